Background: an optimization exercise with open tools, aiming at small area, a short achievable clock period and few clock cycles per item. Do not read the settings as production practice. At most, simulation tests tie the RTL to the original design; equivalence was not proved. Runs are listed by start time; runs that overlapped did not see each other's results, and the first one shown may already differ from the original design. The series may have gaps, and a smaller design here may also do less where the tests do not look. The RTL of runs 5, 10 to 14, 20, 22 to 24, 27, 28 and 32 to 36 was laid out without a check of its function.

==> flow/run.sh <==
#!/bin/bash
# synth_recipe.tcl (not shown) runs the flow's synth.tcl, then flattens the netlist and writes it again
# the make line also repeats each setting of config.mk as NAME=value (left out here)
make -C /OpenROAD-flow-scripts/flow DESIGN_CONFIG=/design/flow/config.mk WORK_HOME=/design/flow/orfs CLKGATE_MAP_FILE= SYNTH_SCRIPT=/design/flow/synth_recipe.tcl finish
==> flow/config.mk <==
export PLATFORM = sky130hd
export DESIGN_NAME = hdlc_frame
export DESIGN_NICKNAME = hdlc_frame
export VERILOG_FILES = /design/flow/design.v
export SDC_FILE = /design/flow/constraint.sdc
export NUM_CORES = 4
export LEC_CHECK = 0
export CAP_MARGIN = 20
export CORE_MARGIN = 2
export CORE_UTILIZATION = 40
export SLEW_MARGIN = 20
==> flow/constraint.sdc <==
create_clock -name core_clock -period 6.5 [get_ports {clk}]
set_input_delay 1.3000 -clock core_clock [delete_from_list [all_inputs] [get_ports {clk}]]
set_output_delay 1.3000 -clock core_clock [all_outputs]
set_load 0.01 [all_outputs]
==> flow/design.v <==
module hdlc_frame (
    input  wire        clk,
    input  wire        rst,           
    input  wire        start,
    input  wire [16:0] cfg_nbits,     
    output wire        busy,
    output reg         done,
    input  wire        b_valid,
    output wire        b_ready,
    input  wire        b_data,
    output reg         f_valid,
    input  wire        f_ready,
    output reg  [12:0] f_addr,
    output reg  [7:0]  f_data,
    output reg         d_valid,
    input  wire        d_ready,
    output reg  [2:0]  d_class,
    output reg         d_crc_ok,
    output reg  [2:0]  d_resid,
    output reg  [16:0] d_start,
    output reg  [16:0] d_len,
    output reg  [16:0] d_dlen,
    output reg  [13:0] d_off,
    output reg  [13:0] d_nbytes,
    output reg  [15:0] d_crc_calc,
    output reg  [15:0] d_crc_rx,
    output reg  [13:0] r_ncand,
    output reg  [13:0] r_naccept,
    output reg  [13:0] r_ncrc_ok,
    output reg  [13:0] r_nrej_short,
    output reg  [13:0] r_nrej_inact,
    output reg  [13:0] r_ndrop_len,
    output reg  [13:0] r_ndrop_addr,
    output reg  [13:0] r_nframe_bytes,
    output reg  [16:0] r_tailbits
);
    localparam [2:0] CL_ACCEPT   = 3'd0,
                     CL_REJ_SHORT = 3'd1,
                     CL_REJ_INACT = 3'd2,
                     CL_DROP_LEN  = 3'd3,
                     CL_DROP_ADDR = 3'd4;
    localparam [2:0] ST_IDLE  = 3'd0,
                     ST_BITS  = 3'd1,    
                     ST_BWAIT = 3'd2,    
                     ST_PART  = 3'd3,    
                     ST_DESC  = 3'd4,    
                     ST_FILL  = 3'd5;    
    reg  [2:0]  state;
    reg  [16:0] nbits;
    reg  [16:0] bidx;         
    reg  [16:0] pos;          
    reg  [7:0]  win;          
    reg  [3:0]  wcnt;         
    reg  [16:0] clen;         
    reg  [3:0]  ones;         
    reg         inactive;     
    reg  [16:0] dlen;         
    reg  [7:0]  sbyte;        
    reg  [13:0] nfull;        
    reg  [7:0]  byte0;
    reg  [7:0]  hist0;        
    reg  [7:0]  hist1;        
    reg  [15:0] crc;          
    reg         cand_end;     
    reg         part_done;    
    reg  [13:0] off;          
    reg  [13:0] fptr;         
    assign busy    = (state != ST_IDLE);
    assign b_ready = (state == ST_BITS);
    function [15:0] crc_byte(input [15:0] c, input [7:0] v);
        integer i;
        reg [15:0] t;
        begin
            t = c ^ {8'd0, v};
            for (i = 0; i < 8; i = i + 1)
                t = t[0] ? ((t >> 1) ^ 16'h8408) : (t >> 1);
            crc_byte = t;
        end
    endfunction
    wire [7:0]  win_n   = {b_data, win[7:1]};
    wire        leaving = (wcnt == 4'd8);            
    wire        x       = win[0];
    wire [3:0]  wcnt_n  = leaving ? 4'd8 : (wcnt + 4'd1);
    wire        flag    = (wcnt_n == 4'd8) && (win_n == 8'h7E);
    wire        last    = (bidx == nbits - 17'd1);
    wire        del0    = !x && (ones >= 4'd5);       
    wire        keep    = leaving && !del0;
    wire [7:0]  sbyte_n = {x, sbyte[7:1]};
    wire        byte_c  = keep && (dlen[2:0] == 3'd7);
    wire [2:0]  resid    = dlen[2:0];
    wire        has_part = (resid != 3'd0);
    wire [7:0]  part     = sbyte >> (4'd8 - {1'b0, resid});
    wire [15:0] crc_out  = crc ^ 16'hFFFF;
    wire        crc_good = (crc_out == {hist1, hist0});
    task push_byte(input [7:0] v);
        begin
            if (nfull == 14'd0)
                byte0 <= v;
            if (nfull >= 14'd2)
                crc <= crc_byte(crc, hist0);
            hist0 <= hist1;
            hist1 <= v;
            nfull <= nfull + 14'd1;
        end
    endtask
    always @(posedge clk) begin
        if (rst) begin
            state          <= ST_IDLE;
            done           <= 1'b0;
            f_valid        <= 1'b0;
            f_addr         <= 13'd0;
            f_data         <= 8'd0;
            d_valid        <= 1'b0;
            d_class        <= 3'd0;
            d_crc_ok       <= 1'b0;
            d_resid        <= 3'd0;
            d_start        <= 17'd0;
            d_len          <= 17'd0;
            d_dlen         <= 17'd0;
            d_off          <= 14'd0;
            d_nbytes       <= 14'd0;
            d_crc_calc     <= 16'd0;
            d_crc_rx       <= 16'd0;
            r_ncand        <= 14'd0;
            r_naccept      <= 14'd0;
            r_ncrc_ok      <= 14'd0;
            r_nrej_short   <= 14'd0;
            r_nrej_inact   <= 14'd0;
            r_ndrop_len    <= 14'd0;
            r_ndrop_addr   <= 14'd0;
            r_nframe_bytes <= 14'd0;
            r_tailbits     <= 17'd0;
            nbits          <= 17'd0;
            bidx           <= 17'd0;
            pos            <= 17'd0;
            win            <= 8'd0;
            wcnt           <= 4'd0;
            clen           <= 17'd0;
            ones           <= 4'd0;
            inactive       <= 1'b0;
            dlen           <= 17'd0;
            sbyte          <= 8'd0;
            nfull          <= 14'd0;
            byte0          <= 8'd0;
            hist0          <= 8'd0;
            hist1          <= 8'd0;
            crc            <= 16'hFFFF;
            cand_end       <= 1'b0;
            off            <= 14'd0;
            fptr           <= 14'd0;
            part_done      <= 1'b0;
        end else begin
            done <= 1'b0;
            case (state)
            ST_IDLE: begin
                if (start) begin
                    nbits          <= cfg_nbits;
                    bidx           <= 17'd0;
                    pos            <= 17'd0;
                    wcnt           <= 4'd0;
                    clen           <= 17'd0;
                    ones           <= 4'd0;
                    inactive       <= 1'b0;
                    dlen           <= 17'd0;
                    nfull          <= 14'd0;
                    crc            <= 16'hFFFF;
                    off            <= 14'd0;
                    fptr           <= 14'd0;
                    part_done      <= 1'b0;
                    cand_end       <= 1'b0;
                    r_ncand        <= 14'd0;
                    r_naccept      <= 14'd0;
                    r_ncrc_ok      <= 14'd0;
                    r_nrej_short   <= 14'd0;
                    r_nrej_inact   <= 14'd0;
                    r_ndrop_len    <= 14'd0;
                    r_ndrop_addr   <= 14'd0;
                    state          <= (cfg_nbits == 17'd0) ? ST_FILL : ST_BITS;
                end
            end
            ST_BITS: begin
                if (b_valid) begin
                    bidx <= bidx + 17'd1;
                    win  <= win_n;
                    wcnt <= wcnt_n;
                    if (leaving) begin
                        clen <= clen + 17'd1;
                        if (x) begin
                            if (ones != 4'd15) ones <= ones + 4'd1;
                            if (ones == 4'd14) inactive <= 1'b1;
                        end else begin
                            ones <= 4'd0;
                        end
                        if (keep) begin
                            sbyte <= sbyte_n;
                            dlen  <= dlen + 17'd1;
                        end
                        if (byte_c) begin
                            push_byte(sbyte_n);
                            f_valid <= 1'b1;
                            f_addr  <= off[12:0] + nfull[12:0];
                            f_data  <= sbyte_n;
                        end
                    end
                    if (flag) begin
                        cand_end <= 1'b1;
                        wcnt     <= 4'd0;
                        state    <= byte_c ? ST_BWAIT : ST_PART;
                    end else if (last) begin
                        cand_end <= 1'b0;
                        state    <= byte_c ? ST_BWAIT : ST_FILL;
                    end else if (byte_c) begin
                        state    <= ST_BWAIT;
                    end
                end
            end
            ST_BWAIT: begin
                if (f_ready) begin
                    f_valid <= 1'b0;
                    if (cand_end)
                        state <= ST_PART;
                    else if (bidx == nbits)
                        state <= ST_FILL;
                    else
                        state <= ST_BITS;
                end
            end
            ST_PART: begin
                d_start    <= pos;
                d_len      <= clen;
                d_off      <= off;
                d_crc_ok   <= 1'b0;
                d_crc_calc <= 16'd0;
                d_crc_rx   <= 16'd0;
                if (f_valid) begin
                    if (f_ready) f_valid <= 1'b0;
                end else if (clen < 17'd8) begin
                    d_class      <= CL_REJ_SHORT;
                    d_resid      <= 3'd0;
                    d_dlen       <= 17'd0;
                    d_nbytes     <= 14'd0;
                    r_nrej_short <= r_nrej_short + 14'd1;
                    d_valid      <= 1'b1;
                    state        <= ST_DESC;
                end else if (inactive) begin
                    d_class      <= CL_REJ_INACT;
                    d_resid      <= 3'd0;
                    d_dlen       <= 17'd0;
                    d_nbytes     <= 14'd0;
                    r_nrej_inact <= r_nrej_inact + 14'd1;
                    d_valid      <= 1'b1;
                    state        <= ST_DESC;
                end else if (has_part && !part_done) begin
                    push_byte(part);
                    part_done <= 1'b1;
                    f_valid   <= 1'b1;
                    f_addr    <= off[12:0] + nfull[12:0];
                    f_data    <= part;
                end else begin
                    d_resid  <= resid;
                    d_dlen   <= dlen;
                    d_nbytes <= nfull;
                    off      <= off + nfull;
                    if (nfull < 14'd5) begin
                        d_class     <= CL_DROP_LEN;
                        r_ndrop_len <= r_ndrop_len + 14'd1;
                    end else if (byte0 != 8'hFF) begin
                        d_class      <= CL_DROP_ADDR;
                        r_ndrop_addr <= r_ndrop_addr + 14'd1;
                    end else begin
                        d_class    <= CL_ACCEPT;
                        d_crc_calc <= crc_out;
                        d_crc_rx   <= {hist1, hist0};
                        d_crc_ok   <= crc_good;
                        r_naccept  <= r_naccept + 14'd1;
                        if (crc_good)
                            r_ncrc_ok <= r_ncrc_ok + 14'd1;
                    end
                    d_valid <= 1'b1;
                    state   <= ST_DESC;
                end
            end
            ST_DESC: begin
                if (d_ready) begin
                    d_valid  <= 1'b0;
                    r_ncand  <= r_ncand + 14'd1;
                    pos      <= bidx;
                    clen     <= 17'd0;
                    ones     <= 4'd0;
                    inactive <= 1'b0;
                    dlen     <= 17'd0;
                    nfull    <= 14'd0;
                    crc       <= 16'hFFFF;
                    cand_end  <= 1'b0;
                    part_done <= 1'b0;
                    fptr      <= off;
                    state     <= (bidx == nbits) ? ST_FILL : ST_BITS;
                end
            end
            ST_FILL: begin
                if (f_valid) begin
                    if (f_ready) f_valid <= 1'b0;
                end else if (fptr[1:0] != 2'd0) begin
                    f_valid <= 1'b1;
                    f_addr  <= fptr[12:0];
                    f_data  <= 8'd0;
                    fptr    <= fptr + 14'd1;
                end else begin
                    r_nframe_bytes <= off;
                    r_tailbits     <= nbits - pos;
                    done           <= 1'b1;
                    state          <= ST_IDLE;
                end
            end
            default: state <= ST_IDLE;
            endcase
        end
    end
endmodule
==> summary.txt, run 1 <==
synth cell count leaders=464 x dfxtp_1, 456 x nand2_1, 306 x nor2_1; Total Routed Length=65900 µm; Final Setup Violations=0; Ys Warns=1; GRT Total Usage=22.8%; Met1 Wirelength=roughly 30000 µm; share of the synthesized area in the top cell type=a little over two fifths; Clock Pin Slew Worst Setup and Hold Paths=approximately 0.060 ns; share of cells above drive strength 1=5.08%; largest net degree at the start of global routing=154; clk sinks=464; uppermost layer routed=met5; Initial Util=roughly 40%; post-synthesis register bit count=464; nets=about 3000; number of remaining DRC errors=0; Final Non-Filler Cells=3609; Synth area leaders=dfxtp_1 43%, nand2_1 7.9%, a21oi_1 5.9%, nor2_1 5.3%, xnor2_1 5.0%; EDFF count, synth=0; min Tclk post-route=3.95 ns; met2 wire len=30600 µm; CTS Buf Count=49; Max-slew headroom=29.1%; DPL Wire Length=47600 µm; vias in the first global route=18500; htree depth=2; antenna violations before repair=3; CP Data Required Time=6.96 ns; count leader, synth=dfxtp_1; Skew-Pair Late Insertion Delay=about 0.6 ns; Final Cycle Share=60.7%; Synth cell types=82; worst path bufs/invs=1; Syn-to-layout area delta=23.9%; core area=about 53000 µm²; Crit. End Element=flop; synthesized area=21600 µm²; post-CTS setup buffer count=0; Post-Place Cells=3519; Clock Tree Root=clkbuf_16; PostCTS Resize Cnt=0; top cell type by total area after synthesis=dfxtp_1; die span in y=between 200 and 250 µm; delay-heaviest family, CP=compound AO/OA/AOI/OAI gates; WP depth=9; CP max FO=18; via/cell ratio=between 5 and 6; Met3 Routed Length=3970 µm; drt first pass iters=5; Crit Reg-Reg Startpoint=dlen[0]; HP Start=r_tailbits[12]; crit path from=dlen[0]; wire length per cell=18.3 µm; Slew @ Worst Pin=1.06 ns; register area share after synthesis=between 40 and 50%; setup TNS=0 ns; asr flop ratio synth=0%; CTS Buffer Depth=3; hold buffer count at CTS=0; CTS tree=done; RSZ-0062 raised after global routing=false; Die ar.=roughly 56000 µm²; synthesized instance count=2661; slowest CP cell=a21oi_2; # IOs=just under 300; Via Count=between 15000 and 20000; grt ovf=0; Crit Path Category=flop to flop; Worst setup SP type=flop; predominant post-synthesis flop cell=dfxtp_1; max-slew violation count=0; GP Congestion=approximately 0.9; Worst R2R Path Depth=9; status=timing/DRC/antenna clean; Die Wd=236 µm; 1st-iter DRT viols=~1600; ANT nets after route=0; FMAX=253 MHz; post-synthesis average cell area=8.10 µm²; Hold Fails Final Rpt=0; max-cap viol count=0; hold-critical path depth=2; Hold Crit Class=flop to flop; Rows=85; first-pass GRT wire length=103000 µm; input/output buffers=296; WP data arrival=4.41 ns; critical path cell sequence=inv_1, ha_1, ha_1, nor2_1, a41oi_2, a21oi_2, and3_1, mux2i_1, nor2_1; CP peak stage delay=0.78 ns; skew final=0.0208 ns
[cell families after synthesis]
family	after synthesis	synth area share (%)
simple gates	1171	24.9
compound gates	528	15.2
flops	464	43.1
buf+inv	216	3.90
xor+xnor	190	7.72
fa+ha+maj	56	3.32
mux	36	1.93
[path summary, 6_finish.rpt]
kind	end	slack, ns
max	byte0[0]	2.55
min	r_tailbits[12]	0.45
max reg2reg	byte0[0]	2.55
min reg2reg	r_tailbits[12]	0.45
[sequential cells by signal, summed over array words and instances, names as in the netlist, 16 cells and up]
signal and count:
pos 17, dlen 17, nbits 17, bidx 17
d_start 17, d_crc_rx 16, r_tailbits 17, d_crc_calc 16
d_dlen 17, crc 16, d_len 17, clen 17
[area by class of cell]
class	instances	area (µm²)
Sequential cell	464	9290
Fill cell	5109	26800
Clock buffer	69	1450
Multi-Input combinational cell	1981	11500
Clock inverter	20	260
Tap cell	696	871
Inverter	58	218
Timing Repair Buffer	320	3160
Antenna cell	1	2.50
[worst min-delay path: stages, from the launching register on]
cell and delay [ns]:
dfxtp_1 0.31, nand2_1 0.05, a21oi_1 0.05
[metrics by stage]
step                setup WS (ns)  hold WS, ns  util (%)  cell area, µm²
finish                       2.55        0.453      49.9           26700
global route                 2.25        0.471      49.9           26700
CTS                          2.55        0.456      49.9           26700
detailed placement           2.12        0.446      46.7           25000
global placement             2.16        0.445      46.7           25000
floorplan                    3.28        0.440         -           21600
[per-layer routing]
layer	up-vias	track usage [%]
li1	9648	-
met1	9346	30.3
met2	500	37.4
met3	85	4.37
met4	2	7.01
met5	-	0
[cell usage in the layout (no fill, tap or decap), types with 50 or more instances in the layout]
| cell type | netlist | routed |
|---|---|---|
| a21oi_1 | 253 | 251 |
| clkdlybuf4s50_1 | 0 | 295 |
| nor3_1 | 62 | 62 |
| xnor2_1 | 123 | 123 |
| nand2_1 | 456 | 454 |
| o21ai_0 | 81 | 81 |
| ha_1 | 54 | 54 |
| xor2_1 | 67 | 67 |
| inv_1 | 58 | 58 |
| nor2_1 | 306 | 306 |
| nand3_1 | 103 | 103 |
| clkbuf_16 | 0 | 50 |
| dfxtp_1 | 464 | 464 |
Testbench counts, summed over its fixed seeds: cycles 171,033, bits 150,748.
Power of run 1 is not shown: the default activity estimate is doubtful for this run.
==> run 2: changes to the inputs <==
==> flow/design.v (replaced) <==
module hdlc_frame (
    input  wire        clk,
    input  wire        rst,           
    input  wire        start,
    input  wire [16:0] cfg_nbits,     
    output wire        busy,
    output reg         done,
    input  wire        b_valid,
    output wire        b_ready,
    input  wire        b_data,
    output reg         f_valid,
    input  wire        f_ready,
    output wire [12:0] f_addr,
    output reg  [7:0]  f_data,
    output reg         d_valid,
    input  wire        d_ready,
    output reg  [2:0]  d_class,
    output reg         d_crc_ok,
    output wire [2:0]  d_resid,
    output wire [16:0] d_start,
    output wire [16:0] d_len,
    output wire [16:0] d_dlen,
    output wire [13:0] d_off,
    output wire [13:0] d_nbytes,
    output wire [15:0] d_crc_calc,
    output wire [15:0] d_crc_rx,
    output wire [13:0] r_ncand,
    output wire [13:0] r_naccept,
    output wire [13:0] r_ncrc_ok,
    output wire [13:0] r_nrej_short,
    output wire [13:0] r_nrej_inact,
    output wire [13:0] r_ndrop_len,
    output wire [13:0] r_ndrop_addr,
    output wire [13:0] r_nframe_bytes,
    output wire [16:0] r_tailbits
);
    localparam [2:0] CL_ACCEPT    = 3'd0,
                     CL_REJ_SHORT = 3'd1,
                     CL_REJ_INACT = 3'd2,
                     CL_DROP_LEN  = 3'd3,
                     CL_DROP_ADDR = 3'd4;
    localparam [1:0] ST_RUN   = 2'd0,
                     ST_DRAIN = 2'd1,
                     ST_FILL  = 2'd2;
    localparam [15:0] CRC_INIT_N = ~16'hF321;
    reg         busy_r;
    reg         b_ready_r;
    reg  [1:0]  st;
    reg  [16:0] rem;          
    reg         a_v, a_d;     
    reg         k_v, k_d;     
    reg  [6:0]  w;            
    reg  [2:0]  wcnt;         
    reg  [3:0]  ones;         
    reg         inact;        
    reg         a_ok;         
    reg         fresh;        
    reg         flushing;     
    reg  [15:0] pos;
    reg  [16:0] len;
    reg  [15:0] dlen;
    reg  [15:0] sr;
    reg  [15:0] ccal;
    reg  [12:0] off;
    reg  [12:0] nb;
    reg  [12:0] fa;
    reg  [13:0] c_ncand;
    reg  [10:0] c_naccept;
    reg  [10:0] c_ncrc_ok;
    reg  [13:0] c_nrej_short;
    reg  [11:0] c_nrej_inact;
    reg  [12:0] c_ndrop_len;
    reg  [10:0] c_ndrop_addr;
    assign busy       = busy_r;
    assign b_ready    = b_ready_r;
    assign f_addr     = fa;
    assign d_resid    = dlen[2:0];
    assign d_start    = {1'b0, pos};
    assign d_len      = len;
    assign d_dlen     = {1'b0, dlen};
    assign d_off      = {1'b0, off};
    assign d_nbytes   = {1'b0, nb};
    assign d_crc_calc = ccal;
    assign d_crc_rx   = sr;
    assign r_ncand        = c_ncand;
    assign r_naccept      = {3'd0, c_naccept};
    assign r_ncrc_ok      = {3'd0, c_ncrc_ok};
    assign r_nrej_short   = c_nrej_short;
    assign r_nrej_inact   = {2'd0, c_nrej_inact};
    assign r_ndrop_len    = {1'b0, c_ndrop_len};
    assign r_ndrop_addr   = {3'd0, c_ndrop_addr};
    assign r_nframe_bytes = {1'b0, off};
    assign r_tailbits     = len;
    function [15:0] crc_step_n(input [15:0] cn, input b);
        reg [15:0] c;
        begin
            c = ~cn;
            c = c[0] ^ b ? ((c >> 1) ^ 16'h8408) : (c >> 1);
            crc_step_n = ~c;
        end
    endfunction
    wire        run     = busy_r && (st == ST_RUN);
    wire        full    = (wcnt == 3'd7);
    wire        flag    = full && !a_d && !w[0] && (w[6:1] == 6'b111111);
    wire        ev_flag = run && a_v && flag;
    wire        ev_lv   = run && a_v && full && !flag;
    wire        x       = w[0];
    wire        adv     = (d_class != CL_REJ_SHORT) && (d_class != CL_REJ_INACT);
    wire [12:0] fa_inc  = fa + 13'd1;
    wire [16:0] len_e   = fresh ? 17'd0 : len;
    wire [15:0] dlen_e  = fresh ? 16'd0 : dlen;
    wire [15:0] sr_e    = fresh ? 16'd0 : sr;
    wire [15:0] ccal_e  = fresh ? CRC_INIT_N : ccal;
    wire [12:0] off_e   = (fresh && adv) ? fa_inc : off;
    wire [15:0] pos_adv = pos + len[15:0] + 16'd8;
    wire        del0    = !x && (ones >= 4'd5);
    wire        keep    = !del0;
    wire        byte_c  = keep && (dlen_e[2:0] == 3'd7);
    wire        first_b = (dlen_e[15:3] == 13'd0);
    wire        short_c = fresh || (len[16:3] == 14'd0);
    wire        le32    = (dlen[15:6] == 10'd0) && !(dlen[5] && (dlen[4:0] != 5'd0));
    wire [2:0]  cls     = short_c ? CL_REJ_SHORT :
                          inact   ? CL_REJ_INACT :
                          le32    ? CL_DROP_LEN  :
                          !a_ok   ? CL_DROP_ADDR : CL_ACCEPT;
    wire        rej     = short_c || inact;
    wire        need_fl = !rej && (dlen[2:0] != 3'd0);
    wire [15:0] sr_fl   = {1'b0, sr[15:1]};
    wire [15:0] ccal_fl = crc_step_n(ccal, sr[0]);
    wire        fl_last = (ones[2:0] == 3'd7);
    wire        hold    = a_v && ((fresh && (ev_lv || ev_flag) && (d_valid || flushing)) ||
                                  (ev_lv && byte_c && f_valid));
    wire        use_a   = a_v && !hold;
    wire        xfer    = b_valid && b_ready_r;
    wire [16:0] rem_n   = rem - {16'd0, xfer};
    wire        k_v_n   = a_v && hold && (k_v || xfer);
    wire [12:0] fill_a  = fresh ? off : fa_inc;
    always @(posedge clk) begin
        if (rst) begin
            busy_r    <= 1'b0;
            b_ready_r <= 1'b0;
            done      <= 1'b0;
            f_valid   <= 1'b0;
            d_valid   <= 1'b0;
            a_v       <= 1'b0;
            k_v       <= 1'b0;
            flushing  <= 1'b0;
            st        <= ST_RUN;
        end else begin
            done <= 1'b0;
            if (f_ready) f_valid <= 1'b0;
            if (d_ready) d_valid <= 1'b0;
            if (!busy_r) begin
                b_ready_r <= 1'b0;
                if (start) begin
                    busy_r       <= 1'b1;
                    st           <= ST_RUN;
                    rem          <= cfg_nbits;
                    a_v          <= 1'b0;
                    k_v          <= 1'b0;
                    wcnt         <= 3'd0;
                    ones         <= 4'd0;
                    inact        <= 1'b0;
                    a_ok         <= 1'b1;
                    fresh        <= 1'b1;
                    flushing     <= 1'b0;
                    pos          <= 16'hFFF8;
                    len          <= 17'd0;
                    off          <= 13'd0;
                    d_class      <= CL_REJ_SHORT;
                    c_ncand      <= 14'd0;
                    c_naccept    <= 11'd0;
                    c_ncrc_ok    <= 11'd0;
                    c_nrej_short <= 14'd0;
                    c_nrej_inact <= 12'd0;
                    c_ndrop_len  <= 13'd0;
                    c_ndrop_addr <= 11'd0;
                end
            end else begin
                rem       <= rem_n;
                k_v       <= k_v_n;
                b_ready_r <= run && (rem_n != 17'd0) && !k_v_n;
                if (a_v && hold) begin
                    if (xfer) k_d <= b_data;
                end else if (k_v) begin
                    a_v <= 1'b1;
                    a_d <= k_d;
                end else begin
                    a_v <= xfer;
                    a_d <= b_data;
                end
                if (use_a && run) begin
                    w <= {a_d, w[6:1]};
                    if (flag)
                        wcnt <= 3'd0;
                    else if (!full)
                        wcnt <= wcnt + 3'd1;
                end
                if (use_a && ev_lv) begin
                    if (fresh) begin
                        pos   <= pos_adv;
                        off   <= off_e;
                        fresh <= 1'b0;
                    end
                    len <= len_e + 17'd1;
                    if (x) begin
                        if (ones != 4'd15) ones <= ones + 4'd1;
                        if (ones == 4'd14) inact <= 1'b1;
                    end else begin
                        ones <= 4'd0;
                    end
                    if (keep) begin
                        dlen <= dlen_e + 16'd1;
                        sr   <= {x, sr_e[15:1]};
                        ccal <= crc_step_n(ccal_e, sr_e[0]);
                        if (first_b && !x) a_ok <= 1'b0;
                    end else begin
                        dlen <= dlen_e;
                        sr   <= sr_e;
                        ccal <= ccal_e;
                    end
                    if (byte_c) begin
                        f_valid <= 1'b1;
                        f_data  <= {x, sr_e[15:9]};
                        fa      <= first_b ? off_e : fa_inc;
                    end
                end
                if (use_a && ev_flag) begin
                    if (fresh) begin
                        pos <= pos_adv;
                        len <= 17'd0;
                        off <= off_e;
                    end
                    fresh   <= 1'b1;
                    inact   <= 1'b0;
                    a_ok    <= 1'b1;
                    d_class <= cls;
                    c_ncand <= c_ncand + 14'd1;
                    case (cls)
                    CL_ACCEPT:    c_naccept    <= c_naccept + 11'd1;
                    CL_REJ_SHORT: c_nrej_short <= c_nrej_short + 14'd1;
                    CL_REJ_INACT: c_nrej_inact <= c_nrej_inact + 12'd1;
                    CL_DROP_LEN:  c_ndrop_len  <= c_ndrop_len + 13'd1;
                    default:      c_ndrop_addr <= c_ndrop_addr + 11'd1;
                    endcase
                    if (rej) begin
                        dlen <= 16'd0;
                        nb   <= 13'd0;
                    end else begin
                        nb <= dlen[15:3] + {12'd0, (dlen[2:0] != 3'd0)};
                    end
                    if (need_fl) begin
                        flushing <= 1'b1;
                        ones     <= {1'b0, dlen[2:0]};
                    end else begin
                        ones     <= 4'd0;
                        d_valid  <= 1'b1;
                        d_crc_ok <= (cls == CL_ACCEPT) && (ccal == sr);
                        if (cls == CL_ACCEPT && ccal == sr)
                            c_ncrc_ok <= c_ncrc_ok + 11'd1;
                        if (cls != CL_ACCEPT) begin
                            sr   <= 16'd0;
                            ccal <= 16'd0;
                        end
                    end
                end
                if (flushing && !f_valid) begin
                    sr   <= sr_fl;
                    ccal <= ccal_fl;
                    ones <= ones + 4'd1;
                    if (fl_last) begin
                        ones     <= 4'd0;
                        flushing <= 1'b0;
                        f_valid  <= 1'b1;
                        f_data   <= sr_fl[15:8];
                        fa       <= (dlen[15:3] == 13'd0) ? off : fa_inc;
                        d_valid  <= 1'b1;
                        d_crc_ok <= (d_class == CL_ACCEPT) && (ccal_fl == sr_fl);
                        if (d_class == CL_ACCEPT && ccal_fl == sr_fl)
                            c_ncrc_ok <= c_ncrc_ok + 11'd1;
                        if (d_class != CL_ACCEPT) begin
                            sr   <= 16'd0;
                            ccal <= 16'd0;
                        end
                    end
                end
                case (st)
                ST_RUN: begin
                    if (rem == 17'd0 && !a_v && !k_v && !flushing && !d_valid)
                        st <= ST_DRAIN;
                end
                ST_DRAIN: begin
                    if (fresh) off <= off_e;
                    if (wcnt != 3'd0) begin
                        len   <= len_e + 17'd1;
                        wcnt  <= wcnt - 3'd1;
                        fresh <= 1'b0;
                    end else begin
                        len   <= len_e;
                        fresh <= 1'b1;
                        st    <= ST_FILL;
                    end
                end
                default: begin  
                    if (!f_valid) begin
                        if (fill_a[1:0] != 2'd0) begin
                            f_valid <= 1'b1;
                            f_data  <= 8'd0;
                            fa      <= fill_a;
                            fresh   <= 1'b0;
                        end else begin
                            done   <= 1'b1;
                            busy_r <= 1'b0;
                        end
                    end
                end
                endcase
            end
        end
    end
endmodule
==> run 2 against run 1 <==
  * Largest cell class is now registers
  * Synthesized cell count decreased by 36%
  * Sequential share of layout area increased by 3.6 points
  * Critical path type unchanged
  * Worst setup slack improved by 0.13 ns
  * Maximum frequency increased by 3.5%
  * Cell count fell by 32%
  * Clock skew shrank 0.0086 ns
  * Global-route usage decreased by 1.8 points
  * Clock-buffer cell count shrank 28
  * Critical path depth did not move
  * Utilization up 0.19 points
  * Non-clock buffer count is 24 lower
  * Die area shrank 23%
==> summary.txt, run 2 <==
status=timing/DRC/antenna clean; hold buffer count at CTS=0; synth cell count leaders=254 x edfxtp_1, 217 x nor2_1, 143 x nand2_1; Finished Cell Area=roughly 20000 µm²; max-slew violation count=0; antenna violations before repair=0; skew final=0.0122 ns; via/cell ratio=between 5 and 6; Final Setup Violations=0; Crit Path Category=flop to flop; clk sinks=between 200 and 300; vias in the first global route=13000; fillers=3714; Synth cell types=78; Skew-Pair Late Insertion Delay=about 0.58 ns; Post-Place Cell Area=19400 µm²; Slew @ Worst Pin=roughly 1.0 ns; share of cells above drive strength 1=around 4.7%; grt ovf=0; post-CTS setup buffer count=0; post-synthesis register bit count=264; CTS tree=done; CP most frequent cell=ha_1; htree depth=1; PostCTS Resize Cnt=0; 1st-iter DRT viols=1273; nets=1974; DPL Wire Length=32300 µm; Die Wd=207 µm; number of remaining DRC errors=0; Ys Warns=1; most common cell after layout, fill and taps aside=clkdlybuf4s50_1; CP peak stage delay=0.82 ns; register area share after synthesis=a little under half; max-cap viol count=0; ANT nets after route=0; Max-slew headroom=32.3%; input/output buffers=279; Clock Tree Root=clkbuf_16; GRT Total Usage=21.0%; EDFF count, synth=254; Via Count=13800; largest net degree at the start of global routing=80; Synth area leaders=edfxtp_1 46%, nor2_1 5.0%, ha_1 4.0%, xnor2_1 3.8%, a21oi_1 3.4%; Hold Fails Final Rpt=0; first-pass GRT wire length=a little over 70000 µm; top cell type by total area after synthesis=edfxtp_1; setup TNS=0 ns; most frequent cells in the layout=279 x clkdlybuf4s50_1, 254 x edfxtp_1, 214 x nor2_1; critical path cell sequence=buf_12, nor2b_1, ha_1, ha_1, o211ai_1, and2_1, o31a_1, mux2i_1, nor2_1; area of the multi-input gates=7820 µm²; Crit. End Element=flop; Syn-to-layout area delta=24.1%; min Tclk post-route=roughly 3.8 ns; worst path bufs/invs=1; Final Cycle Share=58.7%; post-synthesis average cell area=9.72 µm²; delay-heaviest family, CP=compound AO/OA/AOI/OAI gates; predominant post-synthesis flop cell=edfxtp_1; register area=7830 µm²; met2 wire len=21100 µm; Rows=between 70 and 80; Initial Util=about two fifths; Total Routed Length=46200 µm; count leader, synth=edfxtp_1; CTS Buffer Depth=3; Met3 Routed Length=~2900 µm; drt first pass iters=5; Hold Crit Class=flop to flop; synthesized area=16500 µm²; wire length per cell=18.8 µm; share of the synthesized area in the top cell type=between 40% and 50%; CTS Buf Count=30; Clock Pin Slew Worst Setup and Hold Paths=0.06 ns; worst setup margin=roughly 2.7 ns; core area=40700 µm²; top flop regs=len: 17 flops, rem: 17 flops; n_diodes=0; RSZ-0062 raised after global routing=false; # IOs=297; CP max FO=51; Worst setup SP type=flop; Worst R2R Path Depth=9; uppermost layer routed=met4; GP Congestion=around 0.82; hold-critical path depth=0; slowest CP cell=edfxtp_1; die span in y=approximately 210 µm; Met1 Wirelength=21400 µm; synthesized instance count=1692; WP data arrival=around 4.1 ns; CP Data Required Time=~7 ns; WP depth=9; asr flop ratio synth=0%; Die ar.=42800 µm²; FMAX=262 MHz; pre-CTS setup slack=2.12 ns
-- run 2: changes by cell type after synthesis, moves of 30 or more --
cell / change
edfxtp_1: +254
nor2_1: -89
nand4_1: -30
nand2_1: -313
clkbuf_1: -73
dfxtp_1: -454
nor3_1: -30
xnor2_1: -52
buf_4: +47
a21oi_1: -141
-- run 2: cell families (layout without fill, tap and decap cells) --
| kind of cell | after synthesis | in the layout | synth area share [%] |
|---|---|---|---|
| buffers and inverters | 180 | 393 | 5.38 |
| and+or+nand+nor | 654 | 654 | 19.1 |
| adders and majority gates | 53 | 53 | 4.08 |
| xor gates and xnor gates | 134 | 134 | 7.13 |
| AOI/OAI and AO/OA | 371 | 371 | 14.5 |
| muxes | 35 | 35 | 2.16 |
| DFF | 264 | 264 | 47.6 |
| other | 1 | 17 | 0.0228 |
-- run 2: final timing paths --
kind,startpoint,endpoint,slack [ns]
setup / recovery,fresh,off[3],2.68
hold / removal,w[5],w[4],0.45
setup reg to reg,fresh,off[3],2.68
hold reg to reg,w[5],w[4],0.45
-- run 2: worst reg2reg max path, delay by kind of cell, from the launching register on --
kind,cells,cell delay (ns)
compound gates,2,1.24
simple gates,3,0.41
flops,1,0.82
fa+ha+maj,2,0.46
mux,1,0.29
buf+inv,1,0.33
-- run 2: routing by layer --
| layer | vias to the layer above | global-route usage (%) |
|---|---|---|
| li1 | 6563 | - |
| met1 | 6683 | 30.5 |
| met2 | 450 | 33.3 |
| met3 | 55 | 2.61 |
| met4 | 0 | 5.52 |
| met5 | - | 0 |
-- run 2: final cells by class --
| class | count | share of cell area [%] |
|---|---|---|
| clock buffer | 41 | 4.34 |
| clock inverter | 15 | 0.588 |
| inverter | 41 | 0.772 |
| multi-input combinational | 1264 | 38.3 |
| sequential | 264 | 38.4 |
| tap | 532 | 3.26 |
| timing repair buffer | 296 | 14.4 |
-- run 2: through the flow --
| stage | std cells | util, % | hold slack [ns] |
|---|---|---|---|
| 2_1_floorplan | 1708 | - | 0.426 |
| 3_3_place_gp | 2396 | 47.6 | 0.433 |
| 3_5_place_dp | 2396 | 47.6 | 0.440 |
| 4_1_cts | 2452 | 50.1 | 0.455 |
| 5_1_grt | 2453 | 50.1 | 0.467 |
| 6_report | 2453 | 50.1 | 0.453 |
Testbench counts for the RTL of run 2, summed over its fixed seeds: cycles 151,380, bits 150,748.
Power of run 2 is not shown: the default activity estimate is doubtful for this run.
==> run 3: changes to the inputs <==
--- a/flow/config.mk
+++ b/flow/config.mk
@@ -7,2 +7,3 @@
 export LEC_CHECK = 0
+export ABC_CLOCK_PERIOD_IN_PS = 2500
 export CAP_MARGIN = 20
@@ -10,2 +11,3 @@
 export CORE_UTILIZATION = 40
+export SETUP_SLACK_MARGIN = 3.5
 export SLEW_MARGIN = 20
==> run 3 against run 2 <==
  * Routed wire length grew 8.4%
  * Maximum frequency rose by 26%
  * Area after synthesis unchanged
  * Critical path type is now flop to output pin
  * Critical endpoint is now d_len[1]
==> summary.txt, run 3 <==
CP Data Required Time=between 5 and 6 ns; setup TNS=0 ns; Crit Reg-Reg Startpoint=fresh; WP data arrival=1.73 ns; wire length per cell=19.4 µm; post-synthesis average cell area=9.72 µm²; Synth cell types=78; critical path cell sequence=buf_4, clkdlybuf4s50_1; synth cell count leaders=254 x edfxtp_1, 217 x nor2_1, 143 x nand2_1; DPL Wire Length=32300 µm; max-cap viol count=0; skew final=0.0137 ns; Ys Warns=1; RR Endpoint=ccal[14]; first-pass GRT wire length=around 76000 µm; Initial Util=a little over 40%; Worst setup SP type=flop; delay-heaviest family, CP=buffers and inverters; asr flop ratio synth=0%; Syn-to-layout area delta=32.8%; worst path bufs/invs=2; CP peak stage delay=between 0.5 and 0.6 ns; vias in the first global route=roughly 13000; htree depth=1; most common cell after layout, fill and taps aside=clkdlybuf4s50_1; Via Count=14500; Slew @ Worst Pin=about 1.1 ns; # IOs=approximately 300; status=timing/DRC/antenna clean; top cell type by total area after synthesis=edfxtp_1; drt first pass iters=6; most frequent cells in the layout=264 x clkdlybuf4s50_1, 254 x edfxtp_1, 211 x nor2_1; Hold Fails Final Rpt=0; CTS Buffer Depth=3; largest net degree at the start of global routing=75; Final Non-Filler Cells=2583; Clock Pin Slew Worst Setup and Hold Paths=about 0.060 ns; register area share after synthesis=47.6%; top flop regs=len: 17 flops, rem: 17 flops; CP endpoint=d_len[1]; Rows=74; Clock Tree Root=clkbuf_16; synthesized area=about 16000 µm²; Worst R2R Path Depth=12; Die ar.=42800 µm²; Crit Path Category=flop to output pin; die span in y=207 µm; number of remaining DRC errors=0; 1st-iter DRT viols=roughly 1100; share of the synthesized area in the top cell type=46.4%; Core Util, Final=53.6%; Final Cycle Share=46.7%; Synth area leaders=edfxtp_1 46%, nor2_1 5.0%, ha_1 4.0%, xnor2_1 3.8%, a21oi_1 3.4%; core area=40700 µm²; crit path from=len[1]; Die Wd=207 µm; Skew-Pair Late Insertion Delay=around 0.58 ns; Crit. End Element=output pin; Final Setup Violations=0; EDFF count, synth=254; Max-slew headroom=27.1%; GRT Total Usage=22.4%; RSZ-0062 raised after global routing=true; CP max FO=4; ANT nets after route=0; CTS tree=done; synthesized instance count=1692; input/output buffers=279; nets=2106; grt ovf=0; Hold Crit Class=flop to flop; Worst R2R Setup Slack=3.58 ns; clk sinks=264; max-slew violation count=0; GP Congestion=around 0.85; share of cells above drive strength 1=12.8%; min Tclk post-route=3.03 ns; CTS Buf Count=31; FMAX=330 MHz; Total Routed Length=50100 µm; slowest CP cell=clkdlybuf4s50_1; via/cell ratio=5.59; count leader, synth=edfxtp_1; predominant post-synthesis flop cell=edfxtp_1; antenna violations before repair=1; post-synthesis register bit count=between 200 and 300; Post-Place Cells=2397; WP depth=2
==> run 3: what timing repair did <==
| item | CTS | global route |
|---|---|---|
| hold buffers | 0 | 0 |
| pin swaps | 3 | 13 |
| gates resized for setup | 36 | 41 |
| gates cloned | 2 | 0 |
| setup buffers | 71 | 58 |
| endpoints found under the setup margin | 305 | 252 |
==> run 3: kinds of logic after synthesis <==
group / share of synthesized area (%)
adder cells (fa/ha/maj): 4.08
AND/OR/NAND/NOR: 19.1
flip-flops: 47.6
buffers and inverters: 5.38
XOR/XNOR: 7.13
other: 0.0228
multiplexers: 2.16
AO/OA/AOI/OAI: 14.5
==> run 3: area by class of cell <==
type	count	area, µm²
antenna	1	2.50
clock buffer	35	791
clock inverter	19	163
fill	3686	18900
inverter	41	166
multi-input combinational	1264	8140
sequential	264	7830
tap	532	666
timing repair buffer	427	4090
==> run 3: worst min path at each step <==
stage	slack, ns	from	to	depth (start not counted)
after floorplan	0.43	w[3]	w[2]	0
after global placement	0.43	w[6]	w[5]	0
after detailed placement	0.44	w[6]	w[5]	0
after CTS	0.46	w[6]	w[5]	0
after global routing	0.46	w[3]	w[2]	0
final	0.46	w[3]	w[2]	0
==> run 3: per-stage QoR <==
step,worst slack [ns],hold slack [ns],area [µm²]
2_1_floorplan,2.86,0.426,16700
3_3_place_gp,2.75,0.434,19500
3_5_place_dp,2.69,0.444,19500
4_1_cts,3.39,0.463,21200
5_1_grt,3.40,0.464,21900
6_report,3.47,0.461,21900
==> run 3: metal layers <==
metal / GRT usage (%) / routed length [µm] / up-vias
li1: - / - / 6831
met1: 32.2 / 22500 / 7023
met2: 35.8 / 23300 / 538
met3: 3.39 / 3490 / 58
met4: 5.29 / 768 / 0
met5: 0 / 0 / -
Power of run 3 is not shown: the default activity estimate is doubtful for this run.
==> run 4: changes to the inputs <==
--- a/flow/config.mk
+++ b/flow/config.mk
@@ -7,3 +7,2 @@
 export LEC_CHECK = 0
-export ABC_CLOCK_PERIOD_IN_PS = 2500
 export CAP_MARGIN = 20
==> run 4 against run 3 <==
  * Still clean on timing, DRC and antenna
  * Register-to-register slack is essentially flat
  * Hold slack is the same
  * Worst setup slack is the same
  * Routed wire length is the same
  * Area after synthesis is the same
  * Utilization is the same
  * Via count is the same
  * Non-clock buffer count is the same
  * Sequential share of layout area is the same
  * Highest routed layer unchanged
==> summary.txt, run 4 <==
status=timing/DRC/antenna clean; number of remaining DRC errors=0; min Tclk post-route=3.03 ns; core area=40700 µm²; Total Routed Length=50100 µm; CTS tree=done; nets=2106; Hold EP=w[2]; share of cells above drive strength 1=12.8%; Syn-to-layout area delta=32.8%; first-pass GRT wire length=75900 µm; register area share after synthesis=47.6%; Final Setup Violations=0; via/cell ratio=5.59; Crit Reg-Reg Startpoint=fresh; max-cap viol count=0; fillers=approximately 3700; register area=7830 µm²; Slew @ Worst Pin=1.09 ns; grt ovf=0; hold-critical path depth=0; HP Start=w[3]; Post-Place Cells=2397; Max-slew headroom=27.1%; synthesized instance count=between 1500 and 2000; DPL Wire Length=32300 µm; CTS Buf Count=31; CTS Buffer Depth=3; htree depth=1; most frequent cells in the layout=264 x clkdlybuf4s50_1, 254 x edfxtp_1, 211 x nor2_1; RR Endpoint=ccal[14]; GP Congestion=0.847; CP Data Required Time=5.20 ns; Final Cycle Share=46.7%; Synth cell types=78; EDFF count, synth=254; largest net degree at the start of global routing=between 70 and 80; Clock Pin Slew Worst Setup and Hold Paths=0.06 ns; Clock Tree Root=clkbuf_16; Die ar.=42800 µm²; drt first pass iters=6; asr flop ratio synth=0%; # IOs=297; post-synthesis average cell area=9.72 µm²; count leader, synth=edfxtp_1; most common cell after layout, fill and taps aside=clkdlybuf4s50_1; synth cell count leaders=254 x edfxtp_1, 217 x nor2_1, 143 x nand2_1; synthesized area=roughly 16000 µm²; predominant post-synthesis flop cell=edfxtp_1; wire length per cell=19.4 µm; post-synthesis register bit count=264; die span in y=207 µm; Final Non-Filler Cells=2583; area of the multi-input gates=8140 µm²; Via Count=14500; Initial Util=40.4%; Skew-Pair Late Insertion Delay=0.58 ns; top cell type by total area after synthesis=edfxtp_1; Ys Warns=1; CP max FO=4; Hold Fails Final Rpt=0; RSZ-0062 raised after global routing=true; Worst R2R Path Depth=12; input/output buffers=279; share of the synthesized area in the top cell type=46.4%; crit path from=len[1]; FMAX=330 MHz; max-slew violation count=0; Crit Path Category=flop to output pin; Die Wd=207 µm; skew final=0.0137 ns; vias in the first global route=~13000; Rows=74; WP data arrival=1.73 ns; top flop regs=len: 17 flops, rem: 17 flops; Crit. End Element=output pin; GRT Total Usage=22.4%; clk sinks=about 260; ANT nets after route=0; setup TNS=0 ns; Hold Crit Class=flop to flop; 1st-iter DRT viols=approximately 1100; antenna violations before repair=1; Synth area leaders=edfxtp_1 46%, nor2_1 5.0%, ha_1 4.0%, xnor2_1 3.8%, a21oi_1 3.4%; Worst R2R Setup Slack=3.58 ns; Worst setup SP type=flop
-- run 4: cell counts in the layout (fill, tap and decap cells not counted) --
Identical to the previous run, type by type.
-- run 4: metal layers --
metal / part of all wire, % / global-route usage, %
met1: 45 / 32.2
met2: 47 / 35.8
met3: 7.0 / 3.39
met4: 1.5 / 5.29
met5: 0 / 0
-- run 4: timing repair --
| item | in CTS | in global routing |
|---|---|---|
| pin swaps | 3 | 13 |
| gates cloned | 2 | 0 |
| setup endpoints to repair | 305 | 252 |
| setup buffers | 71 | 58 |
| gates resized for setup | 36 | 41 |
| hold buffers | 0 | 0 |
-- run 4: cell families after synthesis --
family,Yosys count,synth area share (%)
compound gates,371,14.5
xor+xnor,134,7.13
fa+ha+maj,53,4.08
buf+inv,180,5.38
flops,264,47.6
mux,35,2.16
other cells,1,0.0228
simple gates,654,19.1
-- run 4: through the flow --
stage	setup slack (ns)	util [%]	hold slack, ns	cell area, µm²
finish	3.47	53.6	0.461	21900
global placement	2.75	47.8	0.434	19500
detailed placement	2.69	47.8	0.444	19500
global route	3.40	53.6	0.464	21900
CTS	3.39	52.0	0.463	21200
floorplan	2.86	-	0.426	16700
-- run 4: final cells by class --
cell class              count  area share [%]
clock buffers              35            3.62
diodes                      1          0.0115
repair buffers            427            18.7
well taps                 532            3.05
inverters                  41           0.761
clock inverters            19           0.744
multi-input cells        1264            37.2
flip-flops and latches    264            35.8
-- run 4: critical path, stage by stage, from the launching register on --
cell	delay [ns]
edfxtp_1	0.48
buf_4	0.16
clkdlybuf4s50_1	0.53
-- run 4: worst max path at each step --
stage                                  to  slack, ns  depth (start not counted)
after floorplan                c_ncand[0]       2.86                          5
after global placement             off[8]       2.75                          4
after detailed placement           off[6]       2.69                          4
after CTS                 c_ndrop_addr[7]       3.39                          5
after global routing              len[16]       3.40                         10
final                            d_len[1]       3.47                          2
Power of run 4 is not shown: the default activity estimate is doubtful for this run.
==> run 5: changes to the inputs <==
--- a/flow/design.v
+++ b/flow/design.v
@@ -41,5 +41,6 @@
                      CL_DROP_ADDR = 3'd4;
-    localparam [1:0] ST_RUN   = 2'd0,
-                     ST_DRAIN = 2'd1,
-                     ST_FILL  = 2'd2;
+    localparam [1:0] ST_INIT  = 2'd0,
+                     ST_RUN   = 2'd1,
+                     ST_DRAIN = 2'd2,
+                     ST_FILL  = 2'd3;
     localparam [15:0] CRC_INIT_N = ~16'hF321;
@@ -138,13 +139,3 @@
     always @(posedge clk) begin
-        if (rst) begin
-            busy_r    <= 1'b0;
-            b_ready_r <= 1'b0;
-            done      <= 1'b0;
-            f_valid   <= 1'b0;
-            d_valid   <= 1'b0;
-            a_v       <= 1'b0;
-            k_v       <= 1'b0;
-            flushing  <= 1'b0;
-            st        <= ST_RUN;
-        end else begin
+        begin
             done <= 1'b0;
@@ -155,25 +146,28 @@
                 if (start) begin
-                    busy_r       <= 1'b1;
-                    st           <= ST_RUN;
-                    rem          <= cfg_nbits;
-                    a_v          <= 1'b0;
-                    k_v          <= 1'b0;
-                    wcnt         <= 3'd0;
-                    ones         <= 4'd0;
-                    inact        <= 1'b0;
-                    a_ok         <= 1'b1;
-                    fresh        <= 1'b1;
-                    flushing     <= 1'b0;
-                    pos          <= 16'hFFF8;
-                    len          <= 17'd0;
-                    off          <= 13'd0;
-                    d_class      <= CL_REJ_SHORT;
-                    c_ncand      <= 14'd0;
-                    c_naccept    <= 11'd0;
-                    c_ncrc_ok    <= 11'd0;
-                    c_nrej_short <= 14'd0;
-                    c_nrej_inact <= 12'd0;
-                    c_ndrop_len  <= 13'd0;
-                    c_ndrop_addr <= 11'd0;
+                    busy_r <= 1'b1;
+                    st     <= ST_INIT;
+                    rem    <= cfg_nbits;
                 end
+            end else if (st == ST_INIT) begin
+                st           <= ST_RUN;
+                b_ready_r    <= (rem != 17'd0);
+                a_v          <= 1'b0;
+                k_v          <= 1'b0;
+                wcnt         <= 3'd0;
+                ones         <= 4'd0;
+                inact        <= 1'b0;
+                a_ok         <= 1'b1;
+                fresh        <= 1'b1;
+                flushing     <= 1'b0;
+                pos          <= 16'hFFF8;
+                len          <= 17'd0;
+                off          <= 13'd0;
+                d_class      <= CL_REJ_SHORT;
+                c_ncand      <= 14'd0;
+                c_naccept    <= 11'd0;
+                c_ncrc_ok    <= 11'd0;
+                c_nrej_short <= 14'd0;
+                c_nrej_inact <= 12'd0;
+                c_ndrop_len  <= 13'd0;
+                c_ndrop_addr <= 11'd0;
             end else begin
@@ -303,3 +297,3 @@
                 end
-                default: begin  
+                ST_FILL: begin
                     if (!f_valid) begin
@@ -316,2 +310,3 @@
                 end
+                ST_INIT: ;
                 endcase
@@ -319,2 +314,12 @@
         end
+        if (rst) begin
+            busy_r    <= 1'b0;
+            b_ready_r <= 1'b0;
+            done      <= 1'b0;
+            f_valid   <= 1'b0;
+            d_valid   <= 1'b0;
+            a_v       <= 1'b0;
+            k_v       <= 1'b0;
+            flushing  <= 1'b0;
+        end
     end
--- a/flow/config.mk
+++ b/flow/config.mk
@@ -10,3 +10,3 @@
 export CORE_UTILIZATION = 40
-export SETUP_SLACK_MARGIN = 3.5
+export SETUP_SLACK_MARGIN = 4.0
 export SLEW_MARGIN = 20
==> run 5 against run 4 <==
  * First-iteration DRC count grew 45%
  * Area after synthesis grew 0.49%
  * Non-clock buffer count increased by 286
  * Clock skew grew 0.0053 ns
  * Cell count is 12% higher
  * Utilization is 8.2 points higher
  * Hold slack got worse by 0.0036 ns
  * Worst setup slack improved by 0.15 ns
  * Routed wire length grew 22%
  * Design area grew 15%
  * Maximum frequency rose by 5.4%
  * Critical path depth is 2 higher
  * Highest routed layer unchanged
==> summary.txt, run 5 <==
max-slew violation count=0; # IOs=297; RSZ-0062 raised after global routing=true; Final Setup Violations=0; hold buffer count at CTS=0; Crit. End Element=output pin; Total Routed Length=61000 µm; Hold Crit Class=flop to flop; GR Layer Usage met3=3.89%; n_diodes=0; adder-cell share of the synthesized area=4.06%; grt ovf=0; count leader, synth=edfxtp_1; Die Wd=207 µm; GP Congestion=0.839; EDFF count, synth=between 200 and 300; share of cells above drive strength 1=42.7%; synth cell count leaders=256 x edfxtp_1, 223 x nor2_1, 138 x nand2_1; Core Util, Final=61.8%; nets=2423; fillers=around 3300; GR Util met2=42.2%; Hold Fails Final Rpt=0; Ys Warns=1; Clock Tree Root=clkbuf_16; Initial Util=40.5%; Slew @ Worst Pin=around 0.8 ns; CTS Buf Count=31; via/cell ratio=5.76; GRT Total Usage=25.3%; number of remaining DRC errors=0; core area=about 41000 µm²; Finished Cell Area=between 20000 and 30000 µm²; largest net degree at the start of global routing=74; Crit Path Category=flop to output pin; most frequent cells in the layout=316 x buf_4, 256 x edfxtp_1, 201 x nor2_1; CTS Buffer Depth=3; Max-slew headroom=47.2%; CP max FO=3; post-synthesis average cell area=just under 10 µm²; gr busiest metal=met2; largest family of logic cells by synthesized area=simple AND/OR/NAND/NOR gates; Skew-Pair Late Insertion Delay=0.59 ns; Syn-to-layout area delta=52.7%; xor/xnor share of the synthesized area=6.68%; 1st-iter DRT viols=1576; wire length per cell=21.0 µm; DPL Wire Length=33600 µm; FMAX=347 MHz; asr flop ratio synth=0%; ANT nets after route=0; top cell type by total area after synthesis=edfxtp_1; most common cell after layout, fill and taps aside=buf_4; drt first pass iters=6; synthesized area=16500 µm²; Final Cycle Share=about 44%; predominant post-synthesis flop cell=edfxtp_1; skew final=0.0190 ns; post-synthesis register bit count=264; share of the synthesized area in the top cell type=46.5%; Post-Place Cell Area=approximately 20000 µm²; hold-critical path depth=0; Worst R2R Path Depth=11; CTS tree=done; synthesized instance count=1713; CP Data Required Time=5.20 ns; register area=about 7900 µm²; Worst setup SP type=flop; setup TNS=0 ns; met1 Use GR=around 34%; post-synthesis simple-gate area fraction=roughly 19%; multiplexer share of the synthesized area=1.34%; Die ar.=43000 µm²; vias in the first global route=~16000; die span in y=between 200 and 250 µm; Clock Pin Slew Worst Setup and Hold Paths=roughly 0.06 ns; top flop regs=len: 17 flops, rem: 17 flops; min Tclk post-route=2.88 ns; Via Count=between 15000 and 20000; status=timing/DRC/antenna clean; Synth area leaders=edfxtp_1 46%, nor2_1 5.1%, xor2_1 4.0%, ha_1 3.9%, a21oi_1 3.8%; register area share after synthesis=a little under half; antenna violations before repair=0; Synth cell types=80; input/output buffers=279; htree depth=1; first-pass GRT wire length=88800 µm; WP data arrival=1.58 ns; clk sinks=264; Rows=74; post-synthesis compound-gate area fraction=16.2%; area of the multi-input gates=9540 µm²; max-cap viol count=0
-- run 5: what timing repair did --
| item | in CTS | in global routing |
|---|---|---|
| pin swaps | 47 | 93 |
| resized for setup | 1142 | 305 |
| setup endpoints to repair | 605 | 333 |
| endpoints found under the hold margin | 0 | 0 |
| gates cloned | 9 | 15 |
| setup buffers | 329 | 83 |
-- run 5: final cells by class --
class | count | share of cell area, %
clock buffers | 39 | 3.31
well taps | 532 | 2.64
flip-flops and latches | 264 | 31.1
multi-input cells | 1283 | 37.8
inverters | 49 | 0.858
repair buffers | 713 | 23.2
repair inverters | 4 | 0.243
clock inverters | 18 | 0.863
-- run 5: kinds of logic after synthesis --
logic type | count (synthesis)
AO/OA/AOI/OAI | 414
XOR/XNOR | 126
adder cells (fa/ha/maj) | 53
buffers and inverters | 192
AND/OR/NAND/NOR | 641
multiplexers | 22
other | 1
flip-flops | 264
-- run 5: path summary, 6_finish.rpt --
check | from | to | slack [ns]
setup / recovery | len[8] | r_tailbits[8] | 3.62
hold / removal | w[4] | w[3] | 0.46
setup reg to reg | len[1] | pos[13] | 3.68
hold reg to reg | w[4] | w[3] | 0.46
-- run 5: through the flow --
step / setup WS, ns / hold WS [ns] / std cells
after floorplan: 3.46 / 0.417 / 1729
after global placement: 2.86 / 0.437 / 2408
after detailed placement: 2.72 / 0.445 / 2409
after CTS: 3.61 / 0.461 / 2804
after global routing: 3.61 / 0.481 / 2902
final: 3.62 / 0.458 / 2902
-- run 5: routing by layer --
metal | share of wire, % | vias up
li1 | - | 7583
met1 | 40 | 8093
met2 | 48 | 868
met3 | 8.4 | 167
met4 | 3.5 | 0
met5 | 0 | -
-- run 5: critical path, cell delays in order (launching register included) --
cell and delay, ns:
edfxtp_1 0.51, buf_6 0.17, buf_6 0.11, buf_6 0.10, buf_6 0.11
Power of run 5 is not shown: the default activity estimate is doubtful for this run.
==> run 6: changes to the inputs <==
--- a/flow/design.v
+++ b/flow/design.v
@@ -67,9 +67,19 @@
     reg  [12:0] fa;
-    reg  [13:0] c_ncand;
-    reg  [10:0] c_naccept;
-    reg  [10:0] c_ncrc_ok;
-    reg  [13:0] c_nrej_short;
-    reg  [11:0] c_nrej_inact;
-    reg  [12:0] c_ndrop_len;
-    reg  [10:0] c_ndrop_addr;
+    reg  [2:0]  ph;
+    reg         clr;
+    wire        ph0 = (ph == 3'd0);
+    reg         i_ncand, i_naccept, i_ncrc_ok, i_nrej_short, i_nrej_inact,
+                i_ndrop_len, i_ndrop_addr;
+    wire        pend_any;
+    wire [13:0] c_ncand, c_naccept, c_ncrc_ok, c_nrej_short, c_nrej_inact,
+                c_ndrop_len, c_ndrop_addr;
+    wire [6:0]  pend_v;
+    assign pend_any = |pend_v;
+    hdlc_ring_cnt u_ncand      (.clk(clk), .clr(clr), .first(ph0), .inc(i_ncand),      .q(c_ncand),      .pend(pend_v[0]));
+    hdlc_ring_cnt u_naccept    (.clk(clk), .clr(clr), .first(ph0), .inc(i_naccept),    .q(c_naccept),    .pend(pend_v[1]));
+    hdlc_ring_cnt u_ncrc_ok    (.clk(clk), .clr(clr), .first(ph0), .inc(i_ncrc_ok),    .q(c_ncrc_ok),    .pend(pend_v[2]));
+    hdlc_ring_cnt u_nrej_short (.clk(clk), .clr(clr), .first(ph0), .inc(i_nrej_short), .q(c_nrej_short), .pend(pend_v[3]));
+    hdlc_ring_cnt u_nrej_inact (.clk(clk), .clr(clr), .first(ph0), .inc(i_nrej_inact), .q(c_nrej_inact), .pend(pend_v[4]));
+    hdlc_ring_cnt u_ndrop_len  (.clk(clk), .clr(clr), .first(ph0), .inc(i_ndrop_len),  .q(c_ndrop_len),  .pend(pend_v[5]));
+    hdlc_ring_cnt u_ndrop_addr (.clk(clk), .clr(clr), .first(ph0), .inc(i_ndrop_addr), .q(c_ndrop_addr), .pend(pend_v[6]));
     assign busy       = busy_r;
@@ -86,8 +96,8 @@
     assign r_ncand        = c_ncand;
-    assign r_naccept      = {3'd0, c_naccept};
-    assign r_ncrc_ok      = {3'd0, c_ncrc_ok};
+    assign r_naccept      = c_naccept;
+    assign r_ncrc_ok      = c_ncrc_ok;
     assign r_nrej_short   = c_nrej_short;
-    assign r_nrej_inact   = {2'd0, c_nrej_inact};
-    assign r_ndrop_len    = {1'b0, c_ndrop_len};
-    assign r_ndrop_addr   = {3'd0, c_ndrop_addr};
+    assign r_nrej_inact   = c_nrej_inact;
+    assign r_ndrop_len    = c_ndrop_len;
+    assign r_ndrop_addr   = c_ndrop_addr;
     assign r_nframe_bytes = {1'b0, off};
@@ -137,2 +147,3 @@
     wire        k_v_n   = a_v && hold && (k_v || xfer);
+    wire        i_any   = i_ncand | i_ncrc_ok;
     wire [12:0] fill_a  = fresh ? off : fa_inc;
@@ -140,3 +151,12 @@
         begin
-            done <= 1'b0;
+            done         <= 1'b0;
+            i_ncand      <= 1'b0;
+            i_naccept    <= 1'b0;
+            i_ncrc_ok    <= 1'b0;
+            i_nrej_short <= 1'b0;
+            i_nrej_inact <= 1'b0;
+            i_ndrop_len  <= 1'b0;
+            i_ndrop_addr <= 1'b0;
+            ph           <= (ph == 3'd6) ? 3'd0 : ph + 3'd1;
+            if (ph == 3'd6) clr <= 1'b0;
             if (f_ready) f_valid <= 1'b0;
@@ -165,9 +185,4 @@
                 d_class      <= CL_REJ_SHORT;
-                c_ncand      <= 14'd0;
-                c_naccept    <= 11'd0;
-                c_ncrc_ok    <= 11'd0;
-                c_nrej_short <= 14'd0;
-                c_nrej_inact <= 12'd0;
-                c_ndrop_len  <= 13'd0;
-                c_ndrop_addr <= 11'd0;
+                ph           <= 3'd0;
+                clr          <= 1'b1;
             end else begin
@@ -231,10 +246,8 @@
                     d_class <= cls;
-                    c_ncand <= c_ncand + 14'd1;
-                    case (cls)
-                    CL_ACCEPT:    c_naccept    <= c_naccept + 11'd1;
-                    CL_REJ_SHORT: c_nrej_short <= c_nrej_short + 14'd1;
-                    CL_REJ_INACT: c_nrej_inact <= c_nrej_inact + 12'd1;
-                    CL_DROP_LEN:  c_ndrop_len  <= c_ndrop_len + 13'd1;
-                    default:      c_ndrop_addr <= c_ndrop_addr + 11'd1;
-                    endcase
+                    i_ncand      <= 1'b1;
+                    i_naccept    <= (cls == CL_ACCEPT);
+                    i_nrej_short <= (cls == CL_REJ_SHORT);
+                    i_nrej_inact <= (cls == CL_REJ_INACT);
+                    i_ndrop_len  <= (cls == CL_DROP_LEN);
+                    i_ndrop_addr <= (cls == CL_DROP_ADDR);
                     if (rej) begin
@@ -253,3 +266,3 @@
                         if (cls == CL_ACCEPT && ccal == sr)
-                            c_ncrc_ok <= c_ncrc_ok + 11'd1;
+                            i_ncrc_ok <= 1'b1;
                         if (cls != CL_ACCEPT) begin
@@ -273,3 +286,3 @@
                         if (d_class == CL_ACCEPT && ccal_fl == sr_fl)
-                            c_ncrc_ok <= c_ncrc_ok + 11'd1;
+                            i_ncrc_ok <= 1'b1;
                         if (d_class != CL_ACCEPT) begin
@@ -304,3 +317,3 @@
                             fresh   <= 1'b0;
-                        end else begin
+                        end else if (ph == 3'd6 && !pend_any && !i_any) begin
                             done   <= 1'b1;
@@ -325,2 +338,21 @@
     end
+endmodule
+module hdlc_ring_cnt (
+    input  wire        clk,
+    input  wire        clr,      
+    input  wire        first,    
+    input  wire        inc,      
+    output wire [13:0] q,
+    output reg         pend
+);
+    reg  [13:0] r;
+    reg         cy;
+    wire        cin = first ? pend : cy;
+    wire [2:0]  s   = {1'b0, r[1:0]} + {2'b00, cin};
+    assign q = r;
+    always @(posedge clk) begin
+        r    <= {clr ? 2'b00 : s[1:0], r[13:2]};
+        cy   <= s[2];
+        pend <= inc | (pend & !first);
+    end
 endmodule
--- a/flow/config.mk
+++ b/flow/config.mk
@@ -10,3 +10,3 @@
 export CORE_UTILIZATION = 40
-export SETUP_SLACK_MARGIN = 4.0
+export SETUP_SLACK_MARGIN = 3.0
 export SLEW_MARGIN = 20
==> run 6 against run 5 <==
  * Die area decreased by 12%
  * Design area decreased by 25%
  * Still clean on timing, DRC and antenna
  * Routed wire length decreased by 33%
  * Sequential share of layout area increased by 9.8 points
==> summary.txt, run 6 <==
CP Data Required Time=6.88 ns; WP data arrival=3.80 ns; post-synthesis register bit count=301; CTS Buf Count=35; GP Congestion=0.850; synthesized instance count=1394; Die Wd=around 190 µm; crit path from=b_valid; share of the synthesized area in the top cell type=about a third; CP endpoint=b_ready_r; Crit. End Element=flop; Hold Crit Class=flop to flop; Clock Tree Root=clkbuf_16; largest net degree at the start of global routing=a little under 60; drt first pass iters=8; input/output buffers=291; vias in the first global route=11300; clk sinks=301; predominant post-synthesis flop cell=edfxtp_1; Hold Fails Final Rpt=0; antenna violations before repair=1; RR Endpoint=pos[2]; ANT nets after route=0; status=timing/DRC/antenna clean; setup TNS=0 ns; EDFF count, synth=170; GRT Total Usage=slightly above 20%; Crit Reg-Reg Startpoint=fresh; wire length per cell=19.3 µm; Synth area leaders=edfxtp_1 35%, dfxtp_1 18%, ha_1 5.1%, nor2_1 3.1%, nand2_1 3.0%; RSZ-0062 raised after global routing=true; post-synthesis average cell area=10.4 µm²; met2 wire len=between 15000 and 20000 µm; Synth cell types=81; top cell type by total area after synthesis=edfxtp_1; Syn-to-layout area delta=29.6%; Final Cycle Share=52.7%; nets=1717; via/cell ratio=5.53; Die ar.=37900 µm²; number of remaining DRC errors=0; Rows=just under 70; die span in y=195 µm; n_diodes=0; htree depth=2; Initial Util=40.7%; Skew-Pair Late Insertion Delay=0.51 ns; Worst R2R Path Depth=9; min Tclk post-route=3.42 ns; CTS Buffer Depth=3; Met3 Routed Length=around 3100 µm; Worst R2R Setup Slack=3.23 ns; first-pass GRT wire length=between 60000 and 70000 µm; Crit Path Category=primary input to flop; most common cell after layout, fill and taps aside=clkdlybuf4s50_1; count leader, synth=edfxtp_1; synth cell count leaders=170 x edfxtp_1, 131 x dfxtp_1, 122 x nor2_1; grt ovf=0; CP max FO=12; Slew @ Worst Pin=0.919 ns; worst setup margin=roughly 3.1 ns; synthesized area=about 15000 µm²; # IOs=around 300; FMAX=292 MHz; most frequent cells in the layout=291 x clkdlybuf4s50_1, 170 x edfxtp_1, 130 x dfxtp_1; Worst setup SP type=primary input; hold slack=0.338 ns; asr flop ratio synth=0%; Final Setup Violations=0; core area=35700 µm²; top flop regs=len: 17 flops, rem: 17 flops; pre-CTS setup slack=between 2 and 2.5 ns; skew final=~0.014 ns; Via Count=11700; Clock Pin Slew Worst Setup and Hold Paths=0.06 ns; Core Util, Final=between 50% and 60%; 1st-iter DRT viols=932; share of cells above drive strength 1=7.29%; Total Routed Length=approximately 40000 µm; Max-slew headroom=38.3%; Met1 Wirelength=18500 µm; register area share after synthesis=53.1%; max-slew violation count=0; Ys Warns=2; DPL Wire Length=around 28000 µm; CTS tree=done; uppermost layer routed=met5; max-cap viol count=0
==> run 6: repair_timing <==
action | 4_1_cts | 5_1_grt
endpoints found under the setup margin | 67 | 84
setup buffers | 0 | 1
pin swaps | 1 | 1
hold buffers | 0 | 0
gates resized for setup | 8 | 8
gates cloned | 1 | 1
==> run 6: routing by layer <==
metal  track usage [%]  vias up
met5                 0        -
met4              4.27        2
met3              5.00       47
met2              33.4      455
met1              28.6     5644
li1                  -     5569
==> run 6: cell type report <==
class                      count  area, µm²
multi-input combinational    956       6270
tap                          461        577
fill                        3251      16900
sequential                   301       7730
clock buffer                  49       1010
timing repair buffer         302       3010
clock inverter                14        111
timing repair inverter         1       7.51
inverter                      36        151
==> run 6: metrics by stage <==
stage | instance area [µm²] | instances
2_1_floorplan | 14600 | 1398
3_3_place_gp | 17600 | 2054
3_5_place_dp | 17600 | 2054
4_1_cts | 18800 | 2118
5_1_grt | 18900 | 2120
6_report | 18900 | 2120
==> run 6: critical path, stage by stage <==
cell	delay, ns
clkdlybuf4s50_1	0.45
and2_4	0.16
ha_4	0.16
or4b_2	0.77
o41a_1	0.36
nor2_1	0.12
o2111a_1	0.20
o2111ai_1	0.11
nand2_1	0.09
a21oi_1	0.06
==> run 6: cells by family after synthesis <==
kind of cell	synth area share (%)
flops	53.1
xor+xnor	4.09
mux	2.05
compound gates	15.4
fa+ha+maj	5.21
simple gates	15.2
buf+inv	4.87
other cells	0.0258
==> run 6: worst min-delay path by stage <==
| stage | from | endpoint | slack [ns] | depth (start not counted) |
|---|---|---|---|---|
| after floorplan | u_naccept.r[2] | u_naccept.r[0] | 0.38 | 0 |
| after global placement | u_ndrop_addr.r[9] | u_ndrop_addr.r[7] | 0.33 | 0 |
| after detailed placement | u_ncrc_ok.r[5] | u_ncrc_ok.r[3] | 0.34 | 0 |
| after CTS | u_ncand.r[9] | u_ncand.r[7] | 0.33 | 0 |
| after global routing | u_ncand.r[9] | u_ncand.r[7] | 0.35 | 0 |
| final | u_ncand.r[9] | u_ncand.r[7] | 0.34 | 0 |
Testbench counts for the RTL of run 6, summed over its fixed seeds: cycles 151,534, bits 150,748.
Power of run 6 is not shown: the default activity estimate is doubtful for this run.
==> run 7: changes to the inputs <==
--- a/flow/config.mk
+++ b/flow/config.mk
@@ -10,3 +10,3 @@
 export CORE_UTILIZATION = 40
-export SETUP_SLACK_MARGIN = 3.0
+export SETUP_SLACK_MARGIN = 3.5
 export SLEW_MARGIN = 20
==> run 7 against run 6 <==
  * Global-route usage is 0.83 points higher
  * Design area is 3.6% higher
  * Still clean
  * Highest routed layer is now met4
  * Cell count rose by 3.3%
  * Via count rose by 4.4%
  * Critical path type is now flop to output pin
  * Area after synthesis unchanged
==> summary.txt, run 7 <==
setup TNS=0 ns; CTS tree=done; Die ar.=approximately 38000 µm²; die span in y=~190 µm; post-synthesis compound-gate area fraction=approximately 15%; slowest CP cell=clkdlybuf4s50_1; multiplexer share of the synthesized area=around 2.0%; Skew-Pair Late Insertion Delay=0.53 ns; input/output buffers=291; Rows=69; CTS Buf Count=34; first-pass GRT wire length=65700 µm; min Tclk post-route=between 2 and 3 ns; drt first pass iters=6; post-synthesis register bit count=301; adder-cell share of the synthesized area=5.21%; Synth area leaders=edfxtp_1 35%, dfxtp_1 18%, ha_1 5.1%, nor2_1 3.1%, nand2_1 3.0%; post-synthesis average cell area=10.4 µm²; 1st-iter DRT viols=963; FMAX=about 340 MHz; vias in the first global route=between 10000 and 15000; most common cell after layout, fill and taps aside=clkdlybuf4s50_1; DPL Wire Length=27900 µm; xor/xnor share of the synthesized area=4.09%; Synth cell types=81; Slew @ Worst Pin=around 0.86 ns; status=timing/DRC/antenna clean; critical path cell sequence=clkdlybuf4s50_1; synthesized instance count=1394; RSZ-0062 raised after global routing=true; nets=1792; largest net degree at the start of global routing=41; wire length per cell=19.7 µm; Crit Reg-Reg Startpoint=wcnt[0]; Worst R2R Path Depth=10; via/cell ratio=roughly 5.6; asr flop ratio synth=0%; max-slew violation count=0; synth cell count leaders=170 x edfxtp_1, 131 x dfxtp_1, 122 x nor2_1; register area share after synthesis=53.1%; number of remaining DRC errors=0; post-synthesis simple-gate area fraction=15.2%; RR Endpoint=sr[11]; antenna violations before repair=0; # IOs=about 300; predominant post-synthesis flop cell=edfxtp_1; clk sinks=301; Crit Path Category=flop to output pin; Max-slew headroom=42.5%; hold buffer count at CTS=0; Hold Fails Final Rpt=0; most frequent cells in the layout=290 x clkdlybuf4s50_1, 170 x edfxtp_1, 129 x dfxtp_1; Final Cycle Share=45.7%; Worst R2R Setup Slack=roughly 3.6 ns; share of the synthesized area in the top cell type=35.1%; Syn-to-layout area delta=34.3%; CTS Buffer Depth=3; CP Data Required Time=5.20 ns; Hold EP=u_ndrop_addr.r[0]; max-cap viol count=0; synthesized area=14600 µm²; Die Wd=~190 µm; grt ovf=0; Worst setup SP type=flop; Via Count=12200; EDFF count, synth=between 150 and 200; ANT nets after route=0; top cell type by total area after synthesis=edfxtp_1; delay-heaviest family, CP=buffers and inverters; HP Start=u_ndrop_addr.r[2]; Final Setup Violations=0; Ys Warns=2; WP data arrival=between 1.5 and 2 ns; hold-critical path depth=0; largest family of logic cells by synthesized area=compound AO/OA/AOI/OAI gates; Hold Crit Class=flop to flop; Clock Tree Root=clkbuf_16; htree depth=2; Initial Util=between 40% and 50%; CP max FO=6; core area=35700 µm²; area of the multi-input gates=6430 µm²; Total Routed Length=43100 µm; CP peak stage delay=0.61 ns; worst path bufs/invs=1; top flop regs=len: 17 flops, rem: 17 flops; count leader, synth=edfxtp_1; skew final=0.0164 ns; GP Congestion=0.822; register area=7730 µm²; GRT Total Usage=21.6%; share of cells above drive strength 1=between 10% and 20%; fillers=roughly 3200; n_diodes=0; Crit. End Element=output pin; Clock Pin Slew Worst Setup and Hold Paths=0.06 ns
[run 7: cell types whose count changed in the layout (fill, tap and decap cells not counted), moves of 3 or more]
cell | previous run | this run
inv_6 | 3 | 0
clkbuf_1 | 7 | 12
buf_4 | 10 | 75
nor3_2 | 0 | 3
clkinv_1 | 2 | 5
clkinv_2 | 6 | 3
o21ai_0 | 84 | 80
clkbuf_8 | 6 | 0
nor3_1 | 25 | 22
buf_6 | 0 | 4
[run 7: cells by family (layout without fill, tap and decap cells)]
| family | Yosys count | after routing |
|---|---|---|
| AO/OA/AOI/OAI | 348 | 349 |
| XOR/XNOR | 68 | 68 |
| adder cells (fa/ha/maj) | 60 | 60 |
| buffers and inverters | 142 | 472 |
| flip-flops | 301 | 301 |
| multiplexers | 28 | 28 |
| other | 1 | 5 |
| AND/OR/NAND/NOR | 446 | 447 |
[run 7: layer usage]
metal	up-vias	track usage [%]	wire, µm
li1	5724	-	-
met1	5948	29.5	18900
met2	502	34.1	19800
met3	59	5.07	3510
met4	0	6.56	834
met5	-	0	0
[run 7: final cells by class]
class,instances,area share (%)
clock inverters,12,0.531
flip-flops and latches,301,39.6
well taps,461,2.95
multi-input cells,957,32.9
inverters,36,0.794
repair buffers,375,18.6
clock buffers,46,4.58
repair inverters,3,0.0896
[run 7: how the worst max path moves through the flow]
stage            start           endpoint  slack [ns]  depth (start not counted)
6_report        off[1]           d_off[1]        3.53                          1
3_3_place_gp   b_valid          b_ready_r        2.57                         10
4_1_cts        dlen[6]          d_dlen[6]        3.50                          1
2_1_floorplan  b_valid            rem[12]        3.14                          9
5_1_grt         off[1]  r_nframe_bytes[1]        3.47                          1
3_5_place_dp     fresh             off[8]        2.54                          7
[run 7: worst reg2reg max path, stage by stage, from the launching register on]
cell and delay, ns:
edfxtp_1 0.39, ha_1 0.20, nand2_2 0.11, or3_4 0.43, or3_4 0.53, clkinv_8 0.19
o21ai_1 0.13, nand2_2 0.24, o21ai_4 0.08, buf_4 0.18, a22o_1 0.19
[run 7: what timing repair did]
action                                  4_1_cts  5_1_grt
endpoints found under the setup margin      218      158
gates resized for setup                      33       25
cloned                                        4        3
pin swaps                                    12        5
setup buffers                                36       35
[run 7: through the flow]
step	instance area, µm²	hold WS [ns]	utilization (%)	instances	worst slack [ns]
after floorplan	14700	0.382	-	1398	3.14
after global placement	17700	0.333	49.4	2055	2.57
after detailed placement	17700	0.336	49.4	2055	2.54
after CTS	19200	0.339	53.6	2153	3.50
after global routing	19600	0.349	54.7	2191	3.47
final	19600	0.346	54.7	2191	3.53
Power of run 7 is not shown: the default activity estimate is doubtful for this run.
==> run 8: changes to the inputs <==
--- a/flow/config.mk
+++ b/flow/config.mk
@@ -10,3 +10,3 @@
 export CORE_UTILIZATION = 40
-export SETUP_SLACK_MARGIN = 3.5
+export SETUP_SLACK_MARGIN = 3.75
 export SLEW_MARGIN = 20
==> run 8 against run 7 <==
  * Critical path depth is 8 higher
  * Sequential share of layout area decreased by 2.3 points
  * Hold slack worse by 0.0012 ns
  * Via count grew 3.7%
  * Global-route usage is 0.99 points higher
  * Largest cell class unchanged
  * Design area is 6.1% higher
  * Die area is the same
  * Non-clock buffer count increased by 104
  * Area after synthesis unchanged
  * Register-to-register slack improved by 0.20 ns
  * First-iteration DRC count increased by 12%
  * Still clean on timing, DRC and antenna
==> summary.txt, run 8 <==
Syn-to-layout area delta=42.5%; post-synthesis simple-gate area fraction=15.2%; CTS Buffer Depth=3; fillers=around 3100; CTS Buf Count=35; WP data arrival=3.02 ns; pre-CTS setup slack=approximately 2.1 ns; synthesized area=14600 µm²; Die Wd=195 µm; worst setup margin=~3.8 ns; top flop regs=len: 17 flops, rem: 17 flops; drt first pass iters=6; EDFF count, synth=170; clk sinks=301; hold buffer count at CTS=0; multiplexer share of the synthesized area=approximately 2.0%; post-synthesis average cell area=10.4 µm²; share of the synthesized area in the top cell type=around a third; antenna violations before repair=0; area of the multi-input gates=~6700 µm²; Slew @ Worst Pin=0.848 ns; skew final=0.0203 ns; RSZ-0062 raised after global routing=true; Post-Place Cell Area=17600 µm²; Final Cycle Share=between 40% and 50%; synthesized instance count=1394; input/output buffers=291; max-slew violation count=0; Worst setup SP type=primary input; first-pass GRT wire length=68200 µm; Rows=69; status=timing/DRC/antenna clean; predominant post-synthesis flop cell=edfxtp_1; 1st-iter DRT viols=1080; largest net degree at the start of global routing=35; Die ar.=37900 µm²; n_diodes=0; Via Count=12700; Synth area leaders=edfxtp_1 35%, dfxtp_1 18%, ha_1 5.1%, nor2_1 3.1%, nand2_1 3.0%; vias in the first global route=12100; post-synthesis compound-gate area fraction=about 15%; # IOs=around 300; Initial Util=40.7%; largest family of logic cells by synthesized area=compound AO/OA/AOI/OAI gates; xor/xnor share of the synthesized area=4.09%; Clock Tree Root=clkbuf_16; Total Routed Length=44800 µm; GP Congestion=around 0.82; most common cell after layout, fill and taps aside=buf_4; post-synthesis register bit count=301; asr flop ratio synth=0%; Max-slew headroom=between 40% and 50%; via/cell ratio=5.51; Finished Cell Area=20700 µm²; CP Data Required Time=6.77 ns; CTS tree=done; die span in y=a little under 200 µm; Synth cell types=81; GRT Total Usage=22.6%; Clock Pin Slew Worst Setup and Hold Paths=0.06 ns; share of cells above drive strength 1=between 10% and 20%; top cell type by total area after synthesis=edfxtp_1; synth cell count leaders=170 x edfxtp_1, 131 x dfxtp_1, 122 x nor2_1; DPL Wire Length=27900 µm; CP max FO=4; wire length per cell=19.5 µm; number of remaining DRC errors=0; Skew-Pair Late Insertion Delay=0.53 ns; Final Setup Violations=0; register area share after synthesis=53.1%; Core Util, Final=58.0%; max-cap viol count=0; Crit. End Element=flop; count leader, synth=edfxtp_1; Ys Warns=2; register area=slightly below 8000 µm²; Crit Path Category=primary input to flop; htree depth=2; Worst R2R Setup Slack=3.79 ns; Hold Crit Class=flop to flop; adder-cell share of the synthesized area=5.21%; FMAX=364 MHz; Hold Fails Final Rpt=0; min Tclk post-route=2.75 ns; most frequent cells in the layout=174 x buf_4, 170 x edfxtp_1, 165 x dlygate4sd2_1; grt ovf=0; core area=35700 µm²; ANT nets after route=0; nets=1899; setup TNS=0 ns
## run 8: cell counts after synthesis
No cell type changed its count.
## run 8: logic make-up after synthesis
family          Yosys count
buf+inv                 142
compound gates          348
other cells               1
flops                   301
mux                      28
xor+xnor                 68
fa+ha+maj                60
simple gates            446
## run 8: metal layers
metal,vias to the layer above,wire length [µm],GRT usage [%]
li1,5956,-,-
met5,-,0,0
met1,6083,19700,30.9
met2,554,20200,35.5
met4,0,1330,7.52
met3,88,3610,4.98
## run 8: critical path: stages
cell	delay, ns
buf_6	0.06
and2_4	0.14
ha_4	0.15
ha_4	0.12
or3b_4	0.37
or2_4	0.26
or3b_4	0.41
xor2_2	0.13
a21oi_1	0.07
## run 8: cell type report
cell class                      instances  area share [%]
Timing Repair inverter                  3           0.103
Inverter                               36           0.748
Multi-Input combinational cell        959            32.4
Tap cell                              461            2.78
Clock inverter                         14           0.748
Sequential cell                       301            37.3
Timing Repair Buffer                  479            21.3
Clock buffer                           49            4.67
## run 8: final timing paths
kind / from / end / cells past startpoint
worst max-delay path: b_valid / rem[12] / 9
worst min-delay path: u_nrej_short.r[5] / u_nrej_short.r[3] / 0
worst max register to register: busy_r / fa[11] / 8
worst min register to register: u_nrej_short.r[5] / u_nrej_short.r[3] / 0
## run 8: repair_timing
item,4_1_cts,5_1_grt
resized for setup,224,105
setup buffers,130,47
pin swaps,21,28
gates cloned,6,3
setup endpoints to repair,419,140
## run 8: per-stage QoR
stage                     hold WS (ns)  std cells
after global placement           0.332       2053
after floorplan                  0.382       1398
after detailed placement         0.335       2053
final                            0.345       2302
after CTS                        0.342       2252
after global routing             0.352       2302
Power of run 8 is not shown: the default activity estimate is doubtful for this run.
==> run 9: changes to the inputs <==
==> flow/flow/run.sh (new file) <==
#!/bin/bash
set -o pipefail
cp standard.sh standard_sh.txt
export BUFFER_PORTS_ARGS="-buffer_cell sky130_fd_sc_hd__buf_1"
bash standard.sh > standard.log 2>&1
==> flow/standard.sh (new file) <==
#!/bin/bash
# synth_recipe.tcl (not shown) runs the flow's synth.tcl, then flattens the netlist and writes it again
# the make line also repeats each setting of config.mk as NAME=value (left out here)
make -C /OpenROAD-flow-scripts/flow DESIGN_CONFIG=/design/flow/config.mk WORK_HOME=/design/flow/orfs CLKGATE_MAP_FILE= SYNTH_SCRIPT=/design/flow/synth_recipe.tcl "${@:-finish}"
--- a/flow/config.mk
+++ b/flow/config.mk
@@ -10,3 +10,3 @@
 export CORE_UTILIZATION = 40
-export SETUP_SLACK_MARGIN = 3.75
+export SETUP_SLACK_MARGIN = 3.5
 export SLEW_MARGIN = 20
removed: flow/run.sh
==> run 9 against run 8 <==
  * Synthesized cell count stayed put
  * Highest routed layer unchanged
  * First-iteration DRC count is 20% lower
  * Sequential share of layout area is 6.6 points higher
==> summary.txt, run 9 <==
register area share after synthesis=53.1%; nets=approximately 1800; met1 Use GR=27.8%; ANT nets after route=0; clk sinks=301; 1st-iter DRT viols=867; Final Setup Violations=0; hold buffer count at CTS=0; asr flop ratio synth=0%; # IOs=297; post-synthesis average cell area=10.4 µm²; worst path bufs/invs=1; Skew-Pair Late Insertion Delay=0.51 ns; share of the synthesized area in the top cell type=about a third; delay-heaviest family, CP=simple AND/OR/NAND/NOR gates; RSZ-0062 raised after global routing=false; CP peak stage delay=0.41 ns; Crit Path Category=primary input to flop; Crit. End Element=flop; Via Count=12000; GP Congestion=between 0.8 and 0.9; via/cell ratio=around 5.5; wire length per cell=18.7 µm; Max-slew headroom=43.2%; top cell type by total area after synthesis=edfxtp_1; Clock Pin Slew Worst Setup and Hold Paths=0.06 ns; most common cell after layout, fill and taps aside=buf_1; die span in y=between 150 and 200 µm; FMAX=342 MHz; slowest CP cell=or3b_4; first-pass GRT wire length=61900 µm; core area=35700 µm²; n_diodes=0; Clock Tree Root=clkbuf_16; Ys Warns=2; vias in the first global route=between 10000 and 15000; synth cell count leaders=170 x edfxtp_1, 131 x dfxtp_1, 122 x nor2_1; top flop regs=len: 17 flops, rem: 17 flops; CP max FO=5; post-synthesis register bit count=301; max-slew violation count=0; Core Util, Final=49.3%; Hold Fails Final Rpt=0; Synth area leaders=edfxtp_1 35%, dfxtp_1 18%, ha_1 5.1%, nor2_1 3.1%, nand2_1 3.0%; max-cap viol count=0; input/output buffers=291; status=timing/DRC/antenna clean; CTS Buffer Depth=3; Syn-to-layout area delta=21.1%; Hold Crit Class=flop to flop; GR Util met2=32.5%; worst setup margin=3.58 ns; DPL Wire Length=27000 µm; predominant post-synthesis flop cell=edfxtp_1; CP Data Required Time=6.77 ns; drt first pass iters=8; Worst setup SP type=primary input; hold slack=0.341 ns; number of remaining DRC errors=0; synthesized instance count=1394; Die Wd=195 µm; EDFF count, synth=170; CTS Buf Count=34; WP data arrival=3.19 ns; synthesized area=14600 µm²; Rows=69; gr busiest metal=met2; Final Cycle Share=45.0%; Total Routed Length=40600 µm; critical path cell sequence=buf_1, and2_4, ha_4, ha_4, or3b_4, or2_4, or3b_4, xor2_1, a21oi_1; pre-CTS setup slack=2.07 ns; min Tclk post-route=2.92 ns; grt ovf=0; GRT Total Usage=20.3%; skew final=approximately 0.014 ns; Slew @ Worst Pin=between 0.8 and 0.9 ns; largest net degree at the start of global routing=52; GR Layer Usage met3=4.30%; CTS tree=done; share of cells above drive strength 1=10.8%; Initial Util=between 40% and 50%; count leader, synth=edfxtp_1; setup TNS=0 ns; Die ar.=between 30000 and 40000 µm²; most frequent cells in the layout=291 x buf_1, 170 x edfxtp_1, 130 x dfxtp_1; htree depth=2; antenna violations before repair=0; Synth cell types=~80
## run 9: cell counts after synthesis
Identical to the previous run, type by type.
## run 9: layer usage
layer / up-vias / part of all wire (%)
li1: 5671 / -
met1: 5778 / 45
met2: 478 / 46
met3: 56 / 7.2
met4: 0 / 1.9
met5: - / 0
## run 9: metrics by stage
stage,cell area (µm²),cells
2_1_floorplan,14700,1398
3_3_place_gp,15800,2052
3_5_place_dp,15800,2052
4_1_cts,17300,2130
5_1_grt,17600,2166
6_report,17600,2166
## run 9: area by class of cell
cell class / count / area, µm²
fillers: 3352 / 18100
flip-flops and latches: 301 / 7730
multi-input cells: 958 / 6410
repair buffers: 345 / 1550
clock buffers: 41 / 951
well taps: 461 / 577
clock inverters: 21 / 245
inverters: 36 / 155
repair inverters: 3 / 18.8
## run 9: timing repair
action                     CTS  global route
resized for setup           28            16
setup endpoints to repair  161            96
pin swaps                    2             4
cloned                       4             2
setup buffers               12            34
## run 9: final timing paths
kind	cells after the start	from	slack (ns)	end
setup reg to reg	9	len[6]	3.59	sr[13]
hold reg to reg	0	u_ncand.r[9]	0.34	u_ncand.r[7]
setup / recovery	9	b_valid	3.58	rem[12]
hold / removal	0	u_ncand.r[9]	0.34	u_ncand.r[7]
## run 9: cell families (layout without fill, tap and decap cells)
| kind of cell | Yosys count | in the layout | synth area share [%] |
|---|---|---|---|
| DFF | 301 | 301 | 53.1 |
| muxes | 28 | 28 | 2.05 |
| AOI/OAI and AO/OA | 348 | 350 | 15.4 |
| and+or+nand+nor | 446 | 447 | 15.2 |
| xor gates and xnor gates | 68 | 68 | 4.09 |
| buffers and inverters | 142 | 446 | 4.87 |
| adders and majority gates | 60 | 60 | 5.21 |
| other | 1 | 5 | 0.0258 |
Power of run 9 is not shown: the default activity estimate is doubtful for this run.
==> run 10: changes to the inputs <==
--- a/flow/design.v
+++ b/flow/design.v
@@ -54,2 +54,5 @@
     reg  [2:0]  wcnt;         
+    reg         wfull;        
+    reg         wpre;         
+    reg         xq;           
     reg  [3:0]  ones;         
@@ -70,3 +73,3 @@
     wire        ph0 = (ph == 3'd0);
-    reg         i_ncand, i_naccept, i_ncrc_ok, i_nrej_short, i_nrej_inact,
+    wire        i_ncand, i_naccept, i_ncrc_ok, i_nrej_short, i_nrej_inact,
                 i_ndrop_len, i_ndrop_addr;
@@ -113,4 +116,4 @@
     wire        run     = busy_r && (st == ST_RUN);
-    wire        full    = (wcnt == 3'd7);
-    wire        flag    = full && !a_d && !w[0] && (w[6:1] == 6'b111111);
+    wire        full    = wfull;
+    wire        flag    = full && wpre && !a_d;
     wire        ev_flag = run && a_v && flag;
@@ -145,5 +148,14 @@
     wire        xfer    = b_valid && b_ready_r;
-    wire [16:0] rem_n   = rem - {16'd0, xfer};
+    wire [16:0] rem_q   = rem - {16'd0, xq};
+    wire        rem_ok  = (rem_q[16:1] != 16'd0) || (rem_q[0] && !xfer);
     wire        k_v_n   = a_v && hold && (k_v || xfer);
-    wire        i_any   = i_ncand | i_ncrc_ok;
+    wire        fl_go   = flushing && !f_valid;
+    assign i_ncand      = use_a && ev_flag;
+    assign i_naccept    = i_ncand && (cls == CL_ACCEPT);
+    assign i_nrej_short = i_ncand && (cls == CL_REJ_SHORT);
+    assign i_nrej_inact = i_ncand && (cls == CL_REJ_INACT);
+    assign i_ndrop_len  = i_ncand && (cls == CL_DROP_LEN);
+    assign i_ndrop_addr = i_ncand && (cls == CL_DROP_ADDR);
+    assign i_ncrc_ok    = (i_ncand && !need_fl && (cls == CL_ACCEPT) && (ccal == sr)) ||
+                          (fl_go && fl_last && (d_class == CL_ACCEPT) && (ccal_fl == sr_fl));
     wire [12:0] fill_a  = fresh ? off : fa_inc;
@@ -152,9 +164,3 @@
             done         <= 1'b0;
-            i_ncand      <= 1'b0;
-            i_naccept    <= 1'b0;
-            i_ncrc_ok    <= 1'b0;
-            i_nrej_short <= 1'b0;
-            i_nrej_inact <= 1'b0;
-            i_ndrop_len  <= 1'b0;
-            i_ndrop_addr <= 1'b0;
+            xq           <= xfer;
             ph           <= (ph == 3'd6) ? 3'd0 : ph + 3'd1;
@@ -176,2 +182,3 @@
                 wcnt         <= 3'd0;
+                wfull        <= 1'b0;
                 ones         <= 4'd0;
@@ -188,5 +195,5 @@
             end else begin
-                rem       <= rem_n;
+                rem       <= rem_q;
                 k_v       <= k_v_n;
-                b_ready_r <= run && (rem_n != 17'd0) && !k_v_n;
+                b_ready_r <= run && rem_ok && !k_v_n;
                 if (a_v && hold) begin
@@ -201,7 +208,11 @@
                 if (use_a && run) begin
-                    w <= {a_d, w[6:1]};
-                    if (flag)
-                        wcnt <= 3'd0;
-                    else if (!full)
-                        wcnt <= wcnt + 3'd1;
+                    w    <= {a_d, w[6:1]};
+                    wpre <= a_d && !w[1] && (w[6:2] == 5'b11111);
+                    if (flag) begin
+                        wcnt  <= 3'd0;
+                        wfull <= 1'b0;
+                    end else if (!full) begin
+                        wcnt  <= wcnt + 3'd1;
+                        wfull <= (wcnt == 3'd6);
+                    end
                 end
@@ -246,8 +257,2 @@
                     d_class <= cls;
-                    i_ncand      <= 1'b1;
-                    i_naccept    <= (cls == CL_ACCEPT);
-                    i_nrej_short <= (cls == CL_REJ_SHORT);
-                    i_nrej_inact <= (cls == CL_REJ_INACT);
-                    i_ndrop_len  <= (cls == CL_DROP_LEN);
-                    i_ndrop_addr <= (cls == CL_DROP_ADDR);
                     if (rej) begin
@@ -265,4 +270,2 @@
                         d_crc_ok <= (cls == CL_ACCEPT) && (ccal == sr);
-                        if (cls == CL_ACCEPT && ccal == sr)
-                            i_ncrc_ok <= 1'b1;
                         if (cls != CL_ACCEPT) begin
@@ -285,4 +288,2 @@
                         d_crc_ok <= (d_class == CL_ACCEPT) && (ccal_fl == sr_fl);
-                        if (d_class == CL_ACCEPT && ccal_fl == sr_fl)
-                            i_ncrc_ok <= 1'b1;
                         if (d_class != CL_ACCEPT) begin
@@ -295,3 +296,3 @@
                 ST_RUN: begin
-                    if (rem == 17'd0 && !a_v && !k_v && !flushing && !d_valid)
+                    if (rem == 17'd0 && !xq && !a_v && !k_v && !flushing && !d_valid)
                         st <= ST_DRAIN;
@@ -300,2 +301,3 @@
                     if (fresh) off <= off_e;
+                    wfull <= 1'b0;
                     if (wcnt != 3'd0) begin
@@ -317,3 +319,3 @@
                             fresh   <= 1'b0;
-                        end else if (ph == 3'd6 && !pend_any && !i_any) begin
+                        end else if (ph == 3'd6 && !pend_any) begin
                             done   <= 1'b1;
@@ -336,2 +338,3 @@
             flushing  <= 1'b0;
+            xq        <= 1'b0;
         end
==> flow/run.sh (new file) <==
#!/bin/bash
# synth_recipe.tcl (not shown) runs the flow's synth.tcl, then flattens the netlist and writes it again
# the make line also repeats each setting of config.mk as NAME=value (left out here)
make -C /OpenROAD-flow-scripts/flow DESIGN_CONFIG=/design/flow/config.mk WORK_HOME=/design/flow/orfs CLKGATE_MAP_FILE= SYNTH_SCRIPT=/design/flow/synth_recipe.tcl finish
removed: flow/flow/run.sh
removed: flow/standard.sh
==> run 10 against run 9 <==
  * Global-route usage rose by 2.1 points
  * Worst setup slack lost 0.16 ns
  * Critical path depth decreased by 6
  * First-iteration DRC count is 25% higher
  * Synthesized cell count grew 2.7%
  * Utilization is 5.0 points higher
  * Clock-buffer cell count rose by 8
  * Critical path type is now flop to output pin
  * Highest routed layer unchanged
==> summary.txt, run 10 <==
CP peak stage delay=about 0.48 ns; Worst setup SP type=flop; RR Endpoint=fa[2]; top cell type by total area after synthesis=edfxtp_1; synthesized area=14800 µm²; post-synthesis average cell area=10.3 µm²; Hold Crit Class=flop to flop; predominant post-synthesis flop cell=edfxtp_1; Die Wd=approximately 200 µm; wire length per cell=~20 µm; synthesized instance count=1432; n_diodes=0; EDFF count, synth=around 170; Clock Pin Slew Worst Setup and Hold Paths=0.06 ns; Hold EP=u_ncrc_ok.r[0]; Ys Warns=2; Clock Tree Root=clkbuf_16; CP Data Required Time=between 5 and 6 ns; most common cell after layout, fill and taps aside=clkdlybuf4s50_1; Via Count=12600; largest net degree at the start of global routing=56; CP max FO=5; status=timing/DRC/antenna clean; share of the synthesized area in the top cell type=34.9%; Crit. End Element=output pin; Initial Util=40.5%; share of cells above drive strength 1=11.9%; Worst R2R Path Depth=8; Syn-to-layout area delta=34.1%; Total Routed Length=44300 µm; Worst R2R Setup Slack=3.59 ns; GRT Total Usage=22.4%; skew final=~0.022 ns; ANT nets after route=0; RSZ-0062 raised after global routing=true; GP Congestion=0.856; first-pass GRT wire length=roughly 69000 µm; min Tclk post-route=around 3.1 ns; Hold Fails Final Rpt=0; post-synthesis register bit count=297; area of the multi-input gates=~6700 µm²; Skew-Pair Late Insertion Delay=0.52 ns; fillers=3229; via/cell ratio=5.61; Slew @ Worst Pin=0.833 ns; grt ovf=0; synth cell count leaders=172 x edfxtp_1, 161 x nor2_1, 125 x dfxtp_1; clk sinks=~300; register area=7670 µm²; # IOs=297; CTS tree=done; Crit Reg-Reg Startpoint=dlen[11]; Rows=70; most frequent cells in the layout=289 x clkdlybuf4s50_1, 172 x edfxtp_1, 152 x nor2_1; Max-slew headroom=43.9%; slowest CP cell=edfxtp_1; hold-critical path depth=0; drt first pass iters=6; register area share after synthesis=51.9%; antenna violations before repair=0; max-cap viol count=0; die span in y=196 µm; CTS Buffer Depth=3; Synth cell types=85; top flop regs=len: 17 flops, rem: 17 flops; Final Setup Violations=0; HP Start=u_ncrc_ok.r[2]; critical path cell sequence=buf_4, buf_4, clkdlybuf4s50_1; 1st-iter DRT viols=1083; count leader, synth=edfxtp_1; setup TNS=0 ns; CP most frequent cell=buf_4; DPL Wire Length=29800 µm; htree depth=2; number of remaining DRC errors=0; WP data arrival=1.78 ns; max-slew violation count=0; input/output buffers=291; FMAX=324 MHz; asr flop ratio synth=0%; nets=between 1500 and 2000; core area=36500 µm²; Die ar.=38500 µm²; Final Cycle Share=between 40% and 50%; Crit Path Category=flop to output pin; CTS Buf Count=35; Synth area leaders=edfxtp_1 35%, dfxtp_1 17%, ha_1 5.1%, nor2_1 4.1%, nand2_1 2.9%; vias in the first global route=around 12000
## run 10: cell types whose count changed after synthesis, sizes merged, moves of 7 or more
cell    change
nor2       +40
xor2       +11
buf         +9
nand3       +8
a211oi     +16
clkbuf     -13
a21o        -9
and3        -9
o211ai      -7
## run 10: how the worst max path moves through the flow
stage | startpoint | to | slack (ns) | cells after the start
4_1_cts | dlen[8] | d_dlen[8] | 3.52 | 1
3_3_place_gp | fresh | off[0] | 2.52 | 10
2_1_floorplan | fresh | len[14] | 3.54 | 13
5_1_grt | len[1] | r_tailbits[1] | 3.38 | 3
3_5_place_dp | fresh | off[1] | 2.40 | 10
6_report | len[1] | d_len[1] | 3.42 | 3
## run 10: stage by stage
stage / area [µm²] / hold WS, ns / std cells / util, % / setup WS (ns)
final: 19800 / 0.345 / 2239 / 54.3 / 3.42
after global routing: 19800 / 0.350 / 2239 / 54.3 / 3.38
after CTS: 19500 / 0.346 / 2221 / 53.5 / 3.52
after detailed placement: 17800 / 0.336 / 2103 / 48.8 / 2.40
after global placement: 17800 / 0.333 / 2103 / 48.8 / 2.52
after floorplan: 14800 / 0.382 / 1436 / - / 3.54
## run 10: final cells by class
type	count	area share, %
clock buffers	49	5.27
well taps	468	2.95
inverters	32	0.681
multi-input cells	1008	33.6
clock inverters	14	0.555
repair buffers	371	18.2
flip-flops and latches	297	38.7
## run 10: metal layers
| metal | vias to the layer above | global-route usage, % | wire length, µm |
|---|---|---|---|
| li1 | 5875 | - | - |
| met1 | 6042 | 30.2 | 19000 |
| met3 | 75 | 5.05 | 4070 |
| met5 | - | 0 | 0 |
| met4 | 0 | 6.26 | 1070 |
| met2 | 571 | 36.1 | 20100 |
## run 10: timing repair
item	CTS	global route
gates cloned	4	2
setup buffers	51	16
endpoints found under the setup margin	163	83
pin swaps	2	8
resized for setup	29	39
hold buffers	0	0
## run 10: logic make-up after synthesis
family,share of synthesized area (%)
AOI/OAI and AO/OA,15.6
other,0.0254
buffers and inverters,4.65
DFF,51.9
and+or+nand+nor,16.3
muxes,1.93
adders and majority gates,5.21
xor gates and xnor gates,4.50
## run 10: critical path: cells and delay by family, from the launching register on
family   cells  cell delay, ns
buf+inv      3            0.78
flops        1            0.48
Power of run 10 is not shown: the default activity estimate is doubtful for this run.
==> run 11: changes to the inputs <==
==> flow/flow/run.sh (new file) <==
#!/bin/bash
set -o pipefail
cp standard.sh standard_sh.txt
export BUFFER_PORTS_ARGS="-buffer_cell sky130_fd_sc_hd__buf_1"
bash standard.sh > standard.log 2>&1
==> flow/standard.sh (new file) <==
#!/bin/bash
# synth_recipe.tcl (not shown) runs the flow's synth.tcl, then flattens the netlist and writes it again
# the make line also repeats each setting of config.mk as NAME=value (left out here)
make -C /OpenROAD-flow-scripts/flow DESIGN_CONFIG=/design/flow/config.mk WORK_HOME=/design/flow/orfs CLKGATE_MAP_FILE= SYNTH_SCRIPT=/design/flow/synth_recipe.tcl "${@:-finish}"
--- a/flow/config.mk
+++ b/flow/config.mk
@@ -10,3 +10,3 @@
 export CORE_UTILIZATION = 40
-export SETUP_SLACK_MARGIN = 3.5
+export SETUP_SLACK_MARGIN = 3.75
 export SLEW_MARGIN = 20
removed: flow/run.sh
==> run 11 against run 10 <==
  * Die area unchanged
  * Register-to-register slack improved by 0.18 ns
  * Non-clock buffer count grew 26
  * First-iteration DRC count up 0.74%
  * Worst setup slack improved by 0.35 ns
  * Sequential share of layout area increased by 2.6 points
  * Synthesized cell count is the same
  * Cell count rose by 1.3%
==> summary.txt, run 11 <==
Die Wd=196 µm; CTS tree=done; htree depth=2; most common cell after layout, fill and taps aside=buf_1; via/cell ratio=roughly 5.6; CP most frequent cell=buf_4; input/output buffers=291; slowest CP cell=edfxtp_1; antenna violations before repair=0; predominant post-synthesis flop cell=edfxtp_1; hold buffer count at CTS=0; Slew @ Worst Pin=0.970 ns; skew final=0.0261 ns; register area share after synthesis=between 50% and 60%; wire length per cell=19.9 µm; post-synthesis average cell area=approximately 10 µm²; critical path cell sequence=buf_4, buf_4, buf_1; Worst R2R Path Depth=12; synthesized area=14800 µm²; asr flop ratio synth=0%; grt ovf=0; most frequent cells in the layout=291 x buf_1, 172 x edfxtp_1, 148 x nor2_1; multiplexer share of the synthesized area=1.93%; CP peak stage delay=0.44 ns; GRT Total Usage=22.4%; die span in y=196 µm; Ys Warns=2; hold-critical path depth=0; CTS Buffer Depth=3; post-synthesis register bit count=just under 300; max-cap viol count=0; synth cell count leaders=172 x edfxtp_1, 161 x nor2_1, 125 x dfxtp_1; share of cells above drive strength 1=roughly 15%; Final Setup Violations=0; share of the synthesized area in the top cell type=34.9%; n_diodes=0; HP Start=u_naccept.r[7]; Die ar.=38500 µm²; worst path bufs/invs=3; Skew-Pair Late Insertion Delay=0.55 ns; Worst R2R Setup Slack=3.77 ns; Synth area leaders=edfxtp_1 35%, dfxtp_1 17%, ha_1 5.1%, nor2_1 4.1%, nand2_1 2.9%; Syn-to-layout area delta=25.8%; vias in the first global route=11800; Rows=70; core area=36500 µm²; delay-heaviest family, CP=buffers and inverters; GP Congestion=0.869; WP data arrival=1.44 ns; FMAX=between 300 and 400 MHz; CP Data Required Time=roughly 5.2 ns; Core Util, Final=50.9%; adder-cell share of the synthesized area=5.21%; largest family of logic cells by synthesized area=simple AND/OR/NAND/NOR gates; Crit. End Element=output pin; RSZ-0062 raised after global routing=true; first-pass GRT wire length=67600 µm; xor/xnor share of the synthesized area=roughly 4.5%; Crit Path Category=flop to output pin; status=timing/DRC/antenna clean; min Tclk post-route=2.74 ns; ANT nets after route=0; Clock Pin Slew Worst Setup and Hold Paths=around 0.06 ns; synthesized instance count=1432; Via Count=12800; top flop regs=len: 17 flops, rem: 17 flops; Hold EP=u_naccept.r[5]; Final Cycle Share=42.1%; post-synthesis compound-gate area fraction=15.6%; DPL Wire Length=around 29000 µm; Worst setup SP type=flop; Initial Util=between 40% and 50%; setup TNS=0 ns; largest net degree at the start of global routing=52; Total Routed Length=about 45000 µm; drt first pass iters=6; max-slew violation count=0; Synth cell types=85; Hold Fails Final Rpt=0; count leader, synth=edfxtp_1; RR Endpoint=pos[15]; Crit Reg-Reg Startpoint=fresh; clk sinks=297; 1st-iter DRT viols=1091; Clock Tree Root=clkbuf_16; CTS Buf Count=35; top cell type by total area after synthesis=edfxtp_1; Max-slew headroom=34.7%; CP max FO=7; EDFF count, synth=172; nets=1859; Hold Crit Class=flop to flop; number of remaining DRC errors=0; fillers=3304; post-synthesis simple-gate area fraction=between 10% and 20%; crit path from=len[0]; # IOs=a little under 300
run 11: cell families after synthesis:
kind of cell / count (synthesis)
xor+xnor: 76
flops: 297
compound gates: 348
other cells: 1
mux: 27
buf+inv: 134
fa+ha+maj: 61
simple gates: 488
run 11: how the worst max path moves through the flow:
stage / cells past startpoint / to
5_1_grt: 12 / ccal[1]
6_report: 3 / d_len[0]
4_1_cts: 12 / len[11]
3_5_place_dp: 10 / off[10]
2_1_floorplan: 9 / pos[14]
3_3_place_gp: 10 / off[0]
run 11: through the flow:
step	area, µm²	instances	hold slack, ns	worst slack [ns]
floorplan	14800	1436	0.382	3.76
global placement	16000	2102	0.332	2.94
detailed placement	16000	2102	0.335	2.84
CTS	18100	2227	0.347	3.67
global route	18600	2269	0.354	3.66
finish	18600	2269	0.345	3.76
run 11: area by class of cell:
class                           instances  area, µm²  share of cell area, %
Sequential cell                       297       7670                   41.2
Tap cell                              468        586                   3.15
Timing Repair inverter                  1       5.00                 0.0269
Inverter                               32        144                  0.774
Multi-Input combinational cell       1010       6890                   37.0
Clock buffer                           51       1100                   5.93
Clock inverter                         13        119                  0.639
Timing Repair Buffer                  397       2080                   11.2
run 11: what timing repair did:
item,CTS,global route
gates cloned,8,1
pin swaps,17,16
setup buffers,53,41
gates resized for setup,57,47
endpoints found under the setup margin,192,176
run 11: per-layer routing:
metal,GRT usage (%),share of wire (%),vias up
li1,-,-,5922
met1,30.5,43,6184
met2,34.4,45,600
met3,4.90,8.5,94
met4,9.34,3.0,0
met5,0,0,-
Power of run 11 is not shown: the default activity estimate is doubtful for this run.
==> run 12: changes to the inputs <==
--- a/flow/design.v
+++ b/flow/design.v
@@ -236,6 +236,2 @@
                         if (first_b && !x) a_ok <= 1'b0;
-                    end else begin
-                        dlen <= dlen_e;
-                        sr   <= sr_e;
-                        ccal <= ccal_e;
                     end
--- a/flow/config.mk
+++ b/flow/config.mk
@@ -10,3 +10,3 @@
 export CORE_UTILIZATION = 40
-export SETUP_SLACK_MARGIN = 3.75
+export SETUP_SLACK_MARGIN = 4.0
 export SLEW_MARGIN = 20
==> run 12 against run 11 <==
  * Routed wire length is 1.2% higher
  * Design area is 8.8% higher
  * Non-clock buffer count is 153 higher
  * Cell count is 4.9% higher
  * First-iteration DRC count is 22% lower
  * Maximum frequency is 1.5% higher
  * Worst setup slack better by 0.041 ns
  * Sequential cell count stayed put
  * Die area is 0.68% lower
  * Via count is 0.91% higher
==> summary.txt, run 12 <==
status=timing/DRC/antenna clean; input/output buffers=291; count leader, synth=edfxtp_1; Ys Warns=2; Clock Tree Root=clkbuf_16; largest net degree at the start of global routing=56; Max-slew headroom=46.5%; Hold Fails Final Rpt=0; Total Routed Length=45600 µm; Worst setup SP type=flop; die span in y=196 µm; Skew-Pair Late Insertion Delay=0.57 ns; WP data arrival=approximately 3.1 ns; Crit Path Category=flop to flop; adder-cell share of the synthesized area=5.25%; wire length per cell=19.2 µm; Hold Crit Class=flop to flop; share of the synthesized area in the top cell type=around a third; post-synthesis average cell area=10.6 µm²; Die Wd=approximately 200 µm; post-synthesis register bit count=297; core area=36300 µm²; most common cell after layout, fill and taps aside=buf_1; setup TNS=0 ns; multiplexer share of the synthesized area=2.72%; grt ovf=0; largest family of logic cells by synthesized area=simple AND/OR/NAND/NOR gates; CTS Buf Count=35; top flop regs=len: 17 flops, rem: 17 flops; top cell type by total area after synthesis=edfxtp_1; share of cells above drive strength 1=25.9%; GRT Total Usage=22.4%; FMAX=371 MHz; predominant post-synthesis flop cell=edfxtp_1; # IOs=297; Rows=70; vias in the first global route=12100; first-pass GRT wire length=67400 µm; min Tclk post-route=2.70 ns; via/cell ratio=5.43; xor/xnor share of the synthesized area=4.77%; register area share after synthesis=a little over half; CP max FO=2; post-synthesis compound-gate area fraction=14.5%; 1st-iter DRT viols=about 850; Crit. End Element=flop; CTS tree=done; synthesized area=14700 µm²; Initial Util=between 40% and 50%; Finished Cell Area=20200 µm²; drt first pass iters=5; hold-critical path depth=0; DPL Wire Length=roughly 28000 µm; RSZ-0062 raised after global routing=true; GP Congestion=0.838; post-synthesis simple-gate area fraction=about 16%; Clock Pin Slew Worst Setup and Hold Paths=0.06 ns; EDFF count, synth=172; Post-Place Cells=2059; Synth cell types=83; Core Util, Final=a little under three fifths; Synth area leaders=edfxtp_1 35%, dfxtp_1 17%, ha_1 5.1%, nor2_1 3.0%, nand2_1 2.9%; Final Cycle Share=between 40 and 50%; Slew @ Worst Pin=approximately 0.80 ns; clk sinks=slightly below 300; Post-Place Cell Area=16000 µm²; ANT nets after route=0; max-cap viol count=0; Final Setup Violations=0; Via Count=12900; Die ar.=about 38000 µm²; number of remaining DRC errors=0; Syn-to-layout area delta=37.8%; asr flop ratio synth=0%; Worst R2R Path Depth=11; max-slew violation count=0; synth cell count leaders=172 x edfxtp_1, 125 x dfxtp_1, 119 x nor2_1; skew final=0.0169 ns; synthesized instance count=1391; Worst R2R Setup Slack=3.80 ns; nets=around 2000; CTS Buffer Depth=3; htree depth=2; CP Data Required Time=6.92 ns; Final Non-Filler Cells=2380; most frequent cells in the layout=253 x buf_1, 223 x buf_4, 172 x edfxtp_1; hold buffer count at CTS=0; antenna violations before repair=3
-- run 12: changes by cell type in the layout (fill, tap and decap cells not counted), moves of 19 or more --
cell	before	now
buf_6	4	55
nor2_1	148	110
buf_1	291	253
a21oi_1	79	60
o21ai_0	77	42
buf_4	91	223
-- run 12: kinds of logic (layout without fill, tap and decap cells) --
group | count (synthesis) | after routing
buf+inv | 141 | 653
other cells | 1 | 6
mux | 38 | 39
fa+ha+maj | 61 | 61
compound gates | 318 | 319
simple gates | 455 | 457
xor+xnor | 80 | 80
flops | 297 | 297
-- run 12: area by class of cell --
class,count,area (µm²)
Clock buffer,54,1030
Timing Repair inverter,1,7.51
Sequential cell,297,7680
Timing Repair Buffer,550,3530
Clock inverter,9,109
Multi-Input combinational cell,961,7140
Antenna cell,1,2.50
Inverter,39,158
Tap cell,468,586
Fill cell,3113,16100
-- run 12: through the flow --
stage	hold slack, ns	setup slack [ns]
detailed placement	0.334	2.84
global placement	0.334	2.93
CTS	0.348	3.79
global route	0.353	3.73
finish	0.348	3.80
floorplan	0.382	3.61
-- run 12: critical path: stages (launching register included) --
cell and delay (ns):
edfxtp_1 0.44, ha_1 0.31, ha_2 0.18, inv_2 0.04
fa_2 0.37, nor2b_2 0.14, o31a_1 0.19, o2111ai_2 0.15
a41oi_2 0.18, xnor2_1 0.10, or3_1 0.35, nand3_1 0.09
-- run 12: timing repair --
item	4_1_cts	5_1_grt
setup buffers	154	95
resized for setup	125	124
hold endpoints to repair	0	0
endpoints found under the setup margin	353	244
pin swaps	28	39
cloned	4	4
-- run 12: final timing paths --
kind                                   startpoint                 to
worst max register to register             len[1]            pos[15]
worst min-delay path            u_nrej_inact.r[4]  u_nrej_inact.r[2]
worst max-delay path                       len[1]            pos[15]
worst min register to register  u_nrej_inact.r[4]  u_nrej_inact.r[2]
-- run 12: metal layers --
metal	global-route usage, %	share of wire (%)	vias up
li1	-	-	6088
met1	29.2	42	6183
met2	36.2	47	550
met3	5.44	8.1	91
met4	8.00	2.9	4
met5	0	0.055	-
Power of run 12 is not shown: the default activity estimate is doubtful for this run.
==> run 13: changes to the inputs <==
--- a/flow/config.mk
+++ b/flow/config.mk
@@ -10,2 +10,4 @@
 export CORE_UTILIZATION = 40
+export CTS_BUF_LIST = sky130_fd_sc_hd__clkbuf_8
+export CTS_CLUSTER_SIZE = 30
 export SETUP_SLACK_MARGIN = 4.0
==> run 13 against run 12 <==
  * Synthesized cell count stayed put
  * Highest routed layer unchanged
  * Hold slack got worse by 0.027 ns
  * Sequential cell count is the same
  * Critical endpoint unchanged
  * Design area rose by 2.0%
==> summary.txt, run 13 <==
status=timing/DRC/antenna clean; min Tclk post-route=2.75 ns; Synth cell types=83; Final Cycle Share=42.4%; synthesized area=around 15000 µm²; htree depth=2; core area=about 36000 µm²; CTS Buffer Depth=3; Clock Pin Slew Worst Setup and Hold Paths=about 0.070 ns; largest net degree at the start of global routing=56; Hold Crit Class=flop to flop; Slew @ Worst Pin=0.761 ns; Initial Util=40.4%; setup TNS=0 ns; most frequent cells in the layout=228 x buf_4, 172 x edfxtp_1, 144 x buf_1; grt ovf=0; post-synthesis register bit count=297; Die ar.=38300 µm²; drt first pass iters=7; most common cell after layout, fill and taps aside=buf_4; Rows=70; WP data arrival=3.27 ns; register area share after synthesis=52.2%; # IOs=just under 300; Crit Reg-Reg Startpoint=len[1]; Via Count=13200; first-pass GRT wire length=68400 µm; RR Endpoint=pos[15]; top cell type by total area after synthesis=edfxtp_1; EDFF count, synth=172; GRT Total Usage=22.7%; synth cell count leaders=172 x edfxtp_1, 125 x dfxtp_1, 119 x nor2_1; CTS tree=done; Synth area leaders=edfxtp_1 35%, dfxtp_1 17%, ha_1 5.1%, nor2_1 3.0%, nand2_1 2.9%; Worst setup SP type=flop; antenna violations before repair=3; Hold Fails Final Rpt=0; 1st-iter DRT viols=936; Die Wd=196 µm; synthesized instance count=1391; Max-slew headroom=about half; Skew-Pair Late Insertion Delay=0.65 ns; vias in the first global route=12600; asr flop ratio synth=0%; die span in y=196 µm; wire length per cell=19.4 µm; clk sinks=297; Final Setup Violations=0; RSZ-0062 raised after global routing=true; HP Start=u_ndrop_len.r[3]; count leader, synth=edfxtp_1; Hold EP=u_ndrop_len.r[1]; predominant post-synthesis flop cell=edfxtp_1; nets=2000; max-cap viol count=0; hold-critical path depth=0; input/output buffers=291; Clock Tree Root=clkbuf_8; hold buffer count at CTS=0; Syn-to-layout area delta=40.6%; Worst R2R Setup Slack=3.75 ns; skew final=0.0418 ns; GP Congestion=0.838; Worst R2R Path Depth=11; share of the synthesized area in the top cell type=35.2%; max-slew violation count=0; number of remaining DRC errors=0; Crit Path Category=flop to flop; CTS Buf Count=51; ANT nets after route=0; DPL Wire Length=27600 µm; Ys Warns=2; CP max FO=2; Total Routed Length=47200 µm; Crit. End Element=flop; CP Data Required Time=7.01 ns; top flop regs=len: 17 flops, rem: 17 flops; Core Util, Final=56.8%; share of cells above drive strength 1=34.3%; FMAX=363 MHz; post-synthesis average cell area=10.6 µm²; via/cell ratio=between 5 and 6
==> run 13: worst max-delay path by stage <==
stage,from,to,cells past startpoint
4_1_cts,len[1],r_tailbits[1],2
3_3_place_gp,st[0],off[3],6
5_1_grt,len[0],pos[15],11
2_1_floorplan,fresh,ccal[14],12
6_report,len[1],pos[15],11
3_5_place_dp,st[0],off[10],6
==> run 13: per-stage QoR <==
step / setup WS (ns) / area, µm² / cells / hold WS (ns)
2_1_floorplan: 3.61 / 15000 / 1395 / 0.382
3_3_place_gp: 2.93 / 16000 / 2059 / 0.334
3_5_place_dp: 2.84 / 16000 / 2059 / 0.334
4_1_cts: 3.78 / 19200 / 2346 / 0.339
5_1_grt: 3.68 / 20600 / 2426 / 0.333
6_report: 3.75 / 20600 / 2427 / 0.321
==> run 13: layout make-up <==
class,count,area [µm²]
timing repair inverter,1,7.51
clock buffer,60,826
timing repair buffer,563,3790
sequential,297,7680
antenna,1,2.50
fill,3071,15700
multi-input combinational,962,7300
tap,468,586
inverter,39,158
clock inverter,36,283
==> run 13: routing by layer <==
layer	share of wire (%)	track usage, %	vias up	routed length, µm
li1	-	-	6171	-
met1	42	28.9	6285	19800
met4	4.1	10.7	4	1940
met3	8.0	5.94	146	3760
met2	46	36.1	609	21700
met5	0.055	0	-	26
==> run 13: logic make-up after synthesis <==
| logic type | Yosys count | synth area share, % |
|---|---|---|
| DFF | 297 | 52.2 |
| other | 1 | 0.0255 |
| AOI/OAI and AO/OA | 318 | 14.5 |
| xor gates and xnor gates | 80 | 4.77 |
| adders and majority gates | 61 | 5.25 |
| buffers and inverters | 141 | 4.85 |
| muxes | 38 | 2.72 |
| and+or+nand+nor | 455 | 15.6 |
==> run 13: repair_timing <==
action / CTS / global route
gates resized for setup: 175 / 226
endpoints found under the setup margin: 434 / 375
setup buffers: 187 / 75
gates cloned: 4 / 5
pin swaps: 36 / 65
hold endpoints to repair: 0 / 0
==> run 13: worst max-delay path, stage by stage, from the launching register on <==
cell	delay (ns)
edfxtp_1	0.44
ha_1	0.31
ha_2	0.18
inv_2	0.05
fa_2	0.35
nor2b_2	0.14
o31a_1	0.20
o2111ai_2	0.18
a41oi_2	0.21
xnor2_1	0.11
or3_1	0.35
nand3_1	0.09
Power of run 13 is not shown: the default activity estimate is doubtful for this run.
==> run 14: changes to the inputs <==
--- a/flow/design.v
+++ b/flow/design.v
@@ -124,5 +124,6 @@
     wire [16:0] len_e   = fresh ? 17'd0 : len;
-    wire [15:0] dlen_e  = fresh ? 16'd0 : dlen;
-    wire [15:0] sr_e    = fresh ? 16'd0 : sr;
-    wire [15:0] ccal_e  = fresh ? CRC_INIT_N : ccal;
+    wire [16:0] len_i   = fresh ? 17'd1 : len + 17'd1;
+    wire [15:0] dlen_i  = fresh ? 16'd1 : dlen + 16'd1;
+    wire [15:0] sr_i    = {x, fresh ? 15'd0 : sr[15:1]};
+    wire [15:0] ccal_i  = fresh ? crc_step_n(CRC_INIT_N, 1'b0) : crc_step_n(ccal, sr[0]);
     wire [12:0] off_e   = (fresh && adv) ? fa_inc : off;
@@ -131,4 +132,4 @@
     wire        keep    = !del0;
-    wire        byte_c  = keep && (dlen_e[2:0] == 3'd7);
-    wire        first_b = (dlen_e[15:3] == 13'd0);
+    wire        byte_c  = keep && !fresh && (dlen[2:0] == 3'd7);
+    wire        first_b = fresh || (dlen[15:3] == 13'd0);
     wire        short_c = fresh || (len[16:3] == 14'd0);
@@ -224,3 +225,3 @@
                     end
-                    len <= len_e + 17'd1;
+                    len <= len_i;
                     if (x) begin
@@ -232,5 +233,5 @@
                     if (keep) begin
-                        dlen <= dlen_e + 16'd1;
-                        sr   <= {x, sr_e[15:1]};
-                        ccal <= crc_step_n(ccal_e, sr_e[0]);
+                        dlen <= dlen_i;
+                        sr   <= sr_i;
+                        ccal <= ccal_i;
                         if (first_b && !x) a_ok <= 1'b0;
@@ -239,3 +240,3 @@
                         f_valid <= 1'b1;
-                        f_data  <= {x, sr_e[15:9]};
+                        f_data  <= sr_i[15:8];
                         fa      <= first_b ? off_e : fa_inc;
@@ -299,3 +300,3 @@
                     if (wcnt != 3'd0) begin
-                        len   <= len_e + 17'd1;
+                        len   <= len_i;
                         wcnt  <= wcnt - 3'd1;
--- a/flow/config.mk
+++ b/flow/config.mk
@@ -10,5 +10,3 @@
 export CORE_UTILIZATION = 40
-export CTS_BUF_LIST = sky130_fd_sc_hd__clkbuf_8
-export CTS_CLUSTER_SIZE = 30
-export SETUP_SLACK_MARGIN = 4.0
+export SETUP_SLACK_MARGIN = 3.75
 export SLEW_MARGIN = 20
==> run 14 against run 13 <==
  * Critical path type unchanged
  * Non-clock buffer count is 170 lower
  * Die area is 2.3% lower
  * Synthesized cell count is 1.2% lower
  * Clock skew is 0.024 ns lower
  * Maximum frequency is 4.1% lower
  * Via count is 8.2% lower
  * Area after synthesis is 2.4% lower
  * Largest cell class unchanged
  * Design area is 13% lower
==> summary.txt, run 14 <==
EDFF count, synth=172; Syn-to-layout area delta=25.0%; max-cap viol count=0; Core Util, Final=50.6%; number of remaining DRC errors=0; worst path bufs/invs=1; nets=1797; Crit. End Element=flop; GP Congestion=0.858; drt first pass iters=7; DPL Wire Length=26700 µm; 1st-iter DRT viols=837; GRT Total Usage=21.0%; WP data arrival=3.13 ns; Max-slew headroom=40.4%; crit path from=len[0]; Synth area leaders=edfxtp_1 36%, dfxtp_1 17%, ha_1 5.3%, nor2_1 3.7%, a21oi_1 3.5%; synthesized area=14300 µm²; first-pass GRT wire length=63800 µm; Clock Pin Slew Worst Setup and Hold Paths=0.06 ns; Synth cell types=80; Hold Fails Final Rpt=0; CP peak stage delay=0.47 ns; Met1 Wirelength=18800 µm; RSZ-0062 raised after global routing=true; CTS Buffer Depth=3; min Tclk post-route=2.87 ns; CTS tree=done; Final Setup Violations=0; asr flop ratio synth=0%; count leader, synth=edfxtp_1; area of the multi-input gates=6380 µm²; Met3 Routed Length=2830 µm; grt ovf=0; register area=7670 µm²; synth cell count leaders=172 x edfxtp_1, 143 x nor2_1, 125 x dfxtp_1; htree depth=2; CTS Buf Count=35; Initial Util=40.5%; core area=35400 µm²; met2 wire len=18900 µm; slowest CP cell=edfxtp_1; uppermost layer routed=met5; Worst setup SP type=flop; RR Endpoint=pos[15]; Worst R2R Setup Slack=3.63 ns; Worst R2R Path Depth=11; status=timing/DRC/antenna clean; fillers=3309; most common cell after layout, fill and taps aside=buf_1; CP endpoint=pos[15]; wire length per cell=19.0 µm; predominant post-synthesis flop cell=edfxtp_1; Total Routed Length=41600 µm; register area share after synthesis=53.5%; post-synthesis average cell area=10.4 µm²; input/output buffers=about 290; top flop regs=len: 17 flops, rem: 17 flops; WP depth=11; Final Cycle Share=44.2%; Ys Warns=2; Rows=between 60 and 70; max-slew violation count=0; top cell type by total area after synthesis=edfxtp_1; ANT nets after route=0; FMAX=348 MHz; Skew-Pair Late Insertion Delay=0.52 ns; most frequent cells in the layout=291 x buf_1, 172 x edfxtp_1, 138 x nor2_1; largest net degree at the start of global routing=35; Crit Path Category=flop to flop; critical path cell sequence=ha_1, ha_4, fa_2, a211oi_2, o21bai_2, o2111ai_2, buf_4, a21oi_2, o211ai_1, o31ai_2, mux2i_1; # IOs=297; vias in the first global route=11500; antenna violations before repair=2; die span in y=193 µm; Via Count=12100; post-synthesis register bit count=between 200 and 300; delay-heaviest family, CP=compound AO/OA/AOI/OAI gates; Slew @ Worst Pin=0.893 ns; synthesized instance count=1375; Crit Reg-Reg Startpoint=len[0]; CP max FO=3; Die ar.=between 30000 and 40000 µm²; share of the synthesized area in the top cell type=36.0%; clk sinks=297; Clock Tree Root=clkbuf_16; Hold Crit Class=flop to flop; CP Data Required Time=6.76 ns; Die Wd=193 µm; n_diodes=0; via/cell ratio=5.53; skew final=0.0174 ns; share of cells above drive strength 1=approximately an eighth; setup TNS=0 ns
==> run 14: cell families after synthesis <==
| logic type | after synthesis | synth area share [%] |
|---|---|---|
| multiplexers | 17 | 1.20 |
| buffers and inverters | 130 | 4.72 |
| AND/OR/NAND/NOR | 473 | 16.2 |
| XOR/XNOR | 69 | 4.22 |
| AO/OA/AOI/OAI | 326 | 14.7 |
| flip-flops | 297 | 53.5 |
| adder cells (fa/ha/maj) | 62 | 5.46 |
| other | 1 | 0.0262 |
==> run 14: final cells by class <==
type,count,share of cell area (%)
clock buffers,46,5.65
repair inverters,1,0.0279
multi-input cells,955,35.6
well taps,461,3.22
flip-flops and latches,297,42.8
inverters,28,0.650
repair buffers,393,11.1
clock inverters,14,0.936
==> run 14: metrics by stage <==
stage	cell area (µm²)	hold slack, ns	setup slack [ns]	std cells
after floorplan	14400	0.382	3.75	1379
after global routing	17900	0.358	3.49	2195
final	17900	0.350	3.63	2195
after detailed placement	15500	0.335	2.78	2037
after CTS	17400	0.349	3.73	2154
after global placement	15500	0.331	2.89	2037
==> run 14: how the worst min path moves through the flow <==
stage                      startpoint                end  cells past startpoint
CTS                    u_naccept.r[3]     u_naccept.r[1]                      0
global route        u_nrej_inact.r[6]  u_nrej_inact.r[4]                      0
finish                 u_ncrc_ok.r[6]     u_ncrc_ok.r[4]                      0
global placement    u_nrej_inact.r[4]  u_nrej_inact.r[2]                      0
detailed placement  u_nrej_short.r[9]  u_nrej_short.r[7]                      0
floorplan              u_naccept.r[2]     u_naccept.r[0]                      0
==> run 14: routing by layer <==
layer | up-vias | GRT usage [%]
met5 | - | 0
met1 | 5834 | 29.2
li1 | 5713 | -
met2 | 497 | 33.1
met4 | 2 | 6.96
met3 | 83 | 3.82
==> run 14: repair_timing <==
item / in CTS / in global routing
hold buffers: 0 / 0
cloned: 5 / 0
setup endpoints to repair: 161 / 103
pin swaps: 14 / 23
gates resized for setup: 41 / 41
setup buffers: 52 / 40
Power of run 14 is not shown: the default activity estimate is doubtful for this run.
==> run 15: changes to the inputs <==
--- a/flow/design.v
+++ b/flow/design.v
@@ -63,2 +63,3 @@
     reg  [15:0] pos;
+    reg  [15:0] tix;          
     reg  [16:0] len;
@@ -129,3 +130,2 @@
     wire [12:0] off_e   = (fresh && adv) ? fa_inc : off;
-    wire [15:0] pos_adv = pos + len[15:0] + 16'd8;
     wire        del0    = !x && (ones >= 4'd5);
@@ -189,3 +189,3 @@
                 flushing     <= 1'b0;
-                pos          <= 16'hFFF8;
+                tix          <= 16'hFFF9;
                 len          <= 17'd0;
@@ -209,2 +209,3 @@
                 if (use_a && run) begin
+                    tix  <= tix + 16'd1;
                     w    <= {a_d, w[6:1]};
@@ -221,3 +222,3 @@
                     if (fresh) begin
-                        pos   <= pos_adv;
+                        pos   <= tix;
                         off   <= off_e;
@@ -246,3 +247,3 @@
                     if (fresh) begin
-                        pos <= pos_adv;
+                        pos <= tix;
                         len <= 17'd0;
==> run 15 against run 14 <==
  * Routed wire length shrank 3.2%
  * Design area shrank 3.1%
  * Worst setup slack gained 0.13 ns
  * Sequential share of layout area up 4.1 points
  * Clock skew rose by 0.0056 ns
  * First-iteration DRC count up 2.6%
  * Critical path depth down 4
  * Register-to-register slack improved by 0.13 ns
  * Die area up 0.98%
  * Non-clock buffer count shrank 66
  * Hold slack got worse by 0.0084 ns
  * Clock-buffer cell count rose by 5
  * Critical path type unchanged
==> summary.txt, run 15 <==
status=timing/DRC/antenna clean; n_diodes=0; Rows=69; CTS Buf Count=36; wire length per cell=about 19 µm; synth cell count leaders=188 x edfxtp_1, 134 x nor2_1, 125 x dfxtp_1; core area=35600 µm²; CTS tree=done; Crit Reg-Reg Startpoint=dlen[1]; Crit Path Category=flop to flop; share of the synthesized area in the top cell type=39.0%; input/output buffers=291; FMAX=365 MHz; Clock Pin Slew Worst Setup and Hold Paths=~0.06 ns; synthesized area=14500 µm²; max-slew violation count=0; Clock Tree Root=clkbuf_16; min Tclk post-route=2.74 ns; synthesized instance count=1344; first-pass GRT wire length=61700 µm; register area share after synthesis=~56%; asr flop ratio synth=0%; Final Cycle Share=42.2%; fillers=3289; nets=1669; # IOs=297; largest net degree at the start of global routing=58; post-synthesis average cell area=about 11 µm²; most common cell after layout, fill and taps aside=buf_1; drt first pass iters=5; Initial Util=40.7%; Total Routed Length=40300 µm; GP Congestion=roughly 0.83; Skew-Pair Late Insertion Delay=0.54 ns; RSZ-0062 raised after global routing=true; 1st-iter DRT viols=between 800 and 900; grt ovf=0; most frequent cells in the layout=291 x buf_1, 188 x edfxtp_1, 129 x nor2_1; clk sinks=~310; WP data arrival=3.02 ns; Ys Warns=2; register area=8150 µm²; Crit. End Element=flop; htree depth=2; Slew @ Worst Pin=between 0.9 and 1 ns; via/cell ratio=5.50; CP Data Required Time=6.78 ns; DPL Wire Length=27000 µm; Worst setup SP type=flop; HP Start=u_nrej_inact.r[6]; predominant post-synthesis flop cell=edfxtp_1; GRT Total Usage=between 20% and 30%; CP max FO=9; die span in y=194 µm; post-synthesis register bit count=313; Hold Fails Final Rpt=0; vias in the first global route=between 10000 and 15000; Die Wd=194 µm; share of cells above drive strength 1=under 10%; number of remaining DRC errors=0; Hold Crit Class=flop to flop; top cell type by total area after synthesis=edfxtp_1; antenna violations before repair=1; area of the multi-input gates=5840 µm²; top flop regs=len: 17 flops, rem: 17 flops; Final Setup Violations=0; crit path from=dlen[1]; max-cap viol count=0; CTS Buffer Depth=3; skew final=0.0230 ns; EDFF count, synth=188; Via Count=~12000; count leader, synth=edfxtp_1; ANT nets after route=0; Max-slew headroom=37.3%; Synth area leaders=edfxtp_1 39%, dfxtp_1 17%, nor2_1 3.5%, nand2_1 3.1%, ha_1 2.9%; Die ar.=37700 µm²; hold buffer count at CTS=0; setup TNS=0 ns; Synth cell types=74; Syn-to-layout area delta=20.0%
-- run 15: changes by cell type in the layout (fill, tap and decap cells not counted), sizes merged, moves of 16 or more --
cell    previous run  this run
a21oi             99        79
buf              392       325
edfxtp           172       188
ha                61        33
nand3             28        45
o21ai             73        40
-- run 15: final timing paths --
path | to | slack, ns | cells past startpoint
worst min register to register | u_nrej_inact.r[4] | 0.34 | 0
worst max-delay path | ccal[1] | 3.76 | 7
worst max register to register | ccal[1] | 3.76 | 7
worst min-delay path | u_nrej_inact.r[4] | 0.34 | 0
-- run 15: cells by family after synthesis --
family	after synthesis	synth area share [%]
other	1	0.0259
buffers and inverters	136	4.74
xor gates and xnor gates	66	3.99
AOI/OAI and AO/OA	277	13.0
DFF	313	56.3
muxes	38	2.71
adders and majority gates	33	2.85
and+or+nand+nor	480	16.4
-- run 15: metrics by stage --
stage / cells / util [%] / hold WS (ns) / setup WS [ns] / cell area (µm²)
3_3_place_gp: 2004 / 44.1 / 0.333 / 3.17 / 15700
3_5_place_dp: 2004 / 44.1 / 0.334 / 3.02 / 15700
4_1_cts: 2081 / 48.0 / 0.345 / 3.58 / 17100
2_1_floorplan: 1348 / - / 0.382 / 3.85 / 14500
5_1_grt: 2101 / 48.8 / 0.348 / 3.64 / 17400
6_report: 2101 / 48.8 / 0.342 / 3.76 / 17400
-- run 15: critical path, cell delays in order, from the launching register on --
cell and delay [ns]:
edfxtp_1 0.46, ha_1 0.26, ha_1 0.20, and2_1 0.30
or4b_2 0.80, buf_4 0.20, o221ai_1 0.18, nand2_1 0.07
-- run 15: final cells by class --
type / instances / share of cell area, %
Clock buffer: 51 / 6.11
Clock inverter: 15 / 1.01
Inverter: 30 / 0.778
Multi-Input combinational cell: 903 / 33.6
Sequential cell: 313 / 46.9
Tap cell: 461 / 3.32
Timing Repair Buffer: 327 / 8.21
Timing Repair inverter: 1 / 0.0288
-- run 15: layer usage --
metal | vias up | routed length [µm] | track usage, % | share of wire (%)
li1 | 5452 | - | - | -
met2 | 499 | 18500 | 32.6 | 46
met3 | 64 | 3200 | 4.68 | 7.9
met5 | - | 16 | 0 | 0.040
met1 | 5542 | 17600 | 27.5 | 44
met4 | 2 | 872 | 5.67 | 2.2
-- run 15: repair_timing --
item | CTS | global route
pin swaps | 3 | 4
gates cloned | 4 | 3
setup buffers | 7 | 17
endpoints found under the setup margin | 153 | 189
gates resized for setup | 19 | 20
Testbench counts for the RTL of run 15, summed over its fixed seeds: cycles 151,534, bits 150,748.
Power of run 15 is not shown: the default activity estimate is doubtful for this run.
==> run 16: changes to the inputs <==
--- a/flow/config.mk
+++ b/flow/config.mk
@@ -10,2 +10,4 @@
 export CORE_UTILIZATION = 40
+export CTS_CLUSTER_DIAMETER = 150
+export CTS_CLUSTER_SIZE = 20
 export SETUP_SLACK_MARGIN = 3.75
==> run 16 against run 15 <==
  * Design area is 4.5% lower
  * Synthesized cell count stayed put
  * Clock-buffer cell count is 21 lower
  * Still clean
==> summary.txt, run 16 <==
Synth area leaders=edfxtp_1 39%, dfxtp_1 17%, nor2_1 3.5%, nand2_1 3.1%, ha_1 2.9%; fillers=3377; wire length per cell=18.8 µm; input/output buffers=291; top flop regs=len: 17 flops, rem: 17 flops; GR Layer Usage met3=approximately 3.7%; 1st-iter DRT viols=roughly 780; most common cell after layout, fill and taps aside=buf_1; asr flop ratio synth=0%; Syn-to-layout area delta=14.6%; most frequent cells in the layout=291 x buf_1, 188 x edfxtp_1, 129 x nor2_1; Total Routed Length=38700 µm; GR Util met2=31.9%; skew final=0.0171 ns; share of the synthesized area in the top cell type=between 30 and 40%; largest net degree at the start of global routing=58; GP Congestion=about 0.83; adder-cell share of the synthesized area=between 2 and 3%; core area=approximately 36000 µm²; Hold Fails Final Rpt=0; predominant post-synthesis flop cell=edfxtp_1; largest family of logic cells by synthesized area=simple AND/OR/NAND/NOR gates; Crit Path Category=flop to flop; FMAX=365 MHz; n_diodes=0; ANT nets after route=0; Die ar.=37700 µm²; worst setup margin=roughly 3.8 ns; critical path cell sequence=inv_1, ha_1, nand2b_1, a311oi_1, buf_4, or4b_4, or4_4, a21oi_2; register area share after synthesis=56.3%; post-synthesis compound-gate area fraction=between 10% and 20%; DPL Wire Length=approximately 27000 µm; CP peak stage delay=0.57 ns; max-cap viol count=0; Core Util, Final=46.6%; share of cells above drive strength 1=6.88%; grt ovf=0; Via Count=11300; CTS tree=done; Worst setup SP type=flop; crit path from=ones[1]; CTS Buf Count=19; slowest CP cell=or4b_4; number of remaining DRC errors=0; synthesized area=around 14000 µm²; htree depth=1; Worst R2R Setup Slack=3.76 ns; hold buffer count at CTS=0; min Tclk post-route=2.74 ns; Die Wd=approximately 190 µm; delay-heaviest family, CP=simple AND/OR/NAND/NOR gates; register area=8150 µm²; xor/xnor share of the synthesized area=3.99%; Skew-Pair Late Insertion Delay=roughly 0.52 ns; Final Cycle Share=42.1%; Final Setup Violations=0; post-synthesis average cell area=around 11 µm²; GRT Total Usage=19.6%; CP max FO=11; HP Start=u_ncand.r[2]; multiplexer share of the synthesized area=under 10%; Max-slew headroom=39.6%; gr busiest metal=met2; Crit Reg-Reg Startpoint=ones[1]; Hold Crit Class=flop to flop; # IOs=297; clk sinks=313; post-synthesis register bit count=313; Clock Tree Root=clkbuf_16; Crit. End Element=flop; Clock Pin Slew Worst Setup and Hold Paths=~0.09 ns; via/cell ratio=5.47; vias in the first global route=10500; synth cell count leaders=188 x edfxtp_1, 134 x nor2_1, 125 x dfxtp_1; Rows=a little under 70; post-synthesis simple-gate area fraction=16.4%; Initial Util=40.7%; nets=1645; Ys Warns=2; status=timing/DRC/antenna clean; RSZ-0062 raised after global routing=true; Synth cell types=74; setup TNS=0 ns; die span in y=194 µm; CP Data Required Time=6.89 ns; area of the multi-input gates=5820 µm²; worst path bufs/invs=2; pre-CTS setup slack=around 3.0 ns; met1 Use GR=26.9%; drt first pass iters=5; max-slew violation count=0; Slew @ Worst Pin=0.906 ns; synthesized instance count=~1300; CTS Buffer Depth=3; count leader, synth=edfxtp_1; EDFF count, synth=188; WP data arrival=3.13 ns; top cell type by total area after synthesis=edfxtp_1; first-pass GRT wire length=around 60000 µm; antenna violations before repair=1
## run 16: cell counts after synthesis
Identical to the previous run, type by type.
## run 16: layer usage
layer	vias to the layer above	share of wire, %
li1	5383	-
met1	5416	45
met2	429	46
met3	47	7.6
met4	2	1.8
met5	-	0.041
## run 16: final cells by class
type                       count  area share [%]
timing repair inverter         1          0.0302
sequential                   313            49.1
clock buffer                  30            3.12
timing repair buffer         322            8.24
multi-input combinational    901            35.1
inverter                      30           0.815
tap                          461            3.48
clock inverter                 2           0.106
## run 16: metrics by stage
stage | cells | instance area, µm² | hold slack (ns)
2_1_floorplan | 1348 | 14500 | 0.382
3_3_place_gp | 2004 | 15700 | 0.333
3_5_place_dp | 2004 | 15700 | 0.334
4_1_cts | 2046 | 16400 | 0.347
5_1_grt | 2060 | 16600 | 0.352
6_report | 2060 | 16600 | 0.346
## run 16: worst paths after layout
kind              depth (start not counted)            to
setup / recovery                          8      dlen[13]
hold / removal                            0  u_ncand.r[0]
setup reg to reg                          8      dlen[13]
hold reg to reg                           0  u_ncand.r[0]
## run 16: worst register-to-register path: stages (launching register included)
cell and delay [ns]:
edfxtp_1 0.41, inv_1 0.08, ha_1 0.17, nand2b_1 0.17
a311oi_1 0.30, buf_4 0.23, or4b_4 0.57, or4_4 0.52
a21oi_2 0.15
## run 16: logic make-up (layout without fill, tap and decap cells)
| group | after synthesis | after routing |
|---|---|---|
| and+or+nand+nor | 480 | 480 |
| xor gates and xnor gates | 66 | 66 |
| DFF | 313 | 313 |
| buffers and inverters | 136 | 385 |
| adders and majority gates | 33 | 33 |
| other | 1 | 5 |
| muxes | 38 | 38 |
| AOI/OAI and AO/OA | 277 | 279 |
## run 16: what timing repair did
item / 4_1_cts / 5_1_grt
resized for setup: 21 / 17
pin swaps: 3 / 2
endpoints found under the setup margin: 153 / 171
gates cloned: 2 / 1
setup buffers: 8 / 13
Power of run 16 is not shown: the default activity estimate is doubtful for this run.
==> run 17: changes to the inputs <==
--- a/flow/config.mk
+++ b/flow/config.mk
@@ -11,3 +11,3 @@
 export CTS_CLUSTER_DIAMETER = 150
-export CTS_CLUSTER_SIZE = 20
+export CTS_CLUSTER_SIZE = 25
 export SETUP_SLACK_MARGIN = 3.75
==> run 17 against run 16 <==
  * Via count increased by 0.26%
  * Design area about the same
  * Still clean
  * Hold slack got worse by 0.0091 ns
  * Cell count unchanged
  * Synthesized cell count unchanged
  * Largest cell class unchanged
  * Critical endpoint is now fa[6]
  * Clock skew increased by 0.010 ns
  * First-iteration DRC count increased by 1.8%
  * Non-clock buffer count increased by 4
==> summary.txt, run 17 <==
htree depth=1; Final Setup Violations=0; CTS Buf Count=16; top flop regs=len: 17 flops, rem: 17 flops; Syn-to-layout area delta=14.5%; n_diodes=0; drt first pass iters=7; status=timing/DRC/antenna clean; Ys Warns=2; DPL Wire Length=27000 µm; Worst R2R Setup Slack=3.80 ns; WP data arrival=2.97 ns; grt ovf=0; top cell type by total area after synthesis=edfxtp_1; asr flop ratio synth=0%; Crit. End Element=flop; GP Congestion=approximately 0.83; fillers=3376; Clock Tree Root=clkbuf_16; Initial Util=40.7%; Hold Crit Class=flop to flop; Die ar.=37700 µm²; Clock Pin Slew Worst Setup and Hold Paths=0.11 ns; register area share after synthesis=around 56%; post-synthesis register bit count=313; Skew-Pair Late Insertion Delay=around 0.53 ns; wire length per cell=18.9 µm; FMAX=371 MHz; critical path cell sequence=buf_4, ha_1, ha_1, and2_1, and2_1, a21oi_2, nor2_1, a221o_1; Crit Path Category=flop to flop; setup TNS=0 ns; slowest CP cell=edfxtp_1; hold buffer count at CTS=0; predominant post-synthesis flop cell=edfxtp_1; Rows=69; Total Routed Length=39000 µm; vias in the first global route=between 10000 and 15000; CP Data Required Time=6.77 ns; Die Wd=roughly 190 µm; GRT Total Usage=19.7%; min Tclk post-route=2.70 ns; Slew @ Worst Pin=0.900 ns; worst path bufs/invs=1; synth cell count leaders=188 x edfxtp_1, 134 x nor2_1, 125 x dfxtp_1; Hold Fails Final Rpt=0; synthesized instance count=1344; Worst setup SP type=flop; 1st-iter DRT viols=789; first-pass GRT wire length=60200 µm; core area=35600 µm²; CP max FO=14; most frequent cells in the layout=291 x buf_1, 188 x edfxtp_1, 129 x nor2_1; clk sinks=313; number of remaining DRC errors=0; # IOs=297; die span in y=194 µm; Final Cycle Share=41.5%; RSZ-0062 raised after global routing=true; post-synthesis average cell area=between 10 and 15 µm²; nets=1647; ANT nets after route=0; antenna violations before repair=1; synthesized area=14500 µm²; max-cap viol count=0; Synth area leaders=edfxtp_1 39%, dfxtp_1 17%, nor2_1 3.5%, nand2_1 3.1%, ha_1 2.9%; Synth cell types=74; CTS tree=done; CTS Buffer Depth=3; delay-heaviest family, CP=simple AND/OR/NAND/NOR gates; count leader, synth=edfxtp_1; input/output buffers=291; skew final=0.0274 ns; CP peak stage delay=0.44 ns; Max-slew headroom=39.9%; share of cells above drive strength 1=7.00%; hold slack=around 0.34 ns; EDFF count, synth=188; largest net degree at the start of global routing=between 50 and 60; most common cell after layout, fill and taps aside=buf_1; share of the synthesized area in the top cell type=between 30% and 40%; max-slew violation count=0; via/cell ratio=5.49; Via Count=11300
[run 17: path summary, 6_finish.rpt]
kind | startpoint | end | depth (start not counted)
worst max register to register | ones[0] | fa[6] | 8
worst min-delay path | u_nrej_short.r[2] | u_nrej_short.r[0] | 0
worst max-delay path | ones[0] | fa[6] | 8
worst min register to register | u_nrej_short.r[2] | u_nrej_short.r[0] | 0
[run 17: cells by family (layout without fill, tap and decap cells)]
kind of cell	Yosys count	in the layout	synth area share (%)
simple gates	480	480	16.4
flops	313	313	56.3
compound gates	277	280	13.0
buf+inv	136	384	4.74
xor+xnor	66	66	3.99
mux	38	38	2.71
fa+ha+maj	33	33	2.85
other cells	1	5	0.0259
[run 17: what timing repair did]
item,CTS,global route
pin swaps,3,4
setup endpoints to repair,153,174
setup buffers,8,16
gates cloned,3,2
resized for setup,22,17
[run 17: metrics by stage]
step | util, % | std cells | worst slack (ns) | cell area [µm²]
2_1_floorplan | - | 1348 | 3.85 | 14500
3_3_place_gp | 44.1 | 2004 | 3.17 | 15700
3_5_place_dp | 44.1 | 2004 | 3.02 | 15700
4_1_cts | 45.9 | 2042 | 3.60 | 16300
5_1_grt | 46.6 | 2060 | 3.69 | 16600
6_report | 46.6 | 2060 | 3.80 | 16600
[run 17: worst register-to-register path, cell delays in order, from the launching register on]
cell,delay (ns)
edfxtp_1,0.44
buf_4,0.17
ha_1,0.22
ha_1,0.27
and2_1,0.36
and2_1,0.31
a21oi_2,0.32
nor2_1,0.09
a221o_1,0.27
[run 17: layer usage]
metal	share of wire, %	GRT usage (%)
met2	46	32.0
met3	8.2	3.81
met5	0.041	0
met4	1.8	4.35
met1	44	27.2
[run 17: area by class of cell]
class,instances,area [µm²],share of cell area [%]
Clock buffer,25,434,2.62
Clock inverter,2,32.5,0.196
Inverter,30,135,0.815
Multi-Input combinational cell,902,5840,35.2
Sequential cell,313,8150,49.2
Tap cell,461,577,3.48
Timing Repair Buffer,326,1400,8.45
Timing Repair inverter,1,5.00,0.0302
Power of run 17 is not shown: the default activity estimate is doubtful for this run.
==> run 18: changes to the inputs <==
--- a/flow/design.v
+++ b/flow/design.v
@@ -59,2 +59,3 @@
     reg         inact;        
+    reg         ge5;          
     reg         a_ok;         
@@ -130,3 +131,3 @@
     wire [12:0] off_e   = (fresh && adv) ? fa_inc : off;
-    wire        del0    = !x && (ones >= 4'd5);
+    wire        del0    = !x && ge5;
     wire        keep    = !del0;
@@ -185,2 +186,3 @@
                 ones         <= 4'd0;
+                ge5          <= 1'b0;
                 inact        <= 1'b0;
@@ -230,4 +232,6 @@
                         if (ones == 4'd14) inact <= 1'b1;
+                        ge5 <= (ones >= 4'd4);
                     end else begin
                         ones <= 4'd0;
+                        ge5  <= 1'b0;
                     end
@@ -253,2 +257,3 @@
                     inact   <= 1'b0;
+                    ge5     <= 1'b0;
                     a_ok    <= 1'b1;
--- a/flow/config.mk
+++ b/flow/config.mk
@@ -12,3 +12,3 @@
 export CTS_CLUSTER_SIZE = 25
-export SETUP_SLACK_MARGIN = 3.75
+export SETUP_SLACK_MARGIN = 4.0
 export SLEW_MARGIN = 20
==> run 18 against run 17 <==
  * Clock skew fell by 0.0092 ns
  * Critical path type is now flop to output pin
  * Clock-buffer cell count rose by 1
  * Global-route usage rose by 1.7 points
  * Utilization rose by 3.9 points
  * Largest cell class unchanged
  * First-iteration DRC count rose by 13%
  * Worst setup slack improved by 0.18 ns
  * Highest routed layer unchanged
  * Non-clock buffer count rose by 125
  * Register-to-register slack improved by 0.24 ns
  * Hold slack barely moved
  * Maximum frequency rose by 7.0%
  * Synthesized cell count fell by 0.22%
  * Sequential share of layout area fell by 3.7 points
==> summary.txt, run 18 <==
Rows=69; skew final=roughly 0.018 ns; DPL Wire Length=27600 µm; share of cells above drive strength 1=16.4%; Synth cell types=81; htree depth=1; Initial Util=40.7%; top cell type by total area after synthesis=edfxtp_1; predominant post-synthesis flop cell=edfxtp_1; post-synthesis register bit count=314; RSZ-0062 raised after global routing=true; via/cell ratio=5.44; wire length per cell=19.6 µm; Final Cycle Share=38.8%; hold-critical path depth=0; Clock Tree Root=clkbuf_16; GRT Total Usage=21.4%; FMAX=397 MHz; HP Start=u_ncrc_ok.r[9]; input/output buffers=291; setup TNS=0 ns; GP Congestion=0.842; Worst R2R Setup Slack=between 4 and 5 ns; Met1 Wirelength=18100 µm; Ys Warns=2; CP max FO=6; CP Data Required Time=between 5 and 6 ns; Max-slew headroom=24.2%; Syn-to-layout area delta=24.0%; CTS Buffer Depth=3; Total Routed Length=between 40000 and 50000 µm; Crit Path Category=flop to output pin; grt ovf=0; CTS Buf Count=16; Via Count=11900; top flop regs=len: 17 flops, rem: 17 flops; Slew @ Worst Pin=1.12 ns; WP data arrival=1.22 ns; Worst setup SP type=flop; slowest CP cell=edfxtp_1; max-cap viol count=0; Post-Place Cells=roughly 2000; Crit. End Element=output pin; Crit Reg-Reg Startpoint=len[8]; delay-heaviest family, CP=flip-flops; clk sinks=314; synthesized area=14500 µm²; antenna violations before repair=2; share of the synthesized area in the top cell type=39.1%; RR Endpoint=ccal[15]; nets=1773; uppermost layer routed=met5; Skew-Pair Late Insertion Delay=0.53 ns; Hold Fails Final Rpt=0; post-synthesis average cell area=10.8 µm²; CTS tree=done; n_diodes=0; Final Non-Filler Cells=2189; Hold Crit Class=flop to flop; most common cell after layout, fill and taps aside=buf_1; Final Setup Violations=0; ANT nets after route=0; Synth area leaders=edfxtp_1 39%, dfxtp_1 17%, nor2_1 3.7%, nand2_1 2.7%, ha_1 2.7%; die span in y=195 µm; Met3 Routed Length=roughly 3300 µm; critical path cell sequence=buf_6; drt first pass iters=5; number of remaining DRC errors=0; first-pass GRT wire length=64500 µm; worst path bufs/invs=1; Hold EP=u_ncrc_ok.r[7]; synthesized instance count=about 1300; Clock Pin Slew Worst Setup and Hold Paths=about 0.10 ns; register area share after synthesis=56.3%; CP peak stage delay=0.52 ns; 1st-iter DRT viols=around 900; Die Wd=between 150 and 200 µm; synth cell count leaders=189 x edfxtp_1, 143 x nor2_1, 125 x dfxtp_1; vias in the first global route=11400; asr flop ratio synth=0%; most frequent cells in the layout=273 x buf_1, 189 x edfxtp_1, 145 x buf_4; Die ar.=37900 µm²; Worst R2R Path Depth=8; EDFF count, synth=~190; hold buffer count at CTS=0; min Tclk post-route=2.52 ns; # IOs=about 300; status=timing/DRC/antenna clean; largest net degree at the start of global routing=slightly above 70; max-slew violation count=0; core area=between 30000 and 40000 µm²; met2 wire len=about 20000 µm; count leader, synth=edfxtp_1
## run 18: changes by cell type after synthesis, moves of 7 or more
cell and delta:
a211oi_1 -7, a21oi_1 -11, clkbuf_1 -11, mux2i_1 +7, nand2_1 -12, nor2_1 +9
o21ai_0 +18, o221ai_1 -7, xnor2_1 -16, xor2_1 +21
## run 18: how the worst max path moves through the flow
stage	startpoint	slack [ns]	cells past startpoint	end
6_report	dlen[0]	3.98	1	d_dlen[0]
3_5_place_dp	dlen[1]	3.18	8	inact
3_3_place_gp	dlen[1]	3.31	8	ge5
2_1_floorplan	busy_r	4.01	3	a_d
5_1_grt	dlen[0]	3.93	1	d_resid[0]
4_1_cts	flushing	3.93	7	fa[3]
## run 18: kinds of logic after synthesis
kind of cell    after synthesis  synth area share [%]
fa+ha+maj                    31                  2.67
compound gates              262                  11.9
simple gates                486                  16.9
flops                       314                  56.3
mux                          44                  3.11
other cells                   1                0.0258
xor+xnor                     71                  4.28
buf+inv                     132                  4.83
## run 18: what timing repair did
action                     4_1_cts  5_1_grt
pin swaps                        7       14
gates cloned                     5        3
setup endpoints to repair      326      186
setup buffers                   92       55
gates resized for setup         77       46
## run 18: stage by stage
stage                     setup WS, ns  hold WS [ns]  instance area (µm²)  util (%)
after CTS                         3.93         0.335                17300      48.6
after floorplan                   4.01         0.382                14600         -
final                             3.98         0.337                18000      50.5
after global routing              3.93         0.343                18000      50.5
after global placement            3.31         0.334                15700      44.1
after detailed placement          3.18         0.333                15700      44.1
## run 18: cell type report
class	count	area [µm²]
clock buffer	26	438
clock inverter	2	32.5
fill	3265	17600
inverter	31	130
multi-input combinational	904	6080
sequential	314	8190
tap	461	577
timing repair buffer	451	2570
## run 18: per-layer routing
metal  vias to the layer above  track usage, %
met2                       478            35.5
met5                         -               0
met3                        77            4.20
li1                       5623               -
met4                         4            6.18
met1                      5731            28.5
Testbench counts for the RTL of run 18, summed over its fixed seeds: cycles 151,534, bits 150,748.
Power of run 18 is not shown: the default activity estimate is doubtful for this run.
==> run 19: changes to the inputs <==
--- a/flow/config.mk
+++ b/flow/config.mk
@@ -12,3 +12,3 @@
 export CTS_CLUSTER_SIZE = 25
-export SETUP_SLACK_MARGIN = 4.0
+export SETUP_SLACK_MARGIN = 3.75
 export SLEW_MARGIN = 20
==> run 19 against run 18 <==
  * Non-clock buffer count fell by 127
  * Hold slack improved by 0.0042 ns
  * Critical endpoint is now f_addr[0]
  * Routed wire length fell by 7.7%
  * Global-route usage fell by 1.5 points
  * Clock skew rose by 0.0048 ns
  * Design area fell by 7.9%
==> summary.txt, run 19 <==
status=timing/DRC/antenna clean; Synth cell types=between 80 and 90; count leader, synth=edfxtp_1; antenna violations before repair=0; grt ovf=0; Die Wd=~190 µm; post-synthesis register bit count=314; RSZ-0062 raised after global routing=true; Clock Pin Slew Worst Setup and Hold Paths=between 0.1 and 0.15 ns; max-slew violation count=0; DPL Wire Length=27300 µm; Max-slew headroom=between 30% and 40%; n_diodes=0; top flop regs=len: 17 flops, rem: 17 flops; synthesized instance count=between 1000 and 1500; FMAX=376 MHz; drt first pass iters=5; Slew @ Worst Pin=0.915 ns; Final Non-Filler Cells=2060; skew final=roughly 0.023 ns; CP max FO=6; 1st-iter DRT viols=between 900 and 1000; CTS tree=done; Hold Crit Class=flop to flop; Rows=69; Die ar.=37900 µm²; Via Count=11300; Total Routed Length=39500 µm; share of the synthesized area in the top cell type=a little under 40%; Synth area leaders=edfxtp_1 39%, dfxtp_1 17%, nor2_1 3.7%, nand2_1 2.7%, ha_1 2.7%; predominant post-synthesis flop cell=edfxtp_1; core area=35700 µm²; Syn-to-layout area delta=14.2%; Clock Tree Root=clkbuf_16; die span in y=about 190 µm; via/cell ratio=5.48; EDFF count, synth=189; first-pass GRT wire length=60700 µm; Initial Util=40.7%; most common cell after layout, fill and taps aside=buf_1; Final Cycle Share=about two fifths; GRT Total Usage=19.9%; post-synthesis average cell area=10.8 µm²; Final Setup Violations=0; ANT nets after route=0; hold slack=~0.34 ns; Hold Fails Final Rpt=0; number of remaining DRC errors=0; nets=1644; Ys Warns=2; htree depth=1; Crit Path Category=flop to output pin; Post-Place Cells=2007; Skew-Pair Late Insertion Delay=between 0.5 and 0.6 ns; CTS Buffer Depth=3; Worst setup SP type=flop; Crit. End Element=output pin; # IOs=just under 300; synth cell count leaders=189 x edfxtp_1, 143 x nor2_1, 125 x dfxtp_1; top cell type by total area after synthesis=edfxtp_1; most frequent cells in the layout=291 x buf_1, 189 x edfxtp_1, 140 x nor2_1; clk sinks=314; CTS Buf Count=16; max-cap viol count=0; GP Congestion=0.846; largest net degree at the start of global routing=74; wire length per cell=19.2 µm; register area share after synthesis=56.3%; asr flop ratio synth=0%; setup TNS=0 ns; CP Data Required Time=5.20 ns; hold buffer count at CTS=0; WP data arrival=1.36 ns; vias in the first global route=around 11000; input/output buffers=291; min Tclk post-route=2.66 ns; share of cells above drive strength 1=6.69%; synthesized area=around 15000 µm²
[run 19: worst paths after layout]
| check | start | to | slack [ns] | cells after the start |
|---|---|---|---|---|
| max | fa[0] | f_addr[0] | 3.84 | 2 |
| min | u_nrej_inact.r[4] | u_nrej_inact.r[2] | 0.34 | 0 |
| max reg2reg | dlen[1] | off[4] | 3.89 | 8 |
| min reg2reg | u_nrej_inact.r[4] | u_nrej_inact.r[2] | 0.34 | 0 |
[run 19: metrics by stage]
| step | utilization, % | cell area [µm²] | setup WS, ns |
|---|---|---|---|
| 2_1_floorplan | - | 14600 | 3.85 |
| 3_3_place_gp | 44.1 | 15700 | 3.17 |
| 3_5_place_dp | 44.1 | 15700 | 3.07 |
| 4_1_cts | 45.9 | 16400 | 3.67 |
| 5_1_grt | 46.5 | 16600 | 3.71 |
| 6_report | 46.5 | 16600 | 3.84 |
[run 19: critical path: stages (launching register included)]
cell	delay, ns
edfxtp_1	0.50
buf_4	0.20
buf_1	0.13
[run 19: repair_timing]
action                                  in CTS  in global routing
gates cloned                                 2                  2
endpoints found under the setup margin     174                111
setup buffers                                5                 16
pin swaps                                    4                  5
gates resized for setup                     20                 18
[run 19: logic make-up after synthesis]
| kind of cell | Yosys count | synth area share, % |
|---|---|---|
| and+or+nand+nor | 486 | 16.9 |
| other | 1 | 0.0258 |
| xor gates and xnor gates | 71 | 4.28 |
| muxes | 44 | 3.11 |
| buffers and inverters | 132 | 4.83 |
| DFF | 314 | 56.3 |
| AOI/OAI and AO/OA | 262 | 11.9 |
| adders and majority gates | 31 | 2.67 |
[run 19: area by class of cell]
cell class / count / area [µm²]
Clock inverter: 1 / 16.3
Multi-Input combinational cell: 902 / 5850
Inverter: 31 / 123
Timing Repair Buffer: 324 / 1390
Tap cell: 461 / 577
Fill cell: 3369 / 19100
Sequential cell: 314 / 8180
Clock buffer: 27 / 463
[run 19: layer usage]
metal | global-route usage, % | vias to the layer above | routed length (µm)
li1 | - | 5352 | -
met1 | 27.4 | 5460 | 17600
met2 | 33.0 | 429 | 18600
met3 | 3.18 | 49 | 2630
met4 | 4.67 | 0 | 687
met5 | 0 | - | 0
Power of run 19 is not shown: the default activity estimate is doubtful for this run.
==> run 20: changes to the inputs <==
--- a/flow/design.v
+++ b/flow/design.v
@@ -136,3 +136,3 @@
     wire        short_c = fresh || (len[16:3] == 14'd0);
-    wire        le32    = (dlen[15:6] == 10'd0) && !(dlen[5] && (dlen[4:0] != 5'd0));
+    wire        le32    = (nb[12:3] == 10'd0) && (nb[2:0] < 3'd5);    
     wire [2:0]  cls     = short_c ? CL_REJ_SHORT :
@@ -239,2 +239,6 @@
                         dlen <= dlen_i;
+                        if (fresh)
+                            nb <= 13'd1;
+                        else if (dlen[2:0] == 3'd0)
+                            nb <= nb + 13'd1;
                         sr   <= sr_i;
@@ -263,4 +267,2 @@
                         nb   <= 13'd0;
-                    end else begin
-                        nb <= dlen[15:3] + {12'd0, (dlen[2:0] != 3'd0)};
                     end
==> run 20 against run 19 <==
  * Global-route usage is 0.41 points lower
  * Via count decreased by 0.27%
  * Area after synthesis down 0.91%
  * Utilization decreased by 0.077 points
  * Largest cell class unchanged
==> summary.txt, run 20 <==
FMAX=374 MHz; DPL Wire Length=roughly 26000 µm; Max-slew headroom=38.7%; most common cell after layout, fill and taps aside=buf_1; CP endpoint=fa[7]; Via Count=between 10000 and 15000; GRT Total Usage=19.5%; max-slew violation count=0; multiplexer share of the synthesized area=3.10%; share of the synthesized area in the top cell type=39.4%; min Tclk post-route=approximately 2.7 ns; count leader, synth=edfxtp_1; WP data arrival=a little under 3 ns; EDFF count, synth=about 190; RSZ-0062 raised after global routing=true; drt first pass iters=7; Skew-Pair Late Insertion Delay=0.53 ns; Rows=69; die span in y=194 µm; Syn-to-layout area delta=14.6%; GR Util met2=31.3%; Crit Path Category=flop to flop; RR Endpoint=fa[7]; post-synthesis simple-gate area fraction=about 18%; register area share after synthesis=56.8%; input/output buffers=291; CP max FO=46; register area=8180 µm²; largest family of logic cells by synthesized area=simple AND/OR/NAND/NOR gates; Final Setup Violations=0; GR Layer Usage met3=3.53%; clk sinks=314; Hold Crit Class=flop to flop; grt ovf=0; first-pass GRT wire length=59600 µm; post-synthesis compound-gate area fraction=a little under an eighth; most frequent cells in the layout=291 x buf_1, 189 x edfxtp_1, 136 x nor2_1; synthesized instance count=1340; Die ar.=about 38000 µm²; Total Routed Length=38300 µm; area of the multi-input gates=5770 µm²; CTS Buf Count=16; slowest CP cell=or4_4; Slew @ Worst Pin=roughly 0.9 ns; ANT nets after route=0; Worst setup SP type=flop; post-synthesis register bit count=about 310; gr busiest metal=met2; nets=1647; n_diodes=0; share of cells above drive strength 1=roughly 6.2%; top cell type by total area after synthesis=edfxtp_1; adder-cell share of the synthesized area=2.61%; wire length per cell=between 15 and 20 µm; xor/xnor share of the synthesized area=4.02%; status=timing/DRC/antenna clean; asr flop ratio synth=0%; Crit. End Element=flop; GP Congestion=0.848; Final Non-Filler Cells=2062; Post-Place Cells=~2000; Ys Warns=2; vias in the first global route=around 11000; CTS tree=done; 1st-iter DRT viols=~630; number of remaining DRC errors=0; antenna violations before repair=0; largest net degree at the start of global routing=61; CTS Buffer Depth=3; fillers=3379; Worst R2R Setup Slack=around 3.8 ns; Die Wd=194 µm; Crit Reg-Reg Startpoint=fresh; Clock Tree Root=clkbuf_16; Clock Pin Slew Worst Setup and Hold Paths=roughly 0.11 ns; Initial Util=about two fifths; via/cell ratio=5.46; CP peak stage delay=0.70 ns; Final Cycle Share=41.1%; hold buffer count at CTS=0; met1 Use GR=a little over a quarter; top flop regs=len: 17 flops, rem: 17 flops; synthesized area=14400 µm²; # IOs=between 200 and 300; synth cell count leaders=189 x edfxtp_1, 142 x nor2_1, 127 x nand2_1; CP Data Required Time=6.78 ns; Hold Fails Final Rpt=0; setup TNS=0 ns; post-synthesis average cell area=10.7 µm²; htree depth=1; crit path from=fresh; max-cap viol count=0; skew final=around 0.026 ns; Synth cell types=between 70 and 80; Synth area leaders=edfxtp_1 39%, dfxtp_1 17%, nor2_1 3.7%, nand2_1 3.3%, mux2i_1 2.7%; core area=35500 µm²; critical path cell sequence=buf_12, inv_1, nand2_1, or4_4, nor2_4, o211ai_1, a32o_1; predominant post-synthesis flop cell=edfxtp_1; Worst R2R Path Depth=7
[run 20: timing repair]
item / CTS / global route
gates cloned: 2 / 0
endpoints found under the setup margin: 182 / 55
pin swaps: 5 / 2
setup buffers: 21 / 2
resized for setup: 21 / 12
[run 20: worst min-delay path by stage]
stage | end | slack [ns] | startpoint | cells after the start
4_1_cts | u_ndrop_addr.r[2] | 0.35 | u_ndrop_addr.r[4] | 0
2_1_floorplan | u_naccept.r[0] | 0.38 | u_naccept.r[2] | 0
6_report | u_naccept.r[2] | 0.35 | u_naccept.r[4] | 0
3_3_place_gp | u_ndrop_len.r[3] | 0.33 | u_ndrop_len.r[5] | 0
5_1_grt | u_ndrop_addr.r[6] | 0.36 | u_ndrop_addr.r[8] | 0
3_5_place_dp | u_naccept.r[5] | 0.33 | u_naccept.r[7] | 0
[run 20: kinds of logic after synthesis]
group	Yosys count
buffers and inverters	117
and+or+nand+nor	508
DFF	314
muxes	44
other	1
AOI/OAI and AO/OA	260
xor gates and xnor gates	66
adders and majority gates	30
[run 20: cell type report]
cell class,instances,share of cell area (%)
clock buffer,24,2.61
clock inverter,2,0.197
inverter,20,0.470
multi-input combinational,915,35.0
sequential,314,49.6
tap,461,3.50
timing repair buffer,326,8.62
[run 20: metal layers]
| layer | routed length (µm) | up-vias |
|---|---|---|
| li1 | - | 5366 |
| met1 | 17200 | 5389 |
| met2 | 17400 | 450 |
| met3 | 2810 | 55 |
| met4 | 859 | 0 |
| met5 | 0 | - |
[run 20: worst max-delay path, delay by kind of cell (launching register included)]
family / cells / cell delay, ns
flip-flops: 1 / 0.46
AND/OR/NAND/NOR: 3 / 1.06
AO/OA/AOI/OAI: 2 / 0.40
buffers and inverters: 2 / 0.46
[run 20: per-stage QoR]
step / cell area [µm²] / utilization, % / setup slack, ns / hold WS, ns
2_1_floorplan: 14400 / - / 3.85 / 0.382
3_3_place_gp: 15700 / 44.1 / 2.99 / 0.334
3_5_place_dp: 15700 / 44.1 / 2.94 / 0.334
5_1_grt: 16500 / 46.5 / 3.75 / 0.357
6_report: 16500 / 46.5 / 3.83 / 0.350
4_1_cts: 16400 / 46.3 / 3.75 / 0.349
Power of run 20 is not shown: the default activity estimate is doubtful for this run.
==> run 21: changes to the inputs <==
--- a/flow/design.v
+++ b/flow/design.v
@@ -136,3 +136,3 @@
     wire        short_c = fresh || (len[16:3] == 14'd0);
-    wire        le32    = (nb[12:3] == 10'd0) && (nb[2:0] < 3'd5);    
+    wire        le32    = (dlen[15:6] == 10'd0) && !(dlen[5] && (dlen[4:0] != 5'd0));
     wire [2:0]  cls     = short_c ? CL_REJ_SHORT :
@@ -239,6 +239,2 @@
                         dlen <= dlen_i;
-                        if (fresh)
-                            nb <= 13'd1;
-                        else if (dlen[2:0] == 3'd0)
-                            nb <= nb + 13'd1;
                         sr   <= sr_i;
@@ -267,2 +263,4 @@
                         nb   <= 13'd0;
+                    end else begin
+                        nb <= dlen[15:3] + {12'd0, (dlen[2:0] != 3'd0)};
                     end
--- a/flow/config.mk
+++ b/flow/config.mk
@@ -9,3 +9,3 @@
 export CORE_MARGIN = 2
-export CORE_UTILIZATION = 40
+export CORE_UTILIZATION = 60
 export CTS_CLUSTER_DIAMETER = 150
==> run 21 against run 20 <==
  * Still clean
  * Utilization up 23 points
  * Synthesized cell count about the same
  * Sequential cell count unchanged
  * Area after synthesis up 0.92%
  * Global-route usage up 7.3 points
  * Cell count down 7.1%
  * Via count up 0.41%
  * Worst setup slack better by 0.019 ns
  * Highest routed layer unchanged
==> summary.txt, run 21 <==
status=timing/DRC/antenna clean; most frequent cells in the layout=291 x buf_1, 189 x edfxtp_1, 140 x nor2_1; count leader, synth=edfxtp_1; Clock Tree Root=clkbuf_16; Synth area leaders=edfxtp_1 39%, dfxtp_1 17%, nor2_1 3.7%, nand2_1 2.7%, ha_1 2.7%; nets=1642; max-cap viol count=0; # IOs=297; critical path cell sequence=buf_1; Crit Path Category=flop to output pin; Ys Warns=2; most common cell after layout, fill and taps aside=buf_1; Syn-to-layout area delta=12.7%; Rows=56; wire length per cell=between 15 and 20 µm; hold buffer count at CTS=0; delay-heaviest family, CP=flip-flops; grt ovf=0; number of remaining DRC errors=0; ANT nets after route=0; setup TNS=0 ns; DPL Wire Length=around 25000 µm; share of the synthesized area in the top cell type=39.1%; post-synthesis average cell area=10.8 µm²; Hold Fails Final Rpt=0; 1st-iter DRT viols=~1000; die span in y=160 µm; max-slew violation count=0; top flop regs=len: 17 flops, rem: 17 flops; input/output buffers=291; GRT Total Usage=between 20% and 30%; Clock Pin Slew Worst Setup and Hold Paths=0.11 ns; synthesized area=14500 µm²; GP Congestion=0.911; CTS Buf Count=16; fillers=approximately 1900; via/cell ratio=5.90; Final Non-Filler Cells=1915; worst setup margin=3.84 ns; Initial Util=about three fifths; CP max FO=10; FMAX=~380 MHz; RSZ-0062 raised after global routing=true; Die Wd=160 µm; slowest CP cell=edfxtp_1; largest net degree at the start of global routing=61; worst path bufs/invs=1; antenna violations before repair=0; drt first pass iters=7; Final Cycle Share=40.8%; Final Setup Violations=0; Via Count=between 10000 and 15000; synth cell count leaders=189 x edfxtp_1, 143 x nor2_1, 125 x dfxtp_1; first-pass GRT wire length=approximately 56000 µm; Total Routed Length=between 30000 and 40000 µm; CP peak stage delay=between 0.6 and 0.7 ns; asr flop ratio synth=0%; core area=around 24000 µm²; Crit. End Element=output pin; Skew-Pair Late Insertion Delay=0.52 ns; Die ar.=25500 µm²; CP Data Required Time=5.20 ns; skew final=0.0188 ns; WP data arrival=between 1 and 1.5 ns; top cell type by total area after synthesis=edfxtp_1; post-synthesis register bit count=314; Synth cell types=81; Worst setup SP type=flop; EDFF count, synth=approximately 190; vias in the first global route=10300; pre-CTS setup slack=2.93 ns; share of cells above drive strength 1=~6.5%; min Tclk post-route=2.66 ns; register area share after synthesis=between 50 and 60%; htree depth=1; synthesized instance count=around 1300; clk sinks=314; Post-Place Cells=between 1500 and 2000; predominant post-synthesis flop cell=edfxtp_1; Slew @ Worst Pin=roughly 0.98 ns; Hold Crit Class=flop to flop; Max-slew headroom=34.2%; CTS Buffer Depth=3; n_diodes=0; CTS tree=done
[run 21: cell types whose count changed in the layout (fill, tap and decap cells not counted), sizes merged, moves of 7 or more]
cell | before | now
nand2 | 128 | 106
a21o | 3 | 12
buf | 326 | 318
inv | 20 | 28
xor2 | 35 | 43
o21ai | 67 | 60
o31ai | 2 | 9
[run 21: routing by layer]
layer  vias to the layer above  track usage [%]  part of all wire [%]
met5                         -                0                     0
met4                         0             5.08                   1.5
met3                        41             4.22                   8.2
met2                       521             43.3                    48
met1                      5370             38.8                    43
li1                       5374                -                     -
[run 21: path summary, 6_finish.rpt]
| kind | from | end | slack (ns) | cells after the start |
|---|---|---|---|---|
| min reg2reg | u_nrej_short.r[4] | u_nrej_short.r[2] | 0.35 | 0 |
| max | dlen[6] | d_dlen[6] | 3.84 | 1 |
| min | u_nrej_short.r[4] | u_nrej_short.r[2] | 0.35 | 0 |
| max reg2reg | len[5] | ccal[10] | 3.84 | 7 |
[run 21: cells by family (layout without fill, tap and decap cells)]
logic type / Yosys count / in the layout / share of synthesized area (%)
AO/OA/AOI/OAI: 262 / 267 / 11.9
multiplexers: 44 / 44 / 3.11
AND/OR/NAND/NOR: 486 / 488 / 16.9
XOR/XNOR: 71 / 71 / 4.28
adder cells (fa/ha/maj): 31 / 31 / 2.67
buffers and inverters: 132 / 376 / 4.83
flip-flops: 314 / 314 / 56.3
other: 1 / 5 / 0.0258
[run 21: timing repair]
action                     in CTS  in global routing
resized for setup              12                 22
setup buffers                   5                 10
setup endpoints to repair     175                105
pin swaps                       2                  7
cloned                          1                  6
[run 21: final cells by class]
cell class / count / area, µm² / share of cell area, %
clock inverter: 2 / 32.5 / 0.199
tap: 319 / 399 / 2.44
clock buffer: 25 / 434 / 2.65
timing repair buffer: 318 / 1320 / 8.08
sequential: 314 / 8180 / 49.9
inverter: 31 / 125 / 0.764
multi-input combinational: 906 / 5890 / 35.9
[run 21: worst register-to-register path, cell delays in order, from the launching register on]
cell      delay (ns)
edfxtp_1        0.54
nor4_1          0.40
a41oi_2         0.41
a21oi_4         0.32
a311o_2         0.28
nor2_4          0.08
buf_12          0.15
a22o_1          0.22
[run 21: metrics by stage]
stage               hold slack (ns)  util, %  instance area [µm²]
CTS                           0.351     68.3                16100
detailed placement            0.335     65.9                15600
global route                  0.350     69.4                16400
floorplan                     0.382        -                14600
global placement              0.332     65.9                15600
finish                        0.347     69.4                16400
Testbench counts for the RTL of run 21, summed over its fixed seeds: cycles 151,534, bits 150,748.
Power of run 21 is not shown: the default activity estimate is doubtful for this run.
==> run 22: changes to the inputs <==
--- a/flow/design.v
+++ b/flow/design.v
@@ -136,3 +136,3 @@
     wire        short_c = fresh || (len[16:3] == 14'd0);
-    wire        le32    = (dlen[15:6] == 10'd0) && !(dlen[5] && (dlen[4:0] != 5'd0));
+    wire        le32    = (nb[12:3] == 10'd0) && (nb[2:0] < 3'd5);    
     wire [2:0]  cls     = short_c ? CL_REJ_SHORT :
@@ -239,2 +239,6 @@
                         dlen <= dlen_i;
+                        if (fresh)
+                            nb <= 13'd1;
+                        else if (dlen[2:0] == 3'd0)
+                            nb <= nb + 13'd1;
                         sr   <= sr_i;
@@ -263,4 +267,2 @@
                         nb   <= 13'd0;
-                    end else begin
-                        nb <= dlen[15:3] + {12'd0, (dlen[2:0] != 3'd0)};
                     end
==> run 22 against run 21 <==
  * Largest cell class unchanged
  * Synthesized cell count hardly changed
  * Critical endpoint is now d_dlen[7]
  * Still clean
  * First-iteration DRC count up 14%
  * Cell count rose by 0.78%
  * Via count increased by 1.3%
  * Worst setup slack better by 0.020 ns
  * Register-to-register slack improved by 0.04 ns
  * Area after synthesis fell by 0.91%
  * Critical path depth stayed put
  * Sequential share of layout area about the same
  * Global-route usage is 0.65 points higher
  * Routed wire length fell by 0.40%
  * Critical path type unchanged
==> summary.txt, run 22 <==
wire length per cell=18.8 µm; Final Cycle Share=40.5%; Worst R2R Path Depth=6; Crit. End Element=output pin; critical path cell sequence=buf_1; Rows=56; count leader, synth=edfxtp_1; setup TNS=0 ns; FMAX=380 MHz; htree depth=1; input/output buffers=291; fillers=1833; n_diodes=0; Worst setup SP type=flop; # IOs=297; predominant post-synthesis flop cell=edfxtp_1; Initial Util=61.1%; RSZ-0062 raised after global routing=false; max-slew violation count=0; top flop regs=len: 17 flops, rem: 17 flops; nets=1656; RR Endpoint=fa[6]; CTS Buffer Depth=3; first-pass GRT wire length=56900 µm; Die Wd=159 µm; worst path bufs/invs=1; 1st-iter DRT viols=1191; largest net degree at the start of global routing=87; die span in y=159 µm; CTS Buf Count=16; Crit Path Category=flop to output pin; Syn-to-layout area delta=13.8%; number of remaining DRC errors=0; share of cells above drive strength 1=6.95%; Hold Fails Final Rpt=0; top cell type by total area after synthesis=edfxtp_1; slowest CP cell=edfxtp_1; vias in the first global route=10700; GP Congestion=0.834; EDFF count, synth=roughly 190; max-cap viol count=0; delay-heaviest family, CP=flip-flops; DPL Wire Length=24300 µm; antenna violations before repair=0; via/cell ratio=roughly 5.9; status=timing/DRC/antenna clean; Clock Tree Root=clkbuf_16; Hold Crit Class=flop to flop; Worst R2R Setup Slack=3.88 ns; asr flop ratio synth=0%; CTS tree=done; Synth cell types=74; Finished Cell Area=16400 µm²; Post-Place Cell Area=15500 µm²; core area=around 24000 µm²; Slew @ Worst Pin=0.880 ns; synth cell count leaders=189 x edfxtp_1, 142 x nor2_1, 127 x nand2_1; HP Start=u_nrej_short.r[3]; share of the synthesized area in the top cell type=39.4%; Hold EP=u_nrej_short.r[1]; register area share after synthesis=56.8%; Final Setup Violations=0; Max-slew headroom=41.3%; synthesized instance count=roughly 1300; Total Routed Length=36300 µm; Die ar.=about 25000 µm²; min Tclk post-route=2.63 ns; most frequent cells in the layout=291 x buf_1, 189 x edfxtp_1, 138 x nor2_1; ANT nets after route=0; hold-critical path depth=0; WP data arrival=1.33 ns; post-synthesis average cell area=10.7 µm²; Ys Warns=2; CP max FO=9; clk sinks=roughly 310; grt ovf=0; most common cell after layout, fill and taps aside=buf_1; drt first pass iters=5; Crit Reg-Reg Startpoint=st[1]; Via Count=~11000; GRT Total Usage=27.5%; hold buffer count at CTS=0; Synth area leaders=edfxtp_1 39%, dfxtp_1 17%, nor2_1 3.7%, nand2_1 3.3%, mux2i_1 2.7%; CP Data Required Time=5.20 ns; Clock Pin Slew Worst Setup and Hold Paths=0.11 ns; Skew-Pair Late Insertion Delay=0.52 ns; CP peak stage delay=0.56 ns; skew final=0.0237 ns; synthesized area=between 10000 and 15000 µm²; post-synthesis register bit count=314
-- run 22: metal layers --
metal | up-vias | wire length, µm | track usage (%)
met3 | 65 | 2710 | 4.44
li1 | 5387 | - | -
met2 | 533 | 16900 | 44.1
met5 | - | 0 | 0
met1 | 5471 | 15800 | 39.1
met4 | 0 | 828 | 7.31
-- run 22: worst max path at each step --
| stage | startpoint | slack, ns | to | cells after the start |
|---|---|---|---|---|
| floorplan | dlen[0] | 3.85 | a_ok | 8 |
| global placement | busy_r | 2.74 | ccal[3] | 6 |
| detailed placement | busy_r | 2.56 | ccal[10] | 6 |
| CTS | fresh | 3.76 | ccal[11] | 6 |
| global route | rem[0] | 3.72 | b_ready_r | 9 |
| finish | dlen[7] | 3.87 | d_dlen[7] | 1 |
-- run 22: through the flow --
stage,util (%),worst slack [ns],hold slack [ns],instances
floorplan,-,3.85,0.382,1344
global placement,65.7,2.74,0.331,1866
detailed placement,65.7,2.56,0.334,1866
CTS,68.9,3.76,0.350,1919
global route,69.6,3.72,0.348,1930
finish,69.6,3.87,0.351,1930
-- run 22: area by class of cell --
| type | instances | area [µm²] | share of cell area [%] |
|---|---|---|---|
| Clock buffer | 25 | 434 | 2.65 |
| Clock inverter | 2 | 32.5 | 0.199 |
| Inverter | 20 | 81.3 | 0.496 |
| Multi-Input combinational cell | 915 | 5800 | 35.4 |
| Sequential cell | 314 | 8180 | 49.9 |
| Tap cell | 319 | 399 | 2.44 |
| Timing Repair Buffer | 335 | 1460 | 8.93 |
-- run 22: logic make-up (layout without fill, tap and decap cells) --
kind of cell / Yosys count / count (layout) / share of synthesized area, %
AND/OR/NAND/NOR: 508 / 510 / 17.7
other: 1 / 5 / 0.0261
multiplexers: 44 / 44 / 3.10
XOR/XNOR: 66 / 66 / 4.02
buffers and inverters: 117 / 382 / 4.29
AO/OA/AOI/OAI: 260 / 260 / 11.5
adder cells (fa/ha/maj): 30 / 30 / 2.61
flip-flops: 314 / 314 / 56.8
-- run 22: timing repair --
| item | 4_1_cts | 5_1_grt |
|---|---|---|
| resized for setup | 17 | 17 |
| hold endpoints to repair | 0 | 0 |
| setup buffers | 26 | 9 |
| setup endpoints to repair | 199 | 60 |
| cloned | 0 | 2 |
| pin swaps | 3 | 2 |
Power of run 22 is not shown: the default activity estimate is doubtful for this run.
==> run 23: changes to the inputs <==
--- a/flow/design.v
+++ b/flow/design.v
@@ -49,2 +49,3 @@
     reg  [1:0]  st;
+    reg         run_r;        
     reg  [16:0] rem;          
@@ -117,3 +118,3 @@
     endfunction
-    wire        run     = busy_r && (st == ST_RUN);
+    wire        run     = run_r;
     wire        full    = wfull;
@@ -180,2 +181,3 @@
                 st           <= ST_RUN;
+                run_r        <= 1'b1;
                 b_ready_r    <= (rem != 17'd0);
@@ -302,3 +304,6 @@
                     if (rem == 17'd0 && !xq && !a_v && !k_v && !flushing && !d_valid)
-                        st <= ST_DRAIN;
+                    begin
+                        st    <= ST_DRAIN;
+                        run_r <= 1'b0;
+                    end
                 end
@@ -336,2 +341,3 @@
             busy_r    <= 1'b0;
+            run_r     <= 1'b0;
             b_ready_r <= 1'b0;
==> run 23 against run 22 <==
  * First-iteration DRC count is 1.1% lower
  * Maximum frequency is 2.4% lower
  * Utilization is 1.5 points lower
  * Synthesized cell count is 1.7% higher
  * Non-clock buffer count is 19 lower
  * Still clean on timing, DRC and antenna
  * Highest routed layer unchanged
  * Critical endpoint is now fa[10]
  * Routed wire length is 0.36% higher
  * Hold slack worse by 0.0059 ns
  * Global-route usage hardly changed
  * Sequential share of layout area hardly changed
==> summary.txt, run 23 <==
status=timing/DRC/antenna clean; RSZ-0062 raised after global routing=true; n_diodes=0; antenna violations before repair=0; CTS Buf Count=16; Total Routed Length=36400 µm; asr flop ratio synth=0%; via/cell ratio=5.89; EDFF count, synth=189; share of the synthesized area in the top cell type=38.8%; Initial Util=60.6%; wire length per cell=18.8 µm; CP max FO=43; CP peak stage delay=0.66 ns; Worst R2R Setup Slack=3.80 ns; Ys Warns=2; Synth area leaders=edfxtp_1 39%, dfxtp_1 17%, nand2_1 3.6%, nor2_1 3.4%, ha_1 2.9%; slowest CP cell=or3_1; Worst setup SP type=flop; die span in y=160 µm; Die Wd=160 µm; fillers=1943; post-synthesis average cell area=10.7 µm²; area of the multi-input gates=between 5000 and 6000 µm²; Die ar.=25600 µm²; Clock Tree Root=clkbuf_16; share of cells above drive strength 1=5.84%; nets=1659; Clock Pin Slew Worst Setup and Hold Paths=0.12 ns; register area share after synthesis=56.1%; Syn-to-layout area delta=12.4%; core area=24100 µm²; worst path bufs/invs=1; Slew @ Worst Pin=0.963 ns; synthesized area=14600 µm²; synth cell count leaders=189 x edfxtp_1, 141 x nand2_1, 133 x nor2_1; critical path cell sequence=buf_6, o21ai_2, nand3_4, or3_1, nand2_2, o32ai_1, o41ai_1; predominant post-synthesis flop cell=edfxtp_1; 1st-iter DRT viols=1178; HP Start=u_nrej_inact.r[4]; max-slew violation count=0; grt ovf=0; Skew-Pair Late Insertion Delay=0.52 ns; first-pass GRT wire length=57100 µm; CP Data Required Time=between 6 and 7 ns; min Tclk post-route=2.70 ns; hold-critical path depth=0; Hold Fails Final Rpt=0; htree depth=1; number of remaining DRC errors=0; ANT nets after route=0; DPL Wire Length=24900 µm; Max-slew headroom=a little over a third; post-synthesis register bit count=between 300 and 400; largest net degree at the start of global routing=85; CTS Buffer Depth=3; most common cell after layout, fill and taps aside=buf_1; input/output buffers=slightly below 300; WP data arrival=3.02 ns; max-cap viol count=0; CTS tree=done; Via Count=11400; delay-heaviest family, CP=simple AND/OR/NAND/NOR gates; Worst R2R Path Depth=7; Hold Crit Class=flop to flop; Final Setup Violations=0; Crit Path Category=flop to flop; setup TNS=0 ns; Hold EP=u_nrej_inact.r[2]; drt first pass iters=5; clk sinks=315; FMAX=370 MHz; top flop regs=len: 17 flops, rem: 17 flops; top cell type by total area after synthesis=edfxtp_1; register area=8200 µm²; GRT Total Usage=27.4%; most frequent cells in the layout=291 x buf_1, 189 x edfxtp_1, 139 x nand2_1; GP Congestion=~0.86; Crit. End Element=flop; RR Endpoint=fa[10]; Final Cycle Share=between 40% and 50%; Rows=57; Synth cell types=79; skew final=between 0.02 and 0.03 ns; synthesized instance count=around 1400; vias in the first global route=10400; # IOs=297; Crit Reg-Reg Startpoint=fresh; count leader, synth=edfxtp_1
-- run 23: cell count changes in the layout (fill, tap and decap cells not counted), moves of 8 or more --
cell	before	now
o21ai_0	62	40
buf_4	39	22
nor2b_1	22	31
a22oi_1	3	13
a21oi_1	70	62
nand2_1	126	139
inv_1	18	27
and3_1	10	18
xor2_1	35	48
-- run 23: cell type report --
type | instances | share of cell area [%]
clock buffer | 26 | 2.80
clock inverter | 1 | 0.0686
inverter | 29 | 0.708
multi-input combinational | 922 | 36.0
sequential | 315 | 49.9
tap | 324 | 2.47
timing repair buffer | 316 | 7.98
timing repair inverter | 1 | 0.0305
-- run 23: what timing repair did --
item	4_1_cts	5_1_grt
pin swaps	5	2
gates resized for setup	27	7
cloned	4	0
setup buffers	6	10
hold buffers	0	0
setup endpoints to repair	272	67
-- run 23: worst reg2reg max path, delay by kind of cell, from the launching register on --
family | cells | cell delay, ns
AO/OA/AOI/OAI | 3 | 0.66
AND/OR/NAND/NOR | 3 | 1.18
buffers and inverters | 1 | 0.23
flip-flops | 1 | 0.42
-- run 23: kinds of logic (layout without fill, tap and decap cells) --
logic type                 count (synthesis)  in the layout  synth area share [%]
DFF                                      315            315                  56.1
and+or+nand+nor                          520            522                  17.3
other                                      1              5                0.0257
buffers and inverters                    133            373                  4.81
muxes                                     42             42                  2.93
adders and majority gates                 34             34                  2.91
AOI/OAI and AO/OA                        242            243                  11.3
xor gates and xnor gates                  76             76                  4.56
-- run 23: metal layers --
| layer | vias up | wire [µm] | GRT usage [%] |
|---|---|---|---|
| met5 | - | 0 | 0 |
| met1 | 5484 | 15700 | 38.4 |
| met3 | 45 | 2980 | 5.38 |
| met2 | 483 | 17100 | 45.0 |
| li1 | 5381 | - | - |
| met4 | 0 | 616 | 5.61 |
-- run 23: metrics by stage --
step	std cells	instance area, µm²	worst slack (ns)	utilization [%]	hold WS [ns]
2_1_floorplan	1367	14600	3.75	-	0.382
3_3_place_gp	1887	15600	3.04	64.8	0.334
3_5_place_dp	1887	15600	2.93	64.8	0.334
4_1_cts	1924	16300	3.75	67.7	0.343
5_1_grt	1934	16400	3.66	68.1	0.342
6_report	1934	16400	3.80	68.1	0.345
-- run 23: how the worst max path moves through the flow --
| stage | end | from | cells after the start | slack, ns |
|---|---|---|---|---|
| 2_1_floorplan | w[0] | st[0] | 7 | 3.75 |
| 6_report | fa[10] | fresh | 7 | 3.80 |
| 3_5_place_dp | dlen[13] | fresh | 7 | 2.93 |
| 5_1_grt | len[14] | fresh | 7 | 3.66 |
| 3_3_place_gp | dlen[13] | fresh | 7 | 3.04 |
| 4_1_cts | sr[4] | fresh | 8 | 3.75 |
Power of run 23 is not shown: the default activity estimate is doubtful for this run.
==> run 24: changes to the inputs <==
--- a/flow/design.v
+++ b/flow/design.v
@@ -164,2 +164,26 @@
     wire [12:0] fill_a  = fresh ? off : fa_inc;
+    wire        in_init  = busy_r && (st == ST_INIT);
+    wire        in_drain = busy_r && (st == ST_DRAIN);
+    wire        in_fill  = busy_r && (st == ST_FILL);
+    wire        ld_lv    = use_a && ev_lv;
+    wire        ld_fg    = use_a && ev_flag;
+    wire        dlen_ld  = (ld_lv && keep) || (ld_fg && rej);
+    wire [15:0] dlen_nv  = ld_fg ? 16'd0 : dlen_i;
+    wire [15:0] dlen_d   = ({16{dlen_ld}} & dlen_nv) | ({16{!dlen_ld}} & dlen);
+    wire        fa_l1    = ld_lv && byte_c;
+    wire        fa_l2    = fl_go && fl_last;
+    wire        fa_l3    = in_fill && !f_valid && (fill_a[1:0] != 2'd0);
+    wire        fa_ld    = fa_l1 || fa_l2 || fa_l3;
+    wire        fa_soff  = fa_l1 ? (first_b && !(fresh && adv)) :
+                           fa_l2 ? (dlen[15:3] == 13'd0) : fresh;
+    wire [12:0] fa_nv    = fa_soff ? off : fa_inc;
+    wire [12:0] fa_d     = ({13{fa_ld}} & fa_nv) | ({13{!fa_ld}} & fa);
+    wire        off_ld   = in_init || (fresh && adv && ((use_a && (ev_lv || ev_flag)) || in_drain));
+    wire [12:0] off_nv   = in_init ? 13'd0 : fa_inc;
+    wire [12:0] off_d    = ({13{off_ld}} & off_nv) | ({13{!off_ld}} & off);
+    always @(posedge clk) begin
+        dlen <= dlen_d;
+        fa   <= fa_d;
+        off  <= off_d;
+    end
     always @(posedge clk) begin
@@ -195,3 +219,2 @@
                 len          <= 17'd0;
-                off          <= 13'd0;
                 d_class      <= CL_REJ_SHORT;
@@ -227,3 +250,2 @@
                         pos   <= tix;
-                        off   <= off_e;
                         fresh <= 1'b0;
@@ -240,3 +262,2 @@
                     if (keep) begin
-                        dlen <= dlen_i;
                         if (fresh)
@@ -252,3 +273,2 @@
                         f_data  <= sr_i[15:8];
-                        fa      <= first_b ? off_e : fa_inc;
                     end
@@ -259,3 +279,2 @@
                         len <= 17'd0;
-                        off <= off_e;
                     end
@@ -267,3 +286,2 @@
                     if (rej) begin
-                        dlen <= 16'd0;
                         nb   <= 13'd0;
@@ -292,3 +310,2 @@
                         f_data   <= sr_fl[15:8];
-                        fa       <= (dlen[15:3] == 13'd0) ? off : fa_inc;
                         d_valid  <= 1'b1;
@@ -310,3 +327,2 @@
                 ST_DRAIN: begin
-                    if (fresh) off <= off_e;
                     wfull <= 1'b0;
@@ -327,3 +343,2 @@
                             f_data  <= 8'd0;
-                            fa      <= fill_a;
                             fresh   <= 1'b0;
==> run 24 against run 23 <==
  * Hold slack worse by 0.0080 ns
  * First-iteration DRC count is 11% lower
  * Global-route usage is 1.3 points lower
  * Design area is 3.4% lower
  * Sequential share of layout area is 1.8 points higher
  * Register-to-register slack worse by 0.02 ns
  * Via count is 7.7% lower
  * Area after synthesis is 2.8% lower
  * Clock skew is 0.0040 ns lower
  * Largest cell class unchanged
  * Highest routed layer is now met5
==> summary.txt, run 24 <==
Post-Place Cells=around 1800; share of cells above drive strength 1=5.68%; count leader, synth=edfxtp_1; adder-cell share of the synthesized area=between 2 and 3%; top cell type by total area after synthesis=edfxtp_1; wire length per cell=roughly 19 µm; CP max FO=62; min Tclk post-route=2.72 ns; Hold Fails Final Rpt=0; clk sinks=315; htree depth=1; Final Non-Filler Cells=1815; GR Layer Usage met3=between 5 and 6%; grt ovf=0; max-cap viol count=0; most frequent cells in the layout=291 x buf_1, 189 x edfxtp_1, 125 x dfxtp_1; synth cell count leaders=189 x edfxtp_1, 126 x dfxtp_1, 122 x nor2_1; Via Count=10500; GRT Total Usage=between 20% and 30%; Die ar.=24900 µm²; Rows=56; xor/xnor share of the synthesized area=4.44%; RSZ-0062 raised after global routing=true; CP peak stage delay=roughly 0.44 ns; Hold EP=u_nrej_short.r[0]; synthesized instance count=between 1000 and 1500; via/cell ratio=5.79; Synth cell types=81; setup TNS=0 ns; n_diodes=0; post-synthesis compound-gate area fraction=11.2%; gr busiest metal=met2; HP Start=u_nrej_short.r[2]; largest net degree at the start of global routing=63; DPL Wire Length=23700 µm; fillers=1872; multiplexer share of the synthesized area=between 3 and 4%; nets=1545; first-pass GRT wire length=51900 µm; vias in the first global route=9726; hold buffer count at CTS=0; synthesized area=14200 µm²; Total Routed Length=33600 µm; Slew @ Worst Pin=0.879 ns; max-slew violation count=0; critical path cell sequence=inv_1, ha_1, clkinvlp_4, nand2_1, clkinv_8, nand2_1, nor2_1, buf_4; Max-slew headroom=40.9%; CTS Buf Count=16; Syn-to-layout area delta=11.8%; WP data arrival=slightly below 3 ns; EDFF count, synth=189; input/output buffers=291; 1st-iter DRT viols=1048; number of remaining DRC errors=0; Final Cycle Share=41.9%; hold slack=0.337 ns; Clock Pin Slew Worst Setup and Hold Paths=0.10 ns; post-synthesis simple-gate area fraction=between 10% and 20%; CP Data Required Time=6.75 ns; CTS tree=done; Skew-Pair Late Insertion Delay=0.52 ns; Synth area leaders=edfxtp_1 40%, dfxtp_1 18%, nor2_1 3.2%, ha_1 3.0%, mux2i_1 2.7%; GP Congestion=0.899; Worst setup SP type=flop; post-synthesis register bit count=315; Clock Tree Root=clkbuf_16; CTS Buffer Depth=3; slowest CP cell=edfxtp_1; skew final=0.0245 ns; Worst R2R Path Depth=8; hold-critical path depth=0; Worst R2R Setup Slack=3.78 ns; Hold Crit Class=flop to flop; drt first pass iters=5; core area=23300 µm²; share of the synthesized area in the top cell type=40.0%; antenna violations before repair=1; met1 Use GR=37.3%; ANT nets after route=0; register area=8200 µm²; worst path bufs/invs=4; CP most frequent cell=nand2_1; FMAX=367 MHz; Crit Path Category=flop to flop; register area share after synthesis=57.8%; Final Setup Violations=0; most common cell after layout, fill and taps aside=buf_1; Crit. End Element=flop; delay-heaviest family, CP=buffers and inverters; predominant post-synthesis flop cell=edfxtp_1; status=timing/DRC/antenna clean; Initial Util=roughly three fifths; largest family of logic cells by synthesized area=simple AND/OR/NAND/NOR gates; asr flop ratio synth=0%; area of the multi-input gates=5430 µm²; post-synthesis average cell area=11.3 µm²; Die Wd=158 µm; die span in y=158 µm; Ys Warns=2; # IOs=297; GR Util met2=41.6%; Crit Reg-Reg Startpoint=st[0]
[run 24: cell types whose count changed after synthesis, sizes merged, moves of 11 or more]
cell,before,now
nand2,142,84
nor2,135,123
xor2,48,33
o211ai,2,14
a21oi,63,46
inv,29,41
buf,70,58
xnor2,28,39
nor2b,33,22
a22oi,13,2
[run 24: kinds of logic (layout without fill, tap and decap cells)]
| group | count (synthesis) | in the layout |
|---|---|---|
| compound gates | 224 | 224 |
| xor+xnor | 72 | 72 |
| fa+ha+maj | 34 | 34 |
| buf+inv | 131 | 372 |
| flops | 315 | 315 |
| mux | 51 | 51 |
| other cells | 1 | 5 |
| simple gates | 423 | 423 |
[run 24: per-stage QoR]
| stage | utilization (%) | setup WS (ns) | area (µm²) |
|---|---|---|---|
| floorplan | - | 3.84 | 14200 |
| global placement | 65.4 | 3.15 | 15200 |
| detailed placement | 65.4 | 3.00 | 15200 |
| CTS | 67.8 | 3.76 | 15800 |
| global route | 68.0 | 3.65 | 15900 |
| finish | 68.0 | 3.78 | 15900 |
[run 24: final cells by class]
class	count	area share [%]
flip-flops and latches	315	51.7
multi-input cells	809	34.2
repair buffers	303	7.56
clock buffers	25	2.74
well taps	319	2.52
inverters	42	1.10
clock inverters	2	0.174
[run 24: per-layer routing]
metal  share of wire (%)  vias up
li1                    -     5031
met4                 1.8        2
met5               0.036        -
met3                 7.7       46
met2                  45      426
met1                  45     5012
[run 24: repair_timing]
action / CTS / global route
endpoints found under the setup margin: 215 / 91
setup buffers: 4 / 0
pin swaps: 1 / 0
gates resized for setup: 20 / 11
[run 24: worst max-delay path by stage]
stage          depth (start not counted)      to  startpoint  slack (ns)
5_1_grt                                8    flop       st[0]        3.65
3_5_place_dp                           7    flop        flop        3.00
4_1_cts                                6  rem[6]       st[0]        3.76
2_1_floorplan                          7    flop       st[0]        3.84
3_3_place_gp                           7    flop        flop        3.15
6_report                               8    flop       st[0]        3.78
Power of run 24 is not shown: the default activity estimate is doubtful for this run.
==> run 25: changes to the inputs <==
==> flow/design.v: back to that of run 18 <==
--- a/flow/config.mk
+++ b/flow/config.mk
@@ -9,3 +9,3 @@
 export CORE_MARGIN = 2
-export CORE_UTILIZATION = 60
+export CORE_UTILIZATION = 40
 export CTS_CLUSTER_DIAMETER = 150
@@ -14 +14,2 @@
 export SLEW_MARGIN = 20
+export TNS_END_PERCENT = 5
==> run 25 against run 24 <==
  * Clock skew about the same
  * Global-route usage decreased by 6.2 points
  * Synthesized cell count increased by 7.2%
  * Clock-buffer cell count increased by 2
  * Non-clock buffer count increased by 5
  * Cell count increased by 13%
  * Critical path type is now flop to output pin
==> summary.txt, run 25 <==
most frequent cells in the layout=291 x buf_1, 189 x edfxtp_1, 140 x nor2_1; post-synthesis average cell area=10.8 µm²; xor/xnor share of the synthesized area=about 4.3%; Final Cycle Share=~43%; post-synthesis compound-gate area fraction=11.9%; Via Count=11200; EDFF count, synth=189; clk sinks=314; Clock Tree Root=clkbuf_16; max-cap viol count=0; Hold Crit Class=flop to flop; core area=~36000 µm²; Die ar.=37900 µm²; die span in y=between 150 and 200 µm; Max-slew headroom=between 40% and 50%; largest family of logic cells by synthesized area=simple AND/OR/NAND/NOR gates; Post-Place Cells=about 2000; input/output buffers=a little under 300; vias in the first global route=10800; Hold Fails Final Rpt=0; Worst setup SP type=flop; Worst R2R Path Depth=6; Skew-Pair Late Insertion Delay=~0.53 ns; first-pass GRT wire length=60700 µm; Final Setup Violations=0; wire length per cell=roughly 19 µm; Total Routed Length=39000 µm; Crit. End Element=output pin; drt first pass iters=5; grt ovf=0; Worst R2R Setup Slack=3.73 ns; WP data arrival=approximately 1.5 ns; CP max FO=about 60; synthesized instance count=1341; area of the multi-input gates=between 5000 and 6000 µm²; setup TNS=0 ns; CTS Buf Count=16; Clock Pin Slew Worst Setup and Hold Paths=0.10 ns; fillers=3378; post-synthesis simple-gate area fraction=16.9%; count leader, synth=edfxtp_1; synthesized area=14500 µm²; antenna violations before repair=1; GP Congestion=0.860; via/cell ratio=5.47; largest net degree at the start of global routing=71; Initial Util=40.7%; hold buffer count at CTS=0; DPL Wire Length=27700 µm; synth cell count leaders=189 x edfxtp_1, 143 x nor2_1, 125 x dfxtp_1; Die Wd=between 150 and 200 µm; nets=1628; RSZ-0062 raised after global routing=true; CTS Buffer Depth=3; GRT Total Usage=20.0%; most common cell after layout, fill and taps aside=buf_1; top cell type by total area after synthesis=edfxtp_1; htree depth=1; predominant post-synthesis flop cell=edfxtp_1; # IOs=297; Synth cell types=81; Rows=69; Slew @ Worst Pin=approximately 0.84 ns; HP Start=u_nrej_short.r[9]; CP Data Required Time=5.20 ns; skew final=0.0241 ns; number of remaining DRC errors=0; share of cells above drive strength 1=between 5 and 6%; Hold EP=u_nrej_short.r[7]; 1st-iter DRT viols=953; register area=8180 µm²; max-slew violation count=0; asr flop ratio synth=0%; Crit Reg-Reg Startpoint=len[12]; top flop regs=len: 17 flops, rem: 17 flops; Syn-to-layout area delta=12.8%; Synth area leaders=edfxtp_1 39%, dfxtp_1 17%, nor2_1 3.7%, nand2_1 2.7%, ha_1 2.7%; Crit Path Category=flop to output pin; RR Endpoint=d_valid; share of the synthesized area in the top cell type=39.1%; post-synthesis register bit count=314; multiplexer share of the synthesized area=3.11%; adder-cell share of the synthesized area=2.67%; hold-critical path depth=0; CTS tree=done; status=timing/DRC/antenna clean; min Tclk post-route=2.82 ns; Ys Warns=2; Finished Cell Area=~16000 µm²; register area share after synthesis=about 56%; FMAX=~360 MHz; ANT nets after route=0; Post-Place Cell Area=15700 µm²; Final Non-Filler Cells=2045
[run 25: logic make-up (layout without fill, tap and decap cells)]
group | Yosys count | count (layout)
flip-flops | 314 | 314
other | 1 | 6
AND/OR/NAND/NOR | 486 | 487
AO/OA/AOI/OAI | 262 | 264
multiplexers | 44 | 44
adder cells (fa/ha/maj) | 31 | 31
buffers and inverters | 132 | 367
XOR/XNOR | 71 | 71
[run 25: metrics by stage]
step / hold WS [ns] / setup WS (ns) / util (%)
finish: 0.353 / 3.68 / 46.0
global route: 0.364 / 3.59 / 46.0
CTS: 0.355 / 3.51 / 45.7
detailed placement: 0.335 / 3.15 / 44.2
global placement: 0.333 / 3.28 / 44.2
floorplan: 0.382 / 3.68 / -
[run 25: worst max-delay path by stage]
stage / startpoint / to / cells past startpoint
2_1_floorplan: dlen[0] / tix[0] / 7
3_3_place_gp: dlen[1] / a_ok / 8
3_5_place_dp: dlen[1] / ge5 / 8
4_1_cts: busy_r / busy / 2
5_1_grt: st[0] / ccal[15] / 7
6_report: busy_r / busy / 2
[run 25: cell type report]
cell class | count | area share (%)
antenna | 1 | 0.0153
clock buffer | 27 | 2.82
clock inverter | 1 | 0.0992
inverter | 31 | 0.748
multi-input combinational | 902 | 35.4
sequential | 314 | 49.9
tap | 461 | 3.52
timing repair buffer | 308 | 7.51
[run 25: layer usage]
layer  global-route usage, %  vias to the layer above  wire length, µm
li1                        -                     5314                -
met1                    27.3                     5406            17200
met2                    33.1                      424            18300
met3                    3.68                       41             2860
met4                    4.30                        0              629
met5                       0                        -                0
[run 25: worst max-delay path: stages, from the launching register on]
cell and delay [ns]:
dfxtp_2 0.35, buf_6 0.41, buf_1 0.22
[run 25: what timing repair did]
| item | in CTS | in global routing |
|---|---|---|
| setup buffers | 3 | 1 |
| setup endpoints to repair | 159 | 201 |
| pin swaps | 2 | 2 |
| resized for setup | 8 | 14 |
| gates cloned | 1 | 2 |
Testbench counts for the RTL of run 25, summed over its fixed seeds: cycles 151,534, bits 150,748.
Power of run 25 is not shown: the default activity estimate is doubtful for this run.
==> run 26: changes to the inputs <==
--- a/flow/config.mk
+++ b/flow/config.mk
@@ -12,3 +12,3 @@
 export CTS_CLUSTER_SIZE = 25
-export SETUP_SLACK_MARGIN = 3.75
+export SETUP_SLACK_MARGIN = 3.85
 export SLEW_MARGIN = 20
==> run 26 against run 25 <==
  * Synthesized cell count did not move
  * Largest cell class unchanged
  * Maximum frequency rose by 2.1%
  * Sequential cell count did not move
  * Design area rose by 0.59%
  * Routed wire length rose by 0.35%
  * Still clean
==> summary.txt, run 26 <==
number of remaining DRC errors=0; setup TNS=0 ns; register area share after synthesis=a little under three fifths; top cell type by total area after synthesis=edfxtp_1; predominant post-synthesis flop cell=edfxtp_1; Met1 Wirelength=17100 µm; Crit. End Element=output pin; Synth area leaders=edfxtp_1 39%, dfxtp_1 17%, nor2_1 3.7%, nand2_1 2.7%, ha_1 2.7%; max-cap viol count=0; Hold Crit Class=flop to flop; RSZ-0062 raised after global routing=true; Die Wd=195 µm; count leader, synth=edfxtp_1; Core Util, Final=between 40% and 50%; antenna violations before repair=1; first-pass GRT wire length=between 60000 and 70000 µm; CTS Buf Count=16; Ys Warns=2; share of the synthesized area in the top cell type=39.1%; clk sinks=314; via/cell ratio=5.49; Slew @ Worst Pin=between 0.8 and 0.9 ns; max-slew violation count=0; ANT nets after route=0; GP Congestion=approximately 0.86; share of cells above drive strength 1=5.91%; top flop regs=len: 17 flops, rem: 17 flops; Rows=slightly below 70; fillers=roughly 3400; drt first pass iters=5; Initial Util=between 40 and 50%; wire length per cell=19.1 µm; Max-slew headroom=45.7%; most common cell after layout, fill and taps aside=buf_1; Final Cycle Share=42.4%; CP Data Required Time=5.20 ns; most frequent cells in the layout=291 x buf_1, 189 x edfxtp_1, 140 x nor2_1; core area=35700 µm²; Final Setup Violations=0; Hold Fails Final Rpt=0; Clock Tree Root=clkbuf_16; hold buffer count at CTS=0; nets=1636; worst setup margin=3.74 ns; CP max FO=59; status=timing/DRC/antenna clean; slowest CP cell=dfxtp_2; post-synthesis average cell area=10.8 µm²; Synth cell types=81; min Tclk post-route=2.76 ns; Clock Pin Slew Worst Setup and Hold Paths=around 0.10 ns; Worst setup SP type=flop; post-synthesis register bit count=314; DPL Wire Length=27700 µm; Total Routed Length=39100 µm; hold-critical path depth=0; # IOs=297; Crit Path Category=flop to output pin; uppermost layer routed=met4; met2 wire len=18500 µm; Skew-Pair Late Insertion Delay=around 0.53 ns; pre-CTS setup slack=3.15 ns; Worst R2R Path Depth=8; Via Count=11300; FMAX=363 MHz; CTS tree=done; critical path cell sequence=buf_8, buf_1; CP peak stage delay=0.36 ns; EDFF count, synth=189; grt ovf=0; register area=8180 µm²; vias in the first global route=10700; synthesized instance count=around 1300; Syn-to-layout area delta=13.5%; synth cell count leaders=189 x edfxtp_1, 143 x nor2_1, 125 x dfxtp_1; 1st-iter DRT viols=between 900 and 1000; Met3 Routed Length=between 2000 and 3000 µm; area of the multi-input gates=5830 µm²; die span in y=195 µm; synthesized area=approximately 15000 µm²; skew final=0.0232 ns; input/output buffers=around 290; CTS Buffer Depth=3; largest net degree at the start of global routing=71; htree depth=1; asr flop ratio synth=0%; GRT Total Usage=20.0%; WP data arrival=approximately 1.5 ns; Die ar.=37900 µm²
run 26: layout make-up:
cell class / count / area share (%)
flip-flops and latches: 314 / 49.6
clock inverters: 1 / 0.0986
well taps: 461 / 3.50
inverters: 31 / 0.744
multi-input cells: 903 / 35.3
diodes: 1 / 0.0152
clock buffers: 27 / 2.81
repair buffers: 315 / 7.91
run 26: final timing paths:
kind	start	slack [ns]	endpoint
max	busy_r	3.74	busy
min	u_nrej_short.r[9]	0.35	u_nrej_short.r[7]
max reg2reg	st[1]	3.79	ccal[10]
min reg2reg	u_nrej_short.r[9]	0.35	u_nrej_short.r[7]
run 26: timing repair:
action	4_1_cts	5_1_grt
endpoints found under the setup margin	193	199
gates cloned	1	3
setup buffers	3	8
pin swaps	3	7
resized for setup	11	19
run 26: cell families (layout without fill, tap and decap cells):
| kind of cell | count (synthesis) | in the layout | share of synthesized area [%] |
|---|---|---|---|
| other | 1 | 6 | 0.0258 |
| buffers and inverters | 132 | 374 | 4.83 |
| flip-flops | 314 | 314 | 56.3 |
| multiplexers | 44 | 44 | 3.11 |
| adder cells (fa/ha/maj) | 31 | 31 | 2.67 |
| XOR/XNOR | 71 | 71 | 4.28 |
| AND/OR/NAND/NOR | 486 | 488 | 16.9 |
| AO/OA/AOI/OAI | 262 | 264 | 11.9 |
run 26: per-layer routing:
metal / vias up / GRT usage, %
met2: 418 / 33.1
met1: 5451 / 27.3
met3: 41 / 3.73
met4: 0 / 4.30
met5: - / 0
li1: 5352 / -
run 26: through the flow:
step / hold WS, ns / area [µm²] / std cells
3_5_place_dp: 0.335 / 15700 / 2009
4_1_cts: 0.355 / 16300 / 2041
6_report: 0.353 / 16500 / 2053
3_3_place_gp: 0.333 / 15700 / 2009
5_1_grt: 0.364 / 16500 / 2052
2_1_floorplan: 0.382 / 14600 / 1345
run 26: worst max-delay path: cells and delay by family (launching register included):
family | cells | cell delay [ns]
buffers and inverters | 2 | 0.57
DFF | 1 | 0.36
Power of run 26 is not shown: the default activity estimate is doubtful for this run.
==> run 27: changes to the inputs <==
--- a/flow/design.v
+++ b/flow/design.v
@@ -153,3 +153,5 @@
     wire        k_v_n   = a_v && hold && (k_v || xfer);
-    wire        fl_go   = flushing && !f_valid;
+    wire        fl_go   = flushing && !ones[3] && !f_valid;
+    wire        fl_desc = flushing && ones[3];
+    wire        crc_eq  = (ccal == sr);
     assign i_ncand      = use_a && ev_flag;
@@ -160,4 +162,4 @@
     assign i_ndrop_addr = i_ncand && (cls == CL_DROP_ADDR);
-    assign i_ncrc_ok    = (i_ncand && !need_fl && (cls == CL_ACCEPT) && (ccal == sr)) ||
-                          (fl_go && fl_last && (d_class == CL_ACCEPT) && (ccal_fl == sr_fl));
+    assign i_ncrc_ok    = (i_ncand && !need_fl && (cls == CL_ACCEPT) && crc_eq) ||
+                          (fl_desc && (d_class == CL_ACCEPT) && crc_eq);
     wire [12:0] fill_a  = fresh ? off : fa_inc;
@@ -272,3 +274,3 @@
                         d_valid  <= 1'b1;
-                        d_crc_ok <= (cls == CL_ACCEPT) && (ccal == sr);
+                        d_crc_ok <= (cls == CL_ACCEPT) && crc_eq;
                         if (cls != CL_ACCEPT) begin
@@ -279,3 +281,3 @@
                 end
-                if (flushing && !f_valid) begin
+                if (fl_go) begin
                     sr   <= sr_fl;
@@ -284,4 +286,2 @@
                     if (fl_last) begin
-                        ones     <= 4'd0;
-                        flushing <= 1'b0;
                         f_valid  <= 1'b1;
@@ -289,8 +289,12 @@
                         fa       <= (dlen[15:3] == 13'd0) ? off : fa_inc;
-                        d_valid  <= 1'b1;
-                        d_crc_ok <= (d_class == CL_ACCEPT) && (ccal_fl == sr_fl);
-                        if (d_class != CL_ACCEPT) begin
-                            sr   <= 16'd0;
-                            ccal <= 16'd0;
-                        end
+                    end
+                end
+                if (fl_desc) begin
+                    ones     <= 4'd0;
+                    flushing <= 1'b0;
+                    d_valid  <= 1'b1;
+                    d_crc_ok <= (d_class == CL_ACCEPT) && crc_eq;
+                    if (d_class != CL_ACCEPT) begin
+                        sr   <= 16'd0;
+                        ccal <= 16'd0;
                     end
@@ -316,3 +320,3 @@
                 ST_FILL: begin
-                    if (!f_valid) begin
+                    if (!f_valid || f_ready) begin
                         if (fill_a[1:0] != 2'd0) begin
--- a/flow/config.mk
+++ b/flow/config.mk
@@ -12,4 +12,3 @@
 export CTS_CLUSTER_SIZE = 25
-export SETUP_SLACK_MARGIN = 3.85
+export SETUP_SLACK_MARGIN = 3.75
 export SLEW_MARGIN = 20
-export TNS_END_PERCENT = 5
==> run 27 against run 26 <==
  * Maximum frequency increased by 0.78%
  * Clock-buffer cell count decreased by 2
  * Register-to-register slack worse by 0.03 ns
  * Global-route usage down 0.73 points
  * Critical path depth is 4 higher
  * Sequential cell count did not move
  * First-iteration DRC count up 1.5%
  * Critical endpoint is now fa[2]
  * Utilization is 0.59 points higher
  * Non-clock buffer count up 32
  * Synthesized cell count down 1.9%
  * Via count is 0.87% lower
  * Highest routed layer unchanged
==> summary.txt, run 27 <==
max-slew violation count=0; GP Congestion=approximately 0.85; critical path cell sequence=or4_4, or4_4, o21a_4, mux2_4, a22oi_2, o221ai_1; register area=8180 µm²; setup TNS=0 ns; largest family of logic cells by synthesized area=simple AND/OR/NAND/NOR gates; Initial Util=40.4%; GRT Total Usage=roughly a fifth; area of the multi-input gates=5670 µm²; Via Count=around 11000; skew final=about 0.035 ns; DPL Wire Length=26000 µm; Die Wd=roughly 190 µm; synth cell count leaders=189 x edfxtp_1, 140 x nor2_1, 125 x dfxtp_1; Syn-to-layout area delta=15.9%; ANT nets after route=0; met1 Use GR=28.3%; number of remaining DRC errors=0; CP max FO=5; top cell type by total area after synthesis=edfxtp_1; most common cell after layout, fill and taps aside=buf_1; 1st-iter DRT viols=about 970; EDFF count, synth=189; status=timing/DRC/antenna clean; WP data arrival=3.00 ns; CP Data Required Time=6.76 ns; CTS tree=done; multiplexer share of the synthesized area=just under 3%; FMAX=365 MHz; Ys Warns=2; Hold Crit Class=flop to flop; xor/xnor share of the synthesized area=4.04%; min Tclk post-route=2.74 ns; CTS Buffer Depth=3; Synth cell types=75; vias in the first global route=between 10000 and 15000; Clock Pin Slew Worst Setup and Hold Paths=approximately 0.12 ns; grt ovf=0; synthesized instance count=1315; slowest CP cell=or4_4; Total Routed Length=38000 µm; nets=between 1500 and 2000; Final Setup Violations=0; asr flop ratio synth=0%; max-cap viol count=0; fillers=3380; Max-slew headroom=between 40% and 50%; via/cell ratio=5.44; Die ar.=37300 µm²; Rows=~70; post-synthesis simple-gate area fraction=between 15 and 20%; post-synthesis average cell area=roughly 11 µm²; Crit. End Element=flop; RSZ-0062 raised after global routing=true; GR Util met2=29.3%; count leader, synth=edfxtp_1; post-synthesis compound-gate area fraction=13.0%; share of cells above drive strength 1=8.80%; input/output buffers=approximately 290; Final Cycle Share=42.1%; Hold Fails Final Rpt=0; # IOs=297; synthesized area=14300 µm²; die span in y=193 µm; drt first pass iters=5; predominant post-synthesis flop cell=edfxtp_1; largest net degree at the start of global routing=73; share of the synthesized area in the top cell type=approximately 40%; CP most frequent cell=or4_4; Crit Path Category=flop to flop; adder-cell share of the synthesized area=under 10%; clk sinks=314; most frequent cells in the layout=291 x buf_1, 189 x edfxtp_1, 135 x nor2_1; htree depth=1; antenna violations before repair=2; top flop regs=len: 17 flops, rem: 17 flops; Skew-Pair Late Insertion Delay=0.53 ns; Slew @ Worst Pin=0.895 ns; CP peak stage delay=0.64 ns; CTS Buf Count=16; core area=35400 µm²; register area share after synthesis=57.1%; GR Layer Usage met3=3.00%; Clock Tree Root=clkbuf_16; first-pass GRT wire length=57000 µm; gr busiest metal=met2; post-synthesis register bit count=about 310; Synth area leaders=edfxtp_1 40%, dfxtp_1 17%, nor2_1 3.7%, nand2_1 2.9%, ha_1 2.7%; wire length per cell=18.5 µm; hold buffer count at CTS=0; Worst setup SP type=flop
run 27: through the flow:
step	std cells	hold slack (ns)	area (µm²)	utilization (%)	worst slack, ns
2_1_floorplan	1319	0.382	14400	-	3.68
3_3_place_gp	1977	0.332	15500	43.9	3.16
3_5_place_dp	1977	0.335	15500	43.9	3.01
4_1_cts	2040	0.338	16400	46.3	3.75
5_1_grt	2052	0.353	16600	46.8	3.70
6_report	2054	0.346	16600	46.8	3.76
run 27: worst paths after layout:
kind                               startpoint           end  slack (ns)  cells past startpoint
worst max-delay path                 dlen[12]         fa[2]        3.76                      6
worst min register to register  u_ncand.r[11]  u_ncand.r[9]        0.35                      0
worst max register to register       dlen[12]         fa[2]        3.76                      6
worst min-delay path            u_ncand.r[11]  u_ncand.r[9]        0.35                      0
run 27: cell type report:
cell class | instances | area share, %
clock inverter | 2 | 0.196
antenna | 2 | 0.0302
tap | 461 | 3.48
inverter | 29 | 0.747
clock buffer | 25 | 2.62
multi-input combinational | 874 | 34.2
timing repair buffer | 347 | 9.40
sequential | 314 | 49.3
run 27: repair_timing:
item                                    CTS  global route
cloned                                    2             1
resized for setup                        26            23
endpoints found under the setup margin  118            75
pin swaps                                 9             8
setup buffers                            34            11
run 27: cell families after synthesis:
| family | count (synthesis) |
|---|---|
| other | 1 |
| buffers and inverters | 133 |
| xor gates and xnor gates | 66 |
| DFF | 314 |
| and+or+nand+nor | 451 |
| AOI/OAI and AO/OA | 279 |
| adders and majority gates | 31 |
| muxes | 40 |
run 27: critical path: cells and delay by family (launching register included):
kind | cells | cell delay, ns
simple gates | 2 | 1.20
flops | 1 | 0.42
mux | 1 | 0.31
compound gates | 3 | 0.54
run 27: layer usage:
metal  part of all wire [%]  up-vias
met5                      0        -
li1                       -     5299
met4                    2.5        0
met1                     46     5350
met2                     44      457
met3                    7.6       58
Power of run 27 is not shown: the default activity estimate is doubtful for this run.
==> run 28: changes to the inputs <==
--- a/flow/design.v
+++ b/flow/design.v
@@ -136,3 +136,3 @@
     wire        short_c = fresh || (len[16:3] == 14'd0);
-    wire        le32    = (dlen[15:6] == 10'd0) && !(dlen[5] && (dlen[4:0] != 5'd0));
+    wire        le32    = (nb[12:3] == 10'd0) && (nb[2:0] < 3'd5);    
     wire [2:0]  cls     = short_c ? CL_REJ_SHORT :
@@ -241,2 +241,6 @@
                         dlen <= dlen_i;
+                        if (fresh)
+                            nb <= 13'd1;
+                        else if (dlen[2:0] == 3'd0)
+                            nb <= nb + 13'd1;
                         sr   <= sr_i;
@@ -265,4 +269,2 @@
                         nb   <= 13'd0;
-                    end else begin
-                        nb <= dlen[15:3] + {12'd0, (dlen[2:0] != 3'd0)};
                     end
==> run 28 against run 27 <==
  * Still clean
  * Area after synthesis rose by 1.7%
  * Sequential share of layout area up 0.16 points
  * Worst setup slack better by 0.063 ns
  * Synthesized cell count rose by 3.7%
  * Cell count up 0.39%
  * Maximum frequency grew 2.4%
  * Clock-buffer cell count increased by 1
  * Hold slack is essentially flat
  * Routed wire length grew 3.7%
  * Critical endpoint is now f_valid
  * First-iteration DRC count decreased by 13%
  * Global-route usage is 1.1 points higher
==> summary.txt, run 28 <==
post-synthesis register bit count=around 310; CP peak stage delay=0.53 ns; grt ovf=0; Met1 Wirelength=17500 µm; Total Routed Length=39400 µm; slowest CP cell=dfxtp_1; RR Endpoint=tix[0]; post-synthesis average cell area=10.7 µm²; Crit. End Element=output pin; # IOs=297; max-slew violation count=0; GP Congestion=0.841; first-pass GRT wire length=62100 µm; Synth area leaders=edfxtp_1 39%, dfxtp_1 17%, nor2_1 3.8%, nand2_1 3.0%, mux2i_1 2.8%; vias in the first global route=11000; n_diodes=0; crit path from=f_valid; Synth cell types=72; Worst R2R Path Depth=7; status=timing/DRC/antenna clean; predominant post-synthesis flop cell=edfxtp_1; CTS tree=done; Slew @ Worst Pin=between 0.9 and 1 ns; ANT nets after route=0; Final Setup Violations=0; top cell type by total area after synthesis=edfxtp_1; Post-Place Cell Area=15800 µm²; Worst R2R Setup Slack=between 3 and 4 ns; Hold Fails Final Rpt=0; Hold Crit Class=flop to flop; die span in y=195 µm; Die ar.=37900 µm²; min Tclk post-route=2.67 ns; antenna violations before repair=0; EDFF count, synth=189; WP depth=1; share of the synthesized area in the top cell type=39.0%; CP Data Required Time=5.20 ns; WP data arrival=1.37 ns; asr flop ratio synth=0%; met2 wire len=18000 µm; largest net degree at the start of global routing=72; Syn-to-layout area delta=13.5%; max-cap viol count=0; input/output buffers=291; Max-slew headroom=roughly 38%; clk sinks=approximately 310; CP max FO=7; DPL Wire Length=27100 µm; share of cells above drive strength 1=5.50%; skew final=0.0268 ns; synthesized instance count=around 1400; Ys Warns=2; htree depth=1; CTS Buf Count=16; synth cell count leaders=189 x edfxtp_1, 147 x nor2_1, 125 x dfxtp_1; delay-heaviest family, CP=flip-flops; GRT Total Usage=20.3%; 1st-iter DRT viols=849; top flop regs=len: 17 flops, rem: 17 flops; core area=35700 µm²; Worst setup SP type=flop; wire length per cell=19.1 µm; Crit Path Category=flop to output pin; synthesized area=between 10000 and 15000 µm²; CTS Buffer Depth=3; number of remaining DRC errors=0; drt first pass iters=5; worst path bufs/invs=1; RSZ-0062 raised after global routing=true; hold slack=between 0.3 and 0.4 ns; Clock Tree Root=clkbuf_16; Clock Pin Slew Worst Setup and Hold Paths=0.11 ns; Initial Util=40.7%; FMAX=374 MHz; Finished Cell Area=16500 µm²; uppermost layer routed=met4; Met3 Routed Length=approximately 2800 µm; Final Cycle Share=41.1%; most frequent cells in the layout=291 x buf_1, 189 x edfxtp_1, 144 x nor2_1; CP endpoint=f_valid; register area share after synthesis=56.2%; nets=1646; Die Wd=195 µm; count leader, synth=edfxtp_1; Skew-Pair Late Insertion Delay=0.53 ns; critical path cell sequence=buf_1; via/cell ratio=5.54; most common cell after layout, fill and taps aside=buf_1; Rows=a little under 70; Via Count=11400; setup TNS=0 ns; Crit Reg-Reg Startpoint=dlen[0]
## run 28: cell count changes in the layout (fill, tap and decap cells not counted), sizes merged, moves of 7 or more
| cell | delta |
|---|---|
| a211oi | +10 |
| a22oi | -7 |
| a311oi | -8 |
| a31oi | -10 |
| buf | -37 |
| mux2i | +12 |
| nand3 | +12 |
| nand4 | +7 |
| nor3 | -9 |
| nor4 | +9 |
| o31ai | +7 |
## run 28: final cells by class
class / instances / area [µm²]
clock buffers: 26 / 459
multi-input cells: 920 / 5860
fillers: 3416 / 19200
well taps: 461 / 577
clock inverters: 1 / 16.3
flip-flops and latches: 314 / 8180
repair inverters: 1 / 7.51
inverters: 28 / 113
repair buffers: 311 / 1310
## run 28: what timing repair did
item | 4_1_cts | 5_1_grt
pin swaps | 2 | 0
gates resized for setup | 29 | 11
setup buffers | 8 | 2
cloned | 3 | 0
hold buffers | 0 | 0
setup endpoints to repair | 222 | 90
## run 28: stage by stage
stage / util [%] / setup WS (ns) / instances
CTS: 46.0 / 3.79 / 2060
finish: 46.2 / 3.83 / 2062
global placement: 44.1 / 2.97 / 2022
detailed placement: 44.1 / 2.87 / 2022
global route: 46.2 / 3.74 / 2062
floorplan: - / 3.78 / 1368
## run 28: how the worst min path moves through the flow
stage                         startpoint             end  slack, ns  depth (start not counted)
after floorplan           u_naccept.r[2]  u_naccept.r[0]       0.38                          0
after global placement      u_ncand.r[6]    u_ncand.r[4]       0.33                          0
after detailed placement    u_ncand.r[4]    u_ncand.r[2]       0.33                          0
after CTS                 u_ncrc_ok.r[3]  u_ncrc_ok.r[1]       0.34                          0
after global routing      u_ncrc_ok.r[3]  u_ncrc_ok.r[1]       0.35                          0
final                     u_ncrc_ok.r[3]  u_ncrc_ok.r[1]       0.35                          0
## run 28: kinds of logic (layout without fill, tap and decap cells)
| family | after synthesis | after routing | synth area share, % |
|---|---|---|---|
| and+or+nand+nor | 494 | 494 | 16.7 |
| DFF | 314 | 314 | 56.2 |
| AOI/OAI and AO/OA | 273 | 274 | 12.3 |
| buffers and inverters | 135 | 367 | 4.68 |
| xor gates and xnor gates | 69 | 69 | 4.15 |
| muxes | 48 | 48 | 3.36 |
| adders and majority gates | 30 | 30 | 2.58 |
| other | 1 | 5 | 0.0258 |
## run 28: per-layer routing
layer	track usage, %	up-vias
met5	0	-
met4	6.45	0
met3	3.31	60
met2	32.8	450
met1	28.0	5519
li1	-	5402
Power of run 28 is not shown: the default activity estimate is doubtful for this run.
==> run 29: changes to the inputs <==
==> flow/design.v: back to that of run 18 <==
--- a/flow/config.mk
+++ b/flow/config.mk
@@ -7,3 +7,3 @@
 export LEC_CHECK = 0
-export CAP_MARGIN = 20
+export CAP_MARGIN = 0
 export CORE_MARGIN = 2
@@ -13,2 +13,2 @@
 export SETUP_SLACK_MARGIN = 3.75
-export SLEW_MARGIN = 20
+export SLEW_MARGIN = 0
==> run 29 against run 28 <==
  * Area after synthesis fell by 0.18%
  * Maximum frequency is essentially flat
  * Cell count shrank 0.19%
  * Non-clock buffer count grew 10
  * Highest routed layer unchanged
  * Clock-buffer cell count is 1 higher
  * Clock skew grew 0.0069 ns
  * Routed wire length down 1.1%
  * Worst setup slack gained 0.0012 ns
  * Still clean on timing, DRC and antenna
  * Largest cell class unchanged
  * Via count down 2.1%
  * Sequential share of layout area down 0.20 points
==> summary.txt, run 29 <==
asr flop ratio synth=0%; Via Count=11200; via/cell ratio=between 5 and 6; Clock Tree Root=clkbuf_16; Final Setup Violations=0; CTS tree=done; post-synthesis average cell area=10.8 µm²; EDFF count, synth=189; WP depth=2; slowest CP cell=dfxtp_2; delay-heaviest family, CP=buffers and inverters; synthesized area=14500 µm²; skew final=between 0.03 and 0.04 ns; share of cells above drive strength 1=6.57%; antenna violations before repair=0; Syn-to-layout area delta=14.2%; top cell type by total area after synthesis=edfxtp_1; Initial Util=40.7%; grt ovf=0; clk sinks=between 300 and 400; Crit Path Category=flop to output pin; CP max FO=59; register area share after synthesis=56.3%; Crit Reg-Reg Startpoint=dlen[1]; CP Data Required Time=5.20 ns; CTS Buf Count=16; Worst setup SP type=flop; top flop regs=len: 17 flops, rem: 17 flops; Final Cycle Share=41.1%; most frequent cells in the layout=291 x buf_1, 189 x edfxtp_1, 140 x nor2_1; Post-Place Cell Area=15700 µm²; input/output buffers=291; nets=between 1500 and 2000; Rows=about 70; DPL Wire Length=27300 µm; count leader, synth=edfxtp_1; first-pass GRT wire length=60500 µm; CP peak stage delay=0.36 ns; setup TNS=0 ns; RR Endpoint=off[4]; Finished Cell Area=between 15000 and 20000 µm²; synth cell count leaders=189 x edfxtp_1, 143 x nor2_1, 125 x dfxtp_1; ANT nets after route=0; critical path cell sequence=buf_12, buf_1; Synth area leaders=edfxtp_1 39%, dfxtp_1 17%, nor2_1 3.7%, nand2_1 2.7%, ha_1 2.7%; CTS Buffer Depth=3; GRT Total Usage=19.8%; Synth cell types=81; max-cap viol count=0; min Tclk post-route=2.67 ns; RSZ-0062 raised after global routing=false; worst path bufs/invs=2; Clock Pin Slew Worst Setup and Hold Paths=0.10 ns; synthesized instance count=1341; FMAX=between 300 and 400 MHz; vias in the first global route=10700; Worst R2R Path Depth=8; die span in y=195 µm; Ys Warns=2; Hold Crit Class=flop to flop; status=timing/DRC/antenna clean; most common cell after layout, fill and taps aside=buf_1; Slew @ Worst Pin=0.914 ns; Max-slew headroom=39.0%; number of remaining DRC errors=0; drt first pass iters=5; Worst R2R Setup Slack=3.86 ns; Total Routed Length=between 30000 and 40000 µm; hold buffer count at CTS=0; Die ar.=roughly 38000 µm²; CP endpoint=busy; share of the synthesized area in the top cell type=39.1%; Crit. End Element=output pin; Die Wd=195 µm; n_diodes=0; post-synthesis register bit count=314; 1st-iter DRT viols=~980; GP Congestion=about 0.85; wire length per cell=19.0 µm; crit path from=busy_r; WP data arrival=1.37 ns; Hold Fails Final Rpt=0; largest net degree at the start of global routing=74; # IOs=297; htree depth=1; core area=between 30000 and 40000 µm²; max-slew violation count=0; predominant post-synthesis flop cell=edfxtp_1; Skew-Pair Late Insertion Delay=between 0.5 and 0.6 ns
run 29: cell count changes in the layout (fill, tap and decap cells not counted), moves of 5 or more:
| cell | delta |
|---|---|
| a31oi_1 | +11 |
| o221ai_1 | -9 |
| nand2b_1 | -6 |
| a211oi_1 | -11 |
| nor3_1 | +19 |
| o21ai_1 | -19 |
| o21ai_0 | +15 |
| nand2_1 | -10 |
| nand3b_1 | +5 |
| buf_4 | +10 |
| mux2i_1 | -5 |
| a21oi_1 | -9 |
| a22oi_1 | +8 |
run 29: logic make-up (layout without fill, tap and decap cells):
kind of cell	after synthesis	in the layout	synth area share, %
compound gates	262	264	11.9
other cells	1	5	0.0258
mux	44	44	3.11
buf+inv	132	380	4.83
simple gates	486	488	16.9
flops	314	314	56.3
xor+xnor	71	71	4.28
fa+ha+maj	31	31	2.67
run 29: worst min path at each step:
stage | startpoint | endpoint | slack [ns] | cells past startpoint
2_1_floorplan | u_naccept.r[2] | u_naccept.r[0] | 0.38 | 0
3_3_place_gp | u_ndrop_addr.r[3] | u_ndrop_addr.r[1] | 0.33 | 0
3_5_place_dp | u_ncand.r[5] | u_ncand.r[3] | 0.33 | 0
4_1_cts | u_nrej_inact.r[4] | u_nrej_inact.r[2] | 0.34 | 0
5_1_grt | u_nrej_inact.r[4] | u_nrej_inact.r[2] | 0.35 | 0
6_report | u_nrej_inact.r[4] | u_nrej_inact.r[2] | 0.34 | 0
run 29: through the flow:
stage               worst slack [ns]  util [%]  hold WS, ns  instances
finish                          3.83      46.5        0.336       2058
floorplan                       3.85         -        0.382       1345
CTS                             3.69      45.9        0.339       2042
global placement                3.17      44.1        0.334       2007
global route                    3.74      46.5        0.346       2058
detailed placement              3.06      44.1        0.335       2007
run 29: repair_timing:
item,4_1_cts,5_1_grt
endpoints found under the setup margin,176,108
resized for setup,21,21
cloned,2,2
hold endpoints to repair,0,0
pin swaps,4,5
setup buffers,5,14
run 29: layout make-up:
class,instances,area (µm²)
well taps,461,577
clock buffers,27,463
fillers,3383,19100
repair buffers,321,1360
multi-input cells,903,5870
inverters,31,123
clock inverters,1,16.3
flip-flops and latches,314,8180
run 29: layer usage:
metal	track usage, %	vias to the layer above	wire [µm]
met2	32.6	461	18200
met3	3.54	52	2830
met4	5.53	0	994
met1	26.9	5336	17000
met5	0	-	0
li1	-	5343	-
Testbench counts for the RTL of run 29, summed over its fixed seeds: cycles 151,534, bits 150,748.
Power of run 29 is not shown: the default activity estimate is doubtful for this run.
==> run 30: changes to the inputs <==
--- a/flow/config.mk
+++ b/flow/config.mk
@@ -7,3 +7,3 @@
 export LEC_CHECK = 0
-export CAP_MARGIN = 0
+export CAP_MARGIN = 20
 export CORE_MARGIN = 2
@@ -12,3 +12,4 @@
 export CTS_CLUSTER_SIZE = 25
+export PLACE_DENSITY = 0.75
 export SETUP_SLACK_MARGIN = 3.75
-export SLEW_MARGIN = 0
+export SLEW_MARGIN = 20
==> run 30 against run 29 <==
  * Still clean
  * First-iteration DRC count grew 23%
  * Global-route usage shrank 0.14 points
  * Worst setup slack lost 0.0044 ns
  * Sequential cell count is the same
  * Critical path type is now flop to flop
  * Critical endpoint is now ccal[12]
  * Largest cell class unchanged
==> summary.txt, run 30 <==
status=timing/DRC/antenna clean; Rows=69; Synth area leaders=edfxtp_1 39%, dfxtp_1 17%, nor2_1 3.7%, nand2_1 2.7%, ha_1 2.7%; Clock Tree Root=clkbuf_16; skew final=0.0261 ns; synthesized instance count=between 1000 and 1500; GP Congestion=0.892; CTS Buf Count=16; Die Wd=between 150 and 200 µm; RR Endpoint=ccal[12]; GRT Total Usage=between 15 and 20%; synthesized area=14500 µm²; htree depth=1; nets=1649; grt ovf=0; most common cell after layout, fill and taps aside=buf_1; # IOs=between 200 and 300; Syn-to-layout area delta=14.1%; clk sinks=314; synth cell count leaders=189 x edfxtp_1, 143 x nor2_1, 125 x dfxtp_1; Max-slew headroom=35.2%; post-synthesis average cell area=~11 µm²; Via Count=11600; Crit Path Category=flop to flop; share of cells above drive strength 1=approximately 6.8%; top cell type by total area after synthesis=edfxtp_1; Hold Crit Class=flop to flop; Hold EP=u_ndrop_len.r[4]; first-pass GRT wire length=60200 µm; FMAX=374 MHz; predominant post-synthesis flop cell=edfxtp_1; drt first pass iters=6; hold slack=0.338 ns; n_diodes=0; post-synthesis compound-gate area fraction=about an eighth; Die ar.=37900 µm²; Final Cycle Share=between 40% and 50%; hold buffer count at CTS=0; CTS tree=done; xor/xnor share of the synthesized area=approximately 4.3%; Hold Fails Final Rpt=0; crit path from=dlen[0]; Skew-Pair Late Insertion Delay=0.52 ns; min Tclk post-route=2.68 ns; number of remaining DRC errors=0; multiplexer share of the synthesized area=3.11%; WP data arrival=3.06 ns; core area=35700 µm²; setup TNS=0 ns; input/output buffers=291; largest net degree at the start of global routing=72; Worst setup SP type=flop; asr flop ratio synth=0%; Ys Warns=2; Worst R2R Path Depth=7; Slew @ Worst Pin=0.972 ns; Total Routed Length=approximately 39000 µm; 1st-iter DRT viols=1206; hold-critical path depth=0; ANT nets after route=0; vias in the first global route=around 11000; Initial Util=40.7%; max-cap viol count=0; Synth cell types=81; Final Setup Violations=0; largest family of logic cells by synthesized area=simple AND/OR/NAND/NOR gates; CP max FO=12; most frequent cells in the layout=291 x buf_1, 189 x edfxtp_1, 140 x nor2_1; max-slew violation count=0; antenna violations before repair=0; die span in y=195 µm; fillers=3285; adder-cell share of the synthesized area=~2.7%; CP Data Required Time=6.89 ns; post-synthesis simple-gate area fraction=16.9%; count leader, synth=edfxtp_1; wire length per cell=19.0 µm; share of the synthesized area in the top cell type=a little under 40%; post-synthesis register bit count=around 310; EDFF count, synth=approximately 190; RSZ-0062 raised after global routing=true; HP Start=u_ndrop_len.r[6]; register area share after synthesis=between 50% and 60%; area of the multi-input gates=5820 µm²; top flop regs=len: 17 flops, rem: 17 flops; CTS Buffer Depth=3; Clock Pin Slew Worst Setup and Hold Paths=approximately 0.10 ns; register area=8180 µm²; Crit Reg-Reg Startpoint=dlen[0]; DPL Wire Length=27700 µm; Crit. End Element=flop; Worst R2R Setup Slack=3.82 ns; via/cell ratio=5.63
-- run 30: cell types whose count changed in the layout (fill, tap and decap cells not counted), moves of 2 or more --
cell	previous run	this run
buf_4	26	34
a21oi_2	0	2
a21oi_4	5	3
clkbuf_1	10	8
o21ai_0	54	56
-- run 30: area by class of cell --
cell class / instances / share of cell area (%)
well taps: 461 / 3.48
inverters: 31 / 0.740
multi-input cells: 903 / 35.1
clock inverters: 1 / 0.0981
clock buffers: 25 / 2.75
repair buffers: 328 / 8.49
flip-flops and latches: 314 / 49.3
-- run 30: cell families after synthesis --
family	count (synthesis)
and+or+nand+nor	486
DFF	314
AOI/OAI and AO/OA	262
buffers and inverters	132
xor gates and xnor gates	71
muxes	44
adders and majority gates	31
other	1
-- run 30: routing by layer --
metal,GRT usage [%],up-vias,share of wire [%]
li1,-,5376,-
met1,26.1,5562,41
met2,33.3,596,48
met3,2.93,72,7.7
met4,6.07,0,3.2
met5,0,-,0
-- run 30: stage by stage --
step	setup WS [ns]	utilization [%]	instance area, µm²	cells
final	3.82	46.5	16600	2063
after global routing	3.71	46.5	16600	2063
after CTS	3.74	46.0	16400	2044
after detailed placement	2.80	44.1	15700	2007
after global placement	3.02	44.1	15700	2007
after floorplan	3.85	-	14600	1345
-- run 30: what timing repair did --
action	CTS	global route
setup endpoints to repair	214	65
cloned	2	2
setup buffers	9	17
resized for setup	17	14
pin swaps	4	6
-- run 30: worst max-delay path by stage --
| stage | endpoint | slack [ns] | depth (start not counted) |
|---|---|---|---|
| global placement | ccal[3] | 3.02 | 7 |
| global route | ccal[1] | 3.71 | 9 |
| floorplan | len[0] | 3.85 | 5 |
| finish | ccal[12] | 3.82 | 7 |
| detailed placement | ccal[3] | 2.80 | 7 |
| CTS | ccal[1] | 3.74 | 7 |
-- run 30: critical path, stage by stage, from the launching register on --
cell,delay [ns]
edfxtp_1,0.52
ha_1,0.27
ha_1,0.21
nand2b_1,0.18
o31ai_1,0.16
or3_4,0.46
o21ai_2,0.51
a22o_1,0.23
Power of run 30 is not shown: the default activity estimate is doubtful for this run.
==> run 31: changes to the inputs <==
==> flow/flow/run.sh (replaced) <==
#!/bin/bash
set -o pipefail
cp standard.sh standard_sh.txt
export BUFFER_PORTS_ARGS="-buffer_cell sky130_fd_sc_hd__buf_2"
bash standard.sh > standard.log 2>&1
--- a/flow/config.mk
+++ b/flow/config.mk
@@ -12,4 +12,3 @@
 export CTS_CLUSTER_SIZE = 25
-export PLACE_DENSITY = 0.75
-export SETUP_SLACK_MARGIN = 3.75
+export SETUP_SLACK_MARGIN = 3.9
 export SLEW_MARGIN = 20
==> run 31 against run 30 <==
  * Largest cell class unchanged
  * Hold slack improved by 0.0041 ns
  * Sequential cell count stayed put
  * Clock-buffer cell count did not move
  * Register-to-register slack better by 0.14 ns
  * Still clean on timing, DRC and antenna
  * Synthesized cell count did not move
  * Cell count is 1.8% higher
  * Design area up 4.8%
  * First-iteration DRC count shrank 19%
  * Critical path type is now flop to output pin
==> summary.txt, run 31 <==
status=timing/DRC/antenna clean; hold slack=0.342 ns; asr flop ratio synth=0%; post-synthesis average cell area=between 10 and 15 µm²; Die ar.=37900 µm²; worst setup margin=3.87 ns; die span in y=195 µm; Initial Util=40.7%; fillers=around 3400; synthesized instance count=between 1000 and 1500; Hold Crit Class=flop to flop; Synth cell types=81; DPL Wire Length=27900 µm; top flop regs=len: 17 flops, rem: 17 flops; slowest CP cell=edfxtp_1; ANT nets after route=0; # IOs=297; synthesized area=14500 µm²; clk sinks=314; RSZ-0062 raised after global routing=true; area of the multi-input gates=about 5900 µm²; 1st-iter DRT viols=slightly below 1000; GP Congestion=0.851; htree depth=1; predominant post-synthesis flop cell=edfxtp_1; vias in the first global route=around 11000; count leader, synth=edfxtp_1; Syn-to-layout area delta=19.6%; grt ovf=0; Rows=~70; GRT Total Usage=20.6%; Die Wd=195 µm; Crit. End Element=output pin; share of cells above drive strength 1=roughly 28%; synth cell count leaders=189 x edfxtp_1, 143 x nor2_1, 125 x dfxtp_1; Final Cycle Share=40.4%; nets=about 1700; top cell type by total area after synthesis=edfxtp_1; skew final=0.0159 ns; register area share after synthesis=56.3%; CTS Buffer Depth=3; Via Count=11600; min Tclk post-route=2.63 ns; hold buffer count at CTS=0; Post-Place Cell Area=16100 µm²; Slew @ Worst Pin=between 1 and 1.5 ns; delay-heaviest family, CP=flip-flops; CP max FO=7; drt first pass iters=5; number of remaining DRC errors=0; critical path cell sequence=buf_4, buf_2; worst path bufs/invs=2; share of the synthesized area in the top cell type=about two fifths; core area=35700 µm²; Skew-Pair Late Insertion Delay=0.52 ns; most common cell after layout, fill and taps aside=buf_2; Total Routed Length=approximately 41000 µm; input/output buffers=291; Hold Fails Final Rpt=0; antenna violations before repair=3; max-cap viol count=0; post-synthesis register bit count=314; Final Setup Violations=0; Max-slew headroom=32.2%; EDFF count, synth=189; Clock Tree Root=clkbuf_16; Worst setup SP type=flop; most frequent cells in the layout=291 x buf_2, 189 x edfxtp_1, 139 x nor2_1; FMAX=about 380 MHz; Clock Pin Slew Worst Setup and Hold Paths=about 0.1 ns; largest net degree at the start of global routing=71; Crit Path Category=flop to output pin; CP peak stage delay=~0.5 ns; Synth area leaders=edfxtp_1 39%, dfxtp_1 17%, nor2_1 3.7%, nand2_1 2.7%, ha_1 2.7%; CTS Buf Count=16; Ys Warns=2; Finished Cell Area=17400 µm²; setup TNS=0 ns; WP data arrival=roughly 1.3 ns; first-pass GRT wire length=62300 µm; pre-CTS setup slack=about 3.1 ns; register area=8180 µm²; CP Data Required Time=5.20 ns; via/cell ratio=5.53; CTS tree=done; wire length per cell=~20 µm; max-slew violation count=0
## run 31: cell counts after synthesis
Identical to the previous run, type by type.
## run 31: final cells by class
cell class | instances | area share (%)
flip-flops and latches | 314 | 47.1
inverters | 31 | 0.734
diodes | 1 | 0.0144
repair buffers | 363 | 12.0
multi-input cells | 904 | 34.1
well taps | 461 | 3.32
clock inverters | 2 | 0.187
clock buffers | 25 | 2.50
## run 31: per-stage QoR
step                      instances  util [%]
after detailed placement       2005      45.1
final                          2101      48.7
after floorplan                1345         -
after global placement         2005      45.1
after global routing           2100      48.7
after CTS                      2064      47.8
## run 31: kinds of logic (layout without fill, tap and decap cells)
kind of cell               after synthesis  in the layout  synth area share [%]
and+or+nand+nor                        486            488                  16.9
DFF                                    314            314                  56.3
AOI/OAI and AO/OA                      262            265                  11.9
buffers and inverters                  132            421                  4.83
xor gates and xnor gates                71             71                  4.28
muxes                                   44             44                  3.11
adders and majority gates               31             31                  2.67
other                                    1              6                0.0258
## run 31: final timing paths
path / from / endpoint / slack, ns / cells after the start
max: dlen[1] / d_dlen[1] / 3.87 / 2
min: u_ndrop_len.r[4] / u_ndrop_len.r[2] / 0.34 / 0
max reg2reg: sr[15] / d_crc_ok / 3.96 / 7
min reg2reg: u_ndrop_len.r[4] / u_ndrop_len.r[2] / 0.34 / 0
## run 31: metal layers
| metal | up-vias | part of all wire (%) | track usage, % |
|---|---|---|---|
| li1 | 5433 | - | - |
| met1 | 5581 | 44 | 27.9 |
| met2 | 522 | 46 | 33.6 |
| met3 | 71 | 7.6 | 3.85 |
| met4 | 2 | 2.6 | 6.44 |
| met5 | - | 0.034 | 0 |
## run 31: repair_timing
| action | CTS | global route |
|---|---|---|
| gates cloned | 5 | 2 |
| pin swaps | 6 | 6 |
| resized for setup | 34 | 16 |
| setup buffers | 27 | 34 |
| endpoints found under the setup margin | 216 | 117 |
## run 31: worst register-to-register path: stages (launching register included)
cell and delay, ns:
edfxtp_1 0.51, buf_4 0.23, xor2_1 0.17, nor4_1 0.26
nand4_1 0.26, nor4_1 0.72, nand3_1 0.15, nand3b_1 0.11
Power of run 31 is not shown: the default activity estimate is doubtful for this run.
==> run 32: changes to the inputs <==
==> flow/design.v: back to that of run 28 <==
==> flow/flow/run.sh (replaced) <==
#!/bin/bash
set -o pipefail
cp standard.sh standard_sh.txt
export BUFFER_PORTS_ARGS="-buffer_cell sky130_fd_sc_hd__buf_1"
bash standard.sh > standard.log 2>&1
--- a/flow/config.mk
+++ b/flow/config.mk
@@ -9,6 +9,6 @@
 export CORE_MARGIN = 2
-export CORE_UTILIZATION = 40
+export CORE_UTILIZATION = 60
 export CTS_CLUSTER_DIAMETER = 150
 export CTS_CLUSTER_SIZE = 25
-export SETUP_SLACK_MARGIN = 3.9
+export SETUP_SLACK_MARGIN = 3.75
 export SLEW_MARGIN = 20
==> run 32 against run 31 <==
  * Still clean
  * Hold slack is essentially flat
  * Register-to-register slack worse by 0.16 ns
  * Non-clock buffer count shrank 46
  * Die area down 33%
  * First-iteration DRC count grew 14%
  * Area after synthesis up 0.18%
  * Utilization rose by 21 points
  * Sequential cell count did not move
  * Via count is 0.75% lower
  * Routed wire length down 12%
  * Cell count down 8.2%
==> summary.txt, run 32 <==
Hold EP=u_ncand.r[1]; Die ar.=25500 µm²; share of the synthesized area in the top cell type=39.0%; asr flop ratio synth=0%; max-slew violation count=0; Max-slew headroom=36.1%; top flop regs=len: 17 flops, rem: 17 flops; HP Start=u_ncand.r[3]; EDFF count, synth=189; Crit. End Element=flop; number of remaining DRC errors=0; Ys Warns=2; worst path bufs/invs=0; 1st-iter DRT viols=1118; RR Endpoint=len[6]; wire length per cell=18.9 µm; Rows=56; critical path cell sequence=and4b_1, nand3_4, or3_1, and3_4, o21ai_0, o21ai_1; Crit Path Category=flop to flop; CTS Buffer Depth=3; Final Setup Violations=0; Die Wd=160 µm; Worst setup SP type=flop; n_diodes=0; hold-critical path depth=0; Worst R2R Path Depth=6; largest net degree at the start of global routing=65; CTS Buf Count=16; largest family of logic cells by synthesized area=simple AND/OR/NAND/NOR gates; Syn-to-layout area delta=12.8%; Hold Crit Class=flop to flop; CP Data Required Time=approximately 6.8 ns; post-synthesis average cell area=10.7 µm²; min Tclk post-route=2.70 ns; synth cell count leaders=189 x edfxtp_1, 147 x nor2_1, 125 x dfxtp_1; Slew @ Worst Pin=0.959 ns; status=timing/DRC/antenna clean; Worst R2R Setup Slack=about 3.8 ns; ANT nets after route=0; Crit Reg-Reg Startpoint=st[1]; GRT Total Usage=27.3%; first-pass GRT wire length=57500 µm; Via Count=11500; Initial Util=about 62%; Synth cell types=72; DPL Wire Length=24900 µm; top cell type by total area after synthesis=edfxtp_1; synthesized instance count=1364; setup TNS=0 ns; RSZ-0062 raised after global routing=true; Synth area leaders=edfxtp_1 39%, dfxtp_1 17%, nor2_1 3.8%, nand2_1 3.0%, mux2i_1 2.8%; multiplexer share of the synthesized area=around 3.4%; post-synthesis compound-gate area fraction=12.3%; via/cell ratio=5.98; post-synthesis simple-gate area fraction=16.7%; core area=23600 µm²; share of cells above drive strength 1=5.78%; # IOs=297; clk sinks=314; post-synthesis register bit count=314; max-cap viol count=0; Hold Fails Final Rpt=0; Clock Pin Slew Worst Setup and Hold Paths=0.11 ns; delay-heaviest family, CP=simple AND/OR/NAND/NOR gates; xor/xnor share of the synthesized area=under 10%; Clock Tree Root=clkbuf_16; count leader, synth=edfxtp_1; CP max FO=16; input/output buffers=a little under 300; CP peak stage delay=0.60 ns; Skew-Pair Late Insertion Delay=0.52 ns; nets=approximately 1700; adder-cell share of the synthesized area=2.58%; register area share after synthesis=56.2%; drt first pass iters=5; htree depth=1; grt ovf=0; vias in the first global route=about 11000; predominant post-synthesis flop cell=edfxtp_1; most frequent cells in the layout=291 x buf_1, 189 x edfxtp_1, 144 x nor2_1; antenna violations before repair=1; WP data arrival=roughly 3.0 ns; synthesized area=roughly 15000 µm²; die span in y=160 µm; GP Congestion=about 0.89; Final Cycle Share=between 40% and 50%; CTS tree=done; skew final=0.0186 ns; most common cell after layout, fill and taps aside=buf_1; Total Routed Length=36400 µm; FMAX=371 MHz; slowest CP cell=edfxtp_1
-- run 32: cell count changes after synthesis, sizes merged, moves of 6 or more --
| cell | previous run | this run |
|---|---|---|
| nor3 | 40 | 20 |
| a211oi | 15 | 25 |
| buf | 68 | 62 |
| a31oi | 19 | 7 |
| nand2 | 106 | 115 |
| mux2i | 35 | 41 |
| o221ai | 2 | 11 |
| a22oi | 8 | 0 |
| clkbuf | 33 | 45 |
| nand2b | 11 | 17 |
| a21oi | 67 | 77 |
-- run 32: per-layer routing --
layer | part of all wire, % | routed length [µm] | GRT usage (%)
met5 | 0 | 0 | 0
met4 | 1.9 | 681 | 5.58
met3 | 8.2 | 2970 | 4.65
met2 | 47 | 17000 | 45.1
met1 | 43 | 15800 | 38.4
-- run 32: layout make-up --
class	instances	area, µm²
Sequential cell	314	8180
Fill cell	1876	7200
Multi-Input combinational cell	922	5890
Timing Repair Buffer	317	1360
Clock buffer	26	438
Tap cell	319	399
Inverter	28	113
Clock inverter	2	32.5
-- run 32: per-stage QoR --
step	std cells	hold slack (ns)	instance area, µm²	util (%)	worst slack (ns)
2_1_floorplan	1368	0.382	14600	-	3.78
3_3_place_gp	1881	0.331	15600	66.0	3.07
3_5_place_dp	1881	0.335	15600	66.0	2.98
4_1_cts	1918	0.342	16300	69.0	3.76
5_1_grt	1928	0.348	16400	69.5	3.65
6_report	1928	0.342	16400	69.5	3.80
-- run 32: cells by family (layout without fill, tap and decap cells) --
kind of cell	Yosys count	count (layout)
other	1	5
flip-flops	314	314
AO/OA/AOI/OAI	273	274
XOR/XNOR	69	69
AND/OR/NAND/NOR	494	496
buffers and inverters	135	373
multiplexers	48	48
adder cells (fa/ha/maj)	30	30
-- run 32: how the worst max path moves through the flow --
stage | start | depth (start not counted) | endpoint | slack (ns)
4_1_cts | st[0] | 6 | f_valid | 3.76
2_1_floorplan | dlen[0] | 9 | a_ok | 3.78
3_5_place_dp | dlen[0] | 8 | off[12] | 2.98
6_report | st[1] | 6 | len[6] | 3.80
5_1_grt | st[1] | 6 | f_valid | 3.65
3_3_place_gp | dlen[0] | 8 | off[8] | 3.07
-- run 32: worst reg2reg max path: stages (launching register included) --
cell	delay, ns
edfxtp_1	0.60
and4b_1	0.49
nand3_4	0.22
or3_1	0.54
and3_4	0.30
o21ai_0	0.19
o21ai_1	0.10
-- run 32: what timing repair did --
action | 4_1_cts | 5_1_grt
pin swaps | 1 | 3
endpoints found under the setup margin | 149 | 183
gates cloned | 2 | 2
resized for setup | 34 | 11
setup buffers | 7 | 8
hold buffers | 0 | 0
Power of run 32 is not shown: the default activity estimate is doubtful for this run.
==> run 33: changes to the inputs <==
--- a/flow/design.v
+++ b/flow/design.v
@@ -49,2 +49,4 @@
     reg  [1:0]  st;
+    reg         run_r;        
+    reg         d7;           
     reg  [16:0] rem;          
@@ -117,3 +119,3 @@
     endfunction
-    wire        run     = busy_r && (st == ST_RUN);
+    wire        run     = run_r;
     wire        full    = wfull;
@@ -133,6 +135,6 @@
     wire        keep    = !del0;
-    wire        byte_c  = keep && !fresh && (dlen[2:0] == 3'd7);
+    wire        byte_c  = keep && !fresh && d7;
     wire        first_b = fresh || (dlen[15:3] == 13'd0);
     wire        short_c = fresh || (len[16:3] == 14'd0);
-    wire        le32    = (nb[12:3] == 10'd0) && (nb[2:0] < 3'd5);    
+    wire        le32    = (dlen[15:6] == 10'd0) && !(dlen[5] && (dlen[4:0] != 5'd0));
     wire [2:0]  cls     = short_c ? CL_REJ_SHORT :
@@ -182,2 +184,3 @@
                 st           <= ST_RUN;
+                run_r        <= 1'b1;
                 b_ready_r    <= (rem != 17'd0);
@@ -241,6 +244,3 @@
                         dlen <= dlen_i;
-                        if (fresh)
-                            nb <= 13'd1;
-                        else if (dlen[2:0] == 3'd0)
-                            nb <= nb + 13'd1;
+                        d7   <= !fresh && (dlen[2:0] == 3'd6);
                         sr   <= sr_i;
@@ -268,3 +268,6 @@
                         dlen <= 16'd0;
+                        d7   <= 1'b0;
                         nb   <= 13'd0;
+                    end else begin
+                        nb <= dlen[15:3] + {12'd0, (dlen[2:0] != 3'd0)};
                     end
@@ -306,3 +309,6 @@
                     if (rem == 17'd0 && !xq && !a_v && !k_v && !flushing && !d_valid)
-                        st <= ST_DRAIN;
+                    begin
+                        st    <= ST_DRAIN;
+                        run_r <= 1'b0;
+                    end
                 end
@@ -340,2 +346,3 @@
             busy_r    <= 1'b0;
+            run_r     <= 1'b0;
             b_ready_r <= 1'b0;
--- a/flow/config.mk
+++ b/flow/config.mk
@@ -9,3 +9,3 @@
 export CORE_MARGIN = 2
-export CORE_UTILIZATION = 60
+export CORE_UTILIZATION = 40
 export CTS_CLUSTER_DIAMETER = 150
==> run 33 against run 32 <==
  * Still clean on timing, DRC and antenna
  * Synthesized cell count is 1.2% lower
  * Hold slack better by 0.0035 ns
  * Clock skew is 0.0031 ns lower
  * Register-to-register slack better by 0.06 ns
  * Cell count is 7.6% higher
  * Die area is 50% higher
  * Design area is 2.1% higher
  * Via count is 3.3% lower
  * Non-clock buffer count is 13 higher
  * First-iteration DRC count is 39% lower
  * Routed wire length is 2.5% higher
  * Utilization is 23 points lower
  * Largest cell class unchanged
==> summary.txt, run 33 <==
post-synthesis average cell area=10.9 µm²; Skew-Pair Late Insertion Delay=0.52 ns; Syn-to-layout area delta=14.3%; count leader, synth=edfxtp_1; Rows=70; Clock Tree Root=clkbuf_16; status=timing/DRC/antenna clean; htree depth=1; Final Setup Violations=0; top cell type by total area after synthesis=edfxtp_1; first-pass GRT wire length=58000 µm; Finished Cell Area=around 17000 µm²; largest net degree at the start of global routing=around 60; Max-slew headroom=37.7%; skew final=roughly 0.016 ns; clk sinks=316; ANT nets after route=0; WP data arrival=1.36 ns; Crit Reg-Reg Startpoint=fresh; max-slew violation count=0; RSZ-0062 raised after global routing=true; drt first pass iters=6; GP Congestion=0.857; Worst R2R Path Depth=8; Post-Place Cell Area=15900 µm²; most common cell after layout, fill and taps aside=buf_1; Synth cell types=82; Hold Crit Class=flop to flop; most frequent cells in the layout=291 x buf_1, 190 x edfxtp_1, 151 x nor2_1; grt ovf=0; share of cells above drive strength 1=7.03%; CP max FO=57; FMAX=roughly 380 MHz; hold slack=0.346 ns; Hold Fails Final Rpt=0; CP endpoint=busy; via/cell ratio=5.37; Initial Util=40.3%; input/output buffers=roughly 290; vias in the first global route=10200; wire length per cell=18.0 µm; core area=about 36000 µm²; Worst R2R Setup Slack=3.86 ns; Worst setup SP type=flop; Synth area leaders=edfxtp_1 39%, dfxtp_1 17%, nor2_1 3.9%, ha_1 3.0%, mux2i_1 2.5%; CTS Buf Count=16; share of the synthesized area in the top cell type=38.9%; CTS Buffer Depth=3; RR Endpoint=off[2]; n_diodes=0; Die Wd=a little under 200 µm; CTS tree=done; GRT Total Usage=18.8%; synth cell count leaders=190 x edfxtp_1, 153 x nor2_1, 126 x dfxtp_1; max-cap viol count=0; Final Cycle Share=40.9%; die span in y=195 µm; # IOs=between 200 and 300; synthesized area=14700 µm²; 1st-iter DRT viols=just under 700; asr flop ratio synth=0%; setup TNS=0 ns; Crit Path Category=flop to output pin; fillers=3502; antenna violations before repair=0; Ys Warns=2; Via Count=11100; Clock Pin Slew Worst Setup and Hold Paths=approximately 0.10 ns; CP Data Required Time=5.20 ns; Total Routed Length=37300 µm; Final Non-Filler Cells=roughly 2100; Post-Place Cells=~2000; post-synthesis register bit count=approximately 320; number of remaining DRC errors=0; DPL Wire Length=26100 µm; Die ar.=38200 µm²; min Tclk post-route=2.66 ns; Crit. End Element=output pin; nets=between 1500 and 2000; Slew @ Worst Pin=0.924 ns; top flop regs=len: 17 flops, rem: 17 flops; register area share after synthesis=a little under three fifths; EDFF count, synth=between 150 and 200; crit path from=busy_r; predominant post-synthesis flop cell=edfxtp_1; hold buffer count at CTS=0; synthesized instance count=1348
==> run 33: critical path: stages (launching register included) <==
cell	delay [ns]
dfxtp_2	0.37
buf_12	0.28
buf_1	0.19
==> run 33: cell families (layout without fill, tap and decap cells) <==
family / Yosys count / count (layout) / synth area share, %
AOI/OAI and AO/OA: 271 / 273 / 12.5
xor gates and xnor gates: 64 / 64 / 3.83
buffers and inverters: 139 / 392 / 4.86
DFF: 316 / 316 / 56.2
muxes: 47 / 47 / 3.30
and+or+nand+nor: 475 / 475 / 16.4
adders and majority gates: 35 / 35 / 2.99
other: 1 / 5 / 0.0256
==> run 33: final cells by class <==
cell class / instances / area [µm²] / area share, %
clock buffers: 25 / 455 / 2.72
clock inverters: 1 / 11.3 / 0.0672
inverters: 36 / 139 / 0.829
multi-input cells: 899 / 5870 / 35.0
flip-flops and latches: 316 / 8230 / 49.1
well taps: 468 / 586 / 3.50
repair buffers: 330 / 1460 / 8.71
==> run 33: worst min-delay path by stage <==
stage / from / to / slack (ns) / cells past startpoint
after floorplan: u_naccept.r[2] / u_naccept.r[0] / 0.38 / 0
after global placement: u_nrej_inact.r[7] / u_nrej_inact.r[5] / 0.33 / 0
after detailed placement: u_ncrc_ok.r[3] / u_ncrc_ok.r[1] / 0.33 / 0
after CTS: u_ndrop_addr.r[5] / u_ndrop_addr.r[3] / 0.35 / 0
after global routing: u_ndrop_addr.r[5] / u_ndrop_addr.r[3] / 0.35 / 0
final: u_ndrop_addr.r[5] / u_ndrop_addr.r[3] / 0.35 / 0
==> run 33: timing repair <==
item	CTS	global route
gates resized for setup	15	14
setup buffers	10	13
gates cloned	2	0
setup endpoints to repair	133	92
pin swaps	5	3
==> run 33: layer usage <==
layer | vias up | wire length [µm] | global-route usage, %
met4 | 0 | 630 | 3.87
met3 | 37 | 2110 | 2.85
met1 | 5410 | 17400 | 27.1
met5 | - | 0 | 0
met2 | 340 | 17200 | 30.1
li1 | 5357 | - | -
==> run 33: through the flow <==
stage                     utilization, %  worst slack (ns)
final                               46.1              3.84
after floorplan                        -              3.75
after detailed placement            43.8              2.91
after global routing                46.1              3.74
after CTS                           45.6              3.73
after global placement              43.8              3.06
Power of run 33 is not shown: the default activity estimate is doubtful for this run.
==> run 34: changes to the inputs <==
--- a/flow/config.mk
+++ b/flow/config.mk
@@ -12,3 +12,3 @@
 export CTS_CLUSTER_SIZE = 25
-export SETUP_SLACK_MARGIN = 3.75
+export SETUP_SLACK_MARGIN = 3.9
 export SLEW_MARGIN = 20
==> run 34 against run 33 <==
  * Worst setup slack better by 0.099 ns
  * Die area unchanged
  * Area after synthesis is the same
  * Non-clock buffer count up 31
  * Sequential cell count unchanged
  * Sequential share of layout area shrank 1.1 points
  * Routed wire length grew 4.2%
  * Synthesized cell count unchanged
  * Hold slack lost 0.0043 ns
  * Maximum frequency rose by 3.9%
  * Critical path depth is 1 lower
  * Critical path type unchanged
==> summary.txt, run 34 <==
core area=36300 µm²; HP Start=u_ndrop_addr.r[5]; share of the synthesized area in the top cell type=38.9%; synth cell count leaders=190 x edfxtp_1, 153 x nor2_1, 126 x dfxtp_1; status=timing/DRC/antenna clean; Hold Fails Final Rpt=0; post-synthesis average cell area=10.9 µm²; CP Data Required Time=5.20 ns; ANT nets after route=0; grt ovf=0; Crit Reg-Reg Startpoint=dlen[11]; count leader, synth=edfxtp_1; critical path cell sequence=buf_1; clk sinks=316; Via Count=11400; Core Util, Final=approximately 47%; Synth area leaders=edfxtp_1 39%, dfxtp_1 17%, nor2_1 3.9%, ha_1 3.0%, mux2i_1 2.5%; GRT Total Usage=between 10% and 20%; DPL Wire Length=approximately 26000 µm; Initial Util=40.3%; WP data arrival=1.26 ns; wire length per cell=18.5 µm; most frequent cells in the layout=291 x buf_1, 190 x edfxtp_1, 151 x nor2_1; pre-CTS setup slack=2.99 ns; Max-slew headroom=45.7%; Skew-Pair Late Insertion Delay=0.52 ns; first-pass GRT wire length=59300 µm; RR Endpoint=fa[9]; input/output buffers=291; drt first pass iters=5; CP max FO=10; EDFF count, synth=190; Final Cycle Share=39.4%; fillers=3367; n_diodes=0; Worst setup SP type=flop; Ys Warns=2; max-slew violation count=0; hold-critical path depth=0; Worst R2R Setup Slack=roughly 4 ns; synthesized area=14700 µm²; worst setup margin=between 3 and 4 ns; share of cells above drive strength 1=10.3%; nets=1689; Die ar.=38200 µm²; CTS Buffer Depth=3; post-synthesis register bit count=316; Clock Pin Slew Worst Setup and Hold Paths=approximately 0.10 ns; worst path bufs/invs=1; Die Wd=195 µm; Total Routed Length=38900 µm; CTS tree=done; Clock Tree Root=clkbuf_16; vias in the first global route=about 10000; slowest CP cell=edfxtp_1; CTS Buf Count=16; number of remaining DRC errors=0; htree depth=1; Hold EP=u_ndrop_addr.r[3]; synthesized instance count=1348; max-cap viol count=0; asr flop ratio synth=0%; Crit. End Element=output pin; top cell type by total area after synthesis=edfxtp_1; antenna violations before repair=1; skew final=between 0.015 and 0.02 ns; Rows=70; FMAX=390 MHz; RSZ-0062 raised after global routing=true; GP Congestion=0.871; register area share after synthesis=56.2%; # IOs=297; Slew @ Worst Pin=0.806 ns; Syn-to-layout area delta=17.0%; largest net degree at the start of global routing=72; setup TNS=0 ns; Crit Path Category=flop to output pin; min Tclk post-route=between 2 and 3 ns; delay-heaviest family, CP=flip-flops; Final Setup Violations=0; CP peak stage delay=0.55 ns; predominant post-synthesis flop cell=edfxtp_1; most common cell after layout, fill and taps aside=buf_1; via/cell ratio=around 5.4; Worst R2R Path Depth=8; Hold Crit Class=flop to flop; Synth cell types=82; die span in y=195 µm; 1st-iter DRT viols=702; top flop regs=len: 17 flops, rem: 17 flops
-- run 34: cell count changes in the layout (fill, tap and decap cells not counted), moves of 3 or more --
cell	before	now
nor4_2	1	6
o21ai_1	6	3
o21ai_2	0	3
nor4_1	15	11
buf_4	32	59
-- run 34: repair_timing --
item,CTS,global route
setup buffers,28,29
gates cloned,2,0
endpoints found under the setup margin,247,190
hold endpoints to repair,0,0
pin swaps,6,7
hold buffers,0,0
resized for setup,29,24
-- run 34: worst max-delay path by stage --
stage,start,to,slack (ns),cells past startpoint
6_report,len[13],d_len[13],3.94,1
2_1_floorplan,f_ready,fa[11],3.83,6
5_1_grt,dlen[11],fa[9],3.87,8
3_3_place_gp,dlen[11],fa[2],3.04,6
3_5_place_dp,dlen[11],fa[2],2.99,6
4_1_cts,fresh,dlen[6],3.81,7
-- run 34: metrics by stage --
stage          cells  hold WS (ns)  instance area, µm²
6_report        2106         0.341               17100
5_1_grt         2106         0.346               17100
4_1_cts         2077         0.344               16800
3_5_place_dp    2021         0.335               15900
3_3_place_gp    2021         0.332               15900
2_1_floorplan   1352         0.382               14700
-- run 34: layout make-up --
cell class / count / area, µm² / share of cell area [%]
clock buffer: 25 / 455 / 2.66
clock inverter: 1 / 11.3 / 0.0657
inverter: 36 / 139 / 0.810
multi-input combinational: 899 / 5990 / 34.9
sequential: 316 / 8240 / 48.0
tap: 468 / 586 / 3.42
timing repair buffer: 361 / 1730 / 10.1
-- run 34: metal layers --
metal,vias to the layer above,global-route usage [%],part of all wire [%]
met2,399,30.9,46
li1,5411,-,-
met3,56,3.40,6.6
met4,2,5.37,2.4
met5,-,0,0.033
met1,5518,27.4,45
-- run 34: cell families (layout without fill, tap and decap cells) --
group / after synthesis / count (layout) / synth area share, %
compound gates: 271 / 273 / 12.5
buf+inv: 139 / 423 / 4.86
other cells: 1 / 5 / 0.0256
xor+xnor: 64 / 64 / 3.83
flops: 316 / 316 / 56.2
mux: 47 / 47 / 3.30
simple gates: 475 / 475 / 16.4
fa+ha+maj: 35 / 35 / 2.99
Power of run 34 is not shown: the default activity estimate is doubtful for this run.
==> run 35: changes to the inputs <==
--- a/flow/config.mk
+++ b/flow/config.mk
@@ -12,3 +12,3 @@
 export CTS_CLUSTER_SIZE = 25
-export SETUP_SLACK_MARGIN = 3.9
+export SETUP_SLACK_MARGIN = 4.0
 export SLEW_MARGIN = 20
==> run 35 against run 34 <==
  * Routed wire length grew 3.5%
  * Worst setup slack lost 0.061 ns
  * Critical endpoint is now d_resid[1]
  * Still clean on timing, DRC and antenna
  * Die area is the same
==> summary.txt, run 35 <==
status=timing/DRC/antenna clean; Via Count=11700; predominant post-synthesis flop cell=edfxtp_1; Synth area leaders=edfxtp_1 39%, dfxtp_1 17%, nor2_1 3.9%, ha_1 3.0%, mux2i_1 2.5%; CTS Buffer Depth=3; ANT nets after route=0; hold buffer count at CTS=0; EDFF count, synth=190; gr busiest metal=met2; Final Cycle Share=40.3%; asr flop ratio synth=0%; Worst setup SP type=flop; Skew-Pair Late Insertion Delay=0.52 ns; Rows=70; Ys Warns=2; Crit Path Category=flop to output pin; number of remaining DRC errors=0; Hold EP=u_nrej_short.r[2]; antenna violations before repair=2; largest net degree at the start of global routing=72; count leader, synth=edfxtp_1; first-pass GRT wire length=60500 µm; Clock Tree Root=clkbuf_16; nets=1772; Clock Pin Slew Worst Setup and Hold Paths=0.11 ns; Hold Crit Class=flop to flop; Synth cell types=82; slowest CP cell=edfxtp_1; Die ar.=between 30000 and 40000 µm²; wire length per cell=18.4 µm; core area=about 36000 µm²; vias in the first global route=about 11000; top cell type by total area after synthesis=edfxtp_1; Slew @ Worst Pin=about 0.95 ns; setup TNS=0 ns; skew final=0.0282 ns; FMAX=approximately 380 MHz; RR Endpoint=dlen[6]; CTS Buf Count=16; GRT Total Usage=around a fifth; CP max FO=2; top flop regs=len: 17 flops, rem: 17 flops; synthesized instance count=1348; max-cap viol count=0; min Tclk post-route=approximately 2.6 ns; Max-slew headroom=a little under two fifths; hold-critical path depth=0; DPL Wire Length=25800 µm; Crit Reg-Reg Startpoint=fresh; Worst R2R Path Depth=8; Worst R2R Setup Slack=4.00 ns; # IOs=a little under 300; CTS tree=done; CP Data Required Time=between 5 and 6 ns; most common cell after layout, fill and taps aside=buf_1; grt ovf=0; most frequent cells in the layout=280 x buf_1, 190 x edfxtp_1, 150 x nor2_1; synthesized area=14700 µm²; WP data arrival=about 1.3 ns; share of cells above drive strength 1=16.1%; delay-heaviest family, CP=flip-flops; Crit. End Element=output pin; post-synthesis register bit count=around 320; RSZ-0062 raised after global routing=true; Hold Fails Final Rpt=0; htree depth=1; Die Wd=195 µm; die span in y=slightly below 200 µm; CP peak stage delay=around 0.44 ns; max-slew violation count=0; Total Routed Length=40200 µm; register area share after synthesis=56.2%; post-synthesis average cell area=10.9 µm²; Final Setup Violations=0; Initial Util=roughly two fifths; share of the synthesized area in the top cell type=38.9%; drt first pass iters=5; via/cell ratio=5.35; WP depth=3; critical path cell sequence=buf_6, buf_6, buf_6; 1st-iter DRT viols=a little over 900; worst path bufs/invs=3; GR Util met2=32.7%; GP Congestion=between 0.8 and 0.9; HP Start=u_nrej_short.r[4]; input/output buffers=291; CP most frequent cell=buf_6; GR Layer Usage met3=3.42%; synth cell count leaders=190 x edfxtp_1, 153 x nor2_1, 126 x dfxtp_1; met1 Use GR=26.9%; clk sinks=about 320; Syn-to-layout area delta=23.3%
## run 35: cell counts after synthesis
Identical to the previous run, type by type.
## run 35: what timing repair did
item / 4_1_cts / 5_1_grt
cloned: 4 / 2
resized for setup: 54 / 47
setup buffers: 91 / 48
endpoints found under the setup margin: 260 / 143
pin swaps: 11 / 12
## run 35: area by class of cell
type	count	area [µm²]
clock inverters	1	11.3
repair buffers	443	2500
multi-input cells	900	6130
diodes	1	2.50
inverters	36	139
clock buffers	26	459
flip-flops and latches	316	8240
fillers	3329	18300
well taps	468	586
## run 35: through the flow
step                      util (%)  std cells  hold slack (ns)  setup slack (ns)  cell area, µm²
after floorplan                  -       1352            0.382              3.83           14800
after global placement        43.8       2018            0.331              3.04           15900
after CTS                     48.1       2140            0.343              3.85           17500
after detailed placement      43.8       2018            0.334              2.96           15900
final                         49.7       2191            0.330              3.88           18100
after global routing          49.7       2190            0.359              3.85           18100
## run 35: metal layers
layer | part of all wire, % | up-vias
met2 | 47 | 407
met3 | 6.2 | 55
li1 | - | 5594
met5 | 0.040 | -
met1 | 44 | 5655
met4 | 2.1 | 2
## run 35: logic make-up after synthesis
family,share of synthesized area (%)
AND/OR/NAND/NOR,16.4
flip-flops,56.2
AO/OA/AOI/OAI,12.5
buffers and inverters,4.86
XOR/XNOR,3.83
multiplexers,3.30
adder cells (fa/ha/maj),2.99
other,0.0256
## run 35: worst max path at each step
stage | from | slack, ns | end
4_1_cts | w[0] | 3.85 | dlen[6]
3_5_place_dp | dlen[11] | 2.96 | fa[2]
6_report | dlen[1] | 3.88 | d_resid[1]
2_1_floorplan | f_ready | 3.83 | fa[11]
3_3_place_gp | dlen[11] | 3.04 | fa[2]
5_1_grt | dlen[1] | 3.85 | d_resid[1]
Power of run 35 is not shown: the default activity estimate is doubtful for this run.
==> run 36: changes to the inputs <==
--- a/flow/config.mk
+++ b/flow/config.mk
@@ -12,3 +12,3 @@
 export CTS_CLUSTER_SIZE = 25
-export SETUP_SLACK_MARGIN = 4.0
+export SETUP_SLACK_MARGIN = 4.1
 export SLEW_MARGIN = 20
==> run 36 against run 35 <==
  * Critical path depth shrank 2
  * Worst setup slack better by 0.10 ns
  * Hold slack better by 0.0011 ns
  * Synthesized cell count unchanged
  * Highest routed layer unchanged
  * Sequential share of layout area down 2.2 points
  * Utilization rose by 2.6 points
==> summary.txt, run 36 <==
share of cells above drive strength 1=26.5%; WP data arrival=1.22 ns; Crit. End Element=output pin; Clock Pin Slew Worst Setup and Hold Paths=approximately 0.12 ns; WP depth=1; slowest CP cell=edfxtp_1; hold buffer count at CTS=0; pre-CTS setup slack=2.98 ns; Worst setup SP type=flop; EDFF count, synth=190; worst path bufs/invs=1; top cell type by total area after synthesis=edfxtp_1; predominant post-synthesis flop cell=edfxtp_1; Final Setup Violations=0; Clock Tree Root=clkbuf_16; FMAX=397 MHz; min Tclk post-route=2.52 ns; register area share after synthesis=56.2%; synthesized instance count=1348; core area=36300 µm²; Skew-Pair Late Insertion Delay=0.53 ns; Synth cell types=82; asr flop ratio synth=0%; status=timing/DRC/antenna clean; crit path from=off[12]; DPL Wire Length=25700 µm; Hold Fails Final Rpt=0; Slew @ Worst Pin=0.956 ns; Core Util, Final=52.3%; max-slew violation count=0; 1st-iter DRT viols=approximately 830; first-pass GRT wire length=63600 µm; skew final=roughly 0.028 ns; nets=approximately 1800; synthesized area=14700 µm²; GP Congestion=0.846; Syn-to-layout area delta=29.7%; Ys Warns=2; largest net degree at the start of global routing=37; wire length per cell=around 19 µm; ANT nets after route=0; Crit Path Category=flop to output pin; synth cell count leaders=190 x edfxtp_1, 153 x nor2_1, 126 x dfxtp_1; CP max FO=3; RSZ-0062 raised after global routing=true; CP Data Required Time=5.20 ns; Die ar.=around 38000 µm²; critical path cell sequence=buf_6; input/output buffers=291; fillers=3226; CP endpoint=r_nframe_bytes[12]; HP Start=u_nrej_short.r[2]; CTS Buffer Depth=3; CTS tree=done; Rows=70; Via Count=about 12000; Max-slew headroom=36.2%; Worst R2R Path Depth=8; clk sinks=316; max-cap viol count=0; delay-heaviest family, CP=flip-flops; htree depth=1; number of remaining DRC errors=0; Final Cycle Share=38.8%; drt first pass iters=7; hold slack=0.331 ns; setup TNS=0 ns; RR Endpoint=fa[8]; post-synthesis register bit count=between 300 and 400; post-synthesis average cell area=about 11 µm²; # IOs=297; CTS Buf Count=16; CP peak stage delay=0.52 ns; die span in y=195 µm; vias in the first global route=11200; antenna violations before repair=2; GRT Total Usage=20.7%; via/cell ratio=5.35; Synth area leaders=edfxtp_1 39%, dfxtp_1 17%, nor2_1 3.9%, ha_1 3.0%, mux2i_1 2.5%; worst setup margin=3.98 ns; Die Wd=195 µm; grt ovf=0; most frequent cells in the layout=190 x edfxtp_1, 174 x buf_4, 157 x buf_1; Worst R2R Setup Slack=4.06 ns; Crit Reg-Reg Startpoint=fa[0]; count leader, synth=edfxtp_1; share of the synthesized area in the top cell type=38.9%; Initial Util=roughly 40%; most common cell after layout, fill and taps aside=edfxtp_1; Total Routed Length=41900 µm; Hold Crit Class=flop to flop; top flop regs=len: 17 flops, rem: 17 flops
-- run 36: worst min path at each step --
stage | depth (start not counted) | end | slack, ns
4_1_cts | 0 | u_nrej_short.r[0] | 0.34
6_report | 0 | u_nrej_short.r[0] | 0.33
3_5_place_dp | 0 | u_nrej_short.r[11] | 0.33
5_1_grt | 0 | u_nrej_short.r[3] | 0.35
3_3_place_gp | 0 | u_ncrc_ok.r[4] | 0.33
2_1_floorplan | 0 | u_naccept.r[0] | 0.38
-- run 36: final cells by class --
cell class | instances | area (µm²) | area share (%)
repair buffers | 494 | 3200 | 16.8
diodes | 1 | 2.50 | 0.0132
well taps | 468 | 586 | 3.08
clock buffers | 26 | 459 | 2.42
clock inverters | 1 | 11.3 | 0.0593
flip-flops and latches | 316 | 8240 | 43.4
inverters | 36 | 143 | 0.751
multi-input cells | 903 | 6360 | 33.5
-- run 36: routing by layer --
layer / vias up / global-route usage, % / wire length, µm
met5: - / 0 / 16
met4: 2 / 4.07 / 618
met3: 47 / 3.14 / 2820
met2: 414 / 35.0 / 20700
met1: 5832 / 28.5 / 17800
li1: 5725 / - / -
-- run 36: cells by family (layout without fill, tap and decap cells) --
logic type                 after synthesis  after routing  synth area share, %
AOI/OAI and AO/OA                      271            273                 12.5
xor gates and xnor gates                64             64                 3.83
adders and majority gates               35             35                 2.99
buffers and inverters                  139            557                 4.86
DFF                                    316            316                 56.2
muxes                                   47             47                 3.30
other                                    1              6               0.0256
and+or+nand+nor                        475            479                 16.4
-- run 36: worst register-to-register path, cell delays in order (launching register included) --
cell and delay [ns]:
edfxtp_1 0.50, ha_2 0.38, nor3b_4 0.29, nor4b_4 0.08
buf_6 0.14, nor2_1 0.23, a21o_1 0.35, o2bb2ai_1 0.16
a31oi_1 0.05
-- run 36: timing repair --
item | in CTS | in global routing
pin swaps | 17 | 15
setup endpoints to repair | 403 | 271
setup buffers | 144 | 46
resized for setup | 101 | 192
cloned | 7 | 2
-- run 36: stage by stage --
stage	cells	area, µm²
after floorplan	1352	14800
after global placement	2018	15900
after detailed placement	2018	15900
after CTS	2196	18100
after global routing	2244	19000
final	2245	19000
Power of run 36 is not shown: the default activity estimate is doubtful for this run.
==> run 37: changes to the inputs <==
--- a/flow/design.v
+++ b/flow/design.v
@@ -41,6 +41,2 @@
                      CL_DROP_ADDR = 3'd4;
-    localparam [1:0] ST_INIT  = 2'd0,
-                     ST_RUN   = 2'd1,
-                     ST_DRAIN = 2'd2,
-                     ST_FILL  = 2'd3;
     localparam [15:0] CRC_INIT_N = ~16'hF321;
@@ -48,4 +44,3 @@
     reg         b_ready_r;
-    reg  [1:0]  st;
-    reg         run_r;        
+    reg         ini_r, run_r, drn_r, fil_r;
     reg         d7;           
@@ -175,2 +170,137 @@
             if (d_ready) d_valid <= 1'b0;
+            rem       <= rem_q;
+            k_v       <= k_v_n;
+            b_ready_r <= run && rem_ok && !k_v_n;
+            if (a_v && hold) begin
+                if (xfer) k_d <= b_data;
+            end else if (k_v) begin
+                a_v <= 1'b1;
+                a_d <= k_d;
+            end else begin
+                a_v <= xfer;
+                a_d <= b_data;
+            end
+            if (use_a && run) begin
+                tix  <= tix + 16'd1;
+                w    <= {a_d, w[6:1]};
+                wpre <= a_d && !w[1] && (w[6:2] == 5'b11111);
+                if (flag) begin
+                    wcnt  <= 3'd0;
+                    wfull <= 1'b0;
+                end else if (!full) begin
+                    wcnt  <= wcnt + 3'd1;
+                    wfull <= (wcnt == 3'd6);
+                end
+            end
+            if (use_a && ev_lv) begin
+                if (fresh) begin
+                    pos   <= tix;
+                    off   <= off_e;
+                    fresh <= 1'b0;
+                end
+                len <= len_i;
+                if (x) begin
+                    if (ones != 4'd15) ones <= ones + 4'd1;
+                    if (ones == 4'd14) inact <= 1'b1;
+                    ge5 <= (ones >= 4'd4);
+                end else begin
+                    ones <= 4'd0;
+                    ge5  <= 1'b0;
+                end
+                if (keep) begin
+                    dlen <= dlen_i;
+                    d7   <= !fresh && (dlen[2:0] == 3'd6);
+                    sr   <= sr_i;
+                    ccal <= ccal_i;
+                    if (first_b && !x) a_ok <= 1'b0;
+                end
+                if (byte_c) begin
+                    f_valid <= 1'b1;
+                    f_data  <= sr_i[15:8];
+                    fa      <= first_b ? off_e : fa_inc;
+                end
+            end
+            if (use_a && ev_flag) begin
+                if (fresh) begin
+                    pos <= tix;
+                    len <= 17'd0;
+                    off <= off_e;
+                end
+                fresh   <= 1'b1;
+                inact   <= 1'b0;
+                ge5     <= 1'b0;
+                a_ok    <= 1'b1;
+                d_class <= cls;
+                if (rej) begin
+                    dlen <= 16'd0;
+                    d7   <= 1'b0;
+                    nb   <= 13'd0;
+                end else begin
+                    nb <= dlen[15:3] + {12'd0, (dlen[2:0] != 3'd0)};
+                end
+                if (need_fl) begin
+                    flushing <= 1'b1;
+                    ones     <= {1'b0, dlen[2:0]};
+                end else begin
+                    ones     <= 4'd0;
+                    d_valid  <= 1'b1;
+                    d_crc_ok <= (cls == CL_ACCEPT) && crc_eq;
+                    if (cls != CL_ACCEPT) begin
+                        sr   <= 16'd0;
+                        ccal <= 16'd0;
+                    end
+                end
+            end
+            if (fl_go) begin
+                sr   <= sr_fl;
+                ccal <= ccal_fl;
+                ones <= ones + 4'd1;
+                if (fl_last) begin
+                    f_valid  <= 1'b1;
+                    f_data   <= sr_fl[15:8];
+                    fa       <= (dlen[15:3] == 13'd0) ? off : fa_inc;
+                end
+            end
+            if (fl_desc) begin
+                ones     <= 4'd0;
+                flushing <= 1'b0;
+                d_valid  <= 1'b1;
+                d_crc_ok <= (d_class == CL_ACCEPT) && crc_eq;
+                if (d_class != CL_ACCEPT) begin
+                    sr   <= 16'd0;
+                    ccal <= 16'd0;
+                end
+            end
+            if (run_r && rem == 17'd0 && !xq && !a_v && !k_v && !flushing && !d_valid) begin
+                run_r <= 1'b0;
+                drn_r <= 1'b1;
+            end
+            if (drn_r) begin
+                if (fresh) off <= off_e;
+                wfull <= 1'b0;
+                if (wcnt != 3'd0) begin
+                    len   <= len_i;
+                    wcnt  <= wcnt - 3'd1;
+                    fresh <= 1'b0;
+                end else begin
+                    len   <= len_e;
+                    fresh <= 1'b1;
+                    drn_r <= 1'b0;
+                    fil_r <= 1'b1;
+                end
+            end
+            if (fil_r) begin
+                if (!f_valid || f_ready) begin
+                    if (fill_a[1:0] != 2'd0) begin
+                        f_valid <= 1'b1;
+                        f_data  <= 8'd0;
+                        fa      <= fill_a;
+                        fresh   <= 1'b0;
+                    end else if (ph == 3'd6 && !pend_any) begin
+                        done   <= 1'b1;
+                        busy_r <= 1'b0;
+                        fil_r  <= 1'b0;
+                    end
+                end
+            end
             if (!busy_r) begin
@@ -179,7 +309,8 @@
                     busy_r <= 1'b1;
-                    st     <= ST_INIT;
+                    ini_r  <= 1'b1;
                     rem    <= cfg_nbits;
                 end
-            end else if (st == ST_INIT) begin
-                st           <= ST_RUN;
+            end
+            if (ini_r) begin
+                ini_r        <= 1'b0;
                 run_r        <= 1'b1;
@@ -202,142 +333,2 @@
                 clr          <= 1'b1;
-            end else begin
-                rem       <= rem_q;
-                k_v       <= k_v_n;
-                b_ready_r <= run && rem_ok && !k_v_n;
-                if (a_v && hold) begin
-                    if (xfer) k_d <= b_data;
-                end else if (k_v) begin
-                    a_v <= 1'b1;
-                    a_d <= k_d;
-                end else begin
-                    a_v <= xfer;
-                    a_d <= b_data;
-                end
-                if (use_a && run) begin
-                    tix  <= tix + 16'd1;
-                    w    <= {a_d, w[6:1]};
-                    wpre <= a_d && !w[1] && (w[6:2] == 5'b11111);
-                    if (flag) begin
-                        wcnt  <= 3'd0;
-                        wfull <= 1'b0;
-                    end else if (!full) begin
-                        wcnt  <= wcnt + 3'd1;
-                        wfull <= (wcnt == 3'd6);
-                    end
-                end
-                if (use_a && ev_lv) begin
-                    if (fresh) begin
-                        pos   <= tix;
-                        off   <= off_e;
-                        fresh <= 1'b0;
-                    end
-                    len <= len_i;
-                    if (x) begin
-                        if (ones != 4'd15) ones <= ones + 4'd1;
-                        if (ones == 4'd14) inact <= 1'b1;
-                        ge5 <= (ones >= 4'd4);
-                    end else begin
-                        ones <= 4'd0;
-                        ge5  <= 1'b0;
-                    end
-                    if (keep) begin
-                        dlen <= dlen_i;
-                        d7   <= !fresh && (dlen[2:0] == 3'd6);
-                        sr   <= sr_i;
-                        ccal <= ccal_i;
-                        if (first_b && !x) a_ok <= 1'b0;
-                    end
-                    if (byte_c) begin
-                        f_valid <= 1'b1;
-                        f_data  <= sr_i[15:8];
-                        fa      <= first_b ? off_e : fa_inc;
-                    end
-                end
-                if (use_a && ev_flag) begin
-                    if (fresh) begin
-                        pos <= tix;
-                        len <= 17'd0;
-                        off <= off_e;
-                    end
-                    fresh   <= 1'b1;
-                    inact   <= 1'b0;
-                    ge5     <= 1'b0;
-                    a_ok    <= 1'b1;
-                    d_class <= cls;
-                    if (rej) begin
-                        dlen <= 16'd0;
-                        d7   <= 1'b0;
-                        nb   <= 13'd0;
-                    end else begin
-                        nb <= dlen[15:3] + {12'd0, (dlen[2:0] != 3'd0)};
-                    end
-                    if (need_fl) begin
-                        flushing <= 1'b1;
-                        ones     <= {1'b0, dlen[2:0]};
-                    end else begin
-                        ones     <= 4'd0;
-                        d_valid  <= 1'b1;
-                        d_crc_ok <= (cls == CL_ACCEPT) && crc_eq;
-                        if (cls != CL_ACCEPT) begin
-                            sr   <= 16'd0;
-                            ccal <= 16'd0;
-                        end
-                    end
-                end
-                if (fl_go) begin
-                    sr   <= sr_fl;
-                    ccal <= ccal_fl;
-                    ones <= ones + 4'd1;
-                    if (fl_last) begin
-                        f_valid  <= 1'b1;
-                        f_data   <= sr_fl[15:8];
-                        fa       <= (dlen[15:3] == 13'd0) ? off : fa_inc;
-                    end
-                end
-                if (fl_desc) begin
-                    ones     <= 4'd0;
-                    flushing <= 1'b0;
-                    d_valid  <= 1'b1;
-                    d_crc_ok <= (d_class == CL_ACCEPT) && crc_eq;
-                    if (d_class != CL_ACCEPT) begin
-                        sr   <= 16'd0;
-                        ccal <= 16'd0;
-                    end
-                end
-                case (st)
-                ST_RUN: begin
-                    if (rem == 17'd0 && !xq && !a_v && !k_v && !flushing && !d_valid)
-                    begin
-                        st    <= ST_DRAIN;
-                        run_r <= 1'b0;
-                    end
-                end
-                ST_DRAIN: begin
-                    if (fresh) off <= off_e;
-                    wfull <= 1'b0;
-                    if (wcnt != 3'd0) begin
-                        len   <= len_i;
-                        wcnt  <= wcnt - 3'd1;
-                        fresh <= 1'b0;
-                    end else begin
-                        len   <= len_e;
-                        fresh <= 1'b1;
-                        st    <= ST_FILL;
-                    end
-                end
-                ST_FILL: begin
-                    if (!f_valid || f_ready) begin
-                        if (fill_a[1:0] != 2'd0) begin
-                            f_valid <= 1'b1;
-                            f_data  <= 8'd0;
-                            fa      <= fill_a;
-                            fresh   <= 1'b0;
-                        end else if (ph == 3'd6 && !pend_any) begin
-                            done   <= 1'b1;
-                            busy_r <= 1'b0;
-                        end
-                    end
-                end
-                ST_INIT: ;
-                endcase
             end
@@ -346,3 +337,6 @@
             busy_r    <= 1'b0;
+            ini_r     <= 1'b0;
             run_r     <= 1'b0;
+            drn_r     <= 1'b0;
+            fil_r     <= 1'b0;
             b_ready_r <= 1'b0;
--- a/flow/config.mk
+++ b/flow/config.mk
@@ -12,3 +12,3 @@
 export CTS_CLUSTER_SIZE = 25
-export SETUP_SLACK_MARGIN = 4.1
+export SETUP_SLACK_MARGIN = 3.9
 export SLEW_MARGIN = 20
==> run 37 against run 36 <==
  * Still clean on timing, DRC and antenna
  * Die area decreased by 7.8%
  * Global-route usage shrank 0.86 points
  * Critical path depth stayed put
  * Worst setup slack got worse by 0.024 ns
  * Sequential cell count up 1
  * First-iteration DRC count decreased by 6.5%
  * Non-clock buffer count down 191
  * Maximum frequency shrank 0.94%
  * Cell count shrank 7.1%
  * Hold slack better by 0.023 ns
  * Routed wire length shrank 13%
  * Synthesized cell count increased by 4.5%
  * Largest cell class unchanged
==> summary.txt, run 37 <==
Synth area leaders=dfxtp_1 41%, edfxtp_1 8.9%, nor2_1 4.1%, nand2_1 3.4%, a21oi_1 3.3%; Die Wd=188 µm; ANT nets after route=0; n_diodes=0; EDFF count, synth=40; Worst R2R Path Depth=6; Core Util, Final=45.9%; core area=33400 µm²; slowest CP cell=dfxtp_1; drt first pass iters=5; RR Endpoint=fa[7]; Skew-Pair Late Insertion Delay=between 0.5 and 0.6 ns; Max-slew headroom=40.2%; critical path cell sequence=buf_1; first-pass GRT wire length=57200 µm; via/cell ratio=5.33; Rows=67; hold buffer count at CTS=0; CTS Buf Count=16; Initial Util=between 40% and 50%; top flop regs=len: 17 flops, rem: 17 flops; setup TNS=0 ns; Clock Pin Slew Worst Setup and Hold Paths=0.10 ns; most common cell after layout, fill and taps aside=buf_1; Final Setup Violations=0; number of remaining DRC errors=0; Syn-to-layout area delta=13.6%; 1st-iter DRT viols=779; share of the synthesized area in the top cell type=41.1%; top cell type by total area after synthesis=dfxtp_1; Die ar.=35200 µm²; CP max FO=7; area of the multi-input gates=6190 µm²; post-synthesis register bit count=317; predominant post-synthesis flop cell=dfxtp_1; WP data arrival=1.24 ns; Crit Reg-Reg Startpoint=w[0]; nets=1690; CTS Buffer Depth=3; CP Data Required Time=5.20 ns; largest net degree at the start of global routing=60; max-slew violation count=0; input/output buffers=about 290; asr flop ratio synth=0%; antenna violations before repair=0; Hold Fails Final Rpt=0; register area=around 6800 µm²; Crit. End Element=output pin; clk sinks=317; Worst setup SP type=flop; post-synthesis average cell area=~9.6 µm²; WP depth=1; Ys Warns=2; status=timing/DRC/antenna clean; synthesized instance count=1408; Synth cell types=85; Crit Path Category=flop to output pin; worst path bufs/invs=1; vias in the first global route=10400; GP Congestion=0.853; skew final=0.0270 ns; share of cells above drive strength 1=7.02%; delay-heaviest family, CP=flip-flops; CTS tree=done; Via Count=between 10000 and 15000; count leader, synth=dfxtp_1; die span in y=188 µm; DPL Wire Length=between 20000 and 30000 µm; grt ovf=0; synth cell count leaders=277 x dfxtp_1, 146 x nor2_1, 122 x nand2_1; Worst R2R Setup Slack=4.04 ns; htree depth=1; Slew @ Worst Pin=0.896 ns; Hold Crit Class=flop to flop; most frequent cells in the layout=288 x buf_1, 256 x dfxtp_1, 145 x nor2_1; crit path from=dlen[11]; GRT Total Usage=19.9%; # IOs=297; register area share after synthesis=50.0%; min Tclk post-route=2.54 ns; CP endpoint=d_dlen[11]; Final Cycle Share=39.1%; FMAX=just under 400 MHz; RSZ-0062 raised after global routing=true; Clock Tree Root=clkbuf_16; max-cap viol count=0; synthesized area=13500 µm²; wire length per cell=17.4 µm; HP Start=u_nrej_short.r[4]; CP peak stage delay=~0.54 ns; Total Routed Length=36300 µm; fillers=around 3300
## run 37: cell count changes after synthesis, sizes merged, moves of 8 or more
cell    change
edfxtp    -150
dfxtp     +151
mux2i      -12
nor2        -8
nand3      +10
o21ai       +9
nand2      +39
a21oi      +24
## run 37: stage by stage
step	setup slack [ns]	hold WS (ns)	instances	area, µm²
after detailed placement	2.94	0.337	2055	14600
after floorplan	3.86	0.382	1412	13500
after CTS	3.91	0.356	2084	15200
after global routing	3.90	0.362	2086	15300
after global placement	3.08	0.331	2054	14600
final	3.96	0.354	2086	15300
## run 37: cell families (layout without fill, tap and decap cells)
group / count (synthesis) / in the layout / share of synthesized area, %
flops: 317 / 317 / 50.0
fa+ha+maj: 34 / 34 / 3.15
mux: 39 / 39 / 3.12
simple gates: 498 / 499 / 18.7
compound gates: 313 / 315 / 15.2
buf+inv: 136 / 359 / 5.25
xor+xnor: 70 / 70 / 4.55
other cells: 1 / 5 / 0.0278
## run 37: timing repair
action                                  in CTS  in global routing
setup buffers                                3                  1
endpoints found under the setup margin     136                 87
resized for setup                           25                 25
cloned                                       2                  1
pin swaps                                    3                  1
## run 37: how the worst min path moves through the flow
stage / end / slack, ns / cells after the start
global placement: u_ndrop_len.r[3] / 0.33 / 0
CTS: u_nrej_short.r[5] / 0.36 / 0
finish: u_nrej_short.r[2] / 0.35 / 0
detailed placement: u_nrej_inact.r[9] / 0.34 / 0
global route: u_ndrop_addr.r[9] / 0.36 / 0
floorplan: u_naccept.r[0] / 0.38 / 0
## run 37: final cells by class
type | count | share of cell area [%]
Sequential cell | 317 | 44.2
Clock inverter | 2 | 0.163
Timing Repair Buffer | 303 | 7.95
Inverter | 32 | 0.841
Multi-Input combinational cell | 962 | 40.4
Tap cell | 448 | 3.66
Clock buffer | 22 | 2.76
## run 37: per-layer routing
layer / up-vias / GRT usage (%) / share of wire (%)
met3: 60 / 3.93 / 6.3
li1: 5405 / - / -
met4: 0 / 5.91 / 2.4
met2: 360 / 31.6 / 45
met5: - / 0 / 0
met1: 5289 / 27.4 / 46
Testbench counts for the RTL of run 37, summed over its fixed seeds: cycles 151,464, bits 150,748.
Power of run 37 is not shown: the default activity estimate is doubtful for this run.
==> run 38: changes to the inputs <==
--- a/flow/config.mk
+++ b/flow/config.mk
@@ -12,3 +12,3 @@
 export CTS_CLUSTER_SIZE = 25
-export SETUP_SLACK_MARGIN = 3.9
+export SETUP_SLACK_MARGIN = 4.1
 export SLEW_MARGIN = 20
==> run 38 against run 37 <==
  * Still clean
  * Hold slack worse by 0.0037 ns
  * Global-route usage up 0.61 points
  * Non-clock buffer count up 83
==> summary.txt, run 38 <==
status=timing/DRC/antenna clean; setup TNS=0 ns; GRT Total Usage=20.5%; Crit. End Element=output pin; ANT nets after route=0; Crit Reg-Reg Startpoint=fa[0]; Final Setup Violations=0; share of the synthesized area in the top cell type=41.1%; min Tclk post-route=2.45 ns; RR Endpoint=busy_r; Ys Warns=2; clk sinks=317; count leader, synth=dfxtp_1; Clock Pin Slew Worst Setup and Hold Paths=0.11 ns; CTS tree=done; Synth cell types=85; drt first pass iters=5; wire length per cell=around 18 µm; WP data arrival=1.15 ns; share of cells above drive strength 1=25.4%; synth cell count leaders=277 x dfxtp_1, 146 x nor2_1, 122 x nand2_1; CP endpoint=d_start[12]; Skew-Pair Late Insertion Delay=0.53 ns; # IOs=between 200 and 300; top cell type by total area after synthesis=dfxtp_1; EDFF count, synth=40; slowest CP cell=edfxtp_1; WP depth=1; Synth area leaders=dfxtp_1 41%, edfxtp_1 8.9%, nor2_1 4.1%, nand2_1 3.4%, a21oi_1 3.3%; antenna violations before repair=1; FMAX=407 MHz; Hold Fails Final Rpt=0; input/output buffers=291; via/cell ratio=5.28; most common cell after layout, fill and taps aside=dfxtp_1; nets=1773; post-synthesis average cell area=9.58 µm²; Crit Path Category=flop to output pin; Clock Tree Root=clkbuf_16; CP max FO=2; Initial Util=40.4%; Worst R2R Setup Slack=4.14 ns; largest net degree at the start of global routing=slightly above 60; core area=33400 µm²; Die Wd=between 150 and 200 µm; Max-slew headroom=a little under half; Syn-to-layout area delta=23.8%; 1st-iter DRT viols=642; Die ar.=35200 µm²; grt ovf=0; asr flop ratio synth=0%; synthesized instance count=1408; delay-heaviest family, CP=flip-flops; Worst R2R Path Depth=6; CTS Buffer Depth=3; critical path cell sequence=clkbuf_2; Total Routed Length=38700 µm; DPL Wire Length=around 26000 µm; max-cap viol count=0; number of remaining DRC errors=0; register area share after synthesis=50.0%; CTS Buf Count=16; max-slew violation count=0; GP Congestion=0.859; htree depth=1; most frequent cells in the layout=168 x dfxtp_1, 161 x buf_1, 139 x nor2_1; top flop regs=len: 17 flops, rem: 17 flops; worst path bufs/invs=1; post-synthesis register bit count=317; RSZ-0062 raised after global routing=true; die span in y=about 190 µm; Hold Crit Class=flop to flop; skew final=between 0.02 and 0.03 ns; vias in the first global route=10700; first-pass GRT wire length=~59000 µm; Final Cycle Share=37.8%; Slew @ Worst Pin=0.774 ns; CP Data Required Time=roughly 5.2 ns; predominant post-synthesis flop cell=dfxtp_1; Rows=67; CP peak stage delay=between 0.4 and 0.5 ns; Worst setup SP type=flop; Via Count=around 11000; synthesized area=~13000 µm²
==> run 38: cell families after synthesis <==
family / Yosys count / share of synthesized area [%]
AND/OR/NAND/NOR: 498 / 18.7
flip-flops: 317 / 50.0
AO/OA/AOI/OAI: 313 / 15.2
buffers and inverters: 136 / 5.25
XOR/XNOR: 70 / 4.55
multiplexers: 39 / 3.12
adder cells (fa/ha/maj): 34 / 3.15
other: 1 / 0.0278
==> run 38: metrics by stage <==
stage	instance area, µm²	utilization, %	cells	setup slack (ns)	hold slack (ns)
finish	16700	50.0	2172	4.05	0.350
global route	16700	50.0	2171	4.01	0.358
CTS	16000	47.8	2122	4.02	0.353
detailed placement	14700	44.0	2055	2.38	0.335
global placement	14700	44.0	2054	2.57	0.334
floorplan	13600	-	1412	3.91	0.382
==> run 38: per-layer routing <==
layer  up-vias  global-route usage [%]  routed length [µm]
li1       5570                       -                   -
met2       373                    34.3               18000
met3        55                    3.97                2600
met5         -                       0                   0
met1      5463                    27.0               17100
met4         0                    5.45                 979
==> run 38: timing repair <==
item,4_1_cts,5_1_grt
hold buffers,0,0
endpoints found under the hold margin,0,0
pin swaps,3,8
cloned,2,3
gates resized for setup,249,125
endpoints found under the setup margin,347,207
setup buffers,39,46
==> run 38: worst min-delay path by stage <==
stage,start,to,slack (ns),cells past startpoint
after global placement,u_ndrop_len.r[8],u_ndrop_len.r[6],0.33,0
after global routing,u_nrej_inact.r[6],u_nrej_inact.r[4],0.36,0
after detailed placement,u_ndrop_len.r[6],u_ndrop_len.r[4],0.34,0
after floorplan,u_naccept.r[2],u_naccept.r[0],0.38,0
after CTS,u_nrej_inact.r[6],u_nrej_inact.r[4],0.35,0
final,u_nrej_inact.r[3],u_nrej_inact.r[1],0.35,0
==> run 38: layout make-up <==
type	instances	area, µm²
tap	448	561
sequential	317	7030
timing repair buffer	386	2110
multi-input combinational	962	6400
clock buffer	24	430
antenna	1	2.50
inverter	32	131
fill	3157	16700
clock inverter	2	25.0
Power of run 38 is not shown: the default activity estimate is doubtful for this run.
==> run 39: changes to the inputs <==
--- a/flow/design.v
+++ b/flow/design.v
@@ -292,3 +292,3 @@
             if (fil_r) begin
-                if (!f_valid || f_ready) begin
+                if (!f_valid) begin
                     if (fill_a[1:0] != 2'd0) begin
--- a/flow/config.mk
+++ b/flow/config.mk
@@ -12,3 +12,3 @@
 export CTS_CLUSTER_SIZE = 25
-export SETUP_SLACK_MARGIN = 4.1
+export SETUP_SLACK_MARGIN = 4.0
 export SLEW_MARGIN = 20
==> run 39 against run 38 <==
  * Critical path depth unchanged
  * Register-to-register slack worse by 0.02 ns
  * Utilization down 3.1 points
  * Die area down 1.6%
  * Clock skew down 0.0051 ns
  * Sequential share of layout area up 2.5 points
  * Routed wire length down 8.7%
  * Clock-buffer cell count unchanged
  * Critical endpoint is now d_dlen[11]
  * Largest cell class unchanged
  * Highest routed layer unchanged
==> summary.txt, run 39 <==
synthesized instance count=~1400; register area share after synthesis=50.8%; Max-slew headroom=41.0%; synthesized area=between 10000 and 15000 µm²; htree depth=1; slowest CP cell=dfxtp_2; delay-heaviest family, CP=flip-flops; max-cap viol count=0; Final Cycle Share=38.1%; n_diodes=0; nets=1646; FMAX=404 MHz; largest net degree at the start of global routing=44; predominant post-synthesis flop cell=dfxtp_1; antenna violations before repair=0; grt ovf=0; post-synthesis simple-gate area fraction=18.6%; top flop regs=len: 17 flops, rem: 17 flops; Crit. End Element=output pin; most frequent cells in the layout=285 x buf_1, 227 x dfxtp_1, 122 x nor2_1; largest family of logic cells by synthesized area=simple AND/OR/NAND/NOR gates; max-slew violation count=0; most common cell after layout, fill and taps aside=buf_1; Clock Pin Slew Worst Setup and Hold Paths=~0.11 ns; Synth cell types=89; via/cell ratio=5.31; 1st-iter DRT viols=between 500 and 600; synth cell count leaders=277 x dfxtp_1, 125 x nor2_1, 110 x nand2_1; setup TNS=0 ns; post-synthesis average cell area=9.83 µm²; asr flop ratio synth=0%; Initial Util=40.7%; pre-CTS setup slack=2.98 ns; xor/xnor share of the synthesized area=4.75%; Skew-Pair Late Insertion Delay=0.53 ns; Hold Crit Class=flop to flop; WP data arrival=~1.2 ns; Die ar.=34700 µm²; Syn-to-layout area delta=15.3%; Worst setup SP type=flop; top cell type by total area after synthesis=dfxtp_1; Ys Warns=2; RSZ-0062 raised after global routing=true; Clock Tree Root=clkbuf_16; worst setup margin=4.02 ns; Hold Fails Final Rpt=0; Crit Path Category=flop to output pin; min Tclk post-route=2.48 ns; Total Routed Length=35300 µm; CTS Buf Count=16; drt first pass iters=5; CTS tree=done; first-pass GRT wire length=55000 µm; EDFF count, synth=40; CP Data Required Time=around 5.2 ns; status=timing/DRC/antenna clean; Via Count=10800; adder-cell share of the synthesized area=between 3 and 4%; clk sinks=~320; DPL Wire Length=roughly 25000 µm; count leader, synth=dfxtp_1; fillers=~3200; critical path cell sequence=buf_1; post-synthesis register bit count=317; worst path bufs/invs=1; core area=roughly 33000 µm²; hold slack=0.355 ns; Die Wd=roughly 190 µm; share of cells above drive strength 1=between 10% and 20%; register area=6830 µm²; Synth area leaders=dfxtp_1 42%, edfxtp_1 9.1%, nor2_1 3.5%, ha_1 3.2%, nand2_1 3.1%; skew final=0.0218 ns; CP peak stage delay=0.48 ns; ANT nets after route=0; number of remaining DRC errors=0; die span in y=around 190 µm; Slew @ Worst Pin=slightly below 0.9 ns; CTS Buffer Depth=3; CP max FO=12; area of the multi-input gates=6010 µm²; post-synthesis compound-gate area fraction=13.9%; GRT Total Usage=19.8%; vias in the first global route=9947; wire length per cell=17.3 µm; share of the synthesized area in the top cell type=between 40% and 50%; Final Setup Violations=0; multiplexer share of the synthesized area=3.44%; Rows=66; # IOs=297; input/output buffers=291; GP Congestion=0.846
[run 39: cell types whose count changed after synthesis, moves of 5 or more]
cell | before | now
a21oi_1 | 89 | 53
a221oi_1 | 0 | 6
and3_1 | 12 | 27
inv_1 | 31 | 25
mux2i_1 | 24 | 31
nand2_1 | 122 | 110
nand2b_1 | 22 | 16
nor2_1 | 146 | 125
nor3_1 | 27 | 36
o21ai_0 | 73 | 63
or2_2 | 2 | 7
xnor2_1 | 32 | 38
[run 39: what timing repair did]
action                                 in CTS  in global routing
gates resized for setup                    65                 39
hold buffers                                0                  0
cloned                                      2                  0
setup endpoints to repair                 181                131
pin swaps                                   3                  5
setup buffers                               6                 14
endpoints found under the hold margin       0                  0
[run 39: per-stage QoR]
stage	instance area, µm²	instances	util, %
after floorplan	13300	1354	-
after global placement	14400	1990	44.2
after detailed placement	14400	1990	44.2
after CTS	15100	2024	46.2
after global routing	15300	2038	46.9
final	15300	2038	46.9
[run 39: logic make-up after synthesis]
group | count (synthesis)
DFF | 317
other | 1
buffers and inverters | 132
xor gates and xnor gates | 72
muxes | 43
and+or+nand+nor | 483
AOI/OAI and AO/OA | 268
adders and majority gates | 34
[run 39: path summary, 6_finish.rpt]
path | cells after the start | endpoint | slack, ns | from
worst max-delay path | 1 | d_dlen[11] | 4.02 | dlen[11]
worst min-delay path | 0 | u_ncrc_ok.r[3] | 0.36 | u_ncrc_ok.r[5]
worst max register to register | 5 | dlen[15] | 4.12 | fresh
worst min register to register | 0 | u_ncrc_ok.r[3] | 0.36 | u_ncrc_ok.r[5]
[run 39: per-layer routing]
metal	up-vias	track usage (%)	part of all wire (%)
li1	5265	-	-
met4	0	5.45	2.6
met2	373	32.6	46
met3	55	3.89	6.3
met1	5134	26.6	45
met5	-	0	0
[run 39: layout make-up]
type                       instances  area share (%)
timing repair buffer             320            8.86
tap                              442            3.62
clock buffer                      24            2.81
multi-input combinational        907            39.3
clock inverter                     2           0.164
sequential                       317            44.6
inverter                          26           0.663
Testbench counts for the RTL of run 39, summed over its fixed seeds: cycles 151,562, bits 150,748.
Power of run 39 is not shown: the default activity estimate is doubtful for this run.
==> run 40: changes to the inputs <==
--- a/flow/design.v
+++ b/flow/design.v
@@ -292,3 +292,3 @@
             if (fil_r) begin
-                if (!f_valid) begin
+                if (!f_valid || f_ready) begin
                     if (fill_a[1:0] != 2'd0) begin
==> run 40 against run 39 <==
  * Clock skew increased by 0.00053 ns
  * Design area up 0.64%
  * Via count increased by 1.8%
  * Critical path type unchanged
==> summary.txt, run 40 <==
Hold Crit Class=flop to flop; Clock Tree Root=clkbuf_16; largest net degree at the start of global routing=60; top flop regs=len: 17 flops, rem: 17 flops; 1st-iter DRT viols=a little under 800; ANT nets after route=0; CTS Buffer Depth=3; WP data arrival=approximately 1.2 ns; die span in y=~190 µm; max-slew violation count=0; top cell type by total area after synthesis=dfxtp_1; CP Data Required Time=5.20 ns; predominant post-synthesis flop cell=dfxtp_1; CP max FO=6; # IOs=297; wire length per cell=17.1 µm; share of cells above drive strength 1=9.58%; Crit Reg-Reg Startpoint=len[5]; synth cell count leaders=277 x dfxtp_1, 146 x nor2_1, 122 x nand2_1; setup TNS=0 ns; synthesized area=13500 µm²; GP Congestion=between 0.8 and 0.9; FMAX=406 MHz; CP peak stage delay=between 0.4 and 0.5 ns; antenna violations before repair=0; Max-slew headroom=37.2%; RSZ-0062 raised after global routing=true; GR Layer Usage met3=3.22%; Final Setup Violations=0; register area share after synthesis=50.0%; Syn-to-layout area delta=14.2%; clk sinks=317; vias in the first global route=a little over 10000; most common cell after layout, fill and taps aside=buf_1; Initial Util=around 40%; share of the synthesized area in the top cell type=between 40 and 50%; CTS Buf Count=16; grt ovf=0; post-synthesis average cell area=9.58 µm²; Via Count=~11000; status=timing/DRC/antenna clean; RR Endpoint=ccal[15]; htree depth=1; Synth cell types=85; input/output buffers=291; via/cell ratio=5.28; Total Routed Length=approximately 36000 µm; Clock Pin Slew Worst Setup and Hold Paths=0.10 ns; Skew-Pair Late Insertion Delay=between 0.5 and 0.6 ns; GRT Total Usage=19.3%; Hold Fails Final Rpt=0; Synth area leaders=dfxtp_1 41%, edfxtp_1 8.9%, nor2_1 4.1%, nand2_1 3.4%, a21oi_1 3.3%; nets=1689; hold-critical path depth=0; EDFF count, synth=40; Crit. End Element=output pin; met1 Use GR=27.2%; number of remaining DRC errors=0; Rows=67; delay-heaviest family, CP=flip-flops; GR Util met2=a little under a third; Die Wd=188 µm; Worst R2R Setup Slack=4.11 ns; HP Start=u_ndrop_addr.r[7]; Die ar.=around 35000 µm²; n_diodes=0; critical path cell sequence=buf_1; asr flop ratio synth=0%; drt first pass iters=5; synthesized instance count=approximately 1400; count leader, synth=dfxtp_1; max-cap viol count=0; slowest CP cell=dfxtp_2; Final Cycle Share=37.9%; first-pass GRT wire length=approximately 56000 µm; core area=33400 µm²; DPL Wire Length=approximately 25000 µm; gr busiest metal=met2; min Tclk post-route=2.47 ns; skew final=between 0.02 and 0.025 ns; worst path bufs/invs=1; CTS tree=done; Ys Warns=2; most frequent cells in the layout=284 x buf_1, 219 x dfxtp_1, 143 x nor2_1; Slew @ Worst Pin=about 0.94 ns; Worst setup SP type=flop; Crit Path Category=flop to output pin; Worst R2R Path Depth=6; post-synthesis register bit count=317; Hold EP=u_ndrop_addr.r[5]
[run 40: cell types whose count changed in the layout (fill, tap and decap cells not counted), sizes merged, moves of 6 or more]
cell	previous run	this run
a21oi	53	92
a221oi	6	0
and3	27	12
buf	319	299
inv	25	32
mux2i	32	25
nand2	111	123
nor2	128	148
nor3	38	28
o21ai	70	78
xnor2	38	32
[run 40: routing by layer]
layer  routed length, µm  share of wire, %
met1               16800                47
met2               16000                45
met3                2210               6.2
met4                 742               2.1
met5                   0                 0
[run 40: per-stage QoR]
stage	instance area, µm²	hold WS, ns	cells	setup WS (ns)	util, %
2_1_floorplan	13500	0.382	1412	3.90	-
3_3_place_gp	14700	0.333	2056	3.36	44.0
3_5_place_dp	14700	0.333	2056	3.26	44.0
4_1_cts	15300	0.337	2085	4.00	45.8
5_1_grt	15400	0.337	2087	3.96	46.1
6_report	15400	0.339	2087	4.03	46.1
[run 40: cell type report]
cell class | instances | area, µm²
Tap cell | 448 | 561
Clock buffer | 24 | 430
Timing Repair Buffer | 304 | 1220
Sequential cell | 317 | 6840
Multi-Input combinational cell | 960 | 6180
Inverter | 32 | 131
Fill cell | 3338 | 18000
Clock inverter | 2 | 25.0
[run 40: cell families (layout without fill, tap and decap cells)]
kind of cell / count (synthesis) / in the layout / synth area share, %
buf+inv: 136 / 362 / 5.25
other cells: 1 / 5 / 0.0278
fa+ha+maj: 34 / 34 / 3.15
simple gates: 498 / 499 / 18.7
mux: 39 / 39 / 3.12
compound gates: 313 / 313 / 15.2
xor+xnor: 70 / 70 / 4.55
flops: 317 / 317 / 50.0
[run 40: how the worst max path moves through the flow]
stage / start / endpoint / slack, ns / cells past startpoint
final: off[11] / r_nframe_bytes[11] / 4.03 / 1
after global routing: run_r / len[16] / 3.96 / 6
after CTS: dlen[0] / d_resid[0] / 4.00 / 1
after detailed placement: a_d / flop / 3.26 / 6
after global placement: a_d / flop / 3.36 / 6
after floorplan: f_ready / fa[2] / 3.90 / 5
[run 40: timing repair]
item                                    CTS  global route
cloned                                    1             0
resized for setup                        57            43
endpoints found under the setup margin  205           103
pin swaps                                 2             0
hold buffers                              0             0
setup buffers                             2             2
Testbench counts for the RTL of run 40, summed over its fixed seeds: cycles 151,464, bits 150,748.
Power of run 40 is not shown: the default activity estimate is doubtful for this run.
==> run 41: changes to the inputs <==
--- a/flow/design.v
+++ b/flow/design.v
@@ -292,3 +292,3 @@
             if (fil_r) begin
-                if (!f_valid || f_ready) begin
+                if (!f_valid) begin
                     if (fill_a[1:0] != 2'd0) begin
==> flow/flow/run.sh (replaced) <==
#!/bin/bash
set -o pipefail
cp standard.sh standard_sh.txt
export BUFFER_PORTS_ARGS="-buffer_cell sky130_fd_sc_hd__buf_2"
bash standard.sh > standard.log 2>&1
--- a/flow/config.mk
+++ b/flow/config.mk
@@ -12,3 +12,3 @@
 export CTS_CLUSTER_SIZE = 25
-export SETUP_SLACK_MARGIN = 4.0
+export SETUP_SLACK_MARGIN = 4.1
 export SLEW_MARGIN = 20
==> run 41 against run 40 <==
  * Still clean
  * Synthesized cell count down 4.1%
  * Routed wire length up 2.0%
  * Register-to-register slack better by 0.03 ns
  * Critical path type unchanged
  * Largest cell class unchanged
==> summary.txt, run 41 <==
EDFF count, synth=40; Synth cell types=89; vias in the first global route=approximately 10000; post-synthesis register bit count=approximately 320; top cell type by total area after synthesis=dfxtp_1; max-cap viol count=0; Crit. End Element=output pin; synth cell count leaders=277 x dfxtp_1, 125 x nor2_1, 110 x nand2_1; share of cells above drive strength 1=between 30% and 40%; Final Setup Violations=0; Met3 Routed Length=2250 µm; Clock Tree Root=clkbuf_16; antenna violations before repair=1; GRT Total Usage=20.2%; worst path bufs/invs=1; Slew @ Worst Pin=0.909 ns; clk sinks=317; post-synthesis average cell area=roughly 10 µm²; RR Endpoint=sr[12]; most common cell after layout, fill and taps aside=buf_2; grt ovf=0; met2 wire len=17200 µm; wire length per cell=17.5 µm; WP depth=1; via/cell ratio=5.29; RSZ-0062 raised after global routing=true; slowest CP cell=edfxtp_1; DPL Wire Length=25000 µm; CP endpoint=d_start[6]; CP peak stage delay=0.44 ns; Met1 Wirelength=roughly 16000 µm; die span in y=186 µm; ANT nets after route=0; register area share after synthesis=50.8%; core area=approximately 33000 µm²; most frequent cells in the layout=284 x buf_2, 175 x dfxtp_1, 121 x nor2_1; asr flop ratio synth=0%; CTS tree=done; Worst setup SP type=flop; Via Count=11000; largest net degree at the start of global routing=67; predominant post-synthesis flop cell=dfxtp_1; GP Congestion=0.870; Crit Reg-Reg Startpoint=len[9]; hold buffer count at CTS=0; Hold Fails Final Rpt=0; count leader, synth=dfxtp_1; Syn-to-layout area delta=22.6%; FMAX=411 MHz; Worst R2R Setup Slack=4.14 ns; synthesized instance count=1350; Max-slew headroom=39.0%; setup TNS=0 ns; Finished Cell Area=around 16000 µm²; critical path cell sequence=buf_2; input/output buffers=291; Skew-Pair Late Insertion Delay=0.53 ns; Worst R2R Path Depth=8; Die Wd=186 µm; Synth area leaders=dfxtp_1 42%, edfxtp_1 9.1%, nor2_1 3.5%, ha_1 3.2%, nand2_1 3.1%; synthesized area=13300 µm²; CTS Buffer Depth=3; uppermost layer routed=met4; top flop regs=len: 17 flops, rem: 17 flops; CP Data Required Time=5.20 ns; nets=approximately 1700; drt first pass iters=5; Ys Warns=2; CP max FO=2; Die ar.=34700 µm²; number of remaining DRC errors=0; min Tclk post-route=approximately 2.4 ns; delay-heaviest family, CP=flip-flops; Total Routed Length=36500 µm; max-slew violation count=0; Rows=66; status=timing/DRC/antenna clean; Final Cycle Share=37.4%; 1st-iter DRT viols=530; WP data arrival=1.13 ns; Hold Crit Class=flop to flop; skew final=0.0250 ns; htree depth=1; Core Util, Final=between 40% and 50%; CTS Buf Count=16; Crit Path Category=flop to output pin; first-pass GRT wire length=56000 µm; Post-Place Cell Area=14800 µm²; Initial Util=between 40% and 50%; Clock Pin Slew Worst Setup and Hold Paths=~0.10 ns; share of the synthesized area in the top cell type=about two fifths; # IOs=just under 300
[run 41: logic make-up after synthesis]
kind of cell	synth area share, %
AND/OR/NAND/NOR	18.6
XOR/XNOR	4.75
multiplexers	3.44
AO/OA/AOI/OAI	13.9
flip-flops	50.8
adder cells (fa/ha/maj)	3.21
other	0.0283
buffers and inverters	5.20
[run 41: worst min path at each step]
stage,start,to,cells after the start
floorplan,u_naccept.r[2],u_naccept.r[0],0
global placement,u_nrej_short.r[4],u_nrej_short.r[2],0
detailed placement,u_ncrc_ok.r[2],u_ncrc_ok.r[0],0
CTS,u_ndrop_addr.r[5],u_ndrop_addr.r[3],0
global route,u_ndrop_addr.r[6],u_ndrop_addr.r[4],0
finish,u_ndrop_addr.r[5],u_ndrop_addr.r[3],0
[run 41: final cells by class]
| class | count | area [µm²] |
|---|---|---|
| clock inverter | 2 | 25.0 |
| timing repair inverter | 1 | 5.00 |
| sequential | 317 | 6990 |
| clock buffer | 23 | 427 |
| inverter | 26 | 105 |
| antenna | 1 | 2.50 |
| multi-input combinational | 907 | 6060 |
| tap | 442 | 553 |
| timing repair buffer | 364 | 2100 |
| fill | 3031 | 16400 |
[run 41: metal layers]
layer / vias to the layer above / track usage (%)
met1: 5243 / 27.2
li1: 5354 / -
met5: - / 0
met3: 38 / 3.50
met4: 0 / 4.31
met2: 385 / 34.0
[run 41: timing repair]
action,4_1_cts,5_1_grt
cloned,2,1
endpoints found under the hold margin,0,0
setup endpoints to repair,297,176
pin swaps,2,10
setup buffers,30,37
gates resized for setup,144,59
[run 41: per-stage QoR]
stage | instances | hold WS (ns) | setup slack [ns]
final | 2083 | 0.337 | 4.07
after global routing | 2082 | 0.347 | 4.02
after CTS | 2044 | 0.332 | 4.04
after floorplan | 1354 | 0.382 | 4.15
after global placement | 1987 | 0.330 | 2.73
after detailed placement | 1987 | 0.332 | 2.60
Testbench counts for the RTL of run 41, summed over its fixed seeds: cycles 151,562, bits 150,748.
Power of run 41 is not shown: the default activity estimate is doubtful for this run.
==> run 42: changes to the inputs <==
==> flow/flow/run.sh (replaced) <==
#!/bin/bash
set -o pipefail
cp standard.sh standard_sh.txt
export BUFFER_PORTS_ARGS="-buffer_cell sky130_fd_sc_hd__buf_1"
bash standard.sh > standard.log 2>&1
--- a/flow/config.mk
+++ b/flow/config.mk
@@ -9,6 +9,6 @@
 export CORE_MARGIN = 2
-export CORE_UTILIZATION = 40
+export CORE_UTILIZATION = 60
 export CTS_CLUSTER_DIAMETER = 150
 export CTS_CLUSTER_SIZE = 25
-export SETUP_SLACK_MARGIN = 4.1
+export SETUP_SLACK_MARGIN = 4.0
 export SLEW_MARGIN = 20
==> run 42 against run 41 <==
  * Hold slack improved by 0.014 ns
  * Design area is 8.0% lower
  * Sequential share of layout area up 2.5 points
  * Routed wire length down 13%
  * Critical endpoint is now d_len[13]
  * Largest cell class unchanged
==> summary.txt, run 42 <==
status=timing/DRC/antenna clean; WP data arrival=1.18 ns; Hold Crit Class=flop to flop; via/cell ratio=between 5 and 6; clk sinks=roughly 320; min Tclk post-route=about 2.5 ns; Ys Warns=2; Synth area leaders=dfxtp_1 42%, edfxtp_1 9.1%, nor2_1 3.5%, ha_1 3.2%, nand2_1 3.1%; max-slew violation count=0; HP Start=u_nrej_short.r[4]; grt ovf=0; number of remaining DRC errors=0; share of the synthesized area in the top cell type=41.8%; vias in the first global route=9837; register area share after synthesis=50.8%; slowest CP cell=dfxtp_1; crit path from=len[13]; Final Cycle Share=38.1%; synth cell count leaders=277 x dfxtp_1, 125 x nor2_1, 110 x nand2_1; hold buffer count at CTS=0; # IOs=297; Worst setup SP type=flop; predominant post-synthesis flop cell=dfxtp_1; Via Count=10700; DPL Wire Length=between 20000 and 25000 µm; RSZ-0062 raised after global routing=true; Crit. End Element=output pin; top flop regs=len: 17 flops, rem: 17 flops; FMAX=403 MHz; post-synthesis register bit count=317; skew final=between 0.02 and 0.03 ns; CTS Buffer Depth=3; fillers=approximately 1800; antenna violations before repair=1; asr flop ratio synth=0%; Total Routed Length=~32000 µm; Crit Reg-Reg Startpoint=len[4]; wire length per cell=17.1 µm; most frequent cells in the layout=289 x buf_1, 243 x dfxtp_1, 123 x nor2_1; CP Data Required Time=5.20 ns; Skew-Pair Late Insertion Delay=0.51 ns; largest net degree at the start of global routing=67; GP Congestion=0.852; hold-critical path depth=0; setup TNS=0 ns; CTS Buf Count=16; die span in y=between 150 and 200 µm; Rows=54; Syn-to-layout area delta=12.8%; Clock Tree Root=clkbuf_16; Worst R2R Setup Slack=4.07 ns; post-synthesis average cell area=9.83 µm²; CTS tree=done; worst path bufs/invs=1; synthesized area=approximately 13000 µm²; delay-heaviest family, CP=flip-flops; CP peak stage delay=0.49 ns; nets=1635; Slew @ Worst Pin=~0.86 ns; Die ar.=23300 µm²; drt first pass iters=6; Crit Path Category=flop to output pin; input/output buffers=291; max-cap viol count=0; core area=21800 µm²; EDFF count, synth=40; GRT Total Usage=a little over a quarter; synthesized instance count=1350; WP depth=1; share of cells above drive strength 1=8.65%; Hold Fails Final Rpt=0; ANT nets after route=0; Max-slew headroom=42.2%; top cell type by total area after synthesis=dfxtp_1; Initial Util=roughly three fifths; Worst R2R Path Depth=6; critical path cell sequence=buf_1; CP max FO=7; Final Setup Violations=0; most common cell after layout, fill and taps aside=buf_1; count leader, synth=dfxtp_1; first-pass GRT wire length=51700 µm; Synth cell types=89; htree depth=1; Clock Pin Slew Worst Setup and Hold Paths=0.11 ns; 1st-iter DRT viols=694; Die Wd=between 150 and 200 µm
==> run 42: cell counts after synthesis <==
Identical to the previous run, type by type.
==> run 42: cell type report <==
type / count / area [µm²] / share of cell area (%)
flip-flops and latches: 317 / 6800 / 45.4
multi-input cells: 906 / 6000 / 40.1
repair buffers: 310 / 1260 / 8.39
clock buffers: 23 / 448 / 2.99
well taps: 280 / 350 / 2.34
inverters: 26 / 101 / 0.677
clock inverters: 1 / 8.76 / 0.0585
diodes: 1 / 2.50 / 0.0167
==> run 42: timing repair <==
item                                    in CTS  in global routing
setup buffers                                4                  7
endpoints found under the setup margin     136                114
gates resized for setup                     37                 35
gates cloned                                 1                  0
pin swaps                                    1                  5
==> run 42: cell families (layout without fill, tap and decap cells) <==
kind of cell	after synthesis	in the layout	synth area share, %
AOI/OAI and AO/OA	268	268	13.9
xor gates and xnor gates	72	72	4.75
adders and majority gates	34	34	3.21
buffers and inverters	132	360	5.20
DFF	317	317	50.8
muxes	43	43	3.44
other	1	6	0.0283
and+or+nand+nor	483	484	18.6
==> run 42: metrics by stage <==
stage | instance area [µm²] | utilization (%) | cells | hold slack (ns) | setup WS, ns
6_report | 15000 | 68.8 | 1864 | 0.350 | 4.02
5_1_grt | 15000 | 68.8 | 1864 | 0.357 | 3.94
4_1_cts | 14800 | 68.1 | 1856 | 0.341 | 4.00
3_5_place_dp | 14200 | 65.3 | 1827 | 0.335 | 3.06
3_3_place_gp | 14200 | 65.3 | 1827 | 0.330 | 3.18
2_1_floorplan | 13300 | - | 1354 | 0.382 | 4.09
==> run 42: path summary, 6_finish.rpt <==
| path | end |
|---|---|
| min | u_nrej_short.r[2] |
| max | d_len[13] |
| max reg2reg | sr[0] |
| min reg2reg | u_nrej_short.r[2] |
==> run 42: layer usage <==
layer	share of wire [%]	track usage [%]
met5	0	0
met4	1.5	5.56
met3	6.9	4.64
met2	47	43.8
met1	45	36.7
Power of run 42 is not shown: the default activity estimate is doubtful for this run.
==> run 43: changes to the inputs <==
--- a/flow/design.v
+++ b/flow/design.v
@@ -292,3 +292,3 @@
             if (fil_r) begin
-                if (!f_valid) begin
+                if (!f_valid || f_ready) begin
                     if (fill_a[1:0] != 2'd0) begin
==> run 43 against run 42 <==
  * Critical path type unchanged
  * Sequential cell count unchanged
  * Global-route usage increased by 0.48 points
  * Worst setup slack improved by 0.019 ns
  * Critical endpoint is now d_dlen[4]
==> summary.txt, run 43 <==
Die ar.=23700 µm²; top flop regs=len: 17 flops, rem: 17 flops; min Tclk post-route=2.46 ns; CTS tree=done; CP max FO=10; largest net degree at the start of global routing=61; Slew @ Worst Pin=0.813 ns; Ys Warns=2; synthesized area=about 13000 µm²; status=timing/DRC/antenna clean; HP Start=u_ndrop_addr.r[9]; first-pass GRT wire length=53000 µm; 1st-iter DRT viols=about 700; Clock Pin Slew Worst Setup and Hold Paths=0.11 ns; Hold Crit Class=flop to flop; ANT nets after route=0; Core Util, Final=69.3%; via/cell ratio=5.77; Worst R2R Path Depth=8; Hold EP=u_ndrop_addr.r[7]; input/output buffers=291; Skew-Pair Late Insertion Delay=0.52 ns; Worst R2R Setup Slack=4.12 ns; # IOs=~300; predominant post-synthesis flop cell=dfxtp_1; WP data arrival=roughly 1.2 ns; max-cap viol count=0; n_diodes=0; hold buffer count at CTS=0; critical path cell sequence=buf_1; post-synthesis register bit count=317; post-synthesis average cell area=9.58 µm²; delay-heaviest family, CP=flip-flops; pre-CTS setup slack=2.93 ns; worst path bufs/invs=1; Rows=54; Worst setup SP type=flop; Synth cell types=85; Synth area leaders=dfxtp_1 41%, edfxtp_1 8.9%, nor2_1 4.1%, nand2_1 3.4%, a21oi_1 3.3%; wire length per cell=17.4 µm; synthesized instance count=between 1000 and 1500; CP Data Required Time=5.20 ns; Final Setup Violations=0; CP peak stage delay=0.46 ns; antenna violations before repair=0; most common cell after layout, fill and taps aside=buf_1; Hold Fails Final Rpt=0; skew final=about 0.027 ns; Die Wd=154 µm; Final Cycle Share=37.9%; CTS Buf Count=16; RSZ-0062 raised after global routing=false; share of the synthesized area in the top cell type=roughly 41%; Initial Util=between 60% and 70%; Crit. End Element=output pin; Syn-to-layout area delta=12.9%; Total Routed Length=33400 µm; Post-Place Cell Area=approximately 14000 µm²; top cell type by total area after synthesis=dfxtp_1; asr flop ratio synth=0%; core area=22000 µm²; grt ovf=0; register area share after synthesis=50.0%; share of cells above drive strength 1=under 10%; count leader, synth=dfxtp_1; slowest CP cell=dfxtp_2; htree depth=1; DPL Wire Length=23100 µm; Clock Tree Root=clkbuf_16; clk sinks=between 300 and 400; EDFF count, synth=40; synth cell count leaders=277 x dfxtp_1, 146 x nor2_1, 122 x nand2_1; Crit Reg-Reg Startpoint=fresh; Via Count=11100; RR Endpoint=ccal[10]; FMAX=406 MHz; GP Congestion=0.866; Crit Path Category=flop to output pin; setup TNS=0 ns; Finished Cell Area=15200 µm²; max-slew violation count=0; drt first pass iters=5; number of remaining DRC errors=0; worst setup margin=approximately 4.0 ns; hold-critical path depth=0; most frequent cells in the layout=287 x buf_1, 228 x dfxtp_1, 142 x nor2_1; nets=1692; CTS Buffer Depth=3; vias in the first global route=10100; die span in y=154 µm; Max-slew headroom=45.8%; GRT Total Usage=26.9%
==> run 43: cell count changes after synthesis, sizes merged, moves of 8 or more <==
cell and change:
a21oi +39, and3 -15, nand2 +13, nor2 +20
nor3 -10, o21ai +8
==> run 43: worst max path at each step <==
stage	cells past startpoint	endpoint	slack, ns	from
global placement	8	off[0]	3.06	fresh
detailed placement	8	off[0]	2.93	fresh
floorplan	5	fa[2]	3.90	f_ready
finish	1	d_dlen[4]	4.04	dlen[4]
CTS	7	off[0]	3.93	wfull
global route	7	ccal[10]	4.00	a_d
==> run 43: final cells by class <==
type,instances,area [µm²]
sequential,317,6830
multi-input combinational,963,6240
tap,280,350
clock buffer,22,444
inverter,32,131
fill,1785,6730
clock inverter,1,8.76
timing repair buffer,304,1220
==> run 43: worst reg2reg max path: cells and delay by family, from the launching register on <==
kind | cells | cell delay, ns
AOI/OAI and AO/OA | 4 | 1.07
buffers and inverters | 2 | 0.47
DFF | 1 | 0.34
and+or+nand+nor | 2 | 0.41
==> run 43: per-stage QoR <==
step / hold WS (ns) / std cells
2_1_floorplan: 0.382 / 1412
3_3_place_gp: 0.332 / 1886
3_5_place_dp: 0.335 / 1886
4_1_cts: 0.352 / 1913
5_1_grt: 0.356 / 1919
6_report: 0.349 / 1919
==> run 43: cells by family after synthesis <==
family                     synth area share, %
buffers and inverters                     5.25
adders and majority gates                 3.15
muxes                                     3.12
and+or+nand+nor                           18.7
other                                   0.0278
DFF                                       50.0
AOI/OAI and AO/OA                         15.2
xor gates and xnor gates                  4.55
==> run 43: routing by layer <==
layer	track usage, %	wire length (µm)	vias to the layer above
li1	-	-	5403
met1	37.4	15000	5218
met2	43.6	15500	386
met3	3.89	2010	62
met4	8.86	892	0
met5	0	0	-
==> run 43: what timing repair did <==
item,CTS,global route
setup buffers,2,4
endpoints found under the setup margin,185,134
resized for setup,46,47
pin swaps,3,4
gates cloned,2,2
Testbench counts for the RTL of run 43, summed over its fixed seeds: cycles 151,464, bits 150,748.
Power of run 43 is not shown: the default activity estimate is doubtful for this run.
==> run 44: changes to the inputs <==
--- a/flow/design.v
+++ b/flow/design.v
@@ -292,3 +292,3 @@
             if (fil_r) begin
-                if (!f_valid || f_ready) begin
+                if (!f_valid) begin
                     if (fill_a[1:0] != 2'd0) begin
--- a/flow/config.mk
+++ b/flow/config.mk
@@ -11,3 +11,3 @@
 export CTS_CLUSTER_DIAMETER = 150
-export CTS_CLUSTER_SIZE = 25
+export CTS_CLUSTER_SIZE = 30
 export SETUP_SLACK_MARGIN = 4.0
==> run 44 against run 43 <==
  * Cell count is 3.2% lower
  * Utilization fell by 0.84 points
  * Clock-buffer cell count down 1
  * First-iteration DRC count is 3.8% higher
  * Clock skew increased by 0.0079 ns
  * Global-route usage decreased by 0.44 points
  * Worst setup slack worse by 0.015 ns
  * Routed wire length down 3.8%
  * Critical path type unchanged
  * Highest routed layer unchanged
==> summary.txt, run 44 <==
CTS Buffer Depth=3; Via Count=10600; CP peak stage delay=0.51 ns; Synth cell types=89; Ys Warns=2; Final Cycle Share=38.1%; WP data arrival=1.18 ns; nets=1629; hold-critical path depth=0; via/cell ratio=5.72; Synth area leaders=dfxtp_1 42%, edfxtp_1 9.1%, nor2_1 3.5%, ha_1 3.2%, nand2_1 3.1%; Rows=54; GP Congestion=0.852; RSZ-0062 raised after global routing=true; # IOs=297; synthesized area=13300 µm²; Die ar.=23300 µm²; WP depth=1; hold buffer count at CTS=0; synthesized instance count=1350; Worst setup SP type=flop; grt ovf=0; most common cell after layout, fill and taps aside=buf_1; CTS Buf Count=14; 1st-iter DRT viols=729; Slew @ Worst Pin=0.840 ns; wire length per cell=approximately 17 µm; Hold Fails Final Rpt=0; Clock Pin Slew Worst Setup and Hold Paths=0.11 ns; Max-slew headroom=43.7%; share of the synthesized area in the top cell type=41.8%; Hold Crit Class=flop to flop; setup TNS=0 ns; max-slew violation count=0; Syn-to-layout area delta=12.3%; clk sinks=317; asr flop ratio synth=0%; antenna violations before repair=1; count leader, synth=dfxtp_1; predominant post-synthesis flop cell=dfxtp_1; FMAX=404 MHz; number of remaining DRC errors=0; input/output buffers=291; GRT Total Usage=26.5%; top cell type by total area after synthesis=dfxtp_1; htree depth=1; delay-heaviest family, CP=flip-flops; Crit. End Element=output pin; CP Data Required Time=5.20 ns; Die Wd=153 µm; Total Routed Length=32100 µm; share of cells above drive strength 1=between 8 and 9%; drt first pass iters=7; min Tclk post-route=2.48 ns; die span in y=153 µm; Clock Tree Root=clkbuf_16; first-pass GRT wire length=a little over 50000 µm; ANT nets after route=0; largest net degree at the start of global routing=67; Initial Util=between 60% and 70%; top flop regs=len: 17 flops, rem: 17 flops; post-synthesis register bit count=317; post-synthesis average cell area=9.83 µm²; Skew-Pair Late Insertion Delay=0.51 ns; status=timing/DRC/antenna clean; CP max FO=10; register area share after synthesis=50.8%; synth cell count leaders=277 x dfxtp_1, 125 x nor2_1, 110 x nand2_1; core area=21800 µm²; critical path cell sequence=buf_1; Final Setup Violations=0; slowest CP cell=dfxtp_1; CTS tree=done; vias in the first global route=approximately 9800; max-cap viol count=0; most frequent cells in the layout=289 x buf_1, 239 x dfxtp_1, 123 x nor2_1; DPL Wire Length=22500 µm; worst path bufs/invs=1; Crit Path Category=flop to output pin; skew final=0.0345 ns; Worst R2R Path Depth=6; EDFF count, synth=40
==> run 44: layout make-up <==
class / count / area, µm²
Fill cell: 1773 / 6850
Antenna cell: 1 / 2.50
Sequential cell: 317 / 6810
Inverter: 26 / 101
Timing Repair Buffer: 306 / 1230
Multi-Input combinational cell: 906 / 6000
Clock inverter: 1 / 16.3
Tap cell: 280 / 350
Clock buffer: 21 / 398
==> run 44: repair_timing <==
action                                  4_1_cts  5_1_grt
setup buffers                                 4        3
endpoints found under the setup margin      138      120
pin swaps                                     2        4
gates resized for setup                      37       39
gates cloned                                  1        0
==> run 44: final timing paths <==
| kind | startpoint | endpoint | slack, ns |
|---|---|---|---|
| setup / recovery | len[4] | d_len[4] | 4.02 |
| hold reg to reg | u_ndrop_len.r[6] | u_ndrop_len.r[4] | 0.35 |
| setup reg to reg | fresh | sr[0] | 4.05 |
| hold / removal | u_ndrop_len.r[6] | u_ndrop_len.r[4] | 0.35 |
==> run 44: cells by family (layout without fill, tap and decap cells) <==
kind of cell	after synthesis	after routing	share of synthesized area [%]
muxes	43	43	3.44
buffers and inverters	132	354	5.20
AOI/OAI and AO/OA	268	268	13.9
adders and majority gates	34	34	3.21
xor gates and xnor gates	72	72	4.75
DFF	317	317	50.8
other	1	6	0.0283
and+or+nand+nor	483	484	18.6
==> run 44: per-stage QoR <==
stage | setup WS [ns] | hold WS (ns) | cell area, µm² | util [%] | std cells
global placement | 3.18 | 0.330 | 14200 | 65.3 | 1827
detailed placement | 3.06 | 0.335 | 14200 | 65.3 | 1827
CTS | 4.00 | 0.349 | 14800 | 67.9 | 1854
floorplan | 4.09 | 0.382 | 13300 | - | 1354
finish | 4.02 | 0.351 | 14900 | 68.5 | 1858
global route | 3.94 | 0.360 | 14900 | 68.5 | 1858
==> run 44: metal layers <==
layer	wire length (µm)	global-route usage, %	vias up
met2	15100	44.1	361
li1	-	-	5226
met3	2330	5.06	27
met5	0	0	-
met4	377	4.89	0
met1	14400	36.6	5005
Testbench counts for the RTL of run 44, summed over its fixed seeds: cycles 151,562, bits 150,748.
Power of run 44 is not shown: the default activity estimate is doubtful for this run.

[re-timing with driven ports]
The flow's constraints put no driver on any port. The routed layouts listed below were extracted and timed again, unchanged, in two steps.
Step 1 sets driving cells, clkbuf_16 on the clock port and buf_2 on the other inputs (assumed; they add their load-dependent delay and slew).
Step 2 adds t to the input delays and takes it off the output delays; t is the mean of the earliest and latest rising clock arrival at the registers after step 1. Input paths then give back, and output paths get back, about the clock's delay inside the block.
Slacks: ideal / step 1 / step 2; pairs: ideal / step 1.
run | t, ns | slack for setup (ns) | worst setup path after step 2 | clock arrival spread, ns | worst register clock-pin slew, ns
run 1 | 0.655 | 2.553 / 2.553 / 2.010 | input to register | 0.024 / 0.023 | 0.06 / 0.06
run 2 | 0.621 | 2.685 / 2.685 / 2.228 | input to register | 0.014 / 0.014 | 0.06 / 0.06
run 3 | 0.626 | 3.466 / 3.413 / 2.972 | input to register | 0.014 / 0.014 | 0.06 / 0.06
run 4 | 0.626 | 3.466 / 3.413 / 2.972 | input to register | 0.014 / 0.014 | 0.06 / 0.06
run 5 | 0.633 | 3.621 / 3.564 / 3.509 | input to register | 0.019 / 0.019 | 0.07 / 0.07
run 6 | 0.562 | 3.077 / 3.094 / 2.532 | input to register | 0.015 / 0.015 | 0.06 / 0.06
run 7 | 0.575 | 3.529 / 3.477 / 2.998 | input to register | 0.016 / 0.017 | 0.06 / 0.06
run 8 | 0.575 | 3.752 / 3.712 / 3.171 | input to register | 0.021 / 0.021 | 0.06 / 0.06
run 9 | 0.559 | 3.577 / 3.590 / 3.030 | input to register | 0.015 / 0.015 | 0.06 / 0.06
run 10 | 0.564 | 3.416 / 3.359 / 3.587 | register to register | 0.023 / 0.023 | 0.06 / 0.06
run 11 | 0.595 | 3.762 / 3.708 / 3.775 | register to register | 0.026 / 0.026 | 0.06 / 0.06
run 12 | 0.609 | 3.803 / 3.752 / 3.780 | input to register | 0.018 / 0.018 | 0.06 / 0.06
run 13 | 0.681 | 3.746 / 3.730 / 3.719 | input to register | 0.042 / 0.041 | 0.07 / 0.07
run 14 | 0.560 | 3.629 / 3.629 / 3.629 | register to register | 0.018 / 0.018 | 0.06 / 0.06
run 15 | 0.583 | 3.760 / 3.760 / 3.760 | register to register | 0.023 / 0.024 | 0.06 / 0.06
run 16 | 0.569 | 3.761 / 3.760 / 3.761 | register to register | 0.022 / 0.022 | 0.09 / 0.09
run 17 | 0.564 | 3.802 / 3.777 / 3.802 | register to register | 0.027 / 0.028 | 0.11 / 0.11
run 18 | 0.570 | 3.978 / 3.929 / 4.041 | register to register | 0.020 / 0.020 | 0.11 / 0.11
run 19 | 0.560 | 3.842 / 3.793 / 3.888 | register to register | 0.033 / 0.033 | 0.12 / 0.12
run 20 | 0.571 | 3.826 / 3.799 / 3.826 | register to register | 0.025 / 0.026 | 0.11 / 0.11
run 21 | 0.561 | 3.845 / 3.798 / 3.847 | register to register | 0.019 / 0.019 | 0.11 / 0.11
run 22 | 0.548 | 3.865 / 3.825 / 3.878 | register to register | 0.024 / 0.023 | 0.11 / 0.11
run 23 | 0.555 | 3.800 / 3.759 / 3.800 | register to register | 0.032 / 0.032 | 0.12 / 0.12
run 24 | 0.553 | 3.777 / 3.777 / 3.777 | register to register | 0.025 / 0.024 | 0.11 / 0.11
run 25 | 0.569 | 3.685 / 3.634 / 3.730 | register to register | 0.024 / 0.025 | 0.11 / 0.11
run 26 | 0.570 | 3.742 / 3.690 / 3.793 | register to register | 0.025 / 0.025 | 0.11 / 0.11
run 27 | 0.571 | 3.763 / 3.722 / 3.301 | input to register | 0.035 / 0.035 | 0.12 / 0.12
run 28 | 0.566 | 3.827 / 3.778 / 3.511 | input to register | 0.029 / 0.029 | 0.12 / 0.12
run 29 | 0.554 | 3.828 / 3.781 / 3.859 | register to register | 0.040 / 0.041 | 0.12 / 0.12
run 30 | 0.554 | 3.824 / 3.778 / 3.824 | register to register | 0.028 / 0.028 | 0.11 / 0.11
run 31 | 0.564 | 3.875 / 3.824 / 3.958 | register to register | 0.019 / 0.019 | 0.11 / 0.11
run 32 | 0.556 | 3.803 / 3.803 / 3.459 | input to register | 0.021 / 0.021 | 0.11 / 0.11
run 33 | 0.562 | 3.840 / 3.787 / 3.401 | input to register | 0.020 / 0.020 | 0.11 / 0.11
run 34 | 0.562 | 3.939 / 3.888 / 3.562 | input to register | 0.025 / 0.026 | 0.11 / 0.11
run 35 | 0.553 | 3.877 / 3.829 / 3.562 | input to register | 0.033 / 0.033 | 0.11 / 0.11
run 36 | 0.560 | 3.979 / 3.930 / 3.605 | input to register | 0.035 / 0.035 | 0.12 / 0.12
run 37 | 0.573 | 3.955 / 3.902 / 3.468 | input to register | 0.027 / 0.027 | 0.11 / 0.11
run 38 | 0.568 | 4.045 / 3.994 / 3.581 | input to register | 0.027 / 0.027 | 0.11 / 0.11
run 39 | 0.568 | 4.023 / 3.971 / 4.117 | register to register | 0.022 / 0.023 | 0.11 / 0.11
run 40 | 0.553 | 4.034 / 3.989 / 3.616 | input to register | 0.023 / 0.023 | 0.11 / 0.11
run 41 | 0.565 | 4.068 / 4.020 / 4.135 | register to register | 0.028 / 0.027 | 0.11 / 0.11
run 42 | 0.538 | 4.020 / 3.978 / 4.017 | input to register | 0.026 / 0.027 | 0.11 / 0.11
run 43 | 0.554 | 4.039 / 3.992 / 3.562 | input to register | 0.027 / 0.026 | 0.11 / 0.11
run 44 | 0.540 | 4.024 / 3.981 / 4.045 | input to register | 0.035 / 0.034 | 0.12 / 0.12
After both steps every run listed still meets setup and hold. For run 8, which loses most, drivers alone change the setup slack by -0.040 ns; drivers and shift together by -0.581 ns.
